Context: an optimization exercise on an open-source flow, tuned for small area, a short achievable clock period and few clock cycles per item. The choices shown serve that exercise and are no tape-out recipe.
In this exercise RTL edits were held to simulation tests only and were not proved equivalent to the original.
Order is by start time. A run may have started before the one above it ended, and the first run may already hold edits.
Not every run is shown, and edits may drop behaviour that the tests do not exercise.
Power figures rest on the tool's default switching activity, not on a simulated workload.

[flow/config.mk]
export PLATFORM = sky130hd
export DESIGN_NAME = crc_engine
export DESIGN_NICKNAME = crc_engine
export VERILOG_FILES = /design/flow/design.v
export SDC_FILE = /design/flow/constraint.sdc
export NUM_CORES = 4
export LEC_CHECK = 0
export CAP_MARGIN = 20
export CORE_MARGIN = 2
export CORE_UTILIZATION = 40
export SLEW_MARGIN = 20
export SYNTH_MEMORY_MAX_BITS = 16384
[flow/constraint.sdc]
create_clock -name core_clock -period 5.0 [get_ports {clk}]
set_input_delay 1.0000 -clock core_clock [delete_from_list [all_inputs] [get_ports {clk}]]
set_output_delay 1.0000 -clock core_clock [all_outputs]
set_load 0.01 [all_outputs]
[flow/design.v]
module crc32c_table (
    input  wire [7:0]  idx,
    output reg  [31:0] val
);
    always @(*) begin
        case (idx)
            8'h00: val = 32'h00000000;
            8'h01: val = 32'hF26B8303;
            8'h02: val = 32'hE13B70F7;
            8'h03: val = 32'h1350F3F4;
            8'h04: val = 32'hC79A971F;
            8'h05: val = 32'h35F1141C;
            8'h06: val = 32'h26A1E7E8;
            8'h07: val = 32'hD4CA64EB;
            8'h08: val = 32'h8AD958CF;
            8'h09: val = 32'h78B2DBCC;
            8'h0A: val = 32'h6BE22838;
            8'h0B: val = 32'h9989AB3B;
            8'h0C: val = 32'h4D43CFD0;
            8'h0D: val = 32'hBF284CD3;
            8'h0E: val = 32'hAC78BF27;
            8'h0F: val = 32'h5E133C24;
            8'h10: val = 32'h105EC76F;
            8'h11: val = 32'hE235446C;
            8'h12: val = 32'hF165B798;
            8'h13: val = 32'h030E349B;
            8'h14: val = 32'hD7C45070;
            8'h15: val = 32'h25AFD373;
            8'h16: val = 32'h36FF2087;
            8'h17: val = 32'hC494A384;
            8'h18: val = 32'h9A879FA0;
            8'h19: val = 32'h68EC1CA3;
            8'h1A: val = 32'h7BBCEF57;
            8'h1B: val = 32'h89D76C54;
            8'h1C: val = 32'h5D1D08BF;
            8'h1D: val = 32'hAF768BBC;
            8'h1E: val = 32'hBC267848;
            8'h1F: val = 32'h4E4DFB4B;
            8'h20: val = 32'h20BD8EDE;
            8'h21: val = 32'hD2D60DDD;
            8'h22: val = 32'hC186FE29;
            8'h23: val = 32'h33ED7D2A;
            8'h24: val = 32'hE72719C1;
            8'h25: val = 32'h154C9AC2;
            8'h26: val = 32'h061C6936;
            8'h27: val = 32'hF477EA35;
            8'h28: val = 32'hAA64D611;
            8'h29: val = 32'h580F5512;
            8'h2A: val = 32'h4B5FA6E6;
            8'h2B: val = 32'hB93425E5;
            8'h2C: val = 32'h6DFE410E;
            8'h2D: val = 32'h9F95C20D;
            8'h2E: val = 32'h8CC531F9;
            8'h2F: val = 32'h7EAEB2FA;
            8'h30: val = 32'h30E349B1;
            8'h31: val = 32'hC288CAB2;
            8'h32: val = 32'hD1D83946;
            8'h33: val = 32'h23B3BA45;
            8'h34: val = 32'hF779DEAE;
            8'h35: val = 32'h05125DAD;
            8'h36: val = 32'h1642AE59;
            8'h37: val = 32'hE4292D5A;
            8'h38: val = 32'hBA3A117E;
            8'h39: val = 32'h4851927D;
            8'h3A: val = 32'h5B016189;
            8'h3B: val = 32'hA96AE28A;
            8'h3C: val = 32'h7DA08661;
            8'h3D: val = 32'h8FCB0562;
            8'h3E: val = 32'h9C9BF696;
            8'h3F: val = 32'h6EF07595;
            8'h40: val = 32'h417B1DBC;
            8'h41: val = 32'hB3109EBF;
            8'h42: val = 32'hA0406D4B;
            8'h43: val = 32'h522BEE48;
            8'h44: val = 32'h86E18AA3;
            8'h45: val = 32'h748A09A0;
            8'h46: val = 32'h67DAFA54;
            8'h47: val = 32'h95B17957;
            8'h48: val = 32'hCBA24573;
            8'h49: val = 32'h39C9C670;
            8'h4A: val = 32'h2A993584;
            8'h4B: val = 32'hD8F2B687;
            8'h4C: val = 32'h0C38D26C;
            8'h4D: val = 32'hFE53516F;
            8'h4E: val = 32'hED03A29B;
            8'h4F: val = 32'h1F682198;
            8'h50: val = 32'h5125DAD3;
            8'h51: val = 32'hA34E59D0;
            8'h52: val = 32'hB01EAA24;
            8'h53: val = 32'h42752927;
            8'h54: val = 32'h96BF4DCC;
            8'h55: val = 32'h64D4CECF;
            8'h56: val = 32'h77843D3B;
            8'h57: val = 32'h85EFBE38;
            8'h58: val = 32'hDBFC821C;
            8'h59: val = 32'h2997011F;
            8'h5A: val = 32'h3AC7F2EB;
            8'h5B: val = 32'hC8AC71E8;
            8'h5C: val = 32'h1C661503;
            8'h5D: val = 32'hEE0D9600;
            8'h5E: val = 32'hFD5D65F4;
            8'h5F: val = 32'h0F36E6F7;
            8'h60: val = 32'h61C69362;
            8'h61: val = 32'h93AD1061;
            8'h62: val = 32'h80FDE395;
            8'h63: val = 32'h72966096;
            8'h64: val = 32'hA65C047D;
            8'h65: val = 32'h5437877E;
            8'h66: val = 32'h4767748A;
            8'h67: val = 32'hB50CF789;
            8'h68: val = 32'hEB1FCBAD;
            8'h69: val = 32'h197448AE;
            8'h6A: val = 32'h0A24BB5A;
            8'h6B: val = 32'hF84F3859;
            8'h6C: val = 32'h2C855CB2;
            8'h6D: val = 32'hDEEEDFB1;
            8'h6E: val = 32'hCDBE2C45;
            8'h6F: val = 32'h3FD5AF46;
            8'h70: val = 32'h7198540D;
            8'h71: val = 32'h83F3D70E;
            8'h72: val = 32'h90A324FA;
            8'h73: val = 32'h62C8A7F9;
            8'h74: val = 32'hB602C312;
            8'h75: val = 32'h44694011;
            8'h76: val = 32'h5739B3E5;
            8'h77: val = 32'hA55230E6;
            8'h78: val = 32'hFB410CC2;
            8'h79: val = 32'h092A8FC1;
            8'h7A: val = 32'h1A7A7C35;
            8'h7B: val = 32'hE811FF36;
            8'h7C: val = 32'h3CDB9BDD;
            8'h7D: val = 32'hCEB018DE;
            8'h7E: val = 32'hDDE0EB2A;
            8'h7F: val = 32'h2F8B6829;
            8'h80: val = 32'h82F63B78;
            8'h81: val = 32'h709DB87B;
            8'h82: val = 32'h63CD4B8F;
            8'h83: val = 32'h91A6C88C;
            8'h84: val = 32'h456CAC67;
            8'h85: val = 32'hB7072F64;
            8'h86: val = 32'hA457DC90;
            8'h87: val = 32'h563C5F93;
            8'h88: val = 32'h082F63B7;
            8'h89: val = 32'hFA44E0B4;
            8'h8A: val = 32'hE9141340;
            8'h8B: val = 32'h1B7F9043;
            8'h8C: val = 32'hCFB5F4A8;
            8'h8D: val = 32'h3DDE77AB;
            8'h8E: val = 32'h2E8E845F;
            8'h8F: val = 32'hDCE5075C;
            8'h90: val = 32'h92A8FC17;
            8'h91: val = 32'h60C37F14;
            8'h92: val = 32'h73938CE0;
            8'h93: val = 32'h81F80FE3;
            8'h94: val = 32'h55326B08;
            8'h95: val = 32'hA759E80B;
            8'h96: val = 32'hB4091BFF;
            8'h97: val = 32'h466298FC;
            8'h98: val = 32'h1871A4D8;
            8'h99: val = 32'hEA1A27DB;
            8'h9A: val = 32'hF94AD42F;
            8'h9B: val = 32'h0B21572C;
            8'h9C: val = 32'hDFEB33C7;
            8'h9D: val = 32'h2D80B0C4;
            8'h9E: val = 32'h3ED04330;
            8'h9F: val = 32'hCCBBC033;
            8'hA0: val = 32'hA24BB5A6;
            8'hA1: val = 32'h502036A5;
            8'hA2: val = 32'h4370C551;
            8'hA3: val = 32'hB11B4652;
            8'hA4: val = 32'h65D122B9;
            8'hA5: val = 32'h97BAA1BA;
            8'hA6: val = 32'h84EA524E;
            8'hA7: val = 32'h7681D14D;
            8'hA8: val = 32'h2892ED69;
            8'hA9: val = 32'hDAF96E6A;
            8'hAA: val = 32'hC9A99D9E;
            8'hAB: val = 32'h3BC21E9D;
            8'hAC: val = 32'hEF087A76;
            8'hAD: val = 32'h1D63F975;
            8'hAE: val = 32'h0E330A81;
            8'hAF: val = 32'hFC588982;
            8'hB0: val = 32'hB21572C9;
            8'hB1: val = 32'h407EF1CA;
            8'hB2: val = 32'h532E023E;
            8'hB3: val = 32'hA145813D;
            8'hB4: val = 32'h758FE5D6;
            8'hB5: val = 32'h87E466D5;
            8'hB6: val = 32'h94B49521;
            8'hB7: val = 32'h66DF1622;
            8'hB8: val = 32'h38CC2A06;
            8'hB9: val = 32'hCAA7A905;
            8'hBA: val = 32'hD9F75AF1;
            8'hBB: val = 32'h2B9CD9F2;
            8'hBC: val = 32'hFF56BD19;
            8'hBD: val = 32'h0D3D3E1A;
            8'hBE: val = 32'h1E6DCDEE;
            8'hBF: val = 32'hEC064EED;
            8'hC0: val = 32'hC38D26C4;
            8'hC1: val = 32'h31E6A5C7;
            8'hC2: val = 32'h22B65633;
            8'hC3: val = 32'hD0DDD530;
            8'hC4: val = 32'h0417B1DB;
            8'hC5: val = 32'hF67C32D8;
            8'hC6: val = 32'hE52CC12C;
            8'hC7: val = 32'h1747422F;
            8'hC8: val = 32'h49547E0B;
            8'hC9: val = 32'hBB3FFD08;
            8'hCA: val = 32'hA86F0EFC;
            8'hCB: val = 32'h5A048DFF;
            8'hCC: val = 32'h8ECEE914;
            8'hCD: val = 32'h7CA56A17;
            8'hCE: val = 32'h6FF599E3;
            8'hCF: val = 32'h9D9E1AE0;
            8'hD0: val = 32'hD3D3E1AB;
            8'hD1: val = 32'h21B862A8;
            8'hD2: val = 32'h32E8915C;
            8'hD3: val = 32'hC083125F;
            8'hD4: val = 32'h144976B4;
            8'hD5: val = 32'hE622F5B7;
            8'hD6: val = 32'hF5720643;
            8'hD7: val = 32'h07198540;
            8'hD8: val = 32'h590AB964;
            8'hD9: val = 32'hAB613A67;
            8'hDA: val = 32'hB831C993;
            8'hDB: val = 32'h4A5A4A90;
            8'hDC: val = 32'h9E902E7B;
            8'hDD: val = 32'h6CFBAD78;
            8'hDE: val = 32'h7FAB5E8C;
            8'hDF: val = 32'h8DC0DD8F;
            8'hE0: val = 32'hE330A81A;
            8'hE1: val = 32'h115B2B19;
            8'hE2: val = 32'h020BD8ED;
            8'hE3: val = 32'hF0605BEE;
            8'hE4: val = 32'h24AA3F05;
            8'hE5: val = 32'hD6C1BC06;
            8'hE6: val = 32'hC5914FF2;
            8'hE7: val = 32'h37FACCF1;
            8'hE8: val = 32'h69E9F0D5;
            8'hE9: val = 32'h9B8273D6;
            8'hEA: val = 32'h88D28022;
            8'hEB: val = 32'h7AB90321;
            8'hEC: val = 32'hAE7367CA;
            8'hED: val = 32'h5C18E4C9;
            8'hEE: val = 32'h4F48173D;
            8'hEF: val = 32'hBD23943E;
            8'hF0: val = 32'hF36E6F75;
            8'hF1: val = 32'h0105EC76;
            8'hF2: val = 32'h12551F82;
            8'hF3: val = 32'hE03E9C81;
            8'hF4: val = 32'h34F4F86A;
            8'hF5: val = 32'hC69F7B69;
            8'hF6: val = 32'hD5CF889D;
            8'hF7: val = 32'h27A40B9E;
            8'hF8: val = 32'h79B737BA;
            8'hF9: val = 32'h8BDCB4B9;
            8'hFA: val = 32'h988C474D;
            8'hFB: val = 32'h6AE7C44E;
            8'hFC: val = 32'hBE2DA0A5;
            8'hFD: val = 32'h4C4623A6;
            8'hFE: val = 32'h5F16D052;
            8'hFF: val = 32'hAD7D5351;
            default: val = 32'h00000000;
        endcase
    end
endmodule
module crc16_table (
    input  wire [7:0]  idx,
    output reg  [15:0] val
);
    always @(*) begin
        case (idx)
            8'h00: val = 16'h0000;
            8'h01: val = 16'h1021;
            8'h02: val = 16'h2042;
            8'h03: val = 16'h3063;
            8'h04: val = 16'h4084;
            8'h05: val = 16'h50A5;
            8'h06: val = 16'h60C6;
            8'h07: val = 16'h70E7;
            8'h08: val = 16'h8108;
            8'h09: val = 16'h9129;
            8'h0A: val = 16'hA14A;
            8'h0B: val = 16'hB16B;
            8'h0C: val = 16'hC18C;
            8'h0D: val = 16'hD1AD;
            8'h0E: val = 16'hE1CE;
            8'h0F: val = 16'hF1EF;
            8'h10: val = 16'h1231;
            8'h11: val = 16'h0210;
            8'h12: val = 16'h3273;
            8'h13: val = 16'h2252;
            8'h14: val = 16'h52B5;
            8'h15: val = 16'h4294;
            8'h16: val = 16'h72F7;
            8'h17: val = 16'h62D6;
            8'h18: val = 16'h9339;
            8'h19: val = 16'h8318;
            8'h1A: val = 16'hB37B;
            8'h1B: val = 16'hA35A;
            8'h1C: val = 16'hD3BD;
            8'h1D: val = 16'hC39C;
            8'h1E: val = 16'hF3FF;
            8'h1F: val = 16'hE3DE;
            8'h20: val = 16'h2462;
            8'h21: val = 16'h3443;
            8'h22: val = 16'h0420;
            8'h23: val = 16'h1401;
            8'h24: val = 16'h64E6;
            8'h25: val = 16'h74C7;
            8'h26: val = 16'h44A4;
            8'h27: val = 16'h5485;
            8'h28: val = 16'hA56A;
            8'h29: val = 16'hB54B;
            8'h2A: val = 16'h8528;
            8'h2B: val = 16'h9509;
            8'h2C: val = 16'hE5EE;
            8'h2D: val = 16'hF5CF;
            8'h2E: val = 16'hC5AC;
            8'h2F: val = 16'hD58D;
            8'h30: val = 16'h3653;
            8'h31: val = 16'h2672;
            8'h32: val = 16'h1611;
            8'h33: val = 16'h0630;
            8'h34: val = 16'h76D7;
            8'h35: val = 16'h66F6;
            8'h36: val = 16'h5695;
            8'h37: val = 16'h46B4;
            8'h38: val = 16'hB75B;
            8'h39: val = 16'hA77A;
            8'h3A: val = 16'h9719;
            8'h3B: val = 16'h8738;
            8'h3C: val = 16'hF7DF;
            8'h3D: val = 16'hE7FE;
            8'h3E: val = 16'hD79D;
            8'h3F: val = 16'hC7BC;
            8'h40: val = 16'h48C4;
            8'h41: val = 16'h58E5;
            8'h42: val = 16'h6886;
            8'h43: val = 16'h78A7;
            8'h44: val = 16'h0840;
            8'h45: val = 16'h1861;
            8'h46: val = 16'h2802;
            8'h47: val = 16'h3823;
            8'h48: val = 16'hC9CC;
            8'h49: val = 16'hD9ED;
            8'h4A: val = 16'hE98E;
            8'h4B: val = 16'hF9AF;
            8'h4C: val = 16'h8948;
            8'h4D: val = 16'h9969;
            8'h4E: val = 16'hA90A;
            8'h4F: val = 16'hB92B;
            8'h50: val = 16'h5AF5;
            8'h51: val = 16'h4AD4;
            8'h52: val = 16'h7AB7;
            8'h53: val = 16'h6A96;
            8'h54: val = 16'h1A71;
            8'h55: val = 16'h0A50;
            8'h56: val = 16'h3A33;
            8'h57: val = 16'h2A12;
            8'h58: val = 16'hDBFD;
            8'h59: val = 16'hCBDC;
            8'h5A: val = 16'hFBBF;
            8'h5B: val = 16'hEB9E;
            8'h5C: val = 16'h9B79;
            8'h5D: val = 16'h8B58;
            8'h5E: val = 16'hBB3B;
            8'h5F: val = 16'hAB1A;
            8'h60: val = 16'h6CA6;
            8'h61: val = 16'h7C87;
            8'h62: val = 16'h4CE4;
            8'h63: val = 16'h5CC5;
            8'h64: val = 16'h2C22;
            8'h65: val = 16'h3C03;
            8'h66: val = 16'h0C60;
            8'h67: val = 16'h1C41;
            8'h68: val = 16'hEDAE;
            8'h69: val = 16'hFD8F;
            8'h6A: val = 16'hCDEC;
            8'h6B: val = 16'hDDCD;
            8'h6C: val = 16'hAD2A;
            8'h6D: val = 16'hBD0B;
            8'h6E: val = 16'h8D68;
            8'h6F: val = 16'h9D49;
            8'h70: val = 16'h7E97;
            8'h71: val = 16'h6EB6;
            8'h72: val = 16'h5ED5;
            8'h73: val = 16'h4EF4;
            8'h74: val = 16'h3E13;
            8'h75: val = 16'h2E32;
            8'h76: val = 16'h1E51;
            8'h77: val = 16'h0E70;
            8'h78: val = 16'hFF9F;
            8'h79: val = 16'hEFBE;
            8'h7A: val = 16'hDFDD;
            8'h7B: val = 16'hCFFC;
            8'h7C: val = 16'hBF1B;
            8'h7D: val = 16'hAF3A;
            8'h7E: val = 16'h9F59;
            8'h7F: val = 16'h8F78;
            8'h80: val = 16'h9188;
            8'h81: val = 16'h81A9;
            8'h82: val = 16'hB1CA;
            8'h83: val = 16'hA1EB;
            8'h84: val = 16'hD10C;
            8'h85: val = 16'hC12D;
            8'h86: val = 16'hF14E;
            8'h87: val = 16'hE16F;
            8'h88: val = 16'h1080;
            8'h89: val = 16'h00A1;
            8'h8A: val = 16'h30C2;
            8'h8B: val = 16'h20E3;
            8'h8C: val = 16'h5004;
            8'h8D: val = 16'h4025;
            8'h8E: val = 16'h7046;
            8'h8F: val = 16'h6067;
            8'h90: val = 16'h83B9;
            8'h91: val = 16'h9398;
            8'h92: val = 16'hA3FB;
            8'h93: val = 16'hB3DA;
            8'h94: val = 16'hC33D;
            8'h95: val = 16'hD31C;
            8'h96: val = 16'hE37F;
            8'h97: val = 16'hF35E;
            8'h98: val = 16'h02B1;
            8'h99: val = 16'h1290;
            8'h9A: val = 16'h22F3;
            8'h9B: val = 16'h32D2;
            8'h9C: val = 16'h4235;
            8'h9D: val = 16'h5214;
            8'h9E: val = 16'h6277;
            8'h9F: val = 16'h7256;
            8'hA0: val = 16'hB5EA;
            8'hA1: val = 16'hA5CB;
            8'hA2: val = 16'h95A8;
            8'hA3: val = 16'h8589;
            8'hA4: val = 16'hF56E;
            8'hA5: val = 16'hE54F;
            8'hA6: val = 16'hD52C;
            8'hA7: val = 16'hC50D;
            8'hA8: val = 16'h34E2;
            8'hA9: val = 16'h24C3;
            8'hAA: val = 16'h14A0;
            8'hAB: val = 16'h0481;
            8'hAC: val = 16'h7466;
            8'hAD: val = 16'h6447;
            8'hAE: val = 16'h5424;
            8'hAF: val = 16'h4405;
            8'hB0: val = 16'hA7DB;
            8'hB1: val = 16'hB7FA;
            8'hB2: val = 16'h8799;
            8'hB3: val = 16'h97B8;
            8'hB4: val = 16'hE75F;
            8'hB5: val = 16'hF77E;
            8'hB6: val = 16'hC71D;
            8'hB7: val = 16'hD73C;
            8'hB8: val = 16'h26D3;
            8'hB9: val = 16'h36F2;
            8'hBA: val = 16'h0691;
            8'hBB: val = 16'h16B0;
            8'hBC: val = 16'h6657;
            8'hBD: val = 16'h7676;
            8'hBE: val = 16'h4615;
            8'hBF: val = 16'h5634;
            8'hC0: val = 16'hD94C;
            8'hC1: val = 16'hC96D;
            8'hC2: val = 16'hF90E;
            8'hC3: val = 16'hE92F;
            8'hC4: val = 16'h99C8;
            8'hC5: val = 16'h89E9;
            8'hC6: val = 16'hB98A;
            8'hC7: val = 16'hA9AB;
            8'hC8: val = 16'h5844;
            8'hC9: val = 16'h4865;
            8'hCA: val = 16'h7806;
            8'hCB: val = 16'h6827;
            8'hCC: val = 16'h18C0;
            8'hCD: val = 16'h08E1;
            8'hCE: val = 16'h3882;
            8'hCF: val = 16'h28A3;
            8'hD0: val = 16'hCB7D;
            8'hD1: val = 16'hDB5C;
            8'hD2: val = 16'hEB3F;
            8'hD3: val = 16'hFB1E;
            8'hD4: val = 16'h8BF9;
            8'hD5: val = 16'h9BD8;
            8'hD6: val = 16'hABBB;
            8'hD7: val = 16'hBB9A;
            8'hD8: val = 16'h4A75;
            8'hD9: val = 16'h5A54;
            8'hDA: val = 16'h6A37;
            8'hDB: val = 16'h7A16;
            8'hDC: val = 16'h0AF1;
            8'hDD: val = 16'h1AD0;
            8'hDE: val = 16'h2AB3;
            8'hDF: val = 16'h3A92;
            8'hE0: val = 16'hFD2E;
            8'hE1: val = 16'hED0F;
            8'hE2: val = 16'hDD6C;
            8'hE3: val = 16'hCD4D;
            8'hE4: val = 16'hBDAA;
            8'hE5: val = 16'hAD8B;
            8'hE6: val = 16'h9DE8;
            8'hE7: val = 16'h8DC9;
            8'hE8: val = 16'h7C26;
            8'hE9: val = 16'h6C07;
            8'hEA: val = 16'h5C64;
            8'hEB: val = 16'h4C45;
            8'hEC: val = 16'h3CA2;
            8'hED: val = 16'h2C83;
            8'hEE: val = 16'h1CE0;
            8'hEF: val = 16'h0CC1;
            8'hF0: val = 16'hEF1F;
            8'hF1: val = 16'hFF3E;
            8'hF2: val = 16'hCF5D;
            8'hF3: val = 16'hDF7C;
            8'hF4: val = 16'hAF9B;
            8'hF5: val = 16'hBFBA;
            8'hF6: val = 16'h8FD9;
            8'hF7: val = 16'h9FF8;
            8'hF8: val = 16'h6E17;
            8'hF9: val = 16'h7E36;
            8'hFA: val = 16'h4E55;
            8'hFB: val = 16'h5E74;
            8'hFC: val = 16'h2E93;
            8'hFD: val = 16'h3EB2;
            8'hFE: val = 16'h0ED1;
            8'hFF: val = 16'h1EF0;
            default: val = 16'h0000;
        endcase
    end
endmodule
module crc_engine (
    input  wire        clk,
    input  wire        rst,
    input  wire        cmd_valid,
    output wire        cmd_ready,
    input  wire [7:0]  cmd_op,
    input  wire [31:0] cmd_acc,
    input  wire [15:0] cmd_len,
    input  wire        data_valid,
    output wire        data_ready,
    input  wire [31:0] data,
    output wire        rsp_valid,
    input  wire        rsp_ready,
    output wire [3:0]  rsp_status,
    output wire [31:0] rsp_value
);
    localparam [7:0] OP_CRC32C_ADD = 8'h40;
    localparam [7:0] OP_CRC32C_FIN = 8'h41;
    localparam [7:0] OP_CRC32C     = 8'h42;
    localparam [7:0] OP_CRC16_ADD  = 8'h48;
    localparam [7:0] OP_CRC16      = 8'h49;
    localparam [3:0] ST_OK               = 4'h0;
    localparam [3:0] ST_ARGUMENT_INVALID = 4'hF;
    localparam [1:0] S_IDLE = 2'd0;
    localparam [1:0] S_DATA = 2'd1;
    localparam [1:0] S_RESP = 2'd2;
    reg  [1:0]  state;
    reg  [31:0] crc;         
    reg         is16;        
    reg         fin_xor;     
    reg         invalid;     
    reg  [15:0] bytes_left;  
    reg  [31:0] buf_word;    
    reg  [2:0]  buf_cnt;     
    wire [31:0] t32_val;
    wire [15:0] t16_val;
    crc32c_table u_t32 (
        .idx (crc[7:0] ^ buf_word[7:0]),
        .val (t32_val)
    );
    crc16_table u_t16 (
        .idx (crc[15:8] ^ buf_word[7:0]),
        .val (t16_val)
    );
    wire [31:0] crc32_next = (crc >> 8) ^ t32_val;
    wire [15:0] crc16_next = {crc[7:0], 8'h00} ^ t16_val;
    wire [31:0] crc_next   = is16 ? {16'h0000, crc16_next} : crc32_next;
    assign cmd_ready  = (state == S_IDLE);
    assign data_ready = (state == S_DATA) && (buf_cnt == 3'd0);
    assign rsp_valid  = (state == S_RESP);
    assign rsp_status = invalid ? ST_ARGUMENT_INVALID : ST_OK;
    assign rsp_value  = invalid ? 32'h00000000 :
                        is16    ? {16'h0000, crc[15:0]} :
                        fin_xor ? ~crc : crc;
    always @(posedge clk) begin
        if (rst) begin
            state   <= S_IDLE;
            buf_cnt <= 3'd0;
        end else begin
            case (state)
                S_IDLE: begin
                    if (cmd_valid) begin
                        bytes_left <= cmd_len;
                        buf_cnt    <= 3'd0;
                        is16       <= 1'b0;
                        fin_xor    <= 1'b0;
                        invalid    <= 1'b0;
                        crc        <= cmd_acc;
                        state      <= (cmd_len == 16'd0) ? S_RESP : S_DATA;
                        case (cmd_op)
                            OP_CRC32C_ADD: ;
                            OP_CRC32C: begin
                                crc     <= 32'hFFFFFFFF;
                                fin_xor <= 1'b1;
                            end
                            OP_CRC16_ADD: begin
                                crc  <= {16'h0000, cmd_acc[15:0]};
                                is16 <= 1'b1;
                            end
                            OP_CRC16: begin
                                crc  <= 32'h0000FFFF;
                                is16 <= 1'b1;
                            end
                            OP_CRC32C_FIN: begin
                                fin_xor <= 1'b1;
                                state   <= S_RESP;
                            end
                            default: begin
                                invalid <= 1'b1;
                                state   <= S_RESP;
                            end
                        endcase
                    end
                end
                S_DATA: begin
                    if (buf_cnt == 3'd0) begin
                        if (data_valid) begin
                            buf_word <= data;
                            buf_cnt  <= (bytes_left > 16'd4) ? 3'd4 : bytes_left[2:0];
                        end
                    end else begin
                        crc        <= crc_next;
                        buf_word   <= buf_word >> 8;
                        buf_cnt    <= buf_cnt - 3'd1;
                        bytes_left <= bytes_left - 16'd1;
                        if (bytes_left == 16'd1)
                            state <= S_RESP;
                    end
                end
                S_RESP: begin
                    if (rsp_ready)
                        state <= S_IDLE;
                end
                default: state <= S_IDLE;
            endcase
        end
    end
endmodule
[flow/run.sh]
#!/bin/bash
# synth_recipe.tcl (not shown) runs the flow's synth.tcl, then flattens the netlist and writes it again
# the make line also repeats each setting of config.mk as NAME=value (left out here)
make -C /OpenROAD-flow-scripts/flow DESIGN_CONFIG=/design/flow/config.mk WORK_HOME=/design/flow/orfs CLKGATE_MAP_FILE= SYNTH_SCRIPT=/design/flow/synth_recipe.tcl finish
==> results of run 1 <==
registers in the layout, summed over array words and instances, names as in the netlist:
signal      cells
bytes_left     16
fin_xor         1
state           2
buf_cnt         3
buf_word       32
is16            1
invalid         1
crc            32
worst reg2reg max path, stage by stage, from the launching register on:
cell	delay, ns
dfxtp_1	0.35
inv_1	0.07
ha_1	0.25
nor2b_2	0.16
buf_4	0.22
a211o_1	0.38
nor2_4	0.41
buf_4	0.49
kinds of logic after synthesis:
kind of cell | after synthesis | share of synthesized area
adders and majority gates | 5 | 0.01037
and+or+nand+nor | 201 | 0.1470
buffers and inverters | 50 | 0.03400
DFF | 88 | 0.4296
muxes | 9 | 0.01493
xor gates and xnor gates | 140 | 0.2619
AOI/OAI and AO/OA | 96 | 0.1022
power by group through the flow:
stage	sequential, W	clock, W	combinational [W]
finish	0.000856	0.000802	0.000362
global route	0.000858	0.000844	0.000393
CTS	0.000856	0.000814	0.000366
detailed placement	0.000872	0	0.000364
global placement	0.000872	0	0.000360
floorplan	0.000863	0	0.000227
per-layer routing:
layer | GRT usage | wire length [um] | vias up
li1 | - | - | 2265
met1 | 0.2317 | 6194 | 2138
met2 | 0.3204 | 7322 | 138
met3 | 0.03374 | 878 | 23
met4 | 0.07111 | 339 | 0
met5 | 0 | 0 | -
layout make-up:
class                   instances  area (um^2)
repair buffers                139         1371
inverters                      10        37.54
clock buffers                   9        225.2
fillers                      1342         6812
clock inverters                 7        126.4
multi-input cells             451         3249
well taps                     184        230.2
flip-flops and latches         88         2592
per-stage QoR:
stage	cells	power (W)
global route	888	0.002095
floorplan	589	0.001091
detailed placement	872	0.001236
global placement	872	0.001232
CTS	888	0.002036
finish	888	0.002020
worst paths after layout:
kind                   endpoint  slack (ns)  cells after the start
setup / recovery  rsp_value[19]        1.68                      3
setup reg to reg         crc[4]        2.31                      7
hold reg to reg     buf_word[7]        0.51                      2
hold / removal      buf_word[7]        0.51                      2
synthesized netlist by cell type, drive strengths merged, types with 2 or more instances:
library cell,n
ha,5
edfxtp,83
dfxtp,5
nand4,3
nand2b,4
xnor2,98
mux2i,9
nand3,4
o22a,3
inv,10
clkbuf,28
a22oi,3
nor4,11
and2,9
nor2b,6
a211oi,2
xnor3,13
o221a,3
o22ai,15
o21ai,22
a21oi,26
xor3,3
a2bb2oi,5
nor3,4
a21o,3
o21a,3
nor2,50
nor3b,4
xor2,26
buf,12
a31oi,3
nand2,98
or2,3
==> reports/qor.log, run 1 <==
INFO  route          detail_routed_net_length_per_standard_cell=16.59um
INFO  setup_path     crit_slowest_cell=edfxtp_1
INFO  sta            period_needed=3.325ns
INFO  placed_design  dpl_cell_area=0.007481mm^2
INFO  placed_design  dpl_worst_slack=1.653ns
INFO  setup_path     critical_path.top_delay_family=simple AND/OR/NAND/NOR gates
INFO  sta            final_max_slew_viols=0
INFO  route          route.final.wire_length=14730um
INFO  setup_path     critPathBufInv=1
INFO  sta            clock_skew=0.007638ns
INFO  setup_path     crit_path_category=reg -> out
INFO  clock_network  cts_setup_buffers=0
INFO  global_route   global_route.usage.total=0.1856
INFO  yosys          synth-seq-cells=88
INFO  sta            min_period_over_period=0.6649
INFO  floorplanning  core-area=0.01464mm^2
INFO  clock_network  number_of_buffers_created_by_cts=9
INFO  clock_network  htree_num_levels=3
INFO  clock_network  cts.repair.resized=0
INFO  clock_network  cts-root-to-sink-buffers=2
INFO  yosys          predominant_post_synthesis_flop_cell=edfxtp_1
INFO  setup_path     worst_flop_to_flop_path_startpoint=buf_cnt[0]
INFO  job            drv_cap=0
INFO  setup_path     worstSetupStartpoint=invalid
INFO  yosys          synth-seq-area-share=0.4296
INFO  setup_path     worstPathCellList=or2_2 -> nor2_1 -> clkdlybuf4s50_1
INFO  pwr            peakVddDrop=0.1708mV
INFO  clock_network  clock-sinks=88
INFO  yosys          synthDistinctLibCells=54
INFO  sta            whs=0.5086ns
INFO  yosys          post_synth_main_area_contributors=edfxtp_1 (41%), xnor2_1 (13%), nand2_1 (6.1%), xnor3_1 (4.5%), xor2_1 (3.6%)
INFO  route          vias=4564
INFO  status         run_status=no timing/DRC/antenna violations
INFO  clock_network  tritoncts=built
INFO  yosys          syn_avg_cell_area=10.25um^2
INFO  yosys          netlist.top_cell.by_area=edfxtp_1
INFO  floorplanning  ios=132
INFO  setup_path     setup.worst_path.start_class=register
INFO  route          drt_first_iter_violations=203
INFO  yosys          mappedNetlistArea=0.006035mm^2
INFO  floorplanning  fp.dieH=126.8um
INFO  yosys          synthesis.nets=687
INFO  setup_path     path_max_fanout=21
INFO  worst_hold_path worstHoldPathType=reg -> reg
INFO  cells_and_area nNetsFinal=797
INFO  global_route   grt_pass1_vias=4461
INFO  pwr            power_density_over_the_cells=257.9mW/mm^2
INFO  pwr            switching_share=0.2379
INFO  clock_network  cts_hold_repair.buffers=0
INFO  setup_path     worst-endpoint-arrival=2.32ns
INFO  setup_path     critPathRequiredTime=4.00ns
INFO  clock_network  insertion_delay=0.35ns
INFO  floorplanning  floorplan.initialDensity=0.4121
INFO  sta            finalHoldViolCount=0
INFO  sta            setup_repair_after_global_routing_missed_its_margin=false
INFO  sta            report.final.setup_viol=0
INFO  route          detailedRoute.firstPassIterationCount=4
INFO  route          avgViaCountPerCell=5.140
INFO  sta            fmax=0.3008GHz
INFO  cells_and_area fraction_of_final_layout_cells_with_drive_strength_greater_than_1=0.06676
INFO  route          post-route-drc-count=0
INFO  cells_and_area final_common_cell=clkdlybuf4s50_1
INFO  setup_path     critical_path.max_stage_delay=0.71ns
INFO  sta            setup_tns=0ns
INFO  yosys          synth.top_cell.area_share=0.4130
INFO  global_route   grt_pass1_wl=23200um
INFO  yosys          synthCells=589
INFO  cells_and_area area_delta_synth_final=29.79%
INFO  route          detail-route-antenna-nets=0
INFO  yosys          synth_edf_count=83
INFO  global_route   maximum_number_of_pins_on_one_net_before_global_route_repair=35
INFO  cells_and_area layout_common_cells=clkdlybuf4s50_1 (131), nand2_1 (98), xnor2_1 (88), edfxtp_1 (83), nor2_1 (49)
INFO  floorplanning  die_area=0.01608mm^2
INFO  worst_hold_path worst_hold_startpoint=buf_word[15]
INFO  sta            slew_at_the_pin_closest_to_its_max_slew_limit=0.7989ns
INFO  yosys          synth-warning-count=3
INFO  sta            timing.final.ws_setup=1.675ns
INFO  sta            timing.slew.headroom=0.4635
INFO  clock_network  worst_setup_hold_path_clk_slew=0.07ns
INFO  cells_and_area antennaDiodeCount=0
INFO  pwr            clkPwrFrac=0.397
INFO  cells_and_area final_cell_area=0.007833mm^2
INFO  setup_path     endpoint_kind=primary output
INFO  floorplanning  placement_rows=44
INFO  pwr            power.static_leakage=2.885nW
INFO  yosys          asyncSetResetFlopFracSynth=0
INFO  floorplanning  width_of_the_die=126.8um
INFO  placed_design  port_buffers=131
INFO  global_route   antenna_found_initial=0
INFO  pwr            p_sw=0.0004805W
INFO  pwr            power.internal=0.001539W
INFO  clock_network  root_buffer=clkbuf_16
INFO  global_route   grt.overflow.total=0
INFO  pwr            power_frac_seq=0.424
INFO  placed_design  gp_congestion=0.8686
INFO  cells_and_area finished_core_util=0.5349
INFO  placed_design  dpl.hpwl=11140um
INFO  pwr            power.combinational.fraction=0.179
Testbench counts, summed over its fixed seeds: cycles 476,990, bytes 379,321.
==> inputs of run 2 (changes only) <==
==> flow/design.v (replaced) <==
module crc_engine (
    input  wire        clk,
    input  wire        rst,
    input  wire        cmd_valid,
    output wire        cmd_ready,
    input  wire [7:0]  cmd_op,
    input  wire [31:0] cmd_acc,
    input  wire [15:0] cmd_len,
    input  wire        data_valid,
    output wire        data_ready,
    input  wire [31:0] data,
    output wire        rsp_valid,
    input  wire        rsp_ready,
    output wire [3:0]  rsp_status,
    output wire [31:0] rsp_value
);
    function [31:0] t4;
        input [31:0] x;
        begin
            t4[0] = x[1] ^ x[2] ^ x[4] ^ x[5] ^ x[6] ^ x[7] ^ x[9] ^ x[11] ^ x[14] ^ x[15] ^ x[16] ^ x[20] ^ x[23] ^ x[24] ^ x[25] ^ x[26] ^ x[27] ^ x[28];
            t4[1] = x[2] ^ x[3] ^ x[5] ^ x[6] ^ x[7] ^ x[8] ^ x[10] ^ x[12] ^ x[15] ^ x[16] ^ x[17] ^ x[21] ^ x[24] ^ x[25] ^ x[26] ^ x[27] ^ x[28] ^ x[29];
            t4[2] = x[3] ^ x[4] ^ x[6] ^ x[7] ^ x[8] ^ x[9] ^ x[11] ^ x[13] ^ x[16] ^ x[17] ^ x[18] ^ x[22] ^ x[25] ^ x[26] ^ x[27] ^ x[28] ^ x[29] ^ x[30];
            t4[3] = x[0] ^ x[4] ^ x[5] ^ x[7] ^ x[8] ^ x[9] ^ x[10] ^ x[12] ^ x[14] ^ x[17] ^ x[18] ^ x[19] ^ x[23] ^ x[26] ^ x[27] ^ x[28] ^ x[29] ^ x[30] ^ x[31];
            t4[4] = x[0] ^ x[2] ^ x[4] ^ x[7] ^ x[8] ^ x[10] ^ x[13] ^ x[14] ^ x[16] ^ x[18] ^ x[19] ^ x[23] ^ x[25] ^ x[26] ^ x[29] ^ x[30] ^ x[31];
            t4[5] = x[0] ^ x[2] ^ x[3] ^ x[4] ^ x[6] ^ x[7] ^ x[8] ^ x[16] ^ x[17] ^ x[19] ^ x[23] ^ x[25] ^ x[28] ^ x[30] ^ x[31];
            t4[6] = x[2] ^ x[3] ^ x[6] ^ x[8] ^ x[11] ^ x[14] ^ x[15] ^ x[16] ^ x[17] ^ x[18] ^ x[23] ^ x[25] ^ x[27] ^ x[28] ^ x[29] ^ x[31];
            t4[7] = x[0] ^ x[1] ^ x[2] ^ x[3] ^ x[5] ^ x[6] ^ x[11] ^ x[12] ^ x[14] ^ x[17] ^ x[18] ^ x[19] ^ x[20] ^ x[23] ^ x[25] ^ x[27] ^ x[29] ^ x[30];
            t4[8] = x[1] ^ x[2] ^ x[3] ^ x[4] ^ x[6] ^ x[7] ^ x[12] ^ x[13] ^ x[15] ^ x[18] ^ x[19] ^ x[20] ^ x[21] ^ x[24] ^ x[26] ^ x[28] ^ x[30] ^ x[31];
            t4[9] = x[0] ^ x[1] ^ x[3] ^ x[6] ^ x[8] ^ x[9] ^ x[11] ^ x[13] ^ x[15] ^ x[19] ^ x[21] ^ x[22] ^ x[23] ^ x[24] ^ x[26] ^ x[28] ^ x[29] ^ x[31];
            t4[10] = x[5] ^ x[6] ^ x[10] ^ x[11] ^ x[12] ^ x[15] ^ x[22] ^ x[26] ^ x[28] ^ x[29] ^ x[30];
            t4[11] = x[0] ^ x[6] ^ x[7] ^ x[11] ^ x[12] ^ x[13] ^ x[16] ^ x[23] ^ x[27] ^ x[29] ^ x[30] ^ x[31];
            t4[12] = x[2] ^ x[4] ^ x[5] ^ x[6] ^ x[8] ^ x[9] ^ x[11] ^ x[12] ^ x[13] ^ x[15] ^ x[16] ^ x[17] ^ x[20] ^ x[23] ^ x[25] ^ x[26] ^ x[27] ^ x[30] ^ x[31];
            t4[13] = x[0] ^ x[1] ^ x[2] ^ x[3] ^ x[4] ^ x[10] ^ x[11] ^ x[12] ^ x[13] ^ x[15] ^ x[17] ^ x[18] ^ x[20] ^ x[21] ^ x[23] ^ x[25] ^ x[31];
            t4[14] = x[3] ^ x[6] ^ x[7] ^ x[9] ^ x[12] ^ x[13] ^ x[15] ^ x[18] ^ x[19] ^ x[20] ^ x[21] ^ x[22] ^ x[23] ^ x[25] ^ x[27] ^ x[28];
            t4[15] = x[0] ^ x[4] ^ x[7] ^ x[8] ^ x[10] ^ x[13] ^ x[14] ^ x[16] ^ x[19] ^ x[20] ^ x[21] ^ x[22] ^ x[23] ^ x[24] ^ x[26] ^ x[28] ^ x[29];
            t4[16] = x[0] ^ x[1] ^ x[5] ^ x[8] ^ x[9] ^ x[11] ^ x[14] ^ x[15] ^ x[17] ^ x[20] ^ x[21] ^ x[22] ^ x[23] ^ x[24] ^ x[25] ^ x[27] ^ x[29] ^ x[30];
            t4[17] = x[1] ^ x[2] ^ x[6] ^ x[9] ^ x[10] ^ x[12] ^ x[15] ^ x[16] ^ x[18] ^ x[21] ^ x[22] ^ x[23] ^ x[24] ^ x[25] ^ x[26] ^ x[28] ^ x[30] ^ x[31];
            t4[18] = x[0] ^ x[1] ^ x[3] ^ x[4] ^ x[5] ^ x[6] ^ x[9] ^ x[10] ^ x[13] ^ x[14] ^ x[15] ^ x[17] ^ x[19] ^ x[20] ^ x[22] ^ x[28] ^ x[29] ^ x[31];
            t4[19] = x[9] ^ x[10] ^ x[18] ^ x[21] ^ x[24] ^ x[25] ^ x[26] ^ x[27] ^ x[28] ^ x[29] ^ x[30];
            t4[20] = x[10] ^ x[11] ^ x[19] ^ x[22] ^ x[25] ^ x[26] ^ x[27] ^ x[28] ^ x[29] ^ x[30] ^ x[31];
            t4[21] = x[1] ^ x[2] ^ x[4] ^ x[5] ^ x[6] ^ x[7] ^ x[9] ^ x[12] ^ x[14] ^ x[15] ^ x[16] ^ x[24] ^ x[25] ^ x[29] ^ x[30] ^ x[31];
            t4[22] = x[0] ^ x[1] ^ x[3] ^ x[4] ^ x[8] ^ x[9] ^ x[10] ^ x[11] ^ x[13] ^ x[14] ^ x[17] ^ x[20] ^ x[23] ^ x[24] ^ x[27] ^ x[28] ^ x[30] ^ x[31];
            t4[23] = x[6] ^ x[7] ^ x[10] ^ x[12] ^ x[16] ^ x[18] ^ x[20] ^ x[21] ^ x[23] ^ x[26] ^ x[27] ^ x[29] ^ x[31];
            t4[24] = x[0] ^ x[1] ^ x[2] ^ x[4] ^ x[5] ^ x[6] ^ x[8] ^ x[9] ^ x[13] ^ x[14] ^ x[15] ^ x[16] ^ x[17] ^ x[19] ^ x[20] ^ x[21] ^ x[22] ^ x[23] ^ x[25] ^ x[26] ^ x[30];
            t4[25] = x[1] ^ x[2] ^ x[3] ^ x[5] ^ x[6] ^ x[7] ^ x[9] ^ x[10] ^ x[14] ^ x[15] ^ x[16] ^ x[17] ^ x[18] ^ x[20] ^ x[21] ^ x[22] ^ x[23] ^ x[24] ^ x[26] ^ x[27] ^ x[31];
            t4[26] = x[0] ^ x[1] ^ x[3] ^ x[5] ^ x[8] ^ x[9] ^ x[10] ^ x[14] ^ x[17] ^ x[18] ^ x[19] ^ x[20] ^ x[21] ^ x[22] ^ x[26];
            t4[27] = x[0] ^ x[1] ^ x[2] ^ x[4] ^ x[6] ^ x[9] ^ x[10] ^ x[11] ^ x[15] ^ x[18] ^ x[19] ^ x[20] ^ x[21] ^ x[22] ^ x[23] ^ x[27];
            t4[28] = x[0] ^ x[1] ^ x[2] ^ x[3] ^ x[5] ^ x[7] ^ x[10] ^ x[11] ^ x[12] ^ x[16] ^ x[19] ^ x[20] ^ x[21] ^ x[22] ^ x[23] ^ x[24] ^ x[28];
            t4[29] = x[1] ^ x[2] ^ x[3] ^ x[4] ^ x[6] ^ x[8] ^ x[11] ^ x[12] ^ x[13] ^ x[17] ^ x[20] ^ x[21] ^ x[22] ^ x[23] ^ x[24] ^ x[25] ^ x[29];
            t4[30] = x[0] ^ x[2] ^ x[3] ^ x[4] ^ x[5] ^ x[7] ^ x[9] ^ x[12] ^ x[13] ^ x[14] ^ x[18] ^ x[21] ^ x[22] ^ x[23] ^ x[24] ^ x[25] ^ x[26] ^ x[30];
            t4[31] = x[0] ^ x[1] ^ x[3] ^ x[4] ^ x[5] ^ x[6] ^ x[8] ^ x[10] ^ x[13] ^ x[14] ^ x[15] ^ x[19] ^ x[22] ^ x[23] ^ x[24] ^ x[25] ^ x[26] ^ x[27] ^ x[31];
        end
    endfunction
    function [15:0] f1;
        input [7:0] y;
        begin
            f1[0] = y[0] ^ y[4];
            f1[1] = y[1] ^ y[5];
            f1[2] = y[2] ^ y[6];
            f1[3] = y[3] ^ y[7];
            f1[4] = y[4];
            f1[5] = y[0] ^ y[4] ^ y[5];
            f1[6] = y[1] ^ y[5] ^ y[6];
            f1[7] = y[2] ^ y[6] ^ y[7];
            f1[8] = y[3] ^ y[7];
            f1[9] = y[4];
            f1[10] = y[5];
            f1[11] = y[6];
            f1[12] = y[0] ^ y[4] ^ y[7];
            f1[13] = y[1] ^ y[5];
            f1[14] = y[2] ^ y[6];
            f1[15] = y[3] ^ y[7];
        end
    endfunction
    reg         idle;      
    reg         busy;      
    reg         dr;        
    reg         rv;        
    reg         inv;       
    reg         is16;      
    reg         fin;       
    reg  [13:0] cnt;       
    reg  [1:0]  kl;        
    reg         wv;        
    reg         wlast;     
    reg  [1:0]  j;         
    reg  [1:0]  jl;        
    reg  [31:0] w;
    reg  [31:0] crc;
    assign cmd_ready  = idle;
    assign data_ready = dr;
    assign rsp_valid  = rv;
    assign rsp_status = {4{inv}};
    assign rsp_value  = crc;
    wire op_a = (cmd_op == 8'h40);
    wire op_f = (cmd_op == 8'h41);
    wire op_c = (cmd_op == 8'h42);
    wire op_h = (cmd_op == 8'h48);
    wire op_g = (cmd_op == 8'h49);
    wire len0 = (cmd_len == 16'd0);
    wire take_cmd = idle & cmd_valid;
    reg [31:0] init;
    always @(*) begin
        case (1'b1)
            op_a:    init = cmd_acc;
            op_f:    init = ~cmd_acc;
            op_c:    init = len0 ? 32'h00000000 : 32'hFFFFFFFF;
            op_h:    init = {16'h0000, cmd_acc[15:0]};
            op_g:    init = 32'h0000FFFF;
            default: init = 32'h00000000;
        endcase
    end
    wire take_data = dr & data_valid;
    wire last = (kl == 2'd0) ? (cnt == 14'd1) : (cnt == 14'd0);
    reg [31:0] wd;         
    always @(*) begin
        wd = data;
        if (last & ~is16)
            case (kl)
                2'd1: wd = {data[7:0], 24'h0};
                2'd2: wd = {data[15:0], 16'h0};
                2'd3: wd = {data[23:0], 8'h0};
                default: wd = data;
            endcase
    end
    wire [1:0] k = wlast ? kl : 2'd0;    
    reg [31:0] cs, cr;
    always @(*) begin
        case (k)
            2'd1: begin cs = {crc[7:0], 24'h0};  cr = {8'h0, crc[31:8]};  end
            2'd2: begin cs = {crc[15:0], 16'h0}; cr = {16'h0, crc[31:16]}; end
            2'd3: begin cs = {crc[23:0], 8'h0};  cr = {24'h0, crc[31:24]}; end
            default: begin cs = crc; cr = 32'h0; end
        endcase
    end
    wire [31:0] c32 = t4(cs ^ w) ^ cr ^ {32{wlast & fin}};
    reg [7:0] b;
    always @(*) begin
        case (j)
            2'd0: b = w[7:0];
            2'd1: b = w[15:8];
            2'd2: b = w[23:16];
            default: b = w[31:24];
        endcase
    end
    wire [15:0] c16 = {crc[7:0], 8'h00} ^ f1(crc[15:8] ^ b);
    wire wdone = ~is16 | (j == jl);      
    always @(posedge clk) begin
        if (take_cmd) begin
            crc  <= init;
            inv  <= ~(op_a | op_f | op_c | op_h | op_g);
            is16 <= op_h | op_g;
            fin  <= op_c;
            cnt  <= cmd_len[15:2];
            kl   <= cmd_len[1:0];
        end else if (wv) begin
            if (is16)
                crc <= {16'h0000, c16};
            else
                crc <= c32;
        end
        if (wv)
            j <= j + 2'd1;
        if (take_data) begin
            w     <= wd;
            wlast <= last;
            cnt   <= cnt - 14'd1;
            j     <= 2'd0;
            jl    <= (last & (kl != 2'd0)) ? kl - 2'd1 : 2'd3;
        end
    end
    always @(posedge clk) begin
        if (rst) begin
            idle <= 1'b1;
            busy <= 1'b0;
            dr   <= 1'b0;
            rv   <= 1'b0;
            wv   <= 1'b0;
        end else begin
            if (take_cmd) begin
                idle <= 1'b0;
                if ((op_a | op_c | op_h | op_g) & ~len0) begin
                    busy <= 1'b1;
                    dr   <= 1'b1;
                end else
                    rv <= 1'b1;
            end
            if (wv & wdone) begin
                wv <= 1'b0;
                if (wlast)
                    rv <= 1'b1;
            end
            if (take_data) begin
                wv <= 1'b1;
                if (last) begin
                    busy <= 1'b0;
                    dr   <= 1'b0;
                end else if (is16)
                    dr <= 1'b0;
            end else if (busy & wv & is16 & (j + 2'd1 == jl))
                dr <= 1'b1;
            if (rv & rsp_ready) begin
                rv   <= 1'b0;
                idle <= 1'b1;
            end
        end
    end
endmodule
==> run 2 against run 1 <==
Net effect: die area up 65%; core utilization shrank 5.5 points; sequential share of layout area down 10 points; setup slack got worse by 0.74 ns; clock skew is 0.0052 ns higher; non-clock buffer count up 15; hold slack worse by 0.023 ns; critical path depth is 7 higher; synthesized cell count increased by 72%; sequential cell count is 5 higher; count of clock-buffer cells in the layout is 1 higher; wire length rose by 130%; highest routed layer unchanged.
==> reports/qor.log, run 2 <==
INFO  status         run_status=no timing/DRC/antenna violations
INFO  clock_network  root_buffer=clkbuf_16
INFO  yosys          asyncSetResetFlopFracSynth=0 [unchanged]
INFO  route          drt_first_iter_violations=709 [+250%]
INFO  yosys          synthesis.nets=1119 [+63%]
INFO  floorplanning  fp.dieH=163.1um [+29%]
INFO  cells_and_area antennaDiodeCount=0 [unchanged]
INFO  yosys          synth-seq-area-share=0.2688 [-0.1608]
INFO  floorplanning  ios=132 [unchanged]
INFO  floorplanning  width_of_the_die=163.1um [+29%]
INFO  floorplanning  die_area=0.02661mm^2 [+65%]
INFO  clock_network  cts_setup_buffers=0 [unchanged]
INFO  yosys          syn_avg_cell_area=9.969um^2 [-2.7%]
INFO  clock_network  cts_hold_repair.buffers=0 [unchanged]
INFO  yosys          synthCells=1016 [+72%]
INFO  sta            clock_skew=0.01284ns [+0.005200 ns]
INFO  cells_and_area final_common_cell=xnor2_1
INFO  route          avgViaCountPerCell=5.598 [+8.9%]
INFO  yosys          synth-seq-cells=93 [+5.7%]
INFO  sta            report.final.setup_viol=0 [unchanged]
INFO  global_route   grt.overflow.total=0 [unchanged]
INFO  sta            fmax=0.2460GHz [-18%]
INFO  sta            finalHoldViolCount=0 [unchanged]
INFO  global_route   grt_pass1_vias=7781 [+74%]
INFO  cells_and_area nNetsFinal=1219 [+53%]
INFO  setup_path     crit_slowest_cell=xnor3_2
INFO  worst_hold_path worstHoldPathType=reg -> reg
INFO  setup_path     setup.worst_path.start_class=register
INFO  route          route.final.wire_length=34130um [+130%]
INFO  global_route   grt_pass1_wl=49900um [+120%]
INFO  route          detail_route.wirelength.met1=14620um [+140%]
INFO  cells_and_area area_delta_synth_final=18.49%
INFO  floorplanning  placement_rows=58 [+32%]
INFO  floorplanning  floorplan.initialDensity=0.4045 [-0.007534]
INFO  yosys          synth.top_cell.area_share=0.2550 [-0.1580]
INFO  sta            timing.slew.headroom=0.3229 [-0.1407]
INFO  yosys          mappedNetlistArea=0.01013mm^2 [+68%]
INFO  yosys          predominant_post_synthesis_flop_cell=edfxtp_1
INFO  route          detailedRoute.firstPassIterationCount=7 [+3]
INFO  clock_network  cts.repair.resized=0 [unchanged]
INFO  yosys          synth.mux.area_fraction=0.01581 [+0.0008838]
INFO  clock_network  htree_num_levels=3 [unchanged]
INFO  placed_design  dpl_cell_area=0.01169mm^2 [+56%]
INFO  clock_network  cts-root-to-sink-buffers=2 [unchanged]
INFO  route          met3_wirelength_from_detailed_routing=2499um [+180%]
INFO  route          detail_routed_net_length_per_standard_cell=23.52um [+42%]
INFO  yosys          synth-warning-count=1 [-2]
INFO  yosys          synthDistinctLibCells=73 [+35%]
INFO  route          met2_length=15660um [+110%]
INFO  cells_and_area layout_top_registers=crc: 32 flops, w: 32 flops, cnt: 14 flops
INFO  yosys          synth_compound_gate_area_share=0.1611 [+0.05887]
INFO  setup_path     worstPathCellList=buf_4 -> inv_1 -> a21oi_2 -> a221oi_4 -> xnor2_4 -> xnor3_2 -> xor3_2 -> xnor3_1 -> o21ai_1 -> o31a_1
INFO  clock_network  clock-sinks=93 [+5.7%]
INFO  cells_and_area layout_common_cells=xnor2_1 (190), clkdlybuf4s50_1 (131), nand2_1 (89), xor2_1 (88), edfxtp_1 (86)
INFO  setup_path     worst-endpoint-arrival=4.18ns [+1.86 ns]
INFO  yosys          synth-xor-area-share=0.3858 [+0.1239]
INFO  sta            final_max_slew_viols=0 [unchanged]
INFO  yosys          synth_simple_gate_area_share=0.1150 [-0.03199]
INFO  clock_network  tritoncts=built
INFO  sta            setup_repair_after_global_routing_missed_its_margin=false
INFO  cells_and_area final_cell_area=0.01200mm^2 [+53%]
INFO  route          vias=8123 [+78%]
INFO  yosys          post_synth_main_area_contributors=edfxtp_1 (25%), xnor2_1 (16%), xor2_1 (7.6%), xnor3_1 (6.0%), xnor2_2 (3.9%)
INFO  clock_network  worst_setup_hold_path_clk_slew=0.08ns [about the same]
INFO  yosys          synth_comb_area_leader=XOR/XNOR gates
INFO  route          post-route-drc-count=0 [unchanged]
INFO  floorplanning  core-area=0.02504mm^2 [+71%]
INFO  global_route   maximum_number_of_pins_on_one_net_before_global_route_repair=61 [+74%]
INFO  yosys          netlist.top_cell.by_area=edfxtp_1
INFO  setup_path     crit_path_category=reg -> reg
INFO  sta            period_needed=4.065ns [+0.7406 ns]
INFO  sta            min_period_over_period=0.8130 [+0.1481]
INFO  setup_path     critPathBufInv=2 [+1]
INFO  global_route   antenna_found_initial=0 [unchanged]
INFO  setup_path     endpoint_kind=register
INFO  placed_design  port_buffers=131 [unchanged]
INFO  setup_path     path_max_fanout=60 [+190%]
INFO  cells_and_area fraction_of_final_layout_cells_with_drive_strength_greater_than_1=0.09456 [+0.02780]
INFO  setup_path     critical_path.top_delay_family=XOR/XNOR gates
INFO  placed_design  gp_congestion=0.9767 [+12%]
INFO  yosys          synth.cells.most_frequent=xnor2_1 (190), nand2_1 (89), xor2_1 (88)
INFO  setup_path     critPathRequiredTime=5.11ns [+1.11 ns]
INFO  placed_design  dpl.hpwl=27160um [+140%]
INFO  clock_network  number_of_buffers_created_by_cts=9 [unchanged]
INFO  route          dr.max_layer_used=met4
INFO  setup_path     critical_path.max_stage_delay=0.58ns [-0.13 ns]
INFO  job            drv_cap=0 [unchanged]
INFO  sta            slew_at_the_pin_closest_to_its_max_slew_limit=1.016ns [+0.2168 ns]
INFO  sta            setup_tns=0ns [unchanged]
INFO  yosys          synth.most_common_cell=xnor2_1
INFO  clock_network  insertion_delay=0.37ns [+0.02 ns]
INFO  route          detail-route-antenna-nets=0 [unchanged]
INFO  yosys          synth_adder_area_share=0.01235 [+0.001986]
INFO  global_route   global_route.usage.total=0.2583 [+0.07273]
INFO  yosys          synth_edf_count=86 [+3.6%]
-- run 2: final cells by class --
| cell class | instances | area, um^2 |
|---|---|---|
| clock buffers | 10 | 229.0 |
| clock inverters | 6 | 82.58 |
| fillers | 2418 | 13040 |
| inverters | 20 | 75.07 |
| multi-input cells | 838 | 6995 |
| flip-flops and latches | 93 | 2723 |
| well taps | 330 | 412.9 |
| repair buffers | 154 | 1484 |
-- run 2: per-stage QoR --
step / worst slack [ns] / utilization / hold WS [ns] / std cells
6_report: 0.9348 / 0.4794 / 0.4854 / 1451
5_1_grt: 0.8065 / 0.4794 / 0.5250 / 1451
4_1_cts: 1.020 / 0.4794 / 0.4914 / 1451
3_5_place_dp: 1.048 / 0.4669 / 0.4760 / 1435
3_3_place_gp: 1.131 / 0.4669 / 0.4607 / 1435
2_1_floorplan: 1.864 / - / 0.4412 / 1016
-- run 2: path summary, 6_finish.rpt --
check	start	to	slack, ns	cells past startpoint
hold reg to reg	idle	idle	0.49	2
setup reg to reg	kl[1]	crc[7]	0.93	10
hold / removal	idle	idle	0.49	2
setup / recovery	kl[1]	crc[7]	0.93	10
-- run 2: cell families (layout without fill, tap and decap cells) --
kind of cell | Yosys count | count (layout)
AOI/OAI and AO/OA | 220 | 220
buffers and inverters | 85 | 190
and+or+nand+nor | 243 | 243
muxes | 16 | 16
xor gates and xnor gates | 349 | 349
DFF | 93 | 93
adders and majority gates | 10 | 10
-- run 2: worst reg2reg max path: cells and delay by family (launching register included) --
kind,cells,cell delay (ns)
xor gates and xnor gates,4,1.87
buffers and inverters,2,0.97
AOI/OAI and AO/OA,4,0.55
DFF,1,0.43
-- run 2: layer usage --
layer  track usage  up-vias
met1        0.3510     3887
met3       0.03707       63
li1              -     3802
met4        0.1046        0
met5             0        -
met2        0.4143      371
Testbench counts for the RTL of run 2, summed over its fixed seeds: cycles 106,620, bytes 379,321.
Power of run 2 is left out: the tool's default activity adds up to more than one toggle a clock period on the data nets, which glitch-free logic cannot reach.
==> inputs of run 3 (changes only) <==
--- a/flow/design.v
+++ b/flow/design.v
@@ -81,10 +81,8 @@
     reg         fin;       
+    reg         pend;      
     reg  [13:0] cnt;       
     reg  [1:0]  kl;        
-    reg         wv;        
-    reg         wlast;     
+    reg         lastw;     
     reg  [1:0]  j;         
-    reg  [1:0]  jl;        
-    reg  [31:0] w;
-    reg  [31:0] crc;
+    reg  [31:0] y;
     assign cmd_ready  = idle;
@@ -93,3 +91,3 @@
     assign rsp_status = {4{inv}};
-    assign rsp_value  = crc;
+    assign rsp_value  = y;
     wire op_a = (cmd_op == 8'h40);
@@ -112,26 +110,22 @@
     end
-    wire take_data = dr & data_valid;
-    wire last = (kl == 2'd0) ? (cnt == 14'd1) : (cnt == 14'd0);
-    reg [31:0] wd;         
-    always @(*) begin
-        wd = data;
-        if (last & ~is16)
-            case (kl)
-                2'd1: wd = {data[7:0], 24'h0};
-                2'd2: wd = {data[15:0], 16'h0};
-                2'd3: wd = {data[23:0], 8'h0};
-                default: wd = data;
-            endcase
-    end
-    wire [1:0] k = wlast ? kl : 2'd0;    
-    reg [31:0] cs, cr;
+    wire step  = busy & data_valid;      
+    wire last_step = pend & ~busy;      
+    wire [1:0] jl = (lastw & (kl != 2'd0)) ? kl - 2'd1 : 2'd3;
+    wire wdone = ~is16 | (j == jl);     
+    wire [31:0] wm = {data[31:24] & {8{~lastw | (kl == 2'd0)}},
+                      data[23:16] & {8{~lastw | (kl == 2'd0) | (kl == 2'd3)}},
+                      data[15:8]  & {8{~lastw | (kl != 2'd1)}},
+                      data[7:0]};
+    wire [1:0] k = busy ? 2'd0 : kl;    
+    reg [31:0] ys, yr;
     always @(*) begin
         case (k)
-            2'd1: begin cs = {crc[7:0], 24'h0};  cr = {8'h0, crc[31:8]};  end
-            2'd2: begin cs = {crc[15:0], 16'h0}; cr = {16'h0, crc[31:16]}; end
-            2'd3: begin cs = {crc[23:0], 8'h0};  cr = {24'h0, crc[31:24]}; end
-            default: begin cs = crc; cr = 32'h0; end
+            2'd1: begin ys = {y[7:0], 24'h0};  yr = {8'h0, y[31:8]};  end
+            2'd2: begin ys = {y[15:0], 16'h0}; yr = {16'h0, y[31:16]}; end
+            2'd3: begin ys = {y[23:0], 8'h0};  yr = {24'h0, y[31:24]}; end
+            default: begin ys = y; yr = 32'h0; end
         endcase
     end
-    wire [31:0] c32 = t4(cs ^ w) ^ cr ^ {32{wlast & fin}};
+    wire [31:0] opd = step ? wm : {32{fin}};
+    wire [31:0] r32 = t4(ys) ^ yr ^ opd;
     reg [7:0] b;
@@ -139,13 +133,15 @@
         case (j)
-            2'd0: b = w[7:0];
-            2'd1: b = w[15:8];
-            2'd2: b = w[23:16];
-            default: b = w[31:24];
+            2'd0: b = data[7:0];
+            2'd1: b = data[15:8];
+            2'd2: b = data[23:16];
+            default: b = data[31:24];
         endcase
     end
-    wire [15:0] c16 = {crc[7:0], 8'h00} ^ f1(crc[15:8] ^ b);
-    wire wdone = ~is16 | (j == jl);      
+    wire [15:0] bo = step ? {b, 8'h00} : 16'h0000;
+    wire [15:0] r16 = {y[7:0], 8'h00} ^ f1(y[15:8]) ^ bo;
+    wire lastw_next = (kl == 2'd0) ? (cnt == 14'd2) : (cnt == 14'd1);
+    wire [1:0] jl_next = (lastw_next & (kl != 2'd0)) ? kl - 2'd1 : 2'd3;
     always @(posedge clk) begin
         if (take_cmd) begin
-            crc  <= init;
+            y    <= init;
             inv  <= ~(op_a | op_f | op_c | op_h | op_g);
@@ -153,18 +149,16 @@
             fin  <= op_c;
-            cnt  <= cmd_len[15:2];
             kl   <= cmd_len[1:0];
-        end else if (wv) begin
+        end else if (step | last_step) begin
             if (is16)
-                crc <= {16'h0000, c16};
+                y <= pend ? {16'h0000, r16} : y ^ {16'h0000, bo};
             else
-                crc <= c32;
-        end
-        if (wv)
-            j <= j + 2'd1;
-        if (take_data) begin
-            w     <= wd;
-            wlast <= last;
+                y <= pend ? r32 : y ^ wm;
+        end
+        if (take_cmd) begin
+            cnt   <= cmd_len[15:2];
+            lastw <= (cmd_len[1:0] == 2'd0) ? (cmd_len[15:2] == 14'd1)
+                                            : (cmd_len[15:2] == 14'd0);
+        end else if (step & wdone) begin
             cnt   <= cnt - 14'd1;
-            j     <= 2'd0;
-            jl    <= (last & (kl != 2'd0)) ? kl - 2'd1 : 2'd3;
+            lastw <= lastw_next;
         end
@@ -177,3 +171,4 @@
             rv   <= 1'b0;
-            wv   <= 1'b0;
+            pend <= 1'b0;
+            j    <= 2'd0;
         end else begin
@@ -181,5 +176,7 @@
                 idle <= 1'b0;
+                pend <= 1'b0;
+                j    <= 2'd0;
                 if ((op_a | op_c | op_h | op_g) & ~len0) begin
                     busy <= 1'b1;
-                    dr   <= 1'b1;
+                    dr   <= ~(op_h | op_g) | (cmd_len == 16'd1);
                 end else
@@ -187,10 +184,6 @@
             end
-            if (wv & wdone) begin
-                wv <= 1'b0;
-                if (wlast)
-                    rv <= 1'b1;
-            end
-            if (take_data) begin
-                wv <= 1'b1;
-                if (last) begin
+            if (step) begin
+                pend <= 1'b1;
+                j    <= wdone ? 2'd0 : j + 2'd1;
+                if (wdone & lastw) begin
                     busy <= 1'b0;
@@ -198,5 +191,8 @@
                 end else if (is16)
-                    dr <= 1'b0;
-            end else if (busy & wv & is16 & (j + 2'd1 == jl))
-                dr <= 1'b1;
+                    dr <= wdone ? (jl_next == 2'd0) : (j + 2'd1 == jl);
+            end
+            if (last_step) begin
+                pend <= 1'b0;
+                rv   <= 1'b1;
+            end
             if (rv & rsp_ready) begin
==> run 3 against run 2 <==
Net effect: still clean on timing, DRC and antenna; die area down 5.6%; via count up 13%; hold slack better by 0.0033 ns; critical path depth down 2; maximum frequency up 2.3%; register-to-register slack better by 0.09 ns; setup slack better by 0.093 ns; design area down 5.3%; synthesized cell count up 12%; first-iteration DRC count up 81%; wire length up 19%; critical path type unchanged; largest cell class unchanged.
==> reports/qor.log, run 3 <==
INFO  sta            setup_tns=0ns [unchanged]
INFO  sta            finalHoldViolCount=0 [unchanged]
INFO  yosys          synthCells=1136 [+12%]
INFO  route          drt_first_iter_violations=1282 [+81%]
INFO  sta            period_needed=3.972ns [-0.09283 ns]
INFO  setup_path     critical_path.top_delay_family=XOR/XNOR gates
INFO  floorplanning  floorplan.initialDensity=0.4069 [+0.002329]
INFO  sta            min_period_over_period=0.7945 [-0.01857]
INFO  clock_network  cts_setup_buffers=0 [unchanged]
INFO  yosys          synth-seq-cells=59 [-37%]
INFO  clock_network  htree_num_levels=3 [unchanged]
INFO  clock_network  cts-root-to-sink-buffers=2 [unchanged]
INFO  yosys          synth-warning-count=1 [unchanged]
INFO  yosys          synth.top_cell.area_share=0.2091 [-0.04588]
INFO  yosys          asyncSetResetFlopFracSynth=0 [unchanged]
INFO  global_route   global_route.usage.total=0.3282 [+0.06985]
INFO  sta            setup_repair_after_global_routing_missed_its_margin=false
INFO  cells_and_area registers.top_by_ff_count=y
INFO  placed_design  port_buffers=131 [unchanged]
INFO  global_route   maximum_number_of_pins_on_one_net_before_global_route_repair=47 [-23%]
INFO  setup_path     crit_path_category=reg -> reg
INFO  floorplanning  ios=132 [unchanged]
INFO  pwr            power.static_leakage=4.108nW
INFO  cells_and_area final_cell_area=0.01137mm^2 [-5.3%]
INFO  cells_and_area fraction_of_final_layout_cells_with_drive_strength_greater_than_1=0.08845 [-0.006106]
INFO  placed_design  dpl_cell_area=0.01109mm^2 [-5.2%]
INFO  yosys          synth.most_common_cell=xnor2_1
INFO  placed_design  dpl.hpwl=31240um [+15%]
INFO  clock_network  cts_hold_repair.buffers=0 [unchanged]
INFO  sta            clock_skew=0.01826ns [+0.005422 ns]
INFO  cells_and_area area_delta_synth_final=19.05%
INFO  floorplanning  die_area=0.02513mm^2 [-5.6%]
INFO  setup_path     critPathBufInv=0 [-2]
INFO  cells_and_area layout_top_registers=y: 32 flops, cnt: 14 flops
INFO  setup_path     path_max_fanout=18 [-70%]
INFO  setup_path     endpoint_kind=register
INFO  clock_network  insertion_delay=0.36ns [about the same]
INFO  setup_path     crit_path_frequent_cell=xnor2_1
INFO  yosys          predominant_post_synthesis_flop_cell=edfxtp_1
INFO  setup_path     regToRegEndpoint=y[12]
INFO  yosys          synth-seq-area-share=0.1782 [-0.09063]
INFO  worst_hold_path hold_path_end=idle
INFO  clock_network  number_of_buffers_created_by_cts=9 [unchanged]
INFO  clock_network  tritoncts=built
INFO  yosys          synthesis.nets=1239 [+11%]
INFO  setup_path     regToRegSetupSlack=1.03ns [+0.09 ns]
INFO  yosys          netlist.top_cell.by_area=xnor2_1
INFO  clock_network  root_buffer=clkbuf_16
INFO  global_route   grt.overflow.total=0 [unchanged]
INFO  route          post-route-drc-count=0 [unchanged]
INFO  setup_path     worst_flop_to_flop_path_startpoint=kl[0]
INFO  yosys          mappedNetlistArea=0.009550mm^2 [-5.7%]
INFO  route          route.final.wire_length=40670um [+19%]
INFO  route          detailedRoute.firstPassIterationCount=8 [+1]
INFO  floorplanning  placement_rows=56 [-3.4%]
INFO  pwr            peakVddDrop=0.1638mV
INFO  cells_and_area nNetsFinal=1319 [+8.2%]
INFO  route          avgViaCountPerCell=5.954 [+6.4%]
INFO  setup_path     worst-endpoint-arrival=4.05ns [-0.13 ns]
INFO  job            drv_cap=0 [unchanged]
INFO  sta            fmax=0.2517GHz [+2.3%]
INFO  route          vias=9169 [+13%]
INFO  route          detail-route-antenna-nets=0 [unchanged]
INFO  sta            timing.slew.headroom=0.2686 [-0.05430]
INFO  setup_path     critical_path.max_stage_delay=0.95ns [+0.37 ns]
INFO  sta            final_max_slew_viols=0 [unchanged]
INFO  global_route   antenna_found_initial=0 [unchanged]
INFO  clock_network  cts.repair.resized=0 [unchanged]
INFO  cells_and_area layout_common_cells=xnor2_1 (228), clkdlybuf4s50_1 (131), nand2_1 (121), xor2_1 (104), o21ai_0 (82)
INFO  cells_and_area final_common_cell=xnor2_1
INFO  placed_design  gp_congestion=0.9847 [+0.82%]
INFO  yosys          syn_avg_cell_area=8.407um^2 [-16%]
INFO  global_route   grt_pass1_vias=8587 [+10%]
INFO  global_route   grt_pass1_wl=58910um [+18%]
INFO  worst_hold_path worst_hold_startpoint=idle
INFO  setup_path     critPathRequiredTime=5.08ns [-0.03 ns]
INFO  setup_path     crit_slowest_cell=and3b_1
INFO  floorplanning  core-area=0.02347mm^2 [-6.2%]
INFO  worst_hold_path timing.hold.worst_path_depth=2 [unchanged]
INFO  setup_path     worstSetupStartpoint=kl[0]
INFO  status         run_status=no timing/DRC/antenna violations
INFO  floorplanning  fp.dieH=158.5um [-2.8%]
INFO  clock_network  clock-sinks=59 [-37%]
INFO  setup_path     rr_worst_depth=8 [-2]
INFO  yosys          synth.cells.most_frequent=xnor2_1 (228), nand2_1 (121), xor2_1 (104)
INFO  cells_and_area antennaDiodeCount=0 [unchanged]
INFO  cells_and_area largest_register_ff_count=32
INFO  setup_path     worstPathCellList=and3b_1 -> a22oi_2 -> xnor2_1 -> xnor2_1 -> xnor2_1 -> xnor2_1 -> xnor2_1 -> o221ai_1
INFO  route          detail_routed_net_length_per_standard_cell=26.41um [+12%]
INFO  yosys          synth_edf_count=52 [-40%]
INFO  pwr            power_density_over_the_cells=332.1mW/mm^2
INFO  worst_hold_path worstHoldPathType=reg -> reg
INFO  yosys          synthDistinctLibCells=79 [+8.2%]
INFO  sta            report.final.setup_viol=0 [unchanged]
INFO  floorplanning  width_of_the_die=158.5um [-2.8%]
INFO  clock_network  worst_setup_hold_path_clk_slew=0.07ns [about the same]
INFO  sta            slew_at_the_pin_closest_to_its_max_slew_limit=1.097ns [+0.08145 ns]
INFO  yosys          post_synth_main_area_contributors=xnor2_1 (21%), edfxtp_1 (16%), xor2_1 (9.5%), nand2_1 (4.8%), o21ai_0 (4.3%)
INFO  setup_path     setup.worst_path.start_class=register
run 3: changes by cell type after synthesis, moves of 17 or more:
cell / delta
buf_2: +19
edfxtp_1: -34
nand2_1: +32
o21ai_0: +48
xnor2_1: +38
xnor2_2: -17
run 3: metrics by stage:
stage               total power, W  setup WS [ns]  cells  hold slack (ns)    util
floorplan                 0.002299          1.414   1136           0.4960       -
global placement          0.003097         0.9579   1524           0.4699  0.4723
detailed placement        0.003078         0.8940   1524           0.4800  0.4723
CTS                       0.003718          1.130   1540           0.4927  0.4844
global route              0.003874         0.8180   1540           0.5407  0.4844
finish                    0.003776          1.028   1540           0.4887  0.4844
run 3: per-layer routing:
metal  wire (um)  global-route usage  vias to the layer above  share of wire
li1            -                   -                     4137              -
met3        4048             0.06641                      108           0.10
met1       16870              0.4446                     4360           0.41
met4        2193              0.1540                        2          0.054
met5          27                   0                        -        0.00066
met2       17530              0.5010                      562           0.43
run 3: worst max-delay path by stage:
stage | end | slack (ns) | depth (start not counted)
final | y[12] | 1.03 | 8
after global routing | y[1] | 0.82 | 9
after CTS | y[31] | 1.13 | 8
after detailed placement | y[4] | 0.89 | 9
after global placement | y[4] | 0.96 | 9
after floorplan | y[0] | 1.41 | 7
run 3: power breakdown:
| part | internal, W | leakage, nW | switching [W] | total [W] |
|---|---|---|---|---|
| Combinational | 0.00111 | 3.41 | 0.00135 | 0.00245 |
| Sequential | 0.000589 | 0.560 | 0.000105 | 0.000693 |
| Clock | 0.000344 | 0.135 | 0.000285 | 0.000629 |
| Total | 0.00204 | 4.11 | 0.00174 | 0.00378 |
run 3: logic make-up after synthesis:
logic type | share of synthesized area
compound gates | 0.2229
xor+xnor | 0.3852
fa+ha+maj | 0.01310
buf+inv | 0.05987
flops | 0.1782
mux | 0.01834
simple gates | 0.1225
run 3: layout make-up:
class	count	area, um^2
clock buffer	9	225.2
tap	319	399.1
clock inverter	7	57.56
timing repair buffer	174	1647
sequential	59	1703
inverter	14	52.55
fill	2330	12100
multi-input combinational	958	7286
run 3: tightest hold or removal path: stages (launching register included):
cell     delay, ns
dfxtp_1       0.33
inv_1         0.05
o21ai_0       0.07
Testbench counts for the RTL of run 3, summed over its fixed seeds: cycles 106,620, bytes 379,321.
==> inputs of run 4 (changes only) <==
==> flow/design.v (replaced) <==
module crc32c_word (
    input  wire [31:0] x,
    output wire [31:0] z
);
    wire n32;
    wire n33;
    wire n34;
    wire n35;
    wire n36;
    wire n37;
    wire n38;
    wire n39;
    wire n40;
    wire n41;
    wire n42;
    wire n43;
    wire n44;
    wire n45;
    wire n46;
    wire n47;
    wire n48;
    wire n49;
    wire n50;
    wire n51;
    wire n52;
    wire n53;
    wire n54;
    wire n55;
    wire n56;
    wire n57;
    wire n58;
    wire n59;
    wire n60;
    wire n61;
    wire n62;
    wire n63;
    wire n64;
    wire n65;
    wire n66;
    wire n67;
    wire n68;
    wire n69;
    wire n70;
    wire n71;
    wire n72;
    wire n73;
    wire n74;
    wire n75;
    wire n76;
    wire n77;
    wire n78;
    wire n79;
    wire n80;
    wire n81;
    wire n82;
    wire n83;
    wire n84;
    wire n85;
    wire n86;
    wire n87;
    wire n88;
    wire n89;
    wire n90;
    wire n91;
    wire n92;
    wire n93;
    wire n94;
    wire n95;
    wire n96;
    wire n97;
    wire n98;
    wire n99;
    wire n100;
    wire n101;
    wire n102;
    wire n103;
    wire n104;
    wire n105;
    wire n106;
    wire n107;
    wire n108;
    wire n109;
    wire n110;
    wire n112;
    wire n113;
    wire n114;
    wire n115;
    wire n117;
    wire n118;
    wire n119;
    wire n121;
    wire n122;
    wire n123;
    wire n125;
    wire n126;
    wire n128;
    wire n129;
    wire n131;
    wire n132;
    wire n133;
    wire n135;
    wire n136;
    wire n137;
    wire n138;
    wire n140;
    wire n141;
    wire n142;
    wire n143;
    wire n144;
    wire n146;
    wire n147;
    wire n148;
    wire n149;
    wire n150;
    wire n152;
    wire n153;
    wire n154;
    wire n155;
    wire n157;
    wire n158;
    wire n159;
    wire n161;
    wire n162;
    wire n163;
    wire n165;
    wire n166;
    wire n167;
    wire n168;
    wire n170;
    wire n171;
    wire n172;
    wire n174;
    wire n175;
    wire n176;
    wire n178;
    wire n179;
    wire n180;
    wire n182;
    wire n183;
    wire n184;
    wire n185;
    wire n186;
    wire n188;
    wire n189;
    wire n190;
    wire n191;
    wire n192;
    wire n194;
    wire n195;
    wire n197;
    wire n198;
    wire n200;
    wire n201;
    wire n202;
    wire n204;
    wire n205;
    wire n206;
    wire n207;
    wire n209;
    wire n210;
    wire n211;
    wire n212;
    wire n214;
    wire n215;
    wire n217;
    wire n218;
    wire n219;
    wire n221;
    wire n222;
    wire n223;
    wire n224;
    wire n225;
    wire n227;
    wire n228;
    wire n230;
    wire n231;
    wire n232;
    wire n233;
    wire n235;
    wire n236;
    wire n237;
    wire n238;
    wire n240;
    wire n241;
    wire n242;
    wire n244;
    wire n245;
    wire n246;
    wire n247;
    wire n248;
    xr g32 (.a(x[0]), .b(x[23]), .z(n32));
    xr g33 (.a(x[6]), .b(x[15]), .z(n33));
    xr g34 (.a(x[2]), .b(x[25]), .z(n34));
    xr g35 (.a(x[1]), .b(x[20]), .z(n35));
    xr g36 (.a(x[21]), .b(x[22]), .z(n36));
    xr g37 (.a(x[10]), .b(x[26]), .z(n37));
    xr g38 (.a(x[4]), .b(x[13]), .z(n38));
    xr g39 (.a(x[8]), .b(x[17]), .z(n39));
    xr g40 (.a(x[7]), .b(x[16]), .z(n40));
    xr g41 (.a(x[5]), .b(x[14]), .z(n41));
    xr g42 (.a(x[3]), .b(x[28]), .z(n42));
    xr g43 (.a(x[9]), .b(x[27]), .z(n43));
    xr g44 (.a(x[30]), .b(x[31]), .z(n44));
    xr g45 (.a(x[19]), .b(n32), .z(n45));
    xr g46 (.a(x[11]), .b(x[29]), .z(n46));
    xr g47 (.a(x[12]), .b(x[18]), .z(n47));
    xr g48 (.a(x[24]), .b(n36), .z(n48));
    xr g49 (.a(n33), .b(n34), .z(n49));
    xr g50 (.a(n35), .b(n41), .z(n50));
    xr g51 (.a(x[29]), .b(n37), .z(n51));
    xr g52 (.a(n38), .b(n39), .z(n52));
    xr g53 (.a(x[10]), .b(x[11]), .z(n53));
    xr g54 (.a(x[5]), .b(x[12]), .z(n54));
    xr g55 (.a(x[18]), .b(n43), .z(n55));
    xr g56 (.a(n35), .b(n53), .z(n56));
    xr g57 (.a(x[7]), .b(n47), .z(n57));
    xr g58 (.a(n33), .b(n42), .z(n58));
    xr g59 (.a(x[6]), .b(n40), .z(n59));
    xr g60 (.a(x[3]), .b(n34), .z(n60));
    xr g61 (.a(x[27]), .b(n46), .z(n61));
    xr g62 (.a(x[16]), .b(n49), .z(n62));
    xr g63 (.a(x[8]), .b(n45), .z(n63));
    xr g64 (.a(x[25]), .b(x[30]), .z(n64));
    xr g65 (.a(x[9]), .b(x[26]), .z(n65));
    xr g66 (.a(x[23]), .b(x[31]), .z(n66));
    xr g67 (.a(x[21]), .b(x[24]), .z(n67));
    xr g68 (.a(x[3]), .b(n37), .z(n68));
    xr g69 (.a(x[28]), .b(n44), .z(n69));
    xr g70 (.a(x[23]), .b(n43), .z(n70));
    xr g71 (.a(n39), .b(n42), .z(n71));
    xr g72 (.a(x[31]), .b(n38), .z(n72));
    xr g73 (.a(n40), .b(n51), .z(n73));
    xr g74 (.a(x[17]), .b(n50), .z(n74));
    xr g75 (.a(x[19]), .b(n58), .z(n75));
    xr g76 (.a(n46), .b(n48), .z(n76));
    xr g77 (.a(x[4]), .b(n45), .z(n77));
    xr g78 (.a(x[9]), .b(x[29]), .z(n78));
    xr g79 (.a(x[1]), .b(x[24]), .z(n79));
    xr g80 (.a(x[14]), .b(x[18]), .z(n80));
    xr g81 (.a(x[22]), .b(x[25]), .z(n81));
    xr g82 (.a(x[11]), .b(x[26]), .z(n82));
    xr g83 (.a(x[22]), .b(n46), .z(n83));
    xr g84 (.a(x[30]), .b(n65), .z(n84));
    xr g85 (.a(n41), .b(n79), .z(n85));
    xr g86 (.a(n32), .b(n44), .z(n86));
    xr g87 (.a(n34), .b(n44), .z(n87));
    xr g88 (.a(n39), .b(n43), .z(n88));
    xr g89 (.a(x[2]), .b(n33), .z(n89));
    xr g90 (.a(x[4]), .b(n40), .z(n90));
    xr g91 (.a(x[15]), .b(n32), .z(n91));
    xr g92 (.a(x[21]), .b(n47), .z(n92));
    xr g93 (.a(x[20]), .b(n70), .z(n93));
    xr g94 (.a(x[6]), .b(n60), .z(n94));
    xr g95 (.a(n40), .b(n48), .z(n95));
    xr g96 (.a(n42), .b(n52), .z(n96));
    xr g97 (.a(n55), .b(n64), .z(n97));
    xr g98 (.a(n41), .b(n57), .z(n98));
    xr g99 (.a(n36), .b(n50), .z(n99));
    xr g100 (.a(n37), .b(n69), .z(n100));
    xr g101 (.a(n55), .b(n89), .z(n101));
    xr g102 (.a(n49), .b(n90), .z(n102));
    xr g103 (.a(n38), .b(n48), .z(n103));
    xr g104 (.a(n63), .b(n73), .z(n104));
    xr g105 (.a(n52), .b(n62), .z(n105));
    xr g106 (.a(n57), .b(n75), .z(n106));
    xr g107 (.a(x[24]), .b(x[28]), .z(n107));
    xr g108 (.a(n82), .b(n107), .z(n108));
    xr g109 (.a(n70), .b(n50), .z(n109));
    xr g110 (.a(n108), .b(n102), .z(n110));
    xr g111 (.a(n109), .b(n110), .z(z[0]));
    xr g112 (.a(x[27]), .b(n67), .z(n112));
    xr g113 (.a(n54), .b(n71), .z(n113));
    xr g114 (.a(n49), .b(n112), .z(n114));
    xr g115 (.a(n73), .b(n113), .z(n115));
    xr g116 (.a(n114), .b(n115), .z(z[1]));
    xr g117 (.a(x[26]), .b(n83), .z(n117));
    xr g118 (.a(n59), .b(n96), .z(n118));
    xr g119 (.a(n97), .b(n117), .z(n119));
    xr g120 (.a(n118), .b(n119), .z(z[2]));
    xr g121 (.a(n69), .b(n88), .z(n121));
    xr g122 (.a(n51), .b(n77), .z(n122));
    xr g123 (.a(n98), .b(n121), .z(n123));
    xr g124 (.a(n122), .b(n123), .z(z[3]));
    xr g125 (.a(n80), .b(n38), .z(n125));
    xr g126 (.a(n87), .b(n125), .z(n126));
    xr g127 (.a(n126), .b(n104), .z(z[4]));
    xr g128 (.a(n71), .b(n87), .z(n128));
    xr g129 (.a(n59), .b(n77), .z(n129));
    xr g130 (.a(n128), .b(n129), .z(z[5]));
    xr g131 (.a(n66), .b(n80), .z(n131));
    xr g132 (.a(n71), .b(n61), .z(n132));
    xr g133 (.a(n131), .b(n62), .z(n133));
    xr g134 (.a(n132), .b(n133), .z(z[6]));
    xr g135 (.a(x[30]), .b(n47), .z(n135));
    xr g136 (.a(n45), .b(n61), .z(n136));
    xr g137 (.a(n135), .b(n74), .z(n137));
    xr g138 (.a(n94), .b(n136), .z(n138));
    xr g139 (.a(n137), .b(n138), .z(z[7]));
    xr g140 (.a(x[2]), .b(x[26]), .z(n140));
    xr g141 (.a(n67), .b(n35), .z(n141));
    xr g142 (.a(n38), .b(n44), .z(n142));
    xr g143 (.a(n140), .b(n141), .z(n143));
    xr g144 (.a(n142), .b(n143), .z(n144));
    xr g145 (.a(n106), .b(n144), .z(z[8]));
    xr g146 (.a(x[1]), .b(x[13]), .z(n146));
    xr g147 (.a(x[31]), .b(n65), .z(n147));
    xr g148 (.a(n146), .b(n58), .z(n148));
    xr g149 (.a(n147), .b(n76), .z(n149));
    xr g150 (.a(n63), .b(n148), .z(n150));
    xr g151 (.a(n149), .b(n150), .z(z[9]));
    xr g152 (.a(x[28]), .b(x[30]), .z(n152));
    xr g153 (.a(n33), .b(n37), .z(n153));
    xr g154 (.a(n54), .b(n152), .z(n154));
    xr g155 (.a(n83), .b(n153), .z(n155));
    xr g156 (.a(n154), .b(n155), .z(z[10]));
    xr g157 (.a(x[12]), .b(x[13]), .z(n157));
    xr g158 (.a(n157), .b(n59), .z(n158));
    xr g159 (.a(n86), .b(n61), .z(n159));
    xr g160 (.a(n158), .b(n159), .z(z[11]));
    xr g161 (.a(n82), .b(n44), .z(n161));
    xr g162 (.a(n54), .b(n161), .z(n162));
    xr g163 (.a(n93), .b(n162), .z(n163));
    xr g164 (.a(n105), .b(n163), .z(z[12]));
    xr g165 (.a(x[17]), .b(n72), .z(n165));
    xr g166 (.a(n91), .b(n92), .z(n166));
    xr g167 (.a(n56), .b(n60), .z(n167));
    xr g168 (.a(n165), .b(n166), .z(n168));
    xr g169 (.a(n167), .b(n168), .z(z[13]));
    xr g170 (.a(x[13]), .b(x[25]), .z(n170));
    xr g171 (.a(n36), .b(n170), .z(n171));
    xr g172 (.a(n171), .b(n93), .z(n172));
    xr g173 (.a(n106), .b(n172), .z(z[14]));
    xr g174 (.a(x[14]), .b(x[20]), .z(n174));
    xr g175 (.a(x[28]), .b(n174), .z(n175));
    xr g176 (.a(n175), .b(n103), .z(n176));
    xr g177 (.a(n104), .b(n176), .z(z[15]));
    xr g178 (.a(n64), .b(n88), .z(n178));
    xr g179 (.a(n91), .b(n50), .z(n179));
    xr g180 (.a(n76), .b(n178), .z(n180));
    xr g181 (.a(n179), .b(n180), .z(z[16]));
    xr g182 (.a(x[1]), .b(x[9]), .z(n182));
    xr g183 (.a(x[23]), .b(n47), .z(n183));
    xr g184 (.a(n182), .b(n48), .z(n184));
    xr g185 (.a(n183), .b(n100), .z(n185));
    xr g186 (.a(n62), .b(n184), .z(n186));
    xr g187 (.a(n185), .b(n186), .z(z[17]));
    xr g188 (.a(x[0]), .b(x[10]), .z(n188));
    xr g189 (.a(x[22]), .b(n78), .z(n189));
    xr g190 (.a(n188), .b(n72), .z(n190));
    xr g191 (.a(n189), .b(n74), .z(n191));
    xr g192 (.a(n75), .b(n190), .z(n192));
    xr g193 (.a(n191), .b(n192), .z(z[18]));
    xr g194 (.a(x[28]), .b(n67), .z(n194));
    xr g195 (.a(n51), .b(n194), .z(n195));
    xr g196 (.a(n97), .b(n195), .z(z[19]));
    xr g197 (.a(x[19]), .b(n81), .z(n197));
    xr g198 (.a(n61), .b(n197), .z(n198));
    xr g199 (.a(n100), .b(n198), .z(z[20]));
    xr g200 (.a(x[12]), .b(n78), .z(n200));
    xr g201 (.a(n44), .b(n85), .z(n201));
    xr g202 (.a(n200), .b(n102), .z(n202));
    xr g203 (.a(n201), .b(n202), .z(z[21]));
    xr g204 (.a(x[14]), .b(x[24]), .z(n204));
    xr g205 (.a(n43), .b(n204), .z(n205));
    xr g206 (.a(n86), .b(n56), .z(n206));
    xr g207 (.a(n205), .b(n96), .z(n207));
    xr g208 (.a(n206), .b(n207), .z(z[22]));
    xr g209 (.a(x[27]), .b(x[20]), .z(n209));
    xr g210 (.a(n66), .b(n209), .z(n210));
    xr g211 (.a(n51), .b(n59), .z(n211));
    xr g212 (.a(n92), .b(n210), .z(n212));
    xr g213 (.a(n211), .b(n212), .z(z[23]));
    xr g214 (.a(n84), .b(n45), .z(n214));
    xr g215 (.a(n99), .b(n214), .z(n215));
    xr g216 (.a(n105), .b(n215), .z(z[24]));
    xr g217 (.a(n66), .b(n68), .z(n217));
    xr g218 (.a(n74), .b(n95), .z(n218));
    xr g219 (.a(n101), .b(n217), .z(n219));
    xr g220 (.a(n218), .b(n219), .z(z[25]));
    xr g221 (.a(x[0]), .b(x[9]), .z(n221));
    xr g222 (.a(x[18]), .b(x[19]), .z(n222));
    xr g223 (.a(n39), .b(n221), .z(n223));
    xr g224 (.a(n222), .b(n68), .z(n224));
    xr g225 (.a(n223), .b(n99), .z(n225));
    xr g226 (.a(n224), .b(n225), .z(z[26]));
    xr g227 (.a(n36), .b(n56), .z(n227));
    xr g228 (.a(n77), .b(n101), .z(n228));
    xr g229 (.a(n227), .b(n228), .z(z[27]));
    xr g230 (.a(x[2]), .b(n42), .z(n230));
    xr g231 (.a(n54), .b(n45), .z(n231));
    xr g232 (.a(n56), .b(n230), .z(n232));
    xr g233 (.a(n95), .b(n231), .z(n233));
    xr g234 (.a(n232), .b(n233), .z(z[28]));
    xr g235 (.a(x[12]), .b(x[23]), .z(n235));
    xr g236 (.a(n35), .b(n235), .z(n236));
    xr g237 (.a(n52), .b(n236), .z(n237));
    xr g238 (.a(n76), .b(n94), .z(n238));
    xr g239 (.a(n237), .b(n238), .z(z[29]));
    xr g240 (.a(n32), .b(n84), .z(n240));
    xr g241 (.a(n60), .b(n98), .z(n241));
    xr g242 (.a(n103), .b(n240), .z(n242));
    xr g243 (.a(n241), .b(n242), .z(z[30]));
    xr g244 (.a(x[27]), .b(n81), .z(n244));
    xr g245 (.a(n33), .b(n68), .z(n245));
    xr g246 (.a(n72), .b(n85), .z(n246));
    xr g247 (.a(n244), .b(n63), .z(n247));
    xr g248 (.a(n245), .b(n246), .z(n248));
    xr g249 (.a(n247), .b(n248), .z(z[31]));
endmodule
module crc32c_zero_byte (
    input  wire [31:0] x,
    output wire [29:0] z
);
    wire n32;
    wire n33;
    wire n34;
    wire n35;
    wire n36;
    wire n37;
    wire n39;
    wire n40;
    wire n41;
    wire n42;
    wire n43;
    wire n44;
    wire n45;
    wire n46;
    wire n47;
    wire n49;
    wire n50;
    wire n53;
    wire n55;
    wire n57;
    wire n59;
    wire n60;
    wire n63;
    wire n65;
    wire n67;
    wire n69;
    wire n71;
    wire n73;
    wire n75;
    wire n77;
    wire n79;
    wire n81;
    wire n82;
    wire n84;
    wire n86;
    wire n88;
    wire n90;
    wire n92;
    wire n93;
    wire n94;
    wire n96;
    wire n100;
    xr g32 (.a(x[1]), .b(x[6]), .z(n32));
    xr g33 (.a(x[2]), .b(x[4]), .z(n33));
    xr g34 (.a(x[3]), .b(x[5]), .z(n34));
    xr g35 (.a(x[0]), .b(x[7]), .z(n35));
    xr g36 (.a(n32), .b(n34), .z(n36));
    xr g37 (.a(x[7]), .b(n34), .z(n37));
    xr g38 (.a(x[2]), .b(n32), .z(z[24]));
    xr g39 (.a(x[0]), .b(n33), .z(n39));
    xr g40 (.a(x[1]), .b(x[3]), .z(n40));
    xr g41 (.a(x[6]), .b(n33), .z(n41));
    xr g42 (.a(x[4]), .b(x[7]), .z(n42));
    xr g43 (.a(x[5]), .b(n35), .z(n43));
    xr g44 (.a(x[2]), .b(n35), .z(n44));
    xr g45 (.a(x[7]), .b(z[24]), .z(n45));
    xr g46 (.a(n33), .b(n36), .z(n46));
    xr g47 (.a(x[8]), .b(n40), .z(n47));
    xr g48 (.a(n39), .b(n47), .z(z[0]));
    xr g49 (.a(x[1]), .b(x[9]), .z(n49));
    xr g50 (.a(n34), .b(n49), .z(n50));
    xr g51 (.a(n39), .b(n50), .z(z[1]));
    xr g52 (.a(x[10]), .b(n46), .z(z[2]));
    xr g53 (.a(x[11]), .b(n37), .z(n53));
    xr g54 (.a(n41), .b(n53), .z(z[3]));
    xr g55 (.a(x[5]), .b(x[12]), .z(n55));
    xr g56 (.a(n55), .b(n45), .z(z[4]));
    xr g57 (.a(x[13]), .b(n32), .z(n57));
    xr g58 (.a(n42), .b(n57), .z(z[5]));
    xr g59 (.a(x[1]), .b(x[4]), .z(n59));
    xr g60 (.a(x[14]), .b(n59), .z(n60));
    xr g61 (.a(n37), .b(n60), .z(z[6]));
    xr g62 (.a(x[15]), .b(n36), .z(z[7]));
    xr g63 (.a(x[16]), .b(n35), .z(n63));
    xr g64 (.a(n41), .b(n63), .z(z[8]));
    xr g65 (.a(x[17]), .b(n33), .z(n65));
    xr g66 (.a(n43), .b(n65), .z(z[9]));
    xr g67 (.a(x[18]), .b(x[5]), .z(n67));
    xr g68 (.a(n67), .b(n41), .z(z[10]));
    xr g69 (.a(x[19]), .b(x[6]), .z(n69));
    xr g70 (.a(n69), .b(n37), .z(z[11]));
    xr g71 (.a(x[3]), .b(x[20]), .z(n71));
    xr g72 (.a(n71), .b(n45), .z(z[12]));
    xr g73 (.a(x[1]), .b(x[21]), .z(n73));
    xr g74 (.a(x[7]), .b(n73), .z(z[13]));
    xr g75 (.a(x[4]), .b(x[22]), .z(n75));
    xr g76 (.a(n40), .b(n75), .z(z[14]));
    xr g77 (.a(x[5]), .b(x[23]), .z(n77));
    xr g78 (.a(n77), .b(n39), .z(z[15]));
    xr g79 (.a(x[0]), .b(x[24]), .z(n79));
    xr g80 (.a(n79), .b(n36), .z(z[16]));
    xr g81 (.a(x[25]), .b(n32), .z(n81));
    xr g82 (.a(n33), .b(n35), .z(n82));
    xr g83 (.a(n81), .b(n82), .z(z[17]));
    xr g84 (.a(x[26]), .b(x[5]), .z(n84));
    xr g85 (.a(n42), .b(n84), .z(z[18]));
    xr g86 (.a(x[27]), .b(n36), .z(n86));
    xr g87 (.a(n39), .b(n86), .z(z[19]));
    xr g88 (.a(x[7]), .b(x[28]), .z(n88));
    xr g89 (.a(n88), .b(n46), .z(z[20]));
    xr g90 (.a(x[29]), .b(n32), .z(n90));
    xr g91 (.a(n43), .b(n90), .z(z[21]));
    xr g92 (.a(x[3]), .b(x[4]), .z(n92));
    xr g93 (.a(x[6]), .b(x[30]), .z(n93));
    xr g94 (.a(n35), .b(n92), .z(n94));
    xr g95 (.a(n93), .b(n94), .z(z[22]));
    xr g96 (.a(x[2]), .b(x[31]), .z(n96));
    xr g97 (.a(n96), .b(n37), .z(z[23]));
    xr g98 (.a(x[3]), .b(n44), .z(z[25]));
    xr g99 (.a(x[0]), .b(x[4]), .z(z[26]));
    xr g100 (.a(x[0]), .b(x[1]), .z(n100));
    xr g101 (.a(x[5]), .b(n100), .z(z[27]));
    xr g102 (.a(x[0]), .b(z[24]), .z(z[28]));
    xr g103 (.a(n40), .b(n44), .z(z[29]));
endmodule
module crc16_byte (
    input  wire [15:0] x,
    output wire [14:0] z
);
    wire n27;
    xr g16 (.a(x[11]), .b(x[15]), .z(z[3]));
    xr g17 (.a(x[9]), .b(x[13]), .z(z[1]));
    xr g18 (.a(x[8]), .b(x[12]), .z(z[0]));
    xr g19 (.a(x[10]), .b(x[14]), .z(z[2]));
    xr g20 (.a(x[13]), .b(z[0]), .z(z[4]));
    xr g21 (.a(x[14]), .b(z[1]), .z(z[5]));
    xr g22 (.a(x[15]), .b(z[2]), .z(z[6]));
    xr g23 (.a(x[0]), .b(z[3]), .z(z[7]));
    xr g24 (.a(x[1]), .b(x[12]), .z(z[8]));
    xr g25 (.a(x[2]), .b(x[13]), .z(z[9]));
    xr g26 (.a(x[3]), .b(x[14]), .z(z[10]));
    xr g27 (.a(x[4]), .b(x[15]), .z(n27));
    xr g28 (.a(z[0]), .b(n27), .z(z[11]));
    xr g29 (.a(x[5]), .b(z[1]), .z(z[12]));
    xr g30 (.a(x[6]), .b(z[2]), .z(z[13]));
    xr g31 (.a(x[7]), .b(z[3]), .z(z[14]));
endmodule
module xr (
    input  wire a,
    input  wire b,
    output wire z
);
    assign z = a ^ b;
endmodule
module crc_engine (
    input  wire        clk,
    input  wire        rst,
    input  wire        cmd_valid,
    output wire        cmd_ready,
    input  wire [7:0]  cmd_op,
    input  wire [31:0] cmd_acc,
    input  wire [15:0] cmd_len,
    input  wire        data_valid,
    output wire        data_ready,
    input  wire [31:0] data,
    output wire        rsp_valid,
    input  wire        rsp_ready,
    output wire [3:0]  rsp_status,
    output wire [31:0] rsp_value
);
    reg         idle;      
    reg         busy;      
    reg         dr;        
    reg         rv;        
    reg         inv;       
    reg         is16;      
    reg         fin;       
    reg         nodata;    
    reg         first;     
    reg         pend;      
    reg  [1:0]  km;        
    reg  [1:0]  xm;        
    reg  [13:0] cnt;       
    reg  [1:0]  kl;        
    reg         lastw;     
    reg  [1:0]  j;         
    reg  [1:0]  zc;        
    reg  [31:0] y;
    assign cmd_ready  = idle;
    assign data_ready = dr;
    assign rsp_valid  = rv;
    assign rsp_status = {4{inv}};
    assign rsp_value  = y;
    wire take_cmd = idle & cmd_valid;
    wire op_a = (cmd_op == 8'h40);
    wire op_f = (cmd_op == 8'h41);
    wire op_c = (cmd_op == 8'h42);
    wire op_h = (cmd_op == 8'h48);
    wire op_g = (cmd_op == 8'h49);
    wire len0 = (cmd_len == 16'd0);
    wire op_data = op_a | op_c | op_h | op_g;
    wire [31:0] r32, rz;
    wire [15:0] r16;
    wire [31:0] u_w_z;
    crc32c_word u_w (.x(y[31:0]), .z(u_w_z));
    assign r32 = {u_w_z[31], u_w_z[30], u_w_z[29], u_w_z[28], u_w_z[27], u_w_z[26], u_w_z[25], u_w_z[24], u_w_z[23], u_w_z[22], u_w_z[21], u_w_z[20], u_w_z[19], u_w_z[18], u_w_z[17], u_w_z[16], u_w_z[15], u_w_z[14], u_w_z[13], u_w_z[12], u_w_z[11], u_w_z[10], u_w_z[9], u_w_z[8], u_w_z[7], u_w_z[6], u_w_z[5], u_w_z[4], u_w_z[3], u_w_z[2], u_w_z[1], u_w_z[0]};
    wire [29:0] u_z_z;
    crc32c_zero_byte u_z (.x(y[31:0]), .z(u_z_z));
    assign rz = {u_z_z[29], u_z_z[28], u_z_z[27], u_z_z[26], y[3], y[2], u_z_z[25], u_z_z[24], u_z_z[23], u_z_z[22], u_z_z[21], u_z_z[20], u_z_z[19], u_z_z[18], u_z_z[17], u_z_z[16], u_z_z[15], u_z_z[14], u_z_z[13], u_z_z[12], u_z_z[11], u_z_z[10], u_z_z[9], u_z_z[8], u_z_z[7], u_z_z[6], u_z_z[5], u_z_z[4], u_z_z[3], u_z_z[2], u_z_z[1], u_z_z[0]};
    wire [14:0] u_h_z;
    crc16_byte u_h (.x(y[15:0]), .z(u_h_z));
    assign r16 = {u_h_z[14], u_h_z[13], u_h_z[12], u_h_z[11], u_h_z[10], u_h_z[9], u_h_z[8], u_h_z[7], u_h_z[6], u_h_z[5], u_h_z[4], y[12], u_h_z[3], u_h_z[2], u_h_z[1], u_h_z[0]};
    wire fin_phase = pend & ~busy;                      
    wire zmode     = fin_phase & ~is16 & (kl != 2'd0);
    wire last_red  = fin_phase & (is16 | (kl == 2'd0) | (zc == 2'd1));
    wire fixup     = first & nodata;                    
    wire respond   = last_red | fixup;
    wire s32 = pend & ~is16 & ~zmode;
    wire s16 = pend & is16;
    wire sz  = zmode;
    wire sy_h = ~pend & ~idle & (~first | km[1]);
    wire sy_l = ~pend & ~idle & (~first | km[0]);
    wire s1_h = first & xm[1];
    wire s1_l = first & xm[0];
    wire fc   = fin & respond;                          
    wire dv   = busy & data_valid;                      
    wire hs   = dr & data_valid;                        
    wire [1:0] jl = (lastw & (kl != 2'd0)) ? kl - 2'd1 : 2'd3;
    wire d32  = dv & ~is16;
    wire d16  = dv & is16;
    wire [3:0] g32 = {d32 & (~lastw | (kl == 2'd0)),
                      d32 & (~lastw | (kl == 2'd0) | (kl == 2'd3)),
                      d32 & (~lastw | (kl != 2'd1)),
                      d32};
    wire [3:0] g16 = {d16 & (j == 2'd3), d16 & (j == 2'd2),
                      d16 & (j == 2'd1), d16 & (j == 2'd0)};
    wire [7:0] b16 = ({8{g16[0]}} & data[7:0])   | ({8{g16[1]}} & data[15:8]) |
                     ({8{g16[2]}} & data[23:16]) | ({8{g16[3]}} & data[31:24]);
    wire [31:0] dw = {{8{g32[3]}} & data[31:24], {8{g32[2]}} & data[23:16],
                      ({8{g32[1]}} & data[15:8]) | b16, {8{g32[0]}} & data[7:0]};
    wire [31:0] o  = ({32{idle}} & cmd_acc) | dw | {32{fc}};
    wire [31:0] q = ({32{sz}} & rz) | {16'h0000, {16{s16}} & r16} |
                    {{16{sy_h}} & y[31:16], {16{sy_l}} & y[15:0]} |
                    {{16{s1_h}}, {16{s1_l}}};
    wire [31:0] yn = (({32{s32}} & r32) | q) ^ o;
    always @(posedge clk)
        y <= yn;
    wire lastw_next = (kl == 2'd0) ? (cnt == 14'd2) : (cnt == 14'd1);
    wire [1:0] jl_next = (lastw_next & (kl != 2'd0)) ? kl - 2'd1 : 2'd3;
    wire wdone = ~is16 | (j == jl);                     
    always @(posedge clk) begin
        if (take_cmd) begin
            inv    <= ~(op_data | op_f);
            is16   <= op_h | op_g;
            fin    <= op_c | op_f;
            nodata <= ~op_data | len0;
            km     <= {op_a | op_f, op_a | op_f | op_h};
            xm     <= {op_c, op_c | op_g};
            kl     <= cmd_len[1:0];
            cnt    <= cmd_len[15:2];
            lastw  <= (cmd_len[1:0] == 2'd0) ? (cmd_len[15:2] == 14'd1)
                                             : (cmd_len[15:2] == 14'd0);
        end else if (hs) begin
            cnt    <= cnt - 14'd1;
            lastw  <= lastw_next;
        end
        if (hs & lastw)
            zc <= kl;
        else if (zmode)
            zc <= zc - 2'd1;
    end
    always @(posedge clk) begin
        if (rst) begin
            idle  <= 1'b1;
            busy  <= 1'b0;
            dr    <= 1'b0;
            rv    <= 1'b0;
            pend  <= 1'b0;
            first <= 1'b0;
            j     <= 2'd0;
        end else begin
            if (take_cmd) begin
                idle  <= 1'b0;
                first <= 1'b1;
                j     <= 2'd0;
                if (op_data & ~len0) begin
                    busy <= 1'b1;
                    dr   <= ~(op_h | op_g) | (cmd_len == 16'd1);
                end
            end
            if (busy)
                pend <= data_valid;
            else if (respond)
                pend <= 1'b0;
            if (dv) begin
                first <= 1'b0;
                j     <= wdone ? 2'd0 : j + 2'd1;
                if (wdone & lastw) begin
                    busy <= 1'b0;
                    dr   <= 1'b0;
                end else if (is16)
                    dr <= wdone ? (jl_next == 2'd0) : (j + 2'd1 == jl);
            end
            if (fixup)
                first <= 1'b0;
            if (respond)
                rv <= 1'b1;
            if (rv & rsp_ready) begin
                rv   <= 1'b0;
                idle <= 1'b1;
            end
        end
    end
endmodule
--- a/flow/config.mk
+++ b/flow/config.mk
@@ -11,2 +11,3 @@
 export SLEW_MARGIN = 20
+export SYNTH_HIERARCHICAL = 1
 export SYNTH_MEMORY_MAX_BITS = 16384
==> run 4 against run 3 <==
Net effect: global-route usage fell by 6.5 points; clock power increased by 26%; combinational power increased by 73%; largest cell class unchanged; synthesized cell count shrank 33%; cell count fell by 28%; area after synthesis down 27%; sequential power is 24% higher; design area down 22%; core utilization grew 3.2 points; count of clock-buffer cells in the layout is 1 higher; register-to-register slack gained 0.64 ns; hold slack better by 0.027 ns.
==> reports/qor.log, run 4 <==
INFO  status         run_status=no timing/DRC/antenna violations
INFO  setup_path     worst_flop_to_flop_path_startpoint=y[23]
INFO  cells_and_area fraction_of_final_layout_cells_with_drive_strength_greater_than_1=0.05975 [-0.02870]
INFO  cells_and_area antennaDiodeCount=0 [unchanged]
INFO  clock_network  insertion_delay=0.34ns [-0.02 ns]
INFO  global_route   global_route.usage.total=0.2630 [-0.06513]
INFO  clock_network  root_buffer=clkbuf_16
INFO  clock_network  worst_setup_hold_path_clk_slew=0.06ns [about the same]
INFO  cells_and_area layout_top_registers=y: 32 flops, cnt: 14 flops
INFO  yosys          synthCells=761 [-33%]
INFO  sta            report.final.setup_viol=0 [unchanged]
INFO  floorplanning  core-area=0.01718mm^2 [-27%]
INFO  floorplanning  placement_rows=48 [-14%]
INFO  global_route   grt_pass1_wl=36040um [-39%]
INFO  yosys          synth_simple_gate_area_share=0.09848 [-0.02402]
INFO  yosys          mappedNetlistArea=0.006988mm^2 [-27%]
INFO  sta            whs=0.5154ns [+0.02663 ns]
INFO  placed_design  dp_cells=1096 [-28%]
INFO  clock_network  cts_hold_repair.buffers=0 [unchanged]
INFO  placed_design  dpl_worst_slack=1.755ns [+0.8609 ns]
INFO  cells_and_area registers.top_by_ff_count=y
INFO  placed_design  port_buffers=131 [unchanged]
INFO  global_route   grt_pass1_vias=5998 [-30%]
INFO  clock_network  cts-root-to-sink-buffers=2 [unchanged]
INFO  clock_network  cts.repair.resized=0 [unchanged]
INFO  cells_and_area area_delta_synth_final=26.93%
INFO  cells_and_area layout_common_cells=xor2_1 (326), clkdlybuf4s50_1 (131), nand2_1 (40), dfxtp_1 (40), a22oi_1 (33)
INFO  floorplanning  fp.dieH=136.2um [-14%]
INFO  route          route.final.wire_length=24190um [-41%]
INFO  yosys          synth_compound_gate_area_share=0.1662 [-0.05669]
INFO  yosys          synthesis.nets=865 [-30%]
INFO  sta            fmax=0.2998GHz [+19%]
INFO  global_route   grt.overflow.total=0 [unchanged]
INFO  sta            timing.final.ws_setup=1.665ns [+0.6371 ns]
INFO  setup_path     endpoint_kind=register
INFO  pwr            power.total=0.005889W [+56%]
INFO  route          drt_first_iter_violations=511 [-60%]
INFO  sta            slew_at_the_pin_closest_to_its_max_slew_limit=0.9077ns [-0.1895 ns]
INFO  sta            setup_tns=0ns [unchanged]
INFO  yosys          synth-seq-cells=67 [+14%]
INFO  setup_path     worst-endpoint-arrival=3.55ns [-0.50 ns]
INFO  floorplanning  floorplan.initialDensity=0.4068 [about the same]
INFO  setup_path     regToRegSetupSlack=1.66ns [+0.64 ns]
INFO  yosys          synth-seq-area-share=0.2306 [+0.05244]
INFO  pwr            peakVddDrop=0.4085mV [+150%]
INFO  cells_and_area largest_register_ff_count=32 [unchanged]
INFO  cells_and_area final_common_cell=xor2_1
INFO  yosys          synth_adder_area_share=0.01970 [+0.006595]
INFO  route          vias=6179 [-33%]
INFO  yosys          synth.cells.most_frequent=xor2_1 (326), dfxtp_1 (40), nand2_1 (40)
INFO  yosys          synth_edf_count=27 [-48%]
INFO  floorplanning  width_of_the_die=136.2um [-14%]
INFO  sta            timing.slew.headroom=0.3928 [+0.1243]
INFO  yosys          syn_avg_cell_area=9.183um^2 [+9.2%]
INFO  sta            finalHoldViolCount=0 [unchanged]
INFO  sta            period_needed=3.335ns [-0.6371 ns]
INFO  sta            clock_skew=0.008371ns [-0.009889 ns]
INFO  sta            final_max_slew_viols=0 [unchanged]
INFO  floorplanning  die_area=0.01854mm^2 [-26%]
INFO  clock_network  cts_setup_buffers=0 [unchanged]
INFO  cells_and_area nNetsFinal=986 [-25%]
INFO  yosys          synth.top_cell.area_share=0.4086 [+0.1995]
INFO  setup_path     setup.worst_path.start_class=register
INFO  placed_design  gp_congestion=0.9895 [+0.49%]
INFO  route          detail-route-antenna-nets=0 [unchanged]
INFO  clock_network  htree_num_levels=3 [unchanged]
INFO  setup_path     worstSetupStartpoint=y[23]
INFO  yosys          synth_comb_area_leader=XOR/XNOR gates
INFO  yosys          synth-xor-area-share=0.4412 [+0.05601]
INFO  yosys          post_synth_main_area_contributors=xor2_1 (41%), edfxtp_1 (12%), dfxtp_1 (11%), a22oi_1 (3.5%), a221oi_1 (3.3%)
INFO  yosys          synth-warning-count=7 [+6]
INFO  sta            min_period_over_period=0.6671 [-0.1274]
INFO  cells_and_area final-instance-count-excl-fill=1112 [-28%]
INFO  global_route   maximum_number_of_pins_on_one_net_before_global_route_repair=38 [-19%]
INFO  yosys          netlist.top_cell.by_area=xor2_1
INFO  yosys          synth.most_common_cell=xor2_1
INFO  route          post-route-drc-count=0 [unchanged]
INFO  job            drv_cap=0 [unchanged]
INFO  clock_network  tritoncts=built
INFO  pwr            power_density_over_the_cells=663.9mW/mm^2 [+100%]
INFO  route          avgViaCountPerCell=5.557 [-6.7%]
INFO  yosys          asyncSetResetFlopFracSynth=0 [unchanged]
INFO  global_route   antenna_found_initial=0 [unchanged]
INFO  worst_hold_path worstHoldPathType=reg -> reg
INFO  yosys          synth.mux.area_fraction=0.004476 [-0.01387]
INFO  placed_design  dpl.hpwl=18790um [-40%]
INFO  yosys          synthDistinctLibCells=48 [-39%]
INFO  floorplanning  ios=132 [unchanged]
INFO  clock_network  number_of_buffers_created_by_cts=9 [unchanged]
INFO  yosys          predominant_post_synthesis_flop_cell=dfxtp_1
INFO  pwr            power.static_leakage=3.566nW [-13%]
INFO  setup_path     critPathRequiredTime=5.21ns [+0.13 ns]
INFO  route          detailedRoute.firstPassIterationCount=5 [-3]
INFO  setup_path     path_max_fanout=8 [-10]
INFO  route          detail_routed_net_length_per_standard_cell=21.75um [-18%]
INFO  sta            setup_repair_after_global_routing_missed_its_margin=false
INFO  worst_hold_path worst_hold_startpoint=rv
INFO  setup_path     crit_path_category=reg -> reg
INFO  clock_network  clock-sinks=67 [+14%]
run 4: modules after synthesis (local to each module, per instance), a selection:
module / cells inside / area (um^2) / copies in the design / flops+latches
crc_engine: 455 / 4308 / 1 / 67
xr: 1 / 8.758 / 306 / 0
run 4: report_power, final:
part | internal (W) | total, W | switching (W)
logic | 0.00157 | 0.00424 | 0.00267
clock network | 0.000541 | 0.000794 | 0.000254
registers | 0.000652 | 0.000856 | 0.000204
total | 0.00276 | 0.00589 | 0.00313
run 4: area by class of cell:
cell class / instances / area, um^2
Clock inverter: 6 / 137.6
Fill cell: 1639 / 8307
Clock buffer: 10 / 229.0
Inverter: 16 / 60.06
Multi-Input combinational cell: 642 / 5126
Tap cell: 225 / 281.5
Timing Repair Buffer: 146 / 1424
Sequential cell: 67 / 1612
run 4: critical path: stages, from the launching register on:
cell,delay [ns]
dfxtp_1,0.31
buf_4,0.23
xor2_1,0.68
xor2_1,0.58
xor2_1,0.49
xor2_1,0.21
xor2_1,0.32
a221oi_1,0.19
xor2_1,0.19
run 4: stage by stage:
step,area [um^2],utilization
after global routing,8870,0.5164
after floorplan,6988,-
after detailed placement,8502,0.4950
after global placement,8494,0.4945
final,8870,0.5164
after CTS,8869,0.5163
run 4: layer usage:
metal,GRT usage,vias to the layer above,share of wire,wire (um)
met1,0.3530,2925,0.44,10640
li1,-,2915,-,-
met4,0.1198,0,0.039,952
met3,0.04623,56,0.065,1576
met5,0,-,0,0
met2,0.4109,283,0.46,11020
run 4: worst paths after layout:
kind	to	depth (start not counted)
setup / recovery	y[3]	8
hold / removal	rv	1
setup reg to reg	y[3]	8
hold reg to reg	rv	1
run 4: cell families after synthesis:
kind of cell	after synthesis
buffers and inverters	52
adder cells (fa/ha/maj)	11
AO/OA/AOI/OAI	139
XOR/XNOR	352
flip-flops	67
multiplexers	3
AND/OR/NAND/NOR	137
Testbench counts for the RTL of run 4, summed over its fixed seeds: cycles 107,278, bytes 379,321.
==> inputs of run 5 (changes only) <==
--- a/flow/config.mk
+++ b/flow/config.mk
@@ -10,2 +10,3 @@
 export CORE_UTILIZATION = 40
+export SETUP_SLACK_MARGIN = 2.5
 export SLEW_MARGIN = 20
==> run 5 against run 4 <==
Net effect: sequential cell count did not move; clock power is 15% lower; power increased by 7.0%; setup slack gained 0.80 ns; sequential power up 13%; synthesized cell count is the same; count of clock-buffer cells in the layout is the same; first-iteration DRC count decreased by 0.78%; die area is the same; cell count grew 0.45%; via count increased by 1.5%.
==> reports/qor.log, run 5 <==
INFO  placed_design  dpl.hpwl=19220um [+2.3%]
INFO  yosys          post_synth_main_area_contributors=xor2_1 (41%), edfxtp_1 (12%), dfxtp_1 (11%), a22oi_1 (3.5%), a221oi_1 (3.3%)
INFO  setup_path     regToRegSetupSlack=2.48ns [+0.82 ns]
INFO  placed_design  dpl_worst_slack=1.808ns [+0.05346 ns]
INFO  cells_and_area layout_top_registers=y: 32 flops, cnt: 14 flops
INFO  setup_path     worst-endpoint-arrival=1.53ns [-2.02 ns]
INFO  job            drv_cap=0 [unchanged]
INFO  yosys          netlist.top_cell.by_area=xor2_1
INFO  route          detail-route-antenna-nets=0 [unchanged]
INFO  sta            slew_at_the_pin_closest_to_its_max_slew_limit=0.7845ns [-0.1232 ns]
INFO  setup_path     endpoint_kind=primary output
INFO  floorplanning  core-area=0.01718mm^2 [unchanged]
INFO  setup_path     rr_worst_depth=8 [unchanged]
INFO  setup_path     critPathBufInv=1 [unchanged]
INFO  setup_path     worstPathCellList=clkdlybuf4s50_1
INFO  cells_and_area finished_core_util=0.5646 [+0.04822]
INFO  cells_and_area layout_common_cells=xor2_1 (281), clkdlybuf4s50_1 (130), nand2_1 (40), nor2_1 (30), a22oi_1 (30)
INFO  yosys          asyncSetResetFlopFracSynth=0 [unchanged]
INFO  placed_design  gp_congestion=1.007 [+1.8%]
INFO  clock_network  insertion_delay=0.34ns [about the same]
INFO  cells_and_area final_common_cell=xor2_1
INFO  route          avgViaCountPerCell=5.613 [+1.0%]
INFO  clock_network  worst_setup_hold_path_clk_slew=0.05ns [about the same]
INFO  global_route   grt.overflow.total=0 [unchanged]
INFO  setup_path     critical_path.max_stage_delay=0.62ns [-0.06 ns]
INFO  placed_design  port_buffers=131 [unchanged]
INFO  sta            period_needed=2.531ns [-0.8046 ns]
INFO  yosys          synth-warning-count=7 [unchanged]
INFO  clock_network  root_buffer=clkbuf_16
INFO  setup_path     crit_slowest_cell=clkdlybuf4s50_1
INFO  yosys          synthesis.nets=865 [unchanged]
INFO  pwr            power.static_leakage=3.717nW [+4.2%]
INFO  yosys          predominant_post_synthesis_flop_cell=dfxtp_1
INFO  sta            report.final.setup_viol=0 [unchanged]
INFO  cells_and_area largest_register_ff_count=32 [unchanged]
INFO  floorplanning  fp.dieH=136.2um [unchanged]
INFO  sta            timing.slew.headroom=0.4753 [+0.08249]
INFO  clock_network  cts_hold_repair.buffers=0 [unchanged]
INFO  sta            whs=0.5042ns [-0.01116 ns]
INFO  route          detailedRoute.firstPassIterationCount=4 [-1]
INFO  setup_path     regToRegEndpoint=y[2]
INFO  floorplanning  ios=132 [unchanged]
INFO  sta            finalHoldViolCount=0 [unchanged]
INFO  global_route   global_route.usage.total=0.2738 [+0.01078]
INFO  clock_network  cts-root-to-sink-buffers=2 [unchanged]
INFO  sta            min_period_over_period=0.5061 [-0.1609]
INFO  floorplanning  floorplan.initialDensity=0.4068 [unchanged]
INFO  cells_and_area fraction_of_final_layout_cells_with_drive_strength_greater_than_1=0.1637 [+0.1039]
INFO  floorplanning  placement_rows=48 [unchanged]
INFO  setup_path     setup.worst_path.start_class=register
INFO  setup_path     crit_path_category=reg -> out
INFO  sta            final_max_slew_viols=0 [unchanged]
INFO  global_route   maximum_number_of_pins_on_one_net_before_global_route_repair=37 [-2.6%]
INFO  setup_path     critical_path.top_delay_family=buffers and inverters
INFO  setup_path     worst_setup_ep=rsp_value[19]
INFO  cells_and_area antennaDiodeCount=0 [unchanged]
INFO  sta            fmax=0.3952GHz [+32%]
INFO  status         run_status=no timing/DRC/antenna violations
INFO  cells_and_area nNetsFinal=991 [+0.51%]
INFO  route          drt_first_iter_violations=507 [-0.78%]
INFO  sta            setup_repair_after_global_routing_missed_its_margin=true
INFO  yosys          mappedNetlistArea=0.006988mm^2 [unchanged]
INFO  cells_and_area nFillCells=1539 [-6.1%]
INFO  setup_path     critical_path_cell_count=1 [-7]
INFO  setup_path     critPathRequiredTime=4.00ns [-1.21 ns]
INFO  cells_and_area area_delta_synth_final=38.78%
INFO  setup_path     worst_flop_to_flop_path_startpoint=y[4]
INFO  floorplanning  width_of_the_die=136.2um [unchanged]
INFO  yosys          syn_avg_cell_area=9.183um^2 [unchanged]
INFO  yosys          synth_edf_count=27 [unchanged]
INFO  yosys          synth-seq-area-share=0.2306 [unchanged]
INFO  global_route   antenna_found_initial=0 [unchanged]
INFO  clock_network  tritoncts=built
INFO  route          post-route-drc-count=0 [unchanged]
INFO  yosys          synth-seq-cells=67 [unchanged]
INFO  clock_network  clock-sinks=67 [unchanged]
INFO  yosys          synthDistinctLibCells=48 [unchanged]
INFO  route          route.final.wire_length=25330um [+4.7%]
INFO  clock_network  number_of_buffers_created_by_cts=9 [unchanged]
INFO  setup_path     path_max_fanout=7 [-1]
INFO  yosys          synth.top_cell.area_share=0.4086 [unchanged]
INFO  worst_hold_path worstHoldPathType=reg -> reg
INFO  yosys          synthCells=761 [unchanged]
INFO  route          detail_routed_net_length_per_standard_cell=22.67um [+4.2%]
INFO  cells_and_area registers.top_by_ff_count=y
INFO  sta            clock_skew=0.01182ns [+0.003448 ns]
INFO  yosys          synth.most_common_cell=xor2_1
INFO  floorplanning  die_area=0.01854mm^2 [unchanged]
INFO  yosys          synth.cells.most_frequent=xor2_1 (326), dfxtp_1 (40), nand2_1 (40)
INFO  setup_path     worstSetupStartpoint=y[19]
INFO  route          vias=6270 [+1.5%]
INFO  pwr            peakVddDrop=0.4088mV [about the same]
INFO  sta            timing.final.ws_setup=2.469ns [+0.8046 ns]
INFO  sta            setup_tns=0ns [unchanged]
INFO  clock_network  htree_num_levels=3 [unchanged]
INFO  pwr            power_density_over_the_cells=649.7mW/mm^2 [-2.1%]
INFO  global_route   grt_pass1_wl=37340um [+3.6%]
INFO  global_route   grt_pass1_vias=6273 [+4.6%]
[run 5: cell count changes in the layout (fill, tap and decap cells not counted), sizes merged]
cell	change
buf	+5
bufinv	-2
dlymetal6s2s	+1
clkinvlp	+1
clkinv	+2
clkdlybuf4s50	-1
inv	-1
[run 5: stage by stage]
step                      area, um^2  std cells  total power (W)
after floorplan                 7013        761         0.003732
after global placement          8497       1093         0.005020
after detailed placement        8497       1093         0.004957
after CTS                       9239       1112         0.005871
after global routing            9698       1117         0.006571
final                           9698       1117         0.006301
[run 5: worst min-delay path by stage]
stage / slack (ns) / start / cells after the start / end
floorplan: 0.50 / pend / 2 / pend
global placement: 0.47 / rv / 1 / rv
detailed placement: 0.50 / rv / 1 / rv
CTS: 0.51 / rv / 1 / rv
global route: 0.53 / rv / 1 / rv
finish: 0.50 / rv / 1 / rv
[run 5: what timing repair did]
action / in CTS / in global routing
setup endpoints to repair: 59 / 46
endpoints found under the hold margin: 0 / 0
pin swaps: 3 / 9
setup buffers: 3 / 5
resized for setup: 82 / 58
[run 5: logic make-up (layout without fill, tap and decap cells)]
group / count (synthesis) / after routing / synth area share
adders and majority gates: 11 / 11 / 0.01970
AOI/OAI and AO/OA: 139 / 139 / 0.1662
and+or+nand+nor: 137 / 137 / 0.09848
xor gates and xnor gates: 352 / 352 / 0.4412
muxes: 3 / 3 / 0.004476
buffers and inverters: 52 / 183 / 0.03939
DFF: 67 / 67 / 0.2306
[run 5: per-module statistics from Yosys, one instance, submodules excluded, excerpt]
module / area [um^2] / times used / cells inside
crc_engine: 4308 / 1 / 455
xr: 8.758 / 306 / 1
[run 5: report_power, final]
group	internal, W	total (W)	switching [W]
logic	0.00180	0.00466	0.00286
clock network	0.000433	0.000676	0.000243
registers	0.000672	0.000968	0.000296
total	0.00290	0.00630	0.00340
[run 5: cell type report]
class / instances / area, um^2 / area share
sequential: 67 / 1677 / 0.1729
clock buffer: 10 / 229.0 / 0.02361
multi-input combinational: 642 / 5837 / 0.6019
tap: 225 / 281.5 / 0.02903
inverter: 16 / 60.06 / 0.006193
clock inverter: 6 / 81.33 / 0.008386
timing repair buffer: 151 / 1533 / 0.1580
[run 5: layer usage]
layer,share of wire,track usage
met3,0.080,0.06003
met2,0.47,0.4338
met4,0.036,0.1285
met1,0.42,0.3545
met5,0,0
==> inputs of run 6 (changes only) <==
==> flow/flow/run.sh (new file) <==
#!/bin/bash
# The standard layout, with plain buffers on the ports: buffer_ports picks a
# clock delay cell by default, which is larger and slower than buf_1.
set -euo pipefail
bash standard.sh synth > synth.log 2>&1
export BUFFER_PORTS_ARGS="-buffer_cell sky130_fd_sc_hd__buf_1"
bash standard.sh > layout.log 2>&1
==> flow/standard.sh (new file) <==
#!/bin/bash
# synth_recipe.tcl (not shown) runs the flow's synth.tcl, then flattens the netlist and writes it again
# the make line also repeats each setting of config.mk as NAME=value (left out here)
make -C /OpenROAD-flow-scripts/flow DESIGN_CONFIG=/design/flow/config.mk WORK_HOME=/design/flow/orfs CLKGATE_MAP_FILE= SYNTH_SCRIPT=/design/flow/synth_recipe.tcl "${@:-finish}"
removed: flow/run.sh
==> run 6 against run 5 <==
Net effect: still clean; core utilization shrank 5.9 points; area after synthesis is the same; hold slack lost 0.0042 ns; clock skew grew 0.0027 ns; sequential cell count is the same; wire length shrank 2.9%; cell count shrank 0.18%; register-to-register slack lost 0.08 ns; critical path type is now reg -> reg.
==> reports/qor.log, run 6 <==
INFO  status         run_status=no timing/DRC/antenna violations
INFO  setup_path     endpoint_kind=register
INFO  setup_path     setup.worst_path.start_class=register
INFO  sta            period_needed=2.600ns [+0.06927 ns]
INFO  setup_path     worst-endpoint-arrival=2.86ns [+1.33 ns]
INFO  placed_design  port_buffers=131 [unchanged]
INFO  clock_network  number_of_buffers_created_by_cts=9 [unchanged]
INFO  cells_and_area nNetsFinal=989 [-0.20%]
INFO  sta            slew_at_the_pin_closest_to_its_max_slew_limit=0.7719ns [-0.01255 ns]
INFO  placed_design  dpl_worst_slack=1.849ns [+0.04104 ns]
INFO  setup_path     worst_flop_to_flop_path_startpoint=y[17]
INFO  yosys          synthCells=761 [unchanged]
INFO  placed_design  dpl.hpwl=18220um [-5.2%]
INFO  clock_network  root_buffer=clkbuf_16
INFO  cells_and_area registers.top_by_ff_count=y
INFO  clock_network  htree_num_levels=3 [unchanged]
INFO  floorplanning  core-area=0.01718mm^2 [unchanged]
INFO  setup_path     critPathRequiredTime=5.26ns [+1.26 ns]
INFO  sta            timing.final.ws_setup=2.400ns [-0.06927 ns]
INFO  yosys          synth-seq-cells=67 [unchanged]
INFO  global_route   global_route.usage.total=0.2624 [-0.01143]
INFO  cells_and_area final_cell_area=0.008678mm^2 [-11%]
INFO  sta            setup_repair_after_global_routing_missed_its_margin=true
INFO  route          route.final.wire_length=24590um [-2.9%]
INFO  yosys          syn_avg_cell_area=9.183um^2 [unchanged]
INFO  sta            report.final.setup_viol=0 [unchanged]
INFO  cells_and_area antennaDiodeCount=0 [unchanged]
INFO  yosys          asyncSetResetFlopFracSynth=0 [unchanged]
INFO  setup_path     rr_worst_depth=8 [unchanged]
INFO  clock_network  worst_setup_hold_path_clk_slew=0.06ns [about the same]
INFO  yosys          synth_edf_count=27 [unchanged]
INFO  route          detail_routed_net_length_per_standard_cell=22.06um [-2.7%]
INFO  global_route   antenna_found_initial=0 [unchanged]
INFO  clock_network  tritoncts=built
INFO  clock_network  clock-sinks=67 [unchanged]
INFO  clock_network  cts_hold_repair.buffers=0 [unchanged]
INFO  floorplanning  fp.dieH=136.2um [unchanged]
INFO  worst_hold_path timing.hold.worst_path_depth=2 [+1]
INFO  yosys          synthesis.nets=865 [unchanged]
INFO  floorplanning  width_of_the_die=136.2um [unchanged]
INFO  sta            setup_tns=0ns [unchanged]
INFO  yosys          netlist.top_cell.by_area=xor2_1
INFO  route          vias=6319 [+0.78%]
INFO  floorplanning  floorplan.initialDensity=0.4068 [unchanged]
INFO  cells_and_area largest_register_ff_count=32 [unchanged]
INFO  floorplanning  ios=132 [unchanged]
INFO  yosys          predominant_post_synthesis_flop_cell=dfxtp_1
INFO  sta            timing.slew.headroom=0.4836 [+0.008304]
INFO  floorplanning  placement_rows=48 [unchanged]
INFO  sta            fmax=0.3846GHz [-2.7%]
INFO  yosys          synth-seq-area-share=0.2306 [unchanged]
INFO  global_route   grt.overflow.total=0 [unchanged]
INFO  clock_network  insertion_delay=0.35ns [about the same]
INFO  sta            final_max_slew_viols=0 [unchanged]
INFO  global_route   gr-usage-met1=0.3480 [-0.006458]
INFO  global_route   grt-busiest-layer=met2
INFO  worst_hold_path worstHoldPathType=reg -> reg
INFO  setup_path     path_max_fanout=6 [-1]
INFO  floorplanning  die_area=0.01854mm^2 [unchanged]
INFO  yosys          synth.top_cell.area_share=0.4086 [unchanged]
INFO  yosys          synth.most_common_cell=xor2_1
INFO  yosys          synth-warning-count=7 [unchanged]
INFO  global_route   grt_pass1_wl=35700um [-4.4%]
INFO  job            drv_cap=0 [unchanged]
INFO  yosys          post_synth_main_area_contributors=xor2_1 (41%), edfxtp_1 (12%), dfxtp_1 (11%), a22oi_1 (3.5%), a221oi_1 (3.3%)
INFO  clock_network  cts-root-to-sink-buffers=2 [unchanged]
INFO  setup_path     regToRegEndpoint=y[16]
INFO  sta            finalHoldViolCount=0 [unchanged]
INFO  placed_design  dpl_cell_area=0.007640mm^2 [-10%]
INFO  placed_design  gp_congestion=1.016 [+0.85%]
INFO  setup_path     regToRegSetupSlack=2.40ns [-0.08 ns]
INFO  route          detail-route-antenna-nets=0 [unchanged]
INFO  route          post-route-drc-count=0 [unchanged]
INFO  yosys          synth.cells.most_frequent=xor2_1 (326), dfxtp_1 (40), nand2_1 (40)
INFO  route          drt_first_iter_violations=487 [-3.9%]
INFO  setup_path     crit_path_category=reg -> reg
INFO  route          avgViaCountPerCell=5.667 [+0.96%]
INFO  global_route   use_met3=0.06227 [+0.002237]
INFO  cells_and_area final_common_cell=xor2_1
INFO  global_route   grt_pass1_vias=6049 [-3.6%]
INFO  cells_and_area nFillCells=1656 [+7.6%]
INFO  sta            min_period_over_period=0.5200 [+0.01385]
INFO  cells_and_area layout_common_cells=xor2_1 (283), buf_1 (131), nand2_1 (40), a22oi_1 (33), nor2_1 (31)
INFO  cells_and_area layout_top_registers=y: 32 flops, cnt: 14 flops
INFO  cells_and_area area_delta_synth_final=24.19%
INFO  global_route   maximum_number_of_pins_on_one_net_before_global_route_repair=36 [-2.7%]
INFO  sta            clock_skew=0.01450ns [+0.002678 ns]
INFO  worst_hold_path worst_hold_startpoint=idle
INFO  yosys          synthDistinctLibCells=48 [unchanged]
INFO  worst_hold_path hold_path_end=idle
INFO  cells_and_area fraction_of_final_layout_cells_with_drive_strength_greater_than_1=0.1461 [-0.01761]
INFO  global_route   use_met2=0.4084 [-0.02540]
INFO  route          detailedRoute.firstPassIterationCount=5 [+1]
INFO  yosys          mappedNetlistArea=0.006988mm^2 [unchanged]
## run 6: changes by cell type in the layout (fill, tap and decap cells not counted), sizes merged
cell / delta
dlymetal6s2s: -1
clkdlybuf4s50: -130
buf: +129
## run 6: cells by family after synthesis
group,synth area share
muxes,0.004476
and+or+nand+nor,0.09848
xor gates and xnor gates,0.4412
AOI/OAI and AO/OA,0.1662
DFF,0.2306
buffers and inverters,0.03939
adders and majority gates,0.01970
## run 6: what timing repair did
action | in CTS | in global routing
pin swaps | 3 | 9
setup endpoints to repair | 32 | 30
resized for setup | 68 | 45
setup buffers | 1 | 10
## run 6: routing by layer
metal / vias to the layer above / wire, um
li1: 2888 / -
met1: 3039 / 10300
met2: 343 / 11260
met3: 49 / 2290
met4: 0 / 740
met5: - / 0
## run 6: layout make-up
type | count | area, um^2 | area share
timing repair buffer | 149 | 651.9 | 0.07512
sequential | 67 | 1689 | 0.1946
clock inverter | 6 | 80.08 | 0.009227
inverter | 16 | 60.06 | 0.006920
tap | 225 | 281.5 | 0.03244
clock buffer | 10 | 229.0 | 0.02638
multi-input combinational | 642 | 5687 | 0.6553
## run 6: how the worst max path moves through the flow
stage                      from  endpoint  depth (start not counted)  slack [ns]
after CTS                  y[3]      y[2]                          7        2.43
final                     y[17]     y[16]                          8        2.40
after floorplan            y[5]      y[2]                          7        2.48
after global routing       y[2]     y[17]                          8        2.42
after detailed placement   y[4]      y[2]                          7        1.85
after global placement     y[4]      y[2]                          7        1.85
## run 6: Yosys stat by module (local to each module, per instance), a selection
module	flip-flops and latches	area, um^2
xr	0	8.758
crc_engine	67	4308
## run 6: through the flow
step                      hold WS [ns]  std cells  utilization
final                           0.5000       1115       0.5052
after global routing            0.5302       1115       0.5052
after CTS                       0.5026       1105       0.4825
after detailed placement        0.4873       1088       0.4448
after global placement          0.4835       1087       0.4443
after floorplan                 0.4979        761            -
## run 6: worst max-delay path, cell delays in order (launching register included)
cell and delay [ns]:
dfxtp_2 0.50, xor2_4 0.35, xor2_1 0.31, xor2_1 0.29
xor2_1 0.33, xor2_1 0.40, nand2_1 0.09, nand3_1 0.11
xnor2_1 0.13
Power of run 6 is not shown: the default activity estimate is doubtful for this run.
==> inputs of run 7 (changes only) <==
--- a/flow/config.mk
+++ b/flow/config.mk
@@ -10,3 +10,3 @@
 export CORE_UTILIZATION = 40
-export SETUP_SLACK_MARGIN = 2.5
+export SETUP_SLACK_MARGIN = 3.0
 export SLEW_MARGIN = 20
==> run 7 against run 6 <==
Net effect: still clean; hold slack improved by 0.0066 ns; synthesized cell count did not move; cell count rose by 18%; area after synthesis did not move; die area did not move; sequential share of layout area fell by 5.3 points; sequential cell count did not move; design area rose by 41%; critical path type unchanged; register-to-register slack got worse by 0.21 ns.
==> reports/qor.log, run 7 <==
INFO  status         run_status=no timing/DRC/antenna violations
INFO  global_route   antenna_found_initial=1 [+1]
INFO  cells_and_area layout_top_registers=y: 32 flops, cnt: 14 flops
INFO  placed_design  gp_congestion=0.9609 [-5.4%]
INFO  cells_and_area nNetsFinal=1189 [+20%]
INFO  cells_and_area nFillCells=1126 [-32%]
INFO  worst_hold_path hold_path_end=rv
INFO  floorplanning  placement_rows=48 [unchanged]
INFO  setup_path     setup.worst_path.start_class=register
INFO  job            drv_cap=0 [unchanged]
INFO  route          detailedRoute.firstPassIterationCount=6 [+1]
INFO  global_route   global_route.usage.total=0.3373 [+0.07494]
INFO  yosys          predominant_post_synthesis_flop_cell=dfxtp_1
INFO  yosys          synthDistinctLibCells=48 [unchanged]
INFO  sta            finalHoldViolCount=0 [unchanged]
INFO  route          detail-route-antenna-nets=0 [unchanged]
INFO  route          drt_first_iter_violations=720 [+48%]
INFO  sta            timing.slew.headroom=0.4370 [-0.04664]
INFO  clock_network  cts-root-to-sink-buffers=2 [unchanged]
INFO  global_route   grt_pass1_wl=45400um [+27%]
INFO  cells_and_area layout_common_cells=xor2_1 (202), buf_4 (134), buf_1 (101), buf_6 (73), xor2_2 (66)
INFO  yosys          netlist.top_cell.by_area=xor2_1
INFO  cells_and_area area_delta_synth_final=75.49%
INFO  route          post-route-drc-count=0 [unchanged]
INFO  yosys          synthCells=761 [unchanged]
INFO  floorplanning  die_area=0.01854mm^2 [unchanged]
INFO  clock_network  worst_setup_hold_path_clk_slew=0.06ns [about the same]
INFO  yosys          synth-seq-cells=67 [unchanged]
INFO  route          avgViaCountPerCell=5.921 [+4.5%]
INFO  clock_network  htree_num_levels=3 [unchanged]
INFO  yosys          post_synth_main_area_contributors=xor2_1 (41%), edfxtp_1 (12%), dfxtp_1 (11%), a22oi_1 (3.5%), a221oi_1 (3.3%)
INFO  sta            min_period_over_period=0.5615 [+0.04148]
INFO  yosys          synth.most_common_cell=xor2_1
INFO  setup_path     critPathRequiredTime=5.20ns [-0.06 ns]
INFO  setup_path     worst-endpoint-arrival=3.01ns [+0.15 ns]
INFO  yosys          synth.cells.most_frequent=xor2_1 (326), dfxtp_1 (40), nand2_1 (40)
INFO  clock_network  root_buffer=clkbuf_16
INFO  cells_and_area seq_area=0.001737mm^2 [+2.8%]
INFO  floorplanning  ios=132 [unchanged]
INFO  setup_path     regToRegSetupSlack=2.19ns [-0.21 ns]
INFO  floorplanning  core-area=0.01718mm^2 [unchanged]
INFO  placed_design  port_buffers=131 [unchanged]
INFO  route          route.final.wire_length=36150um [+47%]
INFO  global_route   maximum_number_of_pins_on_one_net_before_global_route_repair=35 [-2.8%]
INFO  cells_and_area final_common_cell=xor2_1
INFO  setup_path     regToRegEndpoint=y[24]
INFO  setup_path     crit_path_category=reg -> reg
INFO  sta            setup_tns=0ns [unchanged]
INFO  setup_path     endpoint_kind=register
INFO  yosys          syn_avg_cell_area=9.183um^2 [unchanged]
INFO  setup_path     rr_worst_depth=9 [+1]
INFO  cells_and_area antennaDiodeCount=0 [unchanged]
INFO  setup_path     worst_flop_to_flop_path_startpoint=y[5]
INFO  floorplanning  fp.dieH=136.2um [unchanged]
INFO  cells_and_area multi_input_comb_area=0.007014mm^2 [+23%]
INFO  clock_network  clock-sinks=67 [unchanged]
INFO  sta            slew_at_the_pin_closest_to_its_max_slew_limit=0.8425ns [+0.07054 ns]
INFO  global_route   grt_pass1_vias=7383 [+22%]
INFO  clock_network  tritoncts=built
INFO  yosys          synth.top_cell.area_share=0.4086 [unchanged]
INFO  worst_hold_path timing.hold.worst_path_depth=1 [-1]
INFO  route          detail_routed_net_length_per_standard_cell=27.49um [+25%]
INFO  yosys          synth_edf_count=27 [unchanged]
INFO  clock_network  insertion_delay=0.34ns [about the same]
INFO  yosys          synthesis.nets=865 [unchanged]
INFO  setup_path     path_max_fanout=7 [+1]
INFO  worst_hold_path worst_hold_startpoint=rv
INFO  cells_and_area fraction_of_final_layout_cells_with_drive_strength_greater_than_1=0.4468 [+0.3007]
INFO  worst_hold_path worstHoldPathType=reg -> reg
INFO  sta            final_max_slew_viols=0 [unchanged]
INFO  placed_design  dpl.hpwl=18530um [+1.7%]
INFO  cells_and_area largest_register_ff_count=32 [unchanged]
INFO  cells_and_area registers.top_by_ff_count=y
INFO  sta            period_needed=2.807ns [+0.2074 ns]
INFO  global_route   grt.overflow.total=0 [unchanged]
INFO  yosys          synth-warning-count=7 [unchanged]
INFO  sta            report.final.setup_viol=0 [unchanged]
INFO  floorplanning  floorplan.initialDensity=0.4068 [unchanged]
INFO  yosys          asyncSetResetFlopFracSynth=0 [unchanged]
INFO  clock_network  number_of_buffers_created_by_cts=9 [unchanged]
INFO  route          vias=7786 [+23%]
INFO  sta            clock_skew=0.009115ns [-0.005381 ns]
INFO  yosys          mappedNetlistArea=0.006988mm^2 [unchanged]
INFO  floorplanning  width_of_the_die=136.2um [unchanged]
INFO  yosys          synth-seq-area-share=0.2306 [unchanged]
INFO  sta            setup_repair_after_global_routing_missed_its_margin=true
INFO  sta            fmax=0.3562GHz [-7.4%]
==> run 7: cell counts after synthesis <==
Identical to the previous run, type by type.
==> run 7: cell type report <==
cell class | instances | area share
Timing Repair Buffer | 349 | 0.2334
Inverter | 16 | 0.004897
Clock buffer | 9 | 0.01837
Tap cell | 225 | 0.02296
Multi-Input combinational cell | 642 | 0.5720
Sequential cell | 67 | 0.1416
Clock inverter | 7 | 0.006734
==> run 7: worst max-delay path by stage <==
stage	slack, ns	startpoint	endpoint
3_5_place_dp	2.33	data_valid	y[12]
6_report	2.19	y[5]	y[24]
3_3_place_gp	2.12	kl[0]	y[7]
5_1_grt	2.21	y[5]	y[24]
4_1_cts	2.78	y[0]	y[4]
2_1_floorplan	2.87	y[6]	y[2]
==> run 7: what timing repair did <==
item                       in CTS  in global routing
pin swaps                      69                 78
resized for setup             217                126
setup endpoints to repair      67                 67
hold buffers                    0                  0
cloned                          2                  0
setup buffers                 141                 69
hold endpoints to repair        0                  0
==> run 7: Yosys stat by module (local to each module, per instance), excerpt <==
module      flops+latches  cell area [um^2]  cells  times used
xr                      0             8.758      1         306
crc_engine             67              4308    455           1
==> run 7: per-layer routing <==
metal	global-route usage	part of all wire	wire, um
met3	0.08688	0.11	4066
met2	0.5539	0.46	16670
met1	0.4000	0.34	12170
met5	0	0.00030	11
met4	0.1921	0.090	3241
==> run 7: logic make-up after synthesis <==
| logic type | after synthesis | share of synthesized area |
|---|---|---|
| simple gates | 137 | 0.09848 |
| flops | 67 | 0.2306 |
| fa+ha+maj | 11 | 0.01970 |
| compound gates | 139 | 0.1662 |
| xor+xnor | 352 | 0.4412 |
| buf+inv | 52 | 0.03939 |
| mux | 3 | 0.004476 |
==> run 7: per-stage QoR <==
stage / std cells / hold WS, ns / area, um^2 / worst slack (ns) / util
final: 1315 / 0.5066 / 12260 / 2.193 / 0.7139
after global routing: 1315 / 0.5185 / 12260 / 2.214 / 0.7139
after CTS: 1246 / 0.5020 / 10930 / 2.778 / 0.6365
after detailed placement: 1087 / 0.4814 / 8128 / 2.331 / 0.4732
after global placement: 1086 / 0.4776 / 8119 / 2.124 / 0.4727
after floorplan: 761 / 0.4979 / 7546 / 2.867 / -
==> run 7: worst max-delay path: stages, from the launching register on <==
cell     delay, ns
dfxtp_4       0.43
xor2_4        0.27
xor2_4        0.30
buf_6         0.17
xor2_4        0.20
xor2_2        0.50
xor2_1        0.16
nand2_1       0.32
nand3_1       0.15
xnor2_1       0.18
Power of run 7 is not shown: the default activity estimate is doubtful for this run.
==> inputs of run 8 (changes only) <==
--- a/flow/config.mk
+++ b/flow/config.mk
@@ -10,3 +10,3 @@
 export CORE_UTILIZATION = 40
-export SETUP_SLACK_MARGIN = 3.0
+export SETUP_SLACK_MARGIN = 3.5
 export SLEW_MARGIN = 20
==> run 8 against run 7 <==
Net effect: sequential cell count stayed put; die area stayed put; non-clock buffer count is 21 higher; cell count is 1.7% higher; critical path depth stayed put; still clean on timing, DRC and antenna; critical endpoint is now y[8]; setup slack better by 0.27 ns; register-to-register slack better by 0.27 ns; clock skew is 0.0034 ns higher; area after synthesis stayed put; core utilization is 4.3 points higher; critical path type unchanged; global-route usage is 0.18 points higher; hold slack better by 0.064 ns.
==> reports/qor.log, run 8 <==
INFO  setup_path     path_max_fanout=4 [-3]
INFO  sta            finalHoldViolCount=0 [unchanged]
INFO  setup_path     endpoint_kind=register
INFO  cells_and_area layout_top_registers=y: 32 flops, cnt: 14 flops
INFO  yosys          asyncSetResetFlopFracSynth=0 [unchanged]
INFO  setup_path     worst-endpoint-arrival=2.75ns [-0.26 ns]
INFO  clock_network  clock-sinks=67 [unchanged]
INFO  sta            report.final.setup_viol=0 [unchanged]
INFO  route          avgViaCountPerCell=5.860 [-1.0%]
INFO  global_route   antenna_found_initial=0 [-1]
INFO  yosys          predominant_post_synthesis_flop_cell=dfxtp_1
INFO  yosys          synth.most_common_cell=xor2_1
INFO  yosys          mappedNetlistArea=0.006988mm^2 [unchanged]
INFO  floorplanning  core-area=0.01718mm^2 [unchanged]
INFO  placed_design  port_buffers=131 [unchanged]
INFO  clock_network  insertion_delay=0.34ns [about the same]
INFO  global_route   use_met3=0.07942 [-0.007457]
INFO  global_route   grt-busiest-layer=met2
INFO  job            drv_cap=0 [unchanged]
INFO  route          route.final.wire_length=38030um [+5.2%]
INFO  placed_design  gp_congestion=0.9302 [-3.2%]
INFO  sta            setup_tns=0ns [unchanged]
INFO  cells_and_area area_delta_synth_final=86.07%
INFO  cells_and_area registers.top_by_ff_count=y
INFO  clock_network  tritoncts=built
INFO  cells_and_area fraction_of_final_layout_cells_with_drive_strength_greater_than_1=0.5297 [+0.08289]
INFO  worst_hold_path worstHoldPathType=reg -> reg
INFO  clock_network  cts-root-to-sink-buffers=2 [unchanged]
INFO  global_route   global_route.usage.total=0.3392 [+0.001842]
INFO  clock_network  htree_num_levels=3 [unchanged]
INFO  yosys          synth.cells.most_frequent=xor2_1 (326), dfxtp_1 (40), nand2_1 (40)
INFO  yosys          synth-seq-cells=67 [unchanged]
INFO  sta            period_needed=2.539ns [-0.2688 ns]
INFO  sta            setup_repair_after_global_routing_missed_its_margin=true
INFO  yosys          synth-seq-area-share=0.2306 [unchanged]
INFO  global_route   grt_pass1_wl=45410um [about the same]
INFO  global_route   use_met2=0.5489 [-0.005025]
INFO  yosys          synth.top_cell.area_share=0.4086 [unchanged]
INFO  cells_and_area layout_common_cells=xor2_1 (185), buf_4 (156), buf_6 (89), buf_1 (83), xor2_2 (77)
INFO  route          detailedRoute.firstPassIterationCount=8 [+2]
INFO  status         run_status=no timing/DRC/antenna violations
INFO  yosys          syn_avg_cell_area=9.183um^2 [unchanged]
INFO  floorplanning  ios=132 [unchanged]
INFO  yosys          synth-warning-count=7 [unchanged]
INFO  route          drt_first_iter_violations=633 [-12%]
INFO  route          post-route-drc-count=0 [unchanged]
INFO  sta            clock_skew=0.01249ns [+0.003377 ns]
INFO  setup_path     critPathRequiredTime=5.21ns [about the same]
INFO  global_route   grt.overflow.total=0 [unchanged]
INFO  clock_network  root_buffer=clkbuf_16
INFO  route          vias=7835 [+0.63%]
INFO  yosys          synth_edf_count=27 [unchanged]
INFO  cells_and_area largest_register_ff_count=32 [unchanged]
INFO  floorplanning  die_area=0.01854mm^2 [unchanged]
INFO  sta            fmax=0.3939GHz [+11%]
INFO  yosys          netlist.top_cell.by_area=xor2_1
INFO  floorplanning  placement_rows=48 [unchanged]
INFO  setup_path     regToRegSetupSlack=2.46ns [+0.27 ns]
INFO  yosys          post_synth_main_area_contributors=xor2_1 (41%), edfxtp_1 (12%), dfxtp_1 (11%), a22oi_1 (3.5%), a221oi_1 (3.3%)
INFO  yosys          synthCells=761 [unchanged]
INFO  setup_path     setup.worst_path.start_class=register
INFO  sta            min_period_over_period=0.5077 [-0.05375]
INFO  cells_and_area antennaDiodeCount=0 [unchanged]
INFO  sta            final_max_slew_viols=0 [unchanged]
INFO  clock_network  worst_setup_hold_path_clk_slew=0.05ns [about the same]
INFO  cells_and_area nNetsFinal=1211 [+1.9%]
INFO  yosys          synthDistinctLibCells=48 [unchanged]
INFO  placed_design  dpl.hpwl=18490um [-0.24%]
INFO  floorplanning  fp.dieH=136.2um [unchanged]
INFO  setup_path     crit_path_category=reg -> reg
INFO  clock_network  number_of_buffers_created_by_cts=9 [unchanged]
INFO  global_route   grt_pass1_vias=7504 [+1.6%]
INFO  yosys          synthesis.nets=865 [unchanged]
INFO  route          detail-route-antenna-nets=0 [unchanged]
INFO  floorplanning  floorplan.initialDensity=0.4068 [unchanged]
INFO  sta            slew_at_the_pin_closest_to_its_max_slew_limit=0.8649ns [+0.02243 ns]
INFO  cells_and_area final_common_cell=xor2_1
INFO  global_route   gr-usage-met1=0.3882 [-0.01174]
INFO  global_route   maximum_number_of_pins_on_one_net_before_global_route_repair=35 [unchanged]
INFO  floorplanning  width_of_the_die=136.2um [unchanged]
INFO  route          detail_routed_net_length_per_standard_cell=28.44um [+3.5%]
INFO  sta            timing.slew.headroom=0.4220 [-0.01499]
[run 8: cell counts after synthesis]
Identical to the previous run, type by type.
[run 8: worst paths after layout]
path,start,endpoint,cells past startpoint
min reg2reg,j[0],j[0],2
min,j[0],j[0],2
max reg2reg,y[21],y[8],9
max,y[21],y[8],9
[run 8: cell type report]
cell class / count / area, um^2
clock inverters: 3 / 15.01
multi-input cells: 643 / 7441
well taps: 225 / 281.5
fillers: 1059 / 4174
clock buffers: 13 / 250.2
flip-flops and latches: 67 / 1743
repair buffers: 370 / 3203
inverters: 16 / 68.82
[run 8: critical path, stage by stage (launching register included)]
cell	delay (ns)
dfxtp_4	0.41
buf_4	0.14
buf_12	0.10
xor2_4	0.25
xor2_2	0.46
xor2_1	0.26
xor2_1	0.21
xor2_1	0.31
a221oi_2	0.11
xor2_1	0.17
[run 8: metrics by stage]
step           setup slack (ns)  utilization  cell area [um^2]  hold WS (ns)  cells
6_report                  2.461       0.7570             13000        0.5710   1337
4_1_cts                   2.796       0.6741             11580        0.5711   1279
3_3_place_gp              2.288       0.4797              8239        0.4840   1086
3_5_place_dp              2.305       0.4797              8239        0.4878   1086
5_1_grt                   2.432       0.7570             13000        0.5876   1337
2_1_floorplan             2.867            -              7729        0.4979    761
[run 8: what timing repair did]
| item | 4_1_cts | 5_1_grt |
|---|---|---|
| gates cloned | 4 | 0 |
| endpoints found under the hold margin | 0 | 0 |
| hold buffers | 0 | 0 |
| pin swaps | 116 | 96 |
| resized for setup | 284 | 150 |
| endpoints found under the setup margin | 127 | 119 |
| setup buffers | 173 | 58 |
[run 8: logic make-up (layout without fill, tap and decap cells)]
logic type / count (synthesis) / after routing / share of synthesized area
muxes: 3 / 3 / 0.004476
buffers and inverters: 52 / 402 / 0.03939
AOI/OAI and AO/OA: 139 / 139 / 0.1662
adders and majority gates: 11 / 11 / 0.01970
xor gates and xnor gates: 352 / 352 / 0.4412
and+or+nand+nor: 137 / 138 / 0.09848
DFF: 67 / 67 / 0.2306
[run 8: per-layer routing]
layer / part of all wire / routed length, um
met1: 0.34 / 12760
met2: 0.46 / 17480
met3: 0.11 / 4151
met4: 0.096 / 3634
met5: 0 / 0
[run 8: Yosys stat by module (local to each module, per instance), a selection]
| module | flip-flops and latches | times used | cells |
|---|---|---|---|
| crc_engine | 67 | 1 | 455 |
| xr | 0 | 306 | 1 |
Power of run 8 is not shown: the default activity estimate is doubtful for this run.
==> inputs of run 9 (changes only) <==
--- a/flow/config.mk
+++ b/flow/config.mk
@@ -9,4 +9,5 @@
 export CORE_MARGIN = 2
-export CORE_UTILIZATION = 40
-export SETUP_SLACK_MARGIN = 3.5
+export CORE_UTILIZATION = 60
+export CTS_BUF_LIST = sky130_fd_sc_hd__clkbuf_4 sky130_fd_sc_hd__clkbuf_8
+export SETUP_SLACK_MARGIN = 2.5
 export SLEW_MARGIN = 20
==> run 9 against run 8 <==
Net effect: sequential cell count unchanged; design area down 32%; via count down 14%; count of clock-buffer cells in the layout down 3; global-route usage up 3.9 points; area after synthesis unchanged; largest cell class unchanged; highest routed layer unchanged; critical path depth down 2; critical endpoint is now y[3]; register-to-register slack worse by 0.13 ns; critical path type unchanged; cell count down 20%; non-clock buffer count down 189; still clean on timing, DRC and antenna.
==> reports/qor.log, run 9 <==
INFO  status         run_status=no timing/DRC/antenna violations
INFO  yosys          predominant_post_synthesis_flop_cell=dfxtp_1
INFO  yosys          synthCells=761 [unchanged]
INFO  job            drv_cap=0 [unchanged]
INFO  floorplanning  ios=132 [unchanged]
INFO  route          avgViaCountPerCell=6.346 [+8.3%]
INFO  floorplanning  fp.dieH=111.9um [-18%]
INFO  setup_path     endpoint_kind=register
INFO  sta            setup_tns=0ns [unchanged]
INFO  placed_design  gp_congestion=1.051 [+13%]
INFO  global_route   grt_pass1_vias=6387 [-15%]
INFO  global_route   grt.overflow.total=0 [unchanged]
INFO  sta            clock_skew=0.01667ns [+0.004177 ns]
INFO  floorplanning  placement_rows=39 [-19%]
INFO  sta            timing.slew.headroom=0.4041 [-0.01795]
INFO  yosys          synth.top_cell.area_share=0.4086 [unchanged]
INFO  setup_path     critPathBufInv=0 [-2]
INFO  worst_hold_path worstHoldPathType=reg -> reg
INFO  route          detail-route-antenna-nets=0 [unchanged]
INFO  sta            min_period_over_period=0.5339 [+0.02616]
INFO  cells_and_area layout_top_registers=y: 32 flops, cnt: 14 flops
INFO  cells_and_area antennaDiodeCount=0 [unchanged]
INFO  clock_network  tritoncts=built
INFO  floorplanning  core-area=0.01137mm^2 [-34%]
INFO  cells_and_area nNetsFinal=1021 [-16%]
INFO  route          detailedRoute.firstPassIterationCount=8 [unchanged]
INFO  clock_network  worst_setup_hold_path_clk_slew=0.08ns [+0.03 ns]
INFO  setup_path     path_max_fanout=7 [+3]
INFO  clock_network  number_of_buffers_created_by_cts=9 [unchanged]
INFO  yosys          synthDistinctLibCells=48 [unchanged]
INFO  yosys          mappedNetlistArea=0.006988mm^2 [unchanged]
INFO  placed_design  port_buffers=131 [unchanged]
INFO  floorplanning  width_of_the_die=111.9um [-18%]
INFO  route          drt_first_iter_violations=843 [+33%]
INFO  clock_network  cts_hold_repair.buffers=0 [unchanged]
INFO  clock_network  insertion_delay=0.37ns [+0.03 ns]
INFO  cells_and_area fraction_of_final_layout_cells_with_drive_strength_greater_than_1=0.1811 [-0.3485]
INFO  sta            fmax=0.3746GHz [-4.9%]
INFO  yosys          asyncSetResetFlopFracSynth=0 [unchanged]
INFO  clock_network  cts-root-to-sink-buffers=2 [unchanged]
INFO  cells_and_area largest_register_ff_count=32 [unchanged]
INFO  cells_and_area multi_input_comb_area=0.005787mm^2 [-22%]
INFO  yosys          syn_avg_cell_area=9.183um^2 [unchanged]
INFO  global_route   grt_pass1_wl=36020um [-21%]
INFO  floorplanning  floorplan.initialDensity=0.6146 [+0.2078]
INFO  cells_and_area registers.top_by_ff_count=y
INFO  global_route   gr-usage-met1=0.4743 [+0.08610]
INFO  sta            report.final.setup_viol=0 [unchanged]
INFO  global_route   global_route.usage.total=0.3777 [+0.03859]
INFO  global_route   use_met3=0.05988 [-0.01954]
INFO  cells_and_area nFillCells=757 [-29%]
INFO  cells_and_area seq_area=0.001702mm^2 [-2.4%]
INFO  cells_and_area area_delta_synth_final=26.43%
INFO  global_route   antenna_found_initial=0 [unchanged]
INFO  route          route.final.wire_length=24710um [-35%]
INFO  setup_path     crit_slowest_cell=dfxtp_2
INFO  sta            whs=0.5023ns [-0.06872 ns]
INFO  route          vias=6758 [-14%]
INFO  clock_network  clock-sinks=67 [unchanged]
INFO  global_route   use_met2=0.6109 [+0.06205]
INFO  placed_design  dpl.hpwl=17410um [-5.8%]
INFO  global_route   maximum_number_of_pins_on_one_net_before_global_route_repair=37 [+5.7%]
INFO  clock_network  root_buffer=clkbuf_8
INFO  yosys          synth.most_common_cell=xor2_1
INFO  placed_design  dpl_worst_slack=1.651ns [-0.6536 ns]
INFO  yosys          post_synth_main_area_contributors=xor2_1 (41%), edfxtp_1 (12%), dfxtp_1 (11%), a22oi_1 (3.5%), a221oi_1 (3.3%)
INFO  yosys          synth.cells.most_frequent=xor2_1 (326), dfxtp_1 (40), nand2_1 (40)
INFO  setup_path     worst-endpoint-arrival=2.96ns [+0.21 ns]
INFO  floorplanning  die_area=0.01253mm^2 [-32%]
INFO  route          post-route-drc-count=0 [unchanged]
INFO  sta            timing.final.ws_setup=2.331ns [-0.1308 ns]
INFO  setup_path     critical_path.top_delay_family=XOR/XNOR gates
INFO  route          detail_routed_net_length_per_standard_cell=23.20um [-18%]
INFO  setup_path     worstPathCellList=xor2_4 -> xor2_1 -> xor2_1 -> xor2_1 -> xor2_1 -> a221oi_1 -> xor2_1
INFO  setup_path     critPathRequiredTime=5.29ns [+0.08 ns]
INFO  sta            slew_at_the_pin_closest_to_its_max_slew_limit=0.8910ns [+0.02615 ns]
INFO  setup_path     setup.worst_path.start_class=register
INFO  sta            period_needed=2.669ns [+0.1308 ns]
INFO  yosys          netlist.top_cell.by_area=xor2_1
INFO  global_route   grt-busiest-layer=met2
INFO  sta            finalHoldViolCount=0 [unchanged]
INFO  cells_and_area final_common_cell=xor2_1
INFO  yosys          synth-seq-area-share=0.2306 [unchanged]
INFO  sta            setup_repair_after_global_routing_missed_its_margin=true
INFO  cells_and_area layout_common_cells=xor2_1 (280), buf_1 (131), buf_4 (47), nand2_1 (39), a22oi_1 (33)
INFO  clock_network  htree_num_levels=3 [unchanged]
INFO  setup_path     crit_path_category=reg -> reg
INFO  sta            final_max_slew_viols=0 [unchanged]
INFO  setup_path     critical_path.max_stage_delay=0.55ns [+0.09 ns]
INFO  yosys          synthesis.nets=865 [unchanged]
INFO  yosys          synth-seq-cells=67 [unchanged]
INFO  yosys          synth-warning-count=7 [unchanged]
INFO  setup_path     crit_path_frequent_cell=xor2_1
INFO  yosys          synth_edf_count=27 [unchanged]
==> run 9: cell types whose count changed in the layout (fill, tap and decap cells not counted), moves of 39 or more <==
cell / change
xor2_1: +95
buf_4: -109
xor2_2: -56
buf_6: -88
xor2_4: -39
buf_1: +48
==> run 9: final timing paths <==
kind	start	to	slack (ns)	depth (start not counted)
max	y[31]	y[3]	2.33	7
min reg2reg	rv	rv	0.50	1
max reg2reg	y[31]	y[3]	2.33	7
min	rv	rv	0.50	1
==> run 9: logic make-up after synthesis <==
kind of cell,after synthesis,share of synthesized area
AOI/OAI and AO/OA,139,0.1662
buffers and inverters,52,0.03939
and+or+nand+nor,137,0.09848
xor gates and xnor gates,352,0.4412
muxes,3,0.004476
adders and majority gates,11,0.01970
DFF,67,0.2306
==> run 9: routing by layer <==
metal / share of wire / vias to the layer above
met1: 0.37 / 3240
li1: - / 2948
met4: 0.066 / 0
met3: 0.086 / 118
met5: 0 / -
met2: 0.48 / 452
==> run 9: modules after synthesis, one instance, submodules excluded, excerpt <==
module,flops+latches,area (um^2),cells inside,copies in the design
crc_engine,67,4308,455,1
xr,0,8.758,1,306
==> run 9: area by class of cell <==
| class | count | area share |
|---|---|---|
| Clock inverter | 6 | 0.009064 |
| Tap cell | 143 | 0.02025 |
| Clock buffer | 10 | 0.01487 |
| Multi-Input combinational cell | 642 | 0.6550 |
| Timing Repair Buffer | 181 | 0.1014 |
| Inverter | 16 | 0.006798 |
| Sequential cell | 67 | 0.1926 |
==> run 9: worst register-to-register path: stages, from the launching register on <==
cell and delay, ns:
dfxtp_2 0.55, xor2_4 0.36, xor2_1 0.33, xor2_1 0.32
xor2_1 0.27, xor2_1 0.15, a221oi_1 0.44, xor2_1 0.18
==> run 9: repair_timing <==
item,in CTS,in global routing
gates resized for setup,71,54
endpoints found under the setup margin,48,27
cloned,0,0
setup buffers,2,44
pin swaps,1,11
==> run 9: stage by stage <==
| step | std cells | cell area [um^2] | utilization |
|---|---|---|---|
| 6_report | 1065 | 8835 | 0.7770 |
| 5_1_grt | 1065 | 8835 | 0.7770 |
| 4_1_cts | 1021 | 8123 | 0.7144 |
| 3_5_place_dp | 1003 | 7522 | 0.6616 |
| 3_3_place_gp | 1003 | 7515 | 0.6609 |
| 2_1_floorplan | 761 | 7013 | - |
Power of run 9 is not shown: the default activity estimate is doubtful for this run.
==> inputs of run 10 (changes only) <==
--- a/flow/config.mk
+++ b/flow/config.mk
@@ -9,5 +9,5 @@
 export CORE_MARGIN = 2
-export CORE_UTILIZATION = 60
+export CORE_UTILIZATION = 40
 export CTS_BUF_LIST = sky130_fd_sc_hd__clkbuf_4 sky130_fd_sc_hd__clkbuf_8
-export SETUP_SLACK_MARGIN = 2.5
+export SETUP_SLACK_MARGIN = 2.0
 export SLEW_MARGIN = 20
==> run 10 against run 9 <==
Net effect: cell count increased by 4.2%; design area fell by 9.7%; synthesized cell count unchanged; first-iteration DRC count down 22%; clock skew down 0.0015 ns; count of clock-buffer cells in the layout unchanged; area after synthesis unchanged; maximum frequency fell by 11%; via count decreased by 7.2%; sequential cell count unchanged; global-route usage shrank 12 points.
==> reports/qor.log, run 10 <==
INFO  floorplanning  die_area=0.01854mm^2 [+48%]
INFO  clock_network  tritoncts=built
INFO  global_route   antenna_found_initial=0 [unchanged]
INFO  cells_and_area layout_top_registers=y: 32 flops, cnt: 14 flops
INFO  setup_path     rr_worst_depth=7 [unchanged]
INFO  yosys          synth-seq-cells=67 [unchanged]
INFO  clock_network  root_buffer=clkbuf_8
INFO  placed_design  dp_cells=1094 [+9.1%]
INFO  setup_path     crit_path_category=reg -> reg
INFO  cells_and_area largest_register_ff_count=32 [unchanged]
INFO  sta            timing.final.ws_setup=2.015ns [-0.3159 ns]
INFO  placed_design  port_buffers=131 [unchanged]
INFO  yosys          netlist.top_cell.by_area=xor2_1
INFO  yosys          synthCells=761 [unchanged]
INFO  sta            final_max_slew_viols=0 [unchanged]
INFO  route          vias=6271 [-7.2%]
INFO  setup_path     worst_setup_ep=y[3]
INFO  route          avgViaCountPerCell=5.650 [-11%]
INFO  global_route   grt.overflow.total=0 [unchanged]
INFO  cells_and_area final-instance-count-excl-fill=1110 [+4.2%]
INFO  yosys          synth-warning-count=7 [unchanged]
INFO  sta            clock_skew=0.01519ns [-0.001475 ns]
INFO  sta            setup_repair_after_global_routing_missed_its_margin=false
INFO  setup_path     path_max_fanout=11 [+4]
INFO  sta            setup_tns=0ns [unchanged]
INFO  floorplanning  ios=132 [unchanged]
INFO  cells_and_area fraction_of_final_layout_cells_with_drive_strength_greater_than_1=0.08249 [-0.09864]
INFO  floorplanning  placement_rows=48 [+23%]
INFO  yosys          post_synth_main_area_contributors=xor2_1 (41%), edfxtp_1 (12%), dfxtp_1 (11%), a22oi_1 (3.5%), a221oi_1 (3.3%)
INFO  yosys          mappedNetlistArea=0.006988mm^2 [unchanged]
INFO  clock_network  htree_num_levels=3 [unchanged]
INFO  floorplanning  width_of_the_die=136.2um [+22%]
INFO  setup_path     regToRegSetupSlack=2.01ns [-0.32 ns]
INFO  sta            min_period_over_period=0.5971 [+0.06318]
INFO  clock_network  insertion_delay=0.37ns [about the same]
INFO  setup_path     worst_flop_to_flop_path_startpoint=y[12]
INFO  cells_and_area antennaDiodeCount=0 [unchanged]
INFO  sta            period_needed=2.985ns [+0.3159 ns]
INFO  placed_design  dpl_worst_slack=1.737ns [+0.08559 ns]
INFO  global_route   global_route.usage.total=0.2623 [-0.1154]
INFO  route          route.final.wire_length=24130um [-2.3%]
INFO  cells_and_area area_delta_synth_final=14.16%
INFO  sta            finalHoldViolCount=0 [unchanged]
INFO  route          detailedRoute.firstPassIterationCount=5 [-3]
INFO  floorplanning  floorplan.initialDensity=0.4068 [-0.2078]
INFO  yosys          asyncSetResetFlopFracSynth=0 [unchanged]
INFO  global_route   grt_pass1_wl=36020um [unchanged]
INFO  setup_path     setup.worst_path.start_class=register
INFO  yosys          syn_avg_cell_area=9.183um^2 [unchanged]
INFO  worst_hold_path timing.hold.worst_path_depth=1 [unchanged]
INFO  cells_and_area final_common_cell=xor2_1
INFO  cells_and_area layout_common_cells=xor2_1 (315), buf_1 (131), nand2_1 (40), a22oi_1 (33), nor2_1 (31)
INFO  yosys          synth-seq-area-share=0.2306 [unchanged]
INFO  yosys          synthesis.nets=865 [unchanged]
INFO  sta            fmax=0.3350GHz [-11%]
INFO  clock_network  cts_hold_repair.buffers=0 [unchanged]
INFO  status         run_status=no timing/DRC/antenna violations
INFO  setup_path     worst-endpoint-arrival=3.21ns [+0.25 ns]
INFO  sta            timing.slew.headroom=0.5006 [+0.09649]
INFO  clock_network  number_of_buffers_created_by_cts=9 [unchanged]
INFO  route          detail-route-antenna-nets=0 [unchanged]
INFO  route          post-route-drc-count=0 [unchanged]
INFO  global_route   grt_pass1_vias=5912 [-7.4%]
INFO  clock_network  clock-sinks=67 [unchanged]
INFO  yosys          predominant_post_synthesis_flop_cell=dfxtp_1
INFO  setup_path     critPathRequiredTime=5.23ns [-0.06 ns]
INFO  route          detail_routed_net_length_per_standard_cell=21.74um [-6.3%]
INFO  placed_design  gp_congestion=0.9914 [-5.6%]
INFO  cells_and_area registers.top_by_ff_count=y
INFO  setup_path     regToRegEndpoint=y[3]
INFO  global_route   maximum_number_of_pins_on_one_net_before_global_route_repair=36 [-2.7%]
INFO  route          drt_first_iter_violations=659 [-22%]
INFO  cells_and_area nNetsFinal=984 [-3.6%]
INFO  setup_path     endpoint_kind=register
INFO  placed_design  dpl.hpwl=18350um [+5.4%]
INFO  placed_design  dpl_cell_area=0.007660mm^2 [+1.8%]
INFO  sta            slew_at_the_pin_closest_to_its_max_slew_limit=0.7466ns [-0.1444 ns]
INFO  yosys          synth.top_cell.area_share=0.4086 [unchanged]
INFO  yosys          synth_edf_count=27 [unchanged]
INFO  yosys          synth.cells.most_frequent=xor2_1 (326), dfxtp_1 (40), nand2_1 (40)
INFO  clock_network  worst_setup_hold_path_clk_slew=0.09ns [about the same]
INFO  job            drv_cap=0 [unchanged]
INFO  clock_network  cts_setup_buffers=0 [-2]
INFO  floorplanning  fp.dieH=136.2um [+22%]
INFO  sta            report.final.setup_viol=0 [unchanged]
INFO  yosys          synthDistinctLibCells=48 [unchanged]
INFO  cells_and_area final_cell_area=0.007978mm^2 [-9.7%]
INFO  floorplanning  core-area=0.01718mm^2 [+51%]
INFO  setup_path     worstSetupStartpoint=y[12]
INFO  worst_hold_path worstHoldPathType=reg -> reg
INFO  yosys          synth.most_common_cell=xor2_1
INFO  clock_network  cts-root-to-sink-buffers=2 [unchanged]
-- run 10: critical path, cell delays in order (launching register included) --
cell      delay [ns]
dfxtp_2         0.56
xor2_1          0.59
xor2_1          0.39
xor2_1          0.37
xor2_1          0.30
xor2_1          0.29
a221oi_1        0.16
xor2_1          0.18
-- run 10: layout make-up --
type                       count  area [um^2]
clock buffer                  10        131.4
clock inverter                 6        90.09
fill                        1743         9199
inverter                      16        60.06
multi-input combinational    642         5201
sequential                    67         1624
tap                          225        281.5
timing repair buffer         144        589.3
-- run 10: cells by family (layout without fill, tap and decap cells) --
kind of cell             Yosys count  after routing  synth area share
XOR/XNOR                         352            352            0.4412
AO/OA/AOI/OAI                    139            139            0.1662
AND/OR/NAND/NOR                  137            137           0.09848
flip-flops                        67             67            0.2306
buffers and inverters             52            176           0.03939
adder cells (fa/ha/maj)           11             11           0.01970
multiplexers                       3              3          0.004476
-- run 10: metrics by stage --
stage	hold WS, ns	utilization
detailed placement	0.4736	0.4460
floorplan	0.4979	-
global placement	0.4779	0.4460
CTS	0.4998	0.4613
global route	0.5478	0.4645
finish	0.4957	0.4645
-- run 10: how the worst min path moves through the flow --
stage / start / end / slack (ns)
after global routing: rv / rv / 0.55
after CTS: rv / rv / 0.50
after global placement: rv / rv / 0.48
after detailed placement: rv / rv / 0.47
after floorplan: pend / pend / 0.50
final: rv / rv / 0.50
-- run 10: timing repair --
item                                    CTS  global route
resized for setup                         9            12
endpoints found under the setup margin   18            12
hold endpoints to repair                  0             0
cloned                                    0             0
-- run 10: per-module statistics from Yosys, one instance, submodules excluded, a selection --
module	flops+latches	cell area [um^2]	cells	copies in the design
crc_engine	67	4308	455	1
xr	0	8.758	1	306
-- run 10: metal layers --
layer  wire [um]  vias to the layer above  share of wire  GRT usage
li1            -                     2907              -          -
met1       10400                     3000           0.43     0.3644
met2       11190                      332           0.46     0.4274
met3        2047                       32          0.085    0.03691
met4         495                        0          0.021    0.06655
met5           0                        -              0          0
Power of run 10 is not shown: the default activity estimate is doubtful for this run.
==> inputs of run 11 (changes only) <==
--- a/flow/config.mk
+++ b/flow/config.mk
@@ -11,3 +11,3 @@
 export CTS_BUF_LIST = sky130_fd_sc_hd__clkbuf_4 sky130_fd_sc_hd__clkbuf_8
-export SETUP_SLACK_MARGIN = 2.0
+export SETUP_SLACK_MARGIN = 2.75
 export SLEW_MARGIN = 20
==> run 11 against run 10 <==
Net effect: synthesized cell count is the same; critical path depth grew 1; via count grew 9.2%; area after synthesis is the same; setup slack gained 0.55 ns; sequential share of layout area shrank 3.6 points; core utilization grew 13 points; sequential cell count is the same; clock skew is essentially flat; cell count grew 9.7%; wire length grew 19%; maximum frequency grew 23%; largest cell class unchanged.
==> reports/qor.log, run 11 <==
INFO  cells_and_area final-instance-count-excl-fill=1218 [+9.7%]
INFO  global_route   maximum_number_of_pins_on_one_net_before_global_route_repair=37 [+2.8%]
INFO  clock_network  tritoncts=built
INFO  sta            final_max_slew_viols=0 [unchanged]
INFO  cells_and_area area_delta_synth_final=47.04%
INFO  clock_network  root_buffer=clkbuf_8
INFO  yosys          synthDistinctLibCells=48 [unchanged]
INFO  global_route   grt_pass1_wl=37650um [+4.5%]
INFO  clock_network  worst_setup_hold_path_clk_slew=0.08ns [about the same]
INFO  setup_path     critPathBufInv=1 [+1]
INFO  setup_path     endpoint_kind=register
INFO  setup_path     path_max_fanout=8 [-3]
INFO  setup_path     worstPathCellList=xor2_4 -> buf_12 -> xor2_4 -> xor2_4 -> xor2_1 -> xor2_1 -> a221oi_2 -> xor2_1
INFO  setup_path     crit_slowest_cell=dfxtp_4
INFO  sta            slew_at_the_pin_closest_to_its_max_slew_limit=0.9023ns [+0.1556 ns]
INFO  cells_and_area finished_core_util=0.5982 [+0.1337]
INFO  sta            fmax=0.4114GHz [+23%]
INFO  setup_path     critPathRequiredTime=5.23ns [about the same]
INFO  clock_network  cts-root-to-sink-buffers=2 [unchanged]
INFO  floorplanning  placement_rows=48 [unchanged]
INFO  cells_and_area nNetsFinal=1092 [+11%]
INFO  job            drv_cap=0 [unchanged]
INFO  route          detailedRoute.firstPassIterationCount=5 [unchanged]
INFO  floorplanning  fp.dieH=136.2um [unchanged]
INFO  yosys          synth.top_cell.area_share=0.4086 [unchanged]
INFO  worst_hold_path worstHoldPathType=reg -> reg
INFO  global_route   grt_pass1_vias=6323 [+7.0%]
INFO  yosys          mappedNetlistArea=0.006988mm^2 [unchanged]
INFO  global_route   antenna_found_initial=0 [unchanged]
INFO  yosys          synth.most_common_cell=xor2_1
INFO  global_route   global_route.usage.total=0.2793 [+0.01695]
INFO  yosys          predominant_post_synthesis_flop_cell=dfxtp_1
INFO  sta            clock_skew=0.01488ns [-0.0003098 ns]
INFO  clock_network  insertion_delay=0.37ns [about the same]
INFO  setup_path     regToRegSetupSlack=2.57ns [+0.55 ns]
INFO  yosys          synth-seq-cells=67 [unchanged]
INFO  placed_design  dpl_cell_area=0.007750mm^2 [+1.2%]
INFO  cells_and_area registers.top_by_ff_count=y
INFO  sta            min_period_over_period=0.4862 [-0.1109]
INFO  sta            setup_repair_after_global_routing_missed_its_margin=true
INFO  cells_and_area layout_common_cells=xor2_1 (236), buf_1 (130), buf_4 (98), xor2_2 (51)
INFO  route          vias=6850 [+9.2%]
INFO  setup_path     critical_path.top_delay_family=XOR/XNOR gates
INFO  floorplanning  ios=132 [unchanged]
INFO  route          route.final.wire_length=28710um [+19%]
INFO  setup_path     worst-endpoint-arrival=2.66ns [-0.55 ns]
INFO  yosys          asyncSetResetFlopFracSynth=0 [unchanged]
INFO  route          drt_first_iter_violations=493 [-25%]
INFO  placed_design  port_buffers=131 [unchanged]
INFO  setup_path     critical_path.max_stage_delay=0.48ns [-0.11 ns]
INFO  yosys          post_synth_main_area_contributors=xor2_1 (41%), edfxtp_1 (12%), dfxtp_1 (11%), a22oi_1 (3.5%), a221oi_1 (3.3%)
INFO  route          detail_routed_net_length_per_standard_cell=23.57um [+8.4%]
INFO  cells_and_area fraction_of_final_layout_cells_with_drive_strength_greater_than_1=0.3021 [+0.2196]
INFO  sta            report.final.setup_viol=0 [unchanged]
INFO  cells_and_area final_common_cell=xor2_1
INFO  yosys          syn_avg_cell_area=9.183um^2 [unchanged]
INFO  placed_design  gp_congestion=0.9638 [-2.8%]
INFO  placed_design  dpl.hpwl=18210um [-0.76%]
INFO  yosys          netlist.top_cell.by_area=xor2_1
INFO  sta            setup_tns=0ns [unchanged]
INFO  cells_and_area nFillCells=1431 [-18%]
INFO  yosys          synth-warning-count=7 [unchanged]
INFO  yosys          synth-seq-area-share=0.2306 [unchanged]
INFO  global_route   grt.overflow.total=0 [unchanged]
INFO  route          detail-route-antenna-nets=0 [unchanged]
INFO  floorplanning  width_of_the_die=136.2um [unchanged]
INFO  setup_path     crit_path_category=reg -> reg
INFO  sta            finalHoldViolCount=0 [unchanged]
INFO  sta            timing.slew.headroom=0.3966 [-0.1040]
INFO  status         run_status=no timing/DRC/antenna violations
INFO  cells_and_area final_cell_area=0.01027mm^2 [+29%]
INFO  setup_path     setup.worst_path.start_class=register
INFO  clock_network  clock-sinks=67 [unchanged]
INFO  placed_design  dp_cells=1086 [-0.73%]
INFO  clock_network  htree_num_levels=3 [unchanged]
INFO  cells_and_area antennaDiodeCount=0 [unchanged]
INFO  route          post-route-drc-count=0 [unchanged]
INFO  route          avgViaCountPerCell=5.624 [-0.45%]
INFO  yosys          synth_edf_count=27 [unchanged]
INFO  sta            period_needed=2.431ns [-0.5544 ns]
INFO  cells_and_area largest_register_ff_count=32 [unchanged]
INFO  floorplanning  floorplan.initialDensity=0.4068 [unchanged]
INFO  yosys          synthCells=761 [unchanged]
INFO  yosys          synth.cells.most_frequent=xor2_1 (326), dfxtp_1 (40), nand2_1 (40)
INFO  floorplanning  die_area=0.01854mm^2 [unchanged]
INFO  yosys          synthesis.nets=865 [unchanged]
INFO  floorplanning  core-area=0.01718mm^2 [unchanged]
INFO  cells_and_area layout_top_registers=y: 32 flops, cnt: 14 flops
INFO  clock_network  number_of_buffers_created_by_cts=9 [unchanged]
## run 11: cell count changes in the layout (fill, tap and decap cells not counted), sizes merged
cell / delta
bufbuf: +1
buf: +106
bufinv: +1
## run 11: final cells by class
type | count | area (um^2) | share of cell area
Clock buffer | 9 | 123.9 | 0.01206
Sequential cell | 67 | 1725 | 0.1679
Timing Repair Buffer | 252 | 1603 | 0.1560
Inverter | 16 | 63.81 | 0.006210
Tap cell | 225 | 281.5 | 0.02740
Clock inverter | 7 | 115.1 | 0.01120
Multi-Input combinational cell | 642 | 6362 | 0.6192
## run 11: cells by family after synthesis
kind of cell    share of synthesized area
mux                              0.004476
flops                              0.2306
simple gates                      0.09848
compound gates                     0.1662
buf+inv                           0.03939
fa+ha+maj                         0.01970
xor+xnor                           0.4412
## run 11: final timing paths
kind / cells after the start / end / from
setup reg to reg: 8 / y[6] / y[2]
hold / removal: 1 / rv / rv
setup / recovery: 8 / y[6] / y[2]
hold reg to reg: 1 / rv / rv
## run 11: layer usage
layer,vias up,GRT usage,share of wire
li1,3053,-,-
met1,3338,0.3550,0.39
met2,376,0.4453,0.48
met3,83,0.06861,0.082
met4,0,0.1314,0.050
met5,-,0,0
## run 11: per-module statistics from Yosys (local to each module, per instance), excerpt
module,cells,flops+latches,times used
crc_engine,455,67,1
xr,1,0,306
## run 11: worst reg2reg max path, stage by stage, from the launching register on
cell and delay (ns):
dfxtp_4 0.48, xor2_4 0.23, buf_12 0.16, xor2_4 0.27, xor2_4 0.25, xor2_1 0.26, xor2_1 0.33, a221oi_2 0.13
xor2_1 0.18
## run 11: per-stage QoR
step	worst slack, ns	hold WS [ns]
floorplan	2.715	0.4979
global placement	2.005	0.4818
detailed placement	1.963	0.4863
CTS	2.660	0.5054
global route	2.532	0.5253
finish	2.569	0.5107
## run 11: repair_timing
| item | 4_1_cts | 5_1_grt |
|---|---|---|
| pin swaps | 14 | 61 |
| gates cloned | 1 | 0 |
| endpoints found under the setup margin | 68 | 49 |
| hold buffers | 0 | 0 |
| setup buffers | 47 | 68 |
| gates resized for setup | 120 | 85 |
Power of run 11 is not shown: the default activity estimate is doubtful for this run.
==> inputs of run 12 (changes only) <==
--- a/flow/design.v
+++ b/flow/design.v
@@ -427,9 +427,9 @@
     wire n46;
-    wire n47;
-    wire n49;
+    wire n48;
     wire n50;
+    wire n52;
     wire n53;
     wire n55;
-    wire n57;
-    wire n59;
+    wire n56;
+    wire n58;
     wire n60;
@@ -440,7 +440,7 @@
     wire n71;
-    wire n73;
-    wire n75;
-    wire n77;
-    wire n79;
-    wire n81;
+    wire n72;
+    wire n74;
+    wire n76;
+    wire n78;
+    wire n80;
     wire n82;
@@ -448,3 +448,4 @@
     wire n86;
-    wire n88;
+    wire n87;
+    wire n89;
     wire n90;
@@ -452,5 +453,6 @@
     wire n93;
-    wire n94;
+    wire n95;
     wire n96;
-    wire n100;
+    wire n98;
+    wire n104;
     xr g32 (.a(x[1]), .b(x[6]), .z(n32));
@@ -462,32 +464,32 @@
     xr g38 (.a(x[2]), .b(n32), .z(z[24]));
-    xr g39 (.a(x[0]), .b(n33), .z(n39));
-    xr g40 (.a(x[1]), .b(x[3]), .z(n40));
-    xr g41 (.a(x[6]), .b(n33), .z(n41));
-    xr g42 (.a(x[4]), .b(x[7]), .z(n42));
-    xr g43 (.a(x[5]), .b(n35), .z(n43));
-    xr g44 (.a(x[2]), .b(n35), .z(n44));
-    xr g45 (.a(x[7]), .b(z[24]), .z(n45));
-    xr g46 (.a(n33), .b(n36), .z(n46));
-    xr g47 (.a(x[8]), .b(n40), .z(n47));
-    xr g48 (.a(n39), .b(n47), .z(z[0]));
-    xr g49 (.a(x[1]), .b(x[9]), .z(n49));
-    xr g50 (.a(n34), .b(n49), .z(n50));
-    xr g51 (.a(n39), .b(n50), .z(z[1]));
-    xr g52 (.a(x[10]), .b(n46), .z(z[2]));
-    xr g53 (.a(x[11]), .b(n37), .z(n53));
-    xr g54 (.a(n41), .b(n53), .z(z[3]));
-    xr g55 (.a(x[5]), .b(x[12]), .z(n55));
-    xr g56 (.a(n55), .b(n45), .z(z[4]));
-    xr g57 (.a(x[13]), .b(n32), .z(n57));
-    xr g58 (.a(n42), .b(n57), .z(z[5]));
-    xr g59 (.a(x[1]), .b(x[4]), .z(n59));
-    xr g60 (.a(x[14]), .b(n59), .z(n60));
+    xr g39 (.a(x[0]), .b(x[1]), .z(n39));
+    xr g40 (.a(n33), .b(n35), .z(n40));
+    xr g41 (.a(x[3]), .b(n35), .z(n41));
+    xr g42 (.a(x[1]), .b(x[4]), .z(n42));
+    xr g43 (.a(x[4]), .b(x[7]), .z(n43));
+    xr g44 (.a(n33), .b(n39), .z(n44));
+    xr g45 (.a(x[5]), .b(n33), .z(n45));
+    xr g46 (.a(x[3]), .b(x[8]), .z(n46));
+    xr g47 (.a(n46), .b(n44), .z(z[0]));
+    xr g48 (.a(x[9]), .b(n34), .z(n48));
+    xr g49 (.a(n44), .b(n48), .z(z[1]));
+    xr g50 (.a(x[10]), .b(n33), .z(n50));
+    xr g51 (.a(n36), .b(n50), .z(z[2]));
+    xr g52 (.a(x[6]), .b(x[11]), .z(n52));
+    xr g53 (.a(n33), .b(n52), .z(n53));
+    xr g54 (.a(n37), .b(n53), .z(z[3]));
+    xr g55 (.a(x[5]), .b(x[7]), .z(n55));
+    xr g56 (.a(x[12]), .b(n55), .z(n56));
+    xr g57 (.a(z[24]), .b(n56), .z(z[4]));
+    xr g58 (.a(x[13]), .b(n32), .z(n58));
+    xr g59 (.a(n43), .b(n58), .z(z[5]));
+    xr g60 (.a(x[14]), .b(n42), .z(n60));
     xr g61 (.a(n37), .b(n60), .z(z[6]));
     xr g62 (.a(x[15]), .b(n36), .z(z[7]));
-    xr g63 (.a(x[16]), .b(n35), .z(n63));
-    xr g64 (.a(n41), .b(n63), .z(z[8]));
-    xr g65 (.a(x[17]), .b(n33), .z(n65));
-    xr g66 (.a(n43), .b(n65), .z(z[9]));
-    xr g67 (.a(x[18]), .b(x[5]), .z(n67));
-    xr g68 (.a(n67), .b(n41), .z(z[10]));
+    xr g63 (.a(x[16]), .b(x[6]), .z(n63));
+    xr g64 (.a(n63), .b(n40), .z(z[8]));
+    xr g65 (.a(x[17]), .b(x[5]), .z(n65));
+    xr g66 (.a(n65), .b(n40), .z(z[9]));
+    xr g67 (.a(x[18]), .b(x[6]), .z(n67));
+    xr g68 (.a(n67), .b(n45), .z(z[10]));
     xr g69 (.a(x[19]), .b(x[6]), .z(n69));
@@ -495,34 +497,36 @@
     xr g71 (.a(x[3]), .b(x[20]), .z(n71));
-    xr g72 (.a(n71), .b(n45), .z(z[12]));
-    xr g73 (.a(x[1]), .b(x[21]), .z(n73));
-    xr g74 (.a(x[7]), .b(n73), .z(z[13]));
-    xr g75 (.a(x[4]), .b(x[22]), .z(n75));
-    xr g76 (.a(n40), .b(n75), .z(z[14]));
-    xr g77 (.a(x[5]), .b(x[23]), .z(n77));
-    xr g78 (.a(n77), .b(n39), .z(z[15]));
-    xr g79 (.a(x[0]), .b(x[24]), .z(n79));
-    xr g80 (.a(n79), .b(n36), .z(z[16]));
-    xr g81 (.a(x[25]), .b(n32), .z(n81));
-    xr g82 (.a(n33), .b(n35), .z(n82));
-    xr g83 (.a(n81), .b(n82), .z(z[17]));
-    xr g84 (.a(x[26]), .b(x[5]), .z(n84));
-    xr g85 (.a(n42), .b(n84), .z(z[18]));
-    xr g86 (.a(x[27]), .b(n36), .z(n86));
-    xr g87 (.a(n39), .b(n86), .z(z[19]));
-    xr g88 (.a(x[7]), .b(x[28]), .z(n88));
-    xr g89 (.a(n88), .b(n46), .z(z[20]));
-    xr g90 (.a(x[29]), .b(n32), .z(n90));
-    xr g91 (.a(n43), .b(n90), .z(z[21]));
-    xr g92 (.a(x[3]), .b(x[4]), .z(n92));
-    xr g93 (.a(x[6]), .b(x[30]), .z(n93));
-    xr g94 (.a(n35), .b(n92), .z(n94));
-    xr g95 (.a(n93), .b(n94), .z(z[22]));
-    xr g96 (.a(x[2]), .b(x[31]), .z(n96));
-    xr g97 (.a(n96), .b(n37), .z(z[23]));
-    xr g98 (.a(x[3]), .b(n44), .z(z[25]));
-    xr g99 (.a(x[0]), .b(x[4]), .z(z[26]));
-    xr g100 (.a(x[0]), .b(x[1]), .z(n100));
-    xr g101 (.a(x[5]), .b(n100), .z(z[27]));
-    xr g102 (.a(x[0]), .b(z[24]), .z(z[28]));
-    xr g103 (.a(n40), .b(n44), .z(z[29]));
+    xr g72 (.a(x[7]), .b(n71), .z(n72));
+    xr g73 (.a(z[24]), .b(n72), .z(z[12]));
+    xr g74 (.a(x[1]), .b(x[21]), .z(n74));
+    xr g75 (.a(x[7]), .b(n74), .z(z[13]));
+    xr g76 (.a(x[3]), .b(x[22]), .z(n76));
+    xr g77 (.a(n42), .b(n76), .z(z[14]));
+    xr g78 (.a(x[0]), .b(x[23]), .z(n78));
+    xr g79 (.a(n78), .b(n45), .z(z[15]));
+    xr g80 (.a(x[0]), .b(x[24]), .z(n80));
+    xr g81 (.a(n80), .b(n36), .z(z[16]));
+    xr g82 (.a(x[25]), .b(n32), .z(n82));
+    xr g83 (.a(n40), .b(n82), .z(z[17]));
+    xr g84 (.a(x[5]), .b(x[26]), .z(n84));
+    xr g85 (.a(n43), .b(n84), .z(z[18]));
+    xr g86 (.a(x[0]), .b(x[27]), .z(n86));
+    xr g87 (.a(n33), .b(n86), .z(n87));
+    xr g88 (.a(n36), .b(n87), .z(z[19]));
+    xr g89 (.a(x[7]), .b(x[28]), .z(n89));
+    xr g90 (.a(n33), .b(n89), .z(n90));
+    xr g91 (.a(n36), .b(n90), .z(z[20]));
+    xr g92 (.a(x[5]), .b(x[29]), .z(n92));
+    xr g93 (.a(n32), .b(n35), .z(n93));
+    xr g94 (.a(n92), .b(n93), .z(z[21]));
+    xr g95 (.a(x[4]), .b(x[6]), .z(n95));
+    xr g96 (.a(x[30]), .b(n95), .z(n96));
+    xr g97 (.a(n41), .b(n96), .z(z[22]));
+    xr g98 (.a(x[2]), .b(x[31]), .z(n98));
+    xr g99 (.a(n98), .b(n37), .z(z[23]));
+    xr g100 (.a(x[2]), .b(n41), .z(z[25]));
+    xr g101 (.a(x[0]), .b(x[4]), .z(z[26]));
+    xr g102 (.a(x[5]), .b(n39), .z(z[27]));
+    xr g103 (.a(x[0]), .b(z[24]), .z(z[28]));
+    xr g104 (.a(x[1]), .b(x[2]), .z(n104));
+    xr g105 (.a(n104), .b(n41), .z(z[29]));
 endmodule
@@ -591,3 +595,4 @@
     reg  [31:0] y;
-    assign cmd_ready  = idle;
+    wire rsp_take = rv & rsp_ready;
+    assign cmd_ready  = idle | rsp_take;
     assign data_ready = dr;
@@ -596,3 +601,3 @@
     assign rsp_value  = y;
-    wire take_cmd = idle & cmd_valid;
+    wire take_cmd = cmd_ready & cmd_valid;
     wire op_a = (cmd_op == 8'h40);
@@ -623,4 +628,4 @@
     wire sz  = zmode;
-    wire sy_h = ~pend & ~idle & (~first | km[1]);
-    wire sy_l = ~pend & ~idle & (~first | km[0]);
+    wire sy_h = ~pend & ~idle & ~rsp_take & (~first | km[1]);
+    wire sy_l = ~pend & ~idle & ~rsp_take & (~first | km[0]);
     wire s1_h = first & xm[1];
@@ -643,3 +648,3 @@
                       ({8{g32[1]}} & data[15:8]) | b16, {8{g32[0]}} & data[7:0]};
-    wire [31:0] o  = ({32{idle}} & cmd_acc) | dw | {32{fc}};
+    wire [31:0] o  = ({32{cmd_ready}} & cmd_acc) | dw | {32{fc}};
     wire [31:0] q = ({32{sz}} & rz) | {16'h0000, {16{s16}} & r16} |
@@ -710,5 +715,5 @@
                 rv <= 1'b1;
-            if (rv & rsp_ready) begin
+            if (rsp_take) begin
                 rv   <= 1'b0;
-                idle <= 1'b1;
+                idle <= ~cmd_valid;
             end
--- a/flow/config.mk
+++ b/flow/config.mk
@@ -11,3 +11,3 @@
 export CTS_BUF_LIST = sky130_fd_sc_hd__clkbuf_4 sky130_fd_sc_hd__clkbuf_8
-export SETUP_SLACK_MARGIN = 2.75
+export SETUP_SLACK_MARGIN = 2.5
 export SLEW_MARGIN = 20
==> run 12 against run 11 <==
Net effect: critical path type unchanged; via count up 0.28%; wire length down 3.1%; first-iteration DRC count up 58%; count of clock-buffer cells in the layout up 1; synthesized cell count down 2.4%; die area down 1.3%; maximum frequency down 5.9%; non-clock buffer count down 37.
==> reports/qor.log, run 12 <==
INFO  status         run_status=no timing/DRC/antenna violations
INFO  global_route   antenna_found_initial=0 [unchanged]
INFO  cells_and_area antennaDiodeCount=0 [unchanged]
INFO  floorplanning  fp.dieH=135.3um [-0.64%]
INFO  setup_path     critical_path.max_stage_delay=0.54ns [+0.06 ns]
INFO  yosys          synth-seq-area-share=0.2337 [+0.003054]
INFO  clock_network  root_buffer=clkbuf_8
INFO  cells_and_area registers.top_by_ff_count=y
INFO  yosys          synth_adder_area_share=0.01996 [+0.0002608]
INFO  setup_path     crit_path_frequent_cell=xor2_1
INFO  clock_network  worst_setup_hold_path_clk_slew=0.09ns [about the same]
INFO  sta            period_needed=2.584ns [+0.1535 ns]
INFO  cells_and_area nFillCells=1557 [+8.8%]
INFO  clock_network  number_of_buffers_created_by_cts=9 [unchanged]
INFO  yosys          synthesis.nets=847 [-2.1%]
INFO  yosys          synth_comb_area_leader=XOR/XNOR gates
INFO  cells_and_area final_common_cell=xor2_1
INFO  route          post-route-drc-count=0 [unchanged]
INFO  placed_design  port_buffers=131 [unchanged]
INFO  worst_hold_path worstHoldPathType=reg -> reg
INFO  setup_path     endpoint_kind=register
INFO  sta            clock_skew=0.01627ns [+0.001381 ns]
INFO  sta            timing.slew.headroom=0.4979 [+0.1013]
INFO  yosys          synth.top_cell.area_share=0.4369 [+0.02827]
INFO  sta            fmax=0.3869GHz [-5.9%]
INFO  setup_path     crit_path_category=reg -> reg
INFO  route          detail_routed_net_length_per_standard_cell=23.88um [+1.3%]
INFO  route          drt_first_iter_violations=781 [+58%]
INFO  route          vias=6869 [+0.28%]
INFO  cells_and_area largest_register_ff_count=32 [unchanged]
INFO  yosys          post_synth_main_area_contributors=xor2_1 (44%), edfxtp_1 (12%), dfxtp_1 (12%), a221o_1 (4.6%), a221oi_1 (3.9%)
INFO  yosys          synth.most_common_cell=xor2_1
INFO  placed_design  dpl.hpwl=19060um [+4.7%]
INFO  yosys          netlist.top_cell.by_area=xor2_1
INFO  clock_network  clock-sinks=67 [unchanged]
INFO  route          detail-route-antenna-nets=0 [unchanged]
INFO  cells_and_area layout_top_registers=y: 32 flops, cnt: 14 flops
INFO  yosys          synth.mux.area_fraction=0.004536 [+0.00005928]
INFO  sta            final_max_slew_viols=0 [unchanged]
INFO  route          avgViaCountPerCell=5.896 [+4.8%]
INFO  cells_and_area multi_input_comb_area=0.005859mm^2 [-7.9%]
INFO  setup_path     worst-endpoint-arrival=2.89ns [+0.23 ns]
INFO  floorplanning  die_area=0.01831mm^2 [-1.3%]
INFO  setup_path     worst_flop_to_flop_path_startpoint=y[12]
INFO  floorplanning  core-area=0.01706mm^2 [-0.70%]
INFO  global_route   global_route.usage.total=0.2872 [+0.007946]
INFO  cells_and_area nNetsFinal=1039 [-4.9%]
INFO  floorplanning  ios=132 [unchanged]
INFO  sta            setup_repair_after_global_routing_missed_its_margin=true
INFO  yosys          synth-xor-area-share=0.4496 [+0.008383]
INFO  sta            min_period_over_period=0.5169 [+0.03071]
INFO  global_route   grt.overflow.total=0 [unchanged]
INFO  clock_network  cts_hold_repair.buffers=0 [unchanged]
INFO  cells_and_area layout_common_cells=xor2_1 (295), buf_1 (129), buf_4 (78), a21oi_1 (34), a221o_1 (32)
INFO  worst_hold_path worst_hold_startpoint=j[1]
INFO  worst_hold_path hold_path_end=j[1]
INFO  floorplanning  floorplan.initialDensity=0.4043 [-0.002490]
INFO  yosys          synth-warning-count=7 [unchanged]
INFO  route          route.final.wire_length=27830um [-3.1%]
INFO  setup_path     setup.worst_path.start_class=register
INFO  yosys          synth-seq-cells=67 [unchanged]
INFO  setup_path     critPathRequiredTime=5.31ns [+0.08 ns]
INFO  clock_network  htree_num_levels=3 [unchanged]
INFO  yosys          synth.cells.most_frequent=xor2_1 (344), dfxtp_1 (40), a21oi_1 (35)
INFO  placed_design  gp_congestion=0.9818 [+1.9%]
INFO  yosys          synth_compound_gate_area_share=0.1827 [+0.01653]
INFO  setup_path     regToRegEndpoint=y[30]
INFO  floorplanning  placement_rows=48 [unchanged]
INFO  worst_hold_path timing.hold.worst_path_depth=2 [+1]
INFO  cells_and_area fraction_of_final_layout_cells_with_drive_strength_greater_than_1=0.2309 [-0.07126]
INFO  sta            finalHoldViolCount=0 [unchanged]
INFO  setup_path     crit_slowest_cell=dfxtp_2
INFO  setup_path     worstSetupStartpoint=y[12]
INFO  sta            setup_tns=0ns [unchanged]
INFO  setup_path     regToRegSetupSlack=2.42ns [-0.15 ns]
INFO  yosys          predominant_post_synthesis_flop_cell=dfxtp_1
INFO  setup_path     rr_worst_depth=8 [unchanged]
INFO  yosys          syn_avg_cell_area=9.282um^2 [+1.1%]
INFO  yosys          mappedNetlistArea=0.006897mm^2 [-1.3%]
INFO  yosys          synth_simple_gate_area_share=0.08091 [-0.01756]
INFO  global_route   grt_pass1_wl=38500um [+2.3%]
INFO  sta            report.final.setup_viol=0 [unchanged]
INFO  yosys          synth_edf_count=27 [unchanged]
INFO  setup_path     worstPathCellList=xor2_2 -> xor2_1 -> xor2_1 -> xor2_1 -> xor2_1 -> a221o_1 -> a21oi_1 -> xor2_1
INFO  floorplanning  width_of_the_die=135.3um [-0.64%]
INFO  clock_network  insertion_delay=0.37ns [about the same]
INFO  cells_and_area area_delta_synth_final=35.54%
INFO  global_route   grt_pass1_vias=6224 [-1.6%]
INFO  yosys          synthCells=743 [-2.4%]
INFO  route          detailedRoute.firstPassIterationCount=5 [unchanged]
INFO  job            drv_cap=0 [unchanged]
INFO  clock_network  cts-root-to-sink-buffers=2 [unchanged]
INFO  yosys          asyncSetResetFlopFracSynth=0 [unchanged]
INFO  global_route   maximum_number_of_pins_on_one_net_before_global_route_repair=35 [-5.4%]
INFO  yosys          synthDistinctLibCells=48 [unchanged]
INFO  clock_network  tritoncts=built
INFO  cells_and_area seq_area=0.001693mm^2 [-1.9%]
INFO  setup_path     path_max_fanout=11 [+3]
INFO  sta            slew_at_the_pin_closest_to_its_max_slew_limit=0.7532ns [-0.1491 ns]
[run 12: stage by stage]
step           hold WS [ns]  instances  area, um^2  worst slack, ns  utilization
5_1_grt              0.6078       1165        9348            2.299       0.5480
2_1_floorplan        0.4769        743        6960            2.526            -
3_5_place_dp         0.4822       1076        7680            1.661       0.4503
4_1_cts              0.5253       1112        8563            2.452       0.5021
6_report             0.5800       1165        9348            2.416       0.5480
3_3_place_gp         0.4871       1076        7680            1.651       0.4503
[run 12: how the worst max path moves through the flow]
stage	slack (ns)	end
2_1_floorplan	2.53	y[17]
3_3_place_gp	1.65	y[17]
3_5_place_dp	1.66	y[17]
4_1_cts	2.45	y[24]
5_1_grt	2.30	y[30]
6_report	2.42	y[30]
[run 12: worst max-delay path, delay by kind of cell, from the launching register on]
family | cells | cell delay [ns]
XOR/XNOR | 6 | 1.49
AO/OA/AOI/OAI | 2 | 0.49
flip-flops | 1 | 0.54
[run 12: repair_timing]
item / CTS / global route
setup buffers: 19 / 52
setup endpoints to repair: 63 / 35
gates cloned: 1 / 1
pin swaps: 10 / 7
gates resized for setup: 87 / 59
[run 12: Yosys stat by module, one instance, submodules excluded, a selection]
module,cells inside,times used
crc_engine,435,1
xr,1,308
[run 12: cells by family (layout without fill, tap and decap cells)]
group / count (synthesis) / after routing
xor gates and xnor gates: 354 / 354
muxes: 3 / 3
AOI/OAI and AO/OA: 154 / 154
adders and majority gates: 11 / 11
buffers and inverters: 47 / 244
and+or+nand+nor: 107 / 107
DFF: 67 / 67
[run 12: area by class of cell]
type                    count  area share
repair buffers            215      0.1284
clock buffers              10     0.01405
inverters                  12    0.006291
repair inverters            1    0.001205
flip-flops and latches     67      0.1811
clock inverters             6     0.01205
well taps                 225     0.03012
multi-input cells         629      0.6268
[run 12: layer usage]
layer / share of wire / GRT usage / up-vias
met5: 0 / 0 / -
met4: 0.050 / 0.1250 / 0
met3: 0.094 / 0.05462 / 85
met2: 0.44 / 0.4397 / 425
met1: 0.41 / 0.3953 / 3362
li1: - / - / 2997
Testbench counts for the RTL of run 12, summed over its fixed seeds: cycles 106,086, bytes 379,321.
Power of run 12 is not shown: the default activity estimate is doubtful for this run.
==> inputs of run 13 (changes only) <==
--- a/flow/config.mk
+++ b/flow/config.mk
@@ -11,3 +11,3 @@
 export CTS_BUF_LIST = sky130_fd_sc_hd__clkbuf_4 sky130_fd_sc_hd__clkbuf_8
-export SETUP_SLACK_MARGIN = 2.5
+export SETUP_SLACK_MARGIN = 2.3
 export SLEW_MARGIN = 20
==> run 13 against run 12 <==
Net effect: cell count decreased by 5.4%; core utilization shrank 5.2 points; still clean on timing, DRC and antenna; clock skew decreased by 0.00054 ns; global-route usage down 1.3 points; sequential cell count did not move; synthesized cell count unchanged; count of clock-buffer cells in the layout decreased by 1; register-to-register slack worse by 0.10 ns.
==> reports/qor.log, run 13 <==
INFO  placed_design  gp_congestion=0.9884 [+0.67%]
INFO  setup_path     setup.worst_path.start_class=register
INFO  setup_path     path_max_fanout=12 [+1]
INFO  yosys          netlist.top_cell.by_area=xor2_1
INFO  route          route.final.wire_length=25140um [-9.7%]
INFO  route          drt_first_iter_violations=638 [-18%]
INFO  route          post-route-drc-count=0 [unchanged]
INFO  yosys          synth_edf_count=27 [unchanged]
INFO  global_route   antenna_found_initial=0 [unchanged]
INFO  cells_and_area layout_common_cells=xor2_1 (307), buf_1 (130), a21oi_1 (34), a221o_1 (32)
INFO  clock_network  cts-root-to-sink-buffers=2 [unchanged]
INFO  cells_and_area nNetsFinal=975 [-6.2%]
INFO  floorplanning  floorplan.initialDensity=0.4043 [unchanged]
INFO  global_route   grt_pass1_vias=6031 [-3.1%]
INFO  sta            setup_tns=0ns [unchanged]
INFO  setup_path     endpoint_kind=register
INFO  sta            slew_at_the_pin_closest_to_its_max_slew_limit=0.8888ns [+0.1356 ns]
INFO  worst_hold_path worstHoldPathType=reg -> reg
INFO  cells_and_area fraction_of_final_layout_cells_with_drive_strength_greater_than_1=0.1370 [-0.09386]
INFO  sta            fmax=0.3720GHz [-3.9%]
INFO  setup_path     crit_path_category=reg -> reg
INFO  yosys          asyncSetResetFlopFracSynth=0 [unchanged]
INFO  clock_network  htree_num_levels=3 [unchanged]
INFO  setup_path     worst-endpoint-arrival=2.99ns [+0.10 ns]
INFO  yosys          mappedNetlistArea=0.006897mm^2 [unchanged]
INFO  clock_network  root_buffer=clkbuf_8
INFO  sta            report.final.setup_viol=0 [unchanged]
INFO  route          detailedRoute.firstPassIterationCount=5 [unchanged]
INFO  floorplanning  die_area=0.01831mm^2 [unchanged]
INFO  cells_and_area area_delta_synth_final=22.77%
INFO  sta            timing.slew.headroom=0.4039 [-0.09399]
INFO  clock_network  number_of_buffers_created_by_cts=9 [unchanged]
INFO  yosys          synthDistinctLibCells=48 [unchanged]
INFO  sta            finalHoldViolCount=0 [unchanged]
INFO  cells_and_area registers.top_by_ff_count=y
INFO  sta            period_needed=2.688ns [+0.1039 ns]
INFO  yosys          synth.most_common_cell=xor2_1
INFO  clock_network  clock-sinks=67 [unchanged]
INFO  cells_and_area layout_top_registers=y: 32 flops, cnt: 14 flops
INFO  global_route   grt.overflow.total=0 [unchanged]
INFO  setup_path     regToRegSetupSlack=2.31ns [-0.10 ns]
INFO  yosys          synth-warning-count=7 [unchanged]
INFO  sta            final_max_slew_viols=0 [unchanged]
INFO  sta            setup_repair_after_global_routing_missed_its_margin=true
INFO  yosys          synth-seq-cells=67 [unchanged]
INFO  global_route   global_route.usage.total=0.2744 [-0.01285]
INFO  placed_design  dpl.hpwl=18830um [-1.2%]
INFO  route          avgViaCountPerCell=5.760 [-2.3%]
INFO  floorplanning  fp.dieH=135.3um [unchanged]
INFO  placed_design  port_buffers=131 [unchanged]
INFO  setup_path     rr_worst_depth=8 [unchanged]
INFO  status         run_status=no timing/DRC/antenna violations
INFO  floorplanning  placement_rows=48 [unchanged]
INFO  floorplanning  ios=132 [unchanged]
INFO  yosys          post_synth_main_area_contributors=xor2_1 (44%), edfxtp_1 (12%), dfxtp_1 (12%), a221o_1 (4.6%), a221oi_1 (3.9%)
INFO  clock_network  insertion_delay=0.38ns [about the same]
INFO  setup_path     critPathRequiredTime=5.30ns [about the same]
INFO  global_route   grt_pass1_wl=36640um [-4.8%]
INFO  setup_path     worst_flop_to_flop_path_startpoint=y[6]
INFO  cells_and_area largest_register_ff_count=32 [unchanged]
INFO  floorplanning  core-area=0.01706mm^2 [unchanged]
INFO  cells_and_area nFillCells=1629 [+4.6%]
INFO  yosys          synth.cells.most_frequent=xor2_1 (344), dfxtp_1 (40), a21oi_1 (35)
INFO  clock_network  worst_setup_hold_path_clk_slew=0.08ns [about the same]
INFO  route          detail_routed_net_length_per_standard_cell=22.81um [-4.5%]
INFO  route          vias=6348 [-7.6%]
INFO  yosys          syn_avg_cell_area=9.282um^2 [unchanged]
INFO  route          detail-route-antenna-nets=0 [unchanged]
INFO  cells_and_area final_common_cell=xor2_1
INFO  floorplanning  width_of_the_die=135.3um [unchanged]
INFO  sta            min_period_over_period=0.5377 [+0.02078]
INFO  global_route   maximum_number_of_pins_on_one_net_before_global_route_repair=35 [unchanged]
INFO  setup_path     regToRegEndpoint=y[24]
INFO  setup_path     worst_setup_ep=y[24]
INFO  sta            clock_skew=0.01572ns [-0.0005433 ns]
INFO  job            drv_cap=0 [unchanged]
INFO  setup_path     worstSetupStartpoint=y[6]
INFO  yosys          synthCells=743 [unchanged]
INFO  yosys          synthesis.nets=847 [unchanged]
INFO  yosys          synth.top_cell.area_share=0.4369 [unchanged]
INFO  yosys          predominant_post_synthesis_flop_cell=dfxtp_1
INFO  clock_network  tritoncts=built
INFO  yosys          synth-seq-area-share=0.2337 [unchanged]
-- run 13: cell count changes in the layout (fill, tap and decap cells not counted), moves of 3 or more --
cell / change
buf_12: -3
xor2_1: +12
buf_6: -4
dfxtp_4: -11
buf_4: -59
dfxtp_2: +7
xor2_4: -11
dfxtp_1: +4
a221oi_2: -6
a221oi_1: +6
-- run 13: what timing repair did --
action | 4_1_cts | 5_1_grt
gates resized for setup | 59 | 34
hold buffers | 0 | 0
setup endpoints to repair | 48 | 30
setup buffers | 2 | 5
gates cloned | 1 | 0
pin swaps | 3 | 1
-- run 13: worst max-delay path, cell delays in order, from the launching register on --
cell and delay [ns]:
dfxtp_4 0.55, xor2_4 0.34, xor2_2 0.28, xor2_2 0.27
xor2_1 0.30, xor2_1 0.20, a221o_1 0.36, a21oi_1 0.16
xor2_1 0.15
-- run 13: worst min-delay path by stage --
| stage | startpoint | end | slack, ns | cells past startpoint |
|---|---|---|---|---|
| 2_1_floorplan | idle | idle | 0.48 | 2 |
| 3_3_place_gp | rv | rv | 0.50 | 1 |
| 3_5_place_dp | rv | rv | 0.49 | 1 |
| 4_1_cts | rv | rv | 0.56 | 1 |
| 5_1_grt | rv | rv | 0.61 | 2 |
| 6_report | rv | rv | 0.59 | 1 |
-- run 13: cells by family after synthesis --
logic type,synth area share
compound gates,0.1827
xor+xnor,0.4496
fa+ha+maj,0.01996
buf+inv,0.02866
flops,0.2337
mux,0.004536
simple gates,0.08092
-- run 13: area by class of cell --
type                    instances  area, um^2  share of cell area
clock inverters                 7       115.1             0.01360
well taps                     225       281.5             0.03325
repair buffers                151       650.6             0.07684
diodes                          1       2.502           0.0002956
flip-flops and latches         67        1660              0.1961
repair inverters                1       6.256           0.0007389
clock buffers                   9       123.9             0.01463
multi-input cells             629        5568              0.6576
inverters                      12       58.81            0.006945
-- run 13: per-stage QoR --
| stage | cells | cell area [um^2] | setup slack (ns) | util | hold WS (ns) |
|---|---|---|---|---|---|
| floorplan | 743 | 6899 | 2.328 | - | 0.4769 |
| global placement | 1077 | 7627 | 1.613 | 0.4472 | 0.4989 |
| detailed placement | 1077 | 7627 | 1.705 | 0.4472 | 0.4907 |
| CTS | 1096 | 8207 | 2.242 | 0.4811 | 0.5622 |
| global route | 1101 | 8464 | 2.226 | 0.4963 | 0.6069 |
| finish | 1102 | 8467 | 2.312 | 0.4964 | 0.5878 |
-- run 13: routing by layer --
metal / global-route usage / share of wire / vias to the layer above
met2: 0.4044 / 0.43 / 371
met1: 0.3834 / 0.43 / 3033
li1: - / - / 2881
met5: 0 / 0 / -
met4: 0.1192 / 0.039 / 0
met3: 0.06322 / 0.099 / 63
-- run 13: per-module statistics from Yosys (local to each module, per instance), excerpt --
module,cells inside,flip-flops and latches,area [um^2]
crc_engine,435,67,4199
xr,1,0,8.758
Power of run 13 is not shown: the default activity estimate is doubtful for this run.
==> inputs of run 14 (changes only) <==
--- a/flow/design.v
+++ b/flow/design.v
@@ -427,9 +427,9 @@
     wire n46;
-    wire n48;
+    wire n47;
+    wire n49;
     wire n50;
-    wire n52;
     wire n53;
     wire n55;
-    wire n56;
-    wire n58;
+    wire n57;
+    wire n59;
     wire n60;
@@ -440,7 +440,7 @@
     wire n71;
-    wire n72;
-    wire n74;
-    wire n76;
-    wire n78;
-    wire n80;
+    wire n73;
+    wire n75;
+    wire n77;
+    wire n79;
+    wire n81;
     wire n82;
@@ -448,4 +448,3 @@
     wire n86;
-    wire n87;
-    wire n89;
+    wire n88;
     wire n90;
@@ -453,6 +452,5 @@
     wire n93;
-    wire n95;
+    wire n94;
     wire n96;
-    wire n98;
-    wire n104;
+    wire n100;
     xr g32 (.a(x[1]), .b(x[6]), .z(n32));
@@ -464,32 +462,32 @@
     xr g38 (.a(x[2]), .b(n32), .z(z[24]));
-    xr g39 (.a(x[0]), .b(x[1]), .z(n39));
-    xr g40 (.a(n33), .b(n35), .z(n40));
-    xr g41 (.a(x[3]), .b(n35), .z(n41));
-    xr g42 (.a(x[1]), .b(x[4]), .z(n42));
-    xr g43 (.a(x[4]), .b(x[7]), .z(n43));
-    xr g44 (.a(n33), .b(n39), .z(n44));
-    xr g45 (.a(x[5]), .b(n33), .z(n45));
-    xr g46 (.a(x[3]), .b(x[8]), .z(n46));
-    xr g47 (.a(n46), .b(n44), .z(z[0]));
-    xr g48 (.a(x[9]), .b(n34), .z(n48));
-    xr g49 (.a(n44), .b(n48), .z(z[1]));
-    xr g50 (.a(x[10]), .b(n33), .z(n50));
-    xr g51 (.a(n36), .b(n50), .z(z[2]));
-    xr g52 (.a(x[6]), .b(x[11]), .z(n52));
-    xr g53 (.a(n33), .b(n52), .z(n53));
-    xr g54 (.a(n37), .b(n53), .z(z[3]));
-    xr g55 (.a(x[5]), .b(x[7]), .z(n55));
-    xr g56 (.a(x[12]), .b(n55), .z(n56));
-    xr g57 (.a(z[24]), .b(n56), .z(z[4]));
-    xr g58 (.a(x[13]), .b(n32), .z(n58));
-    xr g59 (.a(n43), .b(n58), .z(z[5]));
-    xr g60 (.a(x[14]), .b(n42), .z(n60));
+    xr g39 (.a(x[0]), .b(n33), .z(n39));
+    xr g40 (.a(x[1]), .b(x[3]), .z(n40));
+    xr g41 (.a(x[6]), .b(n33), .z(n41));
+    xr g42 (.a(x[4]), .b(x[7]), .z(n42));
+    xr g43 (.a(x[5]), .b(n35), .z(n43));
+    xr g44 (.a(x[2]), .b(n35), .z(n44));
+    xr g45 (.a(x[7]), .b(z[24]), .z(n45));
+    xr g46 (.a(n33), .b(n36), .z(n46));
+    xr g47 (.a(x[8]), .b(n40), .z(n47));
+    xr g48 (.a(n39), .b(n47), .z(z[0]));
+    xr g49 (.a(x[1]), .b(x[9]), .z(n49));
+    xr g50 (.a(n34), .b(n49), .z(n50));
+    xr g51 (.a(n39), .b(n50), .z(z[1]));
+    xr g52 (.a(x[10]), .b(n46), .z(z[2]));
+    xr g53 (.a(x[11]), .b(n37), .z(n53));
+    xr g54 (.a(n41), .b(n53), .z(z[3]));
+    xr g55 (.a(x[5]), .b(x[12]), .z(n55));
+    xr g56 (.a(n55), .b(n45), .z(z[4]));
+    xr g57 (.a(x[13]), .b(n32), .z(n57));
+    xr g58 (.a(n42), .b(n57), .z(z[5]));
+    xr g59 (.a(x[1]), .b(x[4]), .z(n59));
+    xr g60 (.a(x[14]), .b(n59), .z(n60));
     xr g61 (.a(n37), .b(n60), .z(z[6]));
     xr g62 (.a(x[15]), .b(n36), .z(z[7]));
-    xr g63 (.a(x[16]), .b(x[6]), .z(n63));
-    xr g64 (.a(n63), .b(n40), .z(z[8]));
-    xr g65 (.a(x[17]), .b(x[5]), .z(n65));
-    xr g66 (.a(n65), .b(n40), .z(z[9]));
-    xr g67 (.a(x[18]), .b(x[6]), .z(n67));
-    xr g68 (.a(n67), .b(n45), .z(z[10]));
+    xr g63 (.a(x[16]), .b(n35), .z(n63));
+    xr g64 (.a(n41), .b(n63), .z(z[8]));
+    xr g65 (.a(x[17]), .b(n33), .z(n65));
+    xr g66 (.a(n43), .b(n65), .z(z[9]));
+    xr g67 (.a(x[18]), .b(x[5]), .z(n67));
+    xr g68 (.a(n67), .b(n41), .z(z[10]));
     xr g69 (.a(x[19]), .b(x[6]), .z(n69));
@@ -497,36 +495,34 @@
     xr g71 (.a(x[3]), .b(x[20]), .z(n71));
-    xr g72 (.a(x[7]), .b(n71), .z(n72));
-    xr g73 (.a(z[24]), .b(n72), .z(z[12]));
-    xr g74 (.a(x[1]), .b(x[21]), .z(n74));
-    xr g75 (.a(x[7]), .b(n74), .z(z[13]));
-    xr g76 (.a(x[3]), .b(x[22]), .z(n76));
-    xr g77 (.a(n42), .b(n76), .z(z[14]));
-    xr g78 (.a(x[0]), .b(x[23]), .z(n78));
-    xr g79 (.a(n78), .b(n45), .z(z[15]));
-    xr g80 (.a(x[0]), .b(x[24]), .z(n80));
-    xr g81 (.a(n80), .b(n36), .z(z[16]));
-    xr g82 (.a(x[25]), .b(n32), .z(n82));
-    xr g83 (.a(n40), .b(n82), .z(z[17]));
-    xr g84 (.a(x[5]), .b(x[26]), .z(n84));
-    xr g85 (.a(n43), .b(n84), .z(z[18]));
-    xr g86 (.a(x[0]), .b(x[27]), .z(n86));
-    xr g87 (.a(n33), .b(n86), .z(n87));
-    xr g88 (.a(n36), .b(n87), .z(z[19]));
-    xr g89 (.a(x[7]), .b(x[28]), .z(n89));
-    xr g90 (.a(n33), .b(n89), .z(n90));
-    xr g91 (.a(n36), .b(n90), .z(z[20]));
-    xr g92 (.a(x[5]), .b(x[29]), .z(n92));
-    xr g93 (.a(n32), .b(n35), .z(n93));
-    xr g94 (.a(n92), .b(n93), .z(z[21]));
-    xr g95 (.a(x[4]), .b(x[6]), .z(n95));
-    xr g96 (.a(x[30]), .b(n95), .z(n96));
-    xr g97 (.a(n41), .b(n96), .z(z[22]));
-    xr g98 (.a(x[2]), .b(x[31]), .z(n98));
-    xr g99 (.a(n98), .b(n37), .z(z[23]));
-    xr g100 (.a(x[2]), .b(n41), .z(z[25]));
-    xr g101 (.a(x[0]), .b(x[4]), .z(z[26]));
-    xr g102 (.a(x[5]), .b(n39), .z(z[27]));
-    xr g103 (.a(x[0]), .b(z[24]), .z(z[28]));
-    xr g104 (.a(x[1]), .b(x[2]), .z(n104));
-    xr g105 (.a(n104), .b(n41), .z(z[29]));
+    xr g72 (.a(n71), .b(n45), .z(z[12]));
+    xr g73 (.a(x[1]), .b(x[21]), .z(n73));
+    xr g74 (.a(x[7]), .b(n73), .z(z[13]));
+    xr g75 (.a(x[4]), .b(x[22]), .z(n75));
+    xr g76 (.a(n40), .b(n75), .z(z[14]));
+    xr g77 (.a(x[5]), .b(x[23]), .z(n77));
+    xr g78 (.a(n77), .b(n39), .z(z[15]));
+    xr g79 (.a(x[0]), .b(x[24]), .z(n79));
+    xr g80 (.a(n79), .b(n36), .z(z[16]));
+    xr g81 (.a(x[25]), .b(n32), .z(n81));
+    xr g82 (.a(n33), .b(n35), .z(n82));
+    xr g83 (.a(n81), .b(n82), .z(z[17]));
+    xr g84 (.a(x[26]), .b(x[5]), .z(n84));
+    xr g85 (.a(n42), .b(n84), .z(z[18]));
+    xr g86 (.a(x[27]), .b(n36), .z(n86));
+    xr g87 (.a(n39), .b(n86), .z(z[19]));
+    xr g88 (.a(x[7]), .b(x[28]), .z(n88));
+    xr g89 (.a(n88), .b(n46), .z(z[20]));
+    xr g90 (.a(x[29]), .b(n32), .z(n90));
+    xr g91 (.a(n43), .b(n90), .z(z[21]));
+    xr g92 (.a(x[3]), .b(x[4]), .z(n92));
+    xr g93 (.a(x[6]), .b(x[30]), .z(n93));
+    xr g94 (.a(n35), .b(n92), .z(n94));
+    xr g95 (.a(n93), .b(n94), .z(z[22]));
+    xr g96 (.a(x[2]), .b(x[31]), .z(n96));
+    xr g97 (.a(n96), .b(n37), .z(z[23]));
+    xr g98 (.a(x[3]), .b(n44), .z(z[25]));
+    xr g99 (.a(x[0]), .b(x[4]), .z(z[26]));
+    xr g100 (.a(x[0]), .b(x[1]), .z(n100));
+    xr g101 (.a(x[5]), .b(n100), .z(z[27]));
+    xr g102 (.a(x[0]), .b(z[24]), .z(z[28]));
+    xr g103 (.a(n40), .b(n44), .z(z[29]));
 endmodule
@@ -561,2 +557,11 @@
 endmodule
+module ybit (
+    input  wire t,
+    input  wire s,
+    input  wire q,
+    input  wire o,
+    output wire z
+);
+    assign z = ((t & s) | q) ^ o;
+endmodule
 module crc_engine (
@@ -652,3 +657,9 @@
                     {{16{s1_h}}, {16{s1_l}}};
-    wire [31:0] yn = (({32{s32}} & r32) | q) ^ o;
+    wire [31:0] yn;
+    genvar gi;
+    generate
+        for (gi = 0; gi < 32; gi = gi + 1) begin : g_y
+            ybit u (.t(r32[gi]), .s(s32), .q(q[gi]), .o(o[gi]), .z(yn[gi]));
+        end
+    endgenerate
     always @(posedge clk)
==> run 14 against run 13 <==
Net effect: synthesized cell count is 3.5% higher; wire length is 3.2% lower; area after synthesis is 2.0% higher; critical path depth is 1 lower; still clean on timing, DRC and antenna; first-iteration DRC count is 3.6% lower.
==> reports/qor.log, run 14 <==
INFO  floorplanning  floorplan.initialDensity=0.4080 [+0.003613]
INFO  clock_network  cts-root-to-sink-buffers=2 [unchanged]
INFO  global_route   global_route.usage.total=0.2603 [-0.01405]
INFO  setup_path     critPathRequiredTime=5.27ns [-0.03 ns]
INFO  job            drv_cap=0 [unchanged]
INFO  yosys          asyncSetResetFlopFracSynth=0 [unchanged]
INFO  yosys          synth_simple_gate_area_share=0.1057 [+0.02478]
INFO  sta            setup_repair_after_global_routing_missed_its_margin=true
INFO  setup_path     regToRegSetupSlack=2.24ns [-0.07 ns]
INFO  placed_design  dpl.hpwl=18150um [-3.6%]
INFO  placed_design  gp_congestion=1.025 [+3.7%]
INFO  setup_path     worst_flop_to_flop_path_startpoint=y[11]
INFO  global_route   grt.overflow.total=0 [unchanged]
INFO  sta            min_period_over_period=0.5517 [+0.01408]
INFO  setup_path     rr_worst_depth=7 [-1]
INFO  route          post-route-drc-count=0 [unchanged]
INFO  clock_network  insertion_delay=0.37ns [about the same]
INFO  cells_and_area layout_top_registers=y: 32 flops, cnt: 14 flops
INFO  floorplanning  fp.dieH=136.6um [+0.95%]
INFO  floorplanning  die_area=0.01866mm^2 [+1.9%]
INFO  yosys          synth.top_cell.area_share=0.3861 [-0.05074]
INFO  yosys          synth-xor-area-share=0.4384 [-0.01113]
INFO  worst_hold_path worst_hold_startpoint=rv
INFO  sta            slew_at_the_pin_closest_to_its_max_slew_limit=1.088ns [+0.1996 ns]
INFO  global_route   grt_pass1_wl=35800um [-2.3%]
INFO  yosys          netlist.top_cell.by_area=xor2_1
INFO  clock_network  worst_setup_hold_path_clk_slew=0.08ns [about the same]
INFO  sta            whs=0.5636ns [-0.02423 ns]
INFO  floorplanning  placement_rows=48 [unchanged]
INFO  route          drt_first_iter_violations=615 [-3.6%]
INFO  clock_network  root_buffer=clkbuf_8
INFO  sta            fmax=0.3625GHz [-2.6%]
INFO  clock_network  number_of_buffers_created_by_cts=9 [unchanged]
INFO  cells_and_area layout_common_cells=xor2_1 (280), buf_1 (131), nand2_1 (42), xnor2_1 (42), a221o_1 (40)
INFO  yosys          synthesis.nets=873 [+3.1%]
INFO  yosys          synth_compound_gate_area_share=0.1767 [-0.006002]
INFO  cells_and_area fraction_of_final_layout_cells_with_drive_strength_greater_than_1=0.1386 [+0.001595]
INFO  cells_and_area nNetsFinal=1001 [+2.7%]
INFO  placed_design  port_buffers=131 [unchanged]
INFO  yosys          synth-seq-area-share=0.2292 [-0.004490]
INFO  yosys          synth.mux.area_fraction=0.004448 [-0.00008716]
INFO  yosys          synth_edf_count=27 [unchanged]
INFO  cells_and_area final_common_cell=xor2_1
INFO  sta            setup_tns=0ns [unchanged]
INFO  cells_and_area largest_register_ff_count=32 [unchanged]
INFO  global_route   maximum_number_of_pins_on_one_net_before_global_route_repair=38 [+8.6%]
INFO  cells_and_area registers.top_by_ff_count=y
INFO  clock_network  htree_num_levels=3 [unchanged]
INFO  yosys          synthCells=769 [+3.5%]
INFO  clock_network  clock-sinks=67 [unchanged]
INFO  placed_design  dpl_worst_slack=1.698ns [-0.007000 ns]
INFO  setup_path     crit_path_category=reg -> reg
INFO  cells_and_area area_delta_synth_final=18.97%
INFO  global_route   grt_pass1_vias=5973 [-0.96%]
INFO  yosys          synth-seq-cells=67 [unchanged]
INFO  clock_network  tritoncts=built
INFO  yosys          predominant_post_synthesis_flop_cell=dfxtp_1
INFO  floorplanning  ios=132 [unchanged]
INFO  route          avgViaCountPerCell=5.573 [-3.3%]
INFO  sta            clock_skew=0.009381ns [-0.006341 ns]
INFO  yosys          synth_comb_area_leader=XOR/XNOR gates
INFO  yosys          synth.most_common_cell=xor2_1
INFO  route          detail-route-antenna-nets=0 [unchanged]
INFO  status         run_status=no timing/DRC/antenna violations
INFO  route          detailedRoute.firstPassIterationCount=5 [unchanged]
INFO  setup_path     endpoint_kind=register
INFO  cells_and_area antennaDiodeCount=0 [-1]
INFO  setup_path     worst_setup_ep=y[2]
INFO  route          vias=6281 [-1.1%]
INFO  setup_path     path_max_fanout=7 [-5]
INFO  route          detail_routed_net_length_per_standard_cell=21.59um [-5.4%]
INFO  cells_and_area finished_core_util=0.4853 [-0.01107]
INFO  sta            timing.final.ws_setup=2.241ns [-0.07041 ns]
INFO  setup_path     regToRegEndpoint=y[2]
INFO  yosys          synth_adder_area_share=0.01957 [-0.0003835]
INFO  yosys          synth-warning-count=7 [unchanged]
INFO  yosys          synth.cells.most_frequent=xor2_1 (310), nand2_1 (43), xnor2_1 (42)
INFO  setup_path     worstSetupStartpoint=y[11]
INFO  yosys          post_synth_main_area_contributors=xor2_1 (39%), edfxtp_1 (12%), dfxtp_1 (11%), a221o_1 (5.7%), xnor2_1 (5.2%)
INFO  setup_path     setup.worst_path.start_class=register
INFO  sta            finalHoldViolCount=0 [unchanged]
INFO  yosys          syn_avg_cell_area=9.144um^2 [-1.5%]
INFO  worst_hold_path worstHoldPathType=reg -> reg
INFO  global_route   antenna_found_initial=0 [unchanged]
INFO  yosys          mappedNetlistArea=0.007032mm^2 [+2.0%]
INFO  sta            timing.slew.headroom=0.2704 [-0.1335]
INFO  floorplanning  core-area=0.01724mm^2 [+1.1%]
INFO  setup_path     worst-endpoint-arrival=3.03ns [+0.04 ns]
INFO  sta            final_max_slew_viols=0 [unchanged]
INFO  sta            period_needed=2.759ns [+0.07041 ns]
INFO  route          route.final.wire_length=24330um [-3.2%]
INFO  yosys          synthDistinctLibCells=55 [+15%]
INFO  sta            report.final.setup_viol=0 [unchanged]
INFO  floorplanning  width_of_the_die=136.6um [+0.95%]
-- run 14: changes by cell type after synthesis, sizes merged, moves of 9 or more --
cell    delta
xor2      -34
clkbuf     -9
a21oi     +24
a221oi    -24
xnor2     +32
nand2     +24
-- run 14: cells by family after synthesis --
| group | count (synthesis) |
|---|---|
| AO/OA/AOI/OAI | 154 |
| XOR/XNOR | 352 |
| adder cells (fa/ha/maj) | 11 |
| buffers and inverters | 42 |
| flip-flops | 67 |
| multiplexers | 3 |
| AND/OR/NAND/NOR | 140 |
-- run 14: modules after synthesis (local to each module, per instance), excerpt --
module,cells inside,flops+latches,copies in the design,cell area (um^2)
crc_engine,399,67,1,3791
xr,1,0,306,8.758
ybit,2,0,32,17.52
-- run 14: worst max-delay path: stages (launching register included) --
cell	delay, ns
dfxtp_1	0.63
xor2_1	0.53
xor2_1	0.32
xor2_1	0.21
xor2_1	0.23
xor2_1	0.45
a21oi_2	0.13
xnor2_1	0.14
-- run 14: area by class of cell --
class                   instances  area (um^2)
well taps                     225        281.5
clock inverters                 6        88.84
repair inverters                1        8.758
fillers                      1673         8871
multi-input cells             660         5552
clock buffers                  10        131.4
flip-flops and latches         67         1628
inverters                      12        71.32
repair buffers                146        604.3
-- run 14: what timing repair did --
action	4_1_cts	5_1_grt
endpoints found under the hold margin	0	0
resized for setup	32	25
cloned	0	1
hold buffers	0	0
setup buffers	0	2
pin swaps	0	1
endpoints found under the setup margin	47	30
-- run 14: per-layer routing --
metal | vias to the layer above | global-route usage | wire length (um)
met4 | 0 | 0.1030 | 815
met3 | 57 | 0.03852 | 2050
met5 | - | 0 | 0
met1 | 2972 | 0.3603 | 10590
li1 | 2911 | - | -
met2 | 341 | 0.4067 | 10870
-- run 14: how the worst min path moves through the flow --
stage / end / slack (ns) / depth (start not counted)
after floorplan: idle / 0.48 / 2
after global placement: rv / 0.48 / 1
after detailed placement: rv / 0.48 / 1
after CTS: rv / 0.52 / 1
after global routing: rv / 0.60 / 1
final: rv / 0.56 / 1
-- run 14: per-stage QoR --
step	area (um^2)	instances
after floorplan	7043	769
final	8366	1127
after CTS	8194	1124
after detailed placement	7782	1108
after global placement	7782	1108
after global routing	8366	1127
Testbench counts for the RTL of run 14, summed over its fixed seeds: cycles 106,086, bytes 379,321.
Power of run 14 is not shown: the default activity estimate is doubtful for this run.
==> inputs of run 15 (changes only) <==
--- a/flow/config.mk
+++ b/flow/config.mk
@@ -11,3 +11,3 @@
 export CTS_BUF_LIST = sky130_fd_sc_hd__clkbuf_4 sky130_fd_sc_hd__clkbuf_8
-export SETUP_SLACK_MARGIN = 2.3
+export SETUP_SLACK_MARGIN = 2.6
 export SLEW_MARGIN = 20
==> run 15 against run 14 <==
Net effect: sequential share of layout area fell by 1.2 points; cell count rose by 2.0%; setup slack improved by 0.28 ns; sequential cell count did not move; global-route usage rose by 0.75 points; count of clock-buffer cells in the layout fell by 1; design area rose by 9.6%; clock skew rose by 0.012 ns; critical endpoint is now cmd_ready; die area did not move; non-clock buffer count rose by 22; highest routed layer unchanged; wire length rose by 4.7%; still clean; via count rose by 4.6%.
==> reports/qor.log, run 15 <==
INFO  placed_design  dpl.hpwl=18220um [+0.40%]
INFO  yosys          synth-warning-count=7 [unchanged]
INFO  yosys          synth.cells.most_frequent=xor2_1 (310), nand2_1 (43), xnor2_1 (42)
INFO  floorplanning  die_area=0.01866mm^2 [unchanged]
INFO  cells_and_area multi_input_comb_area=0.006071mm^2 [+9.4%]
INFO  sta            finalHoldViolCount=0 [unchanged]
INFO  route          route.final.wire_length=25470um [+4.7%]
INFO  floorplanning  floorplan.initialDensity=0.4080 [unchanged]
INFO  placed_design  dp_cells=1106 [-0.18%]
INFO  sta            fmax=0.4027GHz [+11%]
INFO  sta            min_period_over_period=0.4966 [-0.05513]
INFO  setup_path     worst_flop_to_flop_path_startpoint=y[20]
INFO  route          detail-route-antenna-nets=0 [unchanged]
INFO  clock_network  clock-sinks=67 [unchanged]
INFO  setup_path     critPathRequiredTime=4.00ns [-1.27 ns]
INFO  cells_and_area fraction_of_final_layout_cells_with_drive_strength_greater_than_1=0.2132 [+0.07462]
INFO  global_route   global_route.usage.total=0.2678 [+0.007501]
INFO  status         run_status=no timing/DRC/antenna violations
INFO  cells_and_area layout_common_cells=xor2_1 (250), buf_1 (129), nand2_1 (42), xnor2_1 (42), a221o_1 (40)
INFO  sta            setup_tns=0ns [unchanged]
INFO  cells_and_area seq_area=0.001675mm^2 [+2.9%]
INFO  yosys          asyncSetResetFlopFracSynth=0 [unchanged]
INFO  cells_and_area largest_register_ff_count=32 [unchanged]
INFO  route          detailedRoute.firstPassIterationCount=7 [+2]
INFO  placed_design  gp_congestion=0.9869 [-3.7%]
INFO  yosys          synthCells=769 [unchanged]
INFO  yosys          synth_simple_gate_area_share=0.1057 [unchanged]
INFO  floorplanning  width_of_the_die=136.6um [unchanged]
INFO  setup_path     worstSetupStartpoint=rsp_ready
INFO  setup_path     crit_path_category=in -> out
INFO  route          detail_routed_net_length_per_standard_cell=22.16um [+2.7%]
INFO  yosys          synth-seq-area-share=0.2292 [unchanged]
INFO  setup_path     critPathBufInv=3 [+3]
INFO  clock_network  worst_setup_hold_path_clk_slew=0.08ns [about the same]
INFO  yosys          synth_adder_area_share=0.01957 [unchanged]
INFO  sta            final_max_slew_viols=0 [unchanged]
INFO  yosys          synth.most_common_cell=xor2_1
INFO  sta            setup_repair_after_global_routing_missed_its_margin=true
INFO  sta            timing.slew.headroom=0.5219 [+0.2515]
INFO  sta            report.final.setup_viol=0 [unchanged]
INFO  floorplanning  fp.dieH=136.6um [unchanged]
INFO  yosys          synth.top_cell.area_share=0.3861 [unchanged]
INFO  sta            period_needed=2.483ns [-0.2757 ns]
INFO  route          drt_first_iter_violations=565 [-8.1%]
INFO  yosys          synth-seq-cells=67 [unchanged]
INFO  yosys          synthDistinctLibCells=55 [unchanged]
INFO  setup_path     path_max_fanout=4 [-3]
INFO  cells_and_area nFillCells=1595 [-4.7%]
INFO  clock_network  number_of_buffers_created_by_cts=9 [unchanged]
INFO  yosys          netlist.top_cell.by_area=xor2_1
INFO  global_route   grt_pass1_vias=6089 [+1.9%]
INFO  clock_network  tritoncts=built
INFO  yosys          syn_avg_cell_area=9.144um^2 [unchanged]
INFO  route          avgViaCountPerCell=5.716 [+2.6%]
INFO  setup_path     critical_path.top_delay_family=buffers and inverters
INFO  cells_and_area nNetsFinal=1023 [+2.2%]
INFO  cells_and_area final_common_cell=xor2_1
INFO  setup_path     critical_path.max_stage_delay=0.20ns [-0.43 ns]
INFO  sta            clock_skew=0.02176ns [+0.01238 ns]
INFO  sta            slew_at_the_pin_closest_to_its_max_slew_limit=0.7148ns [-0.3736 ns]
INFO  global_route   grt.overflow.total=0 [unchanged]
INFO  cells_and_area layout_top_registers=y: 32 flops, cnt: 14 flops
INFO  placed_design  port_buffers=131 [unchanged]
INFO  cells_and_area area_delta_synth_final=30.44%
INFO  yosys          synth-xor-area-share=0.4384 [unchanged]
INFO  clock_network  insertion_delay=0.38ns [about the same]
INFO  yosys          synth_edf_count=27 [unchanged]
INFO  global_route   maximum_number_of_pins_on_one_net_before_global_route_repair=38 [unchanged]
INFO  setup_path     setup.worst_path.start_class=input pin
INFO  global_route   grt_pass1_wl=36580um [+2.2%]
INFO  route          vias=6568 [+4.6%]
INFO  yosys          mappedNetlistArea=0.007032mm^2 [unchanged]
INFO  yosys          synth_compound_gate_area_share=0.1767 [unchanged]
INFO  cells_and_area antennaDiodeCount=0 [unchanged]
INFO  route          post-route-drc-count=0 [unchanged]
INFO  setup_path     worstPathCellList=buf_6 -> a21oi_4 -> inv_8 -> buf_6
INFO  floorplanning  placement_rows=48 [unchanged]
INFO  worst_hold_path worst_hold_startpoint=rv
INFO  cells_and_area registers.top_by_ff_count=y
INFO  clock_network  cts-root-to-sink-buffers=2 [unchanged]
INFO  yosys          synth.mux.area_fraction=0.004448 [unchanged]
INFO  yosys          synth_comb_area_leader=XOR/XNOR gates
INFO  clock_network  htree_num_levels=3 [unchanged]
INFO  setup_path     crit_path_frequent_cell=buf_6
INFO  setup_path     crit_slowest_cell=a21oi_4
INFO  worst_hold_path worstHoldPathType=reg -> reg
INFO  job            drv_cap=0 [unchanged]
INFO  yosys          synthesis.nets=873 [unchanged]
INFO  floorplanning  core-area=0.01724mm^2 [unchanged]
INFO  setup_path     worst-endpoint-arrival=1.48ns [-1.55 ns]
INFO  yosys          predominant_post_synthesis_flop_cell=dfxtp_1
INFO  clock_network  cts_hold_repair.buffers=0 [unchanged]
INFO  yosys          post_synth_main_area_contributors=xor2_1 (39%), edfxtp_1 (12%), dfxtp_1 (11%), a221o_1 (5.7%), xnor2_1 (5.2%)
INFO  floorplanning  ios=132 [unchanged]
INFO  clock_network  root_buffer=clkbuf_8
INFO  global_route   antenna_found_initial=0 [unchanged]
INFO  cells_and_area final-instance-count-excl-fill=1149 [+2.0%]
INFO  setup_path     endpoint_kind=primary output
run 15: worst reg2reg max path, cell delays in order, from the launching register on:
cell     delay [ns]
dfxtp_2        0.56
xor2_4         0.36
xor2_4         0.30
xor2_2         0.28
xor2_1         0.29
xor2_1         0.32
a21oi_2        0.11
xnor2_1        0.13
run 15: kinds of logic (layout without fill, tap and decap cells):
family          after synthesis  after routing
xor+xnor                    352            352
compound gates              154            154
buf+inv                      42            197
mux                           3              3
flops                        67             67
simple gates                140            140
fa+ha+maj                    11             11
run 15: cell type report:
cell class                      instances  share of cell area
Clock buffer                            9             0.01350
Tap cell                              225             0.03069
Timing Repair Buffer                  168             0.09344
Inverter                               12            0.005729
Multi-Input combinational cell        660              0.6618
Timing Repair inverter                  1           0.0006820
Clock inverter                          7             0.01146
Sequential cell                        67              0.1826
run 15: per-stage QoR:
| stage | instance area [um^2] | utilization | hold slack, ns | setup WS (ns) |
|---|---|---|---|---|
| 2_1_floorplan | 7096 | - | 0.4823 | 2.463 |
| 3_3_place_gp | 7794 | 0.4522 | 0.5109 | 1.787 |
| 3_5_place_dp | 7794 | 0.4522 | 0.5093 | 1.750 |
| 4_1_cts | 8628 | 0.5006 | 0.5620 | 2.538 |
| 5_1_grt | 9173 | 0.5322 | 0.5987 | 2.505 |
| 6_report | 9173 | 0.5322 | 0.5653 | 2.517 |
run 15: final timing paths:
check	endpoint	slack, ns	cells past startpoint
worst max-delay path	cmd_ready	2.52	4
worst min-delay path	rv	0.57	1
worst max register to register	y[25]	2.55	7
worst min register to register	rv	0.57	1
run 15: layer usage:
| metal | track usage | wire (um) |
|---|---|---|
| met1 | 0.3666 | 10490 |
| met2 | 0.3983 | 11390 |
| met3 | 0.06000 | 2586 |
| met4 | 0.1279 | 994 |
| met5 | 0 | 0 |
run 15: what timing repair did:
action                     CTS  global route
pin swaps                    6            17
gates resized for setup     93            51
setup endpoints to repair   64            33
gates cloned                 1             0
setup buffers                7            19
run 15: modules after synthesis, one instance, submodules excluded, excerpt:
module,times used,flip-flops and latches
crc_engine,1,67
ybit,32,0
xr,306,0
Power of run 15 is not shown: the default activity estimate is doubtful for this run.
==> inputs of run 16 (changes only) <==
--- a/flow/config.mk
+++ b/flow/config.mk
@@ -9,4 +9,5 @@
 export CORE_MARGIN = 2
-export CORE_UTILIZATION = 40
+export CORE_UTILIZATION = 55
 export CTS_BUF_LIST = sky130_fd_sc_hd__clkbuf_4 sky130_fd_sc_hd__clkbuf_8
+export PLACE_DENSITY = 0.7
 export SETUP_SLACK_MARGIN = 2.6
==> run 16 against run 15 <==
Net effect: still clean on timing, DRC and antenna; via count increased by 2.2%; setup slack got worse by 0.13 ns; clock skew decreased by 0.013 ns; hold slack improved by 0.017 ns; non-clock buffer count increased by 15; design area increased by 0.41%; maximum frequency decreased by 5.0%; critical path type is now reg -> reg; critical endpoint is now y[0]; largest cell class unchanged.
==> reports/qor.log, run 16 <==
INFO  sta            report.final.setup_viol=0 [unchanged]
INFO  placed_design  gp_congestion=1.084 [+9.8%]
INFO  setup_path     path_max_fanout=6 [+2]
INFO  cells_and_area area_delta_synth_final=30.98%
INFO  clock_network  htree_num_levels=3 [unchanged]
INFO  yosys          mappedNetlistArea=0.007032mm^2 [unchanged]
INFO  route          route.final.wire_length=25460um [about the same]
INFO  yosys          synthDistinctLibCells=55 [unchanged]
INFO  global_route   grt_pass1_wl=36140um [-1.2%]
INFO  floorplanning  fp.dieH=117.1um [-14%]
INFO  global_route   antenna_found_initial=0 [unchanged]
INFO  yosys          synth-warning-count=7 [unchanged]
INFO  floorplanning  core-area=0.01257mm^2 [-27%]
INFO  route          vias=6713 [+2.2%]
INFO  setup_path     setup.worst_path.start_class=register
INFO  worst_hold_path timing.hold.worst_path_depth=1 [unchanged]
INFO  sta            setup_repair_after_global_routing_missed_its_margin=true
INFO  placed_design  dpl_worst_slack=1.741ns [-0.008950 ns]
INFO  floorplanning  width_of_the_die=117.1um [-14%]
INFO  setup_path     crit_slowest_cell=xor2_2
INFO  cells_and_area final_common_cell=xor2_1
INFO  sta            whs=0.5819ns [+0.01661 ns]
INFO  sta            min_period_over_period=0.5226 [+0.02603]
INFO  sta            slew_at_the_pin_closest_to_its_max_slew_limit=0.8429ns [+0.1281 ns]
INFO  route          detailedRoute.firstPassIterationCount=5 [-2]
INFO  clock_network  clock-sinks=67 [unchanged]
INFO  setup_path     worst-endpoint-arrival=2.86ns [+1.38 ns]
INFO  yosys          predominant_post_synthesis_flop_cell=dfxtp_1
INFO  cells_and_area largest_register_ff_count=32 [unchanged]
INFO  sta            clock_skew=0.008799ns [-0.01296 ns]
INFO  clock_network  root_buffer=clkbuf_8
INFO  yosys          syn_avg_cell_area=9.144um^2 [unchanged]
INFO  sta            period_needed=2.613ns [+0.1302 ns]
INFO  sta            timing.slew.headroom=0.4361 [-0.08575]
INFO  yosys          synthesis.nets=873 [unchanged]
INFO  yosys          synth.top_cell.area_share=0.3861 [unchanged]
INFO  setup_path     crit_path_category=reg -> reg
INFO  cells_and_area layout_top_registers=y: 32 flops, cnt: 14 flops
INFO  clock_network  tritoncts=built
INFO  cells_and_area final-instance-count-excl-fill=1111 [-3.3%]
INFO  cells_and_area nNetsFinal=1038 [+1.5%]
INFO  floorplanning  placement_rows=41 [-15%]
INFO  sta            fmax=0.3827GHz [-5.0%]
INFO  route          detail_routed_net_length_per_standard_cell=22.92um [+3.4%]
INFO  sta            timing.final.ws_setup=2.387ns [-0.1302 ns]
INFO  yosys          synth-seq-cells=67 [unchanged]
INFO  placed_design  port_buffers=131 [unchanged]
INFO  clock_network  insertion_delay=0.36ns [-0.02 ns]
INFO  route          avgViaCountPerCell=6.042 [+5.7%]
INFO  clock_network  worst_setup_hold_path_clk_slew=0.08ns [about the same]
INFO  job            drv_cap=0 [unchanged]
INFO  cells_and_area antennaDiodeCount=0 [unchanged]
INFO  route          drt_first_iter_violations=679 [+20%]
INFO  setup_path     endpoint_kind=register
INFO  yosys          post_synth_main_area_contributors=xor2_1 (39%), edfxtp_1 (12%), dfxtp_1 (11%), a221o_1 (5.7%), xnor2_1 (5.2%)
INFO  status         run_status=no timing/DRC/antenna violations
INFO  setup_path     critPathBufInv=2 [-1]
INFO  sta            setup_tns=0ns [unchanged]
INFO  setup_path     worstPathCellList=buf_12 -> xor2_1 -> buf_6 -> xor2_4 -> xor2_2 -> xor2_1 -> xor2_1 -> a21oi_2 -> xnor2_1
INFO  global_route   maximum_number_of_pins_on_one_net_before_global_route_repair=38 [unchanged]
INFO  cells_and_area fraction_of_final_layout_cells_with_drive_strength_greater_than_1=0.2215 [+0.008309]
INFO  cells_and_area registers.top_by_ff_count=y
INFO  yosys          synth.cells.most_frequent=xor2_1 (310), nand2_1 (43), xnor2_1 (42)
INFO  yosys          synthCells=769 [unchanged]
INFO  global_route   grt.overflow.total=0 [unchanged]
INFO  setup_path     critical_path.top_delay_family=XOR/XNOR gates
INFO  yosys          netlist.top_cell.by_area=xor2_1
INFO  cells_and_area layout_common_cells=xor2_1 (254), buf_1 (129), nand2_1 (42), xnor2_1 (41)
INFO  global_route   global_route.usage.total=0.3613 [+0.09348]
INFO  sta            finalHoldViolCount=0 [unchanged]
INFO  sta            final_max_slew_viols=0 [unchanged]
INFO  floorplanning  floorplan.initialDensity=0.5595 [+0.1515]
INFO  worst_hold_path worstHoldPathType=reg -> reg
INFO  clock_network  cts-root-to-sink-buffers=2 [unchanged]
INFO  yosys          synth.most_common_cell=xor2_1
INFO  clock_network  number_of_buffers_created_by_cts=9 [unchanged]
INFO  cells_and_area nFillCells=960 [-40%]
INFO  floorplanning  die_area=0.01371mm^2 [-27%]
INFO  yosys          synth-seq-area-share=0.2292 [unchanged]
INFO  placed_design  dp_cells=1053 [-4.8%]
INFO  route          detail-route-antenna-nets=0 [unchanged]
INFO  placed_design  dpl.hpwl=18010um [-1.2%]
INFO  setup_path     critical_path_cell_count=9 [+5]
INFO  yosys          asyncSetResetFlopFracSynth=0 [unchanged]
INFO  route          post-route-drc-count=0 [unchanged]
INFO  setup_path     critical_path.max_stage_delay=0.45ns [+0.25 ns]
INFO  yosys          synth_edf_count=27 [unchanged]
INFO  floorplanning  ios=132 [unchanged]
INFO  global_route   grt_pass1_vias=6099 [+0.16%]
INFO  setup_path     crit_path_frequent_cell=xor2_1
INFO  setup_path     rr_worst_depth=9 [+2]
INFO  setup_path     critPathRequiredTime=5.25ns [+1.25 ns]
run 16: cell types whose count changed in the layout (fill, tap and decap cells not counted), moves of 2 or more:
cell,delta
buf_4,+12
clkinv_2,+3
dfxtp_2,+2
dfxtp_4,-3
inv_6,-3
xor2_1,+4
xor2_2,-7
xor2_4,+3
run 16: layout make-up:
| cell class | count | area (um^2) | area share |
|---|---|---|---|
| multi-input combinational | 660 | 6078 | 0.6600 |
| sequential | 67 | 1667 | 0.1810 |
| timing repair buffer | 183 | 993.5 | 0.1079 |
| tap | 172 | 215.2 | 0.02337 |
| clock buffer | 11 | 145.1 | 0.01576 |
| clock inverter | 5 | 52.55 | 0.005706 |
| inverter | 12 | 52.55 | 0.005706 |
| timing repair inverter | 1 | 6.256 | 0.0006793 |
run 16: per-stage QoR:
| stage | cell area [um^2] | utilization |
|---|---|---|
| final | 9210 | 0.7328 |
| after global routing | 9210 | 0.7328 |
| after CTS | 8584 | 0.6830 |
| after detailed placement | 7734 | 0.6153 |
| after global placement | 7727 | 0.6148 |
| after floorplan | 7096 | - |
run 16: worst paths after layout:
path,start,slack [ns],endpoint
max,y[6],2.39,y[0]
min,busy,0.58,busy
max reg2reg,y[6],2.39,y[0]
min reg2reg,busy,0.58,busy
run 16: worst reg2reg max path, cell delays in order, from the launching register on:
cell	delay, ns
dfxtp_1	0.37
buf_12	0.15
xor2_1	0.18
buf_6	0.20
xor2_4	0.29
xor2_2	0.45
xor2_1	0.29
xor2_1	0.31
a21oi_2	0.11
xnor2_1	0.14
run 16: timing repair:
action,in CTS,in global routing
resized for setup,96,49
hold buffers,0,0
setup buffers,10,31
setup endpoints to repair,61,34
pin swaps,11,14
gates cloned,1,0
run 16: logic make-up (layout without fill, tap and decap cells):
group | count (synthesis) | after routing | synth area share
buf+inv | 42 | 212 | 0.02598
simple gates | 140 | 140 | 0.1057
xor+xnor | 352 | 352 | 0.4384
mux | 3 | 3 | 0.004448
compound gates | 154 | 154 | 0.1767
flops | 67 | 67 | 0.2292
fa+ha+maj | 11 | 11 | 0.01957
run 16: per-layer routing:
metal / share of wire / GRT usage / up-vias
met3: 0.086 / 0.06900 / 79
met4: 0.056 / 0.1984 / 0
met1: 0.38 / 0.4476 / 3269
met5: 0 / 0 / -
met2: 0.48 / 0.5950 / 394
li1: - / - / 2971
run 16: Yosys stat by module, one instance, submodules excluded, a selection:
module,cell area (um^2),cells inside
ybit,17.52,2
crc_engine,3791,399
xr,8.758,1
Power of run 16 is not shown: the default activity estimate is doubtful for this run.
==> inputs of run 17 (changes only) <==
--- a/flow/design.v
+++ b/flow/design.v
@@ -592,4 +592,3 @@
     reg         pend;      
-    reg  [1:0]  km;        
-    reg  [1:0]  xm;        
+    reg         ones;      
     reg  [13:0] cnt;       
@@ -598,3 +597,2 @@
     reg  [1:0]  j;         
-    reg  [1:0]  zc;        
     reg  [31:0] y;
@@ -627,3 +625,3 @@
     wire zmode     = fin_phase & ~is16 & (kl != 2'd0);
-    wire last_red  = fin_phase & (is16 | (kl == 2'd0) | (zc == 2'd1));
+    wire last_red  = fin_phase & (is16 | (kl == 2'd0) | (cnt[1:0] == 2'd1));
     wire fixup     = first & nodata;                    
@@ -633,2 +631,4 @@
     wire sz  = zmode;
+    wire [1:0] km = {~is16 & ~inv & ~(fin & ones), ~inv & ~ones};
+    wire [1:0] xm = {fin & ones, ones};
     wire sy_h = ~pend & ~idle & ~rsp_take & (~first | km[1]);
@@ -675,4 +675,3 @@
             nodata <= ~op_data | len0;
-            km     <= {op_a | op_f, op_a | op_f | op_h};
-            xm     <= {op_c, op_c | op_g};
+            ones   <= op_c | op_g;
             kl     <= cmd_len[1:0];
@@ -681,3 +680,5 @@
                                              : (cmd_len[15:2] == 14'd0);
-        end else if (hs) begin
+        end else if (hs & lastw) begin
+            cnt    <= {12'd0, kl};
+        end else if (hs | zmode) begin
             cnt    <= cnt - 14'd1;
@@ -685,6 +686,2 @@
         end
-        if (hs & lastw)
-            zc <= kl;
-        else if (zmode)
-            zc <= zc - 2'd1;
     end
--- a/flow/config.mk
+++ b/flow/config.mk
@@ -9,5 +9,4 @@
 export CORE_MARGIN = 2
-export CORE_UTILIZATION = 55
+export CORE_UTILIZATION = 40
 export CTS_BUF_LIST = sky130_fd_sc_hd__clkbuf_4 sky130_fd_sc_hd__clkbuf_8
-export PLACE_DENSITY = 0.7
 export SETUP_SLACK_MARGIN = 2.6
==> run 17 against run 16 <==
Net effect: sequential share of layout area shrank 1.0 points; cell count up 2.7%; highest routed layer unchanged; synthesized cell count down 0.39%; non-clock buffer count decreased by 13; critical path depth is 5 lower.
==> reports/qor.log, run 17 <==
INFO  cells_and_area layout_common_cells=xor2_1 (246), buf_1 (129), nand2_1 (55), xnor2_1 (43), a221o_1 (40)
INFO  worst_hold_path worst_hold_startpoint=busy
INFO  setup_path     crit_slowest_cell=a21oi_4
INFO  sta            period_needed=2.490ns [-0.1231 ns]
INFO  global_route   global_route.usage.total=0.2654 [-0.09587]
INFO  route          drt_first_iter_violations=517 [-24%]
INFO  setup_path     path_max_fanout=5 [-1]
INFO  yosys          synthDistinctLibCells=55 [unchanged]
INFO  route          detail-route-antenna-nets=0 [unchanged]
INFO  route          post-route-drc-count=0 [unchanged]
INFO  sta            fmax=0.4016GHz [+4.9%]
INFO  setup_path     regToRegSetupSlack=2.52ns [+0.13 ns]
INFO  setup_path     worst_flop_to_flop_path_startpoint=y[7]
INFO  cells_and_area largest_register_ff_count=32 [unchanged]
INFO  cells_and_area final_common_cell=xor2_1
INFO  yosys          synth-warning-count=7 [unchanged]
INFO  clock_network  tritoncts=built
INFO  yosys          synth.cells.most_frequent=xor2_1 (309), nand2_1 (56), xnor2_1 (43)
INFO  sta            setup_tns=0ns [unchanged]
INFO  setup_path     crit_path_category=in -> out
INFO  setup_path     critPathBufInv=3 [+1]
INFO  route          detailedRoute.firstPassIterationCount=5 [unchanged]
INFO  clock_network  number_of_buffers_created_by_cts=9 [unchanged]
INFO  floorplanning  width_of_the_die=135.0um [+15%]
INFO  yosys          post_synth_main_area_contributors=xor2_1 (39%), dfxtp_1 (12%), edfxtp_1 (9.6%), a221o_1 (5.8%), xnor2_1 (5.5%)
INFO  cells_and_area area_delta_synth_final=30.53%
INFO  setup_path     critical_path.top_delay_family=buffers and inverters
INFO  setup_path     endpoint_kind=primary output
INFO  cells_and_area nFillCells=1569 [+63%]
INFO  sta            final_max_slew_viols=0 [unchanged]
INFO  route          route.final.wire_length=25080um [-1.5%]
INFO  worst_hold_path worstHoldPathType=reg -> reg
INFO  status         run_status=no timing/DRC/antenna violations
INFO  yosys          synth.most_common_cell=xor2_1
INFO  cells_and_area multi_input_comb_area=0.006003mm^2 [-1.2%]
INFO  cells_and_area seq_area=0.001530mm^2 [-8.2%]
INFO  route          avgViaCountPerCell=5.626 [-6.9%]
INFO  sta            slew_at_the_pin_closest_to_its_max_slew_limit=0.9201ns [+0.07719 ns]
INFO  cells_and_area nNetsFinal=1019 [-1.8%]
INFO  yosys          predominant_post_synthesis_flop_cell=dfxtp_1
INFO  worst_hold_path hold_path_end=busy
INFO  floorplanning  die_area=0.01821mm^2 [+33%]
INFO  global_route   grt_pass1_vias=6002 [-1.6%]
INFO  clock_network  insertion_delay=0.37ns [about the same]
INFO  clock_network  worst_setup_hold_path_clk_slew=0.08ns [about the same]
INFO  route          vias=6419 [-4.4%]
INFO  global_route   grt_pass1_wl=36030um [-0.29%]
INFO  cells_and_area registers.top_by_ff_count=y
INFO  floorplanning  ios=132 [unchanged]
INFO  global_route   maximum_number_of_pins_on_one_net_before_global_route_repair=34 [-11%]
INFO  clock_network  clock-sinks=62 [-7.5%]
INFO  sta            setup_repair_after_global_routing_missed_its_margin=true
INFO  route          detail_routed_net_length_per_standard_cell=21.98um [-4.1%]
INFO  sta            report.final.setup_viol=0 [unchanged]
INFO  global_route   grt.overflow.total=0 [unchanged]
INFO  yosys          synth-seq-cells=62 [-7.5%]
INFO  yosys          synthesis.nets=869 [-0.46%]
INFO  setup_path     critical_path.max_stage_delay=0.21ns [-0.24 ns]
INFO  placed_design  port_buffers=131 [unchanged]
INFO  floorplanning  floorplan.initialDensity=0.4108 [-0.1487]
INFO  sta            clock_skew=0.008618ns [-0.0001812 ns]
INFO  setup_path     regToRegEndpoint=y[0]
INFO  yosys          synth_edf_count=22 [-19%]
INFO  yosys          mappedNetlistArea=0.006860mm^2 [-2.4%]
INFO  sta            timing.slew.headroom=0.3819 [-0.05427]
INFO  cells_and_area layout_top_registers=y: 32 flops, cnt: 14 flops
INFO  yosys          syn_avg_cell_area=8.956um^2 [-2.1%]
INFO  cells_and_area fraction_of_final_layout_cells_with_drive_strength_greater_than_1=0.2182 [-0.003271]
INFO  yosys          asyncSetResetFlopFracSynth=0 [unchanged]
INFO  setup_path     worstPathCellList=buf_8 -> a21oi_4 -> inv_8 -> buf_6
INFO  floorplanning  fp.dieH=135.0um [+15%]
INFO  floorplanning  core-area=0.01670mm^2 [+33%]
INFO  yosys          netlist.top_cell.by_area=xor2_1
INFO  global_route   antenna_found_initial=0 [unchanged]
INFO  cells_and_area antennaDiodeCount=0 [unchanged]
INFO  yosys          synth-seq-area-share=0.2130 [-0.01616]
INFO  setup_path     rr_worst_depth=7 [-2]
INFO  setup_path     setup.worst_path.start_class=input pin
INFO  clock_network  root_buffer=clkbuf_8
INFO  clock_network  cts-root-to-sink-buffers=2 [unchanged]
INFO  placed_design  gp_congestion=1.004 [-7.3%]
INFO  worst_hold_path timing.hold.worst_path_depth=2 [+1]
INFO  yosys          synth.top_cell.area_share=0.3945 [+0.008371]
INFO  setup_path     worst-endpoint-arrival=1.49ns [-1.37 ns]
INFO  job            drv_cap=0 [unchanged]
INFO  yosys          synthCells=766 [-0.39%]
INFO  placed_design  dpl.hpwl=18340um [+1.8%]
INFO  clock_network  htree_num_levels=3 [unchanged]
INFO  sta            min_period_over_period=0.4980 [-0.02462]
INFO  floorplanning  placement_rows=47 [+15%]
INFO  sta            finalHoldViolCount=0 [unchanged]
INFO  setup_path     critPathRequiredTime=4.00ns [-1.25 ns]
-- run 17: changes by cell type after synthesis, sizes merged, moves of 5 or more --
cell,before,now
and3,2,7
edfxtp,27,22
nand2,44,56
nor2,30,22
o21ai,6,14
-- run 17: cells by family (layout without fill, tap and decap cells) --
group	Yosys count	in the layout	share of synthesized area
AOI/OAI and AO/OA	162	162	0.1911
muxes	2	2	0.003100
and+or+nand+nor	133	133	0.09612
xor gates and xnor gates	352	352	0.4494
buffers and inverters	45	200	0.02900
DFF	62	62	0.2130
adders and majority gates	10	10	0.01824
-- run 17: worst max-delay path by stage --
| stage | from | to | depth (start not counted) |
|---|---|---|---|
| detailed placement | rsp_ready | cnt[7] | 8 |
| floorplan | kl[0] | y[0] | 7 |
| CTS | rsp_ready | cmd_ready | 4 |
| global placement | rsp_ready | cnt[7] | 8 |
| global route | y[7] | y[0] | 7 |
| finish | rsp_ready | cmd_ready | 4 |
-- run 17: metal layers --
metal | share of wire | wire, um | GRT usage
met4 | 0.038 | 946 | 0.1088
met1 | 0.44 | 10950 | 0.3680
met2 | 0.46 | 11430 | 0.4210
met3 | 0.070 | 1750 | 0.03041
met5 | 0 | 0 | 0
-- run 17: worst register-to-register path, stage by stage (launching register included) --
cell and delay, ns:
dfxtp_4 0.51, xor2_2 0.44, xor2_1 0.22, xor2_1 0.37
xor2_1 0.23, xor2_1 0.33, a21oi_2 0.13, xnor2_1 0.15
-- run 17: what timing repair did --
item                       in CTS  in global routing
gates cloned                    1                  0
hold buffers                    0                  0
resized for setup              91                 57
setup endpoints to repair      69                 37
setup buffers                   8                 24
pin swaps                       9                 18
-- run 17: per-module statistics from Yosys, one instance, submodules excluded, excerpt --
module	cells	copies in the design
ybit	2	32
xr	1	306
crc_engine	396	1
-- run 17: cell type report --
| class | count | share of cell area |
|---|---|---|
| Multi-Input combinational cell | 659 | 0.6704 |
| Sequential cell | 62 | 0.1709 |
| Timing Repair Buffer | 170 | 0.09599 |
| Tap cell | 220 | 0.03074 |
| Clock buffer | 9 | 0.01383 |
| Clock inverter | 7 | 0.01090 |
| Inverter | 13 | 0.006567 |
| Timing Repair inverter | 1 | 0.0006986 |
-- run 17: through the flow --
step | cells | util | hold WS (ns) | instance area [um^2] | worst slack [ns]
final | 1141 | 0.5362 | 0.4963 | 8955 | 2.510
after global routing | 1141 | 0.5362 | 0.5471 | 8955 | 2.424
after CTS | 1117 | 0.5015 | 0.4929 | 8376 | 2.531
after detailed placement | 1092 | 0.4534 | 0.4813 | 7572 | 1.601
after floorplan | 766 | - | 0.4421 | 6910 | 2.445
after global placement | 1092 | 0.4534 | 0.4808 | 7572 | 1.652
Testbench counts for the RTL of run 17, summed over its fixed seeds: cycles 106,086, bytes 379,321.
Power of run 17 is not shown: the default activity estimate is doubtful for this run.
==> inputs of run 18 (changes only) <==
--- a/flow/config.mk
+++ b/flow/config.mk
@@ -11,3 +11,3 @@
 export CTS_BUF_LIST = sky130_fd_sc_hd__clkbuf_4 sky130_fd_sc_hd__clkbuf_8
-export SETUP_SLACK_MARGIN = 2.6
+export SETUP_SLACK_MARGIN = 2.45
 export SLEW_MARGIN = 20
==> run 18 against run 17 <==
Net effect: critical path depth up 3; register-to-register slack worse by 0.14 ns; clock skew up 0.010 ns; sequential cell count unchanged; highest routed layer unchanged; still clean.
==> reports/qor.log, run 18 <==
INFO  status         run_status=no timing/DRC/antenna violations
INFO  route          drt_first_iter_violations=472 [-8.7%]
INFO  floorplanning  ios=132 [unchanged]
INFO  global_route   maximum_number_of_pins_on_one_net_before_global_route_repair=34 [unchanged]
INFO  floorplanning  placement_rows=47 [unchanged]
INFO  yosys          synthCells=766 [unchanged]
INFO  cells_and_area layout_top_registers=y: 32 flops, cnt: 14 flops
INFO  yosys          post_synth_main_area_contributors=xor2_1 (39%), dfxtp_1 (12%), edfxtp_1 (9.6%), a221o_1 (5.8%), xnor2_1 (5.5%)
INFO  route          detailedRoute.firstPassIterationCount=5 [unchanged]
INFO  global_route   antenna_found_initial=0 [unchanged]
INFO  clock_network  cts_hold_repair.buffers=0 [unchanged]
INFO  sta            whs=0.4868ns [-0.009564 ns]
INFO  floorplanning  core-area=0.01670mm^2 [unchanged]
INFO  sta            finalHoldViolCount=0 [unchanged]
INFO  setup_path     path_max_fanout=11 [+6]
INFO  setup_path     worst-endpoint-arrival=2.88ns [+1.39 ns]
INFO  route          detail-route-antenna-nets=0 [unchanged]
INFO  sta            timing.slew.headroom=0.4156 [+0.03372]
INFO  yosys          synth.cells.most_frequent=xor2_1 (309), nand2_1 (56), xnor2_1 (43)
INFO  yosys          netlist.top_cell.by_area=xor2_1
INFO  yosys          synth_edf_count=22 [unchanged]
INFO  floorplanning  fp.dieH=135.0um [unchanged]
INFO  cells_and_area area_delta_synth_final=22.91%
INFO  yosys          synth_comb_area_leader=XOR/XNOR gates
INFO  yosys          synth-seq-cells=62 [unchanged]
INFO  cells_and_area largest_register_ff_count=32 [unchanged]
INFO  setup_path     crit_path_category=reg -> reg
INFO  clock_network  root_buffer=clkbuf_8
INFO  clock_network  htree_num_levels=3 [unchanged]
INFO  route          route.final.wire_length=24340um [-2.9%]
INFO  yosys          synth_adder_area_share=0.01824 [unchanged]
INFO  cells_and_area finished_core_util=0.5049 [-0.03131]
INFO  sta            final_max_slew_viols=0 [unchanged]
INFO  placed_design  dpl_cell_area=0.007591mm^2 [+0.25%]
INFO  cells_and_area nFillCells=1634 [+4.1%]
INFO  setup_path     critPathRequiredTime=5.26ns [+1.26 ns]
INFO  yosys          synth.most_common_cell=xor2_1
INFO  yosys          asyncSetResetFlopFracSynth=0 [unchanged]
INFO  clock_network  cts-root-to-sink-buffers=2 [unchanged]
INFO  sta            setup_repair_after_global_routing_missed_its_margin=true
INFO  floorplanning  width_of_the_die=135.0um [unchanged]
INFO  sta            report.final.setup_viol=0 [unchanged]
INFO  yosys          predominant_post_synthesis_flop_cell=dfxtp_1
INFO  cells_and_area layout_common_cells=xor2_1 (266), buf_1 (129), nand2_1 (56), xnor2_1 (43), a221o_1 (40)
INFO  clock_network  insertion_delay=0.37ns [about the same]
INFO  clock_network  number_of_buffers_created_by_cts=9 [unchanged]
INFO  yosys          synthDistinctLibCells=55 [unchanged]
INFO  route          post-route-drc-count=0 [unchanged]
INFO  route          vias=6233 [-2.9%]
INFO  floorplanning  floorplan.initialDensity=0.4108 [unchanged]
INFO  yosys          synth_compound_gate_area_share=0.1911 [unchanged]
INFO  yosys          syn_avg_cell_area=8.956um^2 [unchanged]
INFO  clock_network  tritoncts=built
INFO  sta            period_needed=2.619ns [+0.1293 ns]
INFO  sta            clock_skew=0.01858ns [+0.009959 ns]
INFO  yosys          synth-seq-area-share=0.2130 [unchanged]
INFO  cells_and_area final_cell_area=0.008432mm^2 [-5.8%]
INFO  route          detail_routed_net_length_per_standard_cell=21.69um [-1.3%]
INFO  yosys          mappedNetlistArea=0.006860mm^2 [unchanged]
INFO  route          avgViaCountPerCell=5.555 [-1.3%]
INFO  clock_network  worst_setup_hold_path_clk_slew=0.08ns [about the same]
INFO  setup_path     endpoint_kind=register
INFO  global_route   global_route.usage.total=0.2638 [-0.001693]
INFO  yosys          synth.mux.area_fraction=0.003100 [unchanged]
INFO  placed_design  dpl.hpwl=18180um [-0.83%]
INFO  global_route   grt_pass1_vias=6018 [+0.27%]
INFO  cells_and_area nNetsFinal=1000 [-1.9%]
INFO  cells_and_area antennaDiodeCount=0 [unchanged]
INFO  worst_hold_path worstHoldPathType=reg -> reg
INFO  cells_and_area fraction_of_final_layout_cells_with_drive_strength_greater_than_1=0.1707 [-0.04751]
INFO  yosys          synth_simple_gate_area_share=0.09612 [unchanged]
INFO  global_route   grt.overflow.total=0 [unchanged]
INFO  yosys          synth-warning-count=7 [unchanged]
INFO  clock_network  clock-sinks=62 [unchanged]
INFO  sta            slew_at_the_pin_closest_to_its_max_slew_limit=0.8699ns [-0.05019 ns]
INFO  placed_design  port_buffers=131 [unchanged]
INFO  cells_and_area final_common_cell=xor2_1
INFO  cells_and_area registers.top_by_ff_count=y
INFO  yosys          synthesis.nets=869 [unchanged]
INFO  sta            min_period_over_period=0.5239 [+0.02586]
INFO  cells_and_area multi_input_comb_area=0.005772mm^2 [-3.9%]
INFO  sta            setup_tns=0ns [unchanged]
INFO  sta            fmax=0.3818GHz [-4.9%]
INFO  cells_and_area seq_area=0.001496mm^2 [-2.2%]
INFO  job            drv_cap=0 [unchanged]
INFO  floorplanning  die_area=0.01821mm^2 [unchanged]
INFO  global_route   grt_pass1_wl=35930um [-0.29%]
INFO  setup_path     setup.worst_path.start_class=register
INFO  yosys          synth-xor-area-share=0.4494 [unchanged]
INFO  yosys          synth.top_cell.area_share=0.3945 [unchanged]
INFO  placed_design  gp_congestion=0.9629 [-4.1%]
==> run 18: metal layers <==
| layer | routed length [um] | share of wire | track usage | vias to the layer above |
|---|---|---|---|---|
| met2 | 11300 | 0.46 | 0.4131 | 274 |
| met1 | 10670 | 0.44 | 0.3592 | 3025 |
| met5 | 0 | 0 | 0 | - |
| met4 | 585 | 0.024 | 0.1082 | 0 |
| li1 | - | - | - | 2902 |
| met3 | 1776 | 0.073 | 0.04730 | 32 |
==> run 18: path summary, 6_finish.rpt <==
| kind | from | end | slack, ns | cells after the start |
|---|---|---|---|---|
| max | y[12] | y[30] | 2.38 | 7 |
| max reg2reg | y[12] | y[30] | 2.38 | 7 |
| min | busy | busy | 0.49 | 2 |
| min reg2reg | busy | busy | 0.49 | 2 |
==> run 18: logic make-up (layout without fill, tap and decap cells) <==
group | count (synthesis) | in the layout
multiplexers | 2 | 2
buffers and inverters | 45 | 181
AND/OR/NAND/NOR | 133 | 133
AO/OA/AOI/OAI | 162 | 162
adder cells (fa/ha/maj) | 10 | 10
XOR/XNOR | 352 | 352
flip-flops | 62 | 62
==> run 18: timing repair <==
action | in CTS | in global routing
setup buffers | 5 | 5
pin swaps | 1 | 5
cloned | 1 | 0
setup endpoints to repair | 59 | 31
gates resized for setup | 59 | 36
==> run 18: cell type report <==
| type | instances | share of cell area |
|---|---|---|
| clock inverter | 7 | 0.005787 |
| timing repair inverter | 1 | 0.0007419 |
| sequential | 62 | 0.1775 |
| clock buffer | 9 | 0.01469 |
| inverter | 13 | 0.006974 |
| timing repair buffer | 151 | 0.07716 |
| multi-input combinational | 659 | 0.6845 |
| tap | 220 | 0.03265 |
==> run 18: critical path: stages, from the launching register on <==
cell	delay, ns
dfxtp_2	0.56
xor2_2	0.32
xor2_1	0.33
xor2_1	0.33
xor2_1	0.35
xor2_1	0.37
a21oi_2	0.11
xnor2_1	0.14
==> run 18: through the flow <==
stage               setup slack, ns  instances
global placement              1.666       1095
finish                        2.381       1122
global route                  2.280       1122
detailed placement            1.593       1095
floorplan                     2.445        766
CTS                           2.357       1117
==> run 18: Yosys stat by module (local to each module, per instance), a selection <==
module,area (um^2),cells inside,times used,flops+latches
ybit,17.52,2,32,0
crc_engine,3620,396,1,62
xr,8.758,1,306,0
Power of run 18 is not shown: the default activity estimate is doubtful for this run.
==> inputs of run 19 (changes only) <==
==> flow/design.v (replaced) <==
module crc32c_word (
    input  wire [31:0] x,
    output wire [31:0] z
);
    wire n32;
    wire n33;
    wire n34;
    wire n35;
    wire n36;
    wire n37;
    wire n38;
    wire n39;
    wire n40;
    wire n41;
    wire n42;
    wire n43;
    wire n44;
    wire n45;
    wire n46;
    wire n47;
    wire n48;
    wire n49;
    wire n50;
    wire n51;
    wire n52;
    wire n53;
    wire n54;
    wire n55;
    wire n56;
    wire n57;
    wire n58;
    wire n59;
    wire n60;
    wire n61;
    wire n62;
    wire n63;
    wire n64;
    wire n65;
    wire n66;
    wire n67;
    wire n68;
    wire n69;
    wire n70;
    wire n71;
    wire n72;
    wire n73;
    wire n74;
    wire n75;
    wire n76;
    wire n77;
    wire n78;
    wire n79;
    wire n80;
    wire n81;
    wire n82;
    wire n83;
    wire n84;
    wire n85;
    wire n86;
    wire n87;
    wire n88;
    wire n89;
    wire n90;
    wire n91;
    wire n92;
    wire n93;
    wire n94;
    wire n95;
    wire n96;
    wire n97;
    wire n98;
    wire n99;
    wire n100;
    wire n101;
    wire n102;
    wire n103;
    wire n104;
    wire n105;
    wire n106;
    wire n107;
    wire n108;
    wire n109;
    wire n110;
    wire n111;
    wire n112;
    wire n113;
    wire n114;
    wire n116;
    wire n117;
    wire n118;
    wire n120;
    wire n121;
    wire n122;
    wire n123;
    wire n125;
    wire n126;
    wire n127;
    wire n129;
    wire n130;
    wire n131;
    wire n133;
    wire n134;
    wire n135;
    wire n137;
    wire n138;
    wire n139;
    wire n141;
    wire n142;
    wire n143;
    wire n144;
    wire n146;
    wire n147;
    wire n148;
    wire n150;
    wire n151;
    wire n152;
    wire n153;
    wire n155;
    wire n156;
    wire n157;
    wire n159;
    wire n160;
    wire n161;
    wire n163;
    wire n164;
    wire n165;
    wire n167;
    wire n168;
    wire n169;
    wire n170;
    wire n172;
    wire n173;
    wire n174;
    wire n175;
    wire n177;
    wire n178;
    wire n180;
    wire n181;
    wire n182;
    wire n183;
    wire n185;
    wire n186;
    wire n187;
    wire n188;
    wire n190;
    wire n191;
    wire n192;
    wire n193;
    wire n195;
    wire n196;
    wire n197;
    wire n199;
    wire n200;
    wire n201;
    wire n203;
    wire n204;
    wire n206;
    wire n207;
    wire n209;
    wire n210;
    wire n211;
    wire n212;
    wire n214;
    wire n215;
    wire n217;
    wire n218;
    wire n219;
    wire n221;
    wire n222;
    wire n224;
    wire n225;
    wire n226;
    wire n228;
    wire n229;
    wire n231;
    wire n232;
    wire n233;
    wire n234;
    wire n235;
    wire n237;
    wire n238;
    wire n239;
    wire n240;
    wire n242;
    wire n243;
    wire n244;
    xr g32 (.a(x[0]), .b(x[23]), .z(n32));
    xr g33 (.a(x[6]), .b(x[15]), .z(n33));
    xr g34 (.a(x[1]), .b(x[20]), .z(n34));
    xr g35 (.a(x[2]), .b(x[25]), .z(n35));
    xr g36 (.a(x[10]), .b(x[26]), .z(n36));
    xr g37 (.a(x[4]), .b(x[13]), .z(n37));
    xr g38 (.a(x[21]), .b(x[22]), .z(n38));
    xr g39 (.a(x[8]), .b(x[17]), .z(n39));
    xr g40 (.a(x[7]), .b(x[16]), .z(n40));
    xr g41 (.a(x[5]), .b(x[14]), .z(n41));
    xr g42 (.a(x[9]), .b(x[27]), .z(n42));
    xr g43 (.a(x[30]), .b(x[31]), .z(n43));
    xr g44 (.a(x[3]), .b(x[28]), .z(n44));
    xr g45 (.a(x[19]), .b(n32), .z(n45));
    xr g46 (.a(x[11]), .b(x[29]), .z(n46));
    xr g47 (.a(x[12]), .b(x[18]), .z(n47));
    xr g48 (.a(x[24]), .b(n33), .z(n48));
    xr g49 (.a(n34), .b(n38), .z(n49));
    xr g50 (.a(x[29]), .b(n36), .z(n50));
    xr g51 (.a(n35), .b(n39), .z(n51));
    xr g52 (.a(x[3]), .b(n41), .z(n52));
    xr g53 (.a(x[26]), .b(n37), .z(n53));
    xr g54 (.a(x[5]), .b(x[12]), .z(n54));
    xr g55 (.a(x[10]), .b(x[11]), .z(n55));
    xr g56 (.a(n35), .b(n47), .z(n56));
    xr g57 (.a(x[6]), .b(n46), .z(n57));
    xr g58 (.a(n40), .b(n43), .z(n58));
    xr g59 (.a(x[23]), .b(n42), .z(n59));
    xr g60 (.a(n39), .b(n42), .z(n60));
    xr g61 (.a(x[8]), .b(n45), .z(n61));
    xr g62 (.a(x[1]), .b(n48), .z(n62));
    xr g63 (.a(x[24]), .b(x[30]), .z(n63));
    xr g64 (.a(x[22]), .b(x[25]), .z(n64));
    xr g65 (.a(x[27]), .b(x[31]), .z(n65));
    xr g66 (.a(x[17]), .b(x[31]), .z(n66));
    xr g67 (.a(x[28]), .b(n43), .z(n67));
    xr g68 (.a(x[16]), .b(n33), .z(n68));
    xr g69 (.a(x[7]), .b(n47), .z(n69));
    xr g70 (.a(n34), .b(n44), .z(n70));
    xr g71 (.a(x[24]), .b(n37), .z(n71));
    xr g72 (.a(n40), .b(n44), .z(n72));
    xr g73 (.a(x[9]), .b(n41), .z(n73));
    xr g74 (.a(x[9]), .b(n38), .z(n74));
    xr g75 (.a(x[21]), .b(n50), .z(n75));
    xr g76 (.a(n36), .b(n52), .z(n76));
    xr g77 (.a(x[18]), .b(n49), .z(n77));
    xr g78 (.a(x[4]), .b(n45), .z(n78));
    xr g79 (.a(n51), .b(n68), .z(n79));
    xr g80 (.a(x[0]), .b(x[19]), .z(n80));
    xr g81 (.a(x[14]), .b(x[18]), .z(n81));
    xr g82 (.a(x[4]), .b(n35), .z(n82));
    xr g83 (.a(n32), .b(n55), .z(n83));
    xr g84 (.a(x[28]), .b(n40), .z(n84));
    xr g85 (.a(n37), .b(n66), .z(n85));
    xr g86 (.a(x[2]), .b(n55), .z(n86));
    xr g87 (.a(x[23]), .b(n65), .z(n87));
    xr g88 (.a(x[13]), .b(n44), .z(n88));
    xr g89 (.a(x[25]), .b(n63), .z(n89));
    xr g90 (.a(n36), .b(n46), .z(n90));
    xr g91 (.a(x[20]), .b(n38), .z(n91));
    xr g92 (.a(x[22]), .b(n33), .z(n92));
    xr g93 (.a(n34), .b(n56), .z(n93));
    xr g94 (.a(x[30]), .b(n57), .z(n94));
    xr g95 (.a(x[2]), .b(n48), .z(n95));
    xr g96 (.a(x[12]), .b(n58), .z(n96));
    xr g97 (.a(n56), .b(n74), .z(n97));
    xr g98 (.a(n41), .b(n60), .z(n98));
    xr g99 (.a(n54), .b(n72), .z(n99));
    xr g100 (.a(x[19]), .b(n69), .z(n100));
    xr g101 (.a(x[11]), .b(n59), .z(n101));
    xr g102 (.a(x[29]), .b(n73), .z(n102));
    xr g103 (.a(n43), .b(n70), .z(n103));
    xr g104 (.a(n45), .b(n49), .z(n104));
    xr g105 (.a(x[14]), .b(n71), .z(n105));
    xr g106 (.a(n53), .b(n79), .z(n106));
    xr g107 (.a(n50), .b(n61), .z(n107));
    xr g108 (.a(n76), .b(n77), .z(n108));
    xr g109 (.a(n61), .b(n62), .z(n109));
    xr g110 (.a(x[26]), .b(n34), .z(n110));
    xr g111 (.a(n41), .b(n82), .z(n111));
    xr g112 (.a(n84), .b(n48), .z(n112));
    xr g113 (.a(n110), .b(n101), .z(n113));
    xr g114 (.a(n111), .b(n112), .z(n114));
    xr g115 (.a(n113), .b(n114), .z(z[0]));
    xr g116 (.a(x[27]), .b(n48), .z(n116));
    xr g117 (.a(n51), .b(n75), .z(n117));
    xr g118 (.a(n99), .b(n116), .z(n118));
    xr g119 (.a(n117), .b(n118), .z(z[1]));
    xr g120 (.a(x[18]), .b(n64), .z(n120));
    xr g121 (.a(n72), .b(n53), .z(n121));
    xr g122 (.a(n60), .b(n120), .z(n122));
    xr g123 (.a(n94), .b(n121), .z(n123));
    xr g124 (.a(n122), .b(n123), .z(z[2]));
    xr g125 (.a(n67), .b(n69), .z(n125));
    xr g126 (.a(n50), .b(n78), .z(n126));
    xr g127 (.a(n98), .b(n125), .z(n127));
    xr g128 (.a(n126), .b(n127), .z(z[3]));
    xr g129 (.a(n81), .b(n35), .z(n129));
    xr g130 (.a(n37), .b(n58), .z(n130));
    xr g131 (.a(n129), .b(n130), .z(n131));
    xr g132 (.a(n107), .b(n131), .z(z[4]));
    xr g133 (.a(x[6]), .b(n44), .z(n133));
    xr g134 (.a(n51), .b(n58), .z(n134));
    xr g135 (.a(n133), .b(n78), .z(n135));
    xr g136 (.a(n134), .b(n135), .z(z[5]));
    xr g137 (.a(n81), .b(n44), .z(n137));
    xr g138 (.a(n46), .b(n87), .z(n138));
    xr g139 (.a(n137), .b(n79), .z(n139));
    xr g140 (.a(n138), .b(n139), .z(z[6]));
    xr g141 (.a(x[17]), .b(x[27]), .z(n141));
    xr g142 (.a(n141), .b(n45), .z(n142));
    xr g143 (.a(n52), .b(n93), .z(n143));
    xr g144 (.a(n94), .b(n142), .z(n144));
    xr g145 (.a(n143), .b(n144), .z(z[7]));
    xr g146 (.a(x[21]), .b(n53), .z(n146));
    xr g147 (.a(n95), .b(n100), .z(n147));
    xr g148 (.a(n103), .b(n146), .z(n148));
    xr g149 (.a(n147), .b(n148), .z(z[8]));
    xr g150 (.a(x[26]), .b(x[31]), .z(n150));
    xr g151 (.a(n46), .b(n150), .z(n151));
    xr g152 (.a(n74), .b(n88), .z(n152));
    xr g153 (.a(n151), .b(n152), .z(n153));
    xr g154 (.a(n109), .b(n153), .z(z[9]));
    xr g155 (.a(x[28]), .b(x[30]), .z(n155));
    xr g156 (.a(n54), .b(n155), .z(n156));
    xr g157 (.a(n90), .b(n92), .z(n157));
    xr g158 (.a(n156), .b(n157), .z(z[10]));
    xr g159 (.a(x[13]), .b(x[27]), .z(n159));
    xr g160 (.a(n32), .b(n159), .z(n160));
    xr g161 (.a(n57), .b(n160), .z(n161));
    xr g162 (.a(n96), .b(n161), .z(z[11]));
    xr g163 (.a(x[20]), .b(n43), .z(n163));
    xr g164 (.a(n54), .b(n163), .z(n164));
    xr g165 (.a(n101), .b(n164), .z(n165));
    xr g166 (.a(n106), .b(n165), .z(z[12]));
    xr g167 (.a(x[3]), .b(x[15]), .z(n167));
    xr g168 (.a(x[21]), .b(n167), .z(n168));
    xr g169 (.a(n83), .b(n85), .z(n169));
    xr g170 (.a(n168), .b(n93), .z(n170));
    xr g171 (.a(n169), .b(n170), .z(z[13]));
    xr g172 (.a(x[25]), .b(n33), .z(n172));
    xr g173 (.a(n88), .b(n91), .z(n173));
    xr g174 (.a(n59), .b(n172), .z(n174));
    xr g175 (.a(n100), .b(n173), .z(n175));
    xr g176 (.a(n174), .b(n175), .z(z[14]));
    xr g177 (.a(n84), .b(n91), .z(n177));
    xr g178 (.a(n105), .b(n177), .z(n178));
    xr g179 (.a(n107), .b(n178), .z(z[15]));
    xr g180 (.a(x[15]), .b(n32), .z(n180));
    xr g181 (.a(n46), .b(n89), .z(n181));
    xr g182 (.a(n49), .b(n180), .z(n182));
    xr g183 (.a(n98), .b(n181), .z(n183));
    xr g184 (.a(n182), .b(n183), .z(z[16]));
    xr g185 (.a(x[16]), .b(x[23]), .z(n185));
    xr g186 (.a(n36), .b(n185), .z(n186));
    xr g187 (.a(n67), .b(n186), .z(n187));
    xr g188 (.a(n97), .b(n62), .z(n188));
    xr g189 (.a(n187), .b(n188), .z(z[17]));
    xr g190 (.a(x[10]), .b(n80), .z(n190));
    xr g191 (.a(n70), .b(n85), .z(n191));
    xr g192 (.a(n92), .b(n190), .z(n192));
    xr g193 (.a(n102), .b(n191), .z(n193));
    xr g194 (.a(n192), .b(n193), .z(z[18]));
    xr g195 (.a(x[18]), .b(x[28]), .z(n195));
    xr g196 (.a(n42), .b(n195), .z(n196));
    xr g197 (.a(n89), .b(n196), .z(n197));
    xr g198 (.a(n75), .b(n197), .z(z[19]));
    xr g199 (.a(x[19]), .b(x[27]), .z(n199));
    xr g200 (.a(n64), .b(n199), .z(n200));
    xr g201 (.a(n67), .b(n90), .z(n201));
    xr g202 (.a(n200), .b(n201), .z(z[20]));
    xr g203 (.a(n82), .b(n96), .z(n203));
    xr g204 (.a(n102), .b(n62), .z(n204));
    xr g205 (.a(n203), .b(n204), .z(z[21]));
    xr g206 (.a(n83), .b(n60), .z(n206));
    xr g207 (.a(n103), .b(n105), .z(n207));
    xr g208 (.a(n206), .b(n207), .z(z[22]));
    xr g209 (.a(x[6]), .b(x[20]), .z(n209));
    xr g210 (.a(n40), .b(n47), .z(n210));
    xr g211 (.a(n209), .b(n87), .z(n211));
    xr g212 (.a(n210), .b(n75), .z(n212));
    xr g213 (.a(n211), .b(n212), .z(z[23]));
    xr g214 (.a(x[30]), .b(n73), .z(n214));
    xr g215 (.a(n104), .b(n214), .z(n215));
    xr g216 (.a(n106), .b(n215), .z(z[24]));
    xr g217 (.a(n66), .b(n40), .z(n217));
    xr g218 (.a(n59), .b(n217), .z(n218));
    xr g219 (.a(n95), .b(n218), .z(n219));
    xr g220 (.a(n108), .b(n219), .z(z[25]));
    xr g221 (.a(x[9]), .b(n80), .z(n221));
    xr g222 (.a(n39), .b(n221), .z(n222));
    xr g223 (.a(n222), .b(n108), .z(z[26]));
    xr g224 (.a(n33), .b(n42), .z(n224));
    xr g225 (.a(n86), .b(n224), .z(n225));
    xr g226 (.a(n77), .b(n78), .z(n226));
    xr g227 (.a(n225), .b(n226), .z(z[27]));
    xr g228 (.a(x[24]), .b(n86), .z(n228));
    xr g229 (.a(n99), .b(n104), .z(n229));
    xr g230 (.a(n228), .b(n229), .z(z[28]));
    xr g231 (.a(x[3]), .b(x[12]), .z(n231));
    xr g232 (.a(x[23]), .b(n231), .z(n232));
    xr g233 (.a(n71), .b(n49), .z(n233));
    xr g234 (.a(n51), .b(n57), .z(n234));
    xr g235 (.a(n232), .b(n233), .z(n235));
    xr g236 (.a(n234), .b(n235), .z(z[29]));
    xr g237 (.a(x[7]), .b(n32), .z(n237));
    xr g238 (.a(n63), .b(n52), .z(n238));
    xr g239 (.a(n53), .b(n237), .z(n239));
    xr g240 (.a(n97), .b(n238), .z(n240));
    xr g241 (.a(n239), .b(n240), .z(z[30]));
    xr g242 (.a(n64), .b(n65), .z(n242));
    xr g243 (.a(n37), .b(n242), .z(n243));
    xr g244 (.a(n76), .b(n243), .z(n244));
    xr g245 (.a(n109), .b(n244), .z(z[31]));
endmodule
module crc32c_zero_byte (
    input  wire [31:0] x,
    output wire [29:0] z
);
    wire n32;
    wire n33;
    wire n34;
    wire n35;
    wire n36;
    wire n37;
    wire n39;
    wire n40;
    wire n41;
    wire n42;
    wire n43;
    wire n44;
    wire n45;
    wire n46;
    wire n47;
    wire n49;
    wire n50;
    wire n52;
    wire n55;
    wire n57;
    wire n59;
    wire n61;
    wire n64;
    wire n66;
    wire n68;
    wire n70;
    wire n72;
    wire n74;
    wire n76;
    wire n78;
    wire n80;
    wire n82;
    wire n84;
    wire n86;
    wire n88;
    wire n90;
    wire n91;
    wire n93;
    wire n94;
    wire n96;
    xr g32 (.a(x[1]), .b(x[6]), .z(n32));
    xr g33 (.a(x[2]), .b(x[4]), .z(n33));
    xr g34 (.a(x[3]), .b(x[5]), .z(n34));
    xr g35 (.a(x[0]), .b(x[7]), .z(n35));
    xr g36 (.a(x[7]), .b(n34), .z(n36));
    xr g37 (.a(n32), .b(n33), .z(n37));
    xr g38 (.a(x[2]), .b(n32), .z(z[24]));
    xr g39 (.a(x[0]), .b(x[1]), .z(n39));
    xr g40 (.a(x[3]), .b(n35), .z(n40));
    xr g41 (.a(x[5]), .b(n33), .z(n41));
    xr g42 (.a(x[4]), .b(x[7]), .z(n42));
    xr g43 (.a(x[1]), .b(x[4]), .z(n43));
    xr g44 (.a(n32), .b(n34), .z(n44));
    xr g45 (.a(x[6]), .b(n33), .z(n45));
    xr g46 (.a(n33), .b(n39), .z(n46));
    xr g47 (.a(x[7]), .b(z[24]), .z(n47));
    xr g48 (.a(x[2]), .b(n40), .z(z[25]));
    xr g49 (.a(n34), .b(n37), .z(n49));
    xr g50 (.a(x[3]), .b(x[8]), .z(n50));
    xr g51 (.a(n50), .b(n46), .z(z[0]));
    xr g52 (.a(x[9]), .b(n34), .z(n52));
    xr g53 (.a(n46), .b(n52), .z(z[1]));
    xr g54 (.a(x[10]), .b(n49), .z(z[2]));
    xr g55 (.a(x[11]), .b(n36), .z(n55));
    xr g56 (.a(n45), .b(n55), .z(z[3]));
    xr g57 (.a(x[5]), .b(x[12]), .z(n57));
    xr g58 (.a(n57), .b(n47), .z(z[4]));
    xr g59 (.a(x[13]), .b(n32), .z(n59));
    xr g60 (.a(n42), .b(n59), .z(z[5]));
    xr g61 (.a(x[14]), .b(n43), .z(n61));
    xr g62 (.a(n36), .b(n61), .z(z[6]));
    xr g63 (.a(x[15]), .b(n44), .z(z[7]));
    xr g64 (.a(x[16]), .b(n35), .z(n64));
    xr g65 (.a(n45), .b(n64), .z(z[8]));
    xr g66 (.a(x[17]), .b(n35), .z(n66));
    xr g67 (.a(n41), .b(n66), .z(z[9]));
    xr g68 (.a(x[18]), .b(x[6]), .z(n68));
    xr g69 (.a(n68), .b(n41), .z(z[10]));
    xr g70 (.a(x[19]), .b(x[6]), .z(n70));
    xr g71 (.a(n70), .b(n36), .z(z[11]));
    xr g72 (.a(x[3]), .b(x[20]), .z(n72));
    xr g73 (.a(n72), .b(n47), .z(z[12]));
    xr g74 (.a(x[1]), .b(x[21]), .z(n74));
    xr g75 (.a(x[7]), .b(n74), .z(z[13]));
    xr g76 (.a(x[3]), .b(x[22]), .z(n76));
    xr g77 (.a(n43), .b(n76), .z(z[14]));
    xr g78 (.a(x[0]), .b(x[23]), .z(n78));
    xr g79 (.a(n78), .b(n41), .z(z[15]));
    xr g80 (.a(x[0]), .b(x[24]), .z(n80));
    xr g81 (.a(n80), .b(n44), .z(z[16]));
    xr g82 (.a(x[25]), .b(n35), .z(n82));
    xr g83 (.a(n37), .b(n82), .z(z[17]));
    xr g84 (.a(x[26]), .b(x[5]), .z(n84));
    xr g85 (.a(n42), .b(n84), .z(z[18]));
    xr g86 (.a(x[0]), .b(x[27]), .z(n86));
    xr g87 (.a(n86), .b(n49), .z(z[19]));
    xr g88 (.a(x[28]), .b(n37), .z(n88));
    xr g89 (.a(n36), .b(n88), .z(z[20]));
    xr g90 (.a(x[5]), .b(x[29]), .z(n90));
    xr g91 (.a(n32), .b(n35), .z(n91));
    xr g92 (.a(n90), .b(n91), .z(z[21]));
    xr g93 (.a(x[4]), .b(x[6]), .z(n93));
    xr g94 (.a(x[30]), .b(n93), .z(n94));
    xr g95 (.a(n40), .b(n94), .z(z[22]));
    xr g96 (.a(x[2]), .b(x[31]), .z(n96));
    xr g97 (.a(n96), .b(n36), .z(z[23]));
    xr g98 (.a(x[0]), .b(x[4]), .z(z[26]));
    xr g99 (.a(x[5]), .b(n39), .z(z[27]));
    xr g100 (.a(x[0]), .b(z[24]), .z(z[28]));
    xr g101 (.a(x[1]), .b(z[25]), .z(z[29]));
endmodule
module crc16_byte (
    input  wire [15:0] x,
    output wire [14:0] z
);
    wire n27;
    xr g16 (.a(x[11]), .b(x[15]), .z(z[3]));
    xr g17 (.a(x[9]), .b(x[13]), .z(z[1]));
    xr g18 (.a(x[8]), .b(x[12]), .z(z[0]));
    xr g19 (.a(x[10]), .b(x[14]), .z(z[2]));
    xr g20 (.a(x[13]), .b(z[0]), .z(z[4]));
    xr g21 (.a(x[14]), .b(z[1]), .z(z[5]));
    xr g22 (.a(x[15]), .b(z[2]), .z(z[6]));
    xr g23 (.a(x[0]), .b(z[3]), .z(z[7]));
    xr g24 (.a(x[1]), .b(x[12]), .z(z[8]));
    xr g25 (.a(x[2]), .b(x[13]), .z(z[9]));
    xr g26 (.a(x[3]), .b(x[14]), .z(z[10]));
    xr g27 (.a(x[4]), .b(x[15]), .z(n27));
    xr g28 (.a(z[0]), .b(n27), .z(z[11]));
    xr g29 (.a(x[5]), .b(z[1]), .z(z[12]));
    xr g30 (.a(x[6]), .b(z[2]), .z(z[13]));
    xr g31 (.a(x[7]), .b(z[3]), .z(z[14]));
endmodule
module xr (
    input  wire a,
    input  wire b,
    output wire z
);
    assign z = a ^ b;
endmodule
module ybit (
    input  wire t,
    input  wire s,
    input  wire q,
    input  wire o,
    output wire z
);
    assign z = ((t & s) | q) ^ o;
endmodule
module crc_engine (
    input  wire        clk,
    input  wire        rst,
    input  wire        cmd_valid,
    output wire        cmd_ready,
    input  wire [7:0]  cmd_op,
    input  wire [31:0] cmd_acc,
    input  wire [15:0] cmd_len,
    input  wire        data_valid,
    output wire        data_ready,
    input  wire [31:0] data,
    output wire        rsp_valid,
    input  wire        rsp_ready,
    output wire [3:0]  rsp_status,
    output wire [31:0] rsp_value
);
    reg         idle;      
    reg         busy;      
    reg         dr;        
    reg         rv;        
    reg         inv;       
    reg         is16;      
    reg         fin;       
    reg         nodata;    
    reg         first;     
    reg         pend;      
    reg         ones;      
    reg  [13:0] cnt;       
    reg  [1:0]  kl;        
    reg         lastw;     
    reg  [1:0]  j;         
    reg  [31:0] y;
    wire rsp_take = rv & rsp_ready;
    assign cmd_ready  = idle | rsp_take;
    assign data_ready = dr;
    assign rsp_valid  = rv;
    assign rsp_status = {4{inv}};
    assign rsp_value  = y;
    wire take_cmd = cmd_ready & cmd_valid;
    wire op_a = (cmd_op == 8'h40);
    wire op_f = (cmd_op == 8'h41);
    wire op_c = (cmd_op == 8'h42);
    wire op_h = (cmd_op == 8'h48);
    wire op_g = (cmd_op == 8'h49);
    wire len0 = (cmd_len == 16'd0);
    wire op_data = op_a | op_c | op_h | op_g;
    wire [31:0] r32, rz;
    wire [15:0] r16;
    wire [31:0] u_w_z;
    crc32c_word u_w (.x(y[31:0]), .z(u_w_z));
    assign r32 = {u_w_z[31], u_w_z[30], u_w_z[29], u_w_z[28], u_w_z[27], u_w_z[26], u_w_z[25], u_w_z[24], u_w_z[23], u_w_z[22], u_w_z[21], u_w_z[20], u_w_z[19], u_w_z[18], u_w_z[17], u_w_z[16], u_w_z[15], u_w_z[14], u_w_z[13], u_w_z[12], u_w_z[11], u_w_z[10], u_w_z[9], u_w_z[8], u_w_z[7], u_w_z[6], u_w_z[5], u_w_z[4], u_w_z[3], u_w_z[2], u_w_z[1], u_w_z[0]};
    wire [29:0] u_z_z;
    crc32c_zero_byte u_z (.x(y[31:0]), .z(u_z_z));
    assign rz = {u_z_z[29], u_z_z[28], u_z_z[27], u_z_z[26], y[3], y[2], u_z_z[25], u_z_z[24], u_z_z[23], u_z_z[22], u_z_z[21], u_z_z[20], u_z_z[19], u_z_z[18], u_z_z[17], u_z_z[16], u_z_z[15], u_z_z[14], u_z_z[13], u_z_z[12], u_z_z[11], u_z_z[10], u_z_z[9], u_z_z[8], u_z_z[7], u_z_z[6], u_z_z[5], u_z_z[4], u_z_z[3], u_z_z[2], u_z_z[1], u_z_z[0]};
    wire [14:0] u_h_z;
    crc16_byte u_h (.x(y[15:0]), .z(u_h_z));
    assign r16 = {u_h_z[14], u_h_z[13], u_h_z[12], u_h_z[11], u_h_z[10], u_h_z[9], u_h_z[8], u_h_z[7], u_h_z[6], u_h_z[5], u_h_z[4], y[12], u_h_z[3], u_h_z[2], u_h_z[1], u_h_z[0]};
    wire fin_phase = pend & ~busy;                      
    wire zmode     = fin_phase & ~is16 & (kl != 2'd0);
    wire last_red  = fin_phase & (is16 | (kl == 2'd0) | (cnt[1:0] == 2'd1));
    wire fixup     = first & nodata;                    
    wire respond   = last_red | fixup;
    wire s32 = pend & ~is16 & ~zmode;
    wire s16 = pend & is16;
    wire sz  = zmode;
    wire [1:0] km = {~is16 & ~inv & ~(fin & ones), ~inv & ~ones};
    wire [1:0] xm = {fin & ones, ones};
    wire sy_h = ~pend & ~idle & ~rsp_take & (~first | km[1]);
    wire sy_l = ~pend & ~idle & ~rsp_take & (~first | km[0]);
    wire s1_h = first & xm[1];
    wire s1_l = first & xm[0];
    wire fc   = fin & respond;                          
    wire dv   = busy & data_valid;                      
    wire hs   = dr & data_valid;                        
    wire [1:0] jl = (lastw & (kl != 2'd0)) ? kl - 2'd1 : 2'd3;
    wire d32  = dv & ~is16;
    wire d16  = dv & is16;
    wire [3:0] g32 = {d32 & (~lastw | (kl == 2'd0)),
                      d32 & (~lastw | (kl == 2'd0) | (kl == 2'd3)),
                      d32 & (~lastw | (kl != 2'd1)),
                      d32};
    wire [3:0] g16 = {d16 & (j == 2'd3), d16 & (j == 2'd2),
                      d16 & (j == 2'd1), d16 & (j == 2'd0)};
    wire [7:0] b16 = ({8{g16[0]}} & data[7:0])   | ({8{g16[1]}} & data[15:8]) |
                     ({8{g16[2]}} & data[23:16]) | ({8{g16[3]}} & data[31:24]);
    wire [31:0] dw = {{8{g32[3]}} & data[31:24], {8{g32[2]}} & data[23:16],
                      ({8{g32[1]}} & data[15:8]) | b16, {8{g32[0]}} & data[7:0]};
    wire [31:0] o  = ({32{cmd_ready}} & cmd_acc) | dw | {32{fc}};
    wire [31:0] q = ({32{sz}} & rz) | {16'h0000, {16{s16}} & r16} |
                    {{16{sy_h}} & y[31:16], {16{sy_l}} & y[15:0]} |
                    {{16{s1_h}}, {16{s1_l}}};
    wire [31:0] yn;
    genvar gi;
    generate
        for (gi = 0; gi < 32; gi = gi + 1) begin : g_y
            ybit u (.t(r32[gi]), .s(s32), .q(q[gi]), .o(o[gi]), .z(yn[gi]));
        end
    endgenerate
    always @(posedge clk)
        y <= yn;
    wire lastw_next = (kl == 2'd0) ? (cnt == 14'd2) : (cnt == 14'd1);
    wire [1:0] jl_next = (lastw_next & (kl != 2'd0)) ? kl - 2'd1 : 2'd3;
    wire wdone = ~is16 | (j == jl);                     
    always @(posedge clk) begin
        if (take_cmd) begin
            inv    <= ~(op_data | op_f);
            is16   <= op_h | op_g;
            fin    <= op_c | op_f;
            nodata <= ~op_data | len0;
            ones   <= op_c | op_g;
            kl     <= cmd_len[1:0];
            cnt    <= cmd_len[15:2];
            lastw  <= (cmd_len[1:0] == 2'd0) ? (cmd_len[15:2] == 14'd1)
                                             : (cmd_len[15:2] == 14'd0);
        end else if (hs & lastw) begin
            cnt    <= {12'd0, kl};
        end else if (hs | zmode) begin
            cnt    <= cnt - 14'd1;
            lastw  <= lastw_next;
        end
    end
    always @(posedge clk) begin
        if (rst) begin
            idle  <= 1'b1;
            busy  <= 1'b0;
            dr    <= 1'b0;
            rv    <= 1'b0;
            pend  <= 1'b0;
            first <= 1'b0;
            j     <= 2'd0;
        end else begin
            if (take_cmd) begin
                idle  <= 1'b0;
                first <= 1'b1;
                j     <= 2'd0;
                if (op_data & ~len0) begin
                    busy <= 1'b1;
                    dr   <= ~(op_h | op_g) | (cmd_len == 16'd1);
                end
            end
            if (busy)
                pend <= data_valid;
            else if (respond)
                pend <= 1'b0;
            if (dv) begin
                first <= 1'b0;
                j     <= wdone ? 2'd0 : j + 2'd1;
                if (wdone & lastw) begin
                    busy <= 1'b0;
                    dr   <= 1'b0;
                end else if (is16)
                    dr <= wdone ? (jl_next == 2'd0) : (j + 2'd1 == jl);
            end
            if (fixup)
                first <= 1'b0;
            if (respond)
                rv <= 1'b1;
            if (rsp_take) begin
                rv   <= 1'b0;
                idle <= ~cmd_valid;
            end
        end
    end
endmodule
==> run 19 against run 18 <==
Net effect: still clean; synthesized cell count decreased by 0.78%; wire length down 0.27%; first-iteration DRC count increased by 16%; design area fell by 0.46%; register-to-register slack better by 0.05 ns; die area shrank 0.74%.
==> reports/qor.log, run 19 <==
INFO  status         run_status=no timing/DRC/antenna violations
INFO  global_route   grt.overflow.total=0 [unchanged]
INFO  floorplanning  die_area=0.01808mm^2 [-0.74%]
INFO  floorplanning  width_of_the_die=134.5um [-0.37%]
INFO  pwr            peakVddDrop=0.5266mV
INFO  pwr            power.combinational.fraction=0.760
INFO  clock_network  insertion_delay=0.36ns [about the same]
INFO  yosys          netlist.top_cell.by_area=xor2_1
INFO  cells_and_area area_delta_synth_final=23.29%
INFO  cells_and_area registers.top_by_ff_count=y
INFO  sta            final_max_slew_viols=0 [unchanged]
INFO  floorplanning  placement_rows=47 [unchanged]
INFO  clock_network  worst_setup_hold_path_clk_slew=0.08ns [about the same]
INFO  sta            whs=0.4952ns [+0.008379 ns]
INFO  pwr            clkPwrFrac=0.079
INFO  pwr            power_frac_seq=0.161
INFO  cells_and_area layout_top_registers=y: 32 flops, cnt: 14 flops
INFO  pwr            switching_share=0.5886
INFO  yosys          synth.most_common_cell=xor2_1
INFO  route          post-route-drc-count=0 [unchanged]
INFO  route          vias=6257 [+0.39%]
INFO  job            drv_cap=0 [unchanged]
INFO  sta            clock_skew=0.007177ns [-0.01140 ns]
INFO  sta            timing.slew.headroom=0.4005 [-0.01506]
INFO  pwr            power_density_over_the_cells=675.2mW/mm^2
INFO  route          route.final.wire_length=24270um [-0.27%]
INFO  cells_and_area final_common_cell=xor2_1
INFO  yosys          synth-warning-count=7 [unchanged]
INFO  floorplanning  core-area=0.01658mm^2 [-0.70%]
INFO  sta            fmax=0.3892GHz [+1.9%]
INFO  yosys          synth.cells.most_frequent=xor2_1 (303), nand2_1 (56), xnor2_1 (43)
INFO  sta            report.final.setup_viol=0 [unchanged]
INFO  clock_network  root_buffer=clkbuf_8
INFO  placed_design  dpl.hpwl=17640um [-3.0%]
INFO  cells_and_area layout_common_cells=xor2_1 (260), buf_1 (129), nand2_1 (56), xnor2_1 (43), a221o_1 (40)
INFO  cells_and_area largest_register_ff_count=32 [unchanged]
INFO  route          avgViaCountPerCell=5.602 [+0.83%]
INFO  route          detailedRoute.firstPassIterationCount=5 [unchanged]
INFO  floorplanning  floorplan.initialDensity=0.4105 [about the same]
INFO  global_route   maximum_number_of_pins_on_one_net_before_global_route_repair=34 [unchanged]
INFO  yosys          mappedNetlistArea=0.006808mm^2 [-0.77%]
INFO  worst_hold_path worstHoldPathType=reg -> reg
INFO  placed_design  dpl_worst_slack=1.584ns [-0.008670 ns]
INFO  route          detail_routed_net_length_per_standard_cell=21.73um [+0.18%]
INFO  route          detail-route-antenna-nets=0 [unchanged]
INFO  sta            min_period_over_period=0.5139 [-0.01001]
INFO  sta            setup_tns=0ns [unchanged]
INFO  cells_and_area final-instance-count-excl-fill=1117 [-0.45%]
INFO  clock_network  clock-sinks=62 [unchanged]
INFO  clock_network  number_of_buffers_created_by_cts=9 [unchanged]
INFO  yosys          synth-seq-cells=62 [unchanged]
INFO  global_route   global_route.usage.total=0.2609 [-0.002899]
INFO  yosys          post_synth_main_area_contributors=xor2_1 (39%), dfxtp_1 (12%), edfxtp_1 (9.7%), a221o_1 (5.9%), xnor2_1 (5.5%)
INFO  setup_path     crit_path_category=reg -> reg
INFO  pwr            power.static_leakage=3.220nW
INFO  clock_network  htree_num_levels=3 [unchanged]
INFO  global_route   grt_pass1_wl=35380um [-1.5%]
INFO  cells_and_area nNetsFinal=995 [-0.50%]
INFO  setup_path     setup.worst_path.start_class=register
INFO  cells_and_area fraction_of_final_layout_cells_with_drive_strength_greater_than_1=0.1773 [+0.006526]
INFO  sta            slew_at_the_pin_closest_to_its_max_slew_limit=0.8923ns [+0.02242 ns]
INFO  clock_network  tritoncts=built
INFO  setup_path     worst-endpoint-arrival=2.83ns [-0.05 ns]
INFO  pwr            power.internal=0.002331W
INFO  yosys          syn_avg_cell_area=8.958um^2 [about the same]
INFO  setup_path     path_max_fanout=11 [unchanged]
INFO  floorplanning  ios=132 [unchanged]
INFO  pwr            p_sw=0.003335W
INFO  global_route   antenna_found_initial=0 [unchanged]
INFO  route          drt_first_iter_violations=546 [+16%]
INFO  placed_design  gp_congestion=0.9827 [+2.1%]
INFO  yosys          synthDistinctLibCells=55 [unchanged]
INFO  sta            finalHoldViolCount=0 [unchanged]
INFO  setup_path     endpoint_kind=register
INFO  yosys          predominant_post_synthesis_flop_cell=dfxtp_1
INFO  yosys          synthesis.nets=863 [-0.69%]
INFO  yosys          synth.top_cell.area_share=0.3898 [-0.004674]
INFO  yosys          asyncSetResetFlopFracSynth=0 [unchanged]
INFO  floorplanning  fp.dieH=134.5um [-0.37%]
INFO  sta            setup_repair_after_global_routing_missed_its_margin=true
INFO  clock_network  cts-root-to-sink-buffers=2 [unchanged]
INFO  yosys          synth_edf_count=22 [unchanged]
INFO  placed_design  port_buffers=131 [unchanged]
INFO  global_route   grt_pass1_vias=5970 [-0.80%]
INFO  yosys          synth-seq-area-share=0.2147 [+0.001644]
INFO  yosys          synthCells=760 [-0.78%]
INFO  sta            timing.final.ws_setup=2.431ns [+0.05006 ns]
INFO  cells_and_area antennaDiodeCount=0 [unchanged]
INFO  clock_network  cts_hold_repair.buffers=0 [unchanged]
INFO  sta            period_needed=2.569ns [-0.05006 ns]
INFO  placed_design  dp_cells=1085 [-0.91%]
INFO  setup_path     critPathRequiredTime=5.26ns [about the same]
-- run 19: logic make-up (layout without fill, tap and decap cells) --
group           count (synthesis)  after routing  synth area share
simple gates                  133            133           0.09686
fa+ha+maj                      10             10           0.01838
compound gates                162            162            0.1926
mux                             2              2          0.003124
flops                          62             62            0.2147
xor+xnor                      346            346            0.4451
buf+inv                        45            182           0.02922
-- run 19: per-layer routing --
metal	routed length, um	share of wire	GRT usage	vias up
li1	-	-	-	2887
met5	0	0	0	-
met1	10330	0.43	0.3578	3024
met4	761	0.031	0.1088	0
met2	11270	0.46	0.4076	302
met3	1907	0.079	0.04317	44
-- run 19: final timing paths --
path / from / endpoint / slack (ns) / cells after the start
hold / removal: busy / busy / 0.50 / 2
setup / recovery: y[5] / y[25] / 2.43 / 7
hold reg to reg: busy / busy / 0.50 / 2
setup reg to reg: y[5] / y[25] / 2.43 / 7
-- run 19: power by group through the flow --
stage	registers, W	clock network, W	logic (W)
detailed placement	0.000856	0	0.00383
CTS	0.000880	0.000454	0.00398
finish	0.000914	0.000449	0.00430
global route	0.000921	0.000476	0.00454
global placement	0.000854	0	0.00387
floorplan	0.000806	0	0.00278
-- run 19: Yosys stat by module (local to each module, per instance), a selection --
module | copies in the design | cell area [um^2] | cells
xr | 300 | 8.758 | 1
ybit | 32 | 17.52 | 2
crc_engine | 1 | 3620 | 396
-- run 19: what timing repair did --
action                                  in CTS  in global routing
setup buffers                                3                 12
pin swaps                                    1                  4
endpoints found under the setup margin      59                 32
cloned                                       1                  0
resized for setup                           61                 39
-- run 19: cell type report --
class	count	area [um^2]
well taps	220	275.3
repair inverters	1	6.256
flip-flops and latches	62	1509
fillers	1625	8190
clock buffers	9	123.9
multi-input cells	653	5697
inverters	13	58.81
repair buffers	152	658.1
clock inverters	7	65.06
-- run 19: critical path, cell delays in order (launching register included) --
cell and delay [ns]:
dfxtp_2 0.62, xor2_4 0.33, xor2_2 0.38, xor2_1 0.32, xor2_1 0.28, xor2_1 0.29
a21oi_2 0.10, xnor2_1 0.14
-- run 19: through the flow --
step,power [W],utilization,area (um^2)
after floorplan,0.003584,-,6844
after global placement,0.004722,0.4524,7502
after detailed placement,0.004686,0.4524,7502
after CTS,0.005313,0.4835,8018
after global routing,0.005931,0.5061,8393
final,0.005667,0.5061,8393
Testbench counts for the RTL of run 19, summed over its fixed seeds: cycles 106,086, bytes 379,321.
==> inputs of run 20 (changes only) <==
--- a/flow/config.mk
+++ b/flow/config.mk
@@ -7,3 +7,3 @@
 export LEC_CHECK = 0
-export CAP_MARGIN = 20
+export CAP_MARGIN = 10
 export CORE_MARGIN = 2
@@ -12,3 +12,3 @@
 export SETUP_SLACK_MARGIN = 2.45
-export SLEW_MARGIN = 20
+export SLEW_MARGIN = 10
 export SYNTH_HIERARCHICAL = 1
==> run 20 against run 19 <==
Net effect: still clean; wire length shrank 0.33%; sequential power about the same; critical path depth did not move; sequential cell count unchanged; core utilization barely moved; global-route usage stayed put; via count down 0.18%; largest power group unchanged.
==> reports/qor.log, run 20 <==
INFO  clock_network  insertion_delay=0.36ns [about the same]
INFO  pwr            p_sw=0.003346W [+0.32%]
INFO  yosys          netlist.top_cell.by_area=xor2_1
INFO  yosys          asyncSetResetFlopFracSynth=0 [unchanged]
INFO  floorplanning  width_of_the_die=134.5um [unchanged]
INFO  yosys          synth.most_common_cell=xor2_1
INFO  cells_and_area nFillCells=1623 [-0.12%]
INFO  route          vias=6246 [-0.18%]
INFO  setup_path     crit_path_category=reg -> reg
INFO  yosys          post_synth_main_area_contributors=xor2_1 (39%), dfxtp_1 (12%), edfxtp_1 (9.7%), a221o_1 (5.9%), xnor2_1 (5.5%)
INFO  clock_network  clock-sinks=62 [unchanged]
INFO  setup_path     worst-endpoint-arrival=2.81ns [-0.02 ns]
INFO  placed_design  gp_congestion=0.9827 [unchanged]
INFO  clock_network  htree_num_levels=3 [unchanged]
INFO  clock_network  worst_setup_hold_path_clk_slew=0.08ns [about the same]
INFO  yosys          synthesis.nets=863 [unchanged]
INFO  yosys          synth.top_cell.area_share=0.3898 [unchanged]
INFO  cells_and_area largest_register_ff_count=32 [unchanged]
INFO  cells_and_area finished_core_util=0.5063 [about the same]
INFO  route          drt_first_iter_violations=525 [-3.8%]
INFO  placed_design  port_buffers=131 [unchanged]
INFO  route          route.final.wire_length=24190um [-0.33%]
INFO  global_route   global_route.usage.total=0.2609 [unchanged]
INFO  pwr            switching_share=0.5894 [+0.0008145]
INFO  clock_network  tritoncts=built
INFO  route          detail-route-antenna-nets=0 [unchanged]
INFO  cells_and_area nNetsFinal=995 [unchanged]
INFO  setup_path     setup.worst_path.start_class=register
INFO  pwr            power.internal=0.002331W [about the same]
INFO  yosys          mappedNetlistArea=0.006808mm^2 [unchanged]
INFO  floorplanning  floorplan.initialDensity=0.4105 [unchanged]
INFO  pwr            peakVddDrop=0.5107mV [-3.0%]
INFO  route          avgViaCountPerCell=5.592 [-0.18%]
INFO  status         run_status=no timing/DRC/antenna violations
INFO  sta            report.final.setup_viol=0 [unchanged]
INFO  clock_network  cts_hold_repair.buffers=0 [unchanged]
INFO  global_route   antenna_found_initial=0 [unchanged]
INFO  pwr            clkPwrFrac=0.079 [about the same]
INFO  floorplanning  placement_rows=47 [unchanged]
INFO  route          met2_length=11170um [-0.90%]
INFO  global_route   grt_pass1_vias=5970 [unchanged]
INFO  sta            period_needed=2.556ns [-0.01303 ns]
INFO  yosys          syn_avg_cell_area=8.958um^2 [unchanged]
INFO  sta            final_max_slew_viols=0 [unchanged]
INFO  floorplanning  ios=132 [unchanged]
INFO  yosys          synth_edf_count=22 [unchanged]
INFO  pwr            power.combinational.fraction=0.760 [about the same]
INFO  sta            slew_at_the_pin_closest_to_its_max_slew_limit=0.8546ns [-0.03770 ns]
INFO  sta            min_period_over_period=0.5113 [-0.002606]
INFO  clock_network  root_buffer=clkbuf_8
INFO  global_route   maximum_number_of_pins_on_one_net_before_global_route_repair=34 [unchanged]
INFO  sta            timing.slew.headroom=0.4259 [+0.02533]
INFO  setup_path     regToRegSetupSlack=2.44ns [about the same]
INFO  cells_and_area registers.top_by_ff_count=y
INFO  sta            clock_skew=0.008238ns [+0.001061 ns]
INFO  route          detailedRoute.firstPassIterationCount=5 [unchanged]
INFO  worst_hold_path worstHoldPathType=reg -> reg
INFO  floorplanning  die_area=0.01808mm^2 [unchanged]
INFO  global_route   grt_pass1_wl=35380um [unchanged]
INFO  route          detail_route.wirelength.met1=10290um [-0.39%]
INFO  clock_network  cts-root-to-sink-buffers=2 [unchanged]
INFO  cells_and_area fraction_of_final_layout_cells_with_drive_strength_greater_than_1=0.1773 [unchanged]
INFO  cells_and_area area_delta_synth_final=23.32% [about the same]
INFO  yosys          synthDistinctLibCells=55 [unchanged]
INFO  pwr            power.static_leakage=3.220nW [about the same]
INFO  sta            setup_tns=0ns [unchanged]
INFO  yosys          synth.cells.most_frequent=xor2_1 (303), nand2_1 (56), xnor2_1 (43)
INFO  route          post-route-drc-count=0 [unchanged]
INFO  pwr            power_density_over_the_cells=676.2mW/mm^2 [+0.16%]
INFO  yosys          synth-seq-cells=62 [unchanged]
INFO  clock_network  number_of_buffers_created_by_cts=9 [unchanged]
INFO  placed_design  dpl.hpwl=17640um [unchanged]
INFO  route          dr.max_layer_used=met4
INFO  cells_and_area layout_top_registers=y: 32 flops, cnt: 14 flops
INFO  setup_path     endpoint_kind=register
INFO  floorplanning  core-area=0.01658mm^2 [unchanged]
INFO  setup_path     path_max_fanout=13 [+2]
INFO  sta            fmax=0.3912GHz [+0.51%]
INFO  cells_and_area layout_common_cells=xor2_1 (260), buf_1 (129), nand2_1 (56), xnor2_1 (43), a221o_1 (40)
INFO  route          detail_routed_net_length_per_standard_cell=21.66um [-0.33%]
INFO  setup_path     critPathRequiredTime=5.25ns [about the same]
INFO  yosys          synth-seq-area-share=0.2147 [unchanged]
INFO  cells_and_area antennaDiodeCount=0 [unchanged]
INFO  yosys          synth-warning-count=7 [unchanged]
INFO  global_route   grt.overflow.total=0 [unchanged]
INFO  sta            finalHoldViolCount=0 [unchanged]
INFO  floorplanning  fp.dieH=134.5um [unchanged]
INFO  route          met3_wirelength_from_detailed_routing=1962um [+2.9%]
INFO  yosys          predominant_post_synthesis_flop_cell=dfxtp_1
INFO  pwr            power_frac_seq=0.161 [about the same]
INFO  yosys          synthCells=760 [unchanged]
INFO  cells_and_area final_common_cell=xor2_1
INFO  sta            setup_repair_after_global_routing_missed_its_margin=true
INFO  job            drv_cap=0 [unchanged]
[run 20: power by group through the flow]
stage	Clock [W]	Combinational, W	Sequential [W]
3_3_place_gp	0	0.00387	0.000854
5_1_grt	0.000477	0.00453	0.000922
2_1_floorplan	0	0.00278	0.000806
3_5_place_dp	0	0.00383	0.000856
4_1_cts	0.000454	0.00398	0.000880
6_report	0.000449	0.00431	0.000914
[run 20: path summary, 6_finish.rpt]
path,startpoint,to,cells past startpoint
max,y[3],y[1],7
min reg2reg,busy,busy,2
min,busy,busy,2
max reg2reg,y[3],y[1],7
[run 20: cells by family (layout without fill, tap and decap cells)]
logic type,count (synthesis),count (layout),share of synthesized area
muxes,2,2,0.003124
AOI/OAI and AO/OA,162,162,0.1926
xor gates and xnor gates,346,346,0.4451
buffers and inverters,45,182,0.02922
DFF,62,62,0.2147
adders and majority gates,10,10,0.01838
and+or+nand+nor,133,133,0.09686
[run 20: cell type report]
class                      instances  area, um^2  share of cell area
inverter                          13       58.81            0.007004
timing repair buffer             152       658.1             0.07839
tap                              220       275.3             0.03279
multi-input combinational        653        5697              0.6785
sequential                        62        1511              0.1800
clock buffer                       9       123.9             0.01475
clock inverter                     7       65.06            0.007750
timing repair inverter             1       6.256           0.0007452
[run 20: per-module statistics from Yosys, one instance, submodules excluded, excerpt]
| module | cells inside | area (um^2) | copies in the design |
|---|---|---|---|
| xr | 1 | 8.758 | 300 |
| ybit | 2 | 17.52 | 32 |
| crc_engine | 396 | 3620 | 1 |
[run 20: through the flow]
step	hold slack (ns)	std cells	power, W	cell area [um^2]	setup slack [ns]
floorplan	0.4421	760	0.003584	6844	2.445
global placement	0.4761	1085	0.004722	7502	1.669
detailed placement	0.4822	1085	0.004686	7502	1.584
CTS	0.4931	1105	0.005313	8018	2.369
global route	0.5135	1117	0.005934	8396	2.398
finish	0.4991	1117	0.005677	8396	2.444
[run 20: critical path, stage by stage, from the launching register on]
cell	delay [ns]
dfxtp_4	0.56
xor2_2	0.43
xor2_1	0.30
xor2_1	0.35
xor2_1	0.23
xor2_1	0.31
a21oi_2	0.11
xnor2_1	0.14
[run 20: timing repair]
| action | in CTS | in global routing |
|---|---|---|
| setup buffers | 3 | 12 |
| setup endpoints to repair | 59 | 33 |
| resized for setup | 61 | 41 |
| gates cloned | 1 | 0 |
| pin swaps | 1 | 3 |
[run 20: routing by layer]
metal	global-route usage	vias up
li1	-	2890
met1	0.3578	3021
met2	0.4076	291
met3	0.04317	44
met4	0.1088	0
met5	0	-
==> inputs of run 21 (changes only) <==
--- a/flow/config.mk
+++ b/flow/config.mk
@@ -7,3 +7,3 @@
 export LEC_CHECK = 0
-export CAP_MARGIN = 10
+export CAP_MARGIN = 20
 export CORE_MARGIN = 2
@@ -11,4 +11,4 @@
 export CTS_BUF_LIST = sky130_fd_sc_hd__clkbuf_4 sky130_fd_sc_hd__clkbuf_8
-export SETUP_SLACK_MARGIN = 2.45
-export SLEW_MARGIN = 10
+export SETUP_SLACK_MARGIN = 2.35
+export SLEW_MARGIN = 20
 export SYNTH_HIERARCHICAL = 1
==> run 21 against run 20 <==
Net effect: cell count is 0.72% lower; combinational power is 2% lower; global-route usage is 0.23 points lower; sequential share of layout area is 0.084 points higher; largest power group unchanged.
==> reports/qor.log, run 21 <==
INFO  status         run_status=no timing/DRC/antenna violations
INFO  yosys          synth_simple_gate_area_share=0.09686 [unchanged]
INFO  setup_path     crit_path_category=reg -> reg
INFO  pwr            power.static_leakage=3.193nW [-0.85%]
INFO  yosys          post_synth_main_area_contributors=xor2_1 (39%), dfxtp_1 (12%), edfxtp_1 (9.7%), a221o_1 (5.9%), xnor2_1 (5.5%)
INFO  global_route   grt.overflow.total=0 [unchanged]
INFO  pwr            power_density_over_the_cells=679.7mW/mm^2 [+0.51%]
INFO  cells_and_area antennaDiodeCount=0 [unchanged]
INFO  floorplanning  core-area=0.01658mm^2 [unchanged]
INFO  sta            whs=0.5062ns [+0.007152 ns]
INFO  yosys          synth-seq-area-share=0.2147 [unchanged]
INFO  setup_path     critPathRequiredTime=5.24ns [about the same]
INFO  worst_hold_path worstHoldPathType=reg -> reg
INFO  floorplanning  die_area=0.01808mm^2 [unchanged]
INFO  cells_and_area layout_common_cells=xor2_1 (268), buf_1 (130), nand2_1 (56), xnor2_1 (43), a221o_1 (40)
INFO  setup_path     critical_path.max_stage_delay=0.39ns [-0.17 ns]
INFO  cells_and_area largest_register_ff_count=32 [unchanged]
INFO  route          post-route-drc-count=0 [unchanged]
INFO  setup_path     worstPathCellList=buf_4 -> xor2_2 -> xor2_2 -> xor2_1 -> xor2_1 -> xor2_1 -> a21oi_2 -> xnor2_1
INFO  pwr            power.internal=0.002370W [+1.7%]
INFO  setup_path     setup.worst_path.start_class=register
INFO  cells_and_area registers.top_by_ff_count=y
INFO  pwr            power.total=0.005600W [-1.4%]
INFO  pwr            switching_share=0.5768 [-0.01261]
INFO  sta            clock_skew=0.01651ns [+0.008275 ns]
INFO  pwr            power.combinational.fraction=0.755 [-0.005]
INFO  global_route   global_route.usage.total=0.2586 [-0.002281]
INFO  yosys          synth_comb_area_leader=XOR/XNOR gates
INFO  route          route.final.wire_length=23910um [-1.2%]
INFO  sta            slew_at_the_pin_closest_to_its_max_slew_limit=0.8714ns [+0.01673 ns]
INFO  pwr            clkPwrFrac=0.093 [+0.014]
INFO  route          vias=6233 [-0.21%]
INFO  job            drv_cap=0 [unchanged]
INFO  yosys          synthesis.nets=863 [unchanged]
INFO  yosys          syn_avg_cell_area=8.958um^2 [unchanged]
INFO  cells_and_area area_delta_synth_final=21.03%
INFO  floorplanning  placement_rows=47 [unchanged]
INFO  sta            report.final.setup_viol=0 [unchanged]
INFO  sta            final_max_slew_viols=0 [unchanged]
INFO  floorplanning  ios=132 [unchanged]
INFO  clock_network  root_buffer=clkbuf_8
INFO  yosys          predominant_post_synthesis_flop_cell=dfxtp_1
INFO  sta            fmax=0.3791GHz [-3.1%]
INFO  setup_path     worst-endpoint-arrival=2.88ns [+0.07 ns]
INFO  yosys          synth_edf_count=22 [unchanged]
INFO  clock_network  cts-root-to-sink-buffers=2 [unchanged]
INFO  sta            period_needed=2.638ns [+0.08144 ns]
INFO  sta            timing.slew.headroom=0.4146 [-0.01124]
INFO  clock_network  htree_num_levels=3 [unchanged]
INFO  sta            setup_tns=0ns [unchanged]
INFO  clock_network  insertion_delay=0.35ns [about the same]
INFO  yosys          synth-xor-area-share=0.4451 [unchanged]
INFO  route          drt_first_iter_violations=464 [-12%]
INFO  floorplanning  floorplan.initialDensity=0.4105 [unchanged]
INFO  pwr            p_sw=0.003230W [-3.5%]
INFO  floorplanning  fp.dieH=134.5um [unchanged]
INFO  cells_and_area fraction_of_final_layout_cells_with_drive_strength_greater_than_1=0.1575 [-0.01978]
INFO  route          detailedRoute.firstPassIterationCount=5 [unchanged]
INFO  route          avgViaCountPerCell=5.620 [+0.51%]
INFO  route          detail_route.wirelength.met1=10420um [+1.2%]
INFO  sta            min_period_over_period=0.5276 [+0.01629]
INFO  yosys          netlist.top_cell.by_area=xor2_1
INFO  floorplanning  width_of_the_die=134.5um [unchanged]
INFO  cells_and_area final_common_cell=xor2_1
INFO  global_route   grt_pass1_vias=6006 [+0.60%]
INFO  yosys          synth.cells.most_frequent=xor2_1 (303), nand2_1 (56), xnor2_1 (43)
INFO  placed_design  dpl.hpwl=17940um [+1.7%]
INFO  route          detail-route-antenna-nets=0 [unchanged]
INFO  sta            setup_repair_after_global_routing_missed_its_margin=true
INFO  setup_path     endpoint_kind=register
INFO  setup_path     critical_path.top_delay_family=XOR/XNOR gates
INFO  clock_network  number_of_buffers_created_by_cts=9 [unchanged]
INFO  global_route   grt_pass1_wl=35450um [+0.21%]
INFO  route          met2_length=11290um [+1.1%]
INFO  global_route   antenna_found_initial=0 [unchanged]
INFO  pwr            power_frac_seq=0.152 [-0.009]
INFO  yosys          synth_adder_area_share=0.01838 [unchanged]
INFO  yosys          synth-warning-count=7 [unchanged]
INFO  yosys          synth.top_cell.area_share=0.3898 [unchanged]
INFO  route          detail_routed_net_length_per_standard_cell=21.56um [-0.45%]
INFO  yosys          synth.most_common_cell=xor2_1
INFO  cells_and_area nFillCells=1606 [-1.0%]
INFO  setup_path     path_max_fanout=11 [-2]
INFO  global_route   maximum_number_of_pins_on_one_net_before_global_route_repair=34 [unchanged]
INFO  yosys          synthDistinctLibCells=55 [unchanged]
INFO  yosys          mappedNetlistArea=0.006808mm^2 [unchanged]
INFO  setup_path     critPathBufInv=1 [+1]
INFO  yosys          synth-seq-cells=62 [unchanged]
INFO  cells_and_area seq_area=0.001490mm^2 [-1.4%]
INFO  cells_and_area multi_input_comb_area=0.005585mm^2 [-2.0%]
INFO  setup_path     crit_slowest_cell=xor2_1
INFO  placed_design  port_buffers=131 [unchanged]
INFO  clock_network  tritoncts=built
INFO  placed_design  gp_congestion=0.9429 [-4.1%]
INFO  cells_and_area nNetsFinal=987 [-0.80%]
INFO  pwr            peakVddDrop=0.4813mV [-5.8%]
INFO  clock_network  cts_hold_repair.buffers=0 [unchanged]
INFO  setup_path     crit_path_frequent_cell=xor2_1
INFO  yosys          synthCells=760 [unchanged]
INFO  clock_network  clock-sinks=62 [unchanged]
INFO  yosys          synth_compound_gate_area_share=0.1926 [unchanged]
INFO  clock_network  worst_setup_hold_path_clk_slew=0.07ns [about the same]
INFO  cells_and_area layout_top_registers=y: 32 flops, cnt: 14 flops
INFO  route          dr.max_layer_used=met4
INFO  sta            finalHoldViolCount=0 [unchanged]
INFO  route          met3_wirelength_from_detailed_routing=1535um [-22%]
INFO  yosys          synth.mux.area_fraction=0.003124 [unchanged]
INFO  yosys          asyncSetResetFlopFracSynth=0 [unchanged]
run 21: cell counts after synthesis:
No cell type changed its count.
run 21: power by group through the flow:
stage | Combinational [W] | Sequential (W) | Clock (W)
2_1_floorplan | 0.00278 | 0.000805 | 0
3_3_place_gp | 0.00391 | 0.000816 | 0
3_5_place_dp | 0.00387 | 0.000817 | 0
4_1_cts | 0.00401 | 0.000826 | 0.000526
5_1_grt | 0.00444 | 0.000858 | 0.000551
6_report | 0.00423 | 0.000851 | 0.000519
run 21: what timing repair did:
item,CTS,global route
endpoints found under the setup margin,43,22
pin swaps,1,1
gates cloned,1,0
gates resized for setup,49,30
setup buffers,1,1
run 21: path summary, 6_finish.rpt:
| path | startpoint | endpoint | slack, ns | cells after the start |
|---|---|---|---|---|
| worst min register to register | busy | busy | 0.51 | 2 |
| worst max-delay path | y[2] | y[12] | 2.36 | 8 |
| worst max register to register | y[2] | y[12] | 2.36 | 8 |
| worst min-delay path | busy | busy | 0.51 | 2 |
run 21: cell families (layout without fill, tap and decap cells):
logic type / after synthesis / after routing
AO/OA/AOI/OAI: 162 / 162
buffers and inverters: 45 / 174
multiplexers: 2 / 2
AND/OR/NAND/NOR: 133 / 133
flip-flops: 62 / 62
XOR/XNOR: 346 / 346
adder cells (fa/ha/maj): 10 / 10
run 21: worst register-to-register path: cells and delay by family (launching register included):
family / cells / cell delay [ns]
AO/OA/AOI/OAI: 1 / 0.10
XOR/XNOR: 6 / 1.84
buffers and inverters: 1 / 0.28
flip-flops: 1 / 0.31
run 21: metal layers:
metal / track usage / up-vias
li1: - / 2870
met1: 0.3544 / 3034
met2: 0.4152 / 291
met3: 0.03529 / 38
met4: 0.09766 / 0
met5: 0 / -
run 21: metrics by stage:
| step | std cells | area [um^2] | worst slack [ns] | utilization |
|---|---|---|---|---|
| final | 1109 | 8239 | 2.362 | 0.4968 |
| after global routing | 1109 | 8239 | 2.342 | 0.4968 |
| after CTS | 1107 | 8046 | 2.328 | 0.4852 |
| after detailed placement | 1089 | 7530 | 1.570 | 0.4541 |
| after global placement | 1089 | 7530 | 1.652 | 0.4541 |
| after floorplan | 760 | 6833 | 2.367 | - |
run 21: per-module statistics from Yosys (local to each module, per instance), excerpt:
module | cells inside | cell area (um^2) | flops+latches | copies in the design
xr | 1 | 8.758 | 0 | 300
ybit | 2 | 17.52 | 0 | 32
crc_engine | 396 | 3620 | 62 | 1
run 21: area by class of cell:
class	count	area share
repair buffers	144	0.07213
well taps	220	0.03341
flip-flops and latches	62	0.1809
repair inverters	1	0.0007593
multi-input cells	653	0.6779
inverters	13	0.007137
clock inverters	4	0.008504
clock buffers	12	0.01929
==> inputs of run 22 (changes only) <==
--- a/flow/config.mk
+++ b/flow/config.mk
@@ -11,3 +11,3 @@
 export CTS_BUF_LIST = sky130_fd_sc_hd__clkbuf_4 sky130_fd_sc_hd__clkbuf_8
-export SETUP_SLACK_MARGIN = 2.35
+export SETUP_SLACK_MARGIN = 2.55
 export SLEW_MARGIN = 20
==> run 22 against run 21 <==
Net effect: wire length is 3.4% higher; register-to-register slack better by 0.14 ns; setup slack better by 0.14 ns; first-iteration DRC count is 1.9% lower; maximum frequency is 5.7% higher; non-clock buffer count is 24 higher; hold slack worse by 0.014 ns; count of clock-buffer cells in the layout is 2 lower; cell count is 2.2% higher; sequential cell count stayed put; die area stayed put.
==> reports/qor.log, run 22 <==
INFO  clock_network  root_buffer=clkbuf_8
INFO  placed_design  dpl_worst_slack=1.576ns [+0.006170 ns]
INFO  sta            slew_at_the_pin_closest_to_its_max_slew_limit=0.9375ns [+0.06611 ns]
INFO  yosys          synth_edf_count=22 [unchanged]
INFO  route          detail_routed_net_length_per_standard_cell=21.83um [+1.2%]
INFO  yosys          synth_simple_gate_area_share=0.09686 [unchanged]
INFO  floorplanning  die_area=0.01808mm^2 [unchanged]
INFO  cells_and_area registers.top_by_ff_count=y
INFO  route          drt_first_iter_violations=455 [-1.9%]
INFO  yosys          synth-seq-cells=62 [unchanged]
INFO  sta            final_max_slew_viols=0 [unchanged]
INFO  cells_and_area antennaDiodeCount=0 [unchanged]
INFO  yosys          synth-xor-area-share=0.4451 [unchanged]
INFO  cells_and_area layout_common_cells=xor2_1 (247), buf_1 (129), nand2_1 (55), xnor2_1 (43), a221o_1 (40)
INFO  yosys          synth_adder_area_share=0.01838 [unchanged]
INFO  floorplanning  floorplan.initialDensity=0.4105 [unchanged]
INFO  setup_path     worst-endpoint-arrival=2.73ns [-0.15 ns]
INFO  sta            period_needed=2.495ns [-0.1432 ns]
INFO  sta            fmax=0.4009GHz [+5.7%]
INFO  sta            setup_repair_after_global_routing_missed_its_margin=true
INFO  sta            setup_tns=0ns [unchanged]
INFO  clock_network  cts-root-to-sink-buffers=2 [unchanged]
INFO  yosys          synth_compound_gate_area_share=0.1926 [unchanged]
INFO  yosys          post_synth_main_area_contributors=xor2_1 (39%), dfxtp_1 (12%), edfxtp_1 (9.7%), a221o_1 (5.9%), xnor2_1 (5.5%)
INFO  yosys          synth.most_common_cell=xor2_1
INFO  cells_and_area fraction_of_final_layout_cells_with_drive_strength_greater_than_1=0.2048 [+0.04734]
INFO  route          vias=6421 [+3.0%]
INFO  clock_network  clock-sinks=62 [unchanged]
INFO  clock_network  number_of_buffers_created_by_cts=9 [unchanged]
INFO  cells_and_area final_common_cell=xor2_1
INFO  cells_and_area largest_register_ff_count=32 [unchanged]
INFO  yosys          asyncSetResetFlopFracSynth=0 [unchanged]
INFO  setup_path     setup.worst_path.start_class=register
INFO  global_route   antenna_found_initial=0 [unchanged]
INFO  setup_path     crit_path_category=reg -> reg
INFO  clock_network  insertion_delay=0.34ns [about the same]
INFO  sta            clock_skew=0.01258ns [-0.003931 ns]
INFO  yosys          predominant_post_synthesis_flop_cell=dfxtp_1
INFO  yosys          synth.top_cell.area_share=0.3898 [unchanged]
INFO  route          avgViaCountPerCell=5.667 [+0.83%]
INFO  sta            min_period_over_period=0.4989 [-0.02865]
INFO  cells_and_area layout_top_registers=y: 32 flops, cnt: 14 flops
INFO  sta            finalHoldViolCount=0 [unchanged]
INFO  job            drv_cap=0 [unchanged]
INFO  route          detailedRoute.firstPassIterationCount=5 [unchanged]
INFO  global_route   grt_pass1_vias=6088 [+1.4%]
INFO  yosys          synth_comb_area_leader=XOR/XNOR gates
INFO  cells_and_area seq_area=0.001519mm^2 [+1.9%]
INFO  setup_path     critPathRequiredTime=5.24ns [about the same]
INFO  sta            timing.slew.headroom=0.3702 [-0.04441]
INFO  worst_hold_path worstHoldPathType=reg -> reg
INFO  clock_network  htree_num_levels=3 [unchanged]
INFO  yosys          synth.cells.most_frequent=xor2_1 (303), nand2_1 (56), xnor2_1 (43)
INFO  floorplanning  fp.dieH=134.5um [unchanged]
INFO  floorplanning  core-area=0.01658mm^2 [unchanged]
INFO  yosys          synthDistinctLibCells=55 [unchanged]
INFO  global_route   maximum_number_of_pins_on_one_net_before_global_route_repair=34 [unchanged]
INFO  setup_path     path_max_fanout=11 [unchanged]
INFO  clock_network  tritoncts=built
INFO  sta            report.final.setup_viol=0 [unchanged]
INFO  yosys          syn_avg_cell_area=8.958um^2 [unchanged]
INFO  yosys          synth-warning-count=7 [unchanged]
INFO  cells_and_area nNetsFinal=1011 [+2.4%]
INFO  global_route   grt_pass1_wl=35660um [+0.58%]
INFO  global_route   grt.overflow.total=0 [unchanged]
INFO  route          post-route-drc-count=0 [unchanged]
INFO  global_route   global_route.usage.total=0.2603 [+0.001754]
INFO  floorplanning  width_of_the_die=134.5um [unchanged]
INFO  clock_network  worst_setup_hold_path_clk_slew=0.07ns [about the same]
INFO  yosys          synth.mux.area_fraction=0.003124 [unchanged]
INFO  placed_design  dpl.hpwl=17650um [-1.6%]
INFO  yosys          netlist.top_cell.by_area=xor2_1
INFO  sta            timing.final.ws_setup=2.505ns [+0.1432 ns]
INFO  floorplanning  placement_rows=47 [unchanged]
INFO  placed_design  gp_congestion=0.9525 [+1.0%]
INFO  yosys          synthesis.nets=863 [unchanged]
INFO  cells_and_area multi_input_comb_area=0.005873mm^2 [+5.2%]
INFO  cells_and_area area_delta_synth_final=28.82%
INFO  floorplanning  ios=132 [unchanged]
INFO  cells_and_area nFillCells=1531 [-4.7%]
INFO  yosys          mappedNetlistArea=0.006808mm^2 [unchanged]
INFO  route          route.final.wire_length=24730um [+3.4%]
INFO  clock_network  cts_hold_repair.buffers=0 [unchanged]
INFO  yosys          synth-seq-area-share=0.2147 [unchanged]
INFO  yosys          synthCells=760 [unchanged]
INFO  setup_path     endpoint_kind=register
INFO  placed_design  port_buffers=131 [unchanged]
INFO  route          detail-route-antenna-nets=0 [unchanged]
INFO  status         run_status=no timing/DRC/antenna violations
run 22: cell counts after synthesis:
Identical to the previous run, type by type.
run 22: per-module statistics from Yosys (local to each module, per instance), excerpt:
module / flops+latches / times used
ybit: 0 / 32
crc_engine: 62 / 1
xr: 0 / 300
run 22: layout make-up:
class,count,area share
Multi-Input combinational cell,653,0.6697
Timing Repair inverter,1,0.0007134
Clock inverter,6,0.008703
Sequential cell,62,0.1732
Clock buffer,10,0.01498
Timing Repair Buffer,168,0.09459
Inverter,13,0.006706
Tap cell,220,0.03139
run 22: layer usage:
layer,vias up,wire [um],track usage
met5,-,0,0
met4,0,862,0.09181
met3,52,2073,0.04542
met2,327,11470,0.4178
met1,3140,10320,0.3535
li1,2902,-,-
run 22: critical path, stage by stage (launching register included):
cell	delay, ns
dfxtp_1	0.32
buf_4	0.28
xor2_4	0.34
xor2_2	0.29
xor2_2	0.30
xor2_1	0.31
xor2_2	0.30
a21oi_2	0.11
xnor2_1	0.13
run 22: cell families after synthesis:
kind of cell	count (synthesis)
flops	62
compound gates	162
mux	2
buf+inv	45
simple gates	133
xor+xnor	346
fa+ha+maj	10
run 22: final timing paths:
kind                            start     to  slack (ns)  cells past startpoint
worst max register to register   y[2]  y[17]        2.51                      8
worst min-delay path             busy   busy        0.49                      2
worst min register to register   busy   busy        0.49                      2
worst max-delay path             y[2]  y[17]        2.51                      8
run 22: repair_timing:
action	in CTS	in global routing
gates resized for setup	75	51
setup buffers	6	22
gates cloned	1	0
endpoints found under the setup margin	68	34
pin swaps	7	1
run 22: per-stage QoR:
stage	std cells	instance area [um^2]	hold slack, ns	utilization
after floorplan	760	6862	0.4421	-
after detailed placement	1088	7532	0.4775	0.4542
after global placement	1088	7532	0.4748	0.4542
final	1133	8770	0.4917	0.5288
after global routing	1133	8770	0.5203	0.5288
after CTS	1111	8195	0.4884	0.4942
Power of run 22 is not shown: the default activity estimate is doubtful for this run.

what the ideal ports hide:
No port has a modelled driver above. Below, the same layouts with a new extraction and two added sets of constraints. Step 1 (the two cells are an assumption about what drives the block):
set clk [get_ports {clk}]
set_driving_cell -lib_cell sky130_fd_sc_hd__clkbuf_16 $clk
set_driving_cell -lib_cell sky130_fd_sc_hd__buf_2 [delete_from_list [all_inputs] $clk]
Step 2 times the ports against the registers' clock, not the clock port: input delays grow and output delays shrink by t, the midpoint of the rising clock arrivals with the driver on. Slacks: ideal / step 1 / step 2; pairs: ideal / step 1.
run	shift t [ns]	setup slack, ns	slew at the worst register clock pin (ns)
run 1	0.380	1.675 / 1.638 / 1.759	0.07 / 0.07
run 2	0.407	0.935 / 0.935 / 0.935	0.08 / 0.08
run 3	0.399	1.028 / 1.028 / 0.813	0.07 / 0.07
run 4	0.380	1.665 / 1.665 / 1.665	0.06 / 0.06
run 5	0.380	2.469 / 2.425 / 2.224	0.06 / 0.06
run 6	0.384	2.400 / 2.400 / 2.283	0.07 / 0.07
run 7	0.373	2.193 / 2.193 / 2.193	0.06 / 0.06
run 8	0.373	2.461 / 2.461 / 2.461	0.06 / 0.06
run 9	0.395	2.331 / 2.331 / 2.278	0.08 / 0.08
run 10	0.398	2.015 / 2.015 / 2.015	0.09 / 0.09
run 11	0.401	2.569 / 2.569 / 2.385	0.09 / 0.09
run 12	0.399	2.416 / 2.413 / 2.051	0.09 / 0.09
run 13	0.411	2.312 / 2.303 / 2.066	0.09 / 0.09
run 14	0.407	2.241 / 2.241 / 2.060	0.08 / 0.08
run 15	0.407	2.517 / 2.482 / 2.279	0.10 / 0.10
run 16	0.397	2.387 / 2.387 / 2.227	0.08 / 0.08
run 17	0.396	2.510 / 2.470 / 2.280	0.08 / 0.08
run 18	0.393	2.381 / 2.381 / 2.194	0.08 / 0.08
run 19	0.395	2.431 / 2.431 / 2.246	0.08 / 0.08
run 20	0.395	2.444 / 2.444 / 2.240	0.08 / 0.08
run 21	0.374	2.362 / 2.362 / 2.260	0.08 / 0.08
run 22	0.371	2.505 / 2.492 / 2.250	0.07 / 0.07
After both steps setup and hold are still met in every run listed. For run 12, which loses most, drivers alone change the setup slack by -0.003 ns; drivers and shift together by -0.365 ns.
